Background: an optimization exercise with open tools, aiming at small area, a short achievable clock period and few clock cycles per item. Do not read the settings as production practice.
At most, simulation tests tie the RTL to the original design; equivalence was not proved.
Runs are listed by start time; runs that overlapped did not see each other's results, and the first one shown may already differ from the original design.
Not every run is shown, and edits may drop behaviour that the tests do not exercise.
Only the layout flow was run in runs 9, 10, 14, 15, 19 to 21, 26 and 27; the RTL was not checked for function there.
Power is estimated from default activity; no workload was simulated.

`constraint.sdc`:
```
create_clock -name core_clock -period 11.0 [get_ports {clk}]
set_input_delay 2.2000 -clock core_clock [delete_from_list [all_inputs] [get_ports {clk}]]
set_output_delay 2.2000 -clock core_clock [all_outputs]
set_load 0.01 [all_outputs]
```
`config.mk`:
```
export PLATFORM = sky130hd
export DESIGN_NAME = ntc_temp
export DESIGN_NICKNAME = ntc_temp
export VERILOG_FILES = /design/flow/design.v
export SDC_FILE = /design/flow/constraint.sdc
export NUM_CORES = 4
export LEC_CHECK = 0
export CAP_MARGIN = 20
export CORE_MARGIN = 2
export CORE_UTILIZATION = 40
export PLACE_DENSITY = 0.6
export SLEW_MARGIN = 20
```
`run.sh`:
```
#!/bin/bash
# synth_recipe.tcl (not shown) runs the flow's synth.tcl, then flattens the netlist and writes it again
# the make line also repeats each setting of config.mk as NAME=value (left out here)
make -C /OpenROAD-flow-scripts/flow DESIGN_CONFIG=/design/flow/config.mk WORK_HOME=/design/flow/orfs CLKGATE_MAP_FILE= SYNTH_SCRIPT=/design/flow/synth_recipe.tcl finish
```
`design.v`:
```
module ntc_temp (
    input  wire        clk,
    input  wire        rst,
    input  wire        start,
    input  wire [15:0] vref,
    input  wire [15:0] vntc,
    input  wire [31:0] toff,
    output wire        ready,
    output reg         done,
    output reg         err,
    output reg  [31:0] result
);
    localparam integer XW = 36;
    localparam integer AW = 42;
    localparam integer NITER = 32;            
    localparam integer QBITS = 30;            
    localparam [XW-1:0] X_TWO  = 36'h8_0000_0000;        
    localparam [AW-1:0] LN2    = 42'd11908177887;         
    localparam [AW-1:0] K1     = 42'd194760884930;        
    localparam [31:0]   C273   = 32'd17901158;            
    localparam [39:0]   NUM_HI = 40'd3544186880;          
    localparam [1:0] S_IDLE = 2'd0,
                     S_LN   = 2'd1,
                     S_DIV  = 2'd2,
                     S_FIN  = 2'd3;
    reg  [1:0]    state;
    reg           phase;       
    reg  [5:0]    k;
    reg  [XW-1:0] x;
    reg  [AW-1:0] acc;
    reg  [15:0]   vref_q;
    reg  [31:0]   toff_q;
    reg  [39:0]   rem;
    reg  [QBITS-1:0] quo;
    reg  [4:0]    qcnt;
    assign ready = (state == S_IDLE);
    function [3:0] msb_index;
        input [15:0] v;
        integer i;
        begin
            msb_index = 4'd0;
            for (i = 0; i < 16; i = i + 1)
                if (v[i]) msb_index = i[3:0];
        end
    endfunction
    function [AW-1:0] lnc;
        input [5:0] kk;
        begin
            case (kk)
                6'd1:  lnc = 42'd6965837516;
                6'd2:  lnc = 42'd3833577021;
                6'd3:  lnc = 42'd2023497145;
                6'd4:  lnc = 42'd1041523072;
                6'd5:  lnc = 42'd528653070;
                6'd6:  lnc = 42'd266359896;
                6'd7:  lnc = 42'd133696155;
                6'd8:  lnc = 42'd66978132;
                6'd9:  lnc = 42'd33521707;
                6'd10: lnc = 42'd16769029;
                6'd11: lnc = 42'd8386561;
                6'd12: lnc = 42'd4193792;
                6'd13: lnc = 42'd2097024;
                6'd14: lnc = 42'd1048544;
                6'd15: lnc = 42'd524280;
                6'd16: lnc = 42'd262142;
                6'd17: lnc = 42'd131072;
                6'd18: lnc = 42'd65536;
                6'd19: lnc = 42'd32768;
                6'd20: lnc = 42'd16384;
                6'd21: lnc = 42'd8192;
                6'd22: lnc = 42'd4096;
                6'd23: lnc = 42'd2048;
                6'd24: lnc = 42'd1024;
                6'd25: lnc = 42'd512;
                6'd26: lnc = 42'd256;
                6'd27: lnc = 42'd128;
                6'd28: lnc = 42'd64;
                6'd29: lnc = 42'd32;
                6'd30: lnc = 42'd16;
                6'd31: lnc = 42'd8;
                6'd32: lnc = 42'd4;
                default: lnc = 42'd0;
            endcase
        end
    endfunction
    function [XW-1:0] mant;
        input [15:0] v;
        reg   [15:0] m;
        begin
            m    = v << (4'd15 - msb_index(v));
            mant = {1'b0, m, 19'b0};
        end
    endfunction
    wire signed [4:0]    ediff    = $signed({1'b0, msb_index(vntc)}) - $signed({1'b0, msb_index(vref)});
    wire signed [AW-1:0] acc_init = $signed(K1) + ediff * $signed(LN2);
    wire [XW-1:0] x_try  = x + (x >> k);
    wire          take   = (x_try <= X_TWO);
    wire [39:0]   rem_sh = {rem[38:0], 1'b0};
    wire [39:0]   divsr  = acc[39:0];
    wire          qbit   = (rem_sh >= divsr);
    always @(posedge clk) begin
        if (rst) begin
            state <= S_IDLE;
            done  <= 1'b0;
        end else begin
            done <= 1'b0;
            case (state)
                S_IDLE: begin
                    if (start) begin
                        if (vref == 16'd0 || vntc == 16'd0) begin
                            done  <= 1'b1;
                            err   <= 1'b1;
                        end else begin
                            vref_q <= vref;
                            toff_q <= toff;
                            x      <= mant(vntc);
                            acc    <= acc_init;
                            k      <= 6'd1;
                            phase  <= 1'b0;
                            state  <= S_LN;
                        end
                    end
                end
                S_LN: begin
                    if (take) begin
                        x   <= x_try;
                        acc <= phase ? acc + lnc(k) : acc - lnc(k);
                    end
                    if (k == NITER[5:0]) begin
                        k <= 6'd1;
                        if (phase) begin
                            state <= S_DIV;
                            rem   <= NUM_HI;
                            qcnt  <= 5'd0;
                        end else begin
                            phase <= 1'b1;
                            x     <= mant(vref_q);
                        end
                    end else begin
                        k <= k + 6'd1;
                    end
                end
                S_DIV: begin
                    rem <= qbit ? rem_sh - divsr : rem_sh;
                    quo <= {quo[QBITS-2:0], qbit};
                    qcnt <= qcnt + 5'd1;
                    if (qcnt == QBITS[4:0] - 5'd1)
                        state <= S_FIN;
                end
                S_FIN: begin
                    result <= {2'b00, quo} - C273 - toff_q;
                    err    <= 1'b0;
                    done   <= 1'b1;
                    state  <= S_IDLE;
                end
            endcase
        end
    end
endmodule
```
==> results of run 1 <==
[layout by cell type (no fill, tap or decap), drive strengths merged, types with 28 or more instances in the layout]
cell type / count
nor2: 330
a21oi: 276
ha: 240
edfxtp: 238
inv: 229
nand2: 199
o21ai: 159
xnor2: 127
mux2i: 113
clkdlybuf4s50: 101
xor2: 90
a21o: 90
nor3: 90
nand3: 50
a211oi: 47
clkbuf: 43
dfxtp: 36
a31oi: 34
buf: 34
nand2b: 32
o21bai: 32
nor2b: 31
mux2: 30
fa: 29
and2: 28
[stage by stage]
step,total power [mW],hold slack [ns]
after global routing,9.457,0.5146
after detailed placement,7.351,0.4757
after CTS,8.696,0.4960
after floorplan,5.916,0.4264
after global placement,7.270,0.4656
final,8.730,0.4877
[synthesized netlist by cell type, drive strengths merged (22+ instances only)]
cell,instances,area (sq um)
inv,224,840.8
nand2b,32,200.2
a21oi,276,1385
nor2b,31,193.9
fa,29,580.6
nor3,90,455.4
edfxtp,238,7147
mux2i,113,1135
o31ai,25,201.4
clkbuf,85,319.1
and3,27,168.9
a31oi,34,212.7
and2,28,175.2
mux4,22,495.5
a21o,90,675.7
xnor2,127,1112
ha,240,3003
o21bai,32,240.2
mux2,30,337.8
nand3,50,250.2
a211oi,47,365.3
xor2,90,788.3
dfxtp,36,720.7
nand4,26,162.7
nand2,199,747.0
o21a,26,195.2
buf,27,133.9
nor2,330,1239
o21ai,159,795.8
[kinds of logic after synthesis]
group | synth area share, %
AND/OR/NAND/NOR | 15.81
XOR/XNOR | 7.213
buffers and inverters | 4.910
flip-flops | 29.86
adder cells (fa/ha/maj) | 13.60
AO/OA/AOI/OAI | 21.14
multiplexers | 7.469
[final timing paths]
kind / slack, ns / end / start / cells past startpoint
worst max-delay path: 1.57 / acc[38] / vntc[12] / 23
worst min-delay path: 0.49 / quo[1] / quo[0] / 0
worst max register to register: 2.07 / acc[31] / k[1] / 21
worst min register to register: 0.49 / quo[1] / quo[0] / 0
[final cells by class]
| type | count | share of cell area, % |
|---|---|---|
| repair buffers | 135 | 4.342 |
| well taps | 864 | 3.649 |
| clock buffers | 43 | 3.341 |
| inverters | 224 | 2.838 |
| flip-flops and latches | 274 | 26.56 |
| multi-input cells | 2404 | 58.22 |
| clock inverters | 24 | 1.052 |
[per-layer routing]
metal / part of all wire [%] / up-vias / wire length (um) / track usage, %
met4: 2.2 / 0 / 1679 / 5.508
met5: 0 / - / 0 / 0
li1: - / 11190 / - / -
met3: 6.4 / 109 / 4809 / 3.030
met1: 47 / 10850 / 35700 / 31.16
met2: 44 / 785 / 33110 / 35.06
[power groups by stage]
| stage | registers, mW | clock network [mW] | logic (mW) |
|---|---|---|---|
| after floorplan | 1.64 | 0 | 4.27 |
| final | 1.72 | 1.30 | 5.72 |
| after detailed placement | 1.73 | 0 | 5.62 |
| after global placement | 1.73 | 0 | 5.54 |
| after CTS | 1.71 | 1.33 | 5.66 |
| after global routing | 1.74 | 1.36 | 6.35 |
==> metrics list, run 1 <==
* Run status: finished clean
- The detailed router finished its first iteration with 1862 violations.
* Diode count: 0
- For this design, the sink count on the clock tree is 274.
* Instance count after placement with tap cells included: 3901
- The post-route netlist has 6.024% of its cells at a drive strength greater than 1.
- The finished layout holds 3968 standard cells, fillers aside.
- For the final database, setup skew stands at between 0.03 and 0.04 ns.
- Global-route wire length before repair: approximately 120000 um
- The clock network burns 14.8% of the power.
- The total count of hold-check failures in the final report came to 0.
- Clock-pin slew was measured on the worst setup and hold paths at approximately 0.060 ns.
- The most used flip-flop cell after synthesis is edfxtp_1.
- Buffers plus inverters on the worst setup path: 4
- CP Cell Sequence: clkdlybuf4s50_1 -> nor4_2 -> nor2b_1 -> inv_1 -> ha_1 -> xor2_1 -> ha_1 -> xnor2_1 -> ha_1 -> inv_1 -> fa_1 -> inv_1 -> ha_1 -> and4_1 -> a221o_1 -> a311oi_1 -> o21ai_1 -> a221oi_1 -> a21oi_1 -> a221o_1 -> o311ai_1 -> mux2i_1 -> o22ai_1
* Die Span X: approximately 260 um
- The number of antenna violations at the first check in global routing was 0.
- Total of endpoints with negative setup slack in the final report: 0
- H-tree Lvls: 2
* Num CTS Buffers: 37
- Sequential cells were found to cover 29.86% of the synthesized design area.
- Drt drc: 0
- Before CTS, the worst setup slack after placement is 1.055 ns.
* Ys Warns: 1
- Post-route design area: 29620 sq um
* Top cell by count, worst path: ha_1
- For this run, the top clock speed supported by timing is 106.0 MHz.
* Slew at the pin with the worst max-slew slack: 1.074 ns
- Summed over all nets, the half-perimeter wirelength after detailed placement is about 59000 um.
* Proportion of power drawn by combinational gates: about two thirds
- Class of the tightest hold or removal check: flip-flop to flip-flop
- After clock tree synthesis, the setup repair step added 0 buffers.
* Resize count post-CTS: 0
- Dividing the detail-routed wire length by the instance count gives 18.98 um.
- Adding up every negative setup slack in the final design gives 0 ns.
* Clock tree from TritonCTS: built
- STA puts the critical path data arrival time at 9.72 ns.
- In this run the power spent charging and discharging nets is 4.147 mW.
- On the critical path, the stage with the largest delay is an instance of nor4_2.
- Kind of capture point of the worst setup path: flip-flop
* Number of flops mapped to enable cells by yosys: 238
- Die area: 67940 sq um
* Synthesized net count: around 3400
- The final-report max-slew violation count is 0.
* Area occupied by registers: a little under 8000 sq um
- Global routing used around 22% of the available tracks across all layers.
* Die height: 260.7 um
- Clock latency at the later pin of the worst-skew pair: 0.57 ns
- The synthesized design contains 274 register bits.
* Post-route setup slack: around 1.6 ns
- ~100 I/O pins were placed.
* Clock tree buffer depth: 3
- Each instance of the synthesized netlist takes up on average 8.742 sq um.
- Post-layout minimum cycle time: ~9.4 ns
- Synthesis produced 3014 cells.
- Of all flip-flops after synthesis, the portion carrying an async set or reset was 0%.
- For this run, the post-layout net count is 3412.
- STA puts the critical path data required time at 11.29 ns.
- After floorplanning, the core was divided into 94 placement rows.
* Core Region: 65510 sq um
- Net switching is 47.50% of the power.
- Area of the multi-input gates: 17250 sq um
- Power density of the placed cells: about 290 nW/um^2
- CP max FO: 9
* Setup repair after global routing missed its margin: false
- For this design the static power due to leakage is between 10 and 15 nW.
- Critical path start-end classification: primary input to flip-flop
- Weighted congestion at the end of routability-driven global placement: slightly above 0.9
- Root cell of the clock tree: clkbuf_16
- # hold bufs at CTS: 0
* Share of power burned in registers: 19.7%
* Post-detailed-routing wire length: 75300 um
- Via count of the first global-routing pass: 21940
- The worst setup path is launched from a primary input.
* Pin count of the biggest net entering global routing: 57
* Remaining antenna violation count after routing: 0
- Once the floorplan was initialized, standard cells occupied between 40% and 50% of the core.
- Across the VDD grid, the largest voltage drop is 0.1124 mV.
* First-pass iteration count of the detailed router: 5
* Number of vias in the routed layout: approximately 23000
- Final period utilization: 85.74%
- Number of buffer cells added on primary ports: 101
* Category of cells accounting for the largest share of critical-path delay: compound AO/OA/AOI/OAI gates
- Final Core Density: 45.22%
- Post-Synthesis Cell Area: 26350 sq um
- Total placed instance area: about 28000 sq um
* Internal power: 4.583 mW
- Overflow left after global routing: 0
- Number of inserted filler cells in the final layout: 6256
* Maximum capacitance violations: 0
* Layout area overhead: 12.43%
- The netlist uses 88 different library cells.
* Slew HR: 28.12%
* Mean number of vias per cell: 5.778
* Slowest cell delay on critical path: 0.77 ns
Testbench counts, summed over its fixed seeds: cycles 153,600, items 1,600.
==> run 2: changes to the inputs <==
==> design.v (replaced) <==
module ntc_temp (
    input  wire        clk,
    input  wire        rst,
    input  wire        start,
    input  wire [15:0] vref,
    input  wire [15:0] vntc,
    input  wire [31:0] toff,
    output wire        ready,
    output wire        done,
    output reg         err,
    output wire [31:0] result
);
    localparam [2:0] S_IDLE = 3'd0, S_NORM = 3'd1, S_LN = 3'd2, S_DIV = 3'd3, S_FIN = 3'd4;
    localparam [36:0] K1M  = 37'd45713176761;    
    localparam [36:0] LN2  = 37'd2977044472;     
    localparam [36:0] NLN2 = ~LN2 + 37'd1;       
    localparam [37:0] NC273 = ~38'd17901158 + 38'd1;   
    reg  [2:0]  state;
    reg  [4:0]  k;
    reg  [37:0] g;         
    reg  [15:0] t;
    reg  [36:0] acc;       
    reg  [29:0] q;         
    reg  [31:0] toffr;
    wire is_idle = (state == S_IDLE);
    wire is_norm = (state == S_NORM);
    wire is_ln   = (state == S_LN);
    wire is_div  = (state == S_DIV);
    wire is_fin  = (state == S_FIN);
    assign ready = is_idle | is_fin;
    assign done  = is_fin;
    wire a_zero = (g[32:17] == 16'd0);
    wire b_zero = (t == 16'd0);
    wire a_n    = g[32];
    wire b_n    = t[15];
    wire init   = is_norm & a_n & b_n;
    wire a_ge_b = (g[32:17] >= t);
    function [36:0] lnc;
        input [4:0] kk;
        begin
            case (kk)
                5'd0:  lnc = 37'd2977044472;
                5'd1:  lnc = 37'd1741459379;
                5'd2:  lnc = 37'd958394255;
                5'd3:  lnc = 37'd505874286;
                5'd4:  lnc = 37'd260380768;
                5'd5:  lnc = 37'd132163268;
                5'd6:  lnc = 37'd66589974;
                5'd7:  lnc = 37'd33424039;
                5'd8:  lnc = 37'd16744533;
                5'd9:  lnc = 37'd8380427;
                5'd10: lnc = 37'd4192257;
                5'd11: lnc = 37'd2096640;
                5'd12: lnc = 37'd1048448;
                5'd13: lnc = 37'd524256;
                5'd14: lnc = 37'd262136;
                5'd15: lnc = 37'd131070;
                default: lnc = 37'd1 << (6'd32 - {1'b0, kk});
            endcase
        end
    endfunction
    reg [4:0] kstop;
    always @(*) begin
        casez (acc[36:29])
            8'b1???????: kstop = 5'd16;
            8'b011?????: kstop = 5'd17;
            8'b010?????: kstop = 5'd18;
            8'b0011????: kstop = 5'd19;
            8'b0010????: kstop = 5'd20;
            8'b00011???: kstop = 5'd21;
            8'b00010???: kstop = 5'd22;
            8'b000011??: kstop = 5'd23;
            8'b000010??: kstop = 5'd24;
            8'b0000011?: kstop = 5'd25;
            8'b0000010?: kstop = 5'd27;
            8'b00000011: kstop = 5'd28;
            8'b00000010: kstop = 5'd29;
            default:     kstop = 5'd30;
        endcase
    end
    wire last = is_ln & (k >= kstop);
    reg [37:0] rem0;
    reg [6:0]  mark;
    always @(*) begin
        if      (acc >= 37'd56908316672) begin rem0 = 38'd113413980160; mark = 7'b1000000; end
        else if (acc >= 37'd28454158336) begin rem0 = 38'd56706990080;  mark = 7'b0100000; end
        else if (acc >= 37'd14227079168) begin rem0 = 38'd28353495040;  mark = 7'b0010000; end
        else if (acc >= 37'd7113539584)  begin rem0 = 38'd14176747520;  mark = 7'b0001000; end
        else if (acc >= 37'd3556769792)  begin rem0 = 38'd7088373760;   mark = 7'b0000100; end
        else if (acc >= 37'd1778384896)  begin rem0 = 38'd3544186880;   mark = 7'b0000010; end
        else                             begin rem0 = 38'd1772093440;   mark = 7'b0000001; end
    end
    wire [37:0] sh  = (k[4] == 1'b0) ? (g >> k[3:0]) : 38'd0;
    wire [37:0] cen = 38'd1 << (5'd31 - k);
    wire [37:0] x2  = (is_ln | is_norm) ? sh :
                      is_div ? ~cen :
                      {8'd0, q};
    wire [37:0] m   = is_div ? {1'b0, acc} :
                      is_fin ? {6'd0, toffr} :
                      (is_ln | a_ge_b) ? {4'd0, t, 18'd0} : {5'd0, t, 17'd0};
    wire [37:0] mn  = ~m;
    wire [37:0] sv  = g ^ x2 ^ mn;
    wire [37:0] cv  = (g & x2) | (g & mn) | (x2 & mn);
    wire [37:0] s   = sv + {cv[36:0], is_div} + 38'd1;
    wire        take = ~s[37];
    assign result = s[31:0];
    wire [36:0] acc_add = acc + ((is_norm & ~init) ? (a_n ? LN2 : NLN2) : lnc(k));
    always @(posedge clk) begin
        if (rst) begin
            state <= S_IDLE;
        end else begin
            case (state)
                S_IDLE, S_FIN: state <= start ? S_NORM : S_IDLE;
                S_NORM: begin
                    if (a_zero | b_zero) begin
                        err   <= 1'b1;
                        state <= S_FIN;
                    end else if (init) begin
                        state <= S_LN;
                    end
                end
                S_LN:  if (last) state <= S_DIV;
                S_DIV: if (q[29]) begin
                    err   <= 1'b0;
                    state <= S_FIN;
                end
                default: state <= S_IDLE;
            endcase
        end
    end
    always @(posedge clk) begin
        if (ready)
            g <= {5'd0, vntc, 17'd0};
        else if (last)
            g <= rem0;
        else if (is_div & q[29])
            g <= NC273;
        else if (is_norm & ~init) begin
            if (~a_n) g <= {g[36:0], 1'b0};
        end else if (take | init)
            g <= {s[36:0], 1'b0};
        else
            g <= {g[36:0], 1'b0};
        if (ready)
            t <= vref;
        else if (init)
            t <= g[32:17];
        else if (is_norm & ~b_n)
            t <= {t[14:0], 1'b0};
        if (ready)
            acc <= K1M;
        else if ((is_norm & ~init & (a_n ^ b_n)) | (init & a_ge_b) | (is_ln & take))
            acc <= acc_add;
        if (ready)
            k <= 5'd0;
        else if (init | (is_ln & ~last))
            k <= k + 5'd1;
        if (last)
            q <= {23'd0, mark};
        else
            q <= {q[28:0], take & is_div};
        if (ready)
            toffr <= toff;
    end
endmodule
==> metrics list, run 2 <==
- The number of global-route vias before repair was ~15000.
- The tool flagged a number of max-cap violations equal to 0.
- For this run, the number of Yosys warnings is 1.
* Post-synthesis area per instance: around 7.8 sq um
- Kind of capture point of the worst setup path: output port
- After synthesis, the largest area contributor takes up 12.47% of total cell area.
- Clock skew on the completed layout was measured at 0.01729 ns.
* Clock tree from TritonCTS: built
- After detailed routing, the number of remaining DRC violations is 0.
* Worst Hold End: q[3]
* Root cell of the clock tree: clkbuf_16
* Post-Synthesis Cell Area: 15570 sq um
- Starting Density: 40.38%
- Routability-driven placement finished with a final weighted congestion of between 1 and 1.5.
- Clock tree synthesis inserted a total of 17 buffers.
* # hold bufs at CTS: 0
* Mean number of vias per cell: between 6 and 7
* Setup repair after global routing missed its margin: false
- Summed over all layers, the global routing overflow is 0.
* Final Max Slew Viols: 0
* Number of flops mapped to enable cells by yosys: 64
- For the finished layout, the period the worst path requires is 9.482 ns.
- Proportion of layout cells with a drive suffix above 1: between 5 and 6%
- Number of instances in the synthesized netlist: 2000
- In this run the vertical extent of the chip is 201.3 um.
- Register-to-register path setup slack: 2.95 ns
* Core Region: 38560 sq um
- Clock input transition at the sequential cells of the worst setup and hold paths: around 0.07 ns
- Slew at the pin with the worst max-slew slack: 1.201 ns
- Along the worst hold path, the cell count comes to 2.
* Number of vias in the routed layout: 16000
- Layout area overhead: 12.63%
* Slew HR: 19.86%
- Origin of the worst min-delay path: q[2]
* Buffers plus inverters on the worst setup path: 3
- Final HPWL DP: around 47000 um
- The share of the Yosys chip area taken by registers is 24.82%.
- Yosys mapped the design onto 78 distinct sky130hd cell types.
- The startpoint identified for the worst register-to-register timing path is g[17].
- CP Cell Sequence: or2_2 -> clkinv_2 -> nand2_1 -> inv_1 -> a22oi_1 -> fa_1 -> ha_1 -> and3_1 -> and2_0 -> a22oi_1 -> a21oi_1 -> a21oi_1 -> o31ai_1 -> a21oi_1 -> xnor2_1 -> clkdlybuf4s50_1
- Class of the tightest hold or removal check: flip-flop to flip-flop
* Category of cells accounting for the largest share of critical-path delay: compound AO/OA/AOI/OAI gates
* Dominant cell type by area after synthesis: dfxtp_1
- Hold Violations, Final: 0
* All-Layer GR Usage: between 30% and 40%
- The detailed router finished its first iteration with 1794 violations.
- Final period utilization: ~86%
- Setup crit start kind: flip-flop
- Among all stages on the critical path, the largest delay is contributed by inv_1.
* Most common cell after layout, fill and taps aside: nand2_1
- In this run the critical register-to-register path is captured at g[23].
* Worst Path Required: 8.80 ns
- Post-CTS repair changed the size of 0 cells.
* Yosys reg bits: 161
* Synth top area cells: dfxtp_1, edfxtp_1, ha_1, nand2_1, a21oi_1
- Stages on the worst setup path: 16
- Remaining antenna violation count after routing: 0
- Ranking of synthesized cells by instance count: nand2_1, a21oi_1, nor2_1, o21ai_0, ha_1
- In the final layout, the registers with the most flip-flops are acc (37), g (37), toffr (32).
* Critical path start-end classification: flip-flop to output port
* Most numerous cell in the Yosys netlist: nand2_1
- Once the clock tree was built, the setup fixing pass inserted 0 buffers.
- The largest single stage delay on the critical path is 0.76 ns.
* Share of flip-flops with an asynchronous set or reset: 0%
- Average wire per standard cell: 24.21 um
* Top cell by count, worst path: a21oi_1
- The count of buffers added on input and output ports is 101.
- Number of nets in the final layout: between 2000 and 2500
* Top FF cell, synth: dfxtp_1
- I/O pin count: 102
* F_max: 105.5 MHz
- Most frequent cells in the layout: nand2_1, a21oi_1, nor2_1, o21ai_0, ha_1
* Number of inserted filler cells in the final layout: 3944
- The run finished with no timing, DRC or antenna violations.
- The number of cells on the worst reg-to-reg path is 25.
- Entering global routing, the biggest net connects 64 pins.
- Clock latency at the later pin of the worst-skew pair: 0.47 ns
* First-pass iteration count of the detailed router: 8
* Post-Route Setup TNS: 0 ns
- Arrival time reported for the critical path endpoint: 7.28 ns
- Total of endpoints with negative setup slack in the final report: 0
- The number of antenna violations at the first check in global routing was 0.
- Die area: approximately 40000 sq um
* Post-detailed-routing wire length: 61670 um
- The first global-routing pass estimated 93760 um of wire.
- Of all nets on the critical path, the largest fanout is 24.
- 0 antenna diodes ended up in the layout.
* Die Span X: 201.3 um
- The H-tree was split into 4 levels.
- After floorplanning, the core was divided into 72 placement rows.
- TritonCTS sink count: 161
- In this run the deepest clock path goes through 2 buffers.
- Synthesized net count: 2211
[run 2: cell types whose count changed after synthesis, moves of 24 or more]
cell,before,now
edfxtp_1,238,64
inv_1,222,72
nor2_1,330,192
ha_1,240,106
xnor2_1,127,39
a21oi_1,275,199
nand2_1,199,269
mux2i_1,112,43
a21o_1,90,29
dfxtp_1,36,97
xor2_1,90,30
nor3_1,89,37
a22oi_1,9,33
[run 2: how the worst max path moves through the flow]
| stage | end | from |
|---|---|---|
| 6_report | result[25] | state[1] |
| 2_1_floorplan | result[29] | k[1] |
| 3_3_place_gp | result[25] | state[1] |
| 3_5_place_dp | result[29] | state[1] |
| 5_1_grt | result[29] | state[1] |
| 4_1_cts | result[29] | state[1] |
[run 2: layer usage]
layer | track usage, % | vias up | share of wire [%]
met3 | 6.722 | 128 | 9.9
li1 | - | 7365 | -
met2 | 45.70 | 844 | 44
met5 | 0 | - | 0
met1 | 42.36 | 7662 | 44
met4 | 9.848 | 0 | 3.0
[run 2: worst min-delay path, stage by stage (launching register included)]
cell and delay [ns]:
dfxtp_1 0.31, nand2_1 0.05, nand2_1 0.04
[run 2: cells by family (layout without fill, tap and decap cells)]
group	after synthesis	after routing	share of synthesized area, %
flip-flops	161	161	24.82
XOR/XNOR	70	70	3.986
AO/OA/AOI/OAI	651	651	26.22
buffers and inverters	204	233	5.160
AND/OR/NAND/NOR	700	700	20.32
adder cells (fa/ha/maj)	144	144	13.41
multiplexers	70	70	6.092
[run 2: through the flow]
step           instances  util, %  setup WS [ns]  hold WS (ns)  cell area (sq um)
6_report            2547    45.48          1.518        0.4447              17540
5_1_grt             2547    45.48          1.106        0.4691              17540
4_1_cts             2547    45.47          1.659        0.4457              17530
3_5_place_dp        2515    43.96          2.147        0.4355              16950
3_3_place_gp        2515    43.96          2.284        0.4262              16950
2_1_floorplan       2000        -          3.804        0.4162              15570
[run 2: final cells by class]
class                           count  area [sq um]  share of cell area [%]
Clock buffer                       20         489.2                   2.790
Inverter                           75         282.8                   1.613
Multi-Input combinational cell   1635         10940                   62.41
Tap cell                          518         648.1                   3.696
Sequential cell                   161          3869                   22.06
Clock inverter                     12         91.34                  0.5209
Timing Repair Buffer              126          1211                   6.907
Testbench counts for the RTL of run 2, summed over its fixed seeds: cycles 74,047, items 1,600.
Power of run 2 is left out: the tool's default activity adds up to more than one toggle a clock period on the data nets, which glitch-free logic cannot reach.
==> run 3: changes to the inputs <==
--- a/config.mk
+++ b/config.mk
@@ -6,7 +6,9 @@
 export NUM_CORES = 4
 export LEC_CHECK = 0
+export ABC_CLOCK_PERIOD_IN_PS = 5000
 export CAP_MARGIN = 20
 export CORE_MARGIN = 2
 export CORE_UTILIZATION = 40
 export PLACE_DENSITY = 0.6
+export SETUP_SLACK_MARGIN = 5
 export SLEW_MARGIN = 20
==> metrics list, run 3 <==
- The run finished with no timing, DRC or antenna violations.
- The cell sitting at the root of the clock tree is a clkbuf_16.
- Top FF cell, synth: dfxtp_1
* Critical path start-end classification: flip-flop to output port
* Post-Route Setup TNS: 0 ns
* H-tree Lvls: 4
- TritonCTS sink count: 161
- F_max: 133.0 MHz
- In this run, post-CTS hold repair placed 0 buffers.
- Following the worst setup path forward leads to its endpoint at result[28].
- The floorplan has 72 rows.
- Slew at the pin with the worst max-slew slack: 1.097 ns
- Die Span X: approximately 200 um
- Leaving out fill and tap cells, the most frequent cell in the layout is nand2_1.
- Final Max Slew Viols: 0
* Stages on the worst setup path: 24
- No sink is reached through more buffers than the 2 on the longest clock path.
* Drt drc: 0
* Share of flip-flops with an asynchronous set or reset: 0%
- Remaining antenna violation count after routing: 0
* Die height: 201.3 um
* Beginning of the worst register-to-register path: g[21]
- The repair_antennas step left the layout with diodes totalling 0.
- The detailed router placed around 17000 vias in this run.
- The endpoint identified for the worst register-to-register timing path is g[23].
- The most critical setup path has its startpoint at g[30].
* Weighted congestion at the end of routability-driven global placement: 0.9910
- CP max FO: 6
* Starting Density: just over 40%
- Synthesized net count: ~2200
- Maximum capacitance violations: 0
- Final HPWL DP: 49370 um
- The number of global-route vias before repair is about 17000.
- Synth top area cells: dfxtp_1, edfxtp_1, ha_1, nand2_1, a21oi_1
* Buffers plus inverters on the worst setup path: 6
- Across every metal layer, demand over resource in global routing totals 35.43%.
- Total of endpoints with negative setup slack in the final report: 0
- I/O pin count: 102
- Clock skew: between 0.015 and 0.02 ns
* Slowest cell delay on critical path: 0.53 ns
- STA puts the critical path data arrival time at 5.32 ns.
- Setup repair after global routing could not meet its margin everywhere.
* Dominant cell type by area after synthesis: dfxtp_1
- Class of the tightest hold or removal check: flip-flop to flip-flop
- Global-route wire length before repair: ~110000 um
- Area occupied by registers: between 3000 and 4000 sq um
- Num CTS Buffers: 17
* CP Cell Sequence: ha_1 -> and4_1 -> nand4_1 -> o2111ai_2 -> nor2_4 -> buf_6 -> buf_6 -> buf_4 -> o211ai_1 -> o21ai_2 -> o21ai_4 -> fa_1 -> inv_2 -> ha_4 -> and2_4 -> nand2_4 -> nor2_2 -> a41oi_2 -> a21oi_4 -> buf_4 -> o31a_1 -> nor2_2 -> xnor2_2 -> buf_2
- Counting flops with a built-in enable in the synthesized netlist gives 64.
* Ranking of synthesized cells by instance count: nand2_1, a21oi_1, nor2_1, o21ai_0, ha_1
- After synthesis the netlist holds a flip-flop and latch count of around 160.
- Setup crit start kind: flip-flop
* Post-synthesis area per instance: 7.784 sq um
- Die area: 40520 sq um
- The worst setup path is captured at an output port.
- Number of inserted filler cells in the final layout: 3556
* Category of cells accounting for the largest share of critical-path delay: compound AO/OA/AOI/OAI gates
- In the layout the commonest cells are nand2_1, nor2_1, a21oi_1, buf_4, o21ai_0.
- Pin count of the biggest net entering global routing: 64
- After detailed routing, the number of vias per cell comes to 6.367.
* Number of buffer cells added on primary ports: slightly above 100
- Post-layout minimum cycle time: 7.520 ns
- On the critical path, the stage with the largest delay is an instance of edfxtp_1.
- The total count of hold-check failures in the final report was 0.
- DRC violation total after the first TritonRoute iteration: 2079
- The top cell type by area accounts for 12.47% of the synthesized area.
- For this run, the number of Yosys warnings is 1.
- The number of different library cells used by synthesis comes to 78.
* Final period utilization: between 60 and 70%
- Area of the multi-input gates: 12770 sq um
* Number of nets in the final layout: approximately 2400
- Proportion of layout cells with a drive suffix above 1: between 20% and 30%
- Post-Synthesis Cell Area: between 15000 and 20000 sq um
- Clock latency at the later pin of the worst-skew pair: 0.47 ns
- The final layout contains routed wiring with a total length of between 70000 and 80000 um.
- Slew HR: between 20% and 30%
* Clock input transition at the sequential cells of the worst setup and hold paths: approximately 0.07 ns
* First-pass iteration count of the detailed router: 6
- Dividing the detail-routed wire length by the instance count gives 26.84 um.
- Clock tree from TritonCTS: built
- Setup slack on the worst reg-to-reg path comes out at 4.03 ns.
- The number of antenna violations at the first check in global routing was 0.
* Core Region: 38560 sq um
- The area growth from synthesis to layout is 37.05%.
- For this run, the register share of the synthesized area comes to 24.82%.
* Most numerous cell in the Yosys netlist: nand2_1
- For the worst setup path, the data required time is just under 9 ns.
- Measured in cells, the most critical reg-to-reg path has a length of 29.
- Largest registers: acc (37), g (37), toffr (32)
- Counting every instance in the synthesized netlist gives 2000.
- The total overflow left after global routing is 0.
==> run 3: cell counts after synthesis <==
No cell type changed its count.
==> run 3: worst min path at each step <==
stage / from / end / slack, ns / depth (start not counted)
floorplan: q[2] / q[3] / 0.42 / 2
CTS: q[28] / q[29] / 0.46 / 1
global placement: q[26] / q[27] / 0.43 / 1
global route: q[26] / q[27] / 0.47 / 1
finish: q[28] / q[29] / 0.45 / 1
detailed placement: q[21] / q[22] / 0.43 / 1
==> run 3: final cells by class <==
cell class / count / area share, %
Clock buffer: 21 / 2.205
Clock inverter: 11 / 0.5923
Inverter: 75 / 1.484
Multi-Input combinational cell: 1638 / 59.86
Sequential cell: 161 / 18.18
Tap cell: 518 / 3.038
Timing Repair Buffer: 319 / 14.62
Timing Repair inverter: 1 / 0.02346
==> run 3: cell families (layout without fill, tap and decap cells) <==
logic type,after synthesis,in the layout,synth area share (%)
simple gates,700,700,20.32
mux,70,70,6.092
compound gates,651,654,26.22
flops,161,161,24.82
fa+ha+maj,144,144,13.41
buf+inv,204,427,5.160
xor+xnor,70,70,3.986
==> run 3: routing by layer <==
metal	share of wire [%]	global-route usage (%)	wire length [um]	vias up
met5	0	0	0	-
met4	4.4	13.52	3272	0
met3	10	8.325	7637	208
met2	44	55.10	32220	1062
met1	41	47.75	30510	8431
li1	-	-	-	7771
==> run 3: worst reg2reg max path: cells and delay by family, from the launching register on <==
kind                     cells  cell delay (ns)
XOR/XNOR                     1             0.17
buffers and inverters        8             0.91
flip-flops                   1             0.64
adder cells (fa/ha/maj)      3             1.18
AO/OA/AOI/OAI               10             2.15
AND/OR/NAND/NOR              7             1.66
==> run 3: metrics by stage <==
stage | util (%) | instance area, sq um | hold WS, ns | setup slack (ns) | std cells
final | 55.34 | 21340 | 0.4527 | 3.480 | 2744
after global routing | 55.34 | 21340 | 0.4653 | 3.326 | 2744
after CTS | 53.40 | 20590 | 0.4557 | 3.452 | 2697
after detailed placement | 44.52 | 17170 | 0.4341 | 2.459 | 2515
after global placement | 44.52 | 17170 | 0.4271 | 2.301 | 2515
after floorplan | - | 15960 | 0.4162 | 4.636 | 2000
==> run 3: timing repair <==
action                                 4_1_cts  5_1_grt
setup buffers                              137       46
gates cloned                                13        1
setup endpoints to repair                  107      106
gates resized for setup                    464       84
endpoints found under the hold margin        0        0
pin swaps                                  119       56
Power of run 3 is left out for the same reason.
==> run 4: changes to the inputs <==
--- a/config.mk
+++ b/config.mk
@@ -6,5 +6,4 @@
 export NUM_CORES = 4
 export LEC_CHECK = 0
-export ABC_CLOCK_PERIOD_IN_PS = 5000
 export CAP_MARGIN = 20
 export CORE_MARGIN = 2
==> metrics list, run 4 <==
- Global routing used about 35% of the available tracks across all layers.
- Counting every net in the synthesized netlist gives 2211.
- Measured along the x axis, the die boundary spans 201.3 um.
* CP max FO: 6
- Average wire per standard cell: ~27 um
- Post-route design area: 21340 sq um
- Port buffering added 101 buffers.
- Sequential fraction of the synthesis area: between 20 and 25%
- The first routing iteration left slightly above 2000 violations.
* Remaining antenna violation count after routing: 0
- The number of antenna violations at the first check in global routing came to 0.
- After detailed routing, the number of remaining DRC violations is 0.
- Clock latency at the later pin of the worst-skew pair: 0.47 ns
- Die height: 201.3 um
- During I/O placement, the number of pins put on the boundary was between 100 and 150.
- Post-synthesis area per instance: slightly below 8 sq um
* Critical R2R Capture: g[23]
- Post-Route Setup TNS: 0 ns
- Setup repair after global routing missed its margin: true
- The cell count after synthesis came out at 2000.
* Num CTS Buffers: 17
- Setup violations remaining at the end of the flow were counted as 0.
* Number of cells traversed by the worst register-to-register path: 29
- Global-route wire length before repair: 108100 um
* Via count of the first global-routing pass: 16800
- Number of nets in the final layout: 2424
* Proportion of layout cells with a drive suffix above 1: 26.15%
- Measured against its own limit, the worst slew margin works out to 26.58%.
* Mean number of vias per cell: 6.367
- Clock input transition at the sequential cells of the worst setup and hold paths: 0.07 ns
- Hold Violations, Final: 0
* F_max: 133.0 MHz
- Routability-driven placement finished with a final weighted congestion of 0.9910.
- The wire-length estimate of the detail-placed layout is 49370 um.
- The startpoint identified for the worst register-to-register timing path is g[21].
* Placement row count: 72
- Once the floorplan was initialized, standard cells occupied 40.38% of the core.
- First-pass iteration count of the detailed router: 6
- Setup slack on the worst reg-to-reg path comes out at 4.03 ns.
- Ys Warns: 1
* H-tree Lvls: 4
* Maximum capacitance violations: 0
- Global routing finished with a remaining overflow of 0.
* Synth top area cells: dfxtp_1, edfxtp_1, ha_1, nand2_1, a21oi_1
* Post-layout minimum cycle time: 7.520 ns
* Arrival time reported for the critical path endpoint: roughly 5.3 ns
- The biggest area contributor in the post-synthesis netlist is dfxtp_1.
- Clock skew: 0.01871 ns
- In the final layout, the registers with the most flip-flops are acc (37), g (37), toffr (32).
- For this run, asynchronously set or reset flops after synthesis account for 0%.
- The filler cells instantiated in the layout total 3556.
- Yosys reg bits: 161
* Most frequent cells in the layout: nand2_1, nor2_1, a21oi_1, buf_4, o21ai_0
* Number of vias in the routed layout: 17470
- Most numerous cell in the Yosys netlist: nand2_1
- Yosys mapped a number of flops with a built-in enable equal to 64.
* Final Max Slew Viols: 0
- No sink is reached through more buffers than the 2 on the longest clock path.
- Run status: finished clean
* Worst Path Required: 8.80 ns
* TritonCTS sink count: 161
- Slew at the pin with the worst max-slew slack: 1.097 ns
- After layout, the worst path uses 68.37% of the clock period.
- Relative to the synthesized area, the layout overhead comes to 37.05%.
* Post-synthesis cell type count: 78
* Diode count: 0
- Post-Synthesis Cell Area: 15570 sq um
- The critical path in this run is classified as flip-flop to output port.
* Hold depth: 1
- Fraction of synthesized cell area taken by the top area cell type: between 10% and 20%
- The tree is rooted in a clkbuf_16.
* Class of the tightest hold or removal check: flip-flop to flip-flop
- STA classifies the critical path startpoint as a flip-flop.
* Worst-case hold slack: roughly 0.45 ns
- The startpoint identified for the worst hold timing path is q[28].
- For this run, the leading register cell type out of synthesis is dfxtp_1.
- After synthesis, the most frequently instantiated cells are nand2_1, a21oi_1, nor2_1, o21ai_0, ha_1.
* Die area: 40520 sq um
* Clock tree from TritonCTS: built
- In this run, post-CTS hold repair placed 0 buffers.
- Pin count of the biggest net entering global routing: 64
- Post-detailed-routing wire length: 73640 um
- Core Region: 38560 sq um
- STA classifies the critical path endpoint as an output port.
- Most common cell after layout, fill and taps aside: nand2_1
* Worst Hold End: q[29]
* Total placed instance area: 17170 sq um
- Area of the multi-input gates: around 13000 sq um
- Area occupied by registers: 3879 sq um
## run 4: cell counts after synthesis
No cell type changed its count.
## run 4: critical path, cell delays in order, from the launching register on
cell and delay [ns]:
edfxtp_1 0.53, ha_1 0.36, and4_1 0.24, nand4_1 0.13, o2111ai_2 0.28, nor2_4 0.12, buf_6 0.17, buf_6 0.12
buf_4 0.12, o211ai_1 0.20, o21ai_2 0.13, o21ai_4 0.23, fa_1 0.46, inv_2 0.09, ha_4 0.21, and2_4 0.19
nand2_4 0.08, nor2_2 0.04, a41oi_2 0.23, a21oi_4 0.11, buf_4 0.14, o31a_1 0.28, nor2_2 0.12, xnor2_2 0.13
buf_2 0.15
## run 4: kinds of logic after synthesis
group           after synthesis  share of synthesized area [%]
buf+inv                     204                          5.160
compound gates              651                          26.22
flops                       161                          24.82
xor+xnor                     70                          3.986
mux                          70                          6.092
fa+ha+maj                   144                          13.41
simple gates                700                          20.32
## run 4: stage by stage
stage	instances	util [%]	setup slack (ns)
6_report	2744	55.34	3.480
5_1_grt	2744	55.34	3.326
4_1_cts	2697	53.40	3.452
3_5_place_dp	2515	44.52	2.459
3_3_place_gp	2515	44.52	2.301
2_1_floorplan	2000	-	4.636
## run 4: layout make-up
type,instances,share of cell area (%)
inverters,75,1.484
clock inverters,11,0.5923
clock buffers,21,2.205
multi-input cells,1638,59.86
repair buffers,319,14.62
repair inverters,1,0.02346
well taps,518,3.038
flip-flops and latches,161,18.18
## run 4: what timing repair did
item	in CTS	in global routing
endpoints found under the setup margin	107	106
setup buffers	137	46
endpoints found under the hold margin	0	0
pin swaps	119	56
gates resized for setup	464	84
cloned	13	1
## run 4: worst max-delay path by stage
| stage | endpoint | start | slack (ns) |
|---|---|---|---|
| CTS | result[28] | g[19] | 3.45 |
| finish | result[28] | g[30] | 3.48 |
| floorplan | result[30] | g[17] | 4.64 |
| global route | result[31] | t[7] | 3.33 |
| global placement | g[30] | g[20] | 2.30 |
| detailed placement | result[30] | g[17] | 2.46 |
## run 4: layer usage
layer,GRT usage (%),vias to the layer above,wire (um)
li1,-,7771,-
met1,47.75,8431,30510
met2,55.10,1062,32220
met3,8.325,208,7637
met4,13.52,0,3272
met5,0,-,0
Power of run 4 is left out for the same reason.
==> run 5: changes to the inputs <==
--- a/design.v
+++ b/design.v
@@ -9,7 +9,7 @@
     output wire        done,
     output reg         err,
-    output wire [31:0] result
+    output reg  [31:0] result
 );
-    localparam [2:0] S_IDLE = 3'd0, S_NORM = 3'd1, S_LN = 3'd2, S_DIV = 3'd3, S_FIN = 3'd4;
+    localparam [2:0] S_IDLE = 3'd0, S_NORM = 3'd1, S_LN = 3'd2, S_DIV = 3'd3, S_FIN = 3'd4, S_DONE = 3'd5;
     localparam [36:0] K1M  = 37'd45713176761;    
     localparam [36:0] LN2  = 37'd2977044472;     
@@ -22,5 +22,4 @@
     reg  [36:0] acc;       
     reg  [29:0] q;         
-    reg  [31:0] toffr;
     wire is_idle = (state == S_IDLE);
     wire is_norm = (state == S_NORM);
@@ -28,6 +27,7 @@
     wire is_div  = (state == S_DIV);
     wire is_fin  = (state == S_FIN);
-    assign ready = is_idle | is_fin;
-    assign done  = is_fin;
+    wire is_done = (state == S_DONE);
+    assign ready = is_idle | is_done;
+    assign done  = is_done;
     wire a_zero = (g[32:17] == 16'd0);
     wire b_zero = (t == 16'd0);
@@ -97,5 +97,5 @@
                       {8'd0, q};
     wire [37:0] m   = is_div ? {1'b0, acc} :
-                      is_fin ? {6'd0, toffr} :
+                      is_fin ? {6'd0, result} :
                       (is_ln | a_ge_b) ? {4'd0, t, 18'd0} : {5'd0, t, 17'd0};
     wire [37:0] mn  = ~m;
@@ -104,5 +104,4 @@
     wire [37:0] s   = sv + {cv[36:0], is_div} + 38'd1;
     wire        take = ~s[37];
-    assign result = s[31:0];
     wire [36:0] acc_add = acc + ((is_norm & ~init) ? (a_n ? LN2 : NLN2) : lnc(k));
     always @(posedge clk) begin
@@ -111,9 +110,10 @@
         end else begin
             case (state)
-                S_IDLE, S_FIN: state <= start ? S_NORM : S_IDLE;
+                S_IDLE, S_DONE: state <= start ? S_NORM : S_IDLE;
+                S_FIN: state <= S_DONE;
                 S_NORM: begin
                     if (a_zero | b_zero) begin
                         err   <= 1'b1;
-                        state <= S_FIN;
+                        state <= S_DONE;
                     end else if (init) begin
                         state <= S_LN;
@@ -161,5 +161,7 @@
             q <= {q[28:0], take & is_div};
         if (ready)
-            toffr <= toff;
+            result <= toff;
+        else if (is_fin)
+            result <= s[31:0];
     end
 endmodule
--- a/config.mk
+++ b/config.mk
@@ -10,4 +10,4 @@
 export CORE_UTILIZATION = 40
 export PLACE_DENSITY = 0.6
-export SETUP_SLACK_MARGIN = 5
+export SETUP_SLACK_MARGIN = 3
 export SLEW_MARGIN = 20
==> metrics list, run 5 <==
* Weighted congestion at the end of routability-driven global placement: 0.9420
* Fraction of synthesized cell area taken by the top area cell type: 11.85%
* Most frequent cells in the layout: nand2_1, nor2_1, a21oi_1, o21ai_0, ha_1
- Hold Violations, Final: 0
- The clock tree synthesis step divided the H-tree into 4 levels.
- Setup repair after global routing left no endpoint under its margin.
* Final period utilization: 70.14%
* Die Span X: approximately 210 um
- Overflow left after global routing: 0
- For this run, the number of Yosys warnings is 1.
- Share of flip-flops with an asynchronous set or reset: 0%
- Beginning of the worst register-to-register path: g[17]
* Critical-path top delay cell: nand2_1
* Number of buffer cells added on primary ports: between 100 and 150
- Run status: finished clean
- For this design, the sink count on the clock tree is around 160.
- Number of buffers inserted to repair setup after CTS: 0
* Core Region: 40650 sq um
* Proportion of layout cells with a drive suffix above 1: 6.683%
* Clock input transition at the sequential cells of the worst setup and hold paths: 0.08 ns
- Measured in cells, the most critical reg-to-reg path has a length of 26.
- Buffers plus inverters on the worst setup path: 3
* Pin count of the biggest net entering global routing: 72
- Kind of capture point of the worst setup path: flip-flop
* Diode count: 0
- After synthesis, the share of cell area in mux cells is 8.004%.
- Synth top area cells: dfxtp_1, edfxtp_1, ha_1, nand2_1, a21oi_1
- Slowest cell delay on critical path: 0.59 ns
* Number of nets in the final layout: 2293
* Stages on the worst setup path: 26
- For the worst setup path, the data required time is ~11 ns.
* Critical path start-end classification: flip-flop to flip-flop
- After synthesis, the most frequently instantiated cells are nand2_1, nor2_1, a21oi_1, o21ai_0, ha_1.
- The synthesized netlist devotes 12.74% of its cell area to adder and majority cells.
* Arrival time reported for the critical path endpoint: just over 8 ns
- In this design, the critical path's most frequently occurring cell is a21oi_1.
- F_max: ~130 MHz
* Number of vias in the routed layout: 16610
* Number of flops mapped to enable cells by yosys: 64
* All-Layer GR Usage: 30.45%
- Synthesized net count: 2281
- Post-synthesis cell type count: 85
* Global-route wire length before repair: just under 100000 um
- After legalization and detailed placement, the total HPWL measured 48900 um.
- The endpoint identified for the worst register-to-register timing path is g[31].
- Slew at the pin with the worst max-slew slack: 0.9099 ns
- Mean number of vias per cell: around 6.3
* Setup crit end: g[31]
- Counting tap cells, the placed design contains a total of 2595 instances.
* Layout area overhead: 12.35%
- I/O pin count: just over 100
* Clock latency at the later pin of the worst-skew pair: 0.51 ns
- Combinational family with the most area after synthesis: compound AO/OA/AOI/OAI gates
* DRC violation total after the first TritonRoute iteration: 1864
- In the final layout, the registers with the most flip-flops are acc (37), g (37), result (32).
* Drt drc: 0
- The number of antenna violations at the first check in global routing was 1.
- Die height: 206.4 um
- Post-Synthesis Cell Area: 16380 sq um
- Yosys reg bits: ~160
* Average wire per standard cell: roughly 25 um
- Post-layout minimum cycle time: 7.715 ns
- Maximum capacitance violations: 0
- The detail route stage leaves a number of antenna-violating nets equal to 0.
* Num CTS Buffers: 17
- Synthesis produced a netlist whose cell count is 2070.
- For this run, the detailed router's first-pass iteration total came to 6.
- Setup slack on the worst reg-to-reg path comes out at 3.28 ns.
- The die covers around 43000 sq um.
- Slew HR: roughly two fifths
* Most common cell after layout, fill and taps aside: nand2_1
* Post-Route Setup TNS: 0 ns
* Share of the synthesized area in compound gates (AO/OA/AOI/OAI): 26.42%
- The number of global-route vias before repair is approximately 16000.
- Total of endpoints with negative setup slack in the final report: 0
- Starting Density: 40.30%
- Once layout is complete, the cells apart from fillers number 2627.
* Clock skew: 0.01395 ns
* Final Core Density: between 40% and 50%
* Clock tree buffer depth: 2
- The root buffer cell chosen for the clock tree is clkbuf_16.
* Placement row count: 74
- After Yosys synthesis, and, or, nand and nor cells account for 20.16% of the synthesized area.
* Final Max Slew Viols: 0
- Worst setup path startpoint: g[17]
* Parity-gate share of the synthesized area counting xor and xnor cells: 3.681%
* Clock tree from TritonCTS: built
- Sequential fraction of the synthesis area: 23.59%
* Most numerous cell in the Yosys netlist: nand2_1
- Dominant cell type by area after synthesis: dfxtp_1
- Averaged over all synthesized cells, the footprint is 7.914 sq um.
- The tightest min-delay check is of the flip-flop to flip-flop type.
- Setup crit start kind: flip-flop
- Top FF cell, synth: dfxtp_1
- The kind of cell with the highest combined delay along the critical path is compound AO/OA/AOI/OAI gates.
- Along the worst path, the maximum fanout reaches 21.
- Post-detailed-routing wire length: approximately 64000 um
==> run 5: cell count changes after synthesis, moves of 9 or more <==
cell | previous run | this run
o211ai_2 | 0 | 9
nand2b_1 | 18 | 31
nor3_1 | 37 | 26
o211ai_1 | 31 | 15
o21bai_1 | 11 | 2
mux2i_1 | 43 | 70
a21o_1 | 29 | 42
a31oi_1 | 50 | 23
a221o_1 | 2 | 13
nand2_1 | 269 | 289
a21oi_1 | 199 | 167
buf_1 | 12 | 21
==> run 5: worst reg2reg max path: stages, from the launching register on <==
cell and delay, ns:
edfxtp_1 0.48, inv_1 0.25, ha_1 0.27, nand2b_1 0.15, a31oi_1 0.20, o21ai_0 0.14, a21oi_1 0.16, o21ai_0 0.13
a31oi_1 0.29, nand2_1 0.59, nor2_1 0.28, a21oi_1 0.06, o21ai_0 0.44, fa_1 0.51, inv_1 0.07, ha_1 0.27
a21oi_1 0.25, nor2_1 0.08, nor2_1 0.16, a21oi_1 0.13, a2111oi_4 0.57, o21a_4 0.25, mux2i_2 0.09, a211oi_4 0.59
buf_4 0.34, nand2_1 0.48, o211ai_2 0.31
==> run 5: worst min path at each step <==
stage	startpoint	endpoint	slack (ns)	cells after the start
2_1_floorplan	q[17]	q[18]	0.42	1
4_1_cts	q[18]	q[19]	0.45	1
5_1_grt	q[18]	q[19]	0.46	1
3_3_place_gp	q[24]	q[25]	0.43	1
3_5_place_dp	q[21]	q[22]	0.44	1
6_report	q[18]	q[19]	0.45	1
==> run 5: cells by family (layout without fill, tap and decap cells) <==
| family | Yosys count | count (layout) |
|---|---|---|
| compound gates | 647 | 647 |
| xor+xnor | 68 | 68 |
| fa+ha+maj | 144 | 144 |
| buf+inv | 223 | 248 |
| flops | 161 | 161 |
| mux | 100 | 100 |
| simple gates | 727 | 727 |
==> run 5: metrics by stage <==
step	setup WS (ns)	instance area (sq um)	hold WS, ns
4_1_cts	3.349	18400	0.4509
3_5_place_dp	3.392	17790	0.4353
6_report	3.285	18410	0.4511
3_3_place_gp	3.598	17770	0.4273
2_1_floorplan	5.037	16380	0.4242
5_1_grt	3.060	18410	0.4592
==> run 5: repair_timing <==
action,CTS,global route
hold buffers,0,0
resized for setup,0,1
endpoints found under the setup margin,0,3
==> run 5: layout make-up <==
class / instances / area [sq um]
clock buffers: 26 / 546.8
clock inverters: 6 / 62.56
fillers: 4041 / 22240
inverters: 79 / 297.8
multi-input cells: 1686 / 11670
flip-flops and latches: 161 / 3870
well taps: 532 / 665.6
repair buffers: 137 / 1294
==> run 5: metal layers <==
layer | vias to the layer above | part of all wire, % | GRT usage [%]
li1 | 7614 | - | -
met1 | 8069 | 44 | 41.89
met2 | 790 | 44 | 46.68
met3 | 139 | 8.2 | 6.339
met4 | 0 | 3.7 | 11.66
met5 | - | 0 | 0
Testbench counts for the RTL of run 5, summed over its fixed seeds: cycles 75,647, items 1,600.
Power of run 5 is left out for the same reason.
==> run 6: changes to the inputs <==
--- a/config.mk
+++ b/config.mk
@@ -10,4 +10,4 @@
 export CORE_UTILIZATION = 40
 export PLACE_DENSITY = 0.6
-export SETUP_SLACK_MARGIN = 3
+export SETUP_SLACK_MARGIN = 5
 export SLEW_MARGIN = 20
==> metrics list, run 6 <==
- F_max: 168.6 MHz
- Run status: finished clean
- Die Span X: just over 200 um
* Post-placement setup slack: 3.392 ns
- TritonCTS sink count: 161
- The final-report max-slew violation count is 0.
- The layout has 3920 filler cells.
- Number of instances in the synthesized netlist: roughly 2100
* Post-route setup slack: 5.070 ns
- By area, the combinational part of the netlist is dominated by compound AO/OA/AOI/OAI gates.
* Setup repair after global routing missed its margin: false
- The detail route stage leaves a number of antenna-violating nets equal to 0.
- Entering global routing, the biggest net connects 66 pins.
- First-pass iteration count of the detailed router: 7
- The worst setup path is of the flip-flop to flip-flop kind.
- Post-detailed-routing wire length: 67760 um
* Number of buffer cells added on primary ports: 101
- After the first detailed-routing iteration, the DRC count stood at 1912.
- After the last flow step, the layout net total stands at 2364.
* Number of flops mapped to enable cells by yosys: 64
* Post-Synthesis Cell Area: 16380 sq um
- Ranking of synthesized cells by instance count: nand2_1, nor2_1, a21oi_1, o21ai_0, ha_1
* Post-synthesis area per instance: 7.914 sq um
- The worst path needs 5.930 ns of the cycle, external delays included.
- Leaving out fill and tap cells, the most frequent cell in the layout is nand2_1.
- The path class of the tightest hold or removal check is flip-flop to flip-flop.
* Core Region: 40650 sq um
* Root cell of the clock tree: clkbuf_16
- Of the total synthesized cell area, the portion taken by full adders, half adders and majority gates is 12.74%.
- The die is 206.4 um tall.
- After synthesis the netlist holds a flip-flop and latch count of ~160.
- After synthesis, the cell types taking the most area are dfxtp_1, edfxtp_1, ha_1, nand2_1, a21oi_1.
- The share of synthesized area in the top cell type comes to 11.85%.
* Clock input transition at the sequential cells of the worst setup and hold paths: 0.07 ns
- For this run, the register share of the synthesized area comes to 23.59%.
* Worst setup path startpoint: g[17]
* Total placed instance area: 17790 sq um
- Among all flip-flop cells after synthesis, the most frequent one is dfxtp_1.
- Counting flops with an async set or reset pin after synthesis yields a share of 0%.
- The area growth from synthesis to layout is 20.54%.
- Slew HR: 40.53%
- Arrival time reported for the critical path endpoint: 6.18 ns
- 102 I/O pins were placed.
- The number of global-route vias before repair came to 15920.
* Largest registers: acc (37), g (37), result (32)
- Clock tree buffer depth: 2
* Weighted congestion at the end of routability-driven global placement: 0.9420
- After detailed routing, the number of remaining DRC violations is 0.
- Setup violations remaining at the end of the flow were counted as 0.
* Dominant cell type by area after synthesis: dfxtp_1
* Hold Violations, Final: 0
- For the worst-skew pair, the clock arrives at the later sink with an insertion delay of ~0.51 ns.
- Beginning of the worst register-to-register path: g[17]
* Slew at the pin with the worst max-slew slack: 0.8839 ns
- Summing the areas of all compound-gate instances in the mapped netlist gives 26.42% of the synthesized area.
- Of all nets on the critical path, the largest fanout is 7.
- Cells with a size suffix above 1 make up between 10% and 20% of the layout.
* Origin of the worst min-delay path: q[21]
- The clock arrives with 0.01186 ns of skew.
- All-Layer GR Usage: 30.98%
- After Yosys synthesis, XOR and XNOR cells account for 3.681% of the synthesized area.
* Post-synthesis cell type count: 85
* Ys Warns: 1
- Summed over all nets, the half-perimeter wirelength after detailed placement is 48900 um.
- The top cell types in the final layout, fill and taps aside, are nand2_1, nor2_1, a21oi_1, o21ai_0, clkdlybuf4s50_1.
- Clock tree from TritonCTS: built
* Post-Route Setup TNS: 0 ns
- nand2_1 is the most common cell in the netlist.
- Initial antenna violation count: 0
- The detailed router placed 17140 vias in this run.
* Starting Density: 40.30%
- Area fraction in and, or, nand and nor cells after synthesis: 20.16%
* Overflow left after global routing: 0
* Kind of capture point of the worst setup path: flip-flop
* Setup crit start kind: flip-flop
- In this run the core area contains 74 standard-cell rows.
- Diode count: 0
- Die area: 42590 sq um
* Post-synthesis mux area share: 8.004%
* Average wire per standard cell: 25.12 um
* Worst Path Required: 11.25 ns
* Maximum capacitance violations: 0
- The final critical path takes up between 50% and 60% of the cycle.
- Global-route wire length before repair: 98410 um
- Num CTS Buffers: 17
- H-tree Lvls: 4
- Counting every net in the synthesized netlist gives ~2300.
* Mean number of vias per cell: 6.352
- Post-route design area: 19750 sq um
[run 6: worst paths after layout]
| kind | depth (start not counted) | end | slack [ns] |
|---|---|---|---|
| setup / recovery | 24 | g[24] | 5.07 |
| setup reg to reg | 24 | g[24] | 5.07 |
| hold reg to reg | 1 | q[22] | 0.45 |
| hold / removal | 1 | q[22] | 0.45 |
[run 6: cell type report]
type	instances	area, sq um	area share, %
clock inverters	6	62.56	0.3168
flip-flops and latches	161	3881	19.66
multi-input cells	1688	12250	62.04
well taps	532	665.6	3.371
inverters	79	301.5	1.527
clock buffers	26	546.8	2.769
repair buffers	206	2038	10.32
[run 6: layer usage]
| layer | wire length, um | vias to the layer above | GRT usage [%] |
|---|---|---|---|
| li1 | - | 7767 | - |
| met1 | 28590 | 8329 | 42.21 |
| met2 | 30110 | 883 | 47.69 |
| met3 | 6424 | 156 | 7.001 |
| met4 | 2591 | 2 | 11.61 |
| met5 | 54 | - | 0 |
[run 6: logic make-up after synthesis]
| family | after synthesis |
|---|---|
| xor+xnor | 68 |
| fa+ha+maj | 144 |
| simple gates | 727 |
| buf+inv | 223 |
| flops | 161 |
| compound gates | 647 |
| mux | 100 |
[run 6: worst max-delay path, cell delays in order (launching register included)]
cell and delay (ns):
edfxtp_1 0.41, inv_2 0.15, ha_1 0.25, nand2b_1 0.18, a31oi_1 0.19, o21ai_1 0.11
a21oi_2 0.14, o21ai_2 0.09, a31oi_4 0.34, nand2_4 0.17, mux2i_1 0.25, nor2_1 0.07
a221oi_1 0.28, fa_1 0.51, ha_4 0.33, nand4_1 0.22, nor3_2 0.32, a2111oi_4 0.05
buf_4 0.19, o21a_4 0.24, mux2i_2 0.17, o22a_2 0.32, buf_12 0.17, and2_4 0.18
a221o_1 0.34
[run 6: what timing repair did]
action | 4_1_cts | 5_1_grt
setup buffers | 12 | 51
pin swaps | 7 | 25
endpoints found under the setup margin | 86 | 77
hold buffers | 0 | 0
cloned | 3 | 5
gates resized for setup | 56 | 86
[run 6: per-stage QoR]
| stage | hold WS (ns) | utilization, % | instances |
|---|---|---|---|
| floorplan | 0.4242 | - | 2070 |
| global placement | 0.4273 | 43.72 | 2594 |
| detailed placement | 0.4353 | 43.77 | 2595 |
| CTS | 0.4509 | 46.18 | 2642 |
| global route | 0.4739 | 48.58 | 2698 |
| finish | 0.4527 | 48.58 | 2698 |
Power of run 6 is left out for the same reason.
==> run 7: changes to the inputs <==
--- a/config.mk
+++ b/config.mk
@@ -8,6 +8,6 @@
 export CAP_MARGIN = 20
 export CORE_MARGIN = 2
-export CORE_UTILIZATION = 40
-export PLACE_DENSITY = 0.6
+export CORE_UTILIZATION = 50
+export PLACE_DENSITY = 0.8
 export SETUP_SLACK_MARGIN = 5
 export SLEW_MARGIN = 20
==> metrics list, run 7 <==
- The run finished with no timing, DRC or antenna violations.
- Top cell by count, worst path: o21ai_2
* Weighted congestion at the end of routability-driven global placement: 0.9869
- Global-route wire length before repair: between 90000 and 100000 um
- Layout area overhead: 17.41%
* Clock skew: approximately 0.013 ns
- After technology mapping, the gate count stands at around 2100.
- Parity-gate share of the synthesized area counting xor and xnor cells: 3.681%
* Num CTS Buffers: 17
* Post-synthesis area per instance: between 7 and 8 sq um
- Mean number of vias per cell: 6.716
* Post-Route Setup TNS: 0 ns
* TritonCTS sink count: 161
- Initial antenna violation count: 0
- Arithmetic-cell share of the synthesized area counting full adders, half adders and majority gates: around 13%
- All-Layer GR Usage: 35.59%
- Of the post-synthesis cell area, the part taken by muxes is 8.004%.
* Post-synthesis cell type count: 85
- Global routing used ~6.9% of the available met3 tracks.
- Pin count of the biggest net entering global routing: 66
- Peak-usage layer in the global routing report: met2
* Post-layout minimum cycle time: 5.912 ns
- The die is 185.0 um tall.
- By area, the combinational part of the netlist is dominated by compound AO/OA/AOI/OAI gates.
- The floorplan has 66 rows.
- Setup repair after global routing missed its margin: true
- After synthesis the netlist holds a flip-flop and latch count of 161.
- Number of inserted filler cells in the final layout: 2873
* Clock input transition at the sequential cells of the worst setup and hold paths: approximately 0.080 ns
- Most common cell after layout, fill and taps aside: nand2_1
* H-tree Lvls: 4
- The largest registers in the layout are acc (37), g (37), result (32).
* Drt drc: 0
- Number of vias in the routed layout: between 15000 and 20000
* Most numerous cell in the Yosys netlist: nand2_1
* Top FF cell, synth: dfxtp_1
- Class of the tightest hold or removal check: flip-flop to flip-flop
- The final layout contains routed wiring with a total length of 63120 um.
- Sequential fraction of the synthesis area: 23.59%
* Register-to-register path setup slack: ~5 ns
- Critical-path top delay cell: fa_1
* Die Span X: around 190 um
* Worst Path Required: between 10 and 15 ns
- The total count of hold-check failures in the final report came to 0.
- In this run the tightest slew margin relative to its limit is about 38%.
- During placement, the flow inserted port buffers numbering between 100 and 150.
* Final HPWL DP: 45430 um
- The longest clock path from root to sink contains 2 buffers.
- Fraction of synthesized cell area taken by the top area cell type: 11.85%
* Final Core Density: about three fifths
- During I/O placement, the number of pins put on the boundary was 102.
* Starting Density: 50.61%
- Share of flip-flops with an asynchronous set or reset: 0%
* Core Region: ~32000 sq um
- The placed instances occupy a cell area of between 15000 and 20000 sq um.
- The final-report max-slew violation count is 0.
- Summing the areas of all and, or, nand and nor instances in the mapped netlist gives 20.16% of the synthesized area.
- Routing usage on met1: 48.67%
* Slowest cell delay on critical path: slightly below 0.5 ns
- In this run, post-CTS hold repair placed 0 buffers.
- Of all cell types, the one taking the most synthesized area is dfxtp_1.
- Number of nets in the final layout: 2337
- Number of flops mapped to enable cells by yosys: 64
- Synth top area cells: dfxtp_1, edfxtp_1, ha_1, nand2_1, a21oi_1
- F_max: 169.1 MHz
- For this run, the number of Yosys warnings is 1.
* Clock tree from TritonCTS: built
- The number of nets in the synthesized netlist is ~2300.
- Post-route design area: 19230 sq um
- The cell sitting at the root of the clock tree is a clkbuf_16.
* Slew at the pin with the worst max-slew slack: 0.9301 ns
* Die area: 34230 sq um
- The detail route stage leaves a number of antenna-violating nets equal to 0.
- Total of endpoints with negative setup slack in the final report: 0
- Proportion of layout cells with a drive suffix above 1: 12.20%
* Arrival time reported for the critical path endpoint: 6.13 ns
* Critical path start-end classification: flip-flop to flip-flop
* Maximum capacitance violations: 0
- The total overflow left after global routing is 0.
- First-pass iteration count of the detailed router: 7
* Met2 GRT Util: 54.71%
- After layout, the worst path uses around 54% of the clock period.
- The later pin in the worst-skew pair is clocked with a latency of 0.46 ns.
* Setup crit start kind: flip-flop
* DRC violation total after the first TritonRoute iteration: between 2000 and 3000
- In this run the worst path has a maximum fanout of 12.
- Most frequent cells in the layout: nand2_1, nor2_1, a21oi_1, o21ai_0, clkdlybuf4s50_1
* Average wire per standard cell: between 20 and 25 um
- The critical path goes through inv_2 -> ha_1 -> nand2b_1 -> a31oi_1 -> o21ai_2 -> a21oi_2 -> o21ai_2 -> a31oi_4 -> nand2_4 -> buf_4 -> mux2i_1 -> nor2_1 -> a221oi_2 -> fa_1 -> ha_4 -> nand4_1 -> or3_1 -> o21a_4 -> mux2i_2 -> o22a_4 -> buf_8 -> and2_4 -> a221o_1.
- Kind of capture point of the worst setup path: flip-flop
- 0 antenna diodes ended up in the layout.
- Summing the areas of all compound-gate instances in the mapped netlist gives 26.42% of the synthesized area.
- The mapped netlist covers 16380 sq um.
- After synthesis, the most frequently instantiated cells are nand2_1, nor2_1, a21oi_1, o21ai_0, ha_1.
* Via count of the first global-routing pass: 15840
==> run 7: cell counts after synthesis <==
Identical to the previous run, type by type.
==> run 7: worst paths after layout <==
check        cells after the start    end  start
max reg2reg                     23  g[24]  g[17]
min reg2reg                      1  q[25]  q[24]
max                             23  g[24]  g[17]
min                              1  q[25]  q[24]
==> run 7: cell families after synthesis <==
group,after synthesis
simple gates,727
xor+xnor,68
compound gates,647
mux,100
fa+ha+maj,144
buf+inv,223
flops,161
==> run 7: worst max-delay path: cells and delay by family, from the launching register on <==
| kind | cells | cell delay, ns |
|---|---|---|
| buffers and inverters | 3 | 0.52 |
| muxes | 2 | 0.31 |
| and+or+nand+nor | 6 | 1.23 |
| DFF | 1 | 0.42 |
| adders and majority gates | 3 | 1.09 |
| AOI/OAI and AO/OA | 9 | 2.08 |
==> run 7: layout make-up <==
type                    count  area (sq um)  area share, %
multi-input cells        1691         12200          63.42
well taps                 442         553.0          2.875
repair inverters            1         5.005        0.02602
clock buffers              20         489.2          2.544
inverters                  79         310.3          1.613
flip-flops and latches    161          3879          20.17
repair buffers            175          1708          8.880
clock inverters            12         91.34         0.4749
==> run 7: what timing repair did <==
action,CTS,global route
pin swaps,5,25
hold endpoints to repair,0,0
gates resized for setup,55,76
cloned,1,8
setup buffers,14,29
setup endpoints to repair,87,77
==> run 7: metrics by stage <==
step           worst slack [ns]  cells  hold WS (ns)
5_1_grt                   4.911   2581        0.4493
4_1_cts                   4.945   2543        0.4471
3_3_place_gp              3.556   2496        0.4306
2_1_floorplan             5.037   2070        0.4242
6_report                  5.088   2581        0.4516
3_5_place_dp              3.424   2496        0.4392
==> run 7: metal layers <==
layer  share of wire (%)  routed length, um  up-vias
li1                    -                  -     7736
met1                  40              25150     8229
met2                  44              27720     1165
met3                  11               7087      205
met4                 5.0               3160        0
met5                   0                  0        -
Power of run 7 is left out for the same reason.
==> run 8: changes to the inputs <==
--- a/design.v
+++ b/design.v
@@ -21,5 +21,6 @@
     reg  [15:0] t;
     reg  [36:0] acc;       
-    reg  [29:0] q;         
+    reg  [13:0] q;         
+    wire [29:0] qq = {t, q};
     wire is_idle = (state == S_IDLE);
     wire is_norm = (state == S_NORM);
@@ -95,5 +96,5 @@
     wire [37:0] x2  = (is_ln | is_norm) ? sh :
                       is_div ? ~cen :
-                      {8'd0, q};
+                      {8'd0, qq};
     wire [37:0] m   = is_div ? {1'b0, acc} :
                       is_fin ? {6'd0, result} :
@@ -121,5 +122,5 @@
                 end
                 S_LN:  if (last) state <= S_DIV;
-                S_DIV: if (q[29]) begin
+                S_DIV: if (qq[29]) begin
                     err   <= 1'b0;
                     state <= S_FIN;
@@ -134,5 +135,5 @@
         else if (last)
             g <= rem0;
-        else if (is_div & q[29])
+        else if (is_div & qq[29])
             g <= NC273;
         else if (is_norm & ~init) begin
@@ -146,6 +147,8 @@
         else if (init)
             t <= g[32:17];
-        else if (is_norm & ~b_n)
-            t <= {t[14:0], 1'b0};
+        else if (last)
+            t <= 16'd0;
+        else if ((is_norm & ~b_n) | is_div)
+            t <= {t[14:0], is_div & q[13]};
         if (ready)
             acc <= K1M;
@@ -157,7 +160,7 @@
             k <= k + 5'd1;
         if (last)
-            q <= {23'd0, mark};
+            q <= {7'd0, mark};
         else
-            q <= {q[28:0], take & is_div};
+            q <= {q[12:0], take & is_div};
         if (ready)
             result <= toff;
==> flow/run.sh (new file) <==
#!/bin/bash
set -euo pipefail
MARGIN=${MARGIN:-7}
sed "s/SETUP_SLACK_MARGIN=5/SETUP_SLACK_MARGIN=${MARGIN}/" standard.sh > standard_margin.sh
grep -q "SETUP_SLACK_MARGIN=${MARGIN}" standard_margin.sh
bash standard_margin.sh finish > flow_make.log 2>&1
==> standard.sh (new file) <==
#!/bin/bash
# synth_recipe.tcl (not shown) runs the flow's synth.tcl, then flattens the netlist and writes it again
# the make line also repeats each setting of config.mk as NAME=value (left out here)
make -C /OpenROAD-flow-scripts/flow DESIGN_CONFIG=/design/flow/config.mk WORK_HOME=/design/flow/orfs CLKGATE_MAP_FILE= SYNTH_SCRIPT=/design/flow/synth_recipe.tcl "${@:-finish}"
removed: run.sh
==> metrics list, run 8 <==
- The routed layout has 19090 vias.
* Hold Violations, Final: 0
- STA classifies the critical path startpoint as a flip-flop.
- Once the floorplan was initialized, standard cells occupied between 50% and 60% of the core.
- Along the worst path, the maximum fanout reaches 7.
* Number of instances in the synthesized netlist: 2059
* Sequential fraction of the synthesis area: 22.23%
- Setup violations remaining at the end of the flow were counted as 0.
* Largest registers: acc (37), g (37), result (32)
- # hold bufs at CTS: 0
- The tightest min-delay check is of the flip-flop to flip-flop type.
- Counting every sink on the clock net gives ~150.
- Layout area overhead: 35.84%
- The detailed router finished its first iteration with around 2700 violations.
* Synthesized net count: 2270
- Num CTS Buffers: 17
- Data on the critical path arrives at its endpoint at 6.20 ns.
- Peak-usage layer in the global routing report: met2
- The detail route stage leaves a number of antenna-violating nets equal to 0.
* Post-route design area: 21650 sq um
* Final period utilization: 53.02%
- The floorplan has 65 rows.
- Initial antenna violation count: 0
- Post-synthesis cell type count: 90
- Kind of capture point of the worst setup path: flip-flop
- After layout, the minimum clock period comes to approximately 5.8 ns.
* Weighted congestion at the end of routability-driven global placement: 1.020
- Across every metal layer, demand over resource in global routing totals 42.93%.
* I/O pin count: 102
* Root cell of the clock tree: clkbuf_16
* Overflow left after global routing: 0
- F_max: 171.5 MHz
- Arithmetic-cell share of the synthesized area counting full adders, half adders and majority gates: 13.09%
- Fraction of synthesized cell area taken by the top area cell type: 12.06%
- Global-route wire length before repair: roughly 110000 um
- By instance count, the leading cell after synthesis is nand2_1.
- Slew at the pin with the worst max-slew slack: 1.058 ns
* Proportion of layout cells with a drive suffix above 1: 26.40%
- Core Region: 31470 sq um
* Total placed instance area: 17450 sq um
- After the last flow step, the layout net total stands at roughly 2500.
* Final HPWL DP: 46920 um
- Maximum capacitance violations: 0
- Global routing used between 10% and 20% of the available met3 tracks.
- In this run the mean area of a mapped cell was 7.741 sq um.
* Post-synthesis mux area share: 6.398%
- Routing usage on met1: 51.89%
- Drt drc: 0
- Dominant cell type by area after synthesis: edfxtp_1
- Leaving out fill and tap cells, the most frequent cell in the layout is nand2_1.
- The cell area that synthesis handed to floorplanning was 15940 sq um.
- Clock skew: 0.01597 ns
* Clock input transition at the sequential cells of the worst setup and hold paths: 0.08 ns
- The flow ran to the end and the layout has no timing, DRC or antenna violations.
- Ranking of synthesized cells by instance count: nand2_1, nor2_1, a21oi_1, ha_1, o21ai_0
* Combinational family with the most area after synthesis: compound AO/OA/AOI/OAI gates
- Area fraction in and, or, nand and nor cells after synthesis: 20.90%
- The count of buffers added on input and output ports is around 100.
* Worst-case hold slack: 0.4635 ns
- Average wire per standard cell: 28.49 um
* Synth top area cells: edfxtp_1, dfxtp_1, ha_1, nand2_1, a21oi_1
* Share of flip-flops with an asynchronous set or reset: 0%
- Ys Warns: 1
* Critical path start-end classification: flip-flop to flip-flop
- Post-detailed-routing wire length: 75790 um
- For this run, the leading register cell type out of synthesis is dfxtp_1.
- The number of global-route vias before repair was 17990.
- Slew HR: 29.40%
- Clock tree from TritonCTS: built
- Die height: 182.5 um
* Clock tree buffer depth: 2
* Diode count: 0
- Setup repair after global routing could not meet its margin everywhere.
* Register-to-register path setup slack: slightly above 5 ns
* Most frequent cells in the layout: nand2_1, nor2_1, a21oi_1, buf_4, clkdlybuf4s50_1
- Die Span X: 182.5 um
- For this run, global-route usage on met2 was measured as 64.50%.
- Summing the areas of all xor and xnor instances in the mapped netlist gives 3.682% of the synthesized area.
- Die area: 33320 sq um
- Mean number of vias per cell: 7.176
- At the worst endpoint, the required time is around 11 ns.
* Final Max Slew Viols: 0
* Number of flops mapped to enable cells by yosys: 64
* Clock latency at the later pin of the worst-skew pair: 0.49 ns
- For this run, the detailed router's first-pass iteration total came to 10.
- The H-tree was split into 4 levels.
* Share of the synthesized area in compound gates (AO/OA/AOI/OAI): 27.62%
- The filler cells instantiated in the layout total between 2000 and 2500.
- Yosys reg bits: 145
- Pin count of the biggest net entering global routing: just over 60
- Setup total negative slack on the finished layout was measured at 0 ns.
## run 8: logic make-up after synthesis
group	Yosys count
adder cells (fa/ha/maj)	144
buffers and inverters	238
AND/OR/NAND/NOR	737
AO/OA/AOI/OAI	657
multiplexers	71
XOR/XNOR	67
flip-flops	145
## run 8: per-stage QoR
step / worst slack [ns] / utilization, % / std cells
6_report: 5.168 / 68.79 / 2660
5_1_grt: 5.124 / 68.79 / 2660
4_1_cts: 5.444 / 64.46 / 2607
3_5_place_dp: 3.770 / 55.44 / 2452
3_3_place_gp: 4.015 / 55.36 / 2451
2_1_floorplan: 5.864 / - / 2059
## run 8: path summary, 6_finish.rpt
path              start     to  cells past startpoint
setup / recovery   k[0]  g[15]                     24
hold / removal     q[9]  q[10]                      1
setup reg to reg   k[0]  g[15]                     24
hold reg to reg    q[9]  q[10]                      1
## run 8: metal layers
layer | routed length (um) | part of all wire [%]
met5 | 31 | 0.041
met4 | 7091 | 9.4
met3 | 11020 | 15
met2 | 32030 | 42
met1 | 25610 | 34
## run 8: what timing repair did
action / CTS / global route
resized for setup: 228 / 190
setup buffers: 108 / 48
endpoints found under the setup margin: 106 / 119
pin swaps: 76 / 111
gates cloned: 15 / 5
## run 8: worst max-delay path, stage by stage (launching register included)
cell and delay [ns]:
dfxtp_4 0.41, buf_12 0.14, buf_4 0.14, mux4_2 0.37
mux2i_1 0.12, and2_1 0.18, a311o_1 0.31, a222oi_1 0.53
fa_1 0.53, ha_2 0.43, nand4_1 0.30, nor2_2 0.29
a21oi_2 0.09, o21ai_2 0.10, a211oi_4 0.06, buf_6 0.16
buf_4 0.14, buf_6 0.12, o2111ai_4 0.21, nand3_4 0.19
buf_6 0.20, buf_16 0.15, nand2b_1 0.09, a21oi_1 0.10
a221o_1 0.31
## run 8: final cells by class
cell class / instances / area, sq um / area share [%]
multi-input combinational: 1677 / 13350 / 61.64
clock inverter: 15 / 121.4 / 0.5605
timing repair buffer: 302 / 3263 / 15.07
sequential: 145 / 3570 / 16.49
clock buffer: 17 / 425.4 / 1.965
inverter: 101 / 414.1 / 1.913
timing repair inverter: 1 / 8.758 / 0.04045
tap: 402 / 503.0 / 2.323
Testbench counts for the RTL of run 8, summed over its fixed seeds: cycles 75,647, items 1,600.
Power of run 8 is left out for the same reason.
==> run 9: changes to the inputs <==
--- a/design.v
+++ b/design.v
@@ -31,10 +31,10 @@
     assign ready = is_idle | is_done;
     assign done  = is_done;
-    wire a_zero = (g[32:17] == 16'd0);
+    wire a_zero = (g[26:11] == 16'd0);
     wire b_zero = (t == 16'd0);
-    wire a_n    = g[32];
+    wire a_n    = g[26];
     wire b_n    = t[15];
     wire init   = is_norm & a_n & b_n;
-    wire a_ge_b = (g[32:17] >= t);
+    wire a_ge_b = (g[26:11] >= t);
     function [36:0] lnc;
         input [4:0] kk;
@@ -92,5 +92,6 @@
         else                             begin rem0 = 38'd1772093440;   mark = 7'b0000001; end
     end
-    wire [37:0] sh  = (k[4] == 1'b0) ? (g >> k[3:0]) : 38'd0;
+    wire [29:0] shl = g[29:0] >> k[3:0];    
+    wire [37:0] sh  = (k[4] == 1'b0) ? {8'd0, shl} : 38'd0;
     wire [37:0] cen = 38'd1 << (5'd31 - k);
     wire [37:0] x2  = (is_ln | is_norm) ? sh :
@@ -99,5 +100,5 @@
     wire [37:0] m   = is_div ? {1'b0, acc} :
                       is_fin ? {6'd0, result} :
-                      (is_ln | a_ge_b) ? {4'd0, t, 18'd0} : {5'd0, t, 17'd0};
+                      (is_ln | a_ge_b) ? {10'd0, t, 12'd0} : {11'd0, t, 11'd0};
     wire [37:0] mn  = ~m;
     wire [37:0] sv  = g ^ x2 ^ mn;
@@ -132,5 +133,5 @@
     always @(posedge clk) begin
         if (ready)
-            g <= {5'd0, vntc, 17'd0};
+            g <= {11'd0, vntc, 11'd0};
         else if (last)
             g <= rem0;
@@ -146,5 +147,5 @@
             t <= vref;
         else if (init)
-            t <= g[32:17];
+            t <= g[26:11];
         else if (last)
             t <= 16'd0;
==> run.sh (new file) <==
#!/bin/bash
# synth_recipe.tcl (not shown) runs the flow's synth.tcl, then flattens the netlist and writes it again
# the make line also repeats each setting of config.mk as NAME=value (left out here)
make -C /OpenROAD-flow-scripts/flow DESIGN_CONFIG=/design/flow/config.mk WORK_HOME=/design/flow/orfs CLKGATE_MAP_FILE= SYNTH_SCRIPT=/design/flow/synth_recipe.tcl finish
removed: flow/run.sh
removed: standard.sh
==> metrics list, run 9 <==
- The run finished with no timing, DRC or antenna violations.
- Total of endpoints with negative setup slack in the final report: 0
* Worst Hold End: q[11]
- nand2_1 is the most common cell in the netlist.
* Setup crit start kind: flip-flop
* Die height: 178.2 um
* Post-Synthesis Cell Area: 15170 sq um
- When the netlist entered floorplanning its net count stood at 2166.
- The top cell type by area accounts for 12.66% of the synthesized area.
- Number of cells traversed by the worst register-to-register path: 24
- The final-report max-slew violation count is 0.
* Ranking of synthesized cells by instance count: nand2_1, a21oi_1, nor2_1, o21ai_0, ha_1
- For this block, wires on met1 add up to about 24000 um.
- Die area: ~32000 sq um
- In the layout the commonest cells are nand2_1, a21oi_1, nor2_1, o21ai_0.
- The first global-routing pass estimated 93270 um of wire.
* Critical path start-end classification: flip-flop to flip-flop
* Starting Density: approximately half
- The detail route stage leaves a number of antenna-violating nets equal to 0.
* Sequential fraction of the synthesis area: 23.35%
- Before antenna repair, the detailed router went through 8 iterations.
- For this run, the number of Yosys warnings is 1.
- F_max: 163.5 MHz
* Mean number of vias per cell: 6.885
- In this run the tool buffered the top-level ports with 101 buffer cells.
- The largest registers in the layout are acc (37), g (37), result (32).
- Met2 Wirelength: 27650 um
- Among cell families on the critical path, the largest total delay comes from compound AO/OA/AOI/OAI gates.
- Along the worst path, the maximum fanout reaches 7.
- Origin of the worst min-delay path: q[10]
- Worst Path Required: 11.32 ns
- Synthesis handed over a netlist of 1955 instances.
* Most common cell after layout, fill and taps aside: nand2_1
- Critical R2R Capture: g[33]
- Clock tree buffer depth: 2
- The clock drives 145 sinks.
- The H-tree was split into 4 levels.
- Num CTS Buffers: 17
- Clock skew: 0.01823 ns
- The most used flip-flop cell after synthesis is dfxtp_1.
- The final layout contains between 2000 and 2500 nets.
* Via count of the first global-routing pass: approximately 16000
- The final critical path takes up 55.59% of the cycle.
- The routed design uses around 7800 um of met3 wire.
- Worst-case hold slack: roughly 0.48 ns
- Hold Violations, Final: 0
- Walking the worst path, the cells encountered are ha_1 -> nand2b_1 -> a21o_1 -> a21oi_2 -> o21ai_1 -> nand3_2 -> a21oi_4 -> nor2_4 -> buf_12 -> buf_16 -> o311ai_1 -> o21ai_1 -> fa_1 -> ha_4 -> nand4_1 -> or4_4 -> a211o_4 -> a2111o_1 -> o211ai_4 -> o21ai_4 -> buf_12 -> a221o_1 -> a21oi_2 -> a2111oi_2.
* Post-synthesis area per instance: 7.762 sq um
* Core Region: 29800 sq um
* Pin count of the biggest net entering global routing: 60
- The number of antenna violations at the first check in global routing was 1.
- Kind of capture point of the worst setup path: flip-flop
- The area growth from synthesis to layout is 21.51%.
* Final HPWL DP: 44430 um
* Drt drc: 0
- Register-to-register path setup slack: 4.89 ns
- Number of vias in the routed layout: 17000
- The floorplan has 63 rows.
* All-Layer GR Usage: 38.84%
- Yosys reg bits: 145
- Weighted congestion at the end of routability-driven global placement: 1.024
- Slew at the pin with the worst max-slew slack: around 1.1 ns
* Arrival time reported for the critical path endpoint: approximately 6.4 ns
- Max-cap violations in this run came to 0.
- I/O pin count: 102
* Synth top area cells: edfxtp_1, dfxtp_1, ha_1, a21oi_1, nand2_1
- Along the worst hold path, the cell count comes to 1.
* Dominant cell type by area after synthesis: edfxtp_1
* Clock tree from TritonCTS: built
* Highest layer used for signal routing: met5
- DRC violation total after the first TritonRoute iteration: 2655
- Buffers plus inverters on the worst setup path: 3
* Critical-path top delay cell: or4_4
- In the final layout, the share of cells above drive strength 1 is 12.70%.
* Post-detailed-routing wire length: ~63000 um
- The clock reaches the later pin of the worst-skew pair after 0.46 ns.
- In the synthesized netlist the async set-or-reset flop fraction comes to 0%.
- Headroom to the max-slew limit came out at between 20% and 30%.
- The filler cells instantiated in the layout total 2636.
* Overflow left after global routing: 0
- The smallest clock period supported by the final layout is computed as roughly 6.1 ns.
* Root cell of the clock tree: clkbuf_16
* Post-Route Setup TNS: 0 ns
- Average wire per standard cell: ~25 um
- Post-synthesis cell type count: 85
- Clock input transition at the sequential cells of the worst setup and hold paths: approximately 0.070 ns
- Setup repair after global routing could not meet its margin everywhere.
- In this run the worst hold path is classified as flip-flop to flip-flop.
- Measured along the x axis, the die boundary spans 178.2 um.
* Diode count: 0
- In this design, the stage delay of the slowest critical-path cell is 0.56 ns.
- Number of flops mapped to enable cells by yosys: 64
- The worst register-to-register path begins at t[0].
==> run 9: worst max-delay path by stage <==
stage                     start  endpoint  slack (ns)  cells past startpoint
after detailed placement  g[25]     g[22]        3.42                     21
after floorplan            k[1]   acc[36]        5.01                     26
after global routing       t[0]     g[33]        4.86                     24
final                      t[0]     g[33]        4.89                     24
after CTS                 g[20]     g[22]        4.99                     23
after global placement    g[25]     g[22]        3.38                     21
==> run 9: per-stage QoR <==
| stage | std cells | util, % | cell area [sq um] | worst slack (ns) |
|---|---|---|---|---|
| after global placement | 2356 | 54.99 | 16390 | 3.384 |
| after floorplan | 1955 | - | 15180 | 5.011 |
| after CTS | 2434 | 59.58 | 17750 | 4.988 |
| final | 2469 | 61.88 | 18440 | 4.885 |
| after global routing | 2469 | 61.88 | 18440 | 4.859 |
| after detailed placement | 2357 | 55.09 | 16410 | 3.421 |
==> run 9: cell families (layout without fill, tap and decap cells) <==
group           count (synthesis)  in the layout  share of synthesized area (%)
fa+ha+maj                     144            144                          13.75
mux                            60             60                          5.005
flops                         145            145                          23.35
xor+xnor                       66             66                          3.809
simple gates                  661            661                          19.96
buf+inv                       218            340                          5.747
compound gates                661            663                          28.37
==> run 9: final cells by class <==
type	count	area (sq um)	area share (%)
inverters	110	422.9	2.294
multi-input cells	1594	11390	61.78
repair buffers	199	1967	10.67
clock buffers	18	429.2	2.327
clock inverters	13	192.7	1.045
well taps	390	488.0	2.646
flip-flops and latches	145	3548	19.24
==> run 9: metal layers <==
metal,up-vias,GRT usage (%)
li1,7438,-
met1,7990,49.67
met2,1288,60.45
met3,282,9.953
met4,2,20.19
met5,-,0
==> run 9: timing repair <==
| action | CTS | global route |
|---|---|---|
| resized for setup | 68 | 79 |
| pin swaps | 19 | 25 |
| setup buffers | 43 | 32 |
| cloned | 3 | 3 |
| hold buffers | 0 | 0 |
| setup endpoints to repair | 87 | 81 |
Power of run 9 is left out for the same reason.
==> run 10: changes to the inputs <==
==> flow/run.sh (new file) <==
#!/bin/bash
# Own flow: the standard layout (standard.sh) unchanged, except that the
# port buffers that global placement inserts on every input and output are
# the smallest buffer (buf_1) instead of the resizer's default pick.
set -euo pipefail
sed 's|"\${@:-finish}"|"BUFFER_PORTS_ARGS=-buffer_cell sky130_fd_sc_hd__buf_1" "${@:-finish}"|' standard.sh > standard_buf.sh
grep -q "BUFFER_PORTS_ARGS" standard_buf.sh
bash standard_buf.sh finish > flow_make.log 2>&1
==> standard.sh (new file) <==
#!/bin/bash
# synth_recipe.tcl (not shown) runs the flow's synth.tcl, then flattens the netlist and writes it again
# the make line also repeats each setting of config.mk as NAME=value (left out here)
make -C /OpenROAD-flow-scripts/flow DESIGN_CONFIG=/design/flow/config.mk WORK_HOME=/design/flow/orfs CLKGATE_MAP_FILE= SYNTH_SCRIPT=/design/flow/synth_recipe.tcl "${@:-finish}"
removed: run.sh
==> metrics list, run 10 <==
* DRC violation total after the first TritonRoute iteration: 2693
* Die area: 31760 sq um
* Arrival time reported for the critical path endpoint: approximately 6.4 ns
- Yosys reg bits: 145
* TritonCTS sink count: 145
- Clock latency at the later pin of the worst-skew pair: 0.45 ns
- The startpoint identified for the worst register-to-register timing path is t[6].
- Die Span X: between 150 and 200 um
- Critical path start-end classification: flip-flop to flip-flop
* Run status: finished clean
* Worst Path Required: between 10 and 15 ns
- Drt drc: 0
- The total count of hold-check failures in the final report came to 0.
* Hold depth: 1
- Static timing analysis puts the maximum clock frequency at around 160 MHz.
- Number of flops mapped to enable cells by yosys: 64
- # hold bufs at CTS: 0
- Root cell of the clock tree: clkbuf_16
- The min-delay analysis places its worst path in the category flip-flop to flip-flop.
- Num CTS Buffers: 17
* Layout area overhead: 17.34%
- Most numerous cell in the Yosys netlist: nand2_1
- Global routing consumed, over all layers together, 37.94% of the routing resources.
- After routing the design area is 17810 sq um.
- Along the worst path, the maximum fanout reaches 7.
* Die height: roughly 180 um
* Clock skew: 0.01459 ns
* Initial antenna violation count: 0
- Post-detailed-routing wire length: around 62000 um
- In this run the remaining antenna-violating nets after routing total 0.
- Origin of the worst min-delay path: q[8]
- Global-route wire length before repair: 91180 um
- Final Max Slew Viols: 0
* Slew at the pin with the worst max-slew slack: 1.190 ns
- Of all cell types, the one taking the most synthesized area is edfxtp_1.
- Register-to-register path setup slack: 4.80 ns
* Final period utilization: a little under three fifths
- Using the TritonRoute via totals, the vias-per-cell ratio works out to 6.877.
- Most common cell after layout, fill and taps aside: nand2_1
- The longest clock path from root to sink contains 2 buffers.
* Setup crit start kind: flip-flop
* Synth top area cells: edfxtp_1, dfxtp_1, ha_1, a21oi_1, nand2_1
- Total placed instance area: 15740 sq um
- Ranking of synthesized cells by instance count: nand2_1, a21oi_1, nor2_1, o21ai_0, ha_1
- The H-tree generated during clock tree synthesis spans 4 levels.
* Average wire per standard cell: between 20 and 30 um
* Post-Synthesis Cell Area: ~15000 sq um
* Largest registers: acc (37), g (37), result (32)
- Worst Hold End: q[9]
- Summed over all layers, the global routing overflow is 0.
- The worst setup path is captured at a flip-flop.
- Pin count of the biggest net entering global routing: 64
* First-pass iteration count of the detailed router: 7
- The top cell types in the final layout, fill and taps aside, are nand2_1, a21oi_1, nor2_1, o21ai_0, buf_1.
* Diode count: 0
* Core Region: 29800 sq um
- For the worst flop-to-flop path, the logic depth is 22.
- Max-cap violations in this run came to 0.
* Post-synthesis cell type count: between 80 and 90
* Slew HR: about a fifth
* Via count of the first global-routing pass: around 16000
- After routing, the total negative slack on setup checks comes to 0 ns.
- Clock input transition at the sequential cells of the worst setup and hold paths: 0.07 ns
* Number of instances in the synthesized netlist: 1955
* Share of flip-flops with an asynchronous set or reset: 0%
- Sequential fraction of the synthesis area: 23.35%
- TritonCTS built the clock tree.
* Setup repair after global routing missed its margin: true
* Starting Density: 50.93%
- Total of endpoints with negative setup slack in the final report: 0
- The top cell type by area accounts for 12.66% of the synthesized area.
* Number of vias in the routed layout: 17040
* Post-layout minimum cycle time: 6.202 ns
- The post-route netlist has 13.37% of its cells at a drive strength greater than 1.
- I/O pin count: between 100 and 150
- Weighted congestion at the end of routability-driven global placement: between 1 and 1.5
- When the netlist entered floorplanning its net count stood at approximately 2200.
- Final HPWL DP: between 40000 and 50000 um
- Number of buffer cells added on primary ports: 101
- Ys Warns: 1
- Placement row count: 63
- Critical R2R Capture: g[15]
* Number of nets in the final layout: 2285
- A synthesized cell averages between 7 and 8 sq um.
- For this run, the leading register cell type out of synthesis is dfxtp_1.
-- run 10: cell counts after synthesis --
No cell type changed its count.
-- run 10: timing repair --
| action | in CTS | in global routing |
|---|---|---|
| setup buffers | 41 | 42 |
| resized for setup | 63 | 90 |
| endpoints found under the setup margin | 87 | 79 |
| cloned | 1 | 6 |
| pin swaps | 15 | 23 |
-- run 10: per-layer routing --
| metal | global-route usage (%) | wire length, um |
|---|---|---|
| met1 | 50.14 | 23440 |
| met5 | 0 | 0 |
| met4 | 21.54 | 4345 |
| met3 | 8.056 | 8322 |
| met2 | 57.51 | 26320 |
-- run 10: how the worst max path moves through the flow --
stage,startpoint,end,depth (start not counted)
after floorplan,k[1],acc[36],26
after global placement,g[25],g[23],20
after detailed placement,g[25],g[23],20
after CTS,t[14],g[33],24
after global routing,t[6],g[27],23
final,t[6],g[15],22
-- run 10: metrics by stage --
| step | setup WS [ns] | cells | util [%] | hold WS (ns) |
|---|---|---|---|---|
| 6_report | 4.798 | 2477 | 59.76 | 0.4663 |
| 5_1_grt | 4.786 | 2477 | 59.76 | 0.4845 |
| 4_1_cts | 4.997 | 2428 | 56.92 | 0.4615 |
| 3_5_place_dp | 3.341 | 2354 | 52.83 | 0.4420 |
| 3_3_place_gp | 3.328 | 2353 | 52.80 | 0.4378 |
| 2_1_floorplan | 5.011 | 1955 | - | 0.4161 |
-- run 10: area by class of cell --
class,instances,area (sq um)
Multi-Input combinational cell,1594,11380
Tap cell,390,488.0
Clock buffer,19,432.9
Timing Repair Buffer,206,1411
Clock inverter,13,112.6
Inverter,110,429.2
Sequential cell,145,3551
Fill cell,2616,11990
-- run 10: cell families after synthesis --
kind of cell,share of synthesized area (%)
AO/OA/AOI/OAI,28.37
XOR/XNOR,3.809
multiplexers,5.005
buffers and inverters,5.747
adder cells (fa/ha/maj),13.75
AND/OR/NAND/NOR,19.96
flip-flops,23.35
-- run 10: worst max-delay path, stage by stage, from the launching register on --
cell	delay, ns
edfxtp_1	0.54
inv_1	0.10
ha_1	0.20
a21oi_2	0.18
o211ai_1	0.14
a221oi_2	0.27
a21oi_4	0.11
nor2_4	0.23
clkbuf_16	0.21
mux2i_1	0.20
a21oi_1	0.10
a21oi_1	0.19
fa_1	0.45
ha_1	0.42
nand4_1	0.25
or4_4	0.52
a211o_4	0.35
a2111o_1	0.43
o211ai_4	0.23
o21ai_4	0.22
buf_6	0.22
a21oi_2	0.15
o221ai_1	0.16
Power of run 10 is left out for the same reason.
==> run 11: changes to the inputs <==
--- a/design.v
+++ b/design.v
@@ -31,10 +31,10 @@
     assign ready = is_idle | is_done;
     assign done  = is_done;
-    wire a_zero = (g[26:11] == 16'd0);
+    wire a_zero = (g[32:17] == 16'd0);
     wire b_zero = (t == 16'd0);
-    wire a_n    = g[26];
+    wire a_n    = g[32];
     wire b_n    = t[15];
     wire init   = is_norm & a_n & b_n;
-    wire a_ge_b = (g[26:11] >= t);
+    wire a_ge_b = (g[32:17] >= t);
     function [36:0] lnc;
         input [4:0] kk;
@@ -92,6 +92,5 @@
         else                             begin rem0 = 38'd1772093440;   mark = 7'b0000001; end
     end
-    wire [29:0] shl = g[29:0] >> k[3:0];    
-    wire [37:0] sh  = (k[4] == 1'b0) ? {8'd0, shl} : 38'd0;
+    wire [37:0] sh  = (k[4] == 1'b0) ? (g >> k[3:0]) : 38'd0;
     wire [37:0] cen = 38'd1 << (5'd31 - k);
     wire [37:0] x2  = (is_ln | is_norm) ? sh :
@@ -100,5 +99,5 @@
     wire [37:0] m   = is_div ? {1'b0, acc} :
                       is_fin ? {6'd0, result} :
-                      (is_ln | a_ge_b) ? {10'd0, t, 12'd0} : {11'd0, t, 11'd0};
+                      (is_ln | a_ge_b) ? {4'd0, t, 18'd0} : {5'd0, t, 17'd0};
     wire [37:0] mn  = ~m;
     wire [37:0] sv  = g ^ x2 ^ mn;
@@ -133,5 +132,5 @@
     always @(posedge clk) begin
         if (ready)
-            g <= {11'd0, vntc, 11'd0};
+            g <= {5'd0, vntc, 17'd0};
         else if (last)
             g <= rem0;
@@ -147,5 +146,5 @@
             t <= vref;
         else if (init)
-            t <= g[26:11];
+            t <= g[32:17];
         else if (last)
             t <= 16'd0;
==> run.sh (new file) <==
#!/bin/bash
# synth_recipe.tcl (not shown) runs the flow's synth.tcl, then flattens the netlist and writes it again
# the make line also repeats each setting of config.mk as NAME=value (left out here)
make -C /OpenROAD-flow-scripts/flow DESIGN_CONFIG=/design/flow/config.mk WORK_HOME=/design/flow/orfs CLKGATE_MAP_FILE= SYNTH_SCRIPT=/design/flow/synth_recipe.tcl finish
--- a/config.mk
+++ b/config.mk
@@ -8,6 +8,6 @@
 export CAP_MARGIN = 20
 export CORE_MARGIN = 2
-export CORE_UTILIZATION = 50
-export PLACE_DENSITY = 0.8
+export CORE_UTILIZATION = 40
+export PLACE_DENSITY = 0.6
 export SETUP_SLACK_MARGIN = 5
 export SLEW_MARGIN = 20
removed: flow/run.sh
removed: standard.sh
==> metrics list, run 11 <==
- The flow ran to the end and the layout has no timing, DRC or antenna violations.
- Broken down by cell family, the worst path's largest delay share belongs to compound AO/OA/AOI/OAI gates.
- First-pass iteration count of the detailed router: 9
* Most frequent cells in the layout: nand2_1, nor2_1, a21oi_1, clkdlybuf4s50_1, o21ai_0
- Slew at the pin with the worst max-slew slack: 0.8965 ns
- The number of global-route vias before repair came to approximately 16000.
- Core Region: 39550 sq um
- Final period utilization: ~53%
- The first routing iteration left 2228 violations.
- Entering global routing, the biggest net connects 61 pins.
* Critical-path top delay cell: fa_1
* Top FF cell, synth: dfxtp_1
* Final HPWL DP: roughly 50000 um
- Share of flip-flops with an asynchronous set or reset: 0%
- For this run, the number of Yosys warnings is 1.
* Root cell of the clock tree: clkbuf_16
- Largest registers: acc (37), g (37), result (32)
- Area of the multi-input gates: between 10000 and 15000 sq um
* # hold bufs at CTS: 0
* Die height: between 200 and 250 um
- TritonCTS sink count: roughly 150
* Clock skew: 0.01572 ns
- In the final design database the tool counted 2340 nets.
- Fraction of synthesized cell area taken by the top area cell type: approximately 12%
- Kind of capture point of the worst setup path: flip-flop
* Slew HR: around two fifths
- STA puts the critical path data arrival time at 6.10 ns.
* Number of buffer cells added on primary ports: 101
- In this run the critical register-to-register path is captured at g[17].
- Buffers plus inverters on the worst setup path: 5
- Buffers inserted during clock tree synthesis total 17.
* Weighted congestion at the end of routability-driven global placement: 0.9852
- Counting instances, the worst hold path has a depth of 1.
* Number of flops mapped to enable cells by yosys: 64
* Number of cells traversed by the worst register-to-register path: 26
- Average wire per standard cell: 25.80 um
- Final Max Slew Viols: 0
* Hold Violations, Final: 0
* Placement row count: 73
* Drt drc: 0
* Worst Hold End: q[13]
- Number of inserted filler cells in the final layout: 3938
- The H-tree generated during clock tree synthesis spans 4 levels.
- Ranked by total cell area, the synthesized netlist is headed by edfxtp_1, dfxtp_1, ha_1, nand2_1, a21oi_1.
- I/O pin count: 102
* Beginning of the worst register-to-register path: t[1]
- Top cell by count, worst path: nor2_1
- At the end of the flow the core is filled with cells to 47.51%.
- Origin of the worst min-delay path: q[12]
- Post-Route Setup TNS: 0 ns
* Most numerous cell in the Yosys netlist: nand2_1
- The synthesized design spends more area on one cell type than any other, namely edfxtp_1.
- Subtracting the final worst setup slack from the clock period gives 5.854 ns.
- The worst setup path is of the flip-flop to flip-flop kind.
- Post-synthesis cell type count: 90
- TritonCTS built the clock tree.
- Proportion of layout cells with a drive suffix above 1: a little under an eighth
- In this run the worst path has a maximum fanout of 23.
- Post-Synthesis Cell Area: about 16000 sq um
- The first global-routing pass estimated 101600 um of wire.
* Number of vias in the routed layout: 17140
- The tool flagged a number of max-cap violations equal to 0.
- Global routing used approximately 33% of the available tracks.
* Number of instances in the synthesized netlist: 2059
* Worst Path Required: 11.25 ns
- After clock tree synthesis, the clock-pin slew on the worst setup and hold paths is ~0.07 ns.
- The worst setup path is launched from a flip-flop.
- Initial antenna violation count: 2
- In this run the worst hold path is classified as flip-flop to flip-flop.
- Synthesis produced a netlist with a net count of 2270.
* Diode count: 0
* Slowest cell delay on critical path: 0.56 ns
* Post-synthesis area per instance: 7.741 sq um
* Die Span X: 203.6 um
* Clock latency at the later pin of the worst-skew pair: 0.51 ns
- Remaining antenna violation count after routing: 0
* Overflow left after global routing: 0
* Mean number of vias per cell: 6.426
* Layout area overhead: 17.90%
- The sequential cells in the finished layout cover a total of approximately 3600 sq um.
* Register-to-register path setup slack: between 5 and 6 ns
- Most common cell after layout, fill and taps aside: nand2_1
* Sequential fraction of the synthesis area: 22.23%
- The die covers 41460 sq um.
- Starting Density: 40.30%
* Ranking of synthesized cells by instance count: nand2_1, nor2_1, a21oi_1, ha_1, o21ai_0
- Total of endpoints with negative setup slack in the final report: 0
* Worst-case hold slack: 0.4605 ns
- For this block, the routed nets add up to 68810 um of wire.
- Yosys reg bits: ~150
- The longest clock path from root to sink contains 2 buffers.
- Static timing analysis puts the maximum clock frequency at 170.8 MHz.
* Setup repair after global routing missed its margin: true
## run 11: what timing repair did
action                                  in CTS  in global routing
setup buffers                               18                 31
endpoints found under the setup margin      87                 78
gates cloned                                 1                  3
resized for setup                           46                 47
pin swaps                                   10                  8
## run 11: cell type report
cell class,count,area share [%]
clock inverters,10,0.4861
inverters,101,2.064
repair buffers,187,9.661
multi-input cells,1677,62.61
flip-flops and latches,145,18.92
well taps,525,3.496
clock buffers,22,2.757
## run 11: through the flow
step | area, sq um | setup slack [ns] | std cells
floorplan | 15940 | 5.154 | 2059
global placement | 17310 | 3.458 | 2581
detailed placement | 17310 | 3.491 | 2581
CTS | 18270 | 5.006 | 2632
global route | 18790 | 5.005 | 2667
finish | 18790 | 5.146 | 2667
## run 11: how the worst max path moves through the flow
stage / end / slack, ns / cells past startpoint / start
after floorplan: acc[26] / 5.15 / 24 / k[0]
after CTS: g[25] / 5.01 / 25 / g[17]
after global placement: g[7] / 3.46 / 23 / t[15]
after detailed placement: g[3] / 3.49 / 23 / g[17]
after global routing: g[18] / 5.00 / 25 / g[17]
final: g[17] / 5.15 / 26 / t[1]
## run 11: layer usage
metal	global-route usage (%)	wire length [um]
met1	43.67	28400
met2	49.89	30050
met3	7.079	6692
met4	16.55	3656
met5	0	15
## run 11: worst reg2reg max path, delay by kind of cell (launching register included)
| kind | cells | cell delay [ns] |
|---|---|---|
| compound gates | 12 | 2.14 |
| fa+ha+maj | 3 | 1.05 |
| buf+inv | 5 | 0.93 |
| flops | 1 | 0.52 |
| simple gates | 6 | 0.96 |
## run 11: kinds of logic (layout without fill, tap and decap cells)
group	count (synthesis)	after routing	share of synthesized area (%)
and+or+nand+nor	737	737	20.90
AOI/OAI and AO/OA	657	658	27.62
buffers and inverters	238	320	6.068
DFF	145	145	22.23
adders and majority gates	144	144	13.09
muxes	71	71	6.398
xor gates and xnor gates	67	67	3.682
Testbench counts for the RTL of run 11, summed over its fixed seeds: cycles 75,647, items 1,600.
Power of run 11 is left out for the same reason.
==> run 12: changes to the inputs <==
--- a/config.mk
+++ b/config.mk
@@ -12,2 +12,3 @@
 export SETUP_SLACK_MARGIN = 5
 export SLEW_MARGIN = 20
+export TNS_END_PERCENT = 5
==> metrics list, run 12 <==
- Sequential fraction of the synthesis area: 22.23%
* Slew at the pin with the worst max-slew slack: between 0.9 and 1 ns
- Among all cell types in the netlist, the one instantiated most often is nand2_1.
- CP max FO: 23
- Hold Violations, Final: 0
- Drt drc: 0
* Most common cell after layout, fill and taps aside: nand2_1
* Post-detailed-routing wire length: 68420 um
* Die Span X: 203.6 um
- Mean number of vias per cell: 6.448
- In this run the tightest slew margin relative to its limit is 38.33%.
* Post-synthesis area per instance: between 7 and 8 sq um
- Root cell of the clock tree: clkbuf_16
- Number of instances in the synthesized netlist: 2059
* Number of flops mapped to enable cells by yosys: 64
- Once detail routing completed, the nets flagged for antenna violations numbered 0.
- The first TritonRoute pass finished after 10 iterations.
- Via count of the first global-routing pass: ~16000
- Post-layout minimum cycle time: approximately 5.9 ns
* Layout area overhead: 17.54%
- The total overflow left after global routing is 0.
* Final HPWL DP: between 50000 and 60000 um
* Post-Synthesis Cell Area: ~16000 sq um
- TritonCTS sink count: 145
- After synthesis, the largest area contributor takes up approximately an eighth of total cell area.
- In this run, the number of DRC markers left after iteration 0 of detailed routing was 2037.
- Clock skew: 0.01470 ns
- In this run the deepest clock path goes through 2 buffers.
- Class of the tightest hold or removal check: flip-flop to flip-flop
* Post-synthesis cell type count: 90
- At the worst endpoint, the required time is 11.25 ns.
* Average wire per standard cell: 25.68 um
- The post-route netlist has a little under an eighth of its cells at a drive strength greater than 1.
* Number of vias in the routed layout: between 15000 and 20000
- H-tree Lvls: 4
* Synthesized net count: about 2300
- By count the netlist is led by nand2_1, nor2_1, a21oi_1, ha_1, o21ai_0.
- The die covers 41460 sq um.
* Global-route wire length before repair: 101300 um
- The synthesized design contains 145 register bits.
* Die height: 203.6 um
* Kind of capture point of the worst setup path: flip-flop
* Weighted congestion at the end of routability-driven global placement: around 0.99
* Setup crit start kind: flip-flop
- Post-Route Setup TNS: 0 ns
- The biggest area contributor in the post-synthesis netlist is edfxtp_1.
- The net count of the finished layout is 2336.
- The tool flagged a number of max-cap violations equal to 0.
* Run status: finished clean
* Clock input transition at the sequential cells of the worst setup and hold paths: approximately 0.07 ns
* # hold bufs at CTS: 0
- Ranked by total cell area, the synthesized netlist is headed by edfxtp_1, dfxtp_1, ha_1, nand2_1, a21oi_1.
* Pin count of the biggest net entering global routing: 61
- Clock latency at the later pin of the worst-skew pair: 0.51 ns
* Arrival time reported for the critical path endpoint: 6.14 ns
- Clock tree from TritonCTS: built
- Static timing analysis puts the maximum clock frequency at 169.5 MHz.
- Number of buffer cells added on primary ports: 101
- Total of endpoints with negative setup slack in the final report: 0
- Initial antenna violation count: 2
- Core Region: 39550 sq um
* Most frequent cells in the layout: nand2_1, nor2_1, a21oi_1, clkdlybuf4s50_1, o21ai_0
- Starting Density: 40.30%
- Placement row count: 73
* Setup repair after global routing missed its margin: true
- For this run, the number of Yosys warnings is 1.
- In this run, CTS created clock tree buffers numbering 17.
* I/O pin count: approximately 100
- Counting flops with an async set or reset pin after synthesis yields a share of 0%.
- In the finished design, the share of the clock period the worst path needs comes to 53.63%.
- The largest registers in the layout are acc (37), g (37), result (32).
* Top FF cell, synth: dfxtp_1
- The final-report max-slew violation count is 0.
* Critical path start-end classification: flip-flop to flip-flop
* All-Layer GR Usage: 32.68%
## run 12: cells by family (layout without fill, tap and decap cells)
family,after synthesis,in the layout,synth area share [%]
simple gates,737,737,20.90
compound gates,657,658,27.62
buf+inv,238,316,6.068
flops,145,145,22.23
fa+ha+maj,144,144,13.09
mux,71,71,6.398
xor+xnor,67,67,3.682
other cells,0,1,0
## run 12: layout make-up
type                            count  area (sq um)
Clock inverter                     10         91.34
Timing Repair Buffer              183          1764
Antenna cell                        1         2.502
Multi-Input combinational cell   1677         11760
Tap cell                          525         656.9
Clock buffer                       22         518.0
Sequential cell                   145          3556
Fill cell                        3942         20820
Inverter                          101         387.9
## run 12: path summary, 6_finish.rpt
kind	startpoint	end	slack [ns]	cells after the start
worst min register to register	q[12]	q[13]	0.46	1
worst max register to register	g[29]	g[17]	5.10	25
worst min-delay path	q[12]	q[13]	0.46	1
worst max-delay path	g[29]	g[17]	5.10	25
## run 12: critical path, cell delays in order, from the launching register on
cell and delay [ns]:
edfxtp_1 0.60, ha_1 0.29, a21o_1 0.17, a21o_1 0.16, a21oi_1 0.17, o21ai_1 0.12, a21oi_4 0.20, nand2_4 0.14
buf_8 0.20, a21oi_2 0.23, a21oi_1 0.12, fa_1 0.53, inv_1 0.05, ha_1 0.38, a21oi_2 0.25, o21ai_0 0.15
a21oi_1 0.12, o21ai_0 0.16, a211oi_4 0.28, buf_12 0.18, o31a_1 0.19, buf_4 0.16, a22oi_2 0.06, buf_4 0.21
a221oi_1 0.41, nor2_1 0.09
## run 12: per-stage QoR
stage               hold WS (ns)  cell area [sq um]  util, %  worst slack [ns]  std cells
detailed placement        0.4444              17310    43.76             3.491       2581
floorplan                 0.4199              15940        -             5.154       2059
CTS                       0.4602              18260    46.18             4.966       2632
global placement          0.4427              17310    43.76             3.458       2581
finish                    0.4581              18730    47.37             5.101       2664
global route              0.4792              18730    47.36             4.958       2663
## run 12: timing repair
item | in CTS | in global routing
cloned | 1 | 2
setup buffers | 18 | 28
resized for setup | 44 | 45
setup endpoints to repair | 87 | 82
pin swaps | 9 | 9
## run 12: layer usage
metal  vias to the layer above  global-route usage, %  wire length, um
met2                      1028                  49.59            29830
li1                       7695                      -                -
met3                       201                  7.047             6285
met1                      8254                  43.46            28690
met4                         0                  17.15             3613
met5                         -                      0                0
Power of run 12 is left out for the same reason.
==> run 13: changes to the inputs <==
--- a/design.v
+++ b/design.v
@@ -9,7 +9,7 @@
     output wire        done,
     output reg         err,
-    output reg  [31:0] result
+    output wire [31:0] result
 );
-    localparam [2:0] S_IDLE = 3'd0, S_NORM = 3'd1, S_LN = 3'd2, S_DIV = 3'd3, S_FIN = 3'd4, S_DONE = 3'd5;
+    localparam [2:0] S_IDLE = 3'd0, S_NORM = 3'd1, S_LN = 3'd2, S_DIV = 3'd3, S_FIN = 3'd4;
     localparam [36:0] K1M  = 37'd45713176761;    
     localparam [36:0] LN2  = 37'd2977044472;     
@@ -21,4 +21,5 @@
     reg  [15:0] t;
     reg  [36:0] acc;       
+    reg  [31:0] toffr;
     reg  [13:0] q;         
     wire [29:0] qq = {t, q};
@@ -28,13 +29,11 @@
     wire is_div  = (state == S_DIV);
     wire is_fin  = (state == S_FIN);
-    wire is_done = (state == S_DONE);
-    assign ready = is_idle | is_done;
-    assign done  = is_done;
-    wire a_zero = (g[32:17] == 16'd0);
+    assign ready = is_idle | is_fin;
+    assign done  = is_fin;
+    wire a_zero = (g[26:11] == 16'd0);
     wire b_zero = (t == 16'd0);
-    wire a_n    = g[32];
+    wire a_n    = g[26];
     wire b_n    = t[15];
     wire init   = is_norm & a_n & b_n;
-    wire a_ge_b = (g[32:17] >= t);
     function [36:0] lnc;
         input [4:0] kk;
@@ -92,12 +91,13 @@
         else                             begin rem0 = 38'd1772093440;   mark = 7'b0000001; end
     end
-    wire [37:0] sh  = (k[4] == 1'b0) ? (g >> k[3:0]) : 38'd0;
+    wire [29:0] shl = g[29:0] >> k[3:0];    
+    wire [37:0] sh  = (k[4] == 1'b0) ? {8'd0, shl} : 38'd0;
     wire [37:0] cen = 38'd1 << (5'd31 - k);
-    wire [37:0] x2  = (is_ln | is_norm) ? sh :
+    wire [37:0] x2  = is_ln ? sh :
                       is_div ? ~cen :
-                      {8'd0, qq};
+                      is_fin ? {8'd0, qq} : 38'd0;
     wire [37:0] m   = is_div ? {1'b0, acc} :
-                      is_fin ? {6'd0, result} :
-                      (is_ln | a_ge_b) ? {4'd0, t, 18'd0} : {5'd0, t, 17'd0};
+                      is_fin ? {6'd0, toffr} :
+                      is_ln ? {10'd0, t, 12'd0} : {12'd0, t, 10'd0};
     wire [37:0] mn  = ~m;
     wire [37:0] sv  = g ^ x2 ^ mn;
@@ -105,4 +105,5 @@
     wire [37:0] s   = sv + {cv[36:0], is_div} + 38'd1;
     wire        take = ~s[37];
+    assign result = s[31:0];
     wire [36:0] acc_add = acc + ((is_norm & ~init) ? (a_n ? LN2 : NLN2) : lnc(k));
     always @(posedge clk) begin
@@ -111,10 +112,9 @@
         end else begin
             case (state)
-                S_IDLE, S_DONE: state <= start ? S_NORM : S_IDLE;
-                S_FIN: state <= S_DONE;
+                S_IDLE, S_FIN: state <= start ? S_NORM : S_IDLE;
                 S_NORM: begin
                     if (a_zero | b_zero) begin
                         err   <= 1'b1;
-                        state <= S_DONE;
+                        state <= S_FIN;
                     end else if (init) begin
                         state <= S_LN;
@@ -132,5 +132,5 @@
     always @(posedge clk) begin
         if (ready)
-            g <= {5'd0, vntc, 17'd0};
+            g <= {11'd0, vntc, 11'd0};
         else if (last)
             g <= rem0;
@@ -146,5 +146,5 @@
             t <= vref;
         else if (init)
-            t <= g[32:17];
+            t <= g[26:11];
         else if (last)
             t <= 16'd0;
@@ -153,9 +153,9 @@
         if (ready)
             acc <= K1M;
-        else if ((is_norm & ~init & (a_n ^ b_n)) | (init & a_ge_b) | (is_ln & take))
+        else if ((is_norm & ~init & (a_n ^ b_n)) | (is_ln & take))
             acc <= acc_add;
         if (ready)
             k <= 5'd0;
-        else if (init | (is_ln & ~last))
+        else if (is_ln & ~last)
             k <= k + 5'd1;
         if (last)
@@ -164,7 +164,5 @@
             q <= {q[12:0], take & is_div};
         if (ready)
-            result <= toff;
-        else if (is_fin)
-            result <= s[31:0];
+            toffr <= toff;
     end
 endmodule
--- a/config.mk
+++ b/config.mk
@@ -12,3 +12,2 @@
 export SETUP_SLACK_MARGIN = 5
 export SLEW_MARGIN = 20
-export TNS_END_PERCENT = 5
==> metrics list, run 13 <==
- The run finished with no timing, DRC or antenna violations.
- Category of cells accounting for the largest share of critical-path delay: compound AO/OA/AOI/OAI gates
- After routing, the total negative slack on setup checks comes to 0 ns.
- TritonCTS sink count: 145
- Number of buffer cells added on primary ports: 101
- 102 I/O pins were placed.
* Maximum capacitance violations: 0
- Proportion of layout cells with a drive suffix above 1: 23.59%
- Most numerous cell in the Yosys netlist: nand2_1
- At the pin with the least slew margin, the transition time is 1.079 ns.
- For this run, the slowest stage of the critical path takes 0.59 ns.
- Ranking of synthesized cells by instance count: nand2_1, a21oi_1, nor2_1, clkbuf_1
- Number of instances in the synthesized netlist: 1862
- Arrival time reported for the critical path endpoint: about 5 ns
- Setup crit start kind: flip-flop
- Critical path start-end classification: flip-flop to output port
- Dividing the detail-routed wire length by the instance count gives 26.76 um.
- After clock tree synthesis, the clock-pin slew on the worst setup and hold paths is ~0.07 ns.
- Number of flops mapped to enable cells by yosys: 64
- Register-to-register path setup slack: 5.09 ns
* Stages on the worst setup path: 20
- Fraction of synthesized cell area taken by the top area cell type: 13.04%
- Drt drc: 0
* Post-synthesis cell type count: 92
- Weighted congestion at the end of routability-driven global placement: 0.9892
- Most frequent cells in the layout: nand2_1, a21oi_1, nor2_1, buf_4, inv_1
* Number of cells traversed by the worst register-to-register path: 23
- The share of the Yosys chip area taken by registers is 24.05%.
- Global-route wire length before repair: 97010 um
- Starting Density: 40.44%
- Root cell of the clock tree: clkbuf_16
* Clock tree from TritonCTS: built
- The number of antenna violations at the first check in global routing was 1.
- Measured against its own limit, the worst slew margin works out to 27.86%.
- Num CTS Buffers: 17
- In this run the worst setup path begins at g[24].
* CP Cell Sequence: buf_6 -> mux4_2 -> buf_4 -> mux2i_2 -> nor2_1 -> a21oi_2 -> o21ai_2 -> fa_1 -> ha_4 -> and3_4 -> a22oi_2 -> o21ai_2 -> o311ai_2 -> nand2_2 -> a221oi_4 -> buf_4 -> o21bai_1 -> a21oi_1 -> xnor2_1 -> buf_2
- Dominant cell type by area after synthesis: edfxtp_1
* Remaining antenna violation count after routing: 0
- The largest registers in the layout are acc (37), g (37), toffr (32).
- Post-layout minimum cycle time: 7.319 ns
- Worst Path Required: 8.80 ns
* H-tree Lvls: 4
* Most common cell after layout, fill and taps aside: nand2_1
- Core Region: roughly 36000 sq um
- Post-Synthesis Cell Area: approximately 15000 sq um
- In this run the worst setup path terminates at result[30].
- Clock latency at the later pin of the worst-skew pair: 0.47 ns
* Total of endpoints with negative setup slack in the final report: 0
- Ys Warns: 1
* Setup repair after global routing missed its margin: true
* Die height: 195.9 um
- Yosys reg bits: about 150
- DRC violation total after the first TritonRoute iteration: around 2000
- Synthesized net count: roughly 2100
* Class of the tightest hold or removal check: flip-flop to flip-flop
* Number of nets in the final layout: approximately 2200
- Critical-path top delay cell: fa_1
- The first detailed-routing pass took 6 iterations.
- Buffers plus inverters on the worst setup path: 4
- Final Max Slew Viols: 0
- After filler insertion, the fill cell instance count of the layout stands at between 3000 and 4000.
- Post-detailed-routing wire length: 66740 um
* Clock skew: 0.01086 ns
* Placement row count: 70
- After synthesis, the mean cell area works out to 7.912 sq um.
* Via count of the first global-routing pass: 15410
* F_max: 136.6 MHz
- Pin count of the biggest net entering global routing: 62
- Counting flops with an async set or reset pin after synthesis yields a share of 0%.
* Die area: 38380 sq um
- The final route contains 16210 vias.
- The total overflow left after global routing is 0.
* Kind of capture point of the worst setup path: output port
- Compared with the post-synthesis result, the final layout area differs by 30.79%.
* Hold Violations, Final: 0
* Clock tree buffer depth: 2
- Using the TritonRoute via totals, the vias-per-cell ratio works out to 6.500.
- Final HPWL DP: 46140 um
* # hold bufs at CTS: 0
- Of all nets on the critical path, the largest fanout is 7.
- Top FF cell, synth: dfxtp_1
- Diode count: 0
* Die Span X: 195.9 um
- Final period utilization: 66.54%
* Synth top area cells: edfxtp_1, dfxtp_1, ha_1, a21oi_1, nand2_1
* Beginning of the worst register-to-register path: k[1]
- All-Layer GR Usage: 33.66%
- The worst register-to-register path ends at acc[30].
-- run 13: cell types whose count changed after synthesis, sizes merged, moves of 17 or more --
cell and change:
a222oi -17, ha -18, nor2 -68, a31oi +22, nand2 -65, o221ai +20
-- run 13: layer usage --
| metal | global-route usage (%) | routed length [um] |
|---|---|---|
| met1 | 42.65 | 26270 |
| met2 | 53.12 | 30320 |
| met3 | 8.200 | 6350 |
| met4 | 17.76 | 3777 |
| met5 | 0 | 13 |
-- run 13: worst min-delay path by stage --
stage          startpoint    end  slack [ns]  cells past startpoint
2_1_floorplan        q[2]   q[3]        0.43                      2
3_3_place_gp        q[11]  q[12]        0.44                      1
3_5_place_dp        q[11]  q[12]        0.44                      1
4_1_cts             q[11]  q[12]        0.46                      1
5_1_grt             q[11]  q[12]        0.49                      1
6_report            q[11]  q[12]        0.47                      1
-- run 13: kinds of logic (layout without fill, tap and decap cells) --
family	Yosys count	count (layout)	share of synthesized area, %
AO/OA/AOI/OAI	665	665	30.91
AND/OR/NAND/NOR	588	589	18.31
buffers and inverters	225	388	6.004
flip-flops	145	145	24.05
adder cells (fa/ha/maj)	126	126	12.64
XOR/XNOR	70	70	4.263
multiplexers	43	43	3.822
-- run 13: final cells by class --
type	instances	area, sq um	area share (%)
clock buffer	18	429.2	2.227
clock inverter	14	177.7	0.9221
inverter	92	374.1	1.942
multi-input combinational	1493	11650	60.48
sequential	145	3557	18.46
tap	468	585.6	3.039
timing repair buffer	263	2484	12.89
timing repair inverter	1	7.507	0.03896
-- run 13: through the flow --
stage / cell area, sq um / hold slack [ns] / utilization, % / instances / setup WS [ns]
after global placement: 16140 / 0.4413 / 44.31 / 2325 / 2.660
after global routing: 19270 / 0.4872 / 52.88 / 2494 / 3.535
after detailed placement: 16140 / 0.4425 / 44.31 / 2325 / 2.608
after floorplan: 14950 / 0.4254 / - / 1862 / 4.754
final: 19270 / 0.4667 / 52.88 / 2494 / 3.681
after CTS: 18350 / 0.4594 / 50.36 / 2457 / 3.592
-- run 13: what timing repair did --
| item | CTS | global route |
|---|---|---|
| setup endpoints to repair | 106 | 73 |
| hold endpoints to repair | 0 | 0 |
| resized for setup | 280 | 159 |
| pin swaps | 60 | 62 |
| setup buffers | 95 | 36 |
| gates cloned | 5 | 1 |
Testbench counts for the RTL of run 13, summed over its fixed seeds: cycles 75,647, items 1,600.
Power of run 13 is left out for the same reason.
==> run 14: changes to the inputs <==
--- a/design.v
+++ b/design.v
@@ -9,7 +9,7 @@
     output wire        done,
     output reg         err,
-    output wire [31:0] result
+    output reg  [31:0] result
 );
-    localparam [2:0] S_IDLE = 3'd0, S_NORM = 3'd1, S_LN = 3'd2, S_DIV = 3'd3, S_FIN = 3'd4;
+    localparam [2:0] S_IDLE = 3'd0, S_NORM = 3'd1, S_LN = 3'd2, S_DIV = 3'd3, S_FIN = 3'd4, S_DONE = 3'd5;
     localparam [36:0] K1M  = 37'd45713176761;    
     localparam [36:0] LN2  = 37'd2977044472;     
@@ -21,6 +21,6 @@
     reg  [15:0] t;
     reg  [36:0] acc;       
-    reg  [31:0] toffr;
     reg  [13:0] q;         
+    reg         take_r;    
     wire [29:0] qq = {t, q};
     wire is_idle = (state == S_IDLE);
@@ -29,6 +29,7 @@
     wire is_div  = (state == S_DIV);
     wire is_fin  = (state == S_FIN);
-    assign ready = is_idle | is_fin;
-    assign done  = is_fin;
+    wire is_done = (state == S_DONE);
+    assign ready = is_idle | is_done;
+    assign done  = is_done;
     wire a_zero = (g[26:11] == 16'd0);
     wire b_zero = (t == 16'd0);
@@ -36,25 +37,27 @@
     wire b_n    = t[15];
     wire init   = is_norm & a_n & b_n;
-    function [36:0] lnc;
+    wire a_ge_b = (g[26:11] >= t);
+    function [36:0] lncp;
         input [4:0] kk;
         begin
             case (kk)
-                5'd0:  lnc = 37'd2977044472;
-                5'd1:  lnc = 37'd1741459379;
-                5'd2:  lnc = 37'd958394255;
-                5'd3:  lnc = 37'd505874286;
-                5'd4:  lnc = 37'd260380768;
-                5'd5:  lnc = 37'd132163268;
-                5'd6:  lnc = 37'd66589974;
-                5'd7:  lnc = 37'd33424039;
-                5'd8:  lnc = 37'd16744533;
-                5'd9:  lnc = 37'd8380427;
-                5'd10: lnc = 37'd4192257;
-                5'd11: lnc = 37'd2096640;
-                5'd12: lnc = 37'd1048448;
-                5'd13: lnc = 37'd524256;
-                5'd14: lnc = 37'd262136;
-                5'd15: lnc = 37'd131070;
-                default: lnc = 37'd1 << (6'd32 - {1'b0, kk});
+                5'd0:  lncp = 37'd0;
+                5'd1:  lncp = 37'd2977044472;
+                5'd2:  lncp = 37'd1741459379;
+                5'd3:  lncp = 37'd958394255;
+                5'd4:  lncp = 37'd505874286;
+                5'd5:  lncp = 37'd260380768;
+                5'd6:  lncp = 37'd132163268;
+                5'd7:  lncp = 37'd66589974;
+                5'd8:  lncp = 37'd33424039;
+                5'd9:  lncp = 37'd16744533;
+                5'd10: lncp = 37'd8380427;
+                5'd11: lncp = 37'd4192257;
+                5'd12: lncp = 37'd2096640;
+                5'd13: lncp = 37'd1048448;
+                5'd14: lncp = 37'd524256;
+                5'd15: lncp = 37'd262136;
+                5'd16: lncp = 37'd131070;
+                default: lncp = 37'd1 << (6'd33 - {1'b0, kk});
             endcase
         end
@@ -93,11 +96,12 @@
     wire [29:0] shl = g[29:0] >> k[3:0];    
     wire [37:0] sh  = (k[4] == 1'b0) ? {8'd0, shl} : 38'd0;
-    wire [37:0] cen = 38'd1 << (5'd31 - k);
-    wire [37:0] x2  = is_ln ? sh :
-                      is_div ? ~cen :
-                      is_fin ? {8'd0, qq} : 38'd0;
+    wire [37:0] cen  = 38'd1 << (5'd31 - k);
+    wire [37:0] cen2 = take_r ? {cen[36:0], 1'b0} : 38'd0;   
+    wire [37:0] x2  = (is_ln | is_norm) ? sh :
+                      is_div ? ~(cen | cen2) :
+                      {8'd0, qq};
     wire [37:0] m   = is_div ? {1'b0, acc} :
-                      is_fin ? {6'd0, toffr} :
-                      is_ln ? {10'd0, t, 12'd0} : {12'd0, t, 10'd0};
+                      is_fin ? {6'd0, result} :
+                      (is_ln | a_ge_b) ? {10'd0, t, 12'd0} : {11'd0, t, 11'd0};
     wire [37:0] mn  = ~m;
     wire [37:0] sv  = g ^ x2 ^ mn;
@@ -105,6 +109,6 @@
     wire [37:0] s   = sv + {cv[36:0], is_div} + 38'd1;
     wire        take = ~s[37];
-    assign result = s[31:0];
-    wire [36:0] acc_add = acc + ((is_norm & ~init) ? (a_n ? LN2 : NLN2) : lnc(k));
+    wire [36:0] acc_add = acc + ((is_norm & ~init) ? (a_n ? LN2 : NLN2) :
+                                 is_div ? {cen[35:0], 1'b0} : lncp(k));
     always @(posedge clk) begin
         if (rst) begin
@@ -112,9 +116,10 @@
         end else begin
             case (state)
-                S_IDLE, S_FIN: state <= start ? S_NORM : S_IDLE;
+                S_IDLE, S_DONE: state <= start ? S_NORM : S_IDLE;
+                S_FIN: state <= S_DONE;
                 S_NORM: begin
                     if (a_zero | b_zero) begin
                         err   <= 1'b1;
-                        state <= S_FIN;
+                        state <= S_DONE;
                     end else if (init) begin
                         state <= S_LN;
@@ -153,9 +158,9 @@
         if (ready)
             acc <= K1M;
-        else if ((is_norm & ~init & (a_n ^ b_n)) | (is_ln & take))
+        else if ((is_norm & ~init & (a_n ^ b_n)) | take_r)
             acc <= acc_add;
         if (ready)
             k <= 5'd0;
-        else if (is_ln & ~last)
+        else if (init | (is_ln & ~last))
             k <= k + 5'd1;
         if (last)
@@ -163,6 +168,9 @@
         else
             q <= {q[12:0], take & is_div};
+        take_r <= (is_ln & take) | (init & a_ge_b);
         if (ready)
-            toffr <= toff;
+            result <= toff;
+        else if (is_fin)
+            result <= s[31:0];
     end
 endmodule
==> metrics list, run 14 <==
- Most common cell after layout, fill and taps aside: nand2_1
- Of the cells placed in the final design, the portion with a size suffix greater than 1 is between 10% and 20%.
- The first TritonRoute pass finished after 9 iterations.
- The multi-input combinational cells in the finished layout cover a total of 11870 sq um.
* Area occupied by registers: 3567 sq um
* Critical R2R Capture: g[24]
* Final Max Slew Viols: 0
- Beginning of the worst register-to-register path: state[0]
- Parity-gate share of the synthesized area counting xor and xnor cells: 3.877%
* Die area: around 41000 sq um
- Hold Violations, Final: 0
- The area growth from synthesis to layout is 21.41%.
* Top FF cell, synth: dfxtp_1
- In this run the worst path has a maximum fanout of 36.
- Headroom to the max-slew limit came out at 39.62%.
- The H-tree was split into 4 levels.
- The tightest min-delay check is of the flip-flop to flip-flop type.
* Weighted congestion at the end of routability-driven global placement: 1.005
- Num CTS Buffers: 17
- Post-detailed-routing wire length: 75850 um
* Number of instances in the synthesized netlist: 2118
* Clock latency at the later pin of the worst-skew pair: 0.48 ns
- Once detailed placement completed, the half-perimeter wirelength came to between 50000 and 60000 um.
- At the end of the flow, the number of nets in the layout was roughly 2400.
- Derived from the worst setup path, the maximum achievable clock frequency is between 150 and 200 MHz.
* Slew at the pin with the worst max-slew slack: 0.8987 ns
* Combinational family with the most area after synthesis: compound AO/OA/AOI/OAI gates
* Post-Route Setup TNS: 0 ns
- The clock net in this run drives a total of 146 sinks.
- CP Cell Sequence: and2b_1 -> buf_4 -> nand2b_1 -> nand2_1 -> buf_6 -> a311oi_1 -> a31oi_2 -> fa_1 -> inv_1 -> ha_1 -> a21o_1 -> a311oi_2 -> a211oi_2 -> a211oi_4 -> mux2_2 -> a221oi_2 -> o211ai_4 -> buf_12 -> nor2b_4 -> a222oi_1 -> o31ai_1
- Counting flops with a built-in enable in the synthesized netlist gives 64.
* Synth top area cells: edfxtp_1, dfxtp_1, ha_1, a21oi_1, nand2_1
- Average wire per standard cell: 27.74 um
- Run status: finished clean
- met2 is the most crowded layer.
* Global-route wire length before repair: 109100 um
- The number of cells on the worst reg-to-reg path is 21.
* Arrival time reported for the critical path endpoint: 6.12 ns
- After detailed routing, the number of vias per cell comes to 6.509.
- In the global route stage, met1 resource usage came out at between 40% and 50%.
- Critical-path top delay cell: dfxtp_1
- Setup repair after global routing could not meet its margin everywhere.
* Critical path start-end classification: flip-flop to flip-flop
* Post-layout minimum cycle time: 5.916 ns
* I/O pin count: 102
- After clock tree synthesis, the clock-pin slew on the worst setup and hold paths is approximately 0.07 ns.
- For this run, the number of Yosys warnings is 1.
* Met2 GRT Util: roughly 55%
* Largest registers: acc (37), g (37), result (32)
- The finished layout holds 2734 standard cells, fillers aside.
* Post-Synthesis Cell Area: between 15000 and 20000 sq um
* Share of the synthesized area in compound gates (AO/OA/AOI/OAI): around 31%
- STA classifies the critical path startpoint as a flip-flop.
* Origin of the worst min-delay path: q[9]
- Core Region: 38830 sq um
* Arithmetic-cell share of the synthesized area counting full adders, half adders and majority gates: 12.96%
- Category of cells accounting for the largest share of critical-path delay: compound AO/OA/AOI/OAI gates
* DRC violation total after the first TritonRoute iteration: 2325
* Diode count: 0
- Counting instances, the worst hold path has a depth of 1.
- The finished cells cover 19200 sq um.
- After detailed routing, the number of remaining DRC violations is 0.
- Die height: slightly above 200 um
- Buffers plus inverters on the worst setup path: 4
- The number of nets handed over by synthesis was 2326.
- Post-synthesis mux area share: 3.813%
- Once placement finished, the instance area stood at between 15000 and 20000 sq um.
- In the synthesized netlist, the cells that appear most often are nand2_1, a21oi_1, o21ai_0, nor2_1, inv_1.
* Fraction of synthesized cell area taken by the top area cell type: 12.15%
- Max-cap violations in this run came to 0.
- # hold bufs at CTS: 0
* Die Span X: 202.8 um
- Total of endpoints with negative setup slack in the final report: 0
- For this configuration, the core starts out at a cell density of 40.73%.
- The number of global-route vias before repair came to about 17000.
* Number of buffer cells added on primary ports: 101
* All-Layer GR Usage: 35.68%
- For met3 alone, demand over resource in global routing was under 10%.
- The number of antenna violations at the first check in global routing was 4.
* Area fraction in and, or, nand and nor cells after synthesis: around a fifth
- The tree is rooted in a clkbuf_16.
- At the worst endpoint, the required time is 11.21 ns.
- Most numerous cell in the Yosys netlist: nand2_1
- Number of inserted filler cells in the final layout: slightly below 4000
- Post-synthesis cell type count: a little under 90
- Entering global routing, the biggest net connects 61 pins.
* Final period utilization: roughly 54%
- Yosys reg bits: 146
- Leaving out fill and tap cells, the most frequent cells in the layout are nand2_1, a21oi_1, o21ai_0, nor2_1, inv_1.
- Placement row count: around 70
- Clock skew: 0.01561 ns
- Register-to-register path setup slack: 5.08 ns
- Clock tree from TritonCTS: built
- Worst Hold End: q[10]
- The detail route stage leaves a number of antenna-violating nets equal to 0.
- The detailed router placed 17800 vias in this run.
- Clock tree buffer depth: 2
- Sequential fraction of the synthesis area: between 20% and 30%
- STA classifies the critical path endpoint as a flip-flop.
- Post-synthesis area per instance: roughly 7.5 sq um
- The largest single stage delay on the critical path is 0.50 ns.
* Share of flip-flops with an asynchronous set or reset: 0%
- Dominant cell type by area after synthesis: edfxtp_1
- Once placement completed, the tool counted placed cells totaling 2635.
- Summed over all layers, the global routing overflow is 0.
## run 14: worst register-to-register path, cell delays in order (launching register included)
cell,delay [ns]
dfxtp_1,0.50
and2b_1,0.41
buf_4,0.34
nand2b_1,0.27
nand2_1,0.20
buf_6,0.29
a311oi_1,0.10
a31oi_2,0.34
fa_1,0.23
inv_1,0.04
ha_1,0.38
a21o_1,0.20
a311oi_2,0.31
a211oi_2,0.14
a211oi_4,0.35
mux2_2,0.39
a221oi_2,0.33
o211ai_4,0.16
buf_12,0.17
nor2b_4,0.14
a222oi_1,0.25
o31ai_1,0.11
## run 14: timing repair
item | in CTS | in global routing
pin swaps | 7 | 60
gates cloned | 2 | 5
setup buffers | 21 | 39
endpoints found under the setup margin | 88 | 68
resized for setup | 59 | 105
## run 14: cell type report
cell class / count / share of cell area (%)
multi-input combinational: 1703 / 61.81
sequential: 146 / 18.58
timing repair buffer: 214 / 10.65
tap: 518 / 3.375
clock buffer: 19 / 2.476
inverter: 120 / 2.411
clock inverter: 13 / 0.6712
timing repair inverter: 1 / 0.02607
## run 14: cell families after synthesis
family                     count (synthesis)
muxes                                     52
and+or+nand+nor                          660
buffers and inverters                    271
xor gates and xnor gates                  70
DFF                                      146
adders and majority gates                141
AOI/OAI and AO/OA                        778
## run 14: through the flow
stage	hold WS, ns	utilization (%)	setup slack [ns]
finish	0.4597	49.45	5.084
CTS	0.4609	47.18	4.968
floorplan	0.4254	-	5.247
detailed placement	0.4403	44.47	3.669
global route	0.4793	49.45	4.898
global placement	0.4330	44.47	3.724
## run 14: worst max-delay path by stage
stage	startpoint	to	slack (ns)	depth (start not counted)
after floorplan	g[20]	g[25]	5.25	26
after global placement	g[11]	g[21]	3.72	25
after detailed placement	k[0]	g[21]	3.67	19
after CTS	g[20]	g[24]	4.97	28
after global routing	g[20]	g[34]	4.90	27
final	state[0]	g[24]	5.08	21
## run 14: per-layer routing
| layer | up-vias | wire length, um |
|---|---|---|
| met4 | 0 | 3449 |
| met5 | - | 0 |
| li1 | 7909 | - |
| met1 | 8528 | 30710 |
| met3 | 207 | 8808 |
| met2 | 1151 | 32880 |
Power of run 14 is left out for the same reason.
==> run 15: changes to the inputs <==
==> design.v: back to that of run 9 <==
==> metrics list, run 15 <==
- Run status: finished clean
- After clock tree synthesis, the clock-pin slew on the worst setup and hold paths is 0.07 ns.
- For this run, design rule violations remaining after detail routing come to 0.
- For this run, the number of Yosys warnings is 1.
- Clock skew: 0.01494 ns
* Critical-path top delay cell: fa_1
- Post-Synthesis Cell Area: 15170 sq um
- Core Region: 37490 sq um
* Final Max Slew Viols: 0
- The most used flip-flop cell after synthesis is dfxtp_1.
- At the end of routability-driven placement, the weighted congestion stood at 1.008.
- STA classifies the critical path endpoint as a flip-flop.
* Initial antenna violation count: 2
* Most frequent cells in the layout: nand2_1, a21oi_1, nor2_1, o21ai_0, clkdlybuf4s50_1
- Post-synthesis cell type count: 85
- Hold Violations, Final: 0
- The detailed router put a total of 26500 um of wire on met1.
- STA classifies the critical path startpoint as a flip-flop.
- At the end of the flow, the number of nets in the layout was approximately 2300.
- In this run the tightest slew margin relative to its limit is 29.77%.
* Met2 Wirelength: 29080 um
- edfxtp_1 takes more of the synthesized area than any other cell.
* Post-layout minimum cycle time: 6.013 ns
- Class of the tightest hold or removal check: flip-flop to flip-flop
* Worst Path Required: 11.37 ns
- Highest layer used for signal routing: met4
- Ranking of synthesized cells by instance count: nand2_1, a21oi_1, nor2_1, o21ai_0, ha_1
- Data arrives at the worst endpoint at 6.38 ns.
* Final HPWL DP: roughly 47000 um
- Starting Density: 40.48%
- For the pin with the worst max-slew slack, the measured transition is 1.050 ns.
- Dividing the final minimum period by the clock period gives 54.66%.
- After synthesis, the largest area contributor takes up about an eighth of total cell area.
- After synthesis, the cell types taking the most area are edfxtp_1, dfxtp_1, ha_1, a21oi_1, nand2_1.
- Clock tree from TritonCTS: built
- Average wire per standard cell: 25.33 um
* Share of flip-flops with an asynchronous set or reset: 0%
- In this run, CTS created clock tree buffers numbering 17.
* Yosys reg bits: 145
* DRC violation total after the first TritonRoute iteration: 2217
* Post-synthesis area per instance: slightly below 8 sq um
* Layout area overhead: 22.68%
- Sequential fraction of the synthesis area: 23.35%
* Most numerous cell in the Yosys netlist: nand2_1
- Root cell of the clock tree: clkbuf_16
- Detailed-routed wire length on met3: about 6400 um
- Die height: 198.8 um
- The routed layout has 16380 vias.
* Post-Route Setup TNS: 0 ns
- Setup violations remaining at the end of the flow were counted as 0.
- Counting along the longest clock path gives a buffer depth of 2.
* Synthesized net count: 2166
- The largest registers in the layout are acc (37), g (37), result (32).
- First-pass iteration count of the detailed router: 9
* Number of buffer cells added on primary ports: 101
- Leaving out fill and tap cells, the most frequent cell in the layout is nand2_1.
- Slowest cell delay on critical path: 0.50 ns
- I/O pin count: 102
- H-tree Lvls: 4
* Maximum capacitance violations: 0
* F_max: ~170 MHz
* Critical path start-end classification: flip-flop to flip-flop
- Proportion of layout cells with a drive suffix above 1: a little over an eighth
- Pin count of the biggest net entering global routing: 60
- Setup repair after global routing could not meet its margin everywhere.
- The clock drives 145 sinks.
* Clock latency at the later pin of the worst-skew pair: about 0.47 ns
* Die Span X: 198.8 um
- All-Layer GR Usage: about a third
- The number of global-route vias before repair is around 15000.
- Post-detailed-routing wire length: 65740 um
- Overflow left after global routing: 0
- Traced cell by cell, the critical path runs through and2b_4 -> and2_4 -> buf_8 -> and3_1 -> nand2_1 -> o211ai_1 -> o21ai_0 -> fa_1 -> ha_1 -> a211oi_1 -> o21bai_1 -> or2_2 -> o211ai_1 -> o2bb2ai_2 -> nand3_1 -> a221o_1 -> xor2_1 -> a21oi_2 -> a2111oi_2.
* Mean number of vias per cell: 6.311
* Remaining antenna violation count after routing: 0
- Final Core Density: approximately 50%
- The die covers 39510 sq um.
- Placement row count: 71
- Yosys mapped a number of flops with a built-in enable equal to 64.
* Number of instances in the synthesized netlist: 1955
* Diode count: 0
- CP max FO: 45
- Global-route wire length before repair: roughly 95000 um
- In this design, the critical path's most frequently occurring cell is o211ai_1.
-- run 15: cell count changes after synthesis, sizes merged, moves of 5 or more --
cell	delta
a2111oi	+5
a21oi	-53
a22oi	-5
a31oi	-20
clkbuf	-41
inv	-14
mux4	+6
nand2	-11
nor2	+13
nor3	+9
o21ai	-39
o221ai	+9
o22ai	-10
-- run 15: worst paths after layout --
check / from / to / slack [ns] / depth (start not counted)
setup / recovery: state[2] / g[33] / 4.99 / 19
setup reg to reg: state[2] / g[33] / 4.99 / 19
hold reg to reg: q[11] / q[12] / 0.46 / 1
hold / removal: q[11] / q[12] / 0.46 / 1
-- run 15: final cells by class --
cell class | count | area (sq um)
Clock inverter | 13 | 115.1
Sequential cell | 145 | 3548
Tap cell | 511 | 639.4
Timing Repair Buffer | 204 | 2066
Fill cell | 3683 | 18870
Clock buffer | 19 | 432.9
Multi-Input combinational cell | 1593 | 11390
Inverter | 110 | 427.9
-- run 15: metrics by stage --
step / std cells / area (sq um) / setup slack (ns) / hold WS (ns)
6_report: 2595 / 18620 / 4.987 / 0.4567
5_1_grt: 2595 / 18620 / 4.760 / 0.4692
4_1_cts: 2557 / 17830 / 4.963 / 0.4602
3_5_place_dp: 2480 / 16560 / 3.437 / 0.4498
3_3_place_gp: 2480 / 16560 / 3.471 / 0.4384
2_1_floorplan: 1955 / 15180 / 5.011 / 0.4161
-- run 15: cell families (layout without fill, tap and decap cells) --
family | Yosys count | after routing | synth area share [%]
AND/OR/NAND/NOR | 661 | 661 | 19.96
multiplexers | 60 | 60 | 5.005
adder cells (fa/ha/maj) | 144 | 144 | 13.75
flip-flops | 145 | 145 | 23.35
XOR/XNOR | 66 | 66 | 3.809
AO/OA/AOI/OAI | 661 | 662 | 28.37
buffers and inverters | 218 | 346 | 5.747
-- run 15: metal layers --
| metal | vias up | GRT usage (%) |
|---|---|---|
| met5 | - | 0 |
| met3 | 174 | 6.511 |
| met2 | 947 | 50.53 |
| met1 | 7820 | 43.08 |
| met4 | 0 | 16.47 |
| li1 | 7436 | - |
-- run 15: what timing repair did --
action	4_1_cts	5_1_grt
cloned	2	6
hold buffers	0	0
endpoints found under the setup margin	90	79
setup buffers	43	32
pin swaps	18	48
gates resized for setup	68	114
-- run 15: worst max-delay path, delay by kind of cell, from the launching register on --
family	cells	cell delay, ns
flip-flops	1	0.40
adder cells (fa/ha/maj)	2	0.86
AO/OA/AOI/OAI	9	2.31
buffers and inverters	1	0.34
AND/OR/NAND/NOR	6	1.66
XOR/XNOR	1	0.29
Power of run 15 is left out for the same reason.
==> run 16: changes to the inputs <==
--- a/design.v
+++ b/design.v
@@ -31,10 +31,10 @@
     assign ready = is_idle | is_done;
     assign done  = is_done;
-    wire a_zero = (g[26:11] == 16'd0);
+    wire a_zero = (g[32:17] == 16'd0);
     wire b_zero = (t == 16'd0);
-    wire a_n    = g[26];
+    wire a_n    = g[32];
     wire b_n    = t[15];
     wire init   = is_norm & a_n & b_n;
-    wire a_ge_b = (g[26:11] >= t);
+    wire a_ge_b = (g[32:17] >= t);
     function [36:0] lnc;
         input [4:0] kk;
@@ -92,6 +92,5 @@
         else                             begin rem0 = 38'd1772093440;   mark = 7'b0000001; end
     end
-    wire [29:0] shl = g[29:0] >> k[3:0];    
-    wire [37:0] sh  = (k[4] == 1'b0) ? {8'd0, shl} : 38'd0;
+    wire [37:0] sh  = (k[4] == 1'b0) ? (g >> k[3:0]) : 38'd0;
     wire [37:0] cen = 38'd1 << (5'd31 - k);
     wire [37:0] x2  = (is_ln | is_norm) ? sh :
@@ -100,5 +99,5 @@
     wire [37:0] m   = is_div ? {1'b0, acc} :
                       is_fin ? {6'd0, result} :
-                      (is_ln | a_ge_b) ? {10'd0, t, 12'd0} : {11'd0, t, 11'd0};
+                      (is_ln | a_ge_b) ? {4'd0, t, 18'd0} : {5'd0, t, 17'd0};
     wire [37:0] mn  = ~m;
     wire [37:0] sv  = g ^ x2 ^ mn;
@@ -133,5 +132,5 @@
     always @(posedge clk) begin
         if (ready)
-            g <= {11'd0, vntc, 11'd0};
+            g <= {5'd0, vntc, 17'd0};
         else if (last)
             g <= rem0;
@@ -147,5 +146,5 @@
             t <= vref;
         else if (init)
-            t <= g[26:11];
+            t <= g[32:17];
         else if (last)
             t <= 16'd0;
--- a/config.mk
+++ b/config.mk
@@ -9,4 +9,6 @@
 export CORE_MARGIN = 2
 export CORE_UTILIZATION = 40
+export CTS_BUF_LIST = sky130_fd_sc_hd__clkbuf_8
+export CTS_CLUSTER_SIZE = 30
 export PLACE_DENSITY = 0.6
 export SETUP_SLACK_MARGIN = 5
==> metrics list, run 16 <==
- Number of vias in the routed layout: 17080
- During placement, the flow inserted port buffers numbering 101.
- Global routing used roughly a third of the available tracks across all layers.
- The tree is rooted in a clkbuf_8.
* Post-layout minimum cycle time: 5.826 ns
- Clock skew: 0.02050 ns
* Sequential fraction of the synthesis area: about 22%
- The cell family contributing the most delay on the critical path is compound AO/OA/AOI/OAI gates.
- In this run the most critical hold path is launched from q[6].
* Synth top area cells: edfxtp_1, dfxtp_1, ha_1, nand2_1, a21oi_1
- Setup violations remaining at the end of the flow were counted as 0.
- The multi-input combinational cells in the finished layout cover a total of between 10000 and 15000 sq um.
- Each instance of the synthesized netlist takes up on average 7.741 sq um.
- Dividing the final minimum period by the clock period gives 52.96%.
- Worst-case hold slack: around 0.47 ns
- Layout area overhead: 16.01%
- CP max FO: 59
- Worst Path Required: 11.52 ns
- The clock tree synthesis step divided the H-tree into 4 levels.
* Beginning of the worst register-to-register path: k[1]
- Post-synthesis cell type count: 90
- Initial antenna violation count: 2
* F_max: ~170 MHz
- After detailed routing, the average wire length per cell comes to 25.51 um.
- Synthesized net count: 2270
- In this run the deepest clock path goes through 2 buffers.
- The first global-routing pass estimated 101200 um of wire.
- Most frequent cells in the layout: nand2_1, nor2_1, a21oi_1, clkdlybuf4s50_1, o21ai_0
- Drt drc: 0
- The final-report max-slew violation count came to 0.
- After detailed placement, the total cell area comes to ~17000 sq um.
* Top cell by count, worst path: buf_12
* Number of inserted filler cells in the final layout: ~3900
- Number of instances in the synthesized netlist: 2059
* Die Span X: just over 200 um
- Leaving out fill and tap cells, the most frequent cell in the layout is nand2_1.
- For this run, the number of Yosys warnings is 1.
- After clock tree synthesis, the clock-pin slew on the worst setup and hold paths is 0.09 ns.
- The largest total area in the synthesized netlist belongs to edfxtp_1.
* Slew at the pin with the worst max-slew slack: 0.8850 ns
- On the worst path, the slowest cell contributes a delay of 0.56 ns.
* Post-route design area: 18490 sq um
- The critical path contains buffers and inverters numbering 3 combined.
- The number of global-route vias before repair came to 16080.
- The synthesized design contains approximately 150 register bits.
- # hold bufs at CTS: 0
* Post-detailed-routing wire length: 67790 um
* Critical path start-end classification: flip-flop to flip-flop
* Number of flops mapped to enable cells by yosys: 64
* Worst setup path startpoint: k[1]
- Area occupied by registers: 3556 sq um
* Starting Density: slightly above 40%
- First-pass iteration count of the detailed router: 8
- Measured against its own limit, the worst slew margin works out to 40.68%.
* Setup repair after global routing missed its margin: false
* Maximum capacitance violations: 0
- Summed over all failing endpoints, the final setup total negative slack is 0 ns.
* Die area: slightly above 40000 sq um
- Pin count of the biggest net entering global routing: 61
- By count the netlist is led by nand2_1, nor2_1, a21oi_1, ha_1, o21ai_0.
* Share of flip-flops with an asynchronous set or reset: 0%
* Post-Synthesis Cell Area: 15940 sq um
- Number of nets in the final layout: 2329
- Overflow left after global routing: 0
- Proportion of layout cells with a drive suffix above 1: 11.50%
- Mean number of vias per cell: about 6.4
- Setup crit start kind: flip-flop
- For this block, the initial DRC count from the detailed router was 2181.
- The run finished with no timing, DRC or antenna violations.
* Final HPWL DP: 50110 um
- The detail route stage leaves a number of antenna-violating nets equal to 0.
- Class of the tightest hold or removal check: flip-flop to flip-flop
- Hold Violations, Final: 0
- Clock latency at the later pin of the worst-skew pair: 0.60 ns
* Post-placement setup slack: 3.491 ns
* Arrival time reported for the critical path endpoint: 6.34 ns
- In this run the biggest area consumer among cell types represents 12.06% of the synthesized area.
- Core Region: 39550 sq um
* Clock tree from TritonCTS: built
* Largest registers: acc (37), g (37), result (32)
- STA classifies the critical path endpoint as a flip-flop.
- I/O pin count: just over 100
- Buffers inserted during clock tree synthesis total 17.
- The die is 203.6 um tall.
- Critical-path top delay cell: mux4_2
- In the synthesized netlist the dominant register cell turns out to be dfxtp_1.
- Once routing completed, OpenROAD measured the worst setup slack at 5.174 ns.
- Register-to-register path setup slack: 5.17 ns
* Most numerous cell in the Yosys netlist: nand2_1
* Placement row count: 73
- CP Cell Sequence: buf_8 -> mux4_2 -> and2_1 -> a211o_1 -> a311oi_2 -> a211oi_1 -> fa_1 -> ha_1 -> nand3_1 -> o221a_2 -> nand2b_1 -> o31ai_2 -> a211oi_4 -> buf_12 -> nor3_1 -> mux2i_1 -> a21oi_4 -> buf_12 -> or3_1 -> a21oi_1
- Routability-driven placement finished with a final weighted congestion of slightly below 1.
* TritonCTS sink count: 145
## run 16: cell count changes in the layout (fill, tap and decap cells not counted), moves of 9 or more
cell	change
o221ai_1	-10
nor2_1	+32
a221oi_1	+17
nand2_1	+56
a21oi_2	-9
o21ai_0	-19
nor3_1	-15
a22oi_1	+11
o21ai_1	-10
buf_6	-13
o22ai_1	+11
clkbuf_16	-19
mux4_2	+12
clkbuf_8	+18
## run 16: path summary, 6_finish.rpt
check / to / cells past startpoint
worst max-delay path: acc[36] / 20
worst min-delay path: q[7] / 1
worst max register to register: acc[36] / 20
worst min register to register: q[7] / 1
## run 16: area by class of cell
| type | instances | share of cell area [%] |
|---|---|---|
| Antenna cell | 1 | 0.01353 |
| Clock buffer | 18 | 1.340 |
| Clock inverter | 14 | 1.001 |
| Inverter | 101 | 2.098 |
| Multi-Input combinational cell | 1677 | 63.60 |
| Sequential cell | 145 | 19.23 |
| Tap cell | 525 | 3.553 |
| Timing Repair Buffer | 176 | 9.162 |
## run 16: through the flow
| stage | std cells | util (%) |
|---|---|---|
| 2_1_floorplan | 2059 | - |
| 3_3_place_gp | 2581 | 43.76 |
| 3_5_place_dp | 2581 | 43.76 |
| 4_1_cts | 2633 | 45.77 |
| 5_1_grt | 2656 | 46.75 |
| 6_report | 2657 | 46.75 |
## run 16: logic make-up after synthesis
| group | synth area share, % |
|---|---|
| compound gates | 27.62 |
| fa+ha+maj | 13.09 |
| buf+inv | 6.068 |
| mux | 6.398 |
| xor+xnor | 3.682 |
| flops | 22.23 |
| simple gates | 20.90 |
## run 16: layer usage
layer	vias up	GRT usage, %	routed length, um
li1	7693	-	-
met1	8234	43.87	28580
met2	980	49.66	29830
met3	176	7.223	6098
met4	0	15.38	3282
met5	-	0	0
## run 16: what timing repair did
| action | CTS | global route |
|---|---|---|
| setup buffers | 19 | 21 |
| gates resized for setup | 46 | 46 |
| pin swaps | 10 | 6 |
| hold endpoints to repair | 0 | 0 |
| setup endpoints to repair | 86 | 78 |
| gates cloned | 1 | 1 |
Testbench counts for the RTL of run 16, summed over its fixed seeds: cycles 75,647, items 1,600.
Power of run 16 is left out for the same reason.
==> run 17: changes to the inputs <==
--- a/config.mk
+++ b/config.mk
@@ -9,5 +9,5 @@
 export CORE_MARGIN = 2
 export CORE_UTILIZATION = 40
-export CTS_BUF_LIST = sky130_fd_sc_hd__clkbuf_8
+export CTS_BUF_LIST = sky130_fd_sc_hd__clkbuf_4 sky130_fd_sc_hd__clkbuf_8
 export CTS_CLUSTER_SIZE = 30
 export PLACE_DENSITY = 0.6
==> metrics list, run 17 <==
* Arrival time reported for the critical path endpoint: 6.34 ns
- In the final layout, the multi-input gates occupy 11760 sq um.
- Using the TritonRoute via totals, the vias-per-cell ratio works out to 6.432.
- Layout area overhead: 16.03%
* Setup repair after global routing missed its margin: false
- Global routing finished with a remaining overflow of 0.
- Final HPWL DP: 50110 um
- Final Max Slew Viols: 0
- Global-route wire length before repair: 101200 um
- STA classifies the critical path endpoint as a flip-flop.
- Largest registers: acc (37), g (37), result (32)
- The initial utilization of the core area, before any placement, comes to 40.30%.
- Sequential cells were found to cover 22.23% of the synthesized design area.
- The commonest cells after synthesis are nand2_1, nor2_1, a21oi_1, ha_1, o21ai_0.
* Most numerous cell in the Yosys netlist: nand2_1
* Proportion of layout cells with a drive suffix above 1: a little under an eighth
- The sequential cells in the finished layout cover a total of 3556 sq um.
- After synthesis, the mean cell area works out to 7.741 sq um.
- Slew HR: 40.44%
* CP max FO: 59
- The signal on the critical path passes through buf_8 -> mux4_2 -> and2_1 -> a211o_1 -> a311oi_2 -> a211oi_1 -> fa_1 -> ha_1 -> nand3_1 -> o221a_2 -> nand2b_1 -> o31ai_2 -> a211oi_4 -> buf_12 -> nor3_1 -> mux2i_1 -> a21oi_4 -> buf_12 -> or3_1 -> a21oi_1.
- On the worst path, the slowest cell contributes a delay of about 0.56 ns.
* Clock tree from TritonCTS: built
- In this run, CTS created clock tree buffers numbering 17.
- The region available for standard cell placement spans 39550 sq um.
- Number of buffer cells added on primary ports: 101
* Synth top area cells: edfxtp_1, dfxtp_1, ha_1, nand2_1, a21oi_1
- In this run, synthesis produced a sequential element count of 145.
* H-tree Lvls: 4
- The synthesized design devotes to its leading area cell type 12.06% of total area.
- The number of antenna violations at the first check in global routing was 2.
- The largest total area in the synthesized netlist belongs to edfxtp_1.
- The routed layout has 17090 vias.
- For the final database, setup skew stands at around 0.021 ns.
* Die Span X: slightly above 200 um
- Top FF cell, synth: dfxtp_1
- The critical path is of the flip-flop to flip-flop type.
* Worst Path Required: 11.52 ns
* Weighted congestion at the end of routability-driven global placement: 0.9852
- Most frequent cells in the layout: nand2_1, nor2_1, a21oi_1, clkdlybuf4s50_1, o21ai_0
- After detailed routing, the average wire length per cell comes to 25.51 um.
* Most common cell after layout, fill and taps aside: nand2_1
* DRC violation total after the first TritonRoute iteration: ~2200
- The floorplan has 73 rows.
- At the end of the flow, the number of nets in the layout was 2329.
- Die area: 41460 sq um
- Number of inserted filler cells in the final layout: between 3000 and 4000
* # hold bufs at CTS: 0
- Post-synthesis cell type count: 90
- Clock-pin slew was measured on the worst setup and hold paths at 0.09 ns.
* Total of endpoints with negative setup slack in the final report: 0
- The pre-antenna-repair detailed-routing pass consisted of 9 iterations.
- The number of global-route vias before repair was 16080.
- Slew at the pin with the worst max-slew slack: 0.8886 ns
- Class of the tightest hold or removal check: flip-flop to flip-flop
- The cell sitting at the root of the clock tree is a clkbuf_8.
- Clock latency at the later pin of the worst-skew pair: roughly 0.60 ns
- The total count of hold-check failures in the final report came to 0.
* Pin count of the biggest net entering global routing: 61
* Synthesized net count: 2270
- Clock tree buffer depth: 2
- The worst path uses 52.96% of the clock period.
- I/O pin count: 102
* F_max: 171.6 MHz
* Number of flops mapped to enable cells by yosys: 64
- The clock drives 145 sinks.
* Die height: 203.6 um
* Post-layout minimum cycle time: 5.826 ns
- In the synthesized netlist the async set-or-reset flop fraction comes to 0%.
- Setup crit start kind: flip-flop
- Across the run, the number of max-cap violations was 0.
- Adding up every negative setup slack in the final design gives 0 ns.
* Post-detailed-routing wire length: 67790 um
* Ys Warns: 1
- Counting stages on the worst path, the most repeated cell is buf_12.
- On the critical path, the stage with the largest delay is an instance of mux4_2.
- The flow ran to the end and the layout has no timing, DRC or antenna violations.
- Drt drc: 0
* All-Layer GR Usage: 32.64%
- Remaining antenna violation count after routing: 0
- Synthesis produced slightly above 2000 cells.
* Post-Synthesis Cell Area: ~16000 sq um
-- run 17: cells by family (layout without fill, tap and decap cells) --
family	Yosys count	count (layout)	synth area share (%)
xor+xnor	67	67	3.682
other cells	0	1	0
buf+inv	238	309	6.068
flops	145	145	22.23
mux	71	71	6.398
fa+ha+maj	144	144	13.09
simple gates	737	737	20.90
compound gates	657	658	27.62
-- run 17: cell type report --
cell class	instances	share of cell area, %
Timing Repair Buffer	176	9.160
Multi-Input combinational cell	1677	63.59
Inverter	101	2.097
Clock buffer	19	1.380
Sequential cell	145	19.23
Antenna cell	1	0.01353
Tap cell	525	3.552
Clock inverter	13	0.9810
-- run 17: final timing paths --
check | start | endpoint | slack [ns] | cells past startpoint
max | k[1] | acc[36] | 5.17 | 20
max reg2reg | k[1] | acc[36] | 5.17 | 20
min | q[6] | q[7] | 0.47 | 1
min reg2reg | q[6] | q[7] | 0.47 | 1
-- run 17: critical path, delay by kind of cell (launching register included) --
kind | cells | cell delay [ns]
AOI/OAI and AO/OA | 8 | 1.64
adders and majority gates | 2 | 0.85
buffers and inverters | 3 | 0.67
DFF | 1 | 0.55
muxes | 2 | 0.89
and+or+nand+nor | 5 | 1.09
-- run 17: routing by layer --
| layer | track usage, % | vias to the layer above | share of wire [%] |
|---|---|---|---|
| met1 | 43.87 | 8241 | 42 |
| met3 | 7.223 | 176 | 9.0 |
| met2 | 49.66 | 981 | 44 |
| li1 | - | 7693 | - |
| met4 | 15.38 | 0 | 4.8 |
| met5 | 0 | - | 0 |
-- run 17: repair_timing --
action / in CTS / in global routing
gates cloned: 1 / 1
pin swaps: 10 / 6
endpoints found under the setup margin: 86 / 78
setup buffers: 19 / 21
endpoints found under the hold margin: 0 / 0
gates resized for setup: 46 / 46
-- run 17: through the flow --
| stage | util [%] | setup slack, ns | hold slack [ns] | instances | area [sq um] |
|---|---|---|---|---|---|
| detailed placement | 43.76 | 3.491 | 0.4444 | 2581 | 17310 |
| global route | 46.76 | 4.955 | 0.4858 | 2656 | 18490 |
| floorplan | - | 5.154 | 0.4199 | 2059 | 15940 |
| CTS | 45.78 | 5.007 | 0.4660 | 2633 | 18110 |
| global placement | 43.76 | 3.458 | 0.4427 | 2581 | 17310 |
| finish | 46.76 | 5.174 | 0.4658 | 2657 | 18490 |
Power of run 17 is left out for the same reason.
==> run 18: changes to the inputs <==
--- a/config.mk
+++ b/config.mk
@@ -9,6 +9,5 @@
 export CORE_MARGIN = 2
 export CORE_UTILIZATION = 40
-export CTS_BUF_LIST = sky130_fd_sc_hd__clkbuf_4 sky130_fd_sc_hd__clkbuf_8
-export CTS_CLUSTER_SIZE = 30
+export CTS_BUF_LIST = sky130_fd_sc_hd__clkbuf_8
 export PLACE_DENSITY = 0.6
 export SETUP_SLACK_MARGIN = 5
==> metrics list, run 18 <==
- Run status: finished clean
- Remaining antenna violation count after routing: 0
* Number of cells traversed by the worst register-to-register path: 20
- After global routing the overflow that remains totals 0.
* Setup crit end: acc[36]
* Die height: 203.6 um
- Once the floorplan was initialized, standard cells occupied 40.30% of the core.
- Synth top area cells: edfxtp_1, dfxtp_1, ha_1, nand2_1, a21oi_1
* Post-route design area: 18490 sq um
* Initial antenna violation count: 2
- The worst pin sits at a relative slew slack of roughly two fifths.
- Number of buffer cells added on primary ports: 101
- First-pass iteration count of the detailed router: 8
- Clock latency at the later pin of the worst-skew pair: approximately 0.60 ns
- Critical-path top delay cell: mux4_2
- Ranking of synthesized cells by instance count: nand2_1, nor2_1, a21oi_1, ha_1, o21ai_0
* Hold Violations, Final: 0
- The most critical setup path has its startpoint at k[1].
- All-Layer GR Usage: 32.64%
- Average wire per standard cell: roughly 26 um
- I/O pin count: 102
- At the pin with the least slew margin, the transition time is 0.8850 ns.
- For the worst setup path, the data arrival time is approximately 6.3 ns.
- Counting every instance in the synthesized netlist gives 2059.
- Worst-case hold slack: 0.4658 ns
- Dividing the detail-routed via count by the number of cells gives 6.429.
- Maximum capacitance violations: 0
* Most frequent cells in the layout: nand2_1, nor2_1, a21oi_1, clkdlybuf4s50_1, o21ai_0
- Counting the buffers created by CTS gives 17.
- The first global-routing pass estimated approximately 100000 um of wire.
* Post-synthesis area per instance: 7.741 sq um
- Most common cell after layout, fill and taps aside: nand2_1
- Between clock sinks in the finished design, the worst skew comes to 0.02050 ns.
- In the routed design, unresolved DRC markers number 0.
- Post-layout minimum cycle time: ~5.8 ns
* Post-Synthesis Cell Area: 15940 sq um
- Proportion of layout cells with a drive suffix above 1: approximately 11%
- Top FF cell, synth: dfxtp_1
- Critical R2R Capture: acc[36]
- Post-synthesis cell type count: 90
- Beginning of the worst register-to-register path: k[1]
- Setup repair after global routing missed its margin: false
- Summing all placed instances gives a cell area of 17310 sq um.
* Share of flip-flops with an asynchronous set or reset: 0%
* Pin count of the biggest net entering global routing: 61
- Core Region: 39550 sq um
- Largest registers: acc (37), g (37), result (32)
- Sequential fraction of the synthesis area: 22.23%
- TritonCTS built the clock tree.
* Synthesized net count: 2270
- Counting stages on the worst path, the most repeated cell is buf_12.
* Final Core Density: 46.75%
- Setup crit start kind: flip-flop
- In the post-synthesis netlist, the cell with the most instances is nand2_1.
* H-tree Lvls: 4
* Die Span X: 203.6 um
- Final HPWL DP: approximately 50000 um
- Final Max Slew Viols: 0
- Clock tree synthesis found a total of 145 sinks.
* Worst Path Required: 11.52 ns
* Slowest cell delay on critical path: 0.56 ns
* Root cell of the clock tree: clkbuf_8
- The first routing iteration left 2181 violations.
- The layout has 3944 filler cells.
* Die area: slightly above 40000 sq um
* Via count of the first global-routing pass: 16080
- After clock tree synthesis, the clock-pin slew on the worst setup and hold paths is 0.09 ns.
- Clock tree buffer depth: 2
- Based on the critical path, the design can be clocked at up to around 170 MHz.
- CP max FO: 59
- Ys Warns: 1
- Placement row count: 73
- The critical path goes through buf_8 -> mux4_2 -> and2_1 -> a211o_1 -> a311oi_2 -> a211oi_1 -> fa_1 -> ha_1 -> nand3_1 -> o221a_2 -> nand2b_1 -> o31ai_2 -> a211oi_4 -> buf_12 -> nor3_1 -> mux2i_1 -> a21oi_4 -> buf_12 -> or3_1 -> a21oi_1.
- Post-Route Setup TNS: 0 ns
* Weighted congestion at the end of routability-driven global placement: 0.9852
- The synthesized design contains 64 enable-type register cells.
* Total of endpoints with negative setup slack in the final report: 0
- Kind of capture point of the worst setup path: flip-flop
- Compared with the post-synthesis result, the final layout area differs by 16.01%.
- Summed over its instances, the top area cell type makes up between 10% and 20% of the synthesized netlist area.
* Class of the tightest hold or removal check: flip-flop to flip-flop
- Setup slack on the worst reg-to-reg path comes out at 5.17 ns.
* Dominant cell type by area after synthesis: edfxtp_1
- Post-detailed-routing wire length: 67790 um
* Number of nets in the final layout: around 2300
- Number of vias in the routed layout: 17080
- Critical path start-end classification: flip-flop to flip-flop
- Yosys reg bits: 145
- The final critical path takes up 52.96% of the cycle.
[run 18: how the worst min path moves through the flow]
stage          start    end  slack [ns]  cells after the start
6_report        q[6]   q[7]        0.47                      1
5_1_grt        q[12]  q[13]        0.49                      1
4_1_cts         q[6]   q[7]        0.47                      1
3_5_place_dp   q[11]  q[12]        0.44                      1
3_3_place_gp    q[6]   q[7]        0.44                      1
2_1_floorplan   q[0]   q[1]        0.42                      2
[run 18: what timing repair did]
item / 4_1_cts / 5_1_grt
resized for setup: 46 / 46
hold buffers: 0 / 0
setup buffers: 19 / 21
cloned: 1 / 1
setup endpoints to repair: 86 / 78
pin swaps: 10 / 6
[run 18: cell families after synthesis]
logic type	after synthesis	synth area share, %
DFF	145	22.23
xor gates and xnor gates	67	3.682
and+or+nand+nor	737	20.90
AOI/OAI and AO/OA	657	27.62
adders and majority gates	144	13.09
buffers and inverters	238	6.068
muxes	71	6.398
[run 18: metal layers]
layer / share of wire (%) / vias up / GRT usage, %
met5: 0 / - / 0
met2: 44 / 980 / 49.66
met3: 9.0 / 176 / 7.223
met1: 42 / 8234 / 43.87
li1: - / 7693 / -
met4: 4.8 / 0 / 15.38
[run 18: stage by stage]
step	worst slack, ns	cells
after global placement	3.458	2581
after global routing	4.955	2656
after floorplan	5.154	2059
after CTS	5.007	2633
final	5.174	2657
after detailed placement	3.491	2581
[run 18: area by class of cell]
| type | instances | area (sq um) | area share (%) |
|---|---|---|---|
| Multi-Input combinational cell | 1677 | 11760 | 63.60 |
| Sequential cell | 145 | 3556 | 19.23 |
| Timing Repair Buffer | 176 | 1694 | 9.162 |
| Tap cell | 525 | 656.9 | 3.553 |
| Inverter | 101 | 387.9 | 2.098 |
| Clock buffer | 18 | 247.7 | 1.340 |
| Clock inverter | 14 | 185.2 | 1.001 |
| Antenna cell | 1 | 2.502 | 0.01353 |
[run 18: critical path: cells and delay by family (launching register included)]
family	cells	cell delay [ns]
and+or+nand+nor	5	1.09
adders and majority gates	2	0.85
muxes	2	0.89
buffers and inverters	3	0.67
AOI/OAI and AO/OA	8	1.64
DFF	1	0.55
Power of run 18 is left out for the same reason.
==> run 19: changes to the inputs <==
--- a/design.v
+++ b/design.v
@@ -31,10 +31,10 @@
     assign ready = is_idle | is_done;
     assign done  = is_done;
-    wire a_zero = (g[32:17] == 16'd0);
+    wire a_zero = (g[26:11] == 16'd0);
     wire b_zero = (t == 16'd0);
-    wire a_n    = g[32];
+    wire a_n    = g[26];
     wire b_n    = t[15];
     wire init   = is_norm & a_n & b_n;
-    wire a_ge_b = (g[32:17] >= t);
+    wire a_ge_b = (g[26:11] >= t);
     function [36:0] lnc;
         input [4:0] kk;
@@ -92,5 +92,6 @@
         else                             begin rem0 = 38'd1772093440;   mark = 7'b0000001; end
     end
-    wire [37:0] sh  = (k[4] == 1'b0) ? (g >> k[3:0]) : 38'd0;
+    wire [29:0] shl = g[29:0] >> k[3:0];    
+    wire [37:0] sh  = (k[4] == 1'b0) ? {8'd0, shl} : 38'd0;
     wire [37:0] cen = 38'd1 << (5'd31 - k);
     wire [37:0] x2  = (is_ln | is_norm) ? sh :
@@ -99,5 +100,5 @@
     wire [37:0] m   = is_div ? {1'b0, acc} :
                       is_fin ? {6'd0, result} :
-                      (is_ln | a_ge_b) ? {4'd0, t, 18'd0} : {5'd0, t, 17'd0};
+                      (is_ln | a_ge_b) ? {10'd0, t, 12'd0} : {11'd0, t, 11'd0};
     wire [37:0] mn  = ~m;
     wire [37:0] sv  = g ^ x2 ^ mn;
@@ -132,5 +133,5 @@
     always @(posedge clk) begin
         if (ready)
-            g <= {5'd0, vntc, 17'd0};
+            g <= {11'd0, vntc, 11'd0};
         else if (last)
             g <= rem0;
@@ -146,5 +147,5 @@
             t <= vref;
         else if (init)
-            t <= g[32:17];
+            t <= g[26:11];
         else if (last)
             t <= 16'd0;
==> metrics list, run 19 <==
- Run status: finished clean
- The final-report max-slew violation count was 0.
- In the final layout, the share of cells above drive strength 1 is 13.20%.
- For this run, the number of Yosys warnings is 1.
- First-pass iteration count of the detailed router: 9
- The core region is 37490 sq um.
- Share of flip-flops with an asynchronous set or reset: 0%
- Weighted congestion at the end of routability-driven global placement: 1.008
- Most frequent cells in the layout: nand2_1, a21oi_1, nor2_1, o21ai_0, clkdlybuf4s50_1
- The detailed router finished its first iteration with between 2000 and 2500 violations.
- The number of nets handed over by synthesis was 2166.
* TritonCTS sink count: between 100 and 150
- The setup path with the least slack is of type flip-flop to flip-flop.
- F_max: 163.2 MHz
* Post-Synthesis Cell Area: 15170 sq um
* Number of flops mapped to enable cells by yosys: 64
* Final HPWL DP: 47290 um
- The number of hold buffers added after CTS was 0.
* Number of instances in the synthesized netlist: 1955
* Slew at the pin with the worst max-slew slack: approximately 1.1 ns
* Global-route wire length before repair: 95350 um
- Layout area overhead: 20.64%
- Data on the critical path is required at its endpoint by between 10 and 15 ns.
* Hold Violations, Final: 0
* Total of endpoints with negative setup slack in the final report: 0
- In the routed design, unresolved DRC markers number 0.
- Across all layers, the routed design uses 16420 vias.
- The clock period could shrink to 6.128 ns.
* Remaining antenna violation count after routing: 0
* Post-Route Setup TNS: 0 ns
- The H-tree was split into 4 levels.
* Post-synthesis cell type count: 85
- The tool flagged a number of max-cap violations equal to 0.
* Via count of the first global-routing pass: 15340
- The die is 198.8 um tall.
- Kind of capture point of the worst setup path: flip-flop
* Clock latency at the later pin of the worst-skew pair: about 0.54 ns
- Pin count of the biggest net entering global routing: 60
* Ranking of synthesized cells by instance count: nand2_1, a21oi_1, nor2_1, o21ai_0, ha_1
- Once the floorplan was initialized, standard cells occupied 40.48% of the core.
* Die Span X: 198.8 um
- The share of the Yosys chip area taken by registers is about a quarter.
* Slew HR: between 20% and 30%
- After synthesis, the cell types taking the most area are edfxtp_1, dfxtp_1, ha_1, a21oi_1, nand2_1.
- In this run the worst hold path is classified as flip-flop to flip-flop.
* Largest registers: acc (37), g (37), result (32)
- Number of buffer cells added on primary ports: 101
- STA puts the critical path data arrival time at 6.39 ns.
* I/O pin count: 102
* Clock input transition at the sequential cells of the worst setup and hold paths: 0.10 ns
- Most common cell after layout, fill and taps aside: nand2_1
- Area of the multi-input gates: 11330 sq um
* Clock skew: approximately 0.022 ns
- Of all nets on the critical path, the largest fanout is 45.
- Final Core Density: 48.83%
- At the end of the flow, the number of nets in the layout was between 2000 and 2500.
- Averaged over all synthesized cells, the footprint is ~7.8 sq um.
- TritonCTS built the clock tree.
* Dominant cell type by area after synthesis: edfxtp_1
* Initial antenna violation count: 1
* Most numerous cell in the Yosys netlist: nand2_1
- Overflow left after global routing: 0
- Setup crit start kind: flip-flop
* Post-detailed-routing wire length: 65060 um
* Number of inserted filler cells in the final layout: 3704
- The most used flip-flop cell after synthesis is dfxtp_1.
- Root cell of the clock tree: clkbuf_8
- Mean number of vias per cell: 6.328
- The share of synthesized area in the top cell type comes to 12.66%.
* Diode count: 0
- Num CTS Buffers: 17
* Placement row count: 71
* Yosys reg bits: 145
* Clock tree buffer depth: 2
- Setup repair after global routing missed its margin: true
- Registers take 3548 sq um.
* Average wire per standard cell: roughly 25 um
- Dividing the final minimum period by the clock period gives a little under three fifths.
- The floorplan step defined a die boundary enclosing 39510 sq um.
* All-Layer GR Usage: 32.63%
run 19: changes by cell type in the layout (fill, tap and decap cells not counted), moves of 13 or more:
cell / change
nor3_1: +16
a22oi_1: -14
o21ai_0: +28
a221oi_1: -20
buf_6: +13
nand2_1: -47
nor2_1: -32
run 19: what timing repair did:
item                       4_1_cts  5_1_grt
resized for setup               69       83
setup buffers                   48       32
setup endpoints to repair       90       79
pin swaps                       22       41
cloned                           2        1
run 19: cell families after synthesis:
kind of cell / count (synthesis) / synth area share, %
XOR/XNOR: 66 / 3.809
buffers and inverters: 218 / 5.747
flip-flops: 145 / 23.35
adder cells (fa/ha/maj): 144 / 13.75
AND/OR/NAND/NOR: 661 / 19.96
AO/OA/AOI/OAI: 661 / 28.37
multiplexers: 60 / 5.005
run 19: final cells by class:
class	instances	area share [%]
Multi-Input combinational cell	1593	61.92
Sequential cell	145	19.38
Timing Repair Buffer	204	10.94
Tap cell	511	3.493
Inverter	110	2.317
Clock buffer	17	1.278
Clock inverter	15	0.6698
run 19: path summary, 6_finish.rpt:
kind	startpoint	slack (ns)	endpoint	cells after the start
setup / recovery	state[2]	4.87	g[11]	20
hold / removal	q[8]	0.46	q[9]	1
setup reg to reg	state[2]	4.87	g[11]	20
hold reg to reg	q[8]	0.46	q[9]	1
run 19: metrics by stage:
stage | hold slack [ns] | cells | worst slack (ns) | cell area, sq um
after floorplan | 0.4161 | 1955 | 5.011 | 15180
after global placement | 0.4384 | 2480 | 3.471 | 16560
after detailed placement | 0.4498 | 2480 | 3.437 | 16560
after CTS | 0.4653 | 2562 | 4.979 | 17670
after global routing | 0.4750 | 2595 | 4.681 | 18310
final | 0.4622 | 2595 | 4.872 | 18310
run 19: routing by layer:
metal	wire, um	vias to the layer above	track usage [%]
met5	0	-	0
met4	3665	0	17.22
met3	5762	168	6.239
met2	28880	909	50.66
met1	26750	7900	42.94
li1	-	7443	-
run 19: critical path, stage by stage, from the launching register on:
cell and delay, ns:
dfxtp_1 0.41, and2b_4 0.44, and2_4 0.39, buf_8 0.34, inv_4 0.24, a21oi_1 0.18, a21oi_1 0.07, o22ai_1 0.37
fa_1 0.53, ha_1 0.39, nand4_1 0.16, or4_4 0.55, a211o_1 0.29, a2111o_1 0.47, o211ai_4 0.17, buf_6 0.16
o21ai_4 0.13, buf_6 0.20, buf_4 0.12, a21oi_1 0.12, o21ai_0 0.08
Power of run 19 is left out for the same reason.
==> run 20: changes to the inputs <==
--- a/design.v
+++ b/design.v
@@ -93,12 +93,12 @@
     end
     wire [29:0] shl = g[29:0] >> k[3:0];    
-    wire [37:0] sh  = (k[4] == 1'b0) ? {8'd0, shl} : 38'd0;
     wire [37:0] cen = 38'd1 << (5'd31 - k);
-    wire [37:0] x2  = (is_ln | is_norm) ? sh :
-                      is_div ? ~cen :
-                      {8'd0, qq};
-    wire [37:0] m   = is_div ? {1'b0, acc} :
-                      is_fin ? {6'd0, result} :
-                      (is_ln | a_ge_b) ? {10'd0, t, 12'd0} : {11'd0, t, 11'd0};
+    wire        sel_sh = (is_ln | is_norm) & ~k[4];
+    wire [37:0] x2_fix = ({38{is_div}} & ~cen) | ({38{is_fin}} & {8'd0, qq});
+    wire [37:0] x2  = ({38{sel_sh}} & {8'd0, shl}) | x2_fix;
+    wire [37:0] m_fix = ({38{is_div}} & {1'b0, acc}) | ({38{is_fin}} & {6'd0, result}) |
+                        ({38{is_ln}} & {10'd0, t, 12'd0});
+    wire [37:0] m_set = a_ge_b ? {10'd0, t, 12'd0} : {11'd0, t, 11'd0};
+    wire [37:0] m   = m_fix | ({38{is_norm}} & m_set);
     wire [37:0] mn  = ~m;
     wire [37:0] sv  = g ^ x2 ^ mn;
@@ -107,4 +107,12 @@
     wire        take = ~s[37];
     wire [36:0] acc_add = acc + ((is_norm & ~init) ? (a_n ? LN2 : NLN2) : lnc(k));
+    wire        en_t  = (is_ln & ~last) | (is_div & ~qq[29]);
+    wire        use_s = init | (take & en_t);
+    wire [37:0] g_alt = ready ? {11'd0, vntc, 11'd0} :
+                        last ? rem0 :
+                        (is_div & qq[29]) ? NC273 :
+                        (is_norm & ~init & a_n) ? g : {g[36:0], 1'b0};
+    wire        en_d  = (is_norm & ~init & (a_n ^ b_n)) | (init & a_ge_b);
+    wire [36:0] acc_alt = ready ? K1M : en_d ? acc_add : acc;
     always @(posedge clk) begin
         if (rst) begin
@@ -132,16 +140,5 @@
     end
     always @(posedge clk) begin
-        if (ready)
-            g <= {11'd0, vntc, 11'd0};
-        else if (last)
-            g <= rem0;
-        else if (is_div & qq[29])
-            g <= NC273;
-        else if (is_norm & ~init) begin
-            if (~a_n) g <= {g[36:0], 1'b0};
-        end else if (take | init)
-            g <= {s[36:0], 1'b0};
-        else
-            g <= {g[36:0], 1'b0};
+        g <= use_s ? {s[36:0], 1'b0} : g_alt;
         if (ready)
             t <= vref;
@@ -152,8 +149,5 @@
         else if ((is_norm & ~b_n) | is_div)
             t <= {t[14:0], is_div & q[13]};
-        if (ready)
-            acc <= K1M;
-        else if ((is_norm & ~init & (a_n ^ b_n)) | (init & a_ge_b) | (is_ln & take))
-            acc <= acc_add;
+        acc <= (is_ln & take) ? acc_add : acc_alt;
         if (ready)
             k <= 5'd0;
==> metrics list, run 20 <==
- Critical path start-end classification: flip-flop to flip-flop
* First-pass iteration count of the detailed router: 10
- The die covers 41950 sq um.
- F_max: about 170 MHz
* Drt drc: 0
- Buffers plus inverters on the worst setup path: 1
* Number of inserted filler cells in the final layout: about 4000
* TritonCTS sink count: 145
* All-Layer GR Usage: 31.23%
- Counting flops with an async set or reset pin after synthesis yields a share of 0%.
- After clock tree synthesis, the clock-pin slew on the worst setup and hold paths is 0.09 ns.
* Arrival time reported for the critical path endpoint: roughly 6.3 ns
- In this run the biggest area consumer among cell types represents 22.90% of the synthesized area.
* Die height: roughly 200 um
- Buffers inserted to repair hold after CTS numbered 0.
- Root cell of the clock tree: clkbuf_8
- DRC violation total after the first TritonRoute iteration: 1725
* Global-route wire length before repair: 97380 um
* Starting Density: around two fifths
- Counting flops and latches in the post-synthesis netlist gives 145.
- The final layout contains 2238 nets.
- Core Region: 39730 sq um
* Number of buffer cells added on primary ports: 101
- Placement row count: 73
- Category of cells accounting for the largest share of critical-path delay: compound AO/OA/AOI/OAI gates
* Top FF cell, synth: edfxtp_1
* Most numerous cell in the Yosys netlist: nand2_1
- Via count of the first global-routing pass: 15570
- Post-synthesis area per instance: 8.041 sq um
- On the critical path, the stage with the largest delay is an instance of edfxtp_1.
- For this run, the number of Yosys warnings is 1.
- The total count of hold-check failures in the final report was 0.
* Proportion of layout cells with a drive suffix above 1: 8.436%
- Final period utilization: 53.89%
- Pin count of the biggest net entering global routing: 61
- Clock latency on the worst-skew pair, taken at its later pin, is 0.59 ns.
- Clock skew: 0.02229 ns
- Instance count after placement with tap cells included: 2509
- TritonCTS created 17 clock buffers.
- Routability-driven placement finished with a final weighted congestion of 1.009.
- Maximum capacitance violations: 0
* Slowest cell delay on critical path: slightly above 0.6 ns
- Post-Route Setup TNS: 0 ns
- Post-layout minimum cycle time: 5.928 ns
* Synthesized net count: around 2200
- H-tree Lvls: 4
* Setup repair after global routing missed its margin: false
- After synthesis the cells add up to ~16000 sq um.
* Number of flops mapped to enable cells by yosys: 123
- Ranking of synthesized cells by instance count: nand2_1, a21oi_1, nor2_1, inv_1, o21ai_0
- Die Span X: 204.8 um
- Synthesis instantiated 79 different standard cells from the library.
- In the post-synthesis netlist, the biggest area contributors are edfxtp_1, ha_1, nand2_1, a21oi_1, o21ai_0.
- The total overflow left after global routing is 0.
- Worst Path Required: ~11 ns
* Initial antenna violation count: 2
- Total of endpoints with negative setup slack in the final report: 0
* Clock tree buffer depth: 2
* Run status: finished clean
- CP Cell Sequence: ha_1 -> nand3_1 -> or3_1 -> a31oi_2 -> a21boi_4 -> buf_4 -> and3_1 -> a311oi_2 -> fa_1 -> ha_1 -> nor3_1 -> o31ai_1 -> nand3_1 -> a31oi_4 -> o2111a_1 -> o221ai_1 -> o41ai_2 -> xnor2_1 -> mux2i_1
- Cells fill 46.01% of the core in the end.
- Class of the tightest hold or removal check: flip-flop to flip-flop
- Dominant cell type by area after synthesis: edfxtp_1
* Final HPWL DP: 48870 um
* Most common cell after layout, fill and taps aside: nand2_1
* Slew HR: 31.65%
- The final-report max-slew violation count is 0.
- Clock tree from TritonCTS: built
- I/O pin count: slightly above 100
- The area growth from synthesis to layout is 13.32%.
- STA classifies the critical path endpoint as a flip-flop.
* Number of vias in the routed layout: 16220
* Non-filler cells, final: roughly 2600
- Setup crit start kind: flip-flop
* Remaining antenna violation count after routing: 0
* Post-detailed-routing wire length: 65470 um
* Most frequent cells in the layout: nand2_1, a21oi_1, inv_1, nor2_1, o21ai_0
* Average wire per standard cell: 25.53 um
- In this run the worst path has a maximum fanout of 7.
- In the final layout, the registers with the most flip-flops are acc (37), g (37), result (32).
- Synthesis produced approximately 2000 cells.
* Diode count: 0
- Dividing the detail-routed via count by the number of cells gives 6.328.
- Of the synthesized area, sequential elements account for 25.63%.
- Slew at the pin with the worst max-slew slack: 1.024 ns
-- run 20: worst reg2reg max path: cells and delay by family, from the launching register on --
| kind | cells | cell delay, ns |
|---|---|---|
| AND/OR/NAND/NOR | 5 | 1.00 |
| AO/OA/AOI/OAI | 8 | 2.39 |
| multiplexers | 1 | 0.08 |
| XOR/XNOR | 1 | 0.15 |
| buffers and inverters | 1 | 0.18 |
| adder cells (fa/ha/maj) | 3 | 1.29 |
| flip-flops | 1 | 0.61 |
-- run 20: area by class of cell --
class,instances,area (sq um),share of cell area (%)
Clock buffer,18,247.7,1.355
Clock inverter,14,141.4,0.7735
Inverter,140,539.3,2.950
Multi-Input combinational cell,1568,11090,60.68
Sequential cell,145,4140,22.65
Tap cell,525,656.9,3.594
Timing Repair Buffer,154,1461,7.995
-- run 20: repair_timing --
action                                  CTS  global route
setup buffers                            11            11
gates resized for setup                  22            24
gates cloned                              0             0
pin swaps                                 3             2
endpoints found under the setup margin  103            92
-- run 20: per-stage QoR --
stage / cell area [sq um] / setup slack, ns / hold slack, ns
2_1_floorplan: 16230 / 4.633 / 0.4240
3_3_place_gp: 17490 / 4.032 / 0.4355
3_5_place_dp: 17490 / 3.932 / 0.4461
4_1_cts: 18070 / 4.968 / 0.4516
5_1_grt: 18280 / 5.010 / 0.4584
6_report: 18280 / 5.072 / 0.4445
-- run 20: logic make-up after synthesis --
kind of cell / synth area share [%]
simple gates: 17.90
compound gates: 26.27
buf+inv: 7.043
fa+ha+maj: 12.78
flops: 25.63
mux: 6.306
xor+xnor: 4.065
-- run 20: final timing paths --
kind	depth (start not counted)	to	slack [ns]	start
setup / recovery	19	g[37]	5.07	g[17]
hold / removal	1	q[10]	0.44	q[9]
setup reg to reg	19	g[37]	5.07	g[17]
hold reg to reg	1	q[10]	0.44	q[9]
-- run 20: layer usage --
| metal | up-vias | global-route usage, % | wire (um) |
|---|---|---|---|
| li1 | 7411 | - | - |
| met1 | 7913 | 41.42 | 28000 |
| met2 | 763 | 49.28 | 29680 |
| met3 | 133 | 6.236 | 5178 |
| met4 | 4 | 13.46 | 2575 |
| met5 | - | 0 | 33 |
Power of run 20 is left out for the same reason.
==> run 21: changes to the inputs <==
--- a/design.v
+++ b/design.v
@@ -31,10 +31,10 @@
     assign ready = is_idle | is_done;
     assign done  = is_done;
-    wire a_zero = (g[26:11] == 16'd0);
+    wire a_zero = (g[32:17] == 16'd0);
     wire b_zero = (t == 16'd0);
-    wire a_n    = g[26];
+    wire a_n    = g[32];
     wire b_n    = t[15];
     wire init   = is_norm & a_n & b_n;
-    wire a_ge_b = (g[26:11] >= t);
+    wire a_ge_b = (g[32:17] >= t);
     function [36:0] lnc;
         input [4:0] kk;
@@ -92,12 +92,12 @@
         else                             begin rem0 = 38'd1772093440;   mark = 7'b0000001; end
     end
-    wire [29:0] shl = g[29:0] >> k[3:0];    
+    wire [37:0] shl = g >> k[3:0];
     wire [37:0] cen = 38'd1 << (5'd31 - k);
     wire        sel_sh = (is_ln | is_norm) & ~k[4];
     wire [37:0] x2_fix = ({38{is_div}} & ~cen) | ({38{is_fin}} & {8'd0, qq});
-    wire [37:0] x2  = ({38{sel_sh}} & {8'd0, shl}) | x2_fix;
+    wire [37:0] x2  = ({38{sel_sh}} & shl) | x2_fix;
     wire [37:0] m_fix = ({38{is_div}} & {1'b0, acc}) | ({38{is_fin}} & {6'd0, result}) |
-                        ({38{is_ln}} & {10'd0, t, 12'd0});
-    wire [37:0] m_set = a_ge_b ? {10'd0, t, 12'd0} : {11'd0, t, 11'd0};
+                        ({38{is_ln}} & {4'd0, t, 18'd0});
+    wire [37:0] m_set = a_ge_b ? {4'd0, t, 18'd0} : {5'd0, t, 17'd0};
     wire [37:0] m   = m_fix | ({38{is_norm}} & m_set);
     wire [37:0] mn  = ~m;
@@ -109,5 +109,5 @@
     wire        en_t  = (is_ln & ~last) | (is_div & ~qq[29]);
     wire        use_s = init | (take & en_t);
-    wire [37:0] g_alt = ready ? {11'd0, vntc, 11'd0} :
+    wire [37:0] g_alt = ready ? {5'd0, vntc, 17'd0} :
                         last ? rem0 :
                         (is_div & qq[29]) ? NC273 :
@@ -144,5 +144,5 @@
             t <= vref;
         else if (init)
-            t <= g[26:11];
+            t <= g[32:17];
         else if (last)
             t <= 16'd0;
==> metrics list, run 21 <==
- Run status: finished clean
* Arrival time reported for the critical path endpoint: roughly 6.2 ns
* Hold Violations, Final: 0
- Clock tree from TritonCTS: built
* Kind of capture point of the worst setup path: flip-flop
- The number of global-route vias before repair was 15760.
- In this run the mean area of a mapped cell was 8.013 sq um.
* Number of buffer cells added on primary ports: 101
- The top cell types in the final layout, fill and taps aside, are nand2_1, a21oi_1, nor2_1, o21ai_0, inv_1.
- At the worst endpoint, the required time is 11.28 ns.
- The count of nets left with antenna violations once routing finished came out at 0.
* Slew at the pin with the worst max-slew slack: around 1.1 ns
* Clock tree buffer depth: 2
* Setup crit start kind: flip-flop
- Critical-path top delay cell: edfxtp_1
* Fraction of synthesized cell area taken by the top area cell type: 23.02%
- The first global-routing pass estimated 103300 um of wire.
* Top FF cell, synth: edfxtp_1
- Ys Warns: 1
- Synthesis produced a netlist with a net count of 2214.
- Post-Route Setup TNS: 0 ns
- In this run the register-to-register setup slack is 5.11 ns.
* Layout area overhead: 18.14%
- For this run, the share of the core covered by cells in the final layout is 47.81%.
* Die area: roughly 42000 sq um
- Ranking of synthesized cells by instance count: nand2_1, a21oi_1, nor2_1, o21ai_0, inv_1
- Final HPWL DP: 51040 um
* I/O pin count: around 100
* All-Layer GR Usage: 33.40%
- Measured along the y axis, the die boundary spans 204.3 um.
* DRC violation total after the first TritonRoute iteration: just over 2000
* Post-Synthesis Cell Area: 16040 sq um
* Mean number of vias per cell: 6.483
* Pin count of the biggest net entering global routing: 92
* Detailed-routed wire length on met3: between 6000 and 7000 um
- Summed over all nets, wire length on met2 after detailed routing comes to 30320 um.
* Num CTS Buffers: 17
* Area of the multi-input gates: 11420 sq um
- Critical path start-end classification: flip-flop to flip-flop
- The worst path uses 53.56% of the clock period.
* Dominant cell type by area after synthesis: edfxtp_1
- Summing all flip-flop and latch instances after layout gives 4141 sq um.
- Post-layout minimum cycle time: around 6 ns
* CP max FO: 8
* Slowest cell delay on critical path: 0.56 ns
* Non-filler cells, final: 2599
- First-pass iteration count of the detailed router: 6
- On the final layout, the worst clock skew is 0.03145 ns.
- Most common cell after layout, fill and taps aside: nand2_1
- Of the cells placed in the final design, the portion with a size suffix greater than 1 is a little under an eighth.
- For the worst-skew pair, the clock arrives at the later sink with an insertion delay of 0.56 ns.
- The worst pin sits at a relative slew slack of 24.10%.
- After technology mapping, the gate count stands at 2002.
- Post-placement setup slack: about 3.6 ns
- Across all layers, the routed design uses 16850 vias.
* Die Span X: 204.3 um
- The final-report max-slew violation count is 0.
* Post-synthesis cell type count: 74
- # hold bufs at CTS: 0
* Highest layer used for signal routing: met4
* Total of endpoints with negative setup slack in the final report: 0
* Metal1 wirelength: 29140 um
* Setup repair after global routing missed its margin: false
- Core Region: 39640 sq um
- Max-cap violations in this run came to 0.
* Synth top area cells: edfxtp_1, ha_1, a21oi_1, nand2_1, o21ai_0
* Top cell by count, worst path: buf_4
- The min-delay analysis places its worst path in the category flip-flop to flip-flop.
* Initial antenna violation count: 0
* Sequential fraction of the synthesis area: roughly a quarter
* Largest registers: acc (37), g (37), result (32)
- After detailed routing, the average wire length per cell comes to about 27 um.
- Post-route setup slack: 5.108 ns
* Weighted congestion at the end of routability-driven global placement: 0.9999
- Clock input transition at the sequential cells of the worst setup and hold paths: 0.09 ns
- Drt drc: 0
- F_max: 169.7 MHz
- Counting the fill cells in the layout gives 3893.
* Number of flops mapped to enable cells by yosys: approximately 120
* Overflow left after global routing: 0
* Yosys reg bits: about 150
* Root cell of the clock tree: clkbuf_8
* Instance count after placement with tap cells included: ~2500
- Most numerous cell in the Yosys netlist: nand2_1
- After floorplanning, the core was divided into 73 placement rows.
- Summed over all layers, the routed wires come to 70180 um.
* Starting Density: 40.47%
* Number of nets in the final layout: around 2300
- TritonCTS sink count: 145
- After synthesis, the share of flip-flops with an asynchronous set or reset is 0%.
* Diode count: 0
* H-tree Lvls: 4
[run 21: final cells by class]
cell class | count | area share [%]
repair buffers | 182 | 9.585
multi-input cells | 1574 | 60.26
clock buffers | 17 | 1.234
clock inverters | 15 | 0.7262
inverters | 141 | 2.878
flip-flops and latches | 145 | 21.85
well taps | 525 | 3.466
[run 21: final timing paths]
kind	to	start	depth (start not counted)
min reg2reg	q[12]	q[11]	1
min	q[12]	q[11]	1
max	g[34]	g[18]	29
max reg2reg	g[34]	g[18]	29
[run 21: stage by stage]
stage               cell area, sq um  hold slack [ns]
floorplan                      16070           0.4240
CTS                            18570           0.4654
global route                   18950           0.4887
finish                         18950           0.4640
detailed placement             17470           0.4439
global placement               17460           0.4409
[run 21: kinds of logic after synthesis]
group | after synthesis | synth area share (%)
compound gates | 670 | 27.34
xor+xnor | 73 | 3.985
fa+ha+maj | 145 | 12.95
buf+inv | 284 | 6.762
flops | 145 | 25.77
mux | 65 | 5.569
simple gates | 620 | 17.63
[run 21: worst max-delay path, delay by kind of cell, from the launching register on]
kind	cells	cell delay [ns]
AO/OA/AOI/OAI	12	2.20
flip-flops	1	0.56
AND/OR/NAND/NOR	2	0.20
adder cells (fa/ha/maj)	3	1.15
buffers and inverters	11	1.33
XOR/XNOR	1	0.18
[run 21: timing repair]
item                       4_1_cts  5_1_grt
gates resized for setup         74       71
pin swaps                       20       35
cloned                           4        0
setup endpoints to repair      101       93
setup buffers                   33       14
[run 21: metal layers]
metal	vias up	GRT usage [%]
li1	7514	-
met1	8141	45.06
met2	991	50.58
met3	204	6.425
met4	0	17.55
met5	-	0
Power of run 21 is left out for the same reason.
==> run 22: changes to the inputs <==
==> design.v: back to that of run 8 <==
==> flow/run.sh (new file) <==
#!/bin/bash
# Own flow: the standard layout (standard.sh) unchanged, except that the
# port buffers that global placement inserts on every input and output are
# the smallest buffer (buf_1) instead of the resizer's default pick.
set -euo pipefail
sed 's|"\${@:-finish}"|"BUFFER_PORTS_ARGS=-buffer_cell sky130_fd_sc_hd__buf_1" "${@:-finish}"|' standard.sh > standard_buf.sh
grep -q "BUFFER_PORTS_ARGS" standard_buf.sh
bash standard_buf.sh finish > flow_make.log 2>&1
==> standard.sh (new file) <==
#!/bin/bash
# synth_recipe.tcl (not shown) runs the flow's synth.tcl, then flattens the netlist and writes it again
# the make line also repeats each setting of config.mk as NAME=value (left out here)
make -C /OpenROAD-flow-scripts/flow DESIGN_CONFIG=/design/flow/config.mk WORK_HOME=/design/flow/orfs CLKGATE_MAP_FILE= SYNTH_SCRIPT=/design/flow/synth_recipe.tcl "${@:-finish}"
removed: run.sh
==> metrics list, run 22 <==
- I/O pin count: 102
- Data on the critical path is required at its endpoint by between 10 and 15 ns.
- H-tree Lvls: 4
- Hold Violations, Final: 0
- Via count of the first global-routing pass: ~16000
- Fill cells in the final layout number between 3000 and 4000.
* Arrival time reported for the critical path endpoint: 6.13 ns
- Most numerous cell in the Yosys netlist: nand2_1
- Arithmetic-cell share of the synthesized area counting full adders, half adders and majority gates: 13.09%
- The final route contains between 15000 and 20000 vias.
- Die height: 203.6 um
* Clock skew: roughly 0.019 ns
- Proportion of layout cells with a drive suffix above 1: 11.59%
- Core Region: 39550 sq um
- Setup violations remaining at the end of the flow were counted as 0.
* Critical path start-end classification: flip-flop to flip-flop
- Summed over all failing endpoints, the final setup total negative slack is 0 ns.
- Of all flip-flops after synthesis, the portion carrying an async set or reset was 0%.
- In this run the worst setup path begins at g[18].
* Remaining antenna violation count after routing: 0
* Met2 Wirelength: 30580 um
- Slowest cell delay on critical path: 0.60 ns
- The library cell used most frequently in the layout, excluding fill and tap cells, is nand2_1.
- Subtracting the final worst setup slack from the clock period gives 5.850 ns.
* Starting Density: around two fifths
* Final HPWL DP: 49640 um
- At the end of routability-driven placement, the weighted congestion stood at 1.018.
- During placement, the flow inserted port buffers numbering approximately 100.
- The synthesized design contains 64 enable-type register cells.
- F_max: 171.0 MHz
- The number of antenna diodes in the final layout is 0.
- The tree built by TritonCTS fans out to 145 sinks.
* Average wire per standard cell: 25.20 um
* DRC violation total after the first TritonRoute iteration: roughly 2200
* Post-detailed-routing wire length: about 67000 um
- Clock input transition at the sequential cells of the worst setup and hold paths: 0.09 ns
* Die Span X: slightly above 200 um
* Clock tree buffer depth: 2
- Worst-case hold slack: 0.4726 ns
- Counting every instance in the synthesized netlist gives 2059.
- The startpoint identified for the worst hold timing path is q[7].
- Measured against the total synthesized area, the mux share comes to 6.398%.
- In the final layout, the registers with the most flip-flops are acc (37), g (37), result (32).
- Setup repair after global routing could not meet its margin everywhere.
- The worst pin sits at a relative slew slack of between 30% and 40%.
- Synth top area cells: edfxtp_1, dfxtp_1, ha_1, nand2_1, a21oi_1
- TritonCTS built the clock tree.
- Highest layer used for signal routing: met4
* Overflow left after global routing: 0
- # hold bufs at CTS: 0
- Fraction of synthesized cell area taken by the top area cell type: 12.06%
- Combinational family with the most area after synthesis: compound AO/OA/AOI/OAI gates
* First-pass iteration count of the detailed router: 9
- Global-route wire length before repair: 99560 um
- Entering global routing, the biggest net connects 62 pins.
- Ys Warns: 1
- Area fraction in and, or, nand and nor cells after synthesis: around a fifth
* Initial antenna violation count: 0
- All-Layer GR Usage: 31.90%
* Setup crit start kind: flip-flop
- Most frequent cells in the layout: nand2_1, nor2_1, a21oi_1, buf_1, o21ai_0
- The mapped netlist covers 15940 sq um.
- Beginning of the worst register-to-register path: g[18]
* Synthesized net count: 2270
- Dominant cell type by area after synthesis: edfxtp_1
- The final layout contains 2346 nets.
- Area of the multi-input gates: 11750 sq um
- The floorplan has 73 rows.
- The flow ran to the end and the layout has no timing, DRC or antenna violations.
- Class of the tightest hold or removal check: flip-flop to flip-flop
* Ranking of synthesized cells by instance count: nand2_1, nor2_1, a21oi_1, ha_1, o21ai_0
- In the final layout, flip-flops and latches occupy 3556 sq um.
- Post-synthesis area per instance: slightly below 8 sq um
- Using the TritonRoute via totals, the vias-per-cell ratio works out to 6.368.
- Traced cell by cell, the critical path runs through ha_1 -> a21o_1 -> a211oi_2 -> o21ai_2 -> a21oi_4 -> nand2_4 -> clkbuf_4 -> nor2_1 -> a21oi_1 -> nor2_1 -> a221oi_2 -> fa_1 -> ha_2 -> a21oi_4 -> o21ai_1 -> or3_4 -> a211oi_4 -> nand4bb_2 -> nand3_4 -> buf_4 -> clkbuf_16 -> a221oi_1 -> nor2_1.
- TritonCTS created 17 clock buffers.
* Layout area overhead: 12.07%
* Final period utilization: 53.18%
- Category of cells accounting for the largest share of critical-path delay: compound AO/OA/AOI/OAI gates
- The cell sitting at the root of the clock tree is a clkbuf_8.
- Critical-path top delay cell: edfxtp_1
* Top cell by count, worst path: nor2_1
* Drt drc: 0
- Kind of capture point of the worst setup path: flip-flop
* Metal1 wirelength: 26990 um
- Buffers plus inverters on the worst setup path: 3
- Of all nets on the critical path, the largest fanout is 14.
- For the pin with the worst max-slew slack, the measured transition is slightly above 1 ns.
* Clock latency at the later pin of the worst-skew pair: ~0.54 ns
- For this run, the leading register cell type out of synthesis is dfxtp_1.
- Post-synthesis cell type count: 90
- In this run, synthesis produced a sequential element count of about 150.
- The synthesized netlist devotes 27.62% of its cell area to compound gates.
- The routed design uses approximately 6700 um of met3 wire.
* Maximum capacitance violations: 0
- The final-report max-slew violation count was 0.
- Parity-gate share of the synthesized area counting xor and xnor cells: under 10%
- The share of the Yosys chip area taken by registers is 22.23%.
- The die covers 41460 sq um.
==> run 22: cell types whose count changed after synthesis, moves of 15 or more <==
cell	delta
nand2_1	+89
dfxtp_1	+59
edfxtp_1	-59
nor2_1	+42
o21ai_0	-42
inv_1	-38
nand3_1	-26
o211ai_1	+25
a31oi_1	-21
clkbuf_1	-20
nor3_1	-20
o22ai_1	+18
a22oi_1	+17
a22o_1	-15
==> run 22: final timing paths <==
check / cells past startpoint / slack, ns / endpoint
worst min register to register: 1 / 0.47 / q[8]
worst min-delay path: 1 / 0.47 / q[8]
worst max-delay path: 23 / 5.15 / g[30]
worst max register to register: 23 / 5.15 / g[30]
==> run 22: per-layer routing <==
metal | vias up | global-route usage, %
met3 | 193 | 6.647
met1 | 8145 | 41.24
li1 | 7704 | -
met4 | 0 | 15.20
met5 | - | 0
met2 | 979 | 50.75
==> run 22: cell type report <==
class	count	area share (%)
repair buffers	191	6.556
clock inverters	15	0.5884
multi-input cells	1679	65.77
inverters	101	2.192
flip-flops and latches	145	19.91
clock buffers	17	1.310
well taps	525	3.677
==> run 22: logic make-up after synthesis <==
kind of cell,Yosys count
simple gates,737
compound gates,657
buf+inv,238
flops,145
fa+ha+maj,144
mux,71
xor+xnor,67
==> run 22: per-stage QoR <==
step	util, %	instance area [sq um]	setup slack (ns)	instances
final	45.17	17860	5.150	2673
after global routing	45.17	17860	4.896	2673
after CTS	43.82	17330	5.002	2632
after detailed placement	42.19	16690	3.735	2581
after global placement	42.14	16670	3.893	2580
after floorplan	-	15940	5.154	2059
==> run 22: what timing repair did <==
item,in CTS,in global routing
endpoints found under the hold margin,0,0
endpoints found under the setup margin,85,81
pin swaps,7,9
resized for setup,35,49
setup buffers,17,38
cloned,2,3
Testbench counts for the RTL of run 22, summed over its fixed seeds: cycles 75,647, items 1,600.
Power of run 22 is left out for the same reason.
==> run 23: changes to the inputs <==
==> flow/run.sh (replaced) <==
#!/bin/bash
# Own flow: the standard layout (standard.sh) with smallest port buffers
# and the timing repair aimed at a larger setup margin.
set -euo pipefail
sed -e 's|"\${@:-finish}"|"BUFFER_PORTS_ARGS=-buffer_cell sky130_fd_sc_hd__buf_1" "${@:-finish}"|' \
    -e 's|SETUP_SLACK_MARGIN=5|SETUP_SLACK_MARGIN=6|' standard.sh > standard_mod.sh
grep -q "BUFFER_PORTS_ARGS" standard_mod.sh
grep -q "SETUP_SLACK_MARGIN=6" standard_mod.sh
bash standard_mod.sh finish > flow_make.log 2>&1
==> metrics list, run 23 <==
- For the worst setup path, the data required time is 11.28 ns.
- For this run, the number of Yosys warnings is 1.
- DRC violation total after the first TritonRoute iteration: 2077
* Slew HR: 34.73%
- Most frequent cells in the layout: nand2_1, nor2_1, a21oi_1, buf_4, buf_1
- Weighted congestion at the end of routability-driven global placement: around 0.99
- In the synthesized netlist the dominant register cell turns out to be dfxtp_1.
- Along the worst path, the maximum fanout reaches 7.
- Number of inserted filler cells in the final layout: 3871
- Setup repair after global routing could not meet its margin everywhere.
- After clock tree synthesis, the clock-pin slew on the worst setup and hold paths is 0.11 ns.
* Synth top area cells: edfxtp_1, dfxtp_1, ha_1, nand2_1, a21oi_1
- Run status: finished clean
- Synthesis handed over a netlist of 2059 instances.
* Post-Synthesis Cell Area: 15940 sq um
- Proportion of layout cells with a drive suffix above 1: 20.37%
- TritonCTS built the clock tree.
- Kind of capture point of the worst setup path: flip-flop
- The number of antenna violations at the first check in global routing was 2.
* Worst-case hold slack: 0.4692 ns
* Area of the multi-input gates: 12670 sq um
- Dividing the detail-routed wire length by the instance count gives 26.42 um.
- In the global route stage, overall resource usage came out at around 34%.
- Post-synthesis mux area share: 6.398%
* Post-synthesis cell type count: 90
- The net count of the finished layout is roughly 2400.
- Register-to-register path setup slack: approximately 5.3 ns
- H-tree Lvls: 4
- Post-detailed-routing wire length: about 73000 um
- Final period utilization: 51.77%
* Clock skew: 0.03105 ns
* Clock latency at the later pin of the worst-skew pair: 0.55 ns
- From left edge to right edge, the die measures 203.6 um.
- Cells fill 50.09% of the core in the end.
- After global routing the overflow that remains totals 0.
- Post-Route Setup TNS: 0 ns
- Entering global routing, the biggest net connects 62 pins.
* Number of vias in the routed layout: roughly 18000
- Global-route wire length before repair: around 110000 um
- Class of the tightest hold or removal check: flip-flop to flip-flop
- Sequential cells were found to cover 22.23% of the synthesized design area.
- The die covers between 40000 and 50000 sq um.
* TritonCTS sink count: 145
- Setup crit start kind: flip-flop
- Dividing the synthesized area by the synthesized cell count gives 7.741 sq um.
- Combinational family with the most area after synthesis: compound AO/OA/AOI/OAI gates
- Arithmetic-cell share of the synthesized area counting full adders, half adders and majority gates: 13.09%
- Parity-gate share of the synthesized area counting xor and xnor cells: 3.682%
- Starting Density: just over 40%
* Via count of the first global-routing pass: between 15000 and 20000
- Root cell of the clock tree: clkbuf_8
- In the routed layout, each cell is associated on average with a via count of roughly 6.5.
- From synthesis to final layout, the design area changed by 24.29%.
- The largest registers in the layout are acc (37), g (37), result (32).
- Remaining antenna violation count after routing: 0
- The library cell used most frequently in the layout, excluding fill and tap cells, is nand2_1.
- Area fraction in and, or, nand and nor cells after synthesis: 20.90%
- Area occupied by registers: 3558 sq um
- Placement row count: 73
- Number of flops mapped to enable cells by yosys: 64
* Most numerous cell in the Yosys netlist: nand2_1
- The synthesized design contains 145 register bits.
- Synthesized net count: 2270
- No sink is reached through more buffers than the 2 on the longest clock path.
- Slew at the pin with the worst max-slew slack: 0.9754 ns
- Critical path start-end classification: flip-flop to flip-flop
- Post-layout minimum cycle time: 5.695 ns
* Final HPWL DP: 49770 um
* Fraction of synthesized cell area taken by the top area cell type: 12.06%
- Static timing analysis puts the maximum clock frequency at 175.6 MHz.
- Setup violations remaining at the end of the flow were counted as 0.
- Num CTS Buffers: 17
* Total placed instance area: ~17000 sq um
- By count the netlist is led by nand2_1, nor2_1, a21oi_1, ha_1, o21ai_0.
- Arrival time reported for the critical path endpoint: 5.98 ns
- The finished cells cover ~20000 sq um.
* First-pass iteration count of the detailed router: 7
- Hold Violations, Final: 0
- Of all flip-flops after synthesis, the portion carrying an async set or reset was 0%.
* I/O pin count: 102
- After detailed routing, the number of remaining DRC violations is 0.
* Final Max Slew Viols: 0
* Dominant cell type by area after synthesis: edfxtp_1
- From bottom edge to top edge, the die measures a little over 200 um.
- Summing the areas of all compound-gate instances in the mapped netlist gives 27.62% of the synthesized area.
* Number of buffer cells added on primary ports: 101
- After floorplanning, the core was sized to cover 39550 sq um.
- Maximum capacitance violations: 0
[run 23: metal layers]
layer / track usage [%] / wire (um) / vias up
met4: 19.34 / 4655 / 4
met3: 6.312 / 6910 / 268
met2: 52.82 / 32300 / 1106
met1: 43.57 / 28630 / 8592
li1: - / - / 7855
met5: 0 / 27 / -
[run 23: worst paths after layout]
check        cells past startpoint    end  start
min reg2reg                      1   q[9]   q[8]
max                             27  g[18]   t[0]
max reg2reg                     27  g[18]   t[0]
min                              1   q[9]   q[8]
[run 23: final cells by class]
type                    instances  area share, %
diodes                          1        0.01263
clock buffers                  19          1.320
clock inverters                13         0.8021
inverters                     101          1.958
multi-input cells            1679          63.97
flip-flops and latches        145          17.96
well taps                     525          3.316
repair buffers                262          10.66
[run 23: what timing repair did]
item | CTS | global route
hold buffers | 0 | 0
setup endpoints to repair | 98 | 89
gates resized for setup | 195 | 109
gates cloned | 12 | 5
pin swaps | 40 | 53
setup buffers | 95 | 21
[run 23: metrics by stage]
stage / setup WS (ns) / std cells
floorplan: 5.863 / 2059
global placement: 3.942 / 2578
detailed placement: 3.942 / 2579
CTS: 5.479 / 2718
global route: 5.166 / 2745
finish: 5.305 / 2745
[run 23: worst max-delay path, stage by stage (launching register included)]
cell and delay (ns):
edfxtp_1 0.50, ha_1 0.33, nand2b_4 0.13, a21o_1 0.19
a211oi_2 0.25, o21ai_2 0.13, a21oi_4 0.27, buf_6 0.15
nand2_4 0.10, nor2_2 0.14, a21oi_2 0.04, nor2_1 0.12
a221oi_2 0.06, fa_1 0.58, ha_4 0.22, a21o_1 0.21
a21oi_2 0.19, nor2_2 0.06, or3_4 0.34, a211oi_4 0.16
buf_6 0.17, buf_4 0.15, nand4bb_4 0.17, nand3_4 0.11
buf_12 0.18, clkbuf_16 0.17, a221oi_2 0.23, nor2_1 0.07
[run 23: kinds of logic (layout without fill, tap and decap cells)]
logic type,after synthesis,count (layout)
multiplexers,71,71
XOR/XNOR,67,67
AND/OR/NAND/NOR,737,740
adder cells (fa/ha/maj),144,144
AO/OA/AOI/OAI,657,657
buffers and inverters,238,395
flip-flops,145,145
other,0,1
Power of run 23 is left out for the same reason.
==> run 24: changes to the inputs <==
==> run.sh (new file) <==
#!/bin/bash
# synth_recipe.tcl (not shown) runs the flow's synth.tcl, then flattens the netlist and writes it again
# the make line also repeats each setting of config.mk as NAME=value (left out here)
make -C /OpenROAD-flow-scripts/flow DESIGN_CONFIG=/design/flow/config.mk WORK_HOME=/design/flow/orfs CLKGATE_MAP_FILE= SYNTH_SCRIPT=/design/flow/synth_recipe.tcl finish
--- a/config.mk
+++ b/config.mk
@@ -6,4 +6,5 @@
 export NUM_CORES = 4
 export LEC_CHECK = 0
+export ABC_AREA = 1
 export CAP_MARGIN = 20
 export CORE_MARGIN = 2
removed: flow/run.sh
removed: standard.sh
==> metrics list, run 24 <==
* Critical path start-end classification: flip-flop to flip-flop
- The most critical setup path has its startpoint at k[4].
- Detailed placement ended at an HPWL of 69250 um.
- The slowest stage of the critical path is the fa_1 cell.
* Ys Warns: 1
* Dominant cell type by area after synthesis: nand2_1
* First-pass iteration count of the detailed router: 7
* Average wire per standard cell: 25.99 um
- Most common cell after layout, fill and taps aside: nand2_1
- Cells fill 46.44% of the core in the end.
- The total count of hold-check failures in the final report is 0.
- Class of the tightest hold or removal check: flip-flop to flip-flop
- Kind of capture point of the worst setup path: flip-flop
- Data on the critical path is required at its endpoint by 11.33 ns.
- In the routed layout, each cell is associated on average with a via count of between 6 and 7.
* Ranking of synthesized cells by instance count: nand2_1, inv_1, o21ai_0, nor2_1, a21oi_1
- For this run, the total global-route usage over all layers was measured as 38.83%.
- Weighted congestion at the end of routability-driven global placement: 1.055
* TritonCTS sink count: about 150
- Counting stages on the worst path, the most repeated cell is nand2_1.
- During I/O placement, the number of pins put on the boundary was 102.
- After synthesis, the cell types taking the most area are nand2_1, edfxtp_1, dfxtp_1, inv_1, o21ai_0.
* Starting Density: 40.72%
- The post-route netlist has 5.803% of its cells at a drive strength greater than 1.
- Setup repair after global routing missed its margin: false
- Synthesis handed over a netlist of 2733 instances.
* Buffers plus inverters on the worst setup path: 6
- Number of nets in the final layout: 3024
* CP Cell Sequence: buf_4 -> clkinv_4 -> nor2_2 -> inv_1 -> o221ai_1 -> inv_1 -> fa_1 -> inv_1 -> fa_1 -> inv_1 -> nand3_1 -> nand3_1 -> a21oi_1 -> o21ai_1 -> nand2_1 -> nand2_1 -> xnor2_1 -> nand2_1 -> nand3_1 -> nand2_1 -> nand3_1 -> nand2_1
- After synthesis the cells add up to 17160 sq um.
- At the pin with the least slew margin, the transition time is between 1 and 1.5 ns.
- The total overflow left after global routing is 0.
* Initial antenna violation count: 2
* Number of flops mapped to enable cells by yosys: 64
- Top FF cell, synth: dfxtp_1
- Clock skew: approximately 0.022 ns
- Drt drc: 0
* Category of cells accounting for the largest share of critical-path delay: buffers and inverters
- TritonCTS built the clock tree.
* Num CTS Buffers: 17
- Number of vias in the routed layout: 20220
- CP max FO: 33
* Total of endpoints with negative setup slack in the final report: 0
- For this run, the slowest stage of the critical path takes 0.55 ns.
- Most numerous cell in the Yosys netlist: nand2_1
- STA classifies the critical path startpoint as a flip-flop.
- Measured along the y axis, the die boundary spans around 210 um.
* Fraction of synthesized cell area taken by the top area cell type: 15.58%
- No sink is reached through more buffers than the 2 on the longest clock path.
* # hold bufs at CTS: 0
- Arrival time reported for the critical path endpoint: 6.13 ns
* Origin of the worst min-delay path: q[10]
* Die area: approximately 45000 sq um
- Once detail routing completed, the nets flagged for antenna violations numbered 0.
* Clock latency at the later pin of the worst-skew pair: 0.59 ns
- Timing would allow up to 172.2 MHz.
- Core Region: roughly 42000 sq um
- Entering global routing, the biggest net connects 75 pins.
- The die is 211.1 um wide.
* Final period utilization: 52.78%
- Maximum capacitance violations: 0
* Most frequent cells in the layout: nand2_1, inv_1, o21ai_0, nor2_1, a21oi_1
* Slew HR: 18.91%
- Sequential fraction of the synthesis area: just over 20%
* Post-layout minimum cycle time: 5.806 ns
* Largest registers: acc (37), g (37), result (32)
* Post-synthesis cell type count: a little under 60
- Placement row count: 75
- The H-tree generated during clock tree synthesis spans 4 levels.
- Counting flops with an async set or reset pin after synthesis yields a share of 0%.
* Post-Route Setup TNS: 0 ns
- Via count of the first global-routing pass: 19040
* Root cell of the clock tree: clkbuf_8
- Synthesized net count: 2944
* Number of buffer cells added on primary ports: 101
- The first global-routing pass estimated 125600 um of wire.
- Post-detailed-routing wire length: about 87000 um
* Beginning of the worst register-to-register path: k[4]
* Run status: finished clean
* DRC violation total after the first TritonRoute iteration: between 2000 and 2500
* Final Max Slew Viols: 0
* Number of inserted filler cells in the final layout: 4545
- Clock input transition at the sequential cells of the worst setup and hold paths: roughly 0.10 ns
* Post-synthesis area per instance: 6.278 sq um
- The area growth from synthesis to layout is 14.05%.
* Yosys reg bits: 145
[run 24: metal layers]
| metal | up-vias | global-route usage, % | routed length (um) |
|---|---|---|---|
| met1 | 9535 | 49.69 | 35500 |
| met3 | 227 | 8.683 | 8215 |
| li1 | 9321 | - | - |
| met4 | 3 | 18.72 | 4527 |
| met5 | - | 0 | 94 |
| met2 | 1137 | 61.86 | 39160 |
[run 24: final cells by class]
| cell class | count | area [sq um] | area share, % |
|---|---|---|---|
| multi-input combinational | 2090 | 11810 | 60.34 |
| sequential | 145 | 3551 | 18.15 |
| timing repair buffer | 169 | 1579 | 8.070 |
| inverter | 389 | 1501 | 7.673 |
| tap | 539 | 674.4 | 3.447 |
| clock buffer | 17 | 234.0 | 1.196 |
| clock inverter | 15 | 209.0 | 1.068 |
| timing repair inverter | 1 | 7.507 | 0.03837 |
| antenna | 2 | 5.005 | 0.02558 |
[run 24: cells by family (layout without fill, tap and decap cells)]
logic type	Yosys count	count (layout)	share of synthesized area [%]
multiplexers	27	27	1.575
XOR/XNOR	59	59	3.012
AND/OR/NAND/NOR	1186	1186	28.35
buffers and inverters	498	591	11.23
AO/OA/AOI/OAI	674	674	23.01
adder cells (fa/ha/maj)	144	144	12.16
flip-flops	145	145	20.65
other	0	2	0
[run 24: path summary, 6_finish.rpt]
path / slack [ns] / cells past startpoint / end
setup reg to reg: 5.19 / 22 / g[29]
hold reg to reg: 0.44 / 2 / q[11]
hold / removal: 0.44 / 2 / q[11]
setup / recovery: 5.19 / 22 / g[29]
[run 24: through the flow]
stage               hold WS [ns]  cell area (sq um)  setup WS [ns]  cells
floorplan                 0.4051              17160          6.353   2733
global placement          0.4228              18570          3.905   3286
detailed placement        0.4233              18570          3.968   3286
CTS                       0.4392              19140          5.033   3324
global route              0.4685              19570          5.024   3366
finish                    0.4429              19570          5.194   3367
[run 24: timing repair]
item | CTS | global route
setup endpoints to repair | 83 | 75
pin swaps | 0 | 3
setup buffers | 5 | 39
gates cloned | 1 | 2
resized for setup | 24 | 35
[run 24: worst min-delay path, cell delays in order (launching register included)]
cell	delay, ns
dfxtp_1	0.33
inv_1	0.05
nor2_1	0.03
Power of run 24 is left out for the same reason.
==> run 25: changes to the inputs <==
==> flow/run.sh (new file) <==
#!/bin/bash
# Own flow: the standard layout (standard.sh) unchanged, except that the
# port buffers that global placement inserts on every input and output are
# the smallest buffer (buf_1) instead of the resizer's default pick.
set -euo pipefail
sed 's|"\${@:-finish}"|"BUFFER_PORTS_ARGS=-buffer_cell sky130_fd_sc_hd__buf_1" "${@:-finish}"|' standard.sh > standard_buf.sh
grep -q "BUFFER_PORTS_ARGS" standard_buf.sh
bash standard_buf.sh finish > flow_make.log 2>&1
==> standard.sh (new file) <==
#!/bin/bash
# synth_recipe.tcl (not shown) runs the flow's synth.tcl, then flattens the netlist and writes it again
# the make line also repeats each setting of config.mk as NAME=value (left out here)
make -C /OpenROAD-flow-scripts/flow DESIGN_CONFIG=/design/flow/config.mk WORK_HOME=/design/flow/orfs CLKGATE_MAP_FILE= SYNTH_SCRIPT=/design/flow/synth_recipe.tcl "${@:-finish}"
--- a/config.mk
+++ b/config.mk
@@ -6,10 +6,9 @@
 export NUM_CORES = 4
 export LEC_CHECK = 0
-export ABC_AREA = 1
 export CAP_MARGIN = 20
 export CORE_MARGIN = 2
-export CORE_UTILIZATION = 40
+export CORE_UTILIZATION = 50
 export CTS_BUF_LIST = sky130_fd_sc_hd__clkbuf_8
-export PLACE_DENSITY = 0.6
+export PLACE_DENSITY = 0.75
 export SETUP_SLACK_MARGIN = 5
 export SLEW_MARGIN = 20
removed: run.sh
==> metrics list, run 25 <==
* Number of instances in the synthesized netlist: 2059
- Clock tree buffer depth: 2
- The largest total area in the synthesized netlist belongs to edfxtp_1.
* Setup repair after global routing missed its margin: true
- The total count of hold-check failures in the final report is 0.
- The worst register-to-register path has a depth of 21.
- Clock input transition at the sequential cells of the worst setup and hold paths: 0.10 ns
* Slew HR: 21.26%
- The synthesized design contains 64 enable-type register cells.
- For this run, the number of Yosys warnings is 1.
- In the layout the commonest cells are nand2_1, nor2_1, a21oi_1, buf_1, ha_1.
- Die height: roughly 180 um
* DRC violation total after the first TritonRoute iteration: 2387
* Yosys reg bits: about 150
- Data on the critical path arrives at its endpoint at 6.20 ns.
- Register-to-register path setup slack: 5.06 ns
- I/O pin count: 102
- Synthesized net count: ~2300
- Setup slack closes at 5.063 ns.
* Maximum capacitance violations: 0
* Number of buffer cells added on primary ports: approximately 100
- Critical path start-end classification: flip-flop to flip-flop
- Post-Synthesis Cell Area: 15940 sq um
- The first global-routing pass estimated 95240 um of wire.
- In the final layout, the registers with the most flip-flops are acc (37), g (37), result (32).
* Total of endpoints with negative setup slack in the final report: 0
- Along the worst path, the maximum fanout reaches 68.
* Post-placement setup slack: 3.682 ns
* Pin count of the biggest net entering global routing: 69
- Timing would allow up to 168.4 MHz.
- Starting Density: 50.64%
* Drt drc: 0
* Die area: ~33000 sq um
* Weighted congestion at the end of routability-driven global placement: 1.027
* Non-filler cells, final: 2533
* Fraction of synthesized cell area taken by the top area cell type: 12.06%
- The library cell used most frequently in the layout, excluding fill and tap cells, is nand2_1.
* Origin of the worst min-delay path: q[9]
* Layout area overhead: 11.92%
- In this run the core area contains 65 standard-cell rows.
* Share of flip-flops with an asynchronous set or reset: 0%
- The total overflow left after global routing is 0.
- Via count of the first global-routing pass: 16190
- For this run, the post-layout net count is 2329.
* Number of inserted filler cells in the final layout: a little under 3000
- On the final layout, the worst clock skew is 0.02121 ns.
- The number of antenna violations at the first check in global routing was 1.
- In the synthesized netlist, the cells that appear most often are nand2_1, nor2_1, a21oi_1, ha_1, o21ai_0.
- Final period utilization: 53.98%
- Die Span X: 182.5 um
- Mean number of vias per cell: 6.885
- Area of the multi-input gates: roughly 12000 sq um
- Root cell of the clock tree: clkbuf_8
* Critical R2R Capture: g[18]
- Final Max Slew Viols: 0
* Core Region: 31470 sq um
- The routed design has 63860 um of wire.
- For the pin with the worst max-slew slack, the measured transition is 1.177 ns.
- Clock latency at the later pin of the worst-skew pair: 0.52 ns
- Proportion of layout cells with a drive suffix above 1: 11.68%
- TritonCTS sink count: roughly 150
* Remaining antenna violation count after routing: 0
- Post-Route Setup TNS: 0 ns
* Clock tree from TritonCTS: built
- Post-synthesis cell type count: 90
- Global routing used 37.37% of the available tracks across all layers.
* Sequential fraction of the synthesis area: 22.23%
- In this run the number of H-tree levels came out at 4.
- By area the synthesized netlist is led by edfxtp_1, dfxtp_1, ha_1, nand2_1, a21oi_1.
* Run status: finished clean
- Worst Hold End: q[10]
- Number of vias in the routed layout: 17440
- Summed over all nets, the half-perimeter wirelength after detailed placement is 45570 um.
* Diode count: 0
- Setup crit start kind: flip-flop
* Hold depth: 1
- Area occupied by registers: 3557 sq um
- The worst hold path belongs to the class flip-flop to flip-flop.
- TritonCTS created 17 clock buffers.
- Dividing the detail-routed wire length by the instance count gives 25.21 um.
- First-pass iteration count of the detailed router: 10
* Post-synthesis area per instance: slightly below 8 sq um
* Beginning of the worst register-to-register path: state[0]
- The worst setup path is captured at a flip-flop.
* Worst Path Required: ~11 ns
* Instance count after placement with tap cells included: 2453
* Most numerous cell in the Yosys netlist: nand2_1
- In the synthesized netlist the dominant register cell turns out to be dfxtp_1.
- Counting I/O delays and the setup requirement, the final critical path takes 5.937 ns.
## run 25: cell types whose count changed after synthesis, sizes merged, moves of 37 or more
cell	before	now
a21o	7	45
inv	385	100
nand2	718	304
nand3	141	41
nor2	239	202
o21ai	271	112
## run 25: worst max-delay path by stage
| stage | startpoint | to | cells after the start |
|---|---|---|---|
| after floorplan | k[0] | acc[26] | 24 |
| after global placement | g[17] | g[7] | 23 |
| after detailed placement | g[17] | g[3] | 23 |
| after CTS | t[0] | acc[36] | 23 |
| after global routing | t[0] | g[18] | 25 |
| final | state[0] | g[18] | 21 |
## run 25: metal layers
metal	vias up	share of wire (%)	track usage (%)
li1	7685	-	-
met1	8225	38	49.29
met2	1262	43	56.21
met3	264	12	8.222
met4	4	6.6	21.52
met5	-	0.18	2.370
## run 25: area by class of cell
type	count	share of cell area (%)
flip-flops and latches	145	19.94
multi-input cells	1677	66.19
well taps	402	2.819
clock inverters	15	0.9468
clock buffers	17	1.312
repair buffers	175	6.551
repair inverters	1	0.02805
inverters	101	2.209
## run 25: kinds of logic (layout without fill, tap and decap cells)
group	Yosys count	count (layout)	synth area share, %
and+or+nand+nor	737	737	20.90
AOI/OAI and AO/OA	657	658	27.62
buffers and inverters	238	309	6.068
DFF	145	145	22.23
adders and majority gates	144	144	13.09
muxes	71	71	6.398
xor gates and xnor gates	67	67	3.682
## run 25: stage by stage
step	area, sq um	hold slack (ns)	util, %
3_5_place_dp	16480	0.4425	52.35
4_1_cts	17260	0.4595	54.84
3_3_place_gp	16480	0.4388	52.35
6_report	17840	0.4619	56.68
2_1_floorplan	15940	0.4199	-
5_1_grt	17840	0.4659	56.68
## run 25: worst max-delay path: stages (launching register included)
cell and delay [ns]:
dfxtp_2 0.55, nor2b_4 0.30, and2_2 0.20, buf_12 0.31, inv_1 0.07, buf_4 0.22, nor2_1 0.34, a221oi_1 0.20
fa_1 0.51, ha_1 0.33, a21oi_1 0.27, nor3b_1 0.33, a21bo_2 0.25, o31ai_4 0.11, a211oi_4 0.45, buf_4 0.19
o31a_1 0.18, a22oi_4 0.11, buf_12 0.19, buf_4 0.14, a221oi_1 0.30, nor2_1 0.09
## run 25: timing repair
item / CTS / global route
hold buffers: 0 / 0
setup buffers: 17 / 23
pin swaps: 6 / 11
hold endpoints to repair: 0 / 0
gates resized for setup: 43 / 66
endpoints found under the setup margin: 90 / 77
gates cloned: 3 / 5
Power of run 25 is left out for the same reason.
==> run 26: changes to the inputs <==
==> design.v: back to that of run 21 <==
--- a/config.mk
+++ b/config.mk
@@ -8,7 +8,7 @@
 export CAP_MARGIN = 20
 export CORE_MARGIN = 2
-export CORE_UTILIZATION = 50
+export CORE_UTILIZATION = 40
 export CTS_BUF_LIST = sky130_fd_sc_hd__clkbuf_8
-export PLACE_DENSITY = 0.75
+export PLACE_DENSITY = 0.6
 export SETUP_SLACK_MARGIN = 5
 export SLEW_MARGIN = 20
==> metrics list, run 26 <==
- The run finished with no timing, DRC or antenna violations.
- TritonCTS built the clock tree.
* Post-detailed-routing wire length: roughly 70000 um
- Relative to the synthesized area, the layout overhead comes to 16.16%.
- After detailed routing, the number of remaining DRC violations is 0.
* Most numerous cell in the Yosys netlist: nand2_1
- The largest registers in the layout are acc (37), g (37), result (32).
* # hold bufs at CTS: 0
- Top FF cell, synth: edfxtp_1
- Remaining antenna violation count after routing: 0
- Final HPWL DP: 49240 um
* Final Max Slew Viols: 0
- Slew HR: 24.27%
- Data arrives at the worst endpoint at 6.41 ns.
* Clock skew: 0.02579 ns
* I/O pin count: 102
* Number of buffer cells added on primary ports: roughly 100
* F_max: 163.1 MHz
* Peak-usage layer in the global routing report: met2
- Critical path start-end classification: flip-flop to flip-flop
- Global routing consumed, on the met3 layer, 7.191% of the routing resources.
* Class of the tightest hold or removal check: flip-flop to flip-flop
* DRC violation total after the first TritonRoute iteration: 2428
* Number of vias in the routed layout: between 15000 and 20000
- For this design, the sink count on the clock tree is roughly 150.
- The tree is rooted in a clkbuf_8.
* Die height: 204.3 um
* Kind of capture point of the worst setup path: flip-flop
* Number of flops mapped to enable cells by yosys: 123
- Leaving out fill and tap cells, the most frequent cell in the layout is nand2_1.
- Clock-pin slew was measured on the worst setup and hold paths at 0.10 ns.
- Along the worst path, the maximum fanout reaches 14.
- Via count of the first global-routing pass: 15780
* Hold Violations, Final: 0
* Met2 GRT Util: 48.45%
- The finished cells cover 18640 sq um.
- In this run the number of H-tree levels came out at 4.
- The synthesized design spends more area on one cell type than any other, namely edfxtp_1.
- The startpoint identified for the worst hold timing path is q[11].
* Setup repair after global routing missed its margin: true
- Slew at the pin with the worst max-slew slack: 1.133 ns
* Weighted congestion at the end of routability-driven global placement: just under 1
* Routing usage on met1: 43.20%
* Number of instances in the synthesized netlist: 2002
- Synthesized net count: 2214
- In the final layout, the share of cells above drive strength 1 is about an eighth.
- The clock reaches the later pin of the worst-skew pair after 0.54 ns.
* Worst Path Required: 11.28 ns
- The initialized floorplan defines 73 standard-cell rows.
- For this run the aggregate overflow at the end of global routing stands at 0.
- Post-synthesis area per instance: 8.013 sq um
- After synthesis, the most frequently instantiated cells are nand2_1, a21oi_1, nor2_1, o21ai_0, inv_1.
* Average wire per standard cell: 26.80 um
- The final critical path takes up 55.75% of the cycle.
* Starting Density: between 40% and 50%
- Ys Warns: 1
- All-Layer GR Usage: between 30% and 40%
* Total of endpoints with negative setup slack in the final report: 0
* Share of flip-flops with an asynchronous set or reset: 0%
* Number of nets in the final layout: 2283
- Die Span X: 204.3 um
* Initial antenna violation count: 1
- Synthesis instantiated between 70 and 80 different standard cells from the library.
- In this run, CTS created clock tree buffers numbering 17.
- Global-route wire length before repair: 100900 um
- Die area: 41720 sq um
- The synthesized design contains about 150 register bits.
* Maximum capacitance violations: 0
* Total placed instance area: 16840 sq um
- Worst setup path startpoint: t[2]
- Cells fill 47.01% of the core in the end.
- The floorplan step defined a core boundary enclosing between 30000 and 40000 sq um.
- Most frequent cells in the layout: nand2_1, a21oi_1, nor2_1, o21ai_0, inv_1
- First-pass iteration count of the detailed router: 9
- Worst-case hold slack: 0.4652 ns
- By area the synthesized netlist is led by edfxtp_1, ha_1, a21oi_1, nand2_1, o21ai_0.
* Mean number of vias per cell: between 6 and 7
* Sequential fraction of the synthesis area: 25.77%
- Post-Synthesis Cell Area: 16040 sq um
- After layout, the minimum clock period comes to 6.133 ns.
- The layout has 3972 filler cells.
- Entering global routing, the biggest net connects 74 pins.
- Clock tree buffer depth: 2
- In this run the critical register-to-register path is launched from t[2].
* Post-Route Setup TNS: 0 ns
* Fraction of synthesized cell area taken by the top area cell type: 23.02%
* Setup crit start kind: flip-flop
==> run 26: cell types whose count changed after synthesis, moves of 15 or more <==
cell / delta
a22o_1: +15
a22oi_1: -17
a31oi_1: +21
clkbuf_1: +20
dfxtp_1: -59
edfxtp_1: +59
inv_1: +38
nand2_1: -89
nand3_1: +26
nor2_1: -42
nor3_1: +20
o211ai_1: -25
o21ai_0: +42
o22ai_1: -18
==> run 26: layer usage <==
metal | wire (um) | share of wire, %
met5 | 0 | 0
met1 | 28370 | 41
met4 | 4166 | 6.0
met3 | 7763 | 11
met2 | 29640 | 42
==> run 26: area by class of cell <==
type / count / area [sq um] / share of cell area (%)
timing repair buffer: 191 / 1430 / 7.674
tap: 525 / 656.9 / 3.525
sequential: 145 / 4145 / 22.24
timing repair inverter: 1 / 7.507 / 0.04028
multi-input combinational: 1574 / 11410 / 61.22
clock buffer: 17 / 234.0 / 1.256
antenna: 1 / 2.502 / 0.01343
inverter: 141 / 549.3 / 2.947
clock inverter: 15 / 201.4 / 1.081
==> run 26: worst max-delay path: stages, from the launching register on <==
cell       delay (ns)
edfxtp_1         0.54
inv_1            0.17
ha_1             0.31
a21o_1           0.19
a21o_1           0.16
a21o_1           0.21
a21o_1           0.23
a211o_4          0.37
a21oi_4          0.21
buf_6            0.14
clkbuf_16        0.14
mux2i_4          0.25
a221oi_4         0.10
fa_2             0.41
ha_4             0.29
nand4_1          0.24
nor2_4           0.18
nand2_1          0.06
o31a_1           0.36
o311a_1          0.41
a211o_4          0.33
buf_12           0.17
a2111oi_4        0.31
a21oi_1          0.07
==> run 26: kinds of logic after synthesis <==
kind of cell	synth area share, %
AOI/OAI and AO/OA	27.34
and+or+nand+nor	17.63
buffers and inverters	6.762
adders and majority gates	12.95
DFF	25.77
xor gates and xnor gates	3.985
muxes	5.569
==> run 26: repair_timing <==
action,4_1_cts,5_1_grt
setup buffers,25,18
gates cloned,6,10
setup endpoints to repair,117,93
gates resized for setup,65,83
pin swaps,14,31
==> run 26: stage by stage <==
stage	worst slack (ns)	cells
after floorplan	5.006	2002
after global placement	3.558	2517
after detailed placement	3.612	2517
after CTS	4.985	2580
after global routing	4.795	2609
final	4.867	2610
==> run 26: final timing paths <==
| check | endpoint | slack [ns] | cells past startpoint |
|---|---|---|---|
| max reg2reg | g[34] | 4.87 | 23 |
| min reg2reg | q[12] | 0.47 | 1 |
| max | g[34] | 4.87 | 23 |
| min | q[12] | 0.47 | 1 |
Power of run 26 is left out for the same reason.
==> run 27: changes to the inputs <==
--- a/design.v
+++ b/design.v
@@ -22,4 +22,5 @@
     reg  [36:0] acc;       
     reg  [13:0] q;         
+    reg         take_r;    
     wire [29:0] qq = {t, q};
     wire is_idle = (state == S_IDLE);
@@ -37,25 +38,26 @@
     wire init   = is_norm & a_n & b_n;
     wire a_ge_b = (g[32:17] >= t);
-    function [36:0] lnc;
+    function [36:0] lncp;
         input [4:0] kk;
         begin
             case (kk)
-                5'd0:  lnc = 37'd2977044472;
-                5'd1:  lnc = 37'd1741459379;
-                5'd2:  lnc = 37'd958394255;
-                5'd3:  lnc = 37'd505874286;
-                5'd4:  lnc = 37'd260380768;
-                5'd5:  lnc = 37'd132163268;
-                5'd6:  lnc = 37'd66589974;
-                5'd7:  lnc = 37'd33424039;
-                5'd8:  lnc = 37'd16744533;
-                5'd9:  lnc = 37'd8380427;
-                5'd10: lnc = 37'd4192257;
-                5'd11: lnc = 37'd2096640;
-                5'd12: lnc = 37'd1048448;
-                5'd13: lnc = 37'd524256;
-                5'd14: lnc = 37'd262136;
-                5'd15: lnc = 37'd131070;
-                default: lnc = 37'd1 << (6'd32 - {1'b0, kk});
+                5'd0:  lncp = 37'd0;
+                5'd1:  lncp = 37'd2977044472;
+                5'd2:  lncp = 37'd1741459379;
+                5'd3:  lncp = 37'd958394255;
+                5'd4:  lncp = 37'd505874286;
+                5'd5:  lncp = 37'd260380768;
+                5'd6:  lncp = 37'd132163268;
+                5'd7:  lncp = 37'd66589974;
+                5'd8:  lncp = 37'd33424039;
+                5'd9:  lncp = 37'd16744533;
+                5'd10: lncp = 37'd8380427;
+                5'd11: lncp = 37'd4192257;
+                5'd12: lncp = 37'd2096640;
+                5'd13: lncp = 37'd1048448;
+                5'd14: lncp = 37'd524256;
+                5'd15: lncp = 37'd262136;
+                5'd16: lncp = 37'd131070;
+                default: lncp = 37'd1 << (6'd33 - {1'b0, kk});
             endcase
         end
@@ -92,13 +94,13 @@
         else                             begin rem0 = 38'd1772093440;   mark = 7'b0000001; end
     end
-    wire [37:0] shl = g >> k[3:0];
-    wire [37:0] cen = 38'd1 << (5'd31 - k);
-    wire        sel_sh = (is_ln | is_norm) & ~k[4];
-    wire [37:0] x2_fix = ({38{is_div}} & ~cen) | ({38{is_fin}} & {8'd0, qq});
-    wire [37:0] x2  = ({38{sel_sh}} & shl) | x2_fix;
-    wire [37:0] m_fix = ({38{is_div}} & {1'b0, acc}) | ({38{is_fin}} & {6'd0, result}) |
-                        ({38{is_ln}} & {4'd0, t, 18'd0});
-    wire [37:0] m_set = a_ge_b ? {4'd0, t, 18'd0} : {5'd0, t, 17'd0};
-    wire [37:0] m   = m_fix | ({38{is_norm}} & m_set);
+    wire [37:0] sh  = (k[4] == 1'b0) ? (g >> k[3:0]) : 38'd0;
+    wire [37:0] cen  = 38'd1 << (5'd31 - k);
+    wire [37:0] cen2 = take_r ? {cen[36:0], 1'b0} : 38'd0;   
+    wire [37:0] x2  = (is_ln | is_norm) ? sh :
+                      is_div ? ~(cen | cen2) :
+                      {8'd0, qq};
+    wire [37:0] m   = is_div ? {1'b0, acc} :
+                      is_fin ? {6'd0, result} :
+                      (is_ln | a_ge_b) ? {4'd0, t, 18'd0} : {5'd0, t, 17'd0};
     wire [37:0] mn  = ~m;
     wire [37:0] sv  = g ^ x2 ^ mn;
@@ -106,13 +108,6 @@
     wire [37:0] s   = sv + {cv[36:0], is_div} + 38'd1;
     wire        take = ~s[37];
-    wire [36:0] acc_add = acc + ((is_norm & ~init) ? (a_n ? LN2 : NLN2) : lnc(k));
-    wire        en_t  = (is_ln & ~last) | (is_div & ~qq[29]);
-    wire        use_s = init | (take & en_t);
-    wire [37:0] g_alt = ready ? {5'd0, vntc, 17'd0} :
-                        last ? rem0 :
-                        (is_div & qq[29]) ? NC273 :
-                        (is_norm & ~init & a_n) ? g : {g[36:0], 1'b0};
-    wire        en_d  = (is_norm & ~init & (a_n ^ b_n)) | (init & a_ge_b);
-    wire [36:0] acc_alt = ready ? K1M : en_d ? acc_add : acc;
+    wire [36:0] acc_add = acc + ((is_norm & ~init) ? (a_n ? LN2 : NLN2) :
+                                 is_div ? {cen[35:0], 1'b0} : lncp(k));
     always @(posedge clk) begin
         if (rst) begin
@@ -140,5 +135,16 @@
     end
     always @(posedge clk) begin
-        g <= use_s ? {s[36:0], 1'b0} : g_alt;
+        if (ready)
+            g <= {5'd0, vntc, 17'd0};
+        else if (last)
+            g <= rem0;
+        else if (is_div & qq[29])
+            g <= NC273;
+        else if (is_norm & ~init) begin
+            if (~a_n) g <= {g[36:0], 1'b0};
+        end else if (take | init)
+            g <= {s[36:0], 1'b0};
+        else
+            g <= {g[36:0], 1'b0};
         if (ready)
             t <= vref;
@@ -149,5 +155,8 @@
         else if ((is_norm & ~b_n) | is_div)
             t <= {t[14:0], is_div & q[13]};
-        acc <= (is_ln & take) ? acc_add : acc_alt;
+        if (ready)
+            acc <= K1M;
+        else if ((is_norm & ~init & (a_n ^ b_n)) | take_r)
+            acc <= acc_add;
         if (ready)
             k <= 5'd0;
@@ -158,4 +167,5 @@
         else
             q <= {q[12:0], take & is_div};
+        take_r <= (is_ln & take) | (init & a_ge_b);
         if (ready)
             result <= toff;
==> metrics list, run 27 <==
- The floorplan step defined a core boundary enclosing 39730 sq um.
- Slew HR: 14.77%
* Post-detailed-routing wire length: about 76000 um
- Post-Synthesis Cell Area: around 16000 sq um
- Layout area overhead: 11.98%
- Number of instances in the synthesized netlist: 2114
* Top FF cell, synth: dfxtp_1
- Most numerous cell in the Yosys netlist: nand2_1
- Port buffering added 101 buffers.
- The total count of hold-check failures in the final report is 0.
- Final period utilization: a little over half
* Die Span X: 204.8 um
- In this run the mean area of a mapped cell was 7.630 sq um.
* # hold bufs at CTS: 0
- Arrival time reported for the critical path endpoint: 6.30 ns
- The worst hold path belongs to the class flip-flop to flip-flop.
* Post-placement setup slack: 3.674 ns
- Along the worst path, the maximum fanout reaches 8.
* Ranking of synthesized cells by instance count: nand2_1, a21oi_1, nor2_1, o21ai_0, ha_1
- I/O pin count: approximately 100
- Final hold analysis gives a worst-case slack of about 0.47 ns.
- The synthesized design contains 64 enable-type register cells.
* Sequential fraction of the synthesis area: 22.09%
- Diode count: 0
- Num CTS Buffers: 17
- Fraction of synthesized cell area taken by the top area cell type: 11.92%
* All-Layer GR Usage: a little over a third
- Based on the critical path, the design can be clocked at up to roughly 170 MHz.
* Root cell of the clock tree: clkbuf_8
* Initial antenna violation count: 2
- TritonCTS sink count: approximately 150
* Dominant cell type by area after synthesis: edfxtp_1
- Yosys reg bits: 146
* Share of flip-flops with an asynchronous set or reset: 0%
- Overflow left after global routing: 0
- Pin count of the biggest net entering global routing: 83
- After clock tree synthesis, the clock-pin slew on the worst setup and hold paths is 0.10 ns.
* Via count of the first global-routing pass: 16700
* CP Cell Sequence: inv_1 -> ha_1 -> and3_1 -> a21oi_1 -> o21ai_1 -> o41ai_2 -> a31oi_2 -> and2_4 -> a221oi_2 -> fa_1 -> ha_2 -> a21oi_2 -> o211ai_1 -> a21oi_1 -> o221a_2 -> o31ai_4 -> o211ai_1 -> buf_4 -> and3_2 -> a221oi_1 -> nor2_1
- For this design, the slowest cell found on the critical path is edfxtp_1.
- Max-cap violations in this run came to 0.
- Synthesized net count: 2322
- Routability-driven placement finished with a final weighted congestion of 1.076.
- Placement row count: 73
- In the final layout, the registers with the most flip-flops are acc (37), g (37), result (32).
* Post-Route Setup TNS: 0 ns
- In the final layout, the share of cells above drive strength 1 is 11.25%.
* Drt drc: 0
- Die area: around 42000 sq um
- Most frequent cells in the layout: nand2_1, a21oi_1, nor2_1, o21ai_0, buf_1
- TritonCTS built the clock tree.
- In this run, the number of DRC markers left after iteration 0 of detailed routing was 2516.
- Between clock sinks in the finished design, the worst skew comes to 0.01775 ns.
- In the post-route analysis, the smallest setup slack over all paths is 4.984 ns.
* Synth top area cells: edfxtp_1, dfxtp_1, ha_1, a21oi_1, nand2_1
- Total of endpoints with negative setup slack in the final report: 0
- The first global-routing pass estimated 109500 um of wire.
- At the worst endpoint, the required time is 11.29 ns.
* Slowest cell delay on critical path: 0.80 ns
- For the pin with the worst max-slew slack, the measured transition is ~1.3 ns.
* Final HPWL DP: 54760 um
- Clock latency at the later pin of the worst-skew pair: 0.54 ns
- Die height: 204.8 um
- The final-report max-slew violation count is 0.
* Post-layout minimum cycle time: 6.016 ns
- The count of nets left with antenna violations once routing finished came out at 0.
- H-tree Lvls: 4
- Number of vias in the routed layout: 18200
- The run finished with no timing, DRC or antenna violations.
- After detailed routing, the average wire length per cell comes to ~28 um.
- Clock tree buffer depth: 2
* Setup repair after global routing missed its margin: true
* Most common cell after layout, fill and taps aside: nand2_1
* Mean number of vias per cell: 6.758
- Ys Warns: 1
- Number of nets in the final layout: 2363
- STA classifies the critical path startpoint as a flip-flop.
- First-pass iteration count of the detailed router: 9
- Kind of capture point of the worst setup path: flip-flop
- Post-synthesis cell type count: 88
* Starting Density: 40.60%
* Critical path start-end classification: flip-flop to flip-flop
[run 27: cell count changes after synthesis, moves of 14 or more]
| cell | change |
|---|---|
| inv_1 | -64 |
| dfxtp_1 | +60 |
| edfxtp_1 | -59 |
| nand2_1 | +57 |
| a21oi_1 | +46 |
| o211ai_1 | +27 |
| a22oi_1 | +21 |
| clkbuf_1 | -19 |
| o22ai_1 | +19 |
| a21o_1 | -18 |
| buf_2 | +14 |
[run 27: cell type report]
type	instances	area (sq um)
Clock inverter	12	153.9
Multi-Input combinational cell	1741	12140
Sequential cell	146	3575
Clock buffer	20	275.3
Fill cell	4074	21670
Inverter	80	315.3
Tap cell	525	656.9
Timing Repair Buffer	169	945.9
[run 27: cell families after synthesis]
| logic type | count (synthesis) | synth area share (%) |
|---|---|---|
| compound gates | 771 | 31.00 |
| xor+xnor | 67 | 3.638 |
| fa+ha+maj | 142 | 12.77 |
| buf+inv | 233 | 5.903 |
| flops | 146 | 22.09 |
| mux | 58 | 4.910 |
| simple gates | 697 | 19.69 |
[run 27: worst paths after layout]
kind	slack [ns]	startpoint	endpoint	depth (start not counted)
worst max register to register	4.98	t[3]	g[27]	21
worst min register to register	0.47	q[6]	q[7]	1
worst max-delay path	4.98	t[3]	g[27]	21
worst min-delay path	0.47	q[6]	q[7]	1
[run 27: repair_timing]
item                       4_1_cts  5_1_grt
setup endpoints to repair       78       60
gates resized for setup         43       67
cloned                           3        3
pin swaps                        4       13
setup buffers                    8       23
[run 27: worst max-delay path, delay by kind of cell, from the launching register on]
family	cells	cell delay, ns
fa+ha+maj	3	1.14
flops	1	0.80
simple gates	4	0.82
compound gates	12	2.68
buf+inv	2	0.33
[run 27: metal layers]
metal	vias up	wire [um]	global-route usage (%)
met4	2	4524	18.04
met3	268	8811	8.018
met1	8711	30640	48.11
li1	7986	-	-
met2	1232	31720	52.20
met5	-	17	0
[run 27: metrics by stage]
| step | instances | utilization [%] | cell area, sq um |
|---|---|---|---|
| floorplan | 2114 | - | 16130 |
| detailed placement | 2624 | 42.43 | 16860 |
| finish | 2693 | 45.46 | 18060 |
| global route | 2693 | 45.46 | 18060 |
| global placement | 2623 | 42.36 | 16830 |
| CTS | 2667 | 44.22 | 17570 |
Power of run 27 is left out for the same reason.
==> run 28: changes to the inputs <==
==> design.v: back to that of run 8 <==
--- a/config.mk
+++ b/config.mk
@@ -10,4 +10,5 @@
 export CORE_UTILIZATION = 40
 export CTS_BUF_LIST = sky130_fd_sc_hd__clkbuf_8
+export GPL_ROUTABILITY_DRIVEN = 0
 export PLACE_DENSITY = 0.6
 export SETUP_SLACK_MARGIN = 5
==> metrics list, run 28 <==
* Root cell of the clock tree: clkbuf_8
* Synthesized net count: 2270
- Dividing the detail-routed via count by the number of cells gives 6.500.
- Hold repair after CTS inserted 0 buffers.
- Fraction of synthesized cell area taken by the top area cell type: 12.06%
* H-tree Lvls: 4
- Post-Synthesis Cell Area: between 15000 and 20000 sq um
* DRC violation total after the first TritonRoute iteration: 2413
- Ys Warns: 1
* Drt drc: 0
- Top FF cell, synth: dfxtp_1
- In the post-route analysis, the smallest setup slack over all paths is roughly 5.1 ns.
* CP max FO: 8
- In this run the deepest clock path goes through 2 buffers.
- Worst Path Required: 11.28 ns
- After synthesis, the most frequently instantiated cells are nand2_1, nor2_1, a21oi_1, ha_1, o21ai_0.
- Of all flip-flops after synthesis, the portion carrying an async set or reset was 0%.
* Setup crit start kind: flip-flop
- Initial antenna violation count: 0
- Number of buffer cells added on primary ports: 101
- The critical path is of the flip-flop to flip-flop type.
* Dominant cell type by area after synthesis: edfxtp_1
- The die covers 41460 sq um.
* Die Span X: 203.6 um
* I/O pin count: 102
* Setup repair after global routing missed its margin: true
- Clock latency at the later pin of the worst-skew pair: 0.53 ns
- The number of global-route vias before repair is 16220.
- The worst hold path was traced through 2 stages.
- Global routing finished with a remaining overflow of 0.
- In the layout the commonest cells are nand2_1, nor2_1, a21oi_1, buf_1, inv_1.
- Number of nets in the final layout: 2323
* Number of flops mapped to enable cells by yosys: 64
- Proportion of layout cells with a drive suffix above 1: 11.06%
- Total of endpoints with negative setup slack in the final report: 0
- STA classifies the critical path endpoint as a flip-flop.
* Run status: finished clean
- The path with the worst hold slack has its endpoint at q[3].
* First-pass iteration count of the detailed router: 7
- Critical R2R Capture: g[18]
- After technology mapping, the gate count stands at 2059.
- Yosys attributes the largest share of cell area to edfxtp_1, dfxtp_1, ha_1, nand2_1, a21oi_1.
* Final period utilization: a little over half
* Largest registers: acc (37), g (37), result (32)
* F_max: 168.6 MHz
- The startpoint identified for the worst hold timing path is q[2].
- Global routing used between 30 and 40% of the available tracks across all layers.
* Post-placement setup slack: around 4 ns
* Arrival time reported for the critical path endpoint: slightly above 6 ns
- Remaining antenna violation count after routing: 0
* Sequential fraction of the synthesis area: 22.23%
- The number of antenna diodes in the final layout is 0.
- Starting Density: between 40% and 50%
- Final Max Slew Viols: 0
- The startpoint identified for the worst register-to-register timing path is t[9].
- After clock tree synthesis, the clock-pin slew on the worst setup and hold paths is 0.10 ns.
- Clock tree synthesis found a total of around 150 sinks.
* Post-synthesis cell type count: 90
- Most common cell after layout, fill and taps aside: nand2_1
- Across the run, the number of max-cap violations was 0.
- At the end of the flow the core is filled with cells to 44.82%.
- Post-Route Setup TNS: 0 ns
* Global-route wire length before repair: 96790 um
* Placement row count: 73
- Num CTS Buffers: 17
* Post-synthesis area per instance: 7.741 sq um
- After detailed routing, the average wire length per cell comes to 24.31 um.
- Slew HR: 17.31%
- At the pin with the least slew margin, the transition time is 1.236 ns.
* Hold Violations, Final: 0
- Register-to-register path setup slack: 5.07 ns
* Final HPWL DP: 46640 um
- Core Region: 39550 sq um
- Subtracting the final worst setup slack from the clock period gives between 5 and 6 ns.
* Post-detailed-routing wire length: ~64000 um
* Class of the tightest hold or removal check: flip-flop to flip-flop
- Clock skew: 0.01790 ns
* Layout area overhead: 11.22%
- Number of cells traversed by the worst register-to-register path: 25
- Pin count of the biggest net entering global routing: 68
* Yosys reg bits: 145
- Across all layers, the routed design uses 17230 vias.
* Clock tree from TritonCTS: built
- Die height: 203.6 um
- Yosys instantiated no cell more often than nand2_1.
==> run 28: critical path, stage by stage, from the launching register on <==
cell      delay (ns)
edfxtp_1        0.47
inv_1           0.11
ha_1            0.25
a21o_1          0.17
a21o_1          0.18
a211oi_1        0.25
o21ai_0         0.13
a21oi_2         0.14
buf_4           0.15
nand2_4         0.09
a21oi_1         0.19
nor2_1          0.08
a221oi_2        0.21
fa_1            0.46
ha_2            0.34
a21o_1          0.24
a21oi_2         0.18
nor2_1          0.07
or3_4           0.34
a211oi_4        0.47
o31a_1          0.31
a22oi_4         0.12
buf_4           0.20
buf_4           0.14
a221oi_1        0.33
nor2_1          0.08
==> run 28: worst max-delay path by stage <==
stage / startpoint / endpoint / slack [ns] / cells after the start
2_1_floorplan: k[0] / acc[26] / 5.15 / 24
3_3_place_gp: g[17] / g[14] / 4.06 / 22
3_5_place_dp: g[17] / g[12] / 3.94 / 22
4_1_cts: k[1] / acc[36] / 5.01 / 22
5_1_grt: t[9] / g[18] / 4.92 / 25
6_report: t[9] / g[18] / 5.07 / 25
==> run 28: final cells by class <==
| class | instances | area (sq um) |
|---|---|---|
| clock buffer | 18 | 247.7 |
| timing repair buffer | 168 | 982.2 |
| clock inverter | 14 | 141.4 |
| multi-input combinational | 1679 | 11760 |
| tap | 525 | 656.9 |
| inverter | 101 | 387.9 |
| sequential | 145 | 3552 |
| fill | 3987 | 21820 |
==> run 28: stage by stage <==
step	std cells	cell area [sq um]	hold slack (ns)
2_1_floorplan	2059	15940	0.4199
3_3_place_gp	2577	16640	0.4442
3_5_place_dp	2577	16640	0.4438
4_1_cts	2630	17300	0.4663
5_1_grt	2650	17730	0.5014
6_report	2650	17730	0.4772
==> run 28: timing repair <==
| item | 4_1_cts | 5_1_grt |
|---|---|---|
| cloned | 2 | 3 |
| setup buffers | 19 | 16 |
| setup endpoints to repair | 86 | 76 |
| gates resized for setup | 22 | 61 |
| pin swaps | 6 | 7 |
==> run 28: kinds of logic after synthesis <==
logic type / synth area share [%]
simple gates: 20.90
compound gates: 27.62
buf+inv: 6.068
flops: 22.23
fa+ha+maj: 13.09
mux: 6.398
xor+xnor: 3.682
==> run 28: per-layer routing <==
metal | global-route usage, % | vias to the layer above | routed length [um]
met5 | 0 | - | 0
met4 | 18.22 | 0 | 4402
met3 | 6.887 | 256 | 6775
met2 | 47.18 | 1129 | 28350
met1 | 38.95 | 8167 | 24890
li1 | - | 7673 | -
Testbench counts for the RTL of run 28, summed over its fixed seeds: cycles 75,647, items 1,600.
Power of run 28 is left out for the same reason.
==> run 29: changes to the inputs <==
--- a/config.mk
+++ b/config.mk
@@ -6,10 +6,9 @@
 export NUM_CORES = 4
 export LEC_CHECK = 0
-export CAP_MARGIN = 20
+export CAP_MARGIN = 5
 export CORE_MARGIN = 2
 export CORE_UTILIZATION = 40
 export CTS_BUF_LIST = sky130_fd_sc_hd__clkbuf_8
-export GPL_ROUTABILITY_DRIVEN = 0
 export PLACE_DENSITY = 0.6
 export SETUP_SLACK_MARGIN = 5
-export SLEW_MARGIN = 20
+export SLEW_MARGIN = 5
==> metrics list, run 29 <==
* Overflow left after global routing: 0
- The flow ran to the end and the layout has no timing, DRC or antenna violations.
- CP max FO: 9
- Core Region: ~40000 sq um
- After synthesis, flip-flops and latches occupy 22.23% of the total area.
* Yosys reg bits: 145
- Share of flip-flops with an asynchronous set or reset: 0%
- In the synthesized netlist the dominant register cell turns out to be dfxtp_1.
- The average instance in the mapped netlist occupies 7.741 sq um.
- All-Layer GR Usage: 31.83%
- Number of instances in the synthesized netlist: 2059
* Average wire per standard cell: 25.35 um
- At the worst endpoint, the required time is 11.28 ns.
- Counting the buffers created by CTS gives 17.
- Synthesis produced a netlist with a net count of between 2000 and 2500.
- At the worst endpoint, the arrival time is between 6 and 7 ns.
- After detailed routing, the number of remaining DRC violations is 0.
- Most common cell after layout, fill and taps aside: nand2_1
* Post-layout minimum cycle time: 5.846 ns
- TritonCTS sink count: around 150
* Synth top area cells: edfxtp_1, dfxtp_1, ha_1, nand2_1, a21oi_1
* Mean number of vias per cell: roughly 6.5
- Once routing completed, OpenROAD measured the worst setup slack at 5.154 ns.
- Clock skew: between 0.015 and 0.02 ns
* Root cell of the clock tree: clkbuf_8
* Fraction of synthesized cell area taken by the top area cell type: ~12%
- The final-report max-slew violation count came to 0.
* Diode count: 0
- The final critical path takes up 53.14% of the cycle.
- Setup repair after global routing could not meet its margin everywhere.
- Kind of capture point of the worst setup path: flip-flop
- Remaining antenna violation count after routing: 0
- Summing every instance area after synthesis gives 15940 sq um.
- Relative to the synthesized area, the layout overhead comes to 13.02%.
- Dominant cell type by area after synthesis: edfxtp_1
- For this design the top-level I/O count stands at between 100 and 150.
* Most frequent cells in the layout: nand2_1, nor2_1, a21oi_1, buf_1
* Number of flops mapped to enable cells by yosys: 64
- Entering global routing, the biggest net connects 62 pins.
* Clock tree from TritonCTS: built
* Setup crit start kind: flip-flop
- Clock tree buffer depth: 2
* Ys Warns: 1
- Detailed placement ended at an HPWL of 49450 um.
* Via count of the first global-routing pass: 15980
* Post-synthesis cell type count: 90
- For the pin with the worst max-slew slack, the measured transition is 1.188 ns.
- The first detailed-routing pass took 8 iterations.
- Starting Density: ~40%
- Global-route wire length before repair: 99580 um
- The die is a little over 200 um wide.
* Placement row count: 73
- After synthesis, the most frequently instantiated cells are nand2_1, nor2_1, a21oi_1, ha_1, o21ai_0.
- Largest registers: acc (37), g (37), result (32)
* Die area: 41460 sq um
* Maximum capacitance violations: 0
* Post-Route Setup TNS: 0 ns
- Clock-pin slew was measured on the worst setup and hold paths at 0.09 ns.
- Most numerous cell in the Yosys netlist: nand2_1
- Number of vias in the routed layout: between 15000 and 20000
- Weighted congestion at the end of routability-driven global placement: 1.018
- From bottom edge to top edge, the die measures 203.6 um.
* F_max: 171.1 MHz
- The total count of hold-check failures in the final report came to 0.
- Clock latency at the later pin of the worst-skew pair: roughly 0.53 ns
- Total of endpoints with negative setup slack in the final report: 0
- The first routing iteration left between 2000 and 2500 violations.
- The critical path in this run is classified as flip-flop to flip-flop.
* Worst-case hold slack: approximately 0.47 ns
* Proportion of layout cells with a drive suffix above 1: 12.30%
- Number of buffer cells added on primary ports: 101
- Initial antenna violation count: 1
- At the placement stage, the worst setup path has a slack of 3.740 ns.
- The worst pin sits at a relative slew slack of around a fifth.
- After detailed routing, the total wire length is 67730 um.
- H-tree Lvls: 4
- In the final design database the tool counted 2345 nets.
- Class of the tightest hold or removal check: flip-flop to flip-flop
[run 29: path summary, 6_finish.rpt]
path,start,to,slack [ns],cells past startpoint
min reg2reg,q[7],q[8],0.47,1
max reg2reg,g[27],g[18],5.15,25
max,g[27],g[18],5.15,25
min,q[7],q[8],0.47,1
[run 29: area by class of cell]
cell class                 instances  area [sq um]
sequential                       145          3556
clock inverter                    14         148.9
fill                            4003         21530
timing repair buffer             190          1179
multi-input combinational       1679         11840
clock buffer                      18         247.7
inverter                         101         391.6
tap                              525         656.9
[run 29: logic make-up (layout without fill, tap and decap cells)]
kind of cell | count (synthesis) | in the layout | share of synthesized area, %
buf+inv | 238 | 323 | 6.068
flops | 145 | 145 | 22.23
simple gates | 737 | 739 | 20.90
xor+xnor | 67 | 67 | 3.682
compound gates | 657 | 658 | 27.62
mux | 71 | 71 | 6.398
fa+ha+maj | 144 | 144 | 13.09
[run 29: per-stage QoR]
stage	util (%)	instances	instance area [sq um]
floorplan	-	2059	15940
global placement	42.14	2580	16670
detailed placement	42.14	2580	16670
CTS	43.85	2629	17340
global route	45.55	2672	18010
finish	45.55	2672	18010
[run 29: critical path: stages (launching register included)]
cell and delay, ns:
edfxtp_1 0.57, ha_1 0.37, o21ai_0 0.09, a211o_1 0.27
o21ai_0 0.21, a21oi_2 0.07, buf_4 0.14, nand2_2 0.17
nor2_1 0.06, a21oi_1 0.17, nor2_1 0.08, a221oi_2 0.23
fa_1 0.48, ha_2 0.33, a21oi_2 0.18, o21ai_1 0.15
or3_1 0.43, a211oi_4 0.22, buf_4 0.20, buf_4 0.13
o31a_1 0.19, buf_4 0.15, a22oi_2 0.06, buf_4 0.22
a221oi_1 0.30, nor2_1 0.07
[run 29: layer usage]
metal | vias to the layer above | global-route usage, % | wire, um
li1 | 7717 | - | -
met1 | 8302 | 40.43 | 26950
met2 | 1019 | 51.29 | 30680
met3 | 214 | 7.430 | 6814
met4 | 2 | 14.36 | 3274
met5 | - | 0 | 13
[run 29: what timing repair did]
action,4_1_cts,5_1_grt
resized for setup,36,71
pin swaps,7,7
endpoints found under the setup margin,86,83
setup buffers,15,39
hold buffers,0,0
cloned,2,4
Power of run 29 is left out for the same reason.
==> run 30: changes to the inputs <==
--- a/design.v
+++ b/design.v
@@ -63,24 +63,75 @@
     reg [4:0] kstop;
     always @(*) begin
-        casez (acc[36:29])
-            8'b1???????: kstop = 5'd16;
-            8'b011?????: kstop = 5'd17;
-            8'b010?????: kstop = 5'd18;
-            8'b0011????: kstop = 5'd19;
-            8'b0010????: kstop = 5'd20;
-            8'b00011???: kstop = 5'd21;
-            8'b00010???: kstop = 5'd22;
-            8'b000011??: kstop = 5'd23;
-            8'b000010??: kstop = 5'd24;
-            8'b0000011?: kstop = 5'd25;
-            8'b0000010?: kstop = 5'd27;
-            8'b00000011: kstop = 5'd28;
-            8'b00000010: kstop = 5'd29;
-            default:     kstop = 5'd30;
+        casez (acc[36:26])
+            11'b1000???????: kstop = 5'd17;
+            11'b1001???????: kstop = 5'd16;
+            11'b1010???????: kstop = 5'd16;
+            11'b1011???????: kstop = 5'd16;
+            11'b1100???????: kstop = 5'd16;
+            11'b1101???????: kstop = 5'd16;
+            11'b1110???????: kstop = 5'd16;
+            11'b1111???????: kstop = 5'd16;
+            11'b01000??????: kstop = 5'd19;
+            11'b01001??????: kstop = 5'd18;
+            11'b01010??????: kstop = 5'd18;
+            11'b01011??????: kstop = 5'd18;
+            11'b01100??????: kstop = 5'd18;
+            11'b01101??????: kstop = 5'd17;
+            11'b01110??????: kstop = 5'd17;
+            11'b01111??????: kstop = 5'd17;
+            11'b001000?????: kstop = 5'd21;
+            11'b001001?????: kstop = 5'd20;
+            11'b001010?????: kstop = 5'd20;
+            11'b001011?????: kstop = 5'd20;
+            11'b001100?????: kstop = 5'd20;
+            11'b001101?????: kstop = 5'd19;
+            11'b001110?????: kstop = 5'd19;
+            11'b001111?????: kstop = 5'd19;
+            11'b0001000????: kstop = 5'd24;
+            11'b0001001????: kstop = 5'd23;
+            11'b0001010????: kstop = 5'd23;
+            11'b0001011????: kstop = 5'd23;
+            11'b0001100????: kstop = 5'd23;
+            11'b0001101????: kstop = 5'd22;
+            11'b0001110????: kstop = 5'd22;
+            11'b0001111????: kstop = 5'd22;
+            11'b00001000???: kstop = 5'd26;
+            11'b00001001???: kstop = 5'd25;
+            11'b00001010???: kstop = 5'd25;
+            11'b00001011???: kstop = 5'd25;
+            11'b00001100???: kstop = 5'd25;
+            11'b00001101???: kstop = 5'd24;
+            11'b00001110???: kstop = 5'd24;
+            11'b00001111???: kstop = 5'd24;
+            11'b000001000??: kstop = 5'd29;
+            11'b000001001??: kstop = 5'd28;
+            11'b000001010??: kstop = 5'd28;
+            11'b000001011??: kstop = 5'd28;
+            11'b000001100??: kstop = 5'd27;
+            11'b000001101??: kstop = 5'd26;
+            11'b000001110??: kstop = 5'd26;
+            11'b000001111??: kstop = 5'd26;
+            11'b0000001000?: kstop = 5'd31;
+            11'b0000001001?: kstop = 5'd30;
+            11'b0000001010?: kstop = 5'd30;
+            11'b0000001011?: kstop = 5'd30;
+            11'b0000001100?: kstop = 5'd30;
+            11'b0000001101?: kstop = 5'd29;
+            11'b0000001110?: kstop = 5'd29;
+            11'b0000001111?: kstop = 5'd29;
+            11'b00000001000: kstop = 5'd31;
+            11'b00000001001: kstop = 5'd31;
+            11'b00000001010: kstop = 5'd31;
+            11'b00000001011: kstop = 5'd31;
+            11'b00000001100: kstop = 5'd31;
+            11'b00000001101: kstop = 5'd31;
+            11'b00000001110: kstop = 5'd31;
+            11'b00000001111: kstop = 5'd31;
+            default:      kstop = 5'd31;
         endcase
     end
     wire last = is_ln & (k >= kstop);
     reg [37:0] rem0;
-    reg [6:0]  mark;
+    reg [6:0]  mark;       
     always @(*) begin
         if      (acc >= 37'd56908316672) begin rem0 = 38'd113413980160; mark = 7'b1000000; end
@@ -96,5 +147,5 @@
     wire [37:0] x2  = (is_ln | is_norm) ? sh :
                       is_div ? ~cen :
-                      {8'd0, qq};
+                      {6'd0, qq, 2'b10};
     wire [37:0] m   = is_div ? {1'b0, acc} :
                       is_fin ? {6'd0, result} :
@@ -160,5 +211,5 @@
             k <= k + 5'd1;
         if (last)
-            q <= {7'd0, mark};
+            q <= {5'd0, mark, 2'd0};
         else
             q <= {q[12:0], take & is_div};
--- a/config.mk
+++ b/config.mk
@@ -6,5 +6,5 @@
 export NUM_CORES = 4
 export LEC_CHECK = 0
-export CAP_MARGIN = 5
+export CAP_MARGIN = 20
 export CORE_MARGIN = 2
 export CORE_UTILIZATION = 40
@@ -12,3 +12,3 @@
 export PLACE_DENSITY = 0.6
 export SETUP_SLACK_MARGIN = 5
-export SLEW_MARGIN = 5
+export SLEW_MARGIN = 20
==> metrics list, run 30 <==
- Starting Density: 40.30%
- For the pin with the worst max-slew slack, the measured transition is 1.016 ns.
- Counting every instance in the synthesized netlist gives just over 2000.
- H-tree Lvls: 4
- The first detailed-routing pass ran for 9 iterations.
- Maximum capacitance violations: 0
* Category of cells accounting for the largest share of critical-path delay: compound AO/OA/AOI/OAI gates
- Die area: 41460 sq um
* Placement row count: 73
- Die height: 203.6 um
- For this block, the routed nets add up to ~70000 um of wire.
- The netlist uses 90 different library cells.
* Kind of capture point of the worst setup path: flip-flop
- For the worst-skew pair, the clock arrives at the later sink with an insertion delay of 0.60 ns.
- For this design the top-level I/O count stands at 102.
- Clock-pin slew was measured on the worst setup and hold paths at about 0.10 ns.
- The worst path uses 53.37% of the clock period.
* Root cell of the clock tree: clkbuf_8
- By area the synthesized netlist is led by edfxtp_1, dfxtp_1, ha_1, nand2_1, a21oi_1.
- Slew HR: 31.76%
- The flow ran to the end and the layout has no timing, DRC or antenna violations.
- Clock skew: between 0.02 and 0.025 ns
- After synthesis, the largest area contributor takes up about an eighth of total cell area.
- STA puts the critical path data arrival time at just over 6 ns.
- Clock tree buffer depth: 2
- The first global-routing pass estimated 104000 um of wire.
- By count the netlist is led by nand2_1, a21oi_1, nor2_1, o21ai_0, ha_1.
- Largest registers: acc (37), g (37), result (32)
- Class of the tightest hold or removal check: flip-flop to flip-flop
- The total count of hold-check failures in the final report is 0.
- Clock tree from TritonCTS: built
- Top FF cell, synth: dfxtp_1
* Synthesized net count: 2267
- Counting flops with an async set or reset pin after synthesis yields a share of 0%.
- Yosys instantiated no cell more often than nand2_1.
- Drt drc: 0
- Detailed placement ended at an HPWL of about 53000 um.
- Mean number of vias per cell: 6.567
* Pin count of the biggest net entering global routing: 66
- TritonCTS sink count: 145
- Dominant cell type by area after synthesis: edfxtp_1
- Yosys reg bits: 145
* Average wire per standard cell: roughly 27 um
- Critical-path top delay cell: nor3_1
* All-Layer GR Usage: 33.98%
- Leaving out fill and tap cells, the most frequent cell in the layout is nand2_1.
- Post-synthesis area per instance: 7.752 sq um
* Core Region: 39550 sq um
* Most frequent cells in the layout: nand2_1, a21oi_1, nor2_1, o21ai_0, buf_1
- The detailed router placed around 18000 vias in this run.
- The repair_antennas step left the layout with diodes totalling 0.
- Register-to-register path setup slack: 5.13 ns
- For this design, the CTS-stage hold fixing added 0 buffers.
- The number of global-route vias before repair is 16080.
* F_max: 170.3 MHz
- TritonCTS created 17 clock buffers.
- Overflow left after global routing: 0
* Sequential fraction of the synthesis area: approximately 22%
* CP Cell Sequence: inv_1 -> ha_1 -> buf_4 -> nand2_1 -> nor3_1 -> a22oi_1 -> o21ai_0 -> fa_1 -> inv_1 -> ha_1 -> a21oi_1 -> o21ai_0 -> a221oi_1 -> o21ai_1 -> or2_4 -> o211ai_4 -> o21ai_2 -> buf_6 -> and2_2 -> a221o_1
- Number of flops mapped to enable cells by yosys: 64
* CP max FO: 23
* Number of nets in the final layout: 2348
- The die is 203.6 um wide.
- Buffers plus inverters on the worst setup path: 4
- Post-layout minimum cycle time: between 5 and 6 ns
- For this run, the number of Yosys warnings is 1.
- The largest single stage delay on the critical path is 0.81 ns.
* Layout area overhead: 12.88%
* Weighted congestion at the end of routability-driven global placement: 0.9823
- DRC violation total after the first TritonRoute iteration: 2493
* Post-Synthesis Cell Area: between 15000 and 20000 sq um
- During placement, the flow inserted port buffers numbering slightly above 100.
- The worst setup path is launched from a flip-flop.
- Remaining antenna violation count after routing: 0
- Cells with a size suffix above 1 make up 11.30% of the layout.
- Initial antenna violation count: 1
- STA puts the critical path data required time at 11.36 ns.
* Total of endpoints with negative setup slack in the final report: 0
* Post-Route Setup TNS: 0 ns
- By startpoint and endpoint, the worst setup path is classified as flip-flop to flip-flop.
- Final Max Slew Viols: 0
- Setup repair after global routing missed its margin: true
-- run 30: cell types whose count changed after synthesis, moves of 9 or more --
| cell | change |
|---|---|
| o221ai_1 | +10 |
| nand2_1 | -46 |
| nand3_1 | +21 |
| nor3_1 | +27 |
| a221oi_1 | -15 |
| nor2_1 | -10 |
| nand2b_1 | -9 |
| o21ai_0 | +40 |
| a22oi_1 | -14 |
| a21o_1 | -14 |
-- run 30: cell families (layout without fill, tap and decap cells) --
| kind of cell | after synthesis | count (layout) | share of synthesized area (%) |
|---|---|---|---|
| buffers and inverters | 233 | 325 | 5.739 |
| adder cells (fa/ha/maj) | 144 | 144 | 13.09 |
| AO/OA/AOI/OAI | 679 | 679 | 28.25 |
| multiplexers | 68 | 68 | 6.249 |
| AND/OR/NAND/NOR | 719 | 721 | 20.69 |
| flip-flops | 145 | 145 | 22.23 |
| XOR/XNOR | 68 | 68 | 3.737 |
-- run 30: worst min-delay path, stage by stage, from the launching register on --
cell,delay (ns)
dfxtp_1,0.32
nand2_1,0.05
o31ai_1,0.06
-- run 30: cell type report --
class / count / area, sq um
fill: 4040 / 21560
multi-input combinational: 1680 / 11830
sequential: 145 / 3555
timing repair buffer: 188 / 1156
tap: 525 / 656.9
inverter: 104 / 411.6
clock buffer: 18 / 247.7
clock inverter: 14 / 123.9
timing repair inverter: 1 / 7.507
-- run 30: repair_timing --
item | 4_1_cts | 5_1_grt
pin swaps | 5 | 7
setup buffers | 22 | 32
setup endpoints to repair | 100 | 97
cloned | 4 | 1
endpoints found under the hold margin | 0 | 0
gates resized for setup | 50 | 51
-- run 30: final timing paths --
kind / start / end / depth (start not counted)
min reg2reg: q[6] / q[7] / 2
max reg2reg: k[1] / g[22] / 20
min: q[6] / q[7] / 2
max: k[1] / g[22] / 20
-- run 30: per-layer routing --
layer / share of wire (%) / track usage (%) / vias up
met5: 0.018 / 0 / -
met4: 4.6 / 15.12 / 2
met3: 10 / 7.351 / 216
met2: 44 / 51.63 / 1096
met1: 41 / 46.22 / 8414
li1: - / - / 7839
-- run 30: metrics by stage --
step / util [%] / cell area, sq um / setup slack, ns / hold slack (ns) / cells
after floorplan: - / 15940 / 5.193 / 0.4197 / 2056
after global placement: 42.25 / 16710 / 3.865 / 0.4386 / 2583
after detailed placement: 42.25 / 16710 / 3.858 / 0.4488 / 2583
after CTS: 44.25 / 17500 / 5.005 / 0.4747 / 2641
after global routing: 45.49 / 17990 / 4.946 / 0.4856 / 2675
final: 45.49 / 17990 / 5.129 / 0.4748 / 2675
Testbench counts for the RTL of run 30, summed over its fixed seeds: cycles 72,754, items 1,600.
Power of run 30 is left out for the same reason.
==> run 31: changes to the inputs <==
--- a/config.mk
+++ b/config.mk
@@ -10,5 +10,5 @@
 export CORE_UTILIZATION = 40
 export CTS_BUF_LIST = sky130_fd_sc_hd__clkbuf_8
-export PLACE_DENSITY = 0.6
+export PLACE_DENSITY = 0.7
 export SETUP_SLACK_MARGIN = 5
 export SLEW_MARGIN = 20
==> metrics list, run 31 <==
* Proportion of layout cells with a drive suffix above 1: 10.78%
- The routed design has 67920 um of wire.
* Slowest cell delay on critical path: 0.62 ns
* Num CTS Buffers: 17
* Mean number of vias per cell: 6.666
- The number of global-route vias before repair came to 16530.
- Core Region: 39550 sq um
* Final Max Slew Viols: 0
- The cell sitting at the root of the clock tree is a clkbuf_8.
- Clock tree from TritonCTS: built
- All-Layer GR Usage: approximately a third
- For this design, the CTS-stage hold fixing added 0 buffers.
- Post-synthesis area per instance: just under 8 sq um
- Among all flip-flop cells after synthesis, the most frequent one is dfxtp_1.
* Yosys reg bits: between 100 and 150
- Routing usage on met1: 41.12%
- After synthesis, flip-flops and latches occupy 22.23% of the total area.
* Maximum capacitance violations: 0
* F_max: roughly 170 MHz
- I/O pin count: 102
- Drt drc: 0
- Most frequent cells in the layout: nand2_1, nor2_1, a21oi_1, o21ai_0, buf_1
- Global-route wire length before repair: 100600 um
- Initial antenna violation count: 0
- For this block, the initial DRC count from the detailed router was between 2000 and 2500.
* H-tree Lvls: 4
* Number of inserted filler cells in the final layout: 3980
- The repair_antennas step left the layout with diodes totalling 0.
- Arrival time reported for the critical path endpoint: 6.41 ns
- Number of vias in the routed layout: 17720
- Placement row count: 73
* Final Core Density: 45.15%
* Die height: 203.6 um
- Clock input transition at the sequential cells of the worst setup and hold paths: 0.10 ns
- Counting stages on the worst path, the most repeated cell is a21oi_1.
* Worst-case hold slack: 0.4736 ns
- Total placed instance area: 16710 sq um
- Fraction of synthesized cell area taken by the top area cell type: 12.06%
- Run status: finished clean
- Share of flip-flops with an asynchronous set or reset: 0%
* Die area: 41460 sq um
- The critical path is of the flip-flop to flip-flop type.
* Setup repair after global routing missed its margin: true
* Number of buffer cells added on primary ports: between 100 and 150
- Setup violations remaining at the end of the flow were counted as 0.
- Hold Violations, Final: 0
- Yosys mapped the design onto 90 distinct sky130hd cell types.
- With fillers left out, the area of the finished cells amounts to about 18000 sq um.
- Clock latency on the worst-skew pair, taken at its later pin, is 0.53 ns.
- At the pin with the least slew margin, the transition time is 1.172 ns.
- The count of nets left with antenna violations once routing finished came out at 0.
- The slowest stage of the critical path belongs to the cell fa_2.
- In the synthesized netlist, the number of instances is around 2100.
* Layout area overhead: 12.03%
- The tightest min-delay check is of the flip-flop to flip-flop type.
* Category of cells accounting for the largest share of critical-path delay: compound AO/OA/AOI/OAI gates
- Ys Warns: 1
- Ranking of synthesized cells by instance count: nand2_1, a21oi_1, nor2_1, o21ai_0, ha_1
- Final HPWL DP: 49640 um
- GRT met3 Usage: 8.261%
- Clock skew: roughly 0.025 ns
- The layer flagged by global routing as most heavily used is met2.
- Starting Density: around two fifths
- The routed design could run at a clock period as short as approximately 6.0 ns.
- Buffers plus inverters on the worst setup path: 3
- CP max FO: 6
- The synthesized design contains 64 enable-type register cells.
- STA classifies the critical path endpoint as a flip-flop.
- Before antenna repair, the detailed router went through 8 iterations.
- In this run the horizontal extent of the chip is ~200 um.
- Met2 GRT Util: 48.71%
- Most numerous cell in the Yosys netlist: nand2_1
- Summing every instance area after synthesis gives 15940 sq um.
- Entering global routing, the biggest net connects 74 pins.
- CP Cell Sequence: inv_1 -> ha_1 -> nand2_1 -> o21ai_0 -> a21oi_1 -> o21a_1 -> o21ai_4 -> or2_4 -> buf_12 -> nor2_1 -> a21oi_1 -> o22ai_1 -> fa_2 -> inv_1 -> ha_1 -> a21oi_2 -> o21ai_0 -> a221oi_1 -> o21ai_1 -> or2_4 -> o211a_1 -> a21oi_1 -> a221oi_1 -> nor3_1
- Synth top area cells: edfxtp_1, dfxtp_1, ha_1, nand2_1, a21oi_1
* Post-Route Setup TNS: 0 ns
- Setup crit start kind: flip-flop
- Worst Path Required: 11.37 ns
- TritonCTS sink count: 145
* Synthesized net count: 2267
- Weighted congestion at the end of routability-driven global placement: 1.076
* Dominant cell type by area after synthesis: edfxtp_1
* Overflow left after global routing: 0
* Final period utilization: between 50% and 60%
- The library cell used most frequently in the layout, excluding fill and tap cells, is nand2_1.
- The net count of the finished layout is 2331.
- Clock tree buffer depth: 2
* Slew HR: 21.36%
- Average wire per standard cell: 25.55 um
- Largest registers: acc (37), g (37), result (32)
## run 31: timing repair
item | 4_1_cts | 5_1_grt
setup buffers | 18 | 18
gates resized for setup | 33 | 80
cloned | 2 | 4
setup endpoints to repair | 99 | 94
pin swaps | 2 | 8
## run 31: area by class of cell
| class | instances | area (sq um) | area share (%) |
|---|---|---|---|
| Sequential cell | 145 | 3555 | 19.91 |
| Timing Repair inverter | 1 | 7.507 | 0.04205 |
| Multi-Input combinational cell | 1680 | 11840 | 66.30 |
| Tap cell | 525 | 656.9 | 3.679 |
| Timing Repair Buffer | 171 | 1033 | 5.788 |
| Clock inverter | 14 | 116.4 | 0.6517 |
| Inverter | 104 | 400.4 | 2.242 |
| Clock buffer | 18 | 247.7 | 1.388 |
## run 31: cells by family after synthesis
kind of cell | synth area share, %
flip-flops | 22.23
XOR/XNOR | 3.737
AO/OA/AOI/OAI | 28.25
adder cells (fa/ha/maj) | 13.09
buffers and inverters | 5.739
AND/OR/NAND/NOR | 20.69
multiplexers | 6.249
## run 31: path summary, 6_finish.rpt
check	endpoint	cells past startpoint	startpoint	slack, ns
hold reg to reg	q[13]	1	q[12]	0.47
setup reg to reg	g[29]	24	t[2]	4.97
setup / recovery	g[29]	24	t[2]	4.97
hold / removal	q[13]	1	q[12]	0.47
## run 31: metal layers
layer | wire [um] | up-vias | share of wire [%]
met3 | 7888 | 297 | 12
met5 | 0 | - | 0
met4 | 4416 | 0 | 6.5
met1 | 26170 | 8365 | 39
li1 | - | 7803 | -
met2 | 29440 | 1253 | 43
## run 31: metrics by stage
stage               cells  setup WS [ns]
detailed placement   2584          4.130
floorplan            2056          5.193
global placement     2584          4.253
CTS                  2636          5.020
global route         2658          4.860
finish               2658          4.965
Power of run 31 is left out for the same reason.
==> run 32: changes to the inputs <==
--- a/config.mk
+++ b/config.mk
@@ -10,5 +10,5 @@
 export CORE_UTILIZATION = 40
 export CTS_BUF_LIST = sky130_fd_sc_hd__clkbuf_8
-export PLACE_DENSITY = 0.7
-export SETUP_SLACK_MARGIN = 5
+export PLACE_DENSITY = 0.6
+export SETUP_SLACK_MARGIN = 4.5
 export SLEW_MARGIN = 20
==> metrics list, run 32 <==
- Dominant cell type by area after synthesis: edfxtp_1
- Slew HR: 31.95%
- Post-Synthesis Cell Area: 15940 sq um
- For this run, the number of Yosys warnings is 1.
- The worst setup path is launched from a flip-flop.
* Register-to-register path setup slack: 4.73 ns
- Pin count of the biggest net entering global routing: 66
- The detailed router placed 17280 vias in this run.
* Hold depth: 1
* Post-synthesis cell type count: 90
- Core Region: 39550 sq um
* Instance count after placement with tap cells included: 2583
- The worst hold path terminates at q[9].
* Number of flops mapped to enable cells by yosys: 64
- Weighted congestion at the end of routability-driven global placement: 0.9823
* Most common cell after layout, fill and taps aside: nand2_1
* Synth top area cells: edfxtp_1, dfxtp_1, ha_1, nand2_1, a21oi_1
- Num CTS Buffers: 17
* Die height: 203.6 um
* Overflow left after global routing: 0
- F_max: 159.6 MHz
- Synthesis handed over a netlist of 2056 instances.
* Mean number of vias per cell: between 6 and 7
* Non-filler cells, final: about 2600
- Metal1 wirelength: about 29000 um
- The number of antenna violations at the first check in global routing came to 1.
* Fraction of synthesized cell area taken by the top area cell type: between 10 and 15%
- Setup repair after global routing could not meet its margin everywhere.
- At the later pin of the worst-skew pair, clock insertion delay measures 0.60 ns.
- Number of inserted filler cells in the final layout: 4084
* Maximum capacitance violations: 0
* Clock skew: about 0.027 ns
- The post-route netlist has 8.400% of its cells at a drive strength greater than 1.
- Most frequent cells in the layout: nand2_1, a21oi_1, nor2_1, o21ai_0, ha_1
* Ranking of synthesized cells by instance count: nand2_1, a21oi_1, nor2_1, o21ai_0, ha_1
- TritonCTS built the clock tree.
- The number of cells on the worst reg-to-reg path is 21.
* All-Layer GR Usage: 33.54%
- DRC violation total after the first TritonRoute iteration: approximately 2300
- TritonCTS sink count: ~150
- Layout area overhead: 9.577%
* Average wire per standard cell: roughly 27 um
- Final Max Slew Viols: 0
- Most numerous cell in the Yosys netlist: nand2_1
- In this run the worst path has a maximum fanout of 32.
- Counting flops and latches in the post-synthesis netlist gives roughly 150.
- The routed design has 70240 um of wire.
- The total count of hold-check failures in the final report came to 0.
- Root cell of the clock tree: clkbuf_8
- Post-layout minimum cycle time: 6.268 ns
- Kind of capture point of the worst setup path: flip-flop
* Worst Path Required: 11.35 ns
- Die area: 41460 sq um
- Class of the tightest hold or removal check: flip-flop to flip-flop
- Global-route wire length before repair: 102700 um
- Synthesized net count: 2267
- Summed over all nets, wire length on met2 after detailed routing comes to 30970 um.
- The flow ran to the end and the layout has no timing, DRC or antenna violations.
- Setup violations remaining at the end of the flow were counted as 0.
- Remaining antenna violation count after routing: 0
* Clock input transition at the sequential cells of the worst setup and hold paths: 0.10 ns
* Drt drc: 0
- I/O pin count: 102
* Final HPWL DP: 52960 um
- Slew at the pin with the worst max-slew slack: 1.013 ns
* Highest layer used for signal routing: met5
* H-tree Lvls: 4
- Among all flip-flop cells after synthesis, the most frequent one is dfxtp_1.
- Share of flip-flops with an asynchronous set or reset: 0%
- Placement row count: 73
- Buffers inserted to repair hold after CTS numbered 0.
- The routed design uses 6891 um of met3 wire.
- After synthesis, flip-flops and latches occupy 22.23% of the total area.
* Number of nets in the final layout: 2317
- Post-synthesis area per instance: between 7 and 8 sq um
* First-pass iteration count of the detailed router: 9
- The number of global-route vias before repair came to 15850.
* Clock tree buffer depth: 2
- Arrival time reported for the critical path endpoint: around 6.6 ns
- Beginning of the worst register-to-register path: k[1]
- The die is about 200 um wide.
* Final period utilization: 56.98%
- Adding up every negative setup slack in the final design gives 0 ns.
* Origin of the worst min-delay path: q[8]
- Starting Density: 40.30%
- Critical path start-end classification: flip-flop to flip-flop
* Critical R2R Capture: g[22]
* Number of buffer cells added on primary ports: 101
- Largest registers: acc (37), g (37), result (32)
[run 32: metrics by stage]
stage	util, %	cell area [sq um]	worst slack, ns	hold WS (ns)
final	44.16	17460	4.732	0.4749
after CTS	43.52	17210	4.530	0.4747
after global placement	42.25	16710	3.865	0.4386
after floorplan	-	15940	5.193	0.4197
after detailed placement	42.25	16710	3.858	0.4488
after global routing	44.15	17460	4.496	0.4858
[run 32: how the worst max path moves through the flow]
stage	from	to	slack, ns	depth (start not counted)
after CTS	state[2]	g[22]	4.53	18
after global placement	t[15]	g[6]	3.87	21
final	k[1]	g[22]	4.73	21
after detailed placement	t[15]	g[21]	3.86	21
after floorplan	t[15]	g[20]	5.19	28
after global routing	k[1]	g[22]	4.50	22
[run 32: what timing repair did]
action | in CTS | in global routing
resized for setup | 13 | 34
setup endpoints to repair | 75 | 79
gates cloned | 2 | 1
pin swaps | 0 | 4
setup buffers | 9 | 16
[run 32: final cells by class]
type	count	area [sq um]	area share [%]
inverter	104	400.4	2.293
clock inverter	14	123.9	0.7093
sequential	145	3552	20.34
multi-input combinational	1680	11630	66.59
clock buffer	18	247.7	1.419
antenna	1	2.502	0.01433
timing repair inverter	1	5.005	0.02866
timing repair buffer	157	847.1	4.850
tap	525	656.9	3.761
[run 32: kinds of logic after synthesis]
group,count (synthesis),share of synthesized area (%)
flip-flops,145,22.23
XOR/XNOR,68,3.737
adder cells (fa/ha/maj),144,13.09
AO/OA/AOI/OAI,679,28.25
AND/OR/NAND/NOR,719,20.69
buffers and inverters,233,5.739
multiplexers,68,6.249
[run 32: critical path, cell delays in order, from the launching register on]
cell and delay, ns:
dfxtp_4 0.60, buf_4 0.41, nand2_1 0.11, o211a_1 0.14, a21oi_1 0.20, nand2_1 0.11, a311o_1 0.40, a221oi_1 0.55
fa_1 0.54, ha_1 0.41, nand4_1 0.31, nor3_1 0.26, o21ai_1 0.21, nand3_1 0.12, buf_4 0.15, buf_4 0.12
nand4_1 0.15, o211ai_4 0.24, o21ai_2 0.09, buf_4 0.24, and2_1 0.27, a221o_1 0.36
[run 32: routing by layer]
layer | up-vias | global-route usage (%)
li1 | 7773 | -
met1 | 8298 | 45.56
met2 | 1020 | 50.90
met3 | 183 | 7.462
met4 | 2 | 14.86
met5 | - | 0
Power of run 32 is left out for the same reason.
==> run 33: changes to the inputs <==
--- a/design.v
+++ b/design.v
@@ -22,4 +22,5 @@
     reg  [36:0] acc;       
     reg  [13:0] q;         
+    reg         take_r;    
     wire [29:0] qq = {t, q};
     wire is_idle = (state == S_IDLE);
@@ -37,25 +38,26 @@
     wire init   = is_norm & a_n & b_n;
     wire a_ge_b = (g[32:17] >= t);
-    function [36:0] lnc;
+    function [36:0] lncp;
         input [4:0] kk;
         begin
             case (kk)
-                5'd0:  lnc = 37'd2977044472;
-                5'd1:  lnc = 37'd1741459379;
-                5'd2:  lnc = 37'd958394255;
-                5'd3:  lnc = 37'd505874286;
-                5'd4:  lnc = 37'd260380768;
-                5'd5:  lnc = 37'd132163268;
-                5'd6:  lnc = 37'd66589974;
-                5'd7:  lnc = 37'd33424039;
-                5'd8:  lnc = 37'd16744533;
-                5'd9:  lnc = 37'd8380427;
-                5'd10: lnc = 37'd4192257;
-                5'd11: lnc = 37'd2096640;
-                5'd12: lnc = 37'd1048448;
-                5'd13: lnc = 37'd524256;
-                5'd14: lnc = 37'd262136;
-                5'd15: lnc = 37'd131070;
-                default: lnc = 37'd1 << (6'd32 - {1'b0, kk});
+                5'd0:  lncp = 37'd0;
+                5'd1:  lncp = 37'd2977044472;
+                5'd2:  lncp = 37'd1741459379;
+                5'd3:  lncp = 37'd958394255;
+                5'd4:  lncp = 37'd505874286;
+                5'd5:  lncp = 37'd260380768;
+                5'd6:  lncp = 37'd132163268;
+                5'd7:  lncp = 37'd66589974;
+                5'd8:  lncp = 37'd33424039;
+                5'd9:  lncp = 37'd16744533;
+                5'd10: lncp = 37'd8380427;
+                5'd11: lncp = 37'd4192257;
+                5'd12: lncp = 37'd2096640;
+                5'd13: lncp = 37'd1048448;
+                5'd14: lncp = 37'd524256;
+                5'd15: lncp = 37'd262136;
+                5'd16: lncp = 37'd131070;
+                default: lncp = 37'd1 << (6'd33 - {1'b0, kk});
             endcase
         end
@@ -133,5 +135,5 @@
     wire last = is_ln & (k >= kstop);
     reg [37:0] rem0;
-    reg [6:0]  mark;       
+    reg [6:0]  mark;
     always @(*) begin
         if      (acc >= 37'd56908316672) begin rem0 = 38'd113413980160; mark = 7'b1000000; end
@@ -144,7 +146,8 @@
     end
     wire [37:0] sh  = (k[4] == 1'b0) ? (g >> k[3:0]) : 38'd0;
-    wire [37:0] cen = 38'd1 << (5'd31 - k);
+    wire [37:0] cen  = 38'd1 << (~k);         
+    wire [37:0] cen2 = take_r ? {cen[36:0], 1'b0} : 38'd0;   
     wire [37:0] x2  = (is_ln | is_norm) ? sh :
-                      is_div ? ~cen :
+                      is_div ? ~(cen | cen2) :
                       {6'd0, qq, 2'b10};
     wire [37:0] m   = is_div ? {1'b0, acc} :
@@ -156,5 +159,6 @@
     wire [37:0] s   = sv + {cv[36:0], is_div} + 38'd1;
     wire        take = ~s[37];
-    wire [36:0] acc_add = acc + ((is_norm & ~init) ? (a_n ? LN2 : NLN2) : lnc(k));
+    wire [36:0] acc_add = acc + ((is_norm & ~init) ? (a_n ? LN2 : NLN2) :
+                                 is_div ? {cen[35:0], 1'b0} : lncp(k));
     always @(posedge clk) begin
         if (rst) begin
@@ -204,5 +208,5 @@
         if (ready)
             acc <= K1M;
-        else if ((is_norm & ~init & (a_n ^ b_n)) | (init & a_ge_b) | (is_ln & take))
+        else if ((is_norm & ~init & (a_n ^ b_n)) | take_r)
             acc <= acc_add;
         if (ready)
@@ -214,4 +218,5 @@
         else
             q <= {q[12:0], take & is_div};
+        take_r <= (is_ln & take) | (init & a_ge_b);
         if (ready)
             result <= toff;
--- a/config.mk
+++ b/config.mk
@@ -11,4 +11,4 @@
 export CTS_BUF_LIST = sky130_fd_sc_hd__clkbuf_8
 export PLACE_DENSITY = 0.6
-export SETUP_SLACK_MARGIN = 4.5
+export SETUP_SLACK_MARGIN = 5
 export SLEW_MARGIN = 20
==> metrics list, run 33 <==
* Run status: finished clean
- After the last flow step, the layout net total stands at around 2400.
- Overflow left after global routing: 0
- The core region is a little under 40000 sq um.
* Top FF cell, synth: dfxtp_1
- The cell sitting at the root of the clock tree is a clkbuf_8.
- # hold bufs at CTS: 0
* Slew HR: 37.11%
- For this design the top-level I/O count stands at 102.
- For this run, the number of Yosys warnings is 1.
- Clock latency on the worst-skew pair, taken at its later pin, is 0.55 ns.
* Most numerous cell in the Yosys netlist: nand2_1
- Die height: between 200 and 250 um
- After the flow finishes, the layout carries non-filler instances totaling 2696.
- On the worst path, the slowest cell contributes a delay of 0.49 ns.
- A synthesized cell averages 7.655 sq um.
* Ranking of synthesized cells by instance count: nand2_1, a21oi_1, nor2_1, o21ai_0, clkbuf_1
- The routed layout has 17540 vias.
* Clock tree buffer depth: 2
* Top cell by count, worst path: buf_4
- Leaving out fill and tap cells, the most frequent cell in the layout is nand2_1.
- Layout area overhead: 15.61%
* Final period utilization: 54.97%
* H-tree Lvls: 4
- The critical path is of the flip-flop to flip-flop type.
* Share of flip-flops with an asynchronous set or reset: 0%
- At the end of routability-driven placement, the weighted congestion stood at 1.000.
- Detailed-routed wire length on met3: ~6700 um
- Number of inserted filler cells in the final layout: around 4000
- Total of endpoints with negative setup slack in the final report: 0
- Post-detailed-routing wire length: around 70000 um
- After the first detailed-routing iteration, the DRC count stood at 2256.
- Average wire per standard cell: between 20 and 30 um
- Instance count after placement with tap cells included: 2604
- Die area: 41460 sq um
- Die Span X: 203.6 um
- Largest registers: acc (37), g (37), result (32)
- The share of the Yosys chip area taken by registers is 22.36%.
* Post-synthesis cell type count: a little over 80
- The final-report max-slew violation count is 0.
- The total count of hold-check failures in the final report is 0.
* Number of instances in the synthesized netlist: 2082
- TritonCTS sink count: 146
- Number of flops mapped to enable cells by yosys: 64
- The number of antenna violations at the first check in global routing was 0.
- The synthesized design contains roughly 150 register bits.
- In the layout the commonest cells are nand2_1, a21oi_1, nor2_1, o21ai_0, buf_1.
- Clock-pin slew was measured on the worst setup and hold paths at 0.10 ns.
* Fraction of synthesized cell area taken by the top area cell type: around an eighth
* Class of the tightest hold or removal check: flip-flop to flip-flop
* Metal1 wirelength: around 29000 um
* Worst Path Required: 11.30 ns
- Clock skew: approximately 0.019 ns
* Maximum capacitance violations: 0
* F_max: 165.4 MHz
- Post-Synthesis Cell Area: between 15000 and 20000 sq um
- In this run the worst path has a maximum fanout of 8.
- In the final timing run, aggregate negative setup slack is 0 ns.
* Final Core Density: 46.59%
- Area of the multi-input gates: 12210 sq um
- Global-route wire length before repair: 103400 um
- The detail route stage leaves a number of antenna-violating nets equal to 0.
- Proportion of layout cells with a drive suffix above 1: 12.90%
- STA classifies the critical path startpoint as a flip-flop.
- Final HPWL DP: 50850 um
* Num CTS Buffers: 17
- The synthesized design spends more area on one cell type than any other, namely edfxtp_1.
- Placement row count: between 70 and 80
* Drt drc: 0
- Clock tree from TritonCTS: built
- Subtracting the final worst setup slack from the clock period gives 6.047 ns.
- Slew at the pin with the worst max-slew slack: 0.9334 ns
- Synth top area cells: edfxtp_1, dfxtp_1, ha_1, nand2_1, a21oi_1
- Before antenna repair, the detailed router went through 7 iterations.
- Synthesized net count: 2290
- Number of buffer cells added on primary ports: 101
- Via count of the first global-routing pass: 16370
- Dividing the detail-routed via count by the number of cells gives 6.504.
- All-Layer GR Usage: approximately a third
- Critical-path top delay cell: edfxtp_1
- Data on the critical path arrives at its endpoint at ~6.4 ns.
- Met2 Wirelength: 30340 um
* Kind of capture point of the worst setup path: flip-flop
* Area occupied by registers: 3576 sq um
- Setup repair after global routing missed its margin: true
* Highest layer used for signal routing: met4
- Starting Density: 40.30%
* Pin count of the biggest net entering global routing: 61
[run 33: cell types whose count changed after synthesis, moves of 12 or more]
cell      previous run  this run
a211oi_1            18        42
o22ai_1             18        37
o21ai_0            145       124
o21a_1              10        30
nor2_1             192       178
nand2_1            257       281
clkbuf_1            88       110
o211ai_1            35        23
nand3_1             62        37
a22oi_1             21        34
mux4_2              25        10
a21oi_1            192       205
inv_1               99        81
[run 33: cell families after synthesis]
family          share of synthesized area, %
buf+inv                                5.283
simple gates                           19.74
flops                                  22.36
xor+xnor                               3.682
mux                                    5.597
compound gates                         30.48
fa+ha+maj                              12.86
[run 33: what timing repair did]
item                       CTS  global route
setup endpoints to repair   65            58
setup buffers               26            31
cloned                       1             1
pin swaps                   12            34
gates resized for setup     61           109
[run 33: layout make-up]
class                      instances  share of cell area, %
inverter                          83                  1.765
tap                              525                  3.565
antenna                            1                0.01358
clock buffer                      18                  1.344
sequential                       146                  19.41
clock inverter                    14                  1.114
multi-input combinational       1715                  66.25
timing repair buffer             194                  6.539
[run 33: routing by layer]
metal  up-vias  GRT usage, %
li1       7910             -
met1      8394         45.54
met2      1021         49.41
met3       211         6.296
met4         0         16.16
met5         -             0
[run 33: path summary, 6_finish.rpt]
kind	startpoint	to	slack [ns]	cells after the start
worst min-delay path	q[9]	q[10]	0.46	1
worst max register to register	t[9]	g[29]	4.95	28
worst max-delay path	t[9]	g[29]	4.95	28
worst min register to register	q[9]	q[10]	0.46	1
[run 33: per-stage QoR]
| stage | setup slack (ns) | cell area (sq um) | hold WS, ns |
|---|---|---|---|
| 5_1_grt | 4.824 | 18420 | 0.4764 |
| 6_report | 4.953 | 18430 | 0.4646 |
| 4_1_cts | 4.992 | 17660 | 0.4619 |
| 3_5_place_dp | 4.057 | 16750 | 0.4408 |
| 3_3_place_gp | 4.050 | 16750 | 0.4378 |
| 2_1_floorplan | 5.020 | 15940 | 0.4199 |
[run 33: critical path, delay by kind of cell (launching register included)]
kind,cells,cell delay [ns]
AO/OA/AOI/OAI,13,2.32
adder cells (fa/ha/maj),3,0.95
buffers and inverters,6,0.93
flip-flops,1,0.49
multiplexers,1,0.19
AND/OR/NAND/NOR,5,0.90
Testbench counts for the RTL of run 33, summed over its fixed seeds: cycles 72,754, items 1,600.
Power of run 33 is left out for the same reason.

==> port drivers added, routing unchanged <==
In the flow no input, the clock included, has a driving cell. The finished layouts below were timed again as built, in two steps.
Step 1, drivers: a clkbuf_16 drives clk and a buf_2 each remaining input, both assumed.
Step 2 moves the port delays by t, midway between the first and last clock arrival at a register: inputs arrive t later, outputs are due t later. That takes back most of the time a late clock gives input paths.
Slacks: ideal ports / drivers / drivers and shift; pairs: ideal ports / drivers.
| run | shift t [ns] | slack for setup (ns) | worst register clock-pin slew, ns | worst slew at a driven data input, ns | pins driven straight from the clock port |
|---|---|---|---|---|---|
| run 1 | 0.616 | 1.569 / 1.606 / 0.990 | 0.06 / 0.06 | 0.09 | 1 |
| run 2 | 0.514 | 1.518 / 1.464 / 1.979 | 0.08 / 0.08 | 0.06 | 1 |
| run 3 | 0.512 | 3.480 / 3.424 / 3.936 | 0.08 / 0.08 | 0.05 | 1 |
| run 4 | 0.512 | 3.480 / 3.424 / 3.936 | 0.08 / 0.08 | 0.05 | 1 |
| run 5 | 0.557 | 3.285 / 3.285 / 3.285 | 0.08 / 0.08 | 0.05 | 1 |
| run 6 | 0.556 | 5.070 / 5.070 / 5.070 | 0.07 / 0.07 | 0.05 | 1 |
| run 7 | 0.508 | 5.088 / 5.088 / 5.088 | 0.08 / 0.08 | 0.04 | 1 |
| run 8 | 0.531 | 5.168 / 5.168 / 5.168 | 0.08 / 0.08 | 0.05 | 1 |
| run 9 | 0.506 | 4.885 / 4.885 / 4.885 | 0.07 / 0.07 | 0.04 | 1 |
| run 10 | 0.504 | 4.798 / 4.798 / 4.798 | 0.07 / 0.07 | 0.05 | 1 |
| run 11 | 0.558 | 5.146 / 5.146 / 5.146 | 0.08 / 0.08 | 0.05 | 1 |
| run 12 | 0.557 | 5.101 / 5.101 / 5.101 | 0.07 / 0.07 | 0.05 | 1 |
| run 13 | 0.516 | 3.681 / 3.625 / 4.142 | 0.07 / 0.07 | 0.05 | 1 |
| run 14 | 0.526 | 5.084 / 5.084 / 5.084 | 0.08 / 0.08 | 0.07 | 1 |
| run 15 | 0.524 | 4.987 / 4.987 / 4.987 | 0.07 / 0.07 | 0.05 | 1 |
| run 16 | 0.645 | 5.174 / 5.174 / 5.174 | 0.11 / 0.11 | 0.05 | 1 |
| run 17 | 0.645 | 5.174 / 5.174 / 5.174 | 0.11 / 0.11 | 0.05 | 1 |
| run 18 | 0.645 | 5.174 / 5.174 / 5.174 | 0.11 / 0.11 | 0.05 | 1 |
| run 19 | 0.587 | 4.872 / 4.872 / 4.872 | 0.10 / 0.10 | 0.05 | 1 |
| run 20 | 0.625 | 5.072 / 5.072 / 5.072 | 0.10 / 0.10 | 0.06 | 1 |
| run 21 | 0.591 | 5.108 / 5.108 / 5.108 | 0.11 / 0.11 | 0.05 | 1 |
| run 22 | 0.581 | 5.150 / 5.150 / 5.150 | 0.10 / 0.10 | 0.04 | 1 |
| run 23 | 0.589 | 5.305 / 5.305 / 5.305 | 0.11 / 0.11 | 0.04 | 1 |
| run 24 | 0.625 | 5.194 / 5.194 / 5.194 | 0.11 / 0.11 | 0.06 | 1 |
| run 25 | 0.565 | 5.063 / 5.063 / 5.063 | 0.10 / 0.10 | 0.05 | 1 |
| run 26 | 0.574 | 4.867 / 4.867 / 4.867 | 0.11 / 0.11 | 0.04 | 1 |
| run 27 | 0.586 | 4.984 / 4.984 / 4.984 | 0.10 / 0.10 | 0.08 | 1 |
| run 28 | 0.576 | 5.068 / 5.068 / 5.068 | 0.10 / 0.10 | 0.06 | 1 |
| run 29 | 0.577 | 5.154 / 5.154 / 5.154 | 0.10 / 0.10 | 0.05 | 1 |
| run 30 | 0.646 | 5.129 / 5.129 / 5.129 | 0.10 / 0.10 | 0.04 | 1 |
| run 31 | 0.569 | 4.965 / 4.965 / 4.965 | 0.10 / 0.10 | 0.04 | 1 |
| run 32 | 0.637 | 4.732 / 4.732 / 4.732 | 0.11 / 0.11 | 0.04 | 1 |
| run 33 | 0.591 | 4.953 / 4.953 / 4.953 | 0.10 / 0.10 | 0.04 | 1 |
After both steps setup and hold are still met in every run listed. The setup slack of run 1, which loses most, moves by +0.037 ns with the drivers and by -0.579 ns with both steps.
